From an optimization exercise on the open Yosys and OpenROAD flow, aimed at small area, a short achievable clock period and few clock cycles per item; shortcuts taken in it are not production practice.
Where RTL was checked, it was by simulation tests only, not by an equivalence proof against the original.
Runs are listed by start time; runs that overlapped did not see each other's results, and the first one shown may already differ from the original design.
Some runs may be left out. An edit can pass the tests and still lose a function that they never use.
For run 10, only the layout was checked, not whether the RTL still works.

## config.mk

```make
export PLATFORM = sky130hd
export DESIGN_NAME = lfcore
export DESIGN_NICKNAME = lfcore
export VERILOG_FILES = /design/flow/design.v
export SDC_FILE = /design/flow/constraint.sdc
export NUM_CORES = 4
export LEC_CHECK = 0
export CAP_MARGIN = 20
export CORE_MARGIN = 2
export CORE_UTILIZATION = 40
export SLEW_MARGIN = 20
```

## constraint.sdc

```tcl
create_clock -name core_clock -period 12.0 [get_ports {clk}]
set_input_delay 2.4000 -clock core_clock [delete_from_list [all_inputs] [get_ports {clk}]]
set_output_delay 2.4000 -clock core_clock [all_outputs]
set_load 0.01 [all_outputs]
```

## design.v

```verilog
module lfcore_div (
    input  wire        clk,
    input  wire        rst,
    input  wire        start,
    input  wire [31:0] dividend,
    input  wire [15:0] divisor,
    output reg         busy,
    output reg         done,
    output wire [31:0] quotient
);
    reg [31:0] q;
    reg [16:0] r;
    reg [15:0] d;
    reg [5:0]  cnt;
    wire [16:0] rem_sh = {r[15:0], q[31]};
    wire        ge     = rem_sh >= {1'b0, d};
    assign quotient = q;
    always @(posedge clk) begin
        if (rst) begin
            busy <= 1'b0;
            done <= 1'b0;
            cnt  <= 6'd0;
        end else begin
            done <= 1'b0;
            if (start) begin
                busy <= 1'b1;
                q    <= dividend;
                r    <= 17'd0;
                d    <= divisor;
                cnt  <= 6'd32;
            end else if (busy) begin
                r   <= ge ? (rem_sh - {1'b0, d}) : rem_sh;
                q   <= {q[30:0], ge};
                cnt <= cnt - 6'd1;
                if (cnt == 6'd1) begin
                    busy <= 1'b0;
                    done <= 1'b1;
                end
            end
        end
    end
endmodule
module lfcore (
    input  wire         clk,
    input  wire         rst,
    input  wire         cmd_valid,
    input  wire [31:0]  cmd,
    output wire         cmd_ready,
    output reg          rsp_valid,
    output reg  [31:0]  result,
    output reg          cmd_err,
    output reg  [127:0] frame_out,
    output reg          frame_valid,
    output wire [127:0] dc_out,
    output reg          dc_write,
    output wire         sleep_req,
    output wire [31:0]  now_ms
);
    localparam [15:0] MAXB      = 16'd63;
    localparam [15:0] HOLD_MS   = 16'd10000;
    localparam [15:0] SHORT_MS  = 16'd50;
    localparam [15:0] LONG_MS   = 16'd1000;
    localparam [15:0] FADE_MS   = 16'd500;
    localparam        GATE      = 1'b1;
    localparam        LONG_LOCK = 1'b1;
    localparam        CLOSED    = 1'b0;
    localparam [15:0] DC_FULL   = 16'd63;
    localparam [15:0] DC_HALF   = 16'd31;
    localparam        NZ        = 4;
    localparam        NG        = 3;
    localparam [15:0] GP        = 16'd1000;
    localparam [15:0] GUP       = 16'd500;    
    localparam [15:0] G1_ON     = 16'd500;
    localparam [15:0] G1_MIN    = 16'd0;
    localparam [15:0] G1_MAX    = 16'd63;
    localparam [15:0] G2_R      = 16'd600;    
    localparam [15:0] G2_ON1E   = 16'd700;    
    localparam [15:0] G2_ON2S   = 16'd900;    
    localparam [15:0] G2_MIN    = 16'd0;
    localparam [15:0] G2_MAX    = 16'd100;
    localparam [1:0] M_STOPPED  = 2'd0;
    localparam [1:0] M_RUNNING  = 2'd1;
    localparam [1:0] M_STOPPING = 2'd2;
    localparam [1:0] S_IDLE     = 2'd0;
    localparam [1:0] S_FADEIN   = 2'd1;
    localparam [1:0] S_STEADY   = 2'd2;
    localparam [1:0] S_FADEOUT  = 2'd3;
    localparam [7:0] OP_TICK    = 8'h01;
    localparam [7:0] OP_REFRESH = 8'h02;
    localparam [7:0] OP_MEDGE   = 8'h03;
    localparam [7:0] OP_BEDGE   = 8'h04;
    localparam [7:0] OP_POLL    = 8'h05;
    localparam [7:0] OP_RESET   = 8'h06;
    localparam [7:0] OP_STATUS  = 8'h07;
    localparam [7:0] OP_GSTART  = 8'h10;
    localparam [7:0] OP_GSTOP   = 8'h11;
    localparam [7:0] OP_GISRUN  = 8'h12;
    localparam [7:0] OP_GSTEP   = 8'h13;
    localparam [7:0] OP_ZON     = 8'h20;
    localparam [7:0] OP_ZOFF    = 8'h21;
    localparam [7:0] OP_ZRUN    = 8'h22;
    localparam [7:0] OP_MTICK   = 8'h30;
    localparam [7:0] OP_BCONS   = 8'h40;
    localparam [7:0] OP_SCHED   = 8'h50;
    localparam [1:0] C_IDLE = 2'd0;
    localparam [1:0] C_EXEC = 2'd1;
    localparam [1:0] C_UOP  = 2'd2;
    localparam [1:0] C_DIV  = 2'd3;
    localparam [3:0] Q_BTN   = 4'd0;
    localparam [3:0] Q_MTICK = 4'd1;
    localparam [3:0] Q_SCHED = 4'd2;
    localparam [3:0] Q_ZACT  = 4'd3;
    localparam [3:0] Q_GACT  = 4'd4;
    localparam [3:0] Q_SLEEP = 4'd5;
    localparam [3:0] Q_ZRUN  = 4'd6;
    localparam [3:0] Q_GSTEP = 4'd7;
    localparam [3:0] Q_ZSET  = 4'd8;
    localparam [3:0] Q_GSTOP = 4'd9;
    localparam [2:0] A_NONE   = 3'd0;
    localparam [2:0] A_ON     = 3'd1;
    localparam [2:0] A_STEADY = 3'd2;
    localparam [2:0] A_OFF    = 3'd3;
    localparam [2:0] A_IDLE   = 3'd4;
    function [1:0] ch_zone(input integer ch);
        case (ch)
            0, 1, 2, 3: ch_zone = 2'd0;
            4:          ch_zone = 2'd1;
            5:          ch_zone = 2'd2;
            default:    ch_zone = 2'd3;
        endcase
    endfunction
    function zone_ambient(input [1:0] z);
        zone_ambient = (z == 2'd0);
    endfunction
    reg [31:0]  now;
    reg         inMotion;
    reg [15:0]  motionTimer;
    reg         lastLevel;
    reg         depressed;
    reg [15:0]  shortTimer;
    reg [15:0]  longTimer;
    reg [1:0]   pressClass;
    reg         halfBrightness;
    reg         lockout;
    reg [1:0]   sched;
    reg [15:0]  fadeInTimer;
    reg [15:0]  fadeOutTimer;
    reg         asleep;
    reg [63:0]  zcur, zfrom, ztgt, zdur, zel;      
    reg [5:0]   gmode;                             
    reg [47:0]  gacc, glast, gfade;                
    reg [127:0] frame;                             
    reg [127:0] dcreg;                             
    assign dc_out    = dcreg;
    assign sleep_req = asleep;
    assign now_ms    = now;
    reg [1:0]  cstate;
    reg [31:0] cmd_r;
    reg [3:0]  step;
    reg [1:0]  uidx;
    reg        poll;
    reg [2:0]  sact;
    reg [15:0] zs_t;
    reg [15:0] zs_d;
    reg        have_q;
    reg [31:0] q_reg;
    reg        dcw_pend;
    assign cmd_ready = (cstate == C_IDLE);
    wire [7:0]  op  = cmd_r[31:24];
    wire [7:0]  idx = cmd_r[23:16];
    wire [15:0] imm = cmd_r[15:0];
    reg op_ok;
    always @(*) begin
        case (op)
            OP_TICK, OP_REFRESH, OP_MEDGE, OP_POLL, OP_RESET, OP_STATUS,
            OP_MTICK, OP_BCONS, OP_SCHED:
                op_ok = (cmd_r[23:0] == 24'd0);
            OP_BEDGE:
                op_ok = (cmd_r[23:1] == 23'd0);
            OP_GSTART, OP_GSTOP, OP_GISRUN, OP_GSTEP:
                op_ok = (imm == 16'd0) && (idx < NG);
            OP_ZRUN:
                op_ok = (imm == 16'd0) && (idx < NZ);
            OP_ZON, OP_ZOFF:
                op_ok = (idx < NZ);
            default:
                op_ok = 1'b0;
        endcase
    end
    reg         div_start;
    reg  [31:0] div_a;
    reg  [15:0] div_b;
    wire        div_busy, div_done;
    wire [31:0] div_q;
    lfcore_div u_div (
        .clk(clk), .rst(rst), .start(div_start),
        .dividend(div_a), .divisor(div_b),
        .busy(div_busy), .done(div_done), .quotient(div_q)
    );
    wire [15:0] z_f = zfrom[16*uidx +: 16];
    wire [15:0] z_t = ztgt [16*uidx +: 16];
    wire [15:0] z_d = zdur [16*uidx +: 16];
    wire [15:0] z_e = zel  [16*uidx +: 16];
    wire        z_settled = (z_e >= z_d);
    wire        z_up      = (z_t >= z_f);
    wire [15:0] z_diff    = z_up ? (z_t - z_f) : (z_f - z_t);
    wire [31:0] z_num     = z_diff * z_e;
    wire [15:0] z_level   = z_settled ? z_t :
                            (z_up ? (z_f + q_reg[15:0]) : (z_f - q_reg[15:0]));
    wire [1:0]  g_mode = gmode[2*uidx +: 2];
    wire [15:0] g_acc  = gacc [16*uidx +: 16];
    wire [15:0] g_fade = gfade[16*uidx +: 16];
    wire        g_pulse = (uidx == 2'd0);
    wire [15:0] g_tri   = (g_acc < GUP) ? g_acc : (GP - g_acc);
    wire [31:0] g_num   = (g_mode == M_STOPPING) ? (32'd63 * g_acc) : (32'd63 * g_tri);
    wire is_zset  = (step == Q_ZSET) || (step == Q_ZACT && zone_ambient(uidx));
    wire is_zrun  = (step == Q_ZRUN);
    wire is_gstop = (step == Q_GSTOP) || (step == Q_GACT && sact == A_OFF);
    wire is_gstrt = (step == Q_GACT) &&
                    ((sact == A_STEADY && GATE) || (sact == A_ON && !GATE));
    wire is_gstep = (step == Q_GSTEP);
    reg need_div;
    always @(*) begin
        need_div = 1'b0;
        div_a    = g_num;
        div_b    = GUP;
        if (is_zset || is_zrun) begin
            need_div = !z_settled;
            div_a    = z_num;
            div_b    = z_d;
        end else if (is_gstop) begin
            need_div = (g_mode == M_RUNNING) && g_pulse;
        end else if (is_gstep) begin
            need_div = ((g_mode == M_RUNNING) && g_pulse) || (g_mode == M_STOPPING);
        end
    end
    reg [15:0] gs_b;
    reg        gs_on;
    always @(*) begin
        gs_b  = 16'd0;
        gs_on = 1'b0;
        if (g_mode == M_RUNNING) begin
            case (uidx)
                2'd0: begin
                    gs_b  = q_reg[15:0];
                    gs_on = (q_reg[15:0] != 16'd0);
                end
                2'd1: begin
                    gs_on = (g_acc < G1_ON);
                    gs_b  = gs_on ? G1_MAX : G1_MIN;
                end
                default: begin
                    gs_on = (g_acc >= G2_R && g_acc < G2_ON1E) || (g_acc >= G2_ON2S);
                    gs_b  = gs_on ? G2_MAX : G2_MIN;
                end
            endcase
        end else if (g_mode == M_STOPPING) begin
            gs_b  = ({16'd0, g_fade} > q_reg) ? (g_fade - q_reg[15:0]) : 16'd0;
            gs_on = 1'b0;
        end
    end
    wire [15:0] gs_clamp = (gs_b > MAXB) ? MAXB : gs_b;
    wire [15:0] zl_clamp = (z_level > MAXB) ? MAXB : z_level;
    wire [31:0] status_word = {22'd0, lastLevel, pressClass, sched, asleep,
                               lockout, halfBrightness, depressed, inMotion};
    integer i;
    reg [1:0]  cls;
    reg        short_now;
    always @(posedge clk) begin
        if (rst) begin
            cstate         <= C_IDLE;
            rsp_valid      <= 1'b0;
            result         <= 32'd0;
            cmd_err        <= 1'b0;
            frame_valid    <= 1'b0;
            dc_write       <= 1'b0;
            frame_out      <= 128'd0;
            div_start      <= 1'b0;
            have_q         <= 1'b0;
            dcw_pend       <= 1'b0;
            now            <= 32'd0;
            inMotion       <= 1'b0;
            motionTimer    <= 16'd0;
            lastLevel      <= ~CLOSED;
            depressed      <= 1'b0;
            shortTimer     <= 16'd0;
            longTimer      <= 16'd0;
            pressClass     <= 2'd0;
            halfBrightness <= 1'b0;
            lockout        <= 1'b0;
            sched          <= S_IDLE;
            fadeInTimer    <= 16'd0;
            fadeOutTimer   <= 16'd0;
            asleep         <= 1'b0;
            zcur  <= 64'd0; zfrom <= 64'd0; ztgt <= 64'd0; zdur <= 64'd0; zel <= 64'd0;
            gmode <= 6'd0;  gacc  <= 48'd0; glast <= 48'd0; gfade <= 48'd0;
            frame <= 128'd0;
            for (i = 0; i < 8; i = i + 1)
                dcreg[16*i +: 16] <= DC_FULL;
        end else begin
            rsp_valid   <= 1'b0;
            frame_valid <= 1'b0;
            dc_write    <= 1'b0;
            div_start   <= 1'b0;
            short_now    = 1'b0;
            case (cstate)
            C_IDLE: begin
                if (cmd_valid) begin
                    cmd_r    <= cmd;
                    dcw_pend <= 1'b0;
                    cstate   <= C_EXEC;
                end
            end
            C_EXEC: begin
                poll   <= 1'b0;
                uidx   <= idx[1:0];
                if (!op_ok) begin
                    rsp_valid <= 1'b1;
                    result    <= 32'd0;
                    cmd_err   <= 1'b1;
                    cstate    <= C_IDLE;
                end else begin
                    rsp_valid <= 1'b1;
                    result    <= 32'd0;
                    cmd_err   <= 1'b0;
                    cstate    <= C_IDLE;
                    case (op)
                    OP_TICK: begin
                        asleep       <= 1'b0;
                        now          <= now + 32'd1;
                        motionTimer  <= (motionTimer  != 16'd0) ? motionTimer  - 16'd1 : 16'd0;
                        shortTimer   <= (shortTimer   != 16'd0) ? shortTimer   - 16'd1 : 16'd0;
                        longTimer    <= (longTimer    != 16'd0) ? longTimer    - 16'd1 : 16'd0;
                        fadeInTimer  <= (fadeInTimer  != 16'd0) ? fadeInTimer  - 16'd1 : 16'd0;
                        fadeOutTimer <= (fadeOutTimer != 16'd0) ? fadeOutTimer - 16'd1 : 16'd0;
                        for (i = 0; i < NZ; i = i + 1)
                            if (zel[16*i +: 16] < zdur[16*i +: 16])
                                zel[16*i +: 16] <= zel[16*i +: 16] + 16'd1;
                        for (i = 0; i < NG; i = i + 1) begin
                            if (gmode[2*i +: 2] == M_RUNNING)
                                gacc[16*i +: 16] <= (gacc[16*i +: 16] + 16'd1 >= GP) ?
                                                    16'd0 : gacc[16*i +: 16] + 16'd1;
                            else if (gmode[2*i +: 2] == M_STOPPING)
                                gacc[16*i +: 16] <= (gacc[16*i +: 16] == 16'hFFFF) ?
                                                    16'hFFFF : gacc[16*i +: 16] + 16'd1;
                        end
                    end
                    OP_REFRESH: begin
                        asleep      <= 1'b0;
                        frame_out   <= frame;
                        frame_valid <= 1'b1;
                    end
                    OP_MEDGE: begin
                        asleep <= 1'b0;
                        if (!lockout) begin
                            motionTimer <= HOLD_MS;
                            inMotion    <= 1'b1;
                        end
                    end
                    OP_BEDGE: begin
                        asleep <= 1'b0;
                        if (cmd_r[0] != lastLevel) begin
                            lastLevel <= cmd_r[0];
                            if (cmd_r[0] == CLOSED) begin
                                depressed  <= 1'b1;
                                shortTimer <= SHORT_MS;
                                longTimer  <= LONG_MS;
                            end else if (depressed) begin
                                if (longTimer == 16'd0)       cls = 2'd2;
                                else if (shortTimer == 16'd0) cls = 2'd1;
                                else                          cls = 2'd0;
                                depressed <= 1'b0;
                                if (cls != 2'd0)
                                    pressClass <= cls;
                            end
                        end
                    end
                    OP_POLL: begin
                        if (!asleep) begin
                            rsp_valid <= 1'b0;
                            cstate    <= C_UOP;
                            step      <= Q_BTN;
                            poll      <= 1'b1;
                        end
                    end
                    OP_RESET: begin
                        now            <= 32'd0;
                        inMotion       <= 1'b0;
                        motionTimer    <= 16'd0;
                        lastLevel      <= ~CLOSED;
                        depressed      <= 1'b0;
                        shortTimer     <= 16'd0;
                        longTimer      <= 16'd0;
                        pressClass     <= 2'd0;
                        halfBrightness <= 1'b0;
                        lockout        <= 1'b0;
                        sched          <= S_IDLE;
                        fadeInTimer    <= 16'd0;
                        fadeOutTimer   <= 16'd0;
                        asleep         <= 1'b0;
                        zcur  <= 64'd0; zfrom <= 64'd0; ztgt <= 64'd0; zdur <= 64'd0; zel <= 64'd0;
                        gmode <= 6'd0;  gacc  <= 48'd0; glast <= 48'd0; gfade <= 48'd0;
                        frame     <= 128'd0;
                        frame_out <= 128'd0;
                        for (i = 0; i < 8; i = i + 1)
                            dcreg[16*i +: 16] <= DC_FULL;
                        dc_write <= 1'b1;
                    end
                    OP_STATUS: begin
                        result <= status_word;
                    end
                    OP_GSTART: begin
                        gmode[2*idx[1:0] +: 2]  <= M_RUNNING;
                        gacc[16*idx[1:0] +: 16] <= 16'd0;
                    end
                    OP_GISRUN: begin
                        result <= {31'd0, gmode[2*idx[1:0] +: 2] == M_RUNNING};
                    end
                    default: begin
                        rsp_valid <= 1'b0;
                        cstate    <= C_UOP;
                        case (op)
                            OP_GSTOP: step <= Q_GSTOP;
                            OP_GSTEP: step <= Q_GSTEP;
                            OP_ZON:   begin step <= Q_ZSET; zs_t <= MAXB;  zs_d <= imm; end
                            OP_ZOFF:  begin step <= Q_ZSET; zs_t <= 16'd0; zs_d <= imm; end
                            OP_ZRUN:  step <= Q_ZRUN;
                            OP_MTICK: step <= Q_MTICK;
                            OP_BCONS: step <= Q_BTN;
                            default:  step <= Q_SCHED;    
                        endcase
                    end
                    endcase
                end
            end
            C_DIV: begin
                if (div_done) begin
                    q_reg  <= div_q;
                    have_q <= 1'b1;
                    cstate <= C_UOP;
                end
            end
            C_UOP: begin
                if (need_div && !have_q) begin
                    div_start <= 1'b1;
                    cstate    <= C_DIV;
                end else begin
                    have_q <= 1'b0;
                    case (step)
                    Q_BTN: begin
                        pressClass <= 2'd0;
                        if (pressClass == 2'd1) begin
                            halfBrightness <= ~halfBrightness;
                            for (i = 0; i < 8; i = i + 1)
                                dcreg[16*i +: 16] <= halfBrightness ? DC_FULL : DC_HALF;
                            short_now = 1'b1;
                            dcw_pend <= 1'b1;
                        end else if (pressClass == 2'd2) begin
                            inMotion    <= 1'b0;
                            motionTimer <= 16'd0;
                            if (LONG_LOCK)
                                lockout <= ~lockout;
                        end
                        if (poll) step <= Q_MTICK;
                        else begin
                            rsp_valid <= 1'b1;
                            result    <= 32'd0;
                            cmd_err   <= 1'b0;
                            dc_write  <= short_now;
                            cstate    <= C_IDLE;
                        end
                    end
                    Q_MTICK: begin
                        if (motionTimer == 16'd0)
                            inMotion <= 1'b0;
                        if (poll) step <= Q_SCHED;
                        else begin
                            rsp_valid <= 1'b1;
                            result    <= 32'd0;
                            cmd_err   <= 1'b0;
                            cstate    <= C_IDLE;
                        end
                    end
                    Q_SCHED: begin
                        sact <= A_NONE;
                        step <= Q_SLEEP;
                        if (sched == S_IDLE || sched == S_FADEOUT) begin
                            if (inMotion) begin
                                sact        <= A_ON;
                                fadeInTimer <= FADE_MS;
                                sched       <= S_FADEIN;
                                zs_t        <= MAXB;
                                zs_d        <= FADE_MS;
                                step        <= Q_ZACT;
                                uidx        <= 2'd0;
                            end else if (sched == S_FADEOUT && fadeOutTimer == 16'd0) begin
                                sact  <= A_IDLE;
                                sched <= S_IDLE;
                            end
                        end else begin
                            if (!inMotion) begin
                                sact         <= A_OFF;
                                fadeOutTimer <= FADE_MS;
                                sched        <= S_FADEOUT;
                                zs_t         <= 16'd0;
                                zs_d         <= FADE_MS;
                                step         <= Q_ZACT;
                                uidx         <= 2'd0;
                            end else if (sched == S_FADEIN && fadeInTimer == 16'd0) begin
                                sact  <= A_STEADY;
                                sched <= S_STEADY;
                                if (GATE) begin
                                    step <= Q_GACT;
                                    uidx <= 2'd0;
                                end
                            end
                        end
                    end
                    Q_ZACT, Q_ZSET: begin
                        if (is_zset) begin
                            if (!(z_level == zs_t && z_t == zs_t)) begin
                                zfrom[16*uidx +: 16] <= z_level;
                                zcur [16*uidx +: 16] <= z_level;
                                ztgt [16*uidx +: 16] <= zs_t;
                                zdur [16*uidx +: 16] <= zs_d;
                                zel  [16*uidx +: 16] <= 16'd0;
                            end
                        end
                        if (step == Q_ZSET) begin
                            rsp_valid <= 1'b1;
                            result    <= 32'd0;
                            cmd_err   <= 1'b0;
                            cstate    <= C_IDLE;
                        end else if (uidx == NZ - 1) begin
                            uidx <= 2'd0;
                            if (sact == A_OFF || (sact == A_ON && !GATE))
                                step <= Q_GACT;
                            else
                                step <= Q_SLEEP;
                        end else begin
                            uidx <= uidx + 2'd1;
                        end
                    end
                    Q_GACT, Q_GSTOP: begin
                        if (is_gstrt) begin
                            gmode[2*uidx +: 2]  <= M_RUNNING;
                            gacc[16*uidx +: 16] <= 16'd0;
                        end else if (is_gstop && g_mode == M_RUNNING) begin
                            if (g_pulse && q_reg[15:0] != 16'd0) begin
                                gfade[16*uidx +: 16] <= q_reg[15:0];
                                gmode[2*uidx +: 2]   <= M_STOPPING;
                                gacc[16*uidx +: 16]  <= 16'd0;
                            end else begin
                                gmode[2*uidx +: 2]   <= M_STOPPED;
                                gacc[16*uidx +: 16]  <= 16'd0;
                            end
                        end
                        if (step == Q_GSTOP) begin
                            rsp_valid <= 1'b1;
                            result    <= 32'd0;
                            cmd_err   <= 1'b0;
                            cstate    <= C_IDLE;
                        end else if (uidx == NG - 1) begin
                            step <= Q_SLEEP;
                        end else begin
                            uidx <= uidx + 2'd1;
                        end
                    end
                    Q_SLEEP: begin
                        if (sched == S_IDLE && !inMotion && !depressed &&
                            pressClass == 2'd0 &&
                            gmode[1:0] != M_STOPPING && gmode[3:2] != M_STOPPING &&
                            gmode[5:4] != M_STOPPING)
                            asleep <= 1'b1;
                        if (poll) begin
                            step <= Q_ZRUN;
                            uidx <= 2'd0;
                        end else begin
                            rsp_valid <= 1'b1;
                            result    <= 32'd0;
                            cmd_err   <= 1'b0;
                            cstate    <= C_IDLE;
                        end
                    end
                    Q_ZRUN: begin
                        zcur[16*uidx +: 16] <= z_level;
                        if (zone_ambient(uidx))
                            for (i = 0; i < 8; i = i + 1)
                                if (ch_zone(i) == uidx)
                                    frame[16*i +: 16] <= zl_clamp;
                        if (!poll) begin
                            rsp_valid <= 1'b1;
                            result    <= {16'd0, z_level};
                            cmd_err   <= 1'b0;
                            cstate    <= C_IDLE;
                        end else if (uidx == NZ - 1) begin
                            step <= Q_GSTEP;
                            uidx <= 2'd0;
                        end else begin
                            uidx <= uidx + 2'd1;
                        end
                    end
                    Q_GSTEP: begin
                        glast[16*uidx +: 16] <= gs_b;
                        if (g_mode == M_STOPPING && gs_b == 16'd0) begin
                            gmode[2*uidx +: 2]  <= M_STOPPED;
                            gacc[16*uidx +: 16] <= 16'd0;
                        end
                        for (i = 0; i < 8; i = i + 1)
                            if (ch_zone(i) == uidx + 2'd1)
                                frame[16*i +: 16] <= gs_clamp;
                        if (!poll || uidx == NG - 1) begin
                            rsp_valid <= 1'b1;
                            result    <= poll ? 32'd0 : {15'd0, gs_on, gs_b};
                            cmd_err   <= 1'b0;
                            dc_write  <= dcw_pend;
                            cstate    <= C_IDLE;
                        end else begin
                            uidx <= uidx + 2'd1;
                        end
                    end
                    default: begin
                        rsp_valid <= 1'b1;
                        result    <= 32'd0;
                        cmd_err   <= 1'b0;
                        cstate    <= C_IDLE;
                    end
                    endcase
                end
            end
            endcase
        end
    end
endmodule
```

## run.sh

```bash
#!/bin/bash
# synth_recipe.tcl (not shown) runs the flow's synth.tcl, then flattens the netlist and writes it again
# the make line also repeats each setting of config.mk as NAME=value (left out here)
make -C /OpenROAD-flow-scripts/flow DESIGN_CONFIG=/design/flow/config.mk WORK_HOME=/design/flow/orfs CLKGATE_MAP_FILE= SYNTH_SCRIPT=/design/flow/synth_recipe.tcl finish
```

==> summary.md, run 1 <==
| Metric | Value |
|---|---|
| Drt wl/cell | `21.01 um` |
| Share of layout cells above drive strength 1 | `0.06567` |
| Die W | `381.8 um` |
| Avg Cell Area, Syn | `approximately 8.9 sq um` |
| Root buffer cell | `clkbuf_16` |
| Initial antenna violation count | `2` |
| Most frequent cells in the layout | `dfxtp_1, inv_1, nand2_1` |
| Antenna-violating nets left | `0` |
| Vias in the first global route | `roughly 45000` |
| First-pass GRT wire length | `269.9 mm` |
| R2R cell count | `35` |
| Critical Setup Path Class | `flop to flop` |
| Cell Rows | `roughly 140` |
| Total length of routed wires | `~180 mm` |
| Endpoint with the worst hold slack | `q_reg[20]` |
| Worst Setup Start Kind | `flop` |
| Drc violations | `0` |
| 1st-iter DRT viols | `3979` |
| Worst-Margin Slew | `~1.1 ns` |
| Setup Buffers After CTS | `0` |
| Clock skew | `0.04612 ns` |
| Final setup fails | `0` |
| Placer Congestion | `0.9318` |
| Post-synthesis async set-or-reset flop share | `0` |
| Die height | `roughly 380 um` |
| Post-Layout Cell Count | `about 8400` |
| Core area | `roughly 140000 sq um` |
| WP data arrival | `between 10 and 15 ns` |
| Placed Instances | `8226` |
| Worst reg-to-reg setup slack | `0.87 ns` |
| Share of the synthesized area in the top cell type | `0.2254` |
| CP most frequent cell | `fa_1` |
| Hold_buf cts | `0` |
| Num CTS Buffers | `93` |
| Status | `complete, no violations` |
| Synthesized cell area | `57100 sq um` |
| CTS H-tree depth | `3` |
| Hold Crit Depth | `0` |
| Drt pass-1 iters | `7` |
| Maximum clock frequency | `89.82 MHz` |
| CP max stage cell | `edfxtp_1` |
| Worst EP required | `between 10 and 15 ns` |
| RR Startpoint | `uidx[0]` |
| Clk buf depth | `3` |
| Fin. Hold Viols | `0` |
| Hold Crit Class | `flop to flop` |
| Crit-path max cell delay | `roughly 0.71 ns` |
| Setup total negative slack | `0 ns` |
| Unrepaired setup endpoints after global routing | `false` |
| Placed cell area | `slightly above 60000 sq um` |
| I/O Pins | `between 300 and 400` |
| Max-cap violation count | `0` |
| Crit path capture type | `flop` |
| CTS sink count | `roughly 800` |
| Min Clock Period, post-route | `11.13 ns` |
| Max_slew headroom | `0.2379` |
| Grt ovf | `0` |
| Reg2reg end | `u_div.q[31]` |
| Global Route Usage Sum | `0.2348` |
| #FFs+latches synth | `around 800` |
| Die ar. | `145800 sq um` |
| Antenna diodes | `0` |
| Final #Nets | `between 7000 and 8000` |
| Number of I/O port buffers | `between 200 and 250` |
| Synth area leader | `dfxtp_1` |
| Vias | `47338` |
| Most common cell after layout, fill and taps aside | `dfxtp_1` |
| Number of distinct library cells after synthesis | `~100` |
| Primary FF master, synth | `dfxtp_1` |
| Initial Util | `0.4033` |
| EDFF count, synth | `approximately 160` |
| Vias per cell | `approximately 5.6` |
| Syn Inst Count | `between 6000 and 7000` |
| Post-synthesis sequential area ratio | `0.3069` |
| Final instance area | `63430 sq um` |
| CTS clk-pin slew, worst paths | `roughly 0.07 ns` |
| Skew-Pair Late Insertion Delay | `approximately 0.75 ns` |
| Detailed placement HPWL | `between 100 and 150 mm` |
| Largest cells by area after synthesis | `dfxtp_1, fa_1, ha_1` |
| Min-delay src | `u_div.q[20]` |
| Synth Warn # | `2` |
| Crit path max fanout | `24` |
| Post-cts resize count | `0` |
| CTS tree | `done` |
| Period Utilization, post-route | `0.9278` |
| Final core occ | `0.4480` |
| Final Slew Violations | `0` |
| Synth-to-Final Area Change | `11.08%` |
| Largest net degree at the start of global routing | `a little over 60` |
[critical path, delay by kind of cell (launching register included)]
family / cells / cell delay [ns]
AO/OA/AOI/OAI: 13 / 2.87
adder cells (fa/ha/maj): 8 / 3.96
multiplexers: 2 / 1.02
XOR/XNOR: 1 / 0.09
buffers and inverters: 6 / 0.75
AND/OR/NAND/NOR: 5 / 1.43
flip-flops: 1 / 0.71
[worst max-delay path by stage]
| stage | startpoint | to | slack, ns | depth (start not counted) |
|---|---|---|---|---|
| floorplan | uidx[1] | u_div.q[31] | 0.12 | 38 |
| global placement | uidx[0] | u_div.q[31] | 1.05 | 37 |
| detailed placement | uidx[0] | u_div.q[31] | 0.99 | 35 |
| CTS | uidx[0] | u_div.q[31] | 0.90 | 37 |
| global route | uidx[0] | u_div.q[30] | 0.16 | 37 |
| finish | uidx[0] | u_div.q[31] | 0.87 | 35 |
[stage by stage]
stage	hold WS (ns)	worst slack, ns
3_3_place_gp	0.4279	1.050
2_1_floorplan	0.4130	0.1240
5_1_grt	0.4565	0.1562
4_1_cts	0.4422	0.9043
6_report	0.4345	0.8662
3_5_place_dp	0.4341	0.9899
[cells in the mapped netlist (28+ instances only)]
library cell / instances
mux4_2: 56
a31oi_1: 59
and2_1: 150
nand4_1: 38
edfxtp_1: 155
o2bb2ai_1: 43
buf_1: 33
nor4_1: 55
xor2_1: 73
a21o_1: 82
o21ai_1: 28
nand2_1: 528
buf_4: 214
inv_1: 561
o21ai_0: 286
buf_2: 31
mux2i_1: 82
nand3_1: 179
nor2_1: 513
a32o_1: 84
clkbuf_1: 224
or3_1: 47
a21oi_1: 324
xnor2_1: 150
ha_1: 399
a22o_1: 163
and3_1: 89
fa_1: 285
nand2b_1: 86
dfxtp_1: 643
a211oi_1: 39
nor2b_1: 49
nor3_1: 139
o22ai_1: 29
o211ai_1: 34
o311ai_0: 29
[cell type report]
type / count / area (sq um)
Fill cell: 13779 / 78150
Multi-Input combinational cell: 4637 / 35340
Sequential cell: 798 / 17530
Timing Repair Buffer: 333 / 3072
Clock buffer: 116 / 2525
Tap cell: 1890 / 2365
Inverter: 569 / 2136
Clock inverter: 49 / 470.5
[routing by layer]
metal	GRT usage	share of wire
met1	0.3360	0.46
met2	0.3695	0.45
met3	0.03062	0.065
met4	0.06686	0.025
met5	0	0.000068
[logic make-up (layout without fill, tap and decap cells)]
family,Yosys count,after routing,synth area share
AND/OR/NAND/NOR,1963,1963,0.1652
adder cells (fa/ha/maj),684,684,0.1873
flip-flops,798,798,0.3069
other,2,135,0.0001315
buffers and inverters,1079,1067,0.08672
XOR/XNOR,223,223,0.03420
multiplexers,164,164,0.04159
AO/OA/AOI/OAI,1468,1468,0.1779
Testbench counts, summed over its fixed seeds: cycles 6,364,372, ops 472,456.
Power of run 1 is not shown: the default activity estimate is doubtful for this run.
==> inputs of run 2 (changes only) <==
==> design.v (replaced) <==
module lfcore_div (
    input  wire        clk,
    input  wire        rst,
    input  wire        start,
    input  wire        clr,
    input  wire [5:0]  diff,
    input  wire [15:0] rem,
    input  wire [15:0] d,
    output reg         busy,
    output reg         done,
    output wire [5:0]  qc
);
    reg [17:0] r;
    reg [5:0]  q;
    reg [2:0]  bitn;
    reg [1:0]  ph;
    wire        addp = (ph == 2'd0);
    wire [18:0] opa  = addp ? {r, 1'b0} : {1'b0, r};
    wire [18:0] opb  = addp ? (diff[bitn] ? {3'd0, rem} : 19'd0) : ~{3'd0, d};
    wire [18:0] sum  = opa + opb + {18'd0, ~addp};
    wire        take = !addp && !sum[18];
    assign qc = q + {5'd0, (r != 18'd0)};
    always @(posedge clk) begin
        if (rst || clr) begin
            busy <= 1'b0;
            done <= 1'b0;
        end else if (start && !busy && !done) begin
            busy <= 1'b1;
            r    <= 18'd0;
            q    <= 6'd0;
            bitn <= 3'd5;
            ph   <= 2'd0;
        end else if (busy) begin
            if (addp) begin
                r  <= sum[17:0];
                q  <= {q[4:0], 1'b0};
                ph <= 2'd1;
            end else begin
                if (take) begin
                    r <= sum[17:0];
                    q <= q + 6'd1;
                end
                if (ph == 2'd2) begin
                    ph <= 2'd0;
                    if (bitn == 3'd0) begin
                        busy <= 1'b0;
                        done <= 1'b1;
                    end
                    bitn <= bitn - 3'd1;
                end else begin
                    ph <= 2'd2;
                end
            end
        end
    end
endmodule
module lfcore (
    input  wire         clk,
    input  wire         rst,
    input  wire         cmd_valid,
    input  wire [31:0]  cmd,
    output wire         cmd_ready,
    output reg          rsp_valid,
    output wire [31:0]  result,
    output reg          cmd_err,
    output wire [127:0] frame_out,
    output reg          frame_valid,
    output wire [127:0] dc_out,
    output reg          dc_write,
    output wire         sleep_req,
    output wire [31:0]  now_ms
);
    localparam K_TICK = 0, K_REFRESH = 1, K_MEDGE = 2, K_BEDGE = 3, K_POLL = 4,
               K_RESET = 5, K_STATUS = 6, K_GSTART = 7, K_GSTOP = 8,
               K_GISRUN = 9, K_GSTEP = 10, K_ZON = 11, K_ZOFF = 12,
               K_ZRUN = 13, K_MTICK = 14, K_BCONS = 15, K_SCHED = 16;
    localparam [1:0] M_STOPPED  = 2'd0;
    localparam [1:0] M_RUNNING  = 2'd1;
    localparam [1:0] M_STOPPING = 2'd2;
    localparam [1:0] S_IDLE    = 2'd0;
    localparam [1:0] S_FADEIN  = 2'd1;
    localparam [1:0] S_STEADY  = 2'd2;
    localparam [1:0] S_FADEOUT = 2'd3;
    reg [31:0] now;
    reg        inMotion;
    reg [13:0] mt;             
    reg        lastLevel;
    reg        depressed;
    reg [5:0]  st;             
    reg [9:0]  lt;             
    reg [1:0]  pc;             
    reg        half;           
    reg        lockout;
    reg [1:0]  sched;
    reg [8:0]  fit;            
    reg [8:0]  fot;            
    reg        asleep;
    reg [5:0]  zf0, zf1, zf2, zf3;
    reg [3:0]  zt;
    reg [15:0] zd0, zd1, zd2, zd3;
    reg [15:0] zr0, zr1, zr2, zr3;
    reg [15:0] z0r;
    reg [5:0]  z0q;
    reg [1:0]  g0m;            
    reg        g1r, g2r;       
    reg [9:0]  ga0, ga1, ga2;  
    reg [5:0]  gfade;          
    reg [6:0]  pq;
    reg [8:0]  pr;
    reg [5:0]  fz, fg0;
    reg        fg1, fg2;
    assign sleep_req = asleep;
    assign now_ms    = now;
    wire [15:0] fz16  = {10'd0, fz};
    wire [15:0] fg016 = {10'd0, fg0};
    wire [15:0] fg116 = {10'd0, {6{fg1}}};
    wire [15:0] fg216 = {10'd0, {6{fg2}}};
    assign frame_out = {fg216, fg216, fg116, fg016, fz16, fz16, fz16, fz16};
    wire [15:0] dc16 = {10'd0, ~half, 5'b11111};
    assign dc_out = {8{dc16}};
    reg [9:0]  res_lo;
    reg        res16;
    assign result = {15'd0, res16, 6'd0, res_lo};
    reg        rdy;
    reg        s_v;
    reg [16:0] s_oh;
    reg [1:0]  s_idx;
    reg [15:0] s_imm;
    reg        s_lvl;
    assign cmd_ready = rdy;
    wire [7:0] c_op  = cmd[31:24];
    wire [7:0] c_idx = cmd[23:16];
    wire       c_z24 = (cmd[23:0] == 24'd0);
    wire       c_z23 = (cmd[23:1] == 23'd0);
    wire       c_imm0 = (cmd[15:0] == 16'd0);
    wire       c_gi  = (c_idx[7:2] == 6'd0) && (c_idx[1:0] != 2'd3);
    wire       c_zi  = (c_idx[7:2] == 6'd0);
    reg [16:0] c_oh;
    always @(*) begin
        c_oh = 17'd0;
        c_oh[K_TICK]    = (c_op == 8'h01) && c_z24;
        c_oh[K_REFRESH] = (c_op == 8'h02) && c_z24;
        c_oh[K_MEDGE]   = (c_op == 8'h03) && c_z24;
        c_oh[K_BEDGE]   = (c_op == 8'h04) && c_z23;
        c_oh[K_POLL]    = (c_op == 8'h05) && c_z24;
        c_oh[K_RESET]   = (c_op == 8'h06) && c_z24;
        c_oh[K_STATUS]  = (c_op == 8'h07) && c_z24;
        c_oh[K_GSTART]  = (c_op == 8'h10) && c_imm0 && c_gi;
        c_oh[K_GSTOP]   = (c_op == 8'h11) && c_imm0 && c_gi;
        c_oh[K_GISRUN]  = (c_op == 8'h12) && c_imm0 && c_gi;
        c_oh[K_GSTEP]   = (c_op == 8'h13) && c_imm0 && c_gi;
        c_oh[K_ZON]     = (c_op == 8'h20) && c_zi;
        c_oh[K_ZOFF]    = (c_op == 8'h21) && c_zi;
        c_oh[K_ZRUN]    = (c_op == 8'h22) && c_imm0 && c_zi;
        c_oh[K_MTICK]   = (c_op == 8'h30) && c_z24;
        c_oh[K_BCONS]   = (c_op == 8'h40) && c_z24;
        c_oh[K_SCHED]   = (c_op == 8'h50) && c_z24;
    end
    wire z0slow = (zd0[15:6] == 10'd0) && (zd0[5:0] != 6'd0);
    wire c_slow = (c_op == 8'h20) || (c_op == 8'h21) || (c_op == 8'h22) ||
                  (((c_op == 8'h05) || (c_op == 8'h50)) && z0slow);
    wire acc = cmd_valid && rdy;
    wire is_pz = s_oh[K_POLL] | s_oh[K_SCHED];
    wire [1:0] zsel = is_pz ? 2'd0 : s_idx;
    reg [5:0]  zs_f;
    reg        zs_t;
    reg [15:0] zs_d, zs_r;
    always @(*) begin
        case (zsel)
            2'd0: begin zs_f = zf0; zs_d = zd0; zs_r = zr0; end
            2'd1: begin zs_f = zf1; zs_d = zd1; zs_r = zr1; end
            2'd2: begin zs_f = zf2; zs_d = zd2; zs_r = zr2; end
            default: begin zs_f = zf3; zs_d = zd3; zs_r = zr3; end
        endcase
        zs_t = zt[zsel];
    end
    wire zs_settled = (zs_r == 16'd0);
    wire        z0_settled = (zr0 == 16'd0);
    wire [5:0]  z0_diff    = zf0 ^ {6{zt[0]}};
    wire [5:0]  z0_lvlf    = z0_settled ? {6{zt[0]}} :
                             (zt[0] ? zf0 + z0q : zf0 - z0q);
    wire        need_lvl = s_oh[K_ZON] | s_oh[K_ZOFF] | s_oh[K_ZRUN] |
                           (s_oh[K_POLL] & ~asleep) | s_oh[K_SCHED];
    wire        fastok   = zs_settled || ((zsel == 2'd0) && !z0slow);
    wire        dv_busy, dv_done;
    wire [5:0]  dv_qc;
    wire        need_div = s_v && need_lvl && !fastok && !dv_done;
    wire        go       = s_v && !need_div;
    lfcore_div u_div (
        .clk(clk), .rst(rst), .start(need_div), .clr(go),
        .diff(zs_f ^ {6{zs_t}}), .rem(zs_r), .d(zs_d),
        .busy(dv_busy), .done(dv_done), .qc(dv_qc)
    );
    wire [5:0] dv_lvl = zs_t ? ~dv_qc : dv_qc;
    wire [5:0] lvl0 = dv_done ? dv_lvl : z0_lvlf;
    wire [5:0] lvlz = dv_done ? dv_lvl : ((zsel == 2'd0) ? z0_lvlf : {6{zs_t}});
    wire s_bad = (s_oh == 17'd0);
    wire poll_aw = s_oh[K_POLL] & ~asleep;
    wire do_btn   = poll_aw | s_oh[K_BCONS];
    wire do_mtick = poll_aw | s_oh[K_MTICK];
    wire do_sched = poll_aw | s_oh[K_SCHED];
    wire do_run   = poll_aw;
    wire btn_short = do_btn && (pc == 2'd1);
    wire btn_long  = do_btn && (pc == 2'd2);
    wire im1 = btn_long ? 1'b0 : inMotion;
    wire mt1z = btn_long || (mt == 14'd0);
    wire im2 = (do_mtick && mt1z) ? 1'b0 : im1;
    wire idle_or_fo = (sched == S_IDLE) || (sched == S_FADEOUT);
    wire a_on     = do_sched &&  idle_or_fo && im2;
    wire a_idle   = do_sched && (sched == S_FADEOUT) && !im2 && (fot == 9'd0);
    wire a_off    = do_sched && !idle_or_fo && !im2;
    wire a_steady = do_sched && (sched == S_FADEIN) && im2 && (fit == 9'd0);
    reg [1:0] sched_n;
    always @(*) begin
        sched_n = sched;
        if (a_on)     sched_n = S_FADEIN;
        if (a_idle)   sched_n = S_IDLE;
        if (a_off)    sched_n = S_FADEOUT;
        if (a_steady) sched_n = S_STEADY;
    end
    wire g0sel = (s_idx == 2'd0), g1sel = (s_idx == 2'd1), g2sel = (s_idx == 2'd2);
    wire start0 = a_steady || (s_oh[K_GSTART] && g0sel);
    wire start1 = a_steady || (s_oh[K_GSTART] && g1sel);
    wire start2 = a_steady || (s_oh[K_GSTART] && g2sel);
    wire stop0  = a_off || (s_oh[K_GSTOP] && g0sel);
    wire stop1  = a_off || (s_oh[K_GSTOP] && g1sel);
    wire stop2  = a_off || (s_oh[K_GSTOP] && g2sel);
    wire step0  = do_run || (s_oh[K_GSTEP] && g0sel);
    wire step1  = do_run || (s_oh[K_GSTEP] && g1sel);
    wire step2  = do_run || (s_oh[K_GSTEP] && g2sel);
    wire g0run  = (g0m == M_RUNNING);
    wire g0stp  = (g0m == M_STOPPING);
    wire [6:0] fsub   = {1'b0, gfade} - pq;
    wire [5:0] g0_sb  = fsub[6] ? 6'd0 : fsub[5:0];
    wire [5:0] g0_b   = g0run ? pq[5:0] : (g0stp ? g0_sb : 6'd0);
    wire       g0_end = g0stp && (g0_sb == 6'd0);
    wire       g1r_a  = start1 ? 1'b1 : (stop1 ? 1'b0 : g1r);
    wire       g2r_a  = start2 ? 1'b1 : (stop2 ? 1'b0 : g2r);
    wire [9:0] ga1_a  = (start1 || stop1) ? 10'd0 : ga1;
    wire [9:0] ga2_a  = (start2 || stop2) ? 10'd0 : ga2;
    wire       g1_on  = g1r_a && (ga1_a < 10'd500);
    wire       g2_on  = g2r_a && (((ga2_a >= 10'd600) && (ga2_a < 10'd700)) || (ga2_a >= 10'd900));
    reg [1:0] g0m_a;
    always @(*) begin
        g0m_a = g0m;
        if (start0)               g0m_a = M_RUNNING;
        else if (stop0 && g0run)  g0m_a = (pq[5:0] != 6'd0) ? M_STOPPING : M_STOPPED;
    end
    wire g0_rst = start0 || (stop0 && g0run);       
    wire [5:0] g0_bs = start0 ? 6'd0 : g0_b;         
    wire pc_a = do_btn ? 1'b0 : (pc != 2'd0);
    wire sleep_ok = (sched_n == S_IDLE) && !im2 && !depressed && !pc_a &&
                    (g0m_a != M_STOPPING);
    wire zs_T = a_on;                     
    wire z0set_s = (a_on || a_off) && !((lvl0 == {6{zs_T}}) && (zt[0] == zs_T));
    wire zop_set = s_oh[K_ZON] | s_oh[K_ZOFF];
    wire zop_T   = s_oh[K_ZON];
    wire zop_do  = zop_set && !((lvlz == {6{zop_T}}) && (zs_t == zop_T));
    wire [16:0] z0_sum = {1'b0, z0r} + {11'd0, z0_diff};
    wire [17:0] z0_sub = {1'b0, z0_sum} - {2'd0, zd0};
    wire        z0_wrap = !z0_sub[17];
    wire        g0_up   = g0stp || (ga0 < 10'd500);
    wire [9:0]  pr_up   = {1'b0, pr} + 10'd63;
    wire [9:0]  pr_upw  = pr_up - 10'd500;
    wire        up_c    = !pr_upw[9];
    wire [9:0]  pr_dn   = {1'b0, pr} - 10'd63;
    wire        dn_c    = pr_dn[9];
    wire [9:0]  pr_dnw  = pr_dn + 10'd500;
    integer i;
    always @(posedge clk) begin
        if (rst) begin
            rdy         <= 1'b1;
            s_v         <= 1'b0;
            rsp_valid   <= 1'b0;
            frame_valid <= 1'b0;
            dc_write    <= 1'b0;
        end else begin
            rdy <= acc ? !c_slow : (!s_v || go);
            if (acc) begin
                s_v   <= 1'b1;
                s_oh  <= c_oh;
                s_idx <= c_idx[1:0];
                s_imm <= cmd[15:0];
                s_lvl <= cmd[0];
            end else if (go) begin
                s_v <= 1'b0;
            end
            rsp_valid   <= go;
            frame_valid <= go && s_oh[K_REFRESH];
            dc_write    <= go && (s_oh[K_RESET] || btn_short);
            if (go) begin
                cmd_err <= s_bad;
                res16   <= s_oh[K_GSTEP] && (g0sel ? (g0run && pq[5:0] != 6'd0) :
                                             g1sel ? g1_on : g2_on);
                res_lo  <= 10'd0;
                if (s_oh[K_STATUS])
                    res_lo <= {lastLevel, pc, sched, asleep, lockout, half, depressed, inMotion};
                if (s_oh[K_GISRUN])
                    res_lo <= {9'd0, g0sel ? g0run : g1sel ? g1r : g2r};
                if (s_oh[K_GSTEP])
                    res_lo <= g0sel ? {4'd0, g0_b} :
                              g1sel ? {4'd0, {6{g1_on}}} : {3'd0, g2_on, g2_on, 2'd0, g2_on, 2'd0};
                if (s_oh[K_ZRUN])
                    res_lo <= {4'd0, lvlz};
            end
        end
        if (rst || (go && s_oh[K_RESET])) begin
            now       <= 32'd0;
            inMotion  <= 1'b0;
            mt        <= 14'd0;
            lastLevel <= 1'b1;
            depressed <= 1'b0;
            st        <= 6'd0;
            lt        <= 10'd0;
            pc        <= 2'd0;
            half      <= 1'b0;
            lockout   <= 1'b0;
            sched     <= S_IDLE;
            fit       <= 9'd0;
            fot       <= 9'd0;
            asleep    <= 1'b0;
            zf0 <= 6'd0; zf1 <= 6'd0; zf2 <= 6'd0; zf3 <= 6'd0;
            zt  <= 4'd0;
            zd0 <= 16'd0; zd1 <= 16'd0; zd2 <= 16'd0; zd3 <= 16'd0;
            zr0 <= 16'd0; zr1 <= 16'd0; zr2 <= 16'd0; zr3 <= 16'd0;
            z0r <= 16'd0; z0q <= 6'd0;
            g0m <= M_STOPPED; g1r <= 1'b0; g2r <= 1'b0;
            ga0 <= 10'd0; ga1 <= 10'd0; ga2 <= 10'd0;
            gfade <= 6'd0;
            pq  <= 7'd0; pr <= 9'd0;
            fz  <= 6'd0; fg0 <= 6'd0; fg1 <= 1'b0; fg2 <= 1'b0;
        end else if (go && !s_bad) begin
            if (s_oh[K_TICK] | s_oh[K_REFRESH] | s_oh[K_MEDGE] | s_oh[K_BEDGE])
                asleep <= 1'b0;
            else if (do_sched && sleep_ok)
                asleep <= 1'b1;
            if (s_oh[K_TICK]) begin
                now <= now + 32'd1;
                if (mt  != 14'd0) mt  <= mt  - 14'd1;
                if (st  != 6'd0)  st  <= st  - 6'd1;
                if (lt  != 10'd0) lt  <= lt  - 10'd1;
                if (fit != 9'd0)  fit <= fit - 9'd1;
                if (fot != 9'd0)  fot <= fot - 9'd1;
                if (zr0 != 16'd0) begin
                    zr0 <= zr0 - 16'd1;
                    if (z0_wrap) begin
                        z0r <= z0_sub[15:0];
                        z0q <= z0q + 6'd1;
                    end else begin
                        z0r <= z0_sum[15:0];
                    end
                end
                if (zr1 != 16'd0) zr1 <= zr1 - 16'd1;
                if (zr2 != 16'd0) zr2 <= zr2 - 16'd1;
                if (zr3 != 16'd0) zr3 <= zr3 - 16'd1;
                if (g0run || g0stp) begin
                    if (g0run)
                        ga0 <= (ga0 == 10'd999) ? 10'd0 : ga0 + 10'd1;
                    if (g0_up) begin
                        if (pq != 7'd64) begin
                            if (up_c) begin
                                pr <= pr_upw[8:0];
                                pq <= pq + 7'd1;
                            end else begin
                                pr <= pr_up[8:0];
                            end
                        end
                    end else begin
                        if (dn_c) begin
                            pr <= pr_dnw[8:0];
                            pq <= pq - 7'd1;
                        end else begin
                            pr <= pr_dn[8:0];
                        end
                    end
                end
                if (g1r) ga1 <= (ga1 == 10'd999) ? 10'd0 : ga1 + 10'd1;
                if (g2r) ga2 <= (ga2 == 10'd999) ? 10'd0 : ga2 + 10'd1;
            end
            if (s_oh[K_MEDGE] && !lockout) begin
                mt       <= 14'd10000;
                inMotion <= 1'b1;
            end
            if (s_oh[K_BEDGE] && (s_lvl != lastLevel)) begin
                lastLevel <= s_lvl;
                if (!s_lvl) begin
                    depressed <= 1'b1;
                    st        <= 6'd50;
                    lt        <= 10'd1000;
                end else if (depressed) begin
                    depressed <= 1'b0;
                    if (lt == 10'd0)      pc <= 2'd2;
                    else if (st == 6'd0)  pc <= 2'd1;
                end
            end
            if (do_btn) begin
                pc <= 2'd0;
                if (btn_short) half <= ~half;
                if (btn_long)  lockout <= ~lockout;
            end
            if (do_btn || do_mtick) begin
                inMotion <= im2;
                if (btn_long) mt <= 14'd0;
            end
            if (do_sched) begin
                sched <= sched_n;
                if (a_on)  fit <= 9'd500;
                if (a_off) fot <= 9'd500;
            end
            if (z0set_s) begin
                zf0   <= lvl0;
                zt[0] <= zs_T;
                zd0   <= 16'd500;
                zr0   <= 16'd500;
                z0r   <= 16'd0;
                z0q   <= 6'd0;
            end
            if (zop_do) begin
                zt[s_idx] <= zop_T;
                case (s_idx)
                    2'd0: begin zf0 <= lvlz; zd0 <= s_imm; zr0 <= s_imm; z0r <= 16'd0; z0q <= 6'd0; end
                    2'd1: begin zf1 <= lvlz; zd1 <= s_imm; zr1 <= s_imm; end
                    2'd2: begin zf2 <= lvlz; zd2 <= s_imm; zr2 <= s_imm; end
                    default: begin zf3 <= lvlz; zd3 <= s_imm; zr3 <= s_imm; end
                endcase
            end
            if (do_run)
                fz <= lvl0;
            if (s_oh[K_ZRUN] && (s_idx == 2'd0))
                fz <= lvlz;
            if (start0 || stop0 || step0) begin
                g0m <= g0m_a;
                if (stop0 && g0run && (pq[5:0] != 6'd0))
                    gfade <= pq[5:0];
                if (g0_rst || (step0 && g0_end)) begin
                    ga0 <= 10'd0;
                    pq  <= 7'd0;
                    pr  <= 9'd0;
                end
                if (step0) begin
                    fg0 <= g0_bs;
                    if (!g0_rst && g0_end)
                        g0m <= M_STOPPED;
                end
            end
            if (start1 || stop1 || step1) begin
                g1r <= g1r_a;
                ga1 <= ga1_a;
                if (step1) fg1 <= g1_on;
            end
            if (start2 || stop2 || step2) begin
                g2r <= g2r_a;
                ga2 <= ga2_a;
                if (step2) fg2 <= g2_on;
            end
        end
    end
endmodule
==> summary.md, run 2 <==
| Metric | Value |
|---|---|
| Pre-CTS WS | `5.321 ns (was 0.9899 ns)` |
| Hold Crit Class | `flop to flop (unchanged)` |
| Initial antenna violation count | `1 (was 2)` |
| Most numerous cell in the Yosys netlist | `nand2_1 (was dfxtp_1)` |
| Hold_buf cts | `0 (unchanged)` |
| Syn Inst Count | `3537 (was 6381)` |
| Maximum clock frequency | `148.9 MHz (was 89.82 MHz)` |
| I/O Pins | `361 (unchanged)` |
| Largest cells by area after synthesis | `dfxtp_1, edfxtp_1, buf_4 (was dfxtp_1, fa_1, ha_1)` |
| Global Route Usage Sum | `0.2334 (was 0.2348)` |
| Drt wl/cell | `19.90 um (was 21.01 um)` |
| R2R cell count | `11 (was 35)` |
| Endpoint with the worst hold slack | `zd3[4] (was q_reg[20])` |
| Post-synthesis sequential area ratio | `0.3236 (was 0.3069)` |
| Met1 Use GR | `0.3337 (was 0.3360)` |
| Drt pass-1 iters | `9 (was 7)` |
| Number of distinct library cells after synthesis | `105 (was 101)` |
| Number of I/O port buffers | `139 (was 225)` |
| Root buffer cell | `clkbuf_16 (unchanged)` |
| #FFs+latches synth | `421 (was 798)` |
| Largest net degree at the start of global routing | `174 (was 62)` |
| Largest register FFs | `32` |
| Fin. Hold Viols | `0 (unchanged)` |
| RR Startpoint | `s_idx[0] (was uidx[0])` |
| Post-synthesis async set-or-reset flop share | `0 (unchanged)` |
| Skew-Pair Late Insertion Delay | `0.63 ns (was 0.75 ns)` |
| Synth area leader | `dfxtp_1 (unchanged)` |
| Biggest regs | `now: 32 flops, u_div.r: 18 flops, s_oh: 17 flops` |
| Core area | `70150 sq um (was 141600 sq um)` |
| Worst Setup Start Kind | `flop (unchanged)` |
| Post-route setup slack | `5.282 ns (was 0.8662 ns)` |
| Period Utilization, post-route | `0.5598 (was 0.9278)` |
| Detailed placement HPWL | `64.02 mm (was 132.3 mm)` |
| Die W | `270.4 um (was 381.8 um)` |
| Crit path capture type | `flop (unchanged)` |
| Synth Warn # | `2 (unchanged)` |
| Min Clock Period, post-route | `6.718 ns (was 11.13 ns)` |
| First-pass GRT wire length | `137.6 mm (was 269.9 mm)` |
| Die height | `270.4 um (was 381.8 um)` |
| Antenna-violating nets left | `0 (unchanged)` |
| Vias | `25996 (was 47338)` |
| Worst EP required | `12.49 ns (was 12.48 ns)` |
| Sum of buffers and inverters on the critical path | `2 (was 6)` |
| CTS sink count | `421 (was 798)` |
| EDFF count, synth | `76 (was 155)` |
| Max_slew headroom | `0.2389 (was 0.2379)` |
| WP data arrival | `7.21 ns (was 11.61 ns)` |
| Met2 Usage GRT | `0.3626 (was 0.3695)` |
| Final core occ | `0.4440 (was 0.4480)` |
| Clock skew | `0.03913 ns (was 0.04612 ns)` |
| CP most frequent cell | `buf_4 (was fa_1)` |
| CTS H-tree depth | `2 (was 3)` |
| Hold Crit Depth | `2 (was 0)` |
| Met3 Use GR | `0.04179 (was 0.03062)` |
| Grt peak-use layer | `met2 (unchanged)` |
| Most frequent cells after synthesis | `nand2_1, dfxtp_1, nor2_1 (was dfxtp_1, inv_1, nand2_1)` |
| Die ar. | `73140 sq um (was 145800 sq um)` |
| Crit path max fanout | `75 (was 24)` |
| Share of layout cells above drive strength 1 | `0.05755 (was 0.06567)` |
| Primary FF master, synth | `dfxtp_1 (unchanged)` |
| Worst reg-to-reg setup slack | `5.28 ns (was 0.87 ns)` |
| Initial Util | `0.4048 (was 0.4033)` |
| Post-cts resize count | `0 (unchanged)` |
| 1st-iter DRT viols | `2857 (was 3979)` |
| CTS clk-pin slew, worst paths | `0.06 ns (was 0.07 ns)` |
| Avg Cell Area, Syn | `8.029 sq um (was 8.949 sq um)` |
| CTS tree | `done (unchanged)` |
| Critical Setup Path Class | `flop to flop (unchanged)` |
| Num CTS Buffers | `50 (was 93)` |
| Setup total negative slack | `0 ns (unchanged)` |
| Worst-Margin Slew | `1.139 ns (was 1.133 ns)` |
| Clk buf depth | `3 (unchanged)` |
| Synthesized cell area | `28400 sq um (was 57100 sq um)` |
| Setup Buffers After CTS | `0 (unchanged)` |
| Status | `complete, no violations (unchanged)` |
| Vias per cell | `5.773 (was 5.641)` |
| Placer Congestion | `0.9578 (was 0.9318)` |
| Vias in the first global route | `23132 (was 44843)` |
| Total length of routed wires | `89.61 mm (was 176.3 mm)` |
| Unrepaired setup endpoints after global routing | `false (unchanged)` |
| Share of the synthesized area in the top cell type | `0.2432 (was 0.2254)` |
| Synth-to-Final Area Change | `9.676% (was 11.08%)` |
| Family with the most delay on the worst path | `simple AND/OR/NAND/NOR gates (was adder cells)` |
| Final setup fails | `0 (unchanged)` |
| Drc violations | `0 (unchanged)` |
| Most flops, register | `now` |
| Final #Nets | `3650 (was 7151)` |
| Crit-path max cell delay | `1.04 ns (was 0.71 ns)` |
| Grt ovf | `0 (unchanged)` |
| Reg2reg end | `zd2[0] (was u_div.q[31])` |
| Cell Rows | `97 (was 138)` |
| Final Slew Violations | `0 (unchanged)` |
| Min-delay src | `zd3[4] (was u_div.q[20])` |
| CP max stage cell | `nand3_1 (was edfxtp_1)` |
| Most common cell after layout, fill and taps aside | `nand2_1 (was dfxtp_1)` |
| Max-cap violation count | `0 (unchanged)` |
| Most frequent cells in the layout | `nand2_1, dfxtp_1, nor2_1 (was dfxtp_1, inv_1, nand2_1)` |
| CP Cell Sequence | `buf_4 > nand4bb_1 > o221ai_1 > o32ai_1 > or4_4 > o41a_4 > nor2_4 > buf_4 > nand3_1 > mux2i_1 > nor2_1` |
==> run 2: cells by family after synthesis <==
family                   share of synthesized area
AO/OA/AOI/OAI                               0.2054
XOR/XNOR                                   0.04719
adder cells (fa/ha/maj)                    0.04292
buffers and inverters                       0.1129
flip-flops                                  0.3236
multiplexers                               0.03115
other                                    0.0002645
AND/OR/NAND/NOR                             0.2366
==> run 2: through the flow <==
stage	hold WS [ns]	cell area, sq um	instances
after floorplan	0.4329	29220	3756
after global placement	0.4399	29350	4410
after detailed placement	0.4464	29350	4410
after CTS	0.4543	31120	4502
after global routing	0.4692	31140	4502
final	0.4551	31140	4503
==> run 2: layer usage <==
metal / up-vias / routed length, um
li1: 12396 / -
met1: 12404 / 40080
met2: 1053 / 39930
met3: 143 / 7560
met4: 0 / 2042
met5: - / 0
==> run 2: worst max path at each step <==
| stage | start | end | depth (start not counted) |
|---|---|---|---|
| 2_1_floorplan | s_idx[1] | u_div.q[0] | 25 |
| 3_3_place_gp | s_idx[0] | zt[1] | 11 |
| 3_5_place_dp | s_idx[0] | zt[1] | 11 |
| 4_1_cts | s_idx[0] | zt[1] | 11 |
| 5_1_grt | s_idx[0] | zf2[0] | 11 |
| 6_report | s_idx[0] | zd2[0] | 11 |
==> run 2: layout make-up <==
| class | count | area, sq um |
|---|---|---|
| Multi-Input combinational cell | 2768 | 16920 |
| Tap cell | 940 | 1176 |
| Clock inverter | 25 | 376.6 |
| Fill cell | 7067 | 39000 |
| Inverter | 103 | 386.6 |
| Sequential cell | 421 | 9189 |
| Antenna cell | 1 | 2.502 |
| Timing Repair Buffer | 178 | 1697 |
| Clock buffer | 67 | 1396 |
==> run 2: worst reg2reg max path, delay by kind of cell (launching register included) <==
family / cells / cell delay, ns
compound gates: 3 / 1.29
buf+inv: 2 / 1.23
flops: 1 / 0.33
mux: 1 / 0.44
simple gates: 5 / 3.30
Testbench counts for the RTL of run 2, summed over its fixed seeds: cycles 472,464, ops 472,456.
Power of run 2 is not shown: the default activity estimate is doubtful for this run.
==> inputs of run 3 (changes only) <==
--- a/design.v
+++ b/design.v
@@ -4,53 +4,72 @@
     input  wire        start,
     input  wire        clr,
     input  wire [5:0]  diff,
+    input  wire        tgt,
     input  wire [15:0] rem,
     input  wire [15:0] d,
-    output reg         busy,
+    input  wire        fast,
+    input  wire [5:0]  fastlvl,
     output reg         done,
-    output wire [5:0]  qc
+    output reg  [5:0]  lvl
 );
+    reg        busy;
     reg [17:0] r;
     reg [5:0]  q;
     reg [2:0]  bitn;
-    reg [1:0]  ph;
+    reg [1:0]  ph;        
+    reg [15:0] opb;
     wire        addp = (ph == 2'd0);
     wire [18:0] opa  = addp ? {r, 1'b0} : {1'b0, r};
-    wire [18:0] opb  = addp ? (diff[bitn] ? {3'd0, rem} : 19'd0) : ~{3'd0, d};
-    wire [18:0] sum  = opa + opb + {18'd0, ~addp};
+    wire [18:0] opx  = addp ? {3'd0, opb} : {3'b111, opb};
+    wire [18:0] sum  = opa + opx + {18'd0, ~addp};
     wire        take = !addp && !sum[18];
-    assign qc = q + {5'd0, (r != 18'd0)};
+    wire [5:0]  qc   = q + {5'd0, (r != 18'd0)};
+    wire [2:0]  bitm = bitn - 3'd1;
+    wire [7:0]  dpad = {2'b00, diff};
+    wire go = start && !busy && !done;
     always @(posedge clk) begin
         if (rst || clr) begin
             busy <= 1'b0;
             done <= 1'b0;
-        end else if (start && !busy && !done) begin
+        end else if (go) begin
             busy <= 1'b1;
+        end else if (busy && ph == 2'd3) begin
+            busy <= 1'b0;
+            done <= 1'b1;
+        end
+    end
+    always @(posedge clk) begin
+        if (go) begin
             r    <= 18'd0;
             q    <= 6'd0;
             bitn <= 3'd5;
             ph   <= 2'd0;
+            opb  <= diff[5] ? rem : 16'd0;
         end else if (busy) begin
-            if (addp) begin
-                r  <= sum[17:0];
-                q  <= {q[4:0], 1'b0};
-                ph <= 2'd1;
-            end else begin
+            case (ph)
+            2'd0: begin
+                r   <= sum[17:0];
+                q   <= {q[4:0], 1'b0};
+                ph  <= 2'd1;
+                opb <= ~d;
+            end
+            2'd1, 2'd2: begin
                 if (take) begin
                     r <= sum[17:0];
                     q <= q + 6'd1;
                 end
                 if (ph == 2'd2) begin
-                    ph <= 2'd0;
-                    if (bitn == 3'd0) begin
-                        busy <= 1'b0;
-                        done <= 1'b1;
-                    end
-                    bitn <= bitn - 3'd1;
+                    bitn <= bitm;
+                    ph   <= (bitn == 3'd0) ? 2'd3 : 2'd0;
+                    opb  <= dpad[bitm] ? rem : 16'd0;
                 end else begin
                     ph <= 2'd2;
                 end
             end
+            default: begin
+                lvl  <= fast ? fastlvl : (tgt ? ~qc : qc);
+            end
+            endcase
         end
     end
 endmodule
@@ -100,7 +119,7 @@
     reg [15:0] zd0, zd1, zd2, zd3;
     reg [15:0] zr0, zr1, zr2, zr3;
     reg [15:0] z0r;
-    reg [5:0]  z0q;
+    reg [5:0]  z0c;
     reg [1:0]  g0m;            
     reg        g1r, g2r;       
     reg [9:0]  ga0, ga1, ga2;  
@@ -126,7 +145,6 @@
     reg [16:0] s_oh;
     reg [1:0]  s_idx;
     reg [15:0] s_imm;
-    reg        s_lvl;
     assign cmd_ready = rdy;
     wire [7:0] c_op  = cmd[31:24];
     wire [7:0] c_idx = cmd[23:16];
@@ -158,8 +176,7 @@
     end
     wire z0slow = (zd0[15:6] == 10'd0) && (zd0[5:0] != 6'd0);
     wire c_slow = (c_op == 8'h20) || (c_op == 8'h21) || (c_op == 8'h22) ||
-                  (((c_op == 8'h05) || (c_op == 8'h50)) && z0slow);
-    wire acc = cmd_valid && rdy;
+                  (((c_op == 8'h05) || (c_op == 8'h50)) && z0slow && (zr0 != 16'd0));
     wire is_pz = s_oh[K_POLL] | s_oh[K_SCHED];
     wire [1:0] zsel = is_pz ? 2'd0 : s_idx;
     reg [5:0]  zs_f;
@@ -174,26 +191,19 @@
         endcase
         zs_t = zt[zsel];
     end
-    wire zs_settled = (zs_r == 16'd0);
-    wire        z0_settled = (zr0 == 16'd0);
-    wire [5:0]  z0_diff    = zf0 ^ {6{zt[0]}};
-    wire [5:0]  z0_lvlf    = z0_settled ? {6{zt[0]}} :
-                             (zt[0] ? zf0 + z0q : zf0 - z0q);
-    wire        need_lvl = s_oh[K_ZON] | s_oh[K_ZOFF] | s_oh[K_ZRUN] |
-                           (s_oh[K_POLL] & ~asleep) | s_oh[K_SCHED];
-    wire        fastok   = zs_settled || ((zsel == 2'd0) && !z0slow);
-    wire        dv_busy, dv_done;
-    wire [5:0]  dv_qc;
-    wire        need_div = s_v && need_lvl && !fastok && !dv_done;
-    wire        go       = s_v && !need_div;
+    wire zs_fast = (zs_r == 16'd0) || ((zsel == 2'd0) && !z0slow);
+    reg         s_wait;
+    wire        go = s_v && !s_wait;
+    wire        dv_done;
+    wire [5:0]  dv_lvl;
     lfcore_div u_div (
-        .clk(clk), .rst(rst), .start(need_div), .clr(go),
-        .diff(zs_f ^ {6{zs_t}}), .rem(zs_r), .d(zs_d),
-        .busy(dv_busy), .done(dv_done), .qc(dv_qc)
+        .clk(clk), .rst(rst), .start(s_v && s_wait), .clr(go),
+        .diff(zs_f), .tgt(zs_t), .rem(zs_r), .d(zs_d),
+        .fast(zs_fast), .fastlvl((zsel == 2'd0) ? z0c : {6{zs_t}}),
+        .done(dv_done), .lvl(dv_lvl)
     );
-    wire [5:0] dv_lvl = zs_t ? ~dv_qc : dv_qc;
-    wire [5:0] lvl0 = dv_done ? dv_lvl : z0_lvlf;
-    wire [5:0] lvlz = dv_done ? dv_lvl : ((zsel == 2'd0) ? z0_lvlf : {6{zs_t}});
+    wire [5:0] lvl0 = dv_done ? dv_lvl : z0c;
+    wire [5:0] lvlz = dv_lvl;
     wire s_bad = (s_oh == 17'd0);
     wire poll_aw = s_oh[K_POLL] & ~asleep;
     wire do_btn   = poll_aw | s_oh[K_BCONS];
@@ -256,8 +266,9 @@
     wire zop_set = s_oh[K_ZON] | s_oh[K_ZOFF];
     wire zop_T   = s_oh[K_ZON];
     wire zop_do  = zop_set && !((lvlz == {6{zop_T}}) && (zs_t == zop_T));
-    wire [16:0] z0_sum = {1'b0, z0r} + {11'd0, z0_diff};
-    wire [17:0] z0_sub = {1'b0, z0_sum} - {2'd0, zd0};
+    wire [5:0] zop_diff = zop_T ? ~lvlz : lvlz;
+    wire [16:0] z0_sum = {1'b0, z0r} + {11'd0, zf0};
+    wire [17:0] z0_sub = {2'd0, z0r} + {12'd0, zf0} + {2'b11, ~zd0} + 18'd1;
     wire        z0_wrap = !z0_sub[17];
     wire        g0_up   = g0stp || (ga0 < 10'd500);
     wire [9:0]  pr_up   = {1'b0, pr} + 10'd63;
@@ -266,7 +277,7 @@
     wire [9:0]  pr_dn   = {1'b0, pr} - 10'd63;
     wire        dn_c    = pr_dn[9];
     wire [9:0]  pr_dnw  = pr_dn + 10'd500;
-    integer i;
+    reg rst_q;
     always @(posedge clk) begin
         if (rst) begin
             rdy         <= 1'b1;
@@ -275,19 +286,24 @@
             frame_valid <= 1'b0;
             dc_write    <= 1'b0;
         end else begin
-            rdy <= acc ? !c_slow : (!s_v || go);
-            if (acc) begin
-                s_v   <= 1'b1;
-                s_oh  <= c_oh;
-                s_idx <= c_idx[1:0];
-                s_imm <= cmd[15:0];
-                s_lvl <= cmd[0];
-            end else if (go) begin
+            rdy <= rdy ? !(cmd_valid && c_slow) : go;
+            if (rdy)
+                s_v <= cmd_valid;
+            else if (go)
                 s_v <= 1'b0;
-            end
             rsp_valid   <= go;
             frame_valid <= go && s_oh[K_REFRESH];
             dc_write    <= go && (s_oh[K_RESET] || btn_short);
+        end
+        if (rdy) begin
+            s_wait <= c_slow;
+            s_oh   <= c_oh;
+            s_idx  <= c_idx[1:0];
+            s_imm  <= cmd[15:0];
+        end else if (dv_done) begin
+            s_wait <= 1'b0;
+        end
+        begin
             if (go) begin
                 cmd_err <= s_bad;
                 res16   <= s_oh[K_GSTEP] && (g0sel ? (g0run && pq[5:0] != 6'd0) :
@@ -304,7 +320,8 @@
                     res_lo <= {4'd0, lvlz};
             end
         end
-        if (rst || (go && s_oh[K_RESET])) begin
+        rst_q <= rst;
+        if (rst_q || (go && s_oh[K_RESET])) begin
             now       <= 32'd0;
             inMotion  <= 1'b0;
             mt        <= 14'd0;
@@ -323,7 +340,7 @@
             zt  <= 4'd0;
             zd0 <= 16'd0; zd1 <= 16'd0; zd2 <= 16'd0; zd3 <= 16'd0;
             zr0 <= 16'd0; zr1 <= 16'd0; zr2 <= 16'd0; zr3 <= 16'd0;
-            z0r <= 16'd0; z0q <= 6'd0;
+            z0r <= 16'd0; z0c <= 6'd0;
             g0m <= M_STOPPED; g1r <= 1'b0; g2r <= 1'b0;
             ga0 <= 10'd0; ga1 <= 10'd0; ga2 <= 10'd0;
             gfade <= 6'd0;
@@ -345,10 +362,12 @@
                     zr0 <= zr0 - 16'd1;
                     if (z0_wrap) begin
                         z0r <= z0_sub[15:0];
-                        z0q <= z0q + 6'd1;
+                        z0c <= zt[0] ? z0c + 6'd1 : z0c - 6'd1;
                     end else begin
                         z0r <= z0_sum[15:0];
                     end
+                    if (zr0 == 16'd1)
+                        z0c <= {6{zt[0]}};
                 end
                 if (zr1 != 16'd0) zr1 <= zr1 - 16'd1;
                 if (zr2 != 16'd0) zr2 <= zr2 - 16'd1;
@@ -381,9 +400,9 @@
                 mt       <= 14'd10000;
                 inMotion <= 1'b1;
             end
-            if (s_oh[K_BEDGE] && (s_lvl != lastLevel)) begin
-                lastLevel <= s_lvl;
-                if (!s_lvl) begin
+            if (s_oh[K_BEDGE] && (s_imm[0] != lastLevel)) begin
+                lastLevel <= s_imm[0];
+                if (!s_imm[0]) begin
                     depressed <= 1'b1;
                     st        <= 6'd50;
                     lt        <= 10'd1000;
@@ -408,20 +427,23 @@
                 if (a_off) fot <= 9'd500;
             end
             if (z0set_s) begin
-                zf0   <= lvl0;
+                zf0   <= zs_T ? ~lvl0 : lvl0;
                 zt[0] <= zs_T;
                 zd0   <= 16'd500;
                 zr0   <= 16'd500;
                 z0r   <= 16'd0;
-                z0q   <= 6'd0;
+                z0c   <= lvl0;
             end
             if (zop_do) begin
                 zt[s_idx] <= zop_T;
                 case (s_idx)
-                    2'd0: begin zf0 <= lvlz; zd0 <= s_imm; zr0 <= s_imm; z0r <= 16'd0; z0q <= 6'd0; end
-                    2'd1: begin zf1 <= lvlz; zd1 <= s_imm; zr1 <= s_imm; end
-                    2'd2: begin zf2 <= lvlz; zd2 <= s_imm; zr2 <= s_imm; end
-                    default: begin zf3 <= lvlz; zd3 <= s_imm; zr3 <= s_imm; end
+                    2'd0: begin
+                        zf0 <= zop_diff; zd0 <= s_imm; zr0 <= s_imm; z0r <= 16'd0;
+                        z0c <= (s_imm == 16'd0) ? {6{zop_T}} : lvlz;
+                    end
+                    2'd1: begin zf1 <= zop_diff; zd1 <= s_imm; zr1 <= s_imm; end
+                    2'd2: begin zf2 <= zop_diff; zd2 <= s_imm; zr2 <= s_imm; end
+                    default: begin zf3 <= zop_diff; zd3 <= s_imm; zr3 <= s_imm; end
                 endcase
             end
             if (do_run)
==> summary.md, run 3 <==
| Metric | Value |
|---|---|
| Post-cts resize count | `0 (unchanged)` |
| Root buffer cell | `clkbuf_16 (unchanged)` |
| Worst EP required | `9.60 ns (was 12.49 ns)` |
| Avg Cell Area, Syn | `7.919 sq um (was 8.029 sq um)` |
| Period Utilization, post-route | `0.3887 (was 0.5598)` |
| Vias | `25830 (was 25996)` |
| Core area | `71360 sq um (was 70150 sq um)` |
| Hold Crit Depth | `2 (unchanged)` |
| Grt ovf | `0 (unchanged)` |
| Clock skew | `0.03011 ns (was 0.03913 ns)` |
| Crit path capture type | `output pin (was flop)` |
| Global Route Usage Sum | `0.2228 (was 0.2334)` |
| 1st-iter DRT viols | `2162 (was 2857)` |
| Crit path max fanout | `42 (was 75)` |
| Final core occ | `0.4413 (was 0.4440)` |
| Compound-gate portion of the synthesized area | `0.2134 (was 0.2054)` |
| Share of the synthesized area in the top cell type | `0.2608 (was 0.2432)` |
| Crit-path max cell delay | `0.95 ns (was 1.04 ns)` |
| Most flops, register | `now (unchanged)` |
| Synth-to-Final Area Change | `9.410% (was 9.676%)` |
| Status | `complete, no violations (unchanged)` |
| EDFF count, synth | `70 (was 76)` |
| Most numerous cell in the Yosys netlist | `nor2_1 (was nand2_1)` |
| Drc violations | `0 (unchanged)` |
| First-pass GRT wire length | `133.3 mm (was 137.6 mm)` |
| Simple-Gate Fraction of Synth Area | `0.2182 (was 0.2366)` |
| Primary FF master, synth | `dfxtp_1 (unchanged)` |
| Final #Nets | `3759 (was 3650)` |
| Post-route setup slack | `7.336 ns (was 5.282 ns)` |
| Largest family of logic cells by synthesized area | `simple AND/OR/NAND/NOR gates (unchanged)` |
| Detailed placement HPWL | `60.65 mm (was 64.02 mm)` |
| Synthesized cell area | `28790 sq um (was 28400 sq um)` |
| Hold_buf cts | `0 (unchanged)` |
| Hold_ws | `0.4541 ns (was 0.4551 ns)` |
| Placer Congestion | `0.8858 (was 0.9578)` |
| Drt pass-1 iters | `6 (was 9)` |
| Worst Setup Start Kind | `flop (unchanged)` |
| #FFs+latches synth | `445 (was 421)` |
| Number of distinct library cells after synthesis | `100 (was 105)` |
| Critical Setup Path Class | `flop to output pin (was flop to flop)` |
| WP data arrival | `2.26 ns (was 7.21 ns)` |
| Largest cells by area after synthesis | `dfxtp_1, edfxtp_1, buf_4 (unchanged)` |
| Die height | `272.3 um (was 270.4 um)` |
| Vias in the first global route | `22997 (was 23132)` |
| CTS H-tree depth | `2 (unchanged)` |
| Die ar. | `74130 sq um (was 73140 sq um)` |
| I/O Pins | `361 (unchanged)` |
| R2R cell count | `9 (was 11)` |
| Skew-Pair Late Insertion Delay | `0.63 ns (about the same)` |
| Drt wl/cell | `18.88 um (was 19.90 um)` |
| Initial Util | `0.4034 (was 0.4048)` |
| Total length of routed wires | `86.92 mm (was 89.61 mm)` |
| Cell Rows | `98 (was 97)` |
| Setup total negative slack | `0 ns (unchanged)` |
| Most frequent cells after synthesis | `nor2_1, nand2_1, dfxtp_1 (was nand2_1, dfxtp_1, nor2_1)` |
| Max_slew headroom | `0.3054 (was 0.2389)` |
| Max-cap violation count | `0 (unchanged)` |
| Largest net degree at the start of global routing | `73 (was 174)` |
| Vias per cell | `5.612 (was 5.773)` |
| RR Startpoint | `s_oh[16] (was s_idx[0])` |
| Die W | `272.3 um (was 270.4 um)` |
| Pre-CTS WS | `6.938 ns (was 5.321 ns)` |
| Setup Buffers After CTS | `0 (unchanged)` |
| Synth Warn # | `2 (unchanged)` |
| Largest register FFs | `32 (unchanged)` |
| Sum of buffers and inverters on the critical path | `1 (was 2)` |
| Min-delay src | `zd1[13] (was zd3[4])` |
| Antenna-violating nets left | `0 (unchanged)` |
| CP Cell Sequence | `clkdlybuf4s50_1 (was buf_4 > nand4bb_1 > o221ai_1 > o32ai_1 > or4_4 > o41a_4 > nor2_4 > buf_4 > nand3_1 > mux2i_1 > nor2_1)` |
| Mux contribution to synthesized area | `0.03016 (was 0.03115)` |
| Adder-cell share of the synthesized area | `0.05268 (was 0.04292)` |
| Maximum clock frequency | `214.4 MHz (was 148.9 MHz)` |
| Worst reg-to-reg setup slack | `7.54 ns (was 5.28 ns)` |
| Syn Inst Count | `3635 (was 3537)` |
| Worst-Margin Slew | `1.036 ns (was 1.139 ns)` |
| CTS sink count | `445 (was 421)` |
| Number of I/O port buffers | `139 (unchanged)` |
| Antenna diodes | `0 (was 1)` |
| Biggest regs | `now: 32 flops, u_div.r: 18 flops, s_oh: 17 flops (unchanged)` |
| Final Slew Violations | `0 (unchanged)` |
| Post-synthesis sequential area ratio | `0.3338 (was 0.3236)` |
| Hold Crit Class | `flop to flop (unchanged)` |
| Family with the most delay on the worst path | `flip-flops (was simple AND/OR/NAND/NOR gates)` |
| Reg2reg end | `zr2[11] (was zd2[0])` |
| Synth area leader | `dfxtp_1 (unchanged)` |
| CTS tree | `done (unchanged)` |
| Clk buf depth | `3 (unchanged)` |
| Share of layout cells above drive strength 1 | `0.05064 (was 0.05755)` |
| Fin. Hold Viols | `0 (unchanged)` |
| Min Clock Period, post-route | `4.664 ns (was 6.718 ns)` |
| Initial antenna violation count | `0 (was 1)` |
| CTS clk-pin slew, worst paths | `0.06 ns (about the same)` |
| Post-synthesis xor/xnor area fraction | `0.04164 (was 0.04719)` |
| Num CTS Buffers | `52 (was 50)` |
| Most common cell after layout, fill and taps aside | `nor2_1 (was nand2_1)` |
| Unrepaired setup endpoints after global routing | `false (unchanged)` |
| Final setup fails | `0 (unchanged)` |
| Endpoint with the worst hold slack | `zd1[13] (was zd3[4])` |
| CP max stage cell | `dfxtp_2 (was nand3_1)` |
| Post-synthesis async set-or-reset flop share | `0 (unchanged)` |
| Most frequent cells in the layout | `nor2_1, nand2_1, dfxtp_1 (was nand2_1, dfxtp_1, nor2_1)` |
run 3: per-stage QoR:
step	std cells	cell area, sq um
6_report	4603	31500
4_1_cts	4603	31490
2_1_floorplan	3854	29610
3_5_place_dp	4506	29700
5_1_grt	4603	31500
3_3_place_gp	4506	29700
run 3: cells by family after synthesis:
| kind of cell | after synthesis |
|---|---|
| compound gates | 973 |
| xor+xnor | 136 |
| fa+ha+maj | 114 |
| buf+inv | 569 |
| flops | 445 |
| mux | 83 |
| other cells | 2 |
| simple gates | 1313 |
run 3: worst min-delay path: stages (launching register included):
cell and delay, ns:
dfxtp_1 0.31, nand2_1 0.05, a21oi_1 0.05
run 3: layout make-up:
type                            count  area [sq um]
Multi-Input combinational cell   2840         16900
Tap cell                          950          1189
Inverter                          100         375.4
Timing Repair Buffer              171          1632
Clock buffer                       72          1489
Sequential cell                   445          9610
Clock inverter                     25         296.5
Fill cell                        7194         39870
run 3: layer usage:
metal | global-route usage | vias up | wire length [um]
met5 | 0 | - | 0
met4 | 0.06564 | 0 | 2225
met3 | 0.02803 | 131 | 6462
met2 | 0.3453 | 947 | 38720
met1 | 0.3225 | 12211 | 39510
li1 | - | 12541 | -
run 3: worst max path at each step:
stage	from	endpoint	slack, ns	cells past startpoint
after detailed placement	cmd[4]	s_oh[10]	6.94	6
after floorplan	cmd[9]	s_oh[10]	8.04	5
final	rdy	cmd_ready	7.34	1
after CTS	rdy	cmd_ready	7.30	1
after global placement	cmd[5]	s_oh[10]	6.99	6
after global routing	rdy	cmd_ready	7.21	1
Testbench counts for the RTL of run 3, summed over its fixed seeds: cycles 472,464, ops 472,456.
Power of run 3 is not shown: the default activity estimate is doubtful for this run.
==> inputs of run 4 (changes only) <==
==> design.v (replaced) <==
module lfcore_div (
    input  wire        first,
    input  wire [5:0]  diff,
    input  wire        tgt,
    input  wire [15:0] d,
    input  wire [15:0] r,
    input  wire [5:0]  c,
    output wire [15:0] r_n,
    output wire [5:0]  c_n,
    output wire        more
);
    wire [5:0]  add = first ? diff : 6'd0;
    wire [16:0] a   = {1'b0, r} + {11'd0, add};
    wire [17:0] x   = {2'd0, r};
    wire [17:0] y   = {12'd0, add};
    wire [17:0] z   = {2'b11, ~d};
    wire [17:0] s   = x ^ y ^ z;
    wire [17:0] m   = (x & y) | (x & z) | (y & z);
    wire [17:0] b   = s + {m[16:0], 1'b1};
    assign more = !b[17];
    assign r_n  = more ? b[15:0] : a[15:0];
    assign c_n  = more ? (tgt ? c + 6'd1 : c - 6'd1) : c;
endmodule
module lfcore (
    input  wire         clk,
    input  wire         rst,
    input  wire         cmd_valid,
    input  wire [31:0]  cmd,
    output wire         cmd_ready,
    output reg          rsp_valid,
    output wire [31:0]  result,
    output reg          cmd_err,
    output wire [127:0] frame_out,
    output reg          frame_valid,
    output wire [127:0] dc_out,
    output reg          dc_write,
    output wire         sleep_req,
    output wire [31:0]  now_ms
);
    localparam K_TICK = 0, K_REFRESH = 1, K_MEDGE = 2, K_BEDGE = 3, K_POLL = 4,
               K_RESET = 5, K_STATUS = 6, K_GSTART = 7, K_GSTOP = 8,
               K_GISRUN = 9, K_GSTEP = 10, K_ZON = 11, K_ZOFF = 12,
               K_ZRUN = 13, K_MTICK = 14, K_BCONS = 15, K_SCHED = 16;
    localparam [1:0] M_STOPPED  = 2'd0;
    localparam [1:0] M_RUNNING  = 2'd1;
    localparam [1:0] M_STOPPING = 2'd2;
    localparam [1:0] S_IDLE    = 2'd0;
    localparam [1:0] S_FADEIN  = 2'd1;
    localparam [1:0] S_STEADY  = 2'd2;
    localparam [1:0] S_FADEOUT = 2'd3;
    reg [31:0] now;
    reg        inMotion;
    reg [13:0] mt;             
    reg        lastLevel;
    reg        depressed;
    reg [9:0]  lt;             
    reg [1:0]  pc;             
    reg        half;           
    reg        lockout;
    reg [1:0]  sched;
    reg [8:0]  ft;             
    reg        asleep;
    reg [23:0] zc;
    reg [3:0]  zt;
    reg [23:0] zf;
    reg [63:0] zd;
    reg [63:0] zr;
    reg [63:0] zq;
    reg [1:0]  g0m;
    reg        g0dn;
    reg [6:0]  pq;
    reg [8:0]  pr;
    reg [5:0]  gfade;
    reg        g1r, g2r;
    reg [9:0]  ga1, ga2;
    reg [5:0]  fz, fg0;
    reg        fg1, fg2;
    assign sleep_req = asleep;
    assign now_ms    = now;
    wire [15:0] fz16  = {10'd0, fz};
    wire [15:0] fg016 = {10'd0, fg0};
    wire [15:0] fg116 = {10'd0, {6{fg1}}};
    wire [15:0] fg216 = {10'd0, {6{fg2}}};
    assign frame_out = {fg216, fg216, fg116, fg016, fz16, fz16, fz16, fz16};
    wire [15:0] dc16 = {10'd0, ~half, 5'b11111};
    assign dc_out = {8{dc16}};
    reg [9:0]  res_lo;
    reg        res16;
    assign result = {15'd0, res16, 6'd0, res_lo};
    reg        rdy;
    reg        s_v;
    reg        s_wait;
    reg [16:0] s_oh;
    reg [1:0]  s_idx;
    reg [15:0] s_imm;
    assign cmd_ready = rdy;
    wire [7:0] c_op  = cmd[31:24];
    wire [7:0] c_idx = cmd[23:16];
    wire       c_z24 = (cmd[23:0] == 24'd0);
    wire       c_z23 = (cmd[23:1] == 23'd0);
    wire       c_imm0 = (cmd[15:0] == 16'd0);
    wire       c_gi  = (c_idx[7:2] == 6'd0) && (c_idx[1:0] != 2'd3);
    wire       c_zi  = (c_idx[7:2] == 6'd0);
    reg [16:0] c_oh;
    always @(*) begin
        c_oh = 17'd0;
        c_oh[K_TICK]    = (c_op == 8'h01) && c_z24;
        c_oh[K_REFRESH] = (c_op == 8'h02) && c_z24;
        c_oh[K_MEDGE]   = (c_op == 8'h03) && c_z24;
        c_oh[K_BEDGE]   = (c_op == 8'h04) && c_z23;
        c_oh[K_POLL]    = (c_op == 8'h05) && c_z24;
        c_oh[K_RESET]   = (c_op == 8'h06) && c_z24;
        c_oh[K_STATUS]  = (c_op == 8'h07) && c_z24;
        c_oh[K_GSTART]  = (c_op == 8'h10) && c_imm0 && c_gi;
        c_oh[K_GSTOP]   = (c_op == 8'h11) && c_imm0 && c_gi;
        c_oh[K_GISRUN]  = (c_op == 8'h12) && c_imm0 && c_gi;
        c_oh[K_GSTEP]   = (c_op == 8'h13) && c_imm0 && c_gi;
        c_oh[K_ZON]     = (c_op == 8'h20) && c_zi;
        c_oh[K_ZOFF]    = (c_op == 8'h21) && c_zi;
        c_oh[K_ZRUN]    = (c_op == 8'h22) && c_imm0 && c_zi;
        c_oh[K_MTICK]   = (c_op == 8'h30) && c_z24;
        c_oh[K_BCONS]   = (c_op == 8'h40) && c_z24;
        c_oh[K_SCHED]   = (c_op == 8'h50) && c_z24;
    end
    wire [15:0] zd0 = zd[15:0];
    wire [3:0]  zact;
    genvar gz;
    generate for (gz = 0; gz < 4; gz = gz + 1) begin : g_act
        assign zact[gz] = (zr[16*gz +: 16] != 16'd0);
    end endgenerate
    wire z0slow = (zd0[15:6] == 10'd0);
    wire [3:0] zser = {zact[3:1], zact[0] & z0slow};
    wire c_slow = (c_op == 8'h01) &&
                  ((zser != 4'd0) || (s_v && (s_oh[K_ZON] | s_oh[K_ZOFF])));
    wire       go = s_v && !s_wait;
    reg [3:0]  zoh;
    reg        zfirst;         
    wire [15:0] e_r = ({16{zoh[0]}} & zq[15:0])  | ({16{zoh[1]}} & zq[31:16]) |
                      ({16{zoh[2]}} & zq[47:32]) | ({16{zoh[3]}} & zq[63:48]);
    wire [15:0] e_d = ({16{zoh[0]}} & zd[15:0])  | ({16{zoh[1]}} & zd[31:16]) |
                      ({16{zoh[2]}} & zd[47:32]) | ({16{zoh[3]}} & zd[63:48]);
    wire [5:0]  e_f = ({6{zoh[0]}} & zf[5:0])   | ({6{zoh[1]}} & zf[11:6]) |
                      ({6{zoh[2]}} & zf[17:12]) | ({6{zoh[3]}} & zf[23:18]);
    wire [5:0]  e_c = ({6{zoh[0]}} & zc[5:0])   | ({6{zoh[1]}} & zc[11:6]) |
                      ({6{zoh[2]}} & zc[17:12]) | ({6{zoh[3]}} & zc[23:18]);
    wire        e_t = |(zoh & zt);
    wire [15:0] e_rn;
    wire [5:0]  e_cn;
    wire        e_more;
    lfcore_div u_step (
        .first(zfirst | ~s_wait), .diff(e_f), .tgt(e_t), .d(e_d),
        .r(e_r), .c(e_c), .r_n(e_rn), .c_n(e_cn), .more(e_more)
    );
    wire w_on   = s_v && s_wait;
    wire w_step = w_on && (!zfirst || ((zser & zoh) != 4'd0));
    wire w_next = w_on && !(w_step && e_more);
    wire [5:0] lvl0 = zc[5:0];
    reg  [5:0] lvlz;
    always @(*) begin
        case (s_idx)
            2'd0: lvlz = zc[5:0];
            2'd1: lvlz = zc[11:6];
            2'd2: lvlz = zc[17:12];
            default: lvlz = zc[23:18];
        endcase
    end
    wire       zs_t = zt[s_idx];
    wire s_bad    = (s_oh == 17'd0);
    wire poll_aw  = s_oh[K_POLL] & ~asleep;
    wire do_btn   = poll_aw | s_oh[K_BCONS];
    wire do_mtick = poll_aw | s_oh[K_MTICK];
    wire do_sched = poll_aw | s_oh[K_SCHED];
    wire do_run   = poll_aw;
    wire btn_short = do_btn && (pc == 2'd1);
    wire btn_long  = do_btn && (pc == 2'd2);
    wire im2 = inMotion && !btn_long && !(do_mtick && (mt == 14'd0));
    wire idle_or_fo = (sched == S_IDLE) || (sched == S_FADEOUT);
    wire ft0      = (ft == 9'd0);
    wire a_on     = do_sched &&  idle_or_fo && im2;
    wire a_idle   = do_sched && (sched == S_FADEOUT) && !im2 && ft0;
    wire a_off    = do_sched && !idle_or_fo && !im2;
    wire a_steady = do_sched && (sched == S_FADEIN) && im2 && ft0;
    wire [1:0] sched_n = a_on ? S_FADEIN : a_off ? S_FADEOUT :
                         a_idle ? S_IDLE : a_steady ? S_STEADY : sched;
    wire g0sel = (s_idx == 2'd0), g1sel = (s_idx == 2'd1), g2sel = (s_idx == 2'd2);
    wire start0 = a_steady || (s_oh[K_GSTART] && g0sel);
    wire start1 = a_steady || (s_oh[K_GSTART] && g1sel);
    wire start2 = a_steady || (s_oh[K_GSTART] && g2sel);
    wire stop0  = a_off || (s_oh[K_GSTOP] && g0sel);
    wire stop1  = a_off || (s_oh[K_GSTOP] && g1sel);
    wire stop2  = a_off || (s_oh[K_GSTOP] && g2sel);
    wire step0  = do_run || (s_oh[K_GSTEP] && g0sel);
    wire step1  = do_run || (s_oh[K_GSTEP] && g1sel);
    wire step2  = do_run || (s_oh[K_GSTEP] && g2sel);
    wire g0run  = (g0m == M_RUNNING);
    wire g0stp  = (g0m == M_STOPPING);
    wire pq0    = (pq[5:0] == 6'd0);
    wire [6:0] fsub   = {1'b0, gfade} - pq;
    wire [5:0] g0_sb  = fsub[6] ? 6'd0 : fsub[5:0];
    wire [5:0] g0_b   = g0run ? pq[5:0] : (g0stp ? g0_sb : 6'd0);
    wire       g0_end = g0stp && (g0_sb == 6'd0);
    wire       g0_stopr = stop0 && g0run;              
    wire       g0_clr   = start0 || g0_stopr || (step0 && g0_end);
    wire [1:0] g0m_a    = start0 ? M_RUNNING :
                          g0_stopr ? (pq0 ? M_STOPPED : M_STOPPING) : g0m;
    wire [1:0] g0m_n    = (step0 && g0_end && !start0) ? M_STOPPED : g0m_a;
    wire       g1r_a  = start1 || (!stop1 && g1r);
    wire       g2r_a  = start2 || (!stop2 && g2r);
    wire [9:0] ga1_a  = (start1 || stop1) ? 10'd0 : ga1;
    wire [9:0] ga2_a  = (start2 || stop2) ? 10'd0 : ga2;
    wire       g1_on  = g1r_a && (ga1_a < 10'd500);
    wire       g2_on  = g2r_a && (((ga2_a >= 10'd600) && (ga2_a < 10'd700)) || (ga2_a >= 10'd900));
    wire sleep_ok = (sched_n == S_IDLE) && !im2 && !depressed &&
                    (do_btn || (pc == 2'd0)) && (g0m_a != M_STOPPING);
    wire zs_T    = a_on;                  
    wire z0set_s = (a_on || a_off) && !((lvl0 == {6{zs_T}}) && (zt[0] == zs_T));
    wire zop_T    = s_oh[K_ZON];
    wire zop_do   = (s_oh[K_ZON] | s_oh[K_ZOFF]) && !((lvlz == {6{zop_T}}) && (zs_t == zop_T));
    wire        g0_up   = g0stp || !g0dn;
    wire [9:0]  pr_up   = {1'b0, pr} + 10'd63;
    wire [9:0]  pr_upw  = pr_up - 10'd500;
    wire        up_c    = !pr_upw[9];
    wire [9:0]  pr_dn   = {1'b0, pr} - 10'd63;
    wire        dn_c    = pr_dn[9];
    wire [9:0]  pr_dnw  = pr_dn + 10'd500;
    always @(posedge clk) begin
        if (rst) begin
            rdy         <= 1'b1;
            s_v         <= 1'b0;
            rsp_valid   <= 1'b0;
            frame_valid <= 1'b0;
            dc_write    <= 1'b0;
        end else begin
            rdy <= rdy ? !(cmd_valid && c_slow) : go;
            if (rdy)
                s_v <= cmd_valid;
            else if (go)
                s_v <= 1'b0;
            rsp_valid   <= go;
            frame_valid <= go && s_oh[K_REFRESH];
            dc_write    <= go && (s_oh[K_RESET] || btn_short);
        end
    end
    always @(posedge clk) begin
        if (!w_on) begin
            s_wait <= c_slow;
            s_oh   <= c_oh;
            s_idx  <= c_idx[1:0];
            s_imm  <= cmd[15:0];
            zoh    <= 4'b0001;
            zfirst <= 1'b1;
        end else if (w_next) begin
            zfirst <= 1'b1;
            zoh    <= {zoh[2:0], zoh[3]};
            if (zoh[3])
                s_wait <= 1'b0;
        end else begin
            zfirst <= 1'b0;
        end
        if (go) begin
            cmd_err <= s_bad;
            res16   <= s_oh[K_GSTEP] && (g0sel ? (g0run && !pq0) : g1sel ? g1_on : g2_on);
            res_lo  <= ({10{s_oh[K_STATUS]}} &
                        {lastLevel, pc, sched, asleep, lockout, half, depressed, inMotion}) |
                       ({10{s_oh[K_GISRUN]}} & {9'd0, g0sel ? g0run : g1sel ? g1r : g2r}) |
                       ({10{s_oh[K_GSTEP] & g0sel}} & {4'd0, g0_b}) |
                       ({10{s_oh[K_GSTEP] & g1sel & g1_on}} & 10'd63) |
                       ({10{s_oh[K_GSTEP] & g2sel & g2_on}} & 10'd100) |
                       ({10{s_oh[K_ZRUN]}} & {4'd0, lvlz});
        end
    end
    reg rst_q;
    always @(posedge clk)
        rst_q <= rst;
    wire rs  = rst_q || (go && s_oh[K_RESET]);
    wire ex  = go;                           
    wire x_tick = ex && s_oh[K_TICK];
    always @(posedge clk) begin
        if (rs) begin
            now       <= 32'd0;
            inMotion  <= 1'b0;
            mt        <= 14'd0;
            lastLevel <= 1'b1;
            depressed <= 1'b0;
            lt        <= 10'd0;
            pc        <= 2'd0;
            half      <= 1'b0;
            lockout   <= 1'b0;
            sched     <= S_IDLE;
            ft        <= 9'd0;
            asleep    <= 1'b0;
        end else if (ex) begin
            if (s_oh[K_TICK])
                now <= now + 32'd1;
            if (s_oh[K_TICK] | s_oh[K_REFRESH] | s_oh[K_MEDGE] | s_oh[K_BEDGE])
                asleep <= 1'b0;
            else if (do_sched && sleep_ok)
                asleep <= 1'b1;
            if (s_oh[K_MEDGE]) begin
                if (!lockout) begin
                    mt       <= 14'd10000;
                    inMotion <= 1'b1;
                end
            end else if (s_oh[K_TICK]) begin
                if (mt != 14'd0) mt <= mt - 14'd1;
            end else begin
                if (btn_long) mt <= 14'd0;
                if (do_btn || do_mtick) inMotion <= im2;
            end
            if (s_oh[K_BEDGE]) begin
                if (s_imm[0] != lastLevel) begin
                    lastLevel <= s_imm[0];
                    if (!s_imm[0]) begin
                        depressed <= 1'b1;
                        lt        <= 10'd1000;
                    end else if (depressed) begin
                        depressed <= 1'b0;
                        if (lt == 10'd0)        pc <= 2'd2;
                        else if (lt <= 10'd950) pc <= 2'd1;
                    end
                end
            end else if (s_oh[K_TICK]) begin
                if (lt != 10'd0) lt <= lt - 10'd1;
            end else if (do_btn) begin
                pc <= 2'd0;
                if (btn_short) half <= ~half;
                if (btn_long)  lockout <= ~lockout;
            end
            if (s_oh[K_TICK]) begin
                if (!ft0) ft <= ft - 9'd1;
            end else if (do_sched) begin
                sched <= sched_n;
                if (a_on || a_off) ft <= 9'd500;
            end
        end
    end
    wire z0_tick = ex && s_oh[K_TICK] && zact[0] && !z0slow;
    generate for (gz = 0; gz < 4; gz = gz + 1) begin : g_zone
        wire wz   = w_step && zoh[gz];
        wire step = wz || ((gz == 0) && z0_tick);
        wire dec  = (wz && zfirst) || ((gz == 0) && z0_tick);
        wire zop  = ex && zop_do && (s_idx == gz);
        wire zsch = (gz == 0) && ex && z0set_s;
        wire [5:0] lv = zc[6*gz +: 6];
        always @(posedge clk) begin
            if (rs) begin
                zc[6*gz +: 6]   <= 6'd0;
                zt[gz]          <= 1'b0;
                zf[6*gz +: 6]   <= 6'd0;
                zd[16*gz +: 16] <= 16'd0;
                zr[16*gz +: 16] <= 16'd0;
                zq[16*gz +: 16] <= 16'd0;
            end else if (zop) begin
                zt[gz]          <= zop_T;
                zf[6*gz +: 6]   <= zop_T ? ~lv : lv;
                zd[16*gz +: 16] <= s_imm;
                zr[16*gz +: 16] <= s_imm;
                zq[16*gz +: 16] <= 16'd0;
                if (s_imm == 16'd0)
                    zc[6*gz +: 6] <= {6{zop_T}};
            end else if (zsch) begin
                zt[gz]          <= zs_T;
                zf[6*gz +: 6]   <= zs_T ? ~lv : lv;
                zd[16*gz +: 16] <= 16'd500;
                zr[16*gz +: 16] <= 16'd500;
                zq[16*gz +: 16] <= 16'd0;
            end else begin
                if (step) begin
                    zq[16*gz +: 16] <= e_rn;
                    zc[6*gz +: 6]   <= e_cn;
                end
                if (dec)
                    zr[16*gz +: 16] <= zr[16*gz +: 16] - 16'd1;
            end
        end
    end endgenerate
    always @(posedge clk) begin
        if (rs)
            fz <= 6'd0;
        else if (ex && do_run)
            fz <= lvl0;
        else if (ex && s_oh[K_ZRUN] && (s_idx == 2'd0))
            fz <= lvlz;
    end
    always @(posedge clk) begin
        if (rs) begin
            g0m   <= M_STOPPED;
            g0dn  <= 1'b0;
            pq    <= 7'd0;
            pr    <= 9'd0;
            gfade <= 6'd0;
            g1r   <= 1'b0;
            g2r   <= 1'b0;
            ga1   <= 10'd0;
            ga2   <= 10'd0;
            fg0   <= 6'd0;
            fg1   <= 1'b0;
            fg2   <= 1'b0;
        end else if (ex) begin
            if (s_oh[K_TICK]) begin
                if (g0run || g0stp) begin
                    if (g0_up) begin
                        if (pq != 7'd64) begin
                            pr <= up_c ? pr_upw[8:0] : pr_up[8:0];
                            pq <= pq + {6'd0, up_c};
                        end
                        if (pq == 7'd62 && pr == 9'd437) g0dn <= 1'b1;
                    end else begin
                        pr <= dn_c ? pr_dnw[8:0] : pr_dn[8:0];
                        pq <= pq - {6'd0, dn_c};
                        if (pq == 7'd0 && pr == 9'd63) g0dn <= 1'b0;
                    end
                end
                if (g1r) ga1 <= (ga1 == 10'd999) ? 10'd0 : ga1 + 10'd1;
                if (g2r) ga2 <= (ga2 == 10'd999) ? 10'd0 : ga2 + 10'd1;
            end else begin
                g0m <= g0m_n;
                if (g0_stopr && !pq0)
                    gfade <= pq[5:0];
                if (g0_clr) begin
                    g0dn <= 1'b0;
                    pq   <= 7'd0;
                    pr   <= 9'd0;
                end
                if (step0)
                    fg0 <= start0 ? 6'd0 : g0_b;
                g1r <= g1r_a;
                ga1 <= ga1_a;
                if (step1) fg1 <= g1_on;
                g2r <= g2r_a;
                ga2 <= ga2_a;
                if (step2) fg2 <= g2_on;
            end
        end
    end
endmodule
==> summary.md, run 4 <==
| Metric | Value |
|---|---|
| Critical Setup Path Class | `flop to flop (was flop to output pin)` |
| Min-delay src | `zd[18] (was zd1[13])` |
| Unrepaired setup endpoints after global routing | `false (unchanged)` |
| Detailed placement HPWL | `53.32 mm (was 60.65 mm)` |
| Antenna diodes | `0 (unchanged)` |
| Sum of buffers and inverters on the critical path | `1 (unchanged)` |
| Num CTS Buffers | `49 (was 52)` |
| Skew-Pair Late Insertion Delay | `0.60 ns (was 0.63 ns)` |
| Hold_buf cts | `0 (unchanged)` |
| Most numerous cell in the Yosys netlist | `dfxtp_1 (was nor2_1)` |
| Cell Rows | `92 (was 98)` |
| Placer Congestion | `0.9156 (was 0.8858)` |
| Final #Nets | `3195 (was 3759)` |
| Die W | `256.7 um (was 272.3 um)` |
| Max_slew headroom | `0.3284 (was 0.3054)` |
| Final instance area | `28130 sq um (was 31500 sq um)` |
| RR Startpoint | `zoh[1] (was s_oh[16])` |
| Post-synthesis xor/xnor area fraction | `0.05210 (was 0.04164)` |
| FILL cells | `6263 (was 7194)` |
| Drt pass-1 iters | `6 (unchanged)` |
| Fin. Hold Viols | `0 (unchanged)` |
| Final Slew Violations | `0 (unchanged)` |
| Clock skew | `0.02277 ns (was 0.03011 ns)` |
| CTS H-tree depth | `2 (unchanged)` |
| Status | `complete, no violations (unchanged)` |
| Root buffer cell | `clkbuf_16 (unchanged)` |
| Crit path max fanout | `30 (was 42)` |
| Drc violations | `0 (unchanged)` |
| Worst reg-to-reg setup slack | `6.83 ns (was 7.54 ns)` |
| Adder-cell share of the synthesized area | `0.04270 (was 0.05268)` |
| CP Cell Sequence | `buf_4 > a22oi_1 > a21oi_1 > fa_1 > ha_1 > a21o_1 > nor3_1 > a211oi_1 > a211oi_1 > or2_2 > mux2_2 > o21a_1 > a21oi_1 (was clkdlybuf4s50_1)` |
| Min Clock Period, post-route | `5.170 ns (was 4.664 ns)` |
| CTS tree | `done (unchanged)` |
| #FFs+latches synth | `439 (was 445)` |
| Total length of routed wires | `75.67 mm (was 86.92 mm)` |
| Vias | `22350 (was 25830)` |
| Family with the most delay on the worst path | `compound AO/OA/AOI/OAI gates (was flip-flops)` |
| Most common cell after layout, fill and taps aside | `dfxtp_1 (was nor2_1)` |
| Simple-Gate Fraction of Synth Area | `0.1975 (was 0.2182)` |
| Worst EP required | `12.51 ns (was 9.60 ns)` |
| Setup Buffers After CTS | `0 (unchanged)` |
| Clk buf depth | `3 (unchanged)` |
| Initial Util | `0.4051 (was 0.4034)` |
| Largest cells by area after synthesis | `dfxtp_1, buf_4, edfxtp_1 (was dfxtp_1, edfxtp_1, buf_4)` |
| EDFF count, synth | `48 (was 70)` |
| Max-cap violation count | `0 (unchanged)` |
| Biggest regs | `zd: 64 flops, zq: 64 flops, zr: 64 flops (was now: 32 flops, u_div.r: 18 flops, s_oh: 17 flops)` |
| Number of I/O port buffers | `139 (unchanged)` |
| Worst Setup Start Kind | `flop (unchanged)` |
| Critical Path Start | `zoh[1] (was rdy)` |
| Post-synthesis sequential area ratio | `0.3627 (was 0.3338)` |
| Hold_ws | `0.4559 ns (was 0.4541 ns)` |
| CTS sink count | `439 (was 445)` |
| Avg Cell Area, Syn | `8.288 sq um (was 7.919 sq um)` |
| WP data arrival | `5.68 ns (was 2.26 ns)` |
| Compound-gate portion of the synthesized area | `0.2079 (was 0.2134)` |
| Synth-to-Final Area Change | `10.08% (was 9.410%)` |
| Die ar. | `65920 sq um (was 74130 sq um)` |
| Most frequent cells in the layout | `dfxtp_1, nand2_1, nor2_1 (was nor2_1, nand2_1, dfxtp_1)` |
| Core area | `63080 sq um (was 71360 sq um)` |
| Antenna-violating nets left | `0 (unchanged)` |
| CTS clk-pin slew, worst paths | `0.06 ns (about the same)` |
| Period Utilization, post-route | `0.4308 (was 0.3887)` |
| Crit path capture type | `flop (was output pin)` |
| Maximum clock frequency | `193.4 MHz (was 214.4 MHz)` |
| Placed cell area | `26380 sq um (was 29700 sq um)` |
| Synth Warn # | `1 (was 2)` |
| Post-cts resize count | `0 (unchanged)` |
| CP max stage cell | `a211oi_1 (was dfxtp_2)` |
| Vias per cell | `5.634 (was 5.612)` |
| Largest net degree at the start of global routing | `150 (was 73)` |
| Syn Inst Count | `3083 (was 3635)` |
| Vias in the first global route | `20973 (was 22997)` |
| Setup total negative slack | `0 ns (unchanged)` |
| 1st-iter DRT viols | `2023 (was 2162)` |
| Synthesized cell area | `25550 sq um (was 28790 sq um)` |
| Most frequent cells after synthesis | `dfxtp_1, nand2_1, nor2_1 (was nor2_1, nand2_1, dfxtp_1)` |
| Synth area leader | `dfxtp_1 (unchanged)` |
| Number of distinct library cells after synthesis | `98 (was 100)` |
| Initial antenna violation count | `0 (unchanged)` |
| Share of layout cells above drive strength 1 | `0.05767 (was 0.05064)` |
| Largest family of logic cells by synthesized area | `compound AO/OA/AOI/OAI gates (was simple AND/OR/NAND/NOR gates)` |
| Final setup fails | `0 (unchanged)` |
| Grt ovf | `0 (unchanged)` |
| Crit-path max cell delay | `0.80 ns (was 0.95 ns)` |
| Post-synthesis async set-or-reset flop share | `0 (unchanged)` |
| Drt wl/cell | `19.07 um (was 18.88 um)` |
| Share of the synthesized area in the top cell type | `0.3063 (was 0.2608)` |
| First-pass GRT wire length | `117.0 mm (was 133.3 mm)` |
| I/O Pins | `361 (unchanged)` |
| Hold Crit Class | `flop to flop (unchanged)` |
| Mux contribution to synthesized area | `0.02091 (was 0.03016)` |
| Worst-Margin Slew | `1.006 ns (was 1.036 ns)` |
| Global Route Usage Sum | `0.2192 (was 0.2228)` |
| Primary FF master, synth | `dfxtp_1 (unchanged)` |
| Die height | `256.7 um (was 272.3 um)` |
-- run 4: kinds of logic (layout without fill, tap and decap cells) --
family / after synthesis / count (layout)
AO/OA/AOI/OAI: 795 / 795
adder cells (fa/ha/maj): 80 / 80
buffers and inverters: 512 / 331
XOR/XNOR: 152 / 152
multiplexers: 44 / 44
AND/OR/NAND/NOR: 1059 / 1059
other: 2 / 221
flip-flops: 439 / 439
-- run 4: area by class of cell --
| class | instances | area, sq um | area share |
|---|---|---|---|
| Multi-Input combinational cell | 2351 | 14170 | 0.5036 |
| Sequential cell | 439 | 9274 | 0.3297 |
| Timing Repair Buffer | 169 | 1627 | 0.05783 |
| Clock buffer | 72 | 1523 | 0.05414 |
| Tap cell | 846 | 1059 | 0.03763 |
| Inverter | 70 | 262.8 | 0.009342 |
| Clock inverter | 20 | 216.5 | 0.007696 |
-- run 4: metrics by stage --
step | instances | setup slack [ns] | utilization
after floorplan | 3302 | 7.319 | -
after global placement | 3874 | 6.659 | 0.4182
after detailed placement | 3874 | 6.868 | 0.4182
after CTS | 3966 | 6.825 | 0.4458
after global routing | 3967 | 6.360 | 0.4459
final | 3967 | 6.830 | 0.4459
-- run 4: final timing paths --
kind             to  depth (start not counted)
max reg2reg   zc[1]                         13
min reg2reg  zd[18]                          2
min          zd[18]                          2
max           zc[1]                         13
-- run 4: worst reg2reg max path: stages, from the launching register on --
cell and delay (ns):
dfxtp_2 0.67, buf_4 0.46, a22oi_1 0.13, a21oi_1 0.30
fa_1 0.44, ha_1 0.36, a21o_1 0.21, nor3_1 0.20
a211oi_1 0.18, a211oi_1 0.80, or2_2 0.56, mux2_2 0.44
o21a_1 0.18, a21oi_1 0.15
-- run 4: layer usage --
metal,track usage,part of all wire,up-vias
met5,0,0,-
met4,0.09625,0.036,0
met3,0.03025,0.061,154
met2,0.3688,0.48,832
met1,0.2794,0.43,10805
li1,-,-,10559
Testbench counts for the RTL of run 4, summed over its fixed seeds: cycles 472,464, ops 472,456.
Power of run 4 is not shown: the default activity estimate is doubtful for this run.
==> inputs of run 5 (changes only) <==
--- a/design.v
+++ b/design.v
@@ -64,7 +64,6 @@
     reg [3:0]  zt;
     reg [23:0] zf;
     reg [63:0] zd;
-    reg [63:0] zr;
     reg [63:0] zq;
     reg [1:0]  g0m;
     reg        g0dn;
@@ -126,34 +125,27 @@
     wire [3:0]  zact;
     genvar gz;
     generate for (gz = 0; gz < 4; gz = gz + 1) begin : g_act
-        assign zact[gz] = (zr[16*gz +: 16] != 16'd0);
+        assign zact[gz] = (zc[6*gz +: 6] != {6{zt[gz]}});
     end endgenerate
     wire z0slow = (zd0[15:6] == 10'd0);
     wire [3:0] zser = {zact[3:1], zact[0] & z0slow};
     wire c_slow = (c_op == 8'h01) &&
                   ((zser != 4'd0) || (s_v && (s_oh[K_ZON] | s_oh[K_ZOFF])));
     wire       go = s_v && !s_wait;
-    reg [3:0]  zoh;
+    reg [3:0]  zoh;            
     reg        zfirst;         
-    wire [15:0] e_r = ({16{zoh[0]}} & zq[15:0])  | ({16{zoh[1]}} & zq[31:16]) |
-                      ({16{zoh[2]}} & zq[47:32]) | ({16{zoh[3]}} & zq[63:48]);
-    wire [15:0] e_d = ({16{zoh[0]}} & zd[15:0])  | ({16{zoh[1]}} & zd[31:16]) |
-                      ({16{zoh[2]}} & zd[47:32]) | ({16{zoh[3]}} & zd[63:48]);
-    wire [5:0]  e_f = ({6{zoh[0]}} & zf[5:0])   | ({6{zoh[1]}} & zf[11:6]) |
-                      ({6{zoh[2]}} & zf[17:12]) | ({6{zoh[3]}} & zf[23:18]);
-    wire [5:0]  e_c = ({6{zoh[0]}} & zc[5:0])   | ({6{zoh[1]}} & zc[11:6]) |
-                      ({6{zoh[2]}} & zc[17:12]) | ({6{zoh[3]}} & zc[23:18]);
-    wire        e_t = |(zoh & zt);
+    reg        zdone;          
     wire [15:0] e_rn;
     wire [5:0]  e_cn;
     wire        e_more;
     lfcore_div u_step (
-        .first(zfirst | ~s_wait), .diff(e_f), .tgt(e_t), .d(e_d),
-        .r(e_r), .c(e_c), .r_n(e_rn), .c_n(e_cn), .more(e_more)
+        .first(zfirst | ~s_wait), .diff(zf[5:0]), .tgt(zt[0]), .d(zd0),
+        .r(zq[15:0]), .c(zc[5:0]), .r_n(e_rn), .c_n(e_cn), .more(e_more)
     );
     wire w_on   = s_v && s_wait;
-    wire w_step = w_on && (!zfirst || ((zser & zoh) != 4'd0));
-    wire w_next = w_on && !(w_step && e_more);
+    wire w_need = zact[0] && (!zoh[0] || z0slow);
+    wire w_step = w_on && !zdone && (!zfirst || w_need);
+    wire w_rot  = w_on && !w_step;
     wire [5:0] lvl0 = zc[5:0];
     reg  [5:0] lvlz;
     always @(*) begin
@@ -217,12 +209,12 @@
     wire zop_T    = s_oh[K_ZON];
     wire zop_do   = (s_oh[K_ZON] | s_oh[K_ZOFF]) && !((lvlz == {6{zop_T}}) && (zs_t == zop_T));
     wire        g0_up   = g0stp || !g0dn;
-    wire [9:0]  pr_up   = {1'b0, pr} + 10'd63;
-    wire [9:0]  pr_upw  = pr_up - 10'd500;
-    wire        up_c    = !pr_upw[9];
-    wire [9:0]  pr_dn   = {1'b0, pr} - 10'd63;
-    wire        dn_c    = pr_dn[9];
-    wire [9:0]  pr_dnw  = pr_dn + 10'd500;
+    wire        up_c    = (pr >= 9'd437);            
+    wire [8:0]  pr_up   = up_c ? pr - 9'd437 : pr + 9'd63;
+    wire        dn_c    = (pr < 9'd63);              
+    wire [8:0]  pr_dn   = dn_c ? pr + 9'd437 : pr - 9'd63;
+    wire [6:0]  pq_inc  = pq + 7'd1;
+    wire [6:0]  pq_dec  = pq - 7'd1;
     always @(posedge clk) begin
         if (rst) begin
             rdy         <= 1'b1;
@@ -249,13 +241,17 @@
             s_imm  <= cmd[15:0];
             zoh    <= 4'b0001;
             zfirst <= 1'b1;
-        end else if (w_next) begin
+            zdone  <= 1'b0;
+        end else if (w_rot) begin
             zfirst <= 1'b1;
+            zdone  <= 1'b0;
             zoh    <= {zoh[2:0], zoh[3]};
             if (zoh[3])
                 s_wait <= 1'b0;
         end else begin
             zfirst <= 1'b0;
+            if (!e_more)
+                zdone <= 1'b1;
         end
         if (go) begin
             cmd_err <= s_bad;
@@ -336,9 +332,8 @@
     end
     wire z0_tick = ex && s_oh[K_TICK] && zact[0] && !z0slow;
     generate for (gz = 0; gz < 4; gz = gz + 1) begin : g_zone
-        wire wz   = w_step && zoh[gz];
-        wire step = wz || ((gz == 0) && z0_tick);
-        wire dec  = (wz && zfirst) || ((gz == 0) && z0_tick);
+        wire step = (gz == 0) && (w_step || z0_tick);
+        localparam integer gn = (gz + 1) % 4;
         wire zop  = ex && zop_do && (s_idx == gz);
         wire zsch = (gz == 0) && ex && z0set_s;
         wire [5:0] lv = zc[6*gz +: 6];
@@ -348,13 +343,17 @@
                 zt[gz]          <= 1'b0;
                 zf[6*gz +: 6]   <= 6'd0;
                 zd[16*gz +: 16] <= 16'd0;
-                zr[16*gz +: 16] <= 16'd0;
                 zq[16*gz +: 16] <= 16'd0;
+            end else if (w_rot) begin
+                zc[6*gz +: 6]   <= zc[6*gn +: 6];
+                zt[gz]          <= zt[gn];
+                zf[6*gz +: 6]   <= zf[6*gn +: 6];
+                zd[16*gz +: 16] <= zd[16*gn +: 16];
+                zq[16*gz +: 16] <= zq[16*gn +: 16];
             end else if (zop) begin
                 zt[gz]          <= zop_T;
                 zf[6*gz +: 6]   <= zop_T ? ~lv : lv;
                 zd[16*gz +: 16] <= s_imm;
-                zr[16*gz +: 16] <= s_imm;
                 zq[16*gz +: 16] <= 16'd0;
                 if (s_imm == 16'd0)
                     zc[6*gz +: 6] <= {6{zop_T}};
@@ -362,15 +361,12 @@
                 zt[gz]          <= zs_T;
                 zf[6*gz +: 6]   <= zs_T ? ~lv : lv;
                 zd[16*gz +: 16] <= 16'd500;
-                zr[16*gz +: 16] <= 16'd500;
                 zq[16*gz +: 16] <= 16'd0;
             end else begin
                 if (step) begin
                     zq[16*gz +: 16] <= e_rn;
                     zc[6*gz +: 6]   <= e_cn;
                 end
-                if (dec)
-                    zr[16*gz +: 16] <= zr[16*gz +: 16] - 16'd1;
             end
         end
     end endgenerate
@@ -401,13 +397,13 @@
                 if (g0run || g0stp) begin
                     if (g0_up) begin
                         if (pq != 7'd64) begin
-                            pr <= up_c ? pr_upw[8:0] : pr_up[8:0];
-                            pq <= pq + {6'd0, up_c};
+                            pr <= pr_up;
+                            if (up_c) pq <= pq_inc;
                         end
                         if (pq == 7'd62 && pr == 9'd437) g0dn <= 1'b1;
                     end else begin
-                        pr <= dn_c ? pr_dnw[8:0] : pr_dn[8:0];
-                        pq <= pq - {6'd0, dn_c};
+                        pr <= pr_dn;
+                        if (dn_c) pq <= pq_dec;
                         if (pq == 7'd0 && pr == 9'd63) g0dn <= 1'b0;
                     end
                 end
==> flow/run.sh (new file) <==
#!/bin/bash
cp standard.sh flow/standard.sh.copy 2>/dev/null
export BUFFER_PORTS_ARGS="-buffer_cell sky130_fd_sc_hd__buf_2"
bash standard.sh > standard.log 2>&1
==> standard.sh (new file) <==
#!/bin/bash
# synth_recipe.tcl (not shown) runs the flow's synth.tcl, then flattens the netlist and writes it again
# the make line also repeats each setting of config.mk as NAME=value (left out here)
make -C /OpenROAD-flow-scripts/flow DESIGN_CONFIG=/design/flow/config.mk WORK_HOME=/design/flow/orfs CLKGATE_MAP_FILE= SYNTH_SCRIPT=/design/flow/synth_recipe.tcl "${@:-finish}"
removed: run.sh
==> summary.md, run 5 <==
| Metric | Value |
|---|---|
| Vias | `18656 (was 22350)` |
| Most frequent cells in the layout | `dfxtp_1, a21oi_1, nor2_1 (was dfxtp_1, nand2_1, nor2_1)` |
| Largest cells by area after synthesis | `dfxtp_1, buf_4, edfxtp_1 (unchanged)` |
| Total length of routed wires | `58.46 mm (was 75.67 mm)` |
| Crit path capture type | `flop (unchanged)` |
| Drc violations | `0 (unchanged)` |
| Root buffer cell | `clkbuf_16 (unchanged)` |
| Min Clock Period, post-route | `4.878 ns (was 5.170 ns)` |
| Most frequent cells after synthesis | `dfxtp_1, buf_4, a21oi_1 (was dfxtp_1, nand2_1, nor2_1)` |
| Grt ovf | `0 (unchanged)` |
| Period Utilization, post-route | `0.4065 (was 0.4308)` |
| Number of I/O port buffers | `139 (unchanged)` |
| Largest net degree at the start of global routing | `107 (was 150)` |
| Die W | `238.3 um (was 256.7 um)` |
| Status | `complete, no violations (unchanged)` |
| Post-synthesis async set-or-reset flop share | `0 (unchanged)` |
| Hold Crit Depth | `2 (unchanged)` |
| CTS tree | `done (unchanged)` |
| I/O Pins | `361 (unchanged)` |
| WP data arrival | `5.36 ns (was 5.68 ns)` |
| Max_slew headroom | `0.2947 (was 0.3284)` |
| 1st-iter DRT viols | `1596 (was 2023)` |
| Antenna diodes | `0 (unchanged)` |
| Initial antenna violation count | `0 (unchanged)` |
| Max-cap violation count | `0 (unchanged)` |
| Min-delay src | `zq[47] (was zd[18])` |
| Vias in the first global route | `16894 (was 20973)` |
| Endpoint with the worst hold slack | `zq[31] (was zd[18])` |
| Number of distinct library cells after synthesis | `83 (was 98)` |
| Synth-to-Final Area Change | `7.540% (was 10.08%)` |
| Vias per cell | `5.498 (was 5.634)` |
| Placer Congestion | `0.9253 (was 0.9156)` |
| CTS H-tree depth | `2 (unchanged)` |
| Global Route Usage Sum | `0.1972 (was 0.2192)` |
| Most numerous cell in the Yosys netlist | `dfxtp_1 (unchanged)` |
| #FFs+latches synth | `376 (was 439)` |
| Setup total negative slack | `0 ns (unchanged)` |
| Fin. Hold Viols | `0 (unchanged)` |
| RR Startpoint | `zt[0] (was zoh[1])` |
| Share of layout cells above drive strength 1 | `0.1027 (was 0.05767)` |
| Synth area leader | `dfxtp_1 (unchanged)` |
| Syn Inst Count | `2646 (was 3083)` |
| Worst-Margin Slew | `1.058 ns (was 1.006 ns)` |
| Hold_buf cts | `0 (unchanged)` |
| Clk buf depth | `3 (unchanged)` |
| Unrepaired setup endpoints after global routing | `false (unchanged)` |
| Post-synthesis sequential area ratio | `0.3648 (was 0.3627)` |
| Drt pass-1 iters | `8 (was 6)` |
| First-pass GRT wire length | `91.72 mm (was 117.0 mm)` |
| Setup Buffers After CTS | `0 (unchanged)` |
| Initial Util | `0.4063 (was 0.4051)` |
| R2R cell count | `10 (was 13)` |
| Die height | `238.3 um (was 256.7 um)` |
| Share of the synthesized area in the top cell type | `0.2991 (was 0.3063)` |
| Worst reg-to-reg setup slack | `7.12 ns (was 6.83 ns)` |
| Avg Cell Area, Syn | `8.296 sq um (was 8.288 sq um)` |
| Detailed placement HPWL | `40.20 mm (was 53.32 mm)` |
| Worst Setup Start Kind | `flop (unchanged)` |
| Die ar. | `56770 sq um (was 65920 sq um)` |
| Synth Warn # | `1 (unchanged)` |
| Final #Nets | `2768 (was 3195)` |
| CTS clk-pin slew, worst paths | `0.07 ns (was 0.06 ns)` |
| Critical Setup Path Class | `flop to flop (unchanged)` |
| Synthesized cell area | `21950 sq um (was 25550 sq um)` |
| Crit path max fanout | `100 (was 30)` |
| Primary FF master, synth | `dfxtp_1 (unchanged)` |
| Cell Rows | `85 (was 92)` |
| CTS sink count | `376 (was 439)` |
| Num CTS Buffers | `45 (was 49)` |
| Antenna-violating nets left | `0 (unchanged)` |
| Clock skew | `0.03847 ns (was 0.02277 ns)` |
| Final Slew Violations | `0 (unchanged)` |
| Biggest regs | `zd: 64 flops, zq: 64 flops, now: 32 flops (was zd: 64 flops, zq: 64 flops, zr: 64 flops)` |
| Hold Crit Class | `flop to flop (unchanged)` |
| Post-cts resize count | `0 (unchanged)` |
| Maximum clock frequency | `205.0 MHz (was 193.4 MHz)` |
| Core area | `54030 sq um (was 63080 sq um)` |
| Final setup fails | `0 (unchanged)` |
| Skew-Pair Late Insertion Delay | `0.60 ns (about the same)` |
| Most common cell after layout, fill and taps aside | `dfxtp_1 (unchanged)` |
| Drt wl/cell | `17.23 um (was 19.07 um)` |
| Worst EP required | `12.48 ns (was 12.51 ns)` |
| EDFF count, synth | `48 (unchanged)` |
| Reg2reg end | `zc[10] (was zc[1])` |
[run 5: cell types whose count changed after synthesis, sizes merged, moves of 27 or more]
| cell | before | now |
|---|---|---|
| nand2 | 331 | 193 |
| a22oi | 79 | 13 |
| dfxtp | 391 | 328 |
| mux2i | 32 | 84 |
| nand3 | 95 | 143 |
| a211oi | 69 | 23 |
| nor2 | 295 | 251 |
| o21ai | 142 | 179 |
| nor3 | 69 | 37 |
| xnor2 | 90 | 63 |
[run 5: cell families after synthesis]
family / count (synthesis) / share of synthesized area
simple gates: 849 / 0.1892
compound gates: 646 / 0.1765
buf+inv: 499 / 0.1338
flops: 376 / 0.3648
xor+xnor: 106 / 0.04229
mux: 93 / 0.04651
fa+ha+maj: 75 / 0.04662
other cells: 2 / 0.0003421
[run 5: how the worst max path moves through the flow]
stage / startpoint / to / cells after the start
after global routing: zt[0] / zc[22] / 10
after detailed placement: zt[0] / zc[20] / 10
after global placement: zt[0] / zc[22] / 10
after CTS: zt[0] / zc[17] / 10
final: zt[0] / zc[10] / 10
after floorplan: cmd[5] / s_oh[16] / 7
[run 5: worst max-delay path: stages, from the launching register on]
cell and delay [ns]:
dfxtp_1 0.54, inv_1 0.19, ha_1 0.38, nand4_1 0.13
a21oi_1 0.10, a221oi_2 0.69, nand2b_4 0.86, buf_4 0.70
and2_1 0.69, a21oi_1 0.10, o31ai_1 0.25
[run 5: layout make-up]
cell class / instances / area (sq um)
multi-input combinational: 1990 / 11870
sequential: 376 / 8008
tap: 696 / 870.8
inverter: 86 / 322.8
timing repair buffer: 161 / 860.8
clock buffer: 50 / 1175
clock inverter: 34 / 496.7
fill: 5306 / 30420
[run 5: routing by layer]
metal / routed length (um) / global-route usage / vias to the layer above / share of wire
li1: - / - / 8927 / -
met4: 1329 / 0.06174 / 0 / 0.023
met2: 26720 / 0.3141 / 664 / 0.46
met3: 3955 / 0.03228 / 101 / 0.068
met5: 0 / 0 / - / 0
met1: 26460 / 0.2732 / 8964 / 0.45
[run 5: stage by stage]
| step | setup WS (ns) | cell area (sq um) | utilization | hold slack [ns] | std cells |
|---|---|---|---|---|---|
| after floorplan | 8.091 | 22770 | - | 0.4313 | 2865 |
| after global placement | 7.436 | 21940 | 0.4060 | 0.4369 | 3309 |
| after detailed placement | 7.275 | 21940 | 0.4060 | 0.4448 | 3309 |
| after CTS | 7.263 | 23610 | 0.4370 | 0.4493 | 3393 |
| after global routing | 6.799 | 23610 | 0.4370 | 0.4639 | 3393 |
| final | 7.122 | 23610 | 0.4370 | 0.4463 | 3393 |
Testbench counts for the RTL of run 5, summed over its fixed seeds: cycles 472,464, ops 472,456.
Power of run 5 is not shown: the default activity estimate is doubtful for this run.
==> inputs of run 6 (changes only) <==
==> run.sh (new file) <==
#!/bin/bash
# synth_recipe.tcl (not shown) runs the flow's synth.tcl, then flattens the netlist and writes it again
# the make line also repeats each setting of config.mk as NAME=value (left out here)
make -C /OpenROAD-flow-scripts/flow DESIGN_CONFIG=/design/flow/config.mk WORK_HOME=/design/flow/orfs CLKGATE_MAP_FILE= SYNTH_SCRIPT=/design/flow/synth_recipe.tcl finish
removed: flow/run.sh
removed: standard.sh
==> summary.md, run 6 <==
| Metric | Value |
|---|---|
| Drt wl/cell | `17.04 um (was 17.23 um)` |
| Placed cell area | `22620 sq um (was 21940 sq um)` |
| Status | `complete, no violations (unchanged)` |
| Largest family of logic cells by synthesized area | `simple AND/OR/NAND/NOR gates (unchanged)` |
| CTS clk-pin slew, worst paths | `0.06 ns (was 0.07 ns)` |
| CTS H-tree depth | `2 (unchanged)` |
| Grt ovf | `0 (unchanged)` |
| Post-synthesis xor/xnor area fraction | `0.04229 (unchanged)` |
| Initial antenna violation count | `0 (unchanged)` |
| Max_slew headroom | `0.3057 (was 0.2947)` |
| Period Utilization, post-route | `0.3599 (was 0.4065)` |
| Crit path max fanout | `66 (was 100)` |
| CTS tree | `done (unchanged)` |
| Die height | `238.3 um (unchanged)` |
| Mux contribution to synthesized area | `0.04651 (unchanged)` |
| Vias | `18545 (was 18656)` |
| Synth area leader | `dfxtp_1 (unchanged)` |
| Number of I/O port buffers | `139 (unchanged)` |
| FILL cells | `5306 (unchanged)` |
| Core area | `54030 sq um (unchanged)` |
| Number of distinct library cells after synthesis | `83 (unchanged)` |
| Global Route Usage Sum | `0.1946 (was 0.1972)` |
| Post-synthesis async set-or-reset flop share | `0 (unchanged)` |
| EDFF count, synth | `48 (unchanged)` |
| Worst Setup Start Kind | `flop (unchanged)` |
| Most numerous cell in the Yosys netlist | `dfxtp_1 (unchanged)` |
| Final setup fails | `0 (unchanged)` |
| Critical Setup Path Class | `flop to flop (unchanged)` |
| Share of the synthesized area in the top cell type | `0.2991 (unchanged)` |
| Post-cts resize count | `0 (unchanged)` |
| Most frequent cells after synthesis | `dfxtp_1, buf_4, a21oi_1 (unchanged)` |
| Area of the multi-input gates | `11870 sq um (unchanged)` |
| Share of layout cells above drive strength 1 | `0.04611 (was 0.1027)` |
| Post-synthesis sequential area ratio | `0.3648 (unchanged)` |
| Drt pass-1 iters | `7 (was 8)` |
| Largest net degree at the start of global routing | `129 (was 107)` |
| I/O Pins | `361 (unchanged)` |
| Skew-Pair Late Insertion Delay | `0.59 ns (was 0.60 ns)` |
| Synth-to-Final Area Change | `9.194% (was 7.540%)` |
| Synthesized cell area | `21950 sq um (unchanged)` |
| Post-route setup slack | `7.682 ns (was 7.122 ns)` |
| WP data arrival | `4.75 ns (was 5.36 ns)` |
| Root buffer cell | `clkbuf_16 (unchanged)` |
| Primary FF master, synth | `dfxtp_1 (unchanged)` |
| Final Slew Violations | `0 (unchanged)` |
| Placer Congestion | `0.8921 (was 0.9253)` |
| Biggest regs | `zd: 64 flops, zq: 64 flops, now: 32 flops (unchanged)` |
| #FFs+latches synth | `376 (unchanged)` |
| Detailed placement HPWL | `40.33 mm (was 40.20 mm)` |
| Adder-cell share of the synthesized area | `0.04662 (unchanged)` |
| Crit path capture type | `flop (unchanged)` |
| Synth Warn # | `1 (unchanged)` |
| Most common cell after layout, fill and taps aside | `dfxtp_1 (unchanged)` |
| Clock skew | `0.03115 ns (was 0.03847 ns)` |
| Worst-Margin Slew | `1.038 ns (was 1.058 ns)` |
| CP Cell Sequence | `inv_1 > ha_1 > nand4_1 > a21oi_1 > a221oi_2 > nor2_4 > buf_4 > buf_4 > or3_4 > nor2_4 > a222oi_1 > nor2_1 (was inv_1 > ha_1 > nand4_1 > a21oi_1 > a221oi_2 > nand2b_4 > buf_4 > and2_1 > a21oi_1 > o31ai_1)` |
| Setup total negative slack | `0 ns (unchanged)` |
| Max-cap violation count | `0 (unchanged)` |
| Min Clock Period, post-route | `4.318 ns (was 4.878 ns)` |
| Fin. Hold Viols | `0 (unchanged)` |
| Compound-gate portion of the synthesized area | `0.1765 (unchanged)` |
| Hold_buf cts | `0 (unchanged)` |
| Antenna diodes | `0 (unchanged)` |
| Num CTS Buffers | `42 (was 45)` |
| Die W | `238.3 um (unchanged)` |
| Simple-Gate Fraction of Synth Area | `0.1892 (unchanged)` |
| Worst EP required | `12.44 ns (was 12.48 ns)` |
| Die ar. | `56770 sq um (unchanged)` |
| Total length of routed wires | `57.69 mm (was 58.46 mm)` |
| Pre-CTS WS | `7.169 ns (was 7.275 ns)` |
| Seq. cell area | `8008 sq um (unchanged)` |
| Setup Buffers After CTS | `0 (unchanged)` |
| Clk buf depth | `3 (unchanged)` |
| Cell Rows | `85 (unchanged)` |
| Largest cells by area after synthesis | `dfxtp_1, buf_4, edfxtp_1 (unchanged)` |
| CP max stage cell | `buf_4 (was nand2b_4)` |
| Initial Util | `0.4063 (unchanged)` |
| Final #Nets | `2763 (was 2768)` |
| 1st-iter DRT viols | `1387 (was 1596)` |
| Hold Crit Class | `flop to flop (unchanged)` |
| First-pass GRT wire length | `90.30 mm (was 91.72 mm)` |
| Vias in the first global route | `16691 (was 16894)` |
| Unrepaired setup endpoints after global routing | `false (unchanged)` |
| Vias per cell | `5.479 (was 5.498)` |
| Antenna-violating nets left | `0 (unchanged)` |
| Maximum clock frequency | `231.6 MHz (was 205.0 MHz)` |
| CTS sink count | `376 (unchanged)` |
| Avg Cell Area, Syn | `8.296 sq um (unchanged)` |
| Crit-path max cell delay | `0.66 ns (was 0.86 ns)` |
| Most frequent cells in the layout | `dfxtp_1, a21oi_1, nor2_1 (unchanged)` |
| Final instance area | `23970 sq um (was 23610 sq um)` |
| Syn Inst Count | `2646 (unchanged)` |
| Drc violations | `0 (unchanged)` |
==> run 6: kinds of logic (layout without fill, tap and decap cells) <==
group	Yosys count	after routing
and+or+nand+nor	849	849
AOI/OAI and AO/OA	646	646
buffers and inverters	499	323
DFF	376	376
xor gates and xnor gates	106	106
muxes	93	93
adders and majority gates	75	75
other	2	221
==> run 6: final cells by class <==
type | instances | share of cell area
Clock buffer | 66 | 0.05272
Clock inverter | 12 | 0.003602
Inverter | 86 | 0.01347
Multi-Input combinational cell | 1990 | 0.4954
Sequential cell | 376 | 0.3341
Tap cell | 696 | 0.03633
Timing Repair Buffer | 159 | 0.06446
==> run 6: worst paths after layout <==
path / startpoint / end / slack (ns) / depth (start not counted)
max reg2reg: zt[0] / zq[13] / 7.68 / 12
max: zt[0] / zq[13] / 7.68 / 12
min reg2reg: zq[47] / zq[31] / 0.45 / 2
min: zq[47] / zq[31] / 0.45 / 2
==> run 6: worst max-delay path: cells and delay by family, from the launching register on <==
kind / cells / cell delay [ns]
buffers and inverters: 3 / 1.44
AOI/OAI and AO/OA: 3 / 0.88
and+or+nand+nor: 5 / 0.85
DFF: 1 / 0.56
adders and majority gates: 1 / 0.40
==> run 6: through the flow <==
stage | util | std cells | hold slack (ns)
2_1_floorplan | - | 2865 | 0.4313
3_3_place_gp | 0.4186 | 3307 | 0.4363
3_5_place_dp | 0.4186 | 3307 | 0.4429
4_1_cts | 0.4436 | 3385 | 0.4512
5_1_grt | 0.4437 | 3385 | 0.4678
6_report | 0.4437 | 3385 | 0.4459
==> run 6: layer usage <==
metal / GRT usage / part of all wire
met2: 0.2993 / 0.45
met4: 0.06799 / 0.027
met5: 0 / 0
met1: 0.2724 / 0.45
met3: 0.03690 / 0.068
Power of run 6 is not shown: the default activity estimate is doubtful for this run.
==> inputs of run 7 (changes only) <==
--- a/design.v
+++ b/design.v
@@ -67,9 +67,8 @@
     reg [63:0] zq;
     reg [1:0]  g0m;
     reg        g0dn;
-    reg [6:0]  pq;
+    reg [5:0]  pq;
     reg [8:0]  pr;
-    reg [5:0]  gfade;
     reg        g1r, g2r;
     reg [9:0]  ga1, ga2;
     reg [5:0]  fz, fg0;
@@ -90,6 +89,7 @@
     reg        s_v;
     reg        s_wait;
     reg [16:0] s_oh;
+    reg [4:0]  s_fl;
     reg [1:0]  s_idx;
     reg [15:0] s_imm;
     assign cmd_ready = rdy;
@@ -103,24 +103,25 @@
     reg [16:0] c_oh;
     always @(*) begin
         c_oh = 17'd0;
-        c_oh[K_TICK]    = (c_op == 8'h01) && c_z24;
-        c_oh[K_REFRESH] = (c_op == 8'h02) && c_z24;
-        c_oh[K_MEDGE]   = (c_op == 8'h03) && c_z24;
-        c_oh[K_BEDGE]   = (c_op == 8'h04) && c_z23;
-        c_oh[K_POLL]    = (c_op == 8'h05) && c_z24;
-        c_oh[K_RESET]   = (c_op == 8'h06) && c_z24;
-        c_oh[K_STATUS]  = (c_op == 8'h07) && c_z24;
-        c_oh[K_GSTART]  = (c_op == 8'h10) && c_imm0 && c_gi;
-        c_oh[K_GSTOP]   = (c_op == 8'h11) && c_imm0 && c_gi;
-        c_oh[K_GISRUN]  = (c_op == 8'h12) && c_imm0 && c_gi;
-        c_oh[K_GSTEP]   = (c_op == 8'h13) && c_imm0 && c_gi;
-        c_oh[K_ZON]     = (c_op == 8'h20) && c_zi;
-        c_oh[K_ZOFF]    = (c_op == 8'h21) && c_zi;
-        c_oh[K_ZRUN]    = (c_op == 8'h22) && c_imm0 && c_zi;
-        c_oh[K_MTICK]   = (c_op == 8'h30) && c_z24;
-        c_oh[K_BCONS]   = (c_op == 8'h40) && c_z24;
-        c_oh[K_SCHED]   = (c_op == 8'h50) && c_z24;
+        c_oh[K_TICK]    = (c_op == 8'h01);
+        c_oh[K_REFRESH] = (c_op == 8'h02);
+        c_oh[K_MEDGE]   = (c_op == 8'h03);
+        c_oh[K_BEDGE]   = (c_op == 8'h04);
+        c_oh[K_POLL]    = (c_op == 8'h05);
+        c_oh[K_RESET]   = (c_op == 8'h06);
+        c_oh[K_STATUS]  = (c_op == 8'h07);
+        c_oh[K_GSTART]  = (c_op == 8'h10);
+        c_oh[K_GSTOP]   = (c_op == 8'h11);
+        c_oh[K_GISRUN]  = (c_op == 8'h12);
+        c_oh[K_GSTEP]   = (c_op == 8'h13);
+        c_oh[K_ZON]     = (c_op == 8'h20);
+        c_oh[K_ZOFF]    = (c_op == 8'h21);
+        c_oh[K_ZRUN]    = (c_op == 8'h22);
+        c_oh[K_MTICK]   = (c_op == 8'h30);
+        c_oh[K_BCONS]   = (c_op == 8'h40);
+        c_oh[K_SCHED]   = (c_op == 8'h50);
     end
+    wire [4:0] c_fl = {c_z24, c_z23, c_imm0 && c_gi, c_zi, c_imm0 && c_zi};
     wire [15:0] zd0 = zd[15:0];
     wire [3:0]  zact;
     genvar gz;
@@ -129,12 +130,13 @@
     end endgenerate
     wire z0slow = (zd0[15:6] == 10'd0);
     wire [3:0] zser = {zact[3:1], zact[0] & z0slow};
-    wire c_slow = (c_op == 8'h01) &&
-                  ((zser != 4'd0) || (s_v && (s_oh[K_ZON] | s_oh[K_ZOFF])));
+    wire c_slow = ((c_op == 8'h01) &&
+                   ((zser != 4'd0) || (s_oh[K_ZON] | s_oh[K_ZOFF]))) ||
+                  (c_op == 8'h06);
     wire       go = s_v && !s_wait;
     reg [3:0]  zoh;            
     reg        zfirst;         
-    reg        zdone;          
+    reg        zrot;           
     wire [15:0] e_rn;
     wire [5:0]  e_cn;
     wire        e_more;
@@ -142,10 +144,11 @@
         .first(zfirst | ~s_wait), .diff(zf[5:0]), .tgt(zt[0]), .d(zd0),
         .r(zq[15:0]), .c(zc[5:0]), .r_n(e_rn), .c_n(e_cn), .more(e_more)
     );
-    wire w_on   = s_v && s_wait;
+    wire s_hold = s_v && s_wait;
+    wire w_on   = s_hold && s_oh[K_TICK];
     wire w_need = zact[0] && (!zoh[0] || z0slow);
-    wire w_step = w_on && !zdone && (!zfirst || w_need);
-    wire w_rot  = w_on && !w_step;
+    wire w_step = w_on && !zrot && s_fl[4] && (!zfirst || w_need);
+    wire w_rot  = zrot;
     wire [5:0] lvl0 = zc[5:0];
     reg  [5:0] lvlz;
     always @(*) begin
@@ -157,11 +160,30 @@
         endcase
     end
     wire       zs_t = zt[s_idx];
-    wire s_bad    = (s_oh == 17'd0);
-    wire poll_aw  = s_oh[K_POLL] & ~asleep;
-    wire do_btn   = poll_aw | s_oh[K_BCONS];
-    wire do_mtick = poll_aw | s_oh[K_MTICK];
-    wire do_sched = poll_aw | s_oh[K_SCHED];
+    wire v_tick    = s_oh[K_TICK]    & s_fl[4] & ~s_wait;
+    wire v_refresh = s_oh[K_REFRESH] & s_fl[4];
+    wire v_medge   = s_oh[K_MEDGE]   & s_fl[4];
+    wire v_bedge   = s_oh[K_BEDGE]   & s_fl[3];
+    wire v_poll    = s_oh[K_POLL]    & s_fl[4];
+    wire v_reset   = s_oh[K_RESET]   & s_fl[4] & ~s_wait;
+    wire v_status  = s_oh[K_STATUS]  & s_fl[4];
+    wire v_gstart  = s_oh[K_GSTART]  & s_fl[2];
+    wire v_gstop   = s_oh[K_GSTOP]   & s_fl[2];
+    wire v_gisrun  = s_oh[K_GISRUN]  & s_fl[2];
+    wire v_gstep   = s_oh[K_GSTEP]   & s_fl[2];
+    wire v_zon     = s_oh[K_ZON]     & s_fl[1];
+    wire v_zoff    = s_oh[K_ZOFF]    & s_fl[1];
+    wire v_zrun    = s_oh[K_ZRUN]    & s_fl[0];
+    wire v_mtick   = s_oh[K_MTICK]   & s_fl[4];
+    wire v_bcons   = s_oh[K_BCONS]   & s_fl[4];
+    wire v_sched   = s_oh[K_SCHED]   & s_fl[4];
+    wire s_ok = v_tick | v_refresh | v_medge | v_bedge | v_poll | v_reset |
+                v_status | v_gstart | v_gstop | v_gisrun | v_gstep | v_zon |
+                v_zoff | v_zrun | v_mtick | v_bcons | v_sched;
+    wire poll_aw  = v_poll & ~asleep;
+    wire do_btn   = poll_aw | v_bcons;
+    wire do_mtick = poll_aw | v_mtick;
+    wire do_sched = poll_aw | v_sched;
     wire do_run   = poll_aw;
     wire btn_short = do_btn && (pc == 2'd1);
     wire btn_long  = do_btn && (pc == 2'd2);
@@ -175,22 +197,20 @@
     wire [1:0] sched_n = a_on ? S_FADEIN : a_off ? S_FADEOUT :
                          a_idle ? S_IDLE : a_steady ? S_STEADY : sched;
     wire g0sel = (s_idx == 2'd0), g1sel = (s_idx == 2'd1), g2sel = (s_idx == 2'd2);
-    wire start0 = a_steady || (s_oh[K_GSTART] && g0sel);
-    wire start1 = a_steady || (s_oh[K_GSTART] && g1sel);
-    wire start2 = a_steady || (s_oh[K_GSTART] && g2sel);
-    wire stop0  = a_off || (s_oh[K_GSTOP] && g0sel);
-    wire stop1  = a_off || (s_oh[K_GSTOP] && g1sel);
-    wire stop2  = a_off || (s_oh[K_GSTOP] && g2sel);
-    wire step0  = do_run || (s_oh[K_GSTEP] && g0sel);
-    wire step1  = do_run || (s_oh[K_GSTEP] && g1sel);
-    wire step2  = do_run || (s_oh[K_GSTEP] && g2sel);
+    wire start0 = a_steady || (v_gstart && g0sel);
+    wire start1 = a_steady || (v_gstart && g1sel);
+    wire start2 = a_steady || (v_gstart && g2sel);
+    wire stop0  = a_off || (v_gstop && g0sel);
+    wire stop1  = a_off || (v_gstop && g1sel);
+    wire stop2  = a_off || (v_gstop && g2sel);
+    wire step0  = do_run || (v_gstep && g0sel);
+    wire step1  = do_run || (v_gstep && g1sel);
+    wire step2  = do_run || (v_gstep && g2sel);
     wire g0run  = (g0m == M_RUNNING);
     wire g0stp  = (g0m == M_STOPPING);
-    wire pq0    = (pq[5:0] == 6'd0);
-    wire [6:0] fsub   = {1'b0, gfade} - pq;
-    wire [5:0] g0_sb  = fsub[6] ? 6'd0 : fsub[5:0];
-    wire [5:0] g0_b   = g0run ? pq[5:0] : (g0stp ? g0_sb : 6'd0);
-    wire       g0_end = g0stp && (g0_sb == 6'd0);
+    wire pq0    = (pq == 6'd0);
+    wire [5:0] g0_b   = pq;
+    wire       g0_end = g0stp && pq0;
     wire       g0_stopr = stop0 && g0run;              
     wire       g0_clr   = start0 || g0_stopr || (step0 && g0_end);
     wire [1:0] g0m_a    = start0 ? M_RUNNING :
@@ -207,14 +227,13 @@
     wire zs_T    = a_on;                  
     wire z0set_s = (a_on || a_off) && !((lvl0 == {6{zs_T}}) && (zt[0] == zs_T));
     wire zop_T    = s_oh[K_ZON];
-    wire zop_do   = (s_oh[K_ZON] | s_oh[K_ZOFF]) && !((lvlz == {6{zop_T}}) && (zs_t == zop_T));
-    wire        g0_up   = g0stp || !g0dn;
+    wire zop_do   = (v_zon | v_zoff) && !((lvlz == {6{zop_T}}) && (zs_t == zop_T));
     wire        up_c    = (pr >= 9'd437);            
     wire [8:0]  pr_up   = up_c ? pr - 9'd437 : pr + 9'd63;
     wire        dn_c    = (pr < 9'd63);              
     wire [8:0]  pr_dn   = dn_c ? pr + 9'd437 : pr - 9'd63;
-    wire [6:0]  pq_inc  = pq + 7'd1;
-    wire [6:0]  pq_dec  = pq - 7'd1;
+    wire [5:0]  pq_inc  = pq + 6'd1;
+    wire [5:0]  pq_dec  = pq - 6'd1;
     always @(posedge clk) begin
         if (rst) begin
             rdy         <= 1'b1;
@@ -229,48 +248,55 @@
             else if (go)
                 s_v <= 1'b0;
             rsp_valid   <= go;
-            frame_valid <= go && s_oh[K_REFRESH];
-            dc_write    <= go && (s_oh[K_RESET] || btn_short);
+            frame_valid <= v_refresh;
+            dc_write    <= v_reset || btn_short;
         end
     end
     always @(posedge clk) begin
-        if (!w_on) begin
+        if (rst) begin
+            s_oh   <= 17'd0;
+        end else if (!s_hold) begin
+            s_oh   <= (rdy && cmd_valid) ? c_oh : 17'd0;
+        end
+        if (!s_hold) begin
             s_wait <= c_slow;
-            s_oh   <= c_oh;
+            s_fl   <= c_fl;
             s_idx  <= c_idx[1:0];
             s_imm  <= cmd[15:0];
             zoh    <= 4'b0001;
             zfirst <= 1'b1;
-            zdone  <= 1'b0;
-        end else if (w_rot) begin
+            zrot   <= 1'b0;
+        end else if (!s_oh[K_TICK]) begin
+            s_wait <= 1'b0;
+        end else if (zrot) begin
+            zrot   <= 1'b0;
             zfirst <= 1'b1;
-            zdone  <= 1'b0;
             zoh    <= {zoh[2:0], zoh[3]};
             if (zoh[3])
                 s_wait <= 1'b0;
         end else begin
             zfirst <= 1'b0;
-            if (!e_more)
-                zdone <= 1'b1;
+            if (!w_step || !e_more)
+                zrot <= 1'b1;
         end
         if (go) begin
-            cmd_err <= s_bad;
-            res16   <= s_oh[K_GSTEP] && (g0sel ? (g0run && !pq0) : g1sel ? g1_on : g2_on);
-            res_lo  <= ({10{s_oh[K_STATUS]}} &
+            cmd_err <= !s_ok;
+            res16   <= v_gstep && (g0sel ? (g0run && !pq0) : g1sel ? g1_on : g2_on);
+            res_lo  <= ({10{v_status}} &
                         {lastLevel, pc, sched, asleep, lockout, half, depressed, inMotion}) |
-                       ({10{s_oh[K_GISRUN]}} & {9'd0, g0sel ? g0run : g1sel ? g1r : g2r}) |
-                       ({10{s_oh[K_GSTEP] & g0sel}} & {4'd0, g0_b}) |
-                       ({10{s_oh[K_GSTEP] & g1sel & g1_on}} & 10'd63) |
-                       ({10{s_oh[K_GSTEP] & g2sel & g2_on}} & 10'd100) |
-                       ({10{s_oh[K_ZRUN]}} & {4'd0, lvlz});
+                       ({10{v_gisrun}} & {9'd0, g0sel ? g0run : g1sel ? g1r : g2r}) |
+                       ({10{v_gstep & g0sel}} & {4'd0, g0_b}) |
+                       ({10{v_gstep & g1sel & g1_on}} & 10'd63) |
+                       ({10{v_gstep & g2sel & g2_on}} & 10'd100) |
+                       ({10{v_zrun}} & {4'd0, lvlz});
         end
     end
-    reg rst_q;
-    always @(posedge clk)
-        rst_q <= rst;
-    wire rs  = rst_q || (go && s_oh[K_RESET]);
-    wire ex  = go;                           
-    wire x_tick = ex && s_oh[K_TICK];
+    reg rst_q, rstop_q;
+    always @(posedge clk) begin
+        rst_q   <= rst;
+        rstop_q <= !rst && s_hold && s_oh[K_RESET] && s_fl[4];
+    end
+    wire rs  = rst_q || rstop_q;
     always @(posedge clk) begin
         if (rs) begin
             now       <= 32'd0;
@@ -285,25 +311,25 @@
             sched     <= S_IDLE;
             ft        <= 9'd0;
             asleep    <= 1'b0;
-        end else if (ex) begin
-            if (s_oh[K_TICK])
+        end else begin
+            if (v_tick)
                 now <= now + 32'd1;
-            if (s_oh[K_TICK] | s_oh[K_REFRESH] | s_oh[K_MEDGE] | s_oh[K_BEDGE])
+            if (v_tick | v_refresh | v_medge | v_bedge)
                 asleep <= 1'b0;
             else if (do_sched && sleep_ok)
                 asleep <= 1'b1;
-            if (s_oh[K_MEDGE]) begin
+            if (v_medge) begin
                 if (!lockout) begin
                     mt       <= 14'd10000;
                     inMotion <= 1'b1;
                 end
-            end else if (s_oh[K_TICK]) begin
+            end else if (v_tick) begin
                 if (mt != 14'd0) mt <= mt - 14'd1;
             end else begin
                 if (btn_long) mt <= 14'd0;
                 if (do_btn || do_mtick) inMotion <= im2;
             end
-            if (s_oh[K_BEDGE]) begin
+            if (v_bedge) begin
                 if (s_imm[0] != lastLevel) begin
                     lastLevel <= s_imm[0];
                     if (!s_imm[0]) begin
@@ -315,14 +341,14 @@
                         else if (lt <= 10'd950) pc <= 2'd1;
                     end
                 end
-            end else if (s_oh[K_TICK]) begin
+            end else if (v_tick) begin
                 if (lt != 10'd0) lt <= lt - 10'd1;
             end else if (do_btn) begin
                 pc <= 2'd0;
                 if (btn_short) half <= ~half;
                 if (btn_long)  lockout <= ~lockout;
             end
-            if (s_oh[K_TICK]) begin
+            if (v_tick) begin
                 if (!ft0) ft <= ft - 9'd1;
             end else if (do_sched) begin
                 sched <= sched_n;
@@ -330,12 +356,12 @@
             end
         end
     end
-    wire z0_tick = ex && s_oh[K_TICK] && zact[0] && !z0slow;
+    wire z0_tick = v_tick && zact[0] && !z0slow;
     generate for (gz = 0; gz < 4; gz = gz + 1) begin : g_zone
         wire step = (gz == 0) && (w_step || z0_tick);
         localparam integer gn = (gz + 1) % 4;
-        wire zop  = ex && zop_do && (s_idx == gz);
-        wire zsch = (gz == 0) && ex && z0set_s;
+        wire zop  = zop_do && (s_idx == gz);
+        wire zsch = (gz == 0) && z0set_s;
         wire [5:0] lv = zc[6*gz +: 6];
         always @(posedge clk) begin
             if (rs) begin
@@ -373,18 +399,17 @@
     always @(posedge clk) begin
         if (rs)
             fz <= 6'd0;
-        else if (ex && do_run)
+        else if (do_run)
             fz <= lvl0;
-        else if (ex && s_oh[K_ZRUN] && (s_idx == 2'd0))
+        else if (v_zrun && (s_idx == 2'd0))
             fz <= lvlz;
     end
     always @(posedge clk) begin
         if (rs) begin
             g0m   <= M_STOPPED;
             g0dn  <= 1'b0;
-            pq    <= 7'd0;
+            pq    <= 6'd0;
             pr    <= 9'd0;
-            gfade <= 6'd0;
             g1r   <= 1'b0;
             g2r   <= 1'b0;
             ga1   <= 10'd0;
@@ -392,32 +417,32 @@
             fg0   <= 6'd0;
             fg1   <= 1'b0;
             fg2   <= 1'b0;
-        end else if (ex) begin
-            if (s_oh[K_TICK]) begin
-                if (g0run || g0stp) begin
-                    if (g0_up) begin
-                        if (pq != 7'd64) begin
-                            pr <= pr_up;
-                            if (up_c) pq <= pq_inc;
-                        end
-                        if (pq == 7'd62 && pr == 9'd437) g0dn <= 1'b1;
+        end else begin
+            if (v_tick) begin
+                if (g0stp) begin
+                    pr <= pr_up;
+                    if (up_c && !pq0) pq <= pq_dec;
+                end else if (g0run) begin
+                    if (!g0dn) begin
+                        pr <= pr_up;
+                        if (up_c) pq <= pq_inc;
+                        if (pq == 6'd62 && pr == 9'd437) g0dn <= 1'b1;
                     end else begin
                         pr <= pr_dn;
                         if (dn_c) pq <= pq_dec;
-                        if (pq == 7'd0 && pr == 9'd63) g0dn <= 1'b0;
+                        if (pq == 6'd0 && pr == 9'd63) g0dn <= 1'b0;
                     end
                 end
                 if (g1r) ga1 <= (ga1 == 10'd999) ? 10'd0 : ga1 + 10'd1;
                 if (g2r) ga2 <= (ga2 == 10'd999) ? 10'd0 : ga2 + 10'd1;
             end else begin
                 g0m <= g0m_n;
-                if (g0_stopr && !pq0)
-                    gfade <= pq[5:0];
                 if (g0_clr) begin
                     g0dn <= 1'b0;
-                    pq   <= 7'd0;
                     pr   <= 9'd0;
                 end
+                if (start0)
+                    pq <= 6'd0;
                 if (step0)
                     fg0 <= start0 ? 6'd0 : g0_b;
                 g1r <= g1r_a;
==> flow/run.sh (new file) <==
#!/bin/bash
# The standard layout, with sky130_fd_sc_hd__buf_2 as the port buffer
# cell (every input and output port still gets its own buffer).
# The make output goes to standard.log in this folder.
export BUFFER_PORTS_ARGS="-buffer_cell sky130_fd_sc_hd__buf_2"
bash standard.sh > standard.log 2>&1
==> standard.sh (new file) <==
#!/bin/bash
# synth_recipe.tcl (not shown) runs the flow's synth.tcl, then flattens the netlist and writes it again
# the make line also repeats each setting of config.mk as NAME=value (left out here)
make -C /OpenROAD-flow-scripts/flow DESIGN_CONFIG=/design/flow/config.mk WORK_HOME=/design/flow/orfs CLKGATE_MAP_FILE= SYNTH_SCRIPT=/design/flow/synth_recipe.tcl "${@:-finish}"
removed: run.sh
==> summary.md, run 7 <==
| Metric | Value |
|---|---|
| Post-synthesis async set-or-reset flop share | `0 (unchanged)` |
| RR Startpoint | `s_wait (was zt[0])` |
| Initial antenna violation count | `0 (unchanged)` |
| Initial Util | `0.4022 (was 0.4063)` |
| Final core occ | `0.4285 (was 0.4437)` |
| Max_slew headroom | `0.3116 (was 0.3057)` |
| CP Cell Sequence | `nand2b_1 > and2_1 > fa_1 > ha_1 > a211oi_1 > o21ai_0 > o2111ai_1 > a21oi_1 > o31a_1 > a21oi_2 > mux2i_1 > a221oi_1 > a211oi_1 (was inv_1 > ha_1 > nand4_1 > a21oi_1 > a221oi_2 > nor2_4 > buf_4 > buf_4 > or3_4 > nor2_4 > a222oi_1 > nor2_1)` |
| Setup Buffers After CTS | `0 (unchanged)` |
| Seq. cell area | `7871 sq um (was 8008 sq um)` |
| Final setup fails | `0 (unchanged)` |
| CP most frequent cell | `a211oi_1` |
| Share of the synthesized area in the top cell type | `0.3148 (was 0.2991)` |
| Min Clock Period, post-route | `4.434 ns (was 4.318 ns)` |
| Cell Rows | `85 (unchanged)` |
| Number of I/O port buffers | `139 (unchanged)` |
| CTS tree | `done (unchanged)` |
| Area of the multi-input gates | `11630 sq um (was 11870 sq um)` |
| Vias per cell | `5.320 (was 5.479)` |
| Global Route Usage Sum | `0.1938 (was 0.1946)` |
| Syn Inst Count | `2759 (was 2646)` |
| Worst reg-to-reg setup slack | `7.57 ns (was 7.68 ns)` |
| Num CTS Buffers | `41 (was 42)` |
| Synthesized cell area | `21560 sq um (was 21950 sq um)` |
| Most common cell after layout, fill and taps aside | `nor2_1 (was dfxtp_1)` |
| Critical Path Start | `s_wait (was zt[0])` |
| Vias | `18550 (was 18545)` |
| Post-Layout Cell Count | `3487 (was 3385)` |
| First-pass GRT wire length | `89.71 mm (was 90.30 mm)` |
| Primary FF master, synth | `dfxtp_1 (unchanged)` |
| FILL cells | `5404 (was 5306)` |
| Biggest regs | `zd: 64 flops, zq: 64 flops, now: 32 flops (unchanged)` |
| Avg Cell Area, Syn | `7.814 sq um (was 8.296 sq um)` |
| Family with the most delay on the worst path | `compound AO/OA/AOI/OAI gates (was buffers and inverters)` |
| WP data arrival | `4.83 ns (was 4.75 ns)` |
| Maximum clock frequency | `225.5 MHz (was 231.6 MHz)` |
| Drc violations | `0 (unchanged)` |
| Fin. Hold Viols | `0 (unchanged)` |
| Most frequent cells in the layout | `nor2_1, a21oi_1, dfxtp_1 (was dfxtp_1, a21oi_1, nor2_1)` |
| I/O Pins | `361 (unchanged)` |
| Worst EP required | `12.40 ns (was 12.44 ns)` |
| Antenna diodes | `0 (unchanged)` |
| Hold Crit Class | `flop to flop (unchanged)` |
| Share of layout cells above drive strength 1 | `0.09566 (was 0.04611)` |
| Detailed placement HPWL | `38.29 mm (was 40.33 mm)` |
| Clk buf depth | `3 (unchanged)` |
| Post-synthesis sequential area ratio | `0.3649 (was 0.3648)` |
| Crit-path max cell delay | `0.68 ns (was 0.66 ns)` |
| R2R cell count | `13 (was 12)` |
| Post-cts resize count | `0 (unchanged)` |
| Root buffer cell | `clkbuf_16 (unchanged)` |
| Vias in the first global route | `16829 (was 16691)` |
| Worst Setup Start Kind | `flop (unchanged)` |
| Number of distinct library cells after synthesis | `78 (was 83)` |
| Placed Instances | `3409 (was 3307)` |
| Core area | `53600 sq um (was 54030 sq um)` |
| Most numerous cell in the Yosys netlist | `nor2_1 (was dfxtp_1)` |
| Clock skew | `0.02459 ns (was 0.03115 ns)` |
| Hold_buf cts | `0 (unchanged)` |
| Stages on worst setup path | `13 (was 12)` |
| Placer Congestion | `0.8675 (was 0.8921)` |
| CP max stage cell | `a21oi_2 (was buf_4)` |
| Setup total negative slack | `0 ns (unchanged)` |
| Sum of buffers and inverters on the critical path | `0 (was 3)` |
| Largest net degree at the start of global routing | `117 (was 129)` |
| Drt pass-1 iters | `5 (was 7)` |
| Die ar. | `55770 sq um (was 56770 sq um)` |
| Unrepaired setup endpoints after global routing | `false (unchanged)` |
| Synth-to-Final Area Change | `6.535% (was 9.194%)` |
| Status | `complete, no violations (unchanged)` |
| Max-cap violation count | `0 (unchanged)` |
| CP endpoint | `zq[1] (was zq[13])` |
| Drt wl/cell | `16.27 um (was 17.04 um)` |
| Antenna-violating nets left | `0 (unchanged)` |
| Skew-Pair Late Insertion Delay | `0.56 ns (was 0.59 ns)` |
| #FFs+latches synth | `375 (was 376)` |
| Final #Nets | `2856 (was 2763)` |
| Period Utilization, post-route | `0.3695 (was 0.3599)` |
| Die height | `236.2 um (was 238.3 um)` |
| Most frequent cells after synthesis | `nor2_1, a21oi_1, dfxtp_1 (was dfxtp_1, buf_4, a21oi_1)` |
| Total length of routed wires | `56.74 mm (was 57.69 mm)` |
| CTS sink count | `375 (was 376)` |
| Synth Warn # | `1 (unchanged)` |
| Reg2reg end | `zq[1] (was zq[13])` |
| Grt ovf | `0 (unchanged)` |
| Critical Setup Path Class | `flop to flop (unchanged)` |
| EDFF count, synth | `36 (was 48)` |
| Final Slew Violations | `0 (unchanged)` |
| Die W | `236.2 um (was 238.3 um)` |
| CTS clk-pin slew, worst paths | `0.06 ns (about the same)` |
| Largest cells by area after synthesis | `dfxtp_1, buf_4, a21oi_1 (was dfxtp_1, buf_4, edfxtp_1)` |
| 1st-iter DRT viols | `1520 (was 1387)` |
| Synth area leader | `dfxtp_1 (unchanged)` |
| Worst-Margin Slew | `1.023 ns (was 1.038 ns)` |
| CTS H-tree depth | `2 (unchanged)` |
| Crit path capture type | `flop (unchanged)` |
| Crit path max fanout | `10 (was 66)` |
==> run 7: cell types whose count changed after synthesis, moves of 13 or more <==
cell      previous run  this run
a21oi_1            259       351
a222oi_1            20         6
clkbuf_1           109       123
mux2i_1             84        36
nand2_1            192       267
nand3_1            143        87
nand3b_1            15         2
nor2_1             247       389
nor3_1              36        66
nor3b_1              3        21
o21ai_0            166       113
o31ai_1             25        11
xor2_1              43        57
==> run 7: cell families after synthesis <==
| group | after synthesis | synth area share |
|---|---|---|
| buffers and inverters | 501 | 0.1351 |
| DFF | 375 | 0.3649 |
| adders and majority gates | 63 | 0.03993 |
| xor gates and xnor gates | 111 | 0.04510 |
| muxes | 46 | 0.02559 |
| other | 2 | 0.0003484 |
| and+or+nand+nor | 1009 | 0.2124 |
| AOI/OAI and AO/OA | 652 | 0.1766 |
==> run 7: metal layers <==
layer | part of all wire | track usage
met5 | 0 | 0
met4 | 0.026 | 0.06080
met3 | 0.056 | 0.02528
met2 | 0.47 | 0.3219
met1 | 0.45 | 0.2617
==> run 7: worst min path at each step <==
stage	start	end	slack (ns)	depth (start not counted)
after floorplan	s_oh[1]	frame_valid	0.42	2
after global placement	fg0[3]	fg0[3]	0.44	2
after detailed placement	fg0[0]	fg0[0]	0.45	2
after CTS	fg0[0]	fg0[0]	0.45	2
after global routing	fg0[0]	fg0[0]	0.47	2
final	fg0[2]	fg0[2]	0.45	2
==> run 7: worst reg2reg max path: stages (launching register included) <==
cell and delay [ns]:
edfxtp_1 0.47, nand2b_1 0.31, and2_1 0.25, fa_1 0.47, ha_1 0.31, a211oi_1 0.25
o21ai_0 0.23, o2111ai_1 0.27, a21oi_1 0.12, o31a_1 0.32, a21oi_2 0.68, mux2i_1 0.20
a221oi_1 0.31, a211oi_1 0.08
==> run 7: final cells by class <==
cell class,count,share of cell area
Clock buffer,62,0.05295
Clock inverter,13,0.008499
Inverter,78,0.01275
Multi-Input combinational cell,2102,0.5064
Sequential cell,375,0.3427
Tap cell,696,0.03792
Timing Repair Buffer,161,0.03879
==> run 7: metrics by stage <==
stage / area, sq um / hold slack, ns / setup WS [ns]
2_1_floorplan: 22380 / 0.4198 / 8.230
3_3_place_gp: 21500 / 0.4384 / 7.741
3_5_place_dp: 21500 / 0.4454 / 7.632
4_1_cts: 22910 / 0.4516 / 7.607
5_1_grt: 22970 / 0.4652 / 7.290
6_report: 22970 / 0.4495 / 7.566
Testbench counts for the RTL of run 7, summed over its fixed seeds: cycles 472,464, ops 472,456.
Power of run 7 is not shown: the default activity estimate is doubtful for this run.
==> inputs of run 8 (changes only) <==
==> design.v (replaced) <==
module lfcore_div (
    input  wire        first,
    input  wire [5:0]  diff,
    input  wire        tgt,
    input  wire [15:0] d,
    input  wire [16:0] u,
    input  wire [5:0]  c,
    output wire [16:0] u_n,
    output wire [5:0]  c_n,
    output wire        more
);
    wire [5:0]  dx = first ? diff : 6'd0;
    assign more = u[16] || ((u[15:6] == 10'd0) && (u[5:0] <= dx));
    wire [16:0] a  = u - {11'd0, dx};
    wire [16:0] x  = u;
    wire [16:0] y  = ~{11'd0, dx};
    wire [16:0] z  = {1'b0, d};
    wire [16:0] s  = x ^ y ^ z;
    wire [16:0] m  = (x & y) | (x & z) | (y & z);
    wire [16:0] b  = s + {m[15:0], 1'b1};
    assign u_n = more ? b : a;
    assign c_n = more ? (tgt ? c + 6'd1 : c - 6'd1) : c;
endmodule
module lfcore (
    input  wire         clk,
    input  wire         rst,
    input  wire         cmd_valid,
    input  wire [31:0]  cmd,
    output wire         cmd_ready,
    output reg          rsp_valid,
    output wire [31:0]  result,
    output reg          cmd_err,
    output wire [127:0] frame_out,
    output reg          frame_valid,
    output wire [127:0] dc_out,
    output reg          dc_write,
    output wire         sleep_req,
    output wire [31:0]  now_ms
);
    localparam K_TICK = 0, K_REFRESH = 1, K_MEDGE = 2, K_BEDGE = 3, K_POLL = 4,
               K_RESET = 5, K_STATUS = 6, K_GSTART = 7, K_GSTOP = 8,
               K_GISRUN = 9, K_GSTEP = 10, K_ZON = 11, K_ZOFF = 12,
               K_ZRUN = 13, K_MTICK = 14, K_BCONS = 15, K_SCHED = 16;
    localparam [1:0] M_STOPPED  = 2'd0;
    localparam [1:0] M_RUNNING  = 2'd1;
    localparam [1:0] M_STOPPING = 2'd2;
    localparam [1:0] S_IDLE    = 2'd0;
    localparam [1:0] S_FADEIN  = 2'd1;
    localparam [1:0] S_STEADY  = 2'd2;
    localparam [1:0] S_FADEOUT = 2'd3;
    reg [31:0] now;
    reg        inMotion;
    localparam [8:0]  T9   = 9'd272;       
    localparam [9:0]  T10  = 10'd576;      
    localparam [13:0] T14  = 14'd14338;    
    localparam [8:0]  FT_END = 9'd196;     
    localparam [13:0] MT_END = 14'd1470;   
    localparam [9:0]  LT_END = 10'd940;    
    localparam [9:0]  LT_49  = 10'd647;    
    localparam [9:0]  P499 = 10'd502, P599 = 10'd958, P699 = 10'd370,
                      P899 = 10'd188, P999 = 10'd982;
    reg [13:0] mt;             
    reg        lastLevel;
    reg        depressed;
    reg [9:0]  lt;             
    reg        sdone;
    reg [1:0]  pc;             
    reg        full;           
    reg        lockout;
    reg [1:0]  sched;
    reg [8:0]  ft;             
    reg        asleep;
    reg [23:0] zc;
    reg [3:0]  zt;
    reg [23:0] zf;
    reg [63:0] zd;
    reg [67:0] zq;             
    reg [1:0]  g0m;
    reg        g0dn;
    reg [5:0]  pq;
    reg [8:0]  pr;
    reg        g1r, g2r;
    reg [9:0]  ga1, ga2;       
    reg        go1, go2;       
    reg [5:0]  fz, fg0;
    reg        fg1, fg2;
    assign sleep_req = asleep;
    assign now_ms    = now;
    wire [15:0] fz16  = {10'd0, fz};
    wire [15:0] fg016 = {10'd0, fg0};
    wire [15:0] fg116 = {10'd0, {6{fg1}}};
    wire [15:0] fg216 = {10'd0, {6{fg2}}};
    assign frame_out = {fg216, fg216, fg116, fg016, fz16, fz16, fz16, fz16};
    wire [15:0] dc16 = {10'd0, full, 5'b11111};
    assign dc_out = {8{dc16}};
    reg [9:0]  res_lo;
    reg        res16;
    assign result = {15'd0, res16, 6'd0, res_lo};
    reg        rdy;
    reg        s_v;
    reg        s_wait;
    reg [5:0]  s_hi;
    reg [7:0]  s_lo;
    wire [16:0] s_oh;
    assign s_oh[K_TICK]    = s_hi[0] & s_lo[1];
    assign s_oh[K_REFRESH] = s_hi[0] & s_lo[2];
    assign s_oh[K_MEDGE]   = s_hi[0] & s_lo[3];
    assign s_oh[K_BEDGE]   = s_hi[0] & s_lo[4];
    assign s_oh[K_POLL]    = s_hi[0] & s_lo[5];
    assign s_oh[K_RESET]   = s_hi[0] & s_lo[6];
    assign s_oh[K_STATUS]  = s_hi[0] & s_lo[7];
    assign s_oh[K_GSTART]  = s_hi[1] & s_lo[0];
    assign s_oh[K_GSTOP]   = s_hi[1] & s_lo[1];
    assign s_oh[K_GISRUN]  = s_hi[1] & s_lo[2];
    assign s_oh[K_GSTEP]   = s_hi[1] & s_lo[3];
    assign s_oh[K_ZON]     = s_hi[2] & s_lo[0];
    assign s_oh[K_ZOFF]    = s_hi[2] & s_lo[1];
    assign s_oh[K_ZRUN]    = s_hi[2] & s_lo[2];
    assign s_oh[K_MTICK]   = s_hi[3] & s_lo[0];
    assign s_oh[K_BCONS]   = s_hi[4] & s_lo[0];
    assign s_oh[K_SCHED]   = s_hi[5] & s_lo[0];
    reg [4:0]  s_fl;
    reg [1:0]  s_idx;
    reg [15:0] s_imm;
    assign cmd_ready = rdy;
    wire [7:0] c_op  = cmd[31:24];
    wire [7:0] c_idx = cmd[23:16];
    wire       c_z24 = (cmd[23:0] == 24'd0);
    wire       c_z23 = (cmd[23:1] == 23'd0);
    wire       c_imm0 = (cmd[15:0] == 16'd0);
    wire       c_gi  = (c_idx[7:2] == 6'd0) && (c_idx[1:0] != 2'd3);
    wire       c_zi  = (c_idx[7:2] == 6'd0);
    wire [5:0] c_hi;
    wire [7:0] c_lo;
    genvar gk;
    generate
        for (gk = 0; gk < 6; gk = gk + 1) begin : g_hi
            assign c_hi[gk] = (c_op[7:4] == gk);
        end
        for (gk = 0; gk < 8; gk = gk + 1) begin : g_lo
            assign c_lo[gk] = (c_op[3:0] == gk);
        end
    endgenerate
    wire [4:0] c_fl = {c_z24, c_z23, c_imm0 && c_gi, c_zi, c_imm0 && c_zi};
    wire [15:0] zd0 = zd[15:0];
    wire [3:0]  zact;
    genvar gz;
    generate for (gz = 0; gz < 4; gz = gz + 1) begin : g_act
        assign zact[gz] = (zc[6*gz +: 6] != {6{zt[gz]}});
    end endgenerate
    wire z0slow = (zd0[15:6] == 10'd0);
    wire [3:0] zser = {zact[3:1], zact[0] & z0slow};
    wire c_slow = ((c_op == 8'h01) && (zser != 4'd0)) ||
                  (c_op == 8'h20) || (c_op == 8'h21) || (c_op == 8'h22) ||
                  (c_op == 8'h06);
    wire       go = s_v && !s_wait;
    reg [3:0]  zoh;            
    reg        zfirst;         
    reg        zrot;           
    wire [16:0] e_rn;
    wire [5:0]  e_cn;
    wire        e_more;
    lfcore_div u_step (
        .first(zfirst | ~s_wait), .diff(zf[5:0]), .tgt(zt[0]), .d(zd0),
        .u(zq[16:0]), .c(zc[5:0]), .u_n(e_rn), .c_n(e_cn), .more(e_more)
    );
    wire s_hold = s_v && s_wait;
    wire w_on   = s_hold && s_oh[K_TICK];
    wire w_need = zact[0] && (!zoh[0] || z0slow);
    wire w_step = w_on && !zrot && s_fl[4] && (!zfirst || w_need);
    wire w_rot  = zrot;
    wire w_zop  = s_hold && !zrot && (zoh[s_idx]);
    wire [5:0] lvl0 = zc[5:0];
    wire v_tick    = s_oh[K_TICK]    & s_fl[4] & ~s_wait;
    wire v_refresh = s_oh[K_REFRESH] & s_fl[4];
    wire v_medge   = s_oh[K_MEDGE]   & s_fl[4];
    wire v_bedge   = s_oh[K_BEDGE]   & s_fl[3];
    wire v_poll    = s_oh[K_POLL]    & s_fl[4];
    wire v_reset   = s_oh[K_RESET]   & s_fl[4] & ~s_wait;
    wire v_status  = s_oh[K_STATUS]  & s_fl[4];
    wire v_gstart  = s_oh[K_GSTART]  & s_fl[2];
    wire v_gstop   = s_oh[K_GSTOP]   & s_fl[2];
    wire v_gisrun  = s_oh[K_GISRUN]  & s_fl[2];
    wire v_gstep   = s_oh[K_GSTEP]   & s_fl[2];
    wire v_zon     = s_oh[K_ZON]     & s_fl[1];
    wire v_zoff    = s_oh[K_ZOFF]    & s_fl[1];
    wire v_zrun    = s_oh[K_ZRUN]    & s_fl[0];
    wire v_mtick   = s_oh[K_MTICK]   & s_fl[4];
    wire v_bcons   = s_oh[K_BCONS]   & s_fl[4];
    wire v_sched   = s_oh[K_SCHED]   & s_fl[4];
    wire s_ok = v_tick | v_refresh | v_medge | v_bedge | v_poll | v_reset |
                v_status | v_gstart | v_gstop | v_gisrun | v_gstep | v_zon |
                v_zoff | v_zrun | v_mtick | v_bcons | v_sched;
    wire poll_aw  = v_poll & ~asleep;
    wire do_btn   = poll_aw | v_bcons;
    wire do_mtick = poll_aw | v_mtick;
    wire do_sched = poll_aw | v_sched;
    wire do_run   = poll_aw;
    wire btn_short = do_btn && (pc == 2'd1);
    wire btn_long  = do_btn && (pc == 2'd2);
    wire im2 = inMotion && !btn_long && !(do_mtick && (mt == MT_END));
    wire idle_or_fo = (sched == S_IDLE) || (sched == S_FADEOUT);
    wire ft0      = (ft == FT_END);
    wire a_on     = do_sched &&  idle_or_fo && im2;
    wire a_idle   = do_sched && (sched == S_FADEOUT) && !im2 && ft0;
    wire a_off    = do_sched && !idle_or_fo && !im2;
    wire a_steady = do_sched && (sched == S_FADEIN) && im2 && ft0;
    wire [1:0] sched_n = a_on ? S_FADEIN : a_off ? S_FADEOUT :
                         a_idle ? S_IDLE : a_steady ? S_STEADY : sched;
    wire g0sel = (s_idx == 2'd0), g1sel = (s_idx == 2'd1), g2sel = (s_idx == 2'd2);
    wire start0 = a_steady || (v_gstart && g0sel);
    wire start1 = a_steady || (v_gstart && g1sel);
    wire start2 = a_steady || (v_gstart && g2sel);
    wire stop0  = a_off || (v_gstop && g0sel);
    wire stop1  = a_off || (v_gstop && g1sel);
    wire stop2  = a_off || (v_gstop && g2sel);
    wire step0  = do_run || (v_gstep && g0sel);
    wire step1  = do_run || (v_gstep && g1sel);
    wire step2  = do_run || (v_gstep && g2sel);
    wire g0run  = (g0m == M_RUNNING);
    wire g0stp  = (g0m == M_STOPPING);
    wire pq0    = (pq == 6'd0);
    wire [5:0] g0_b   = pq;
    wire       g0_end = g0stp && pq0;
    wire       g0_stopr = stop0 && g0run;              
    wire       g0_clr   = start0 || g0_stopr || (step0 && g0_end);
    wire [1:0] g0m_a    = start0 ? M_RUNNING :
                          g0_stopr ? (pq0 ? M_STOPPED : M_STOPPING) : g0m;
    wire [1:0] g0m_n    = (step0 && g0_end && !start0) ? M_STOPPED : g0m_a;
    wire       g1r_a  = start1 || (!stop1 && g1r);
    wire       g2r_a  = start2 || (!stop2 && g2r);
    wire       g1_clr = start1 || stop1;
    wire       g2_clr = start2 || stop2;
    wire       g1_on  = g1r_a && (g1_clr || go1);
    wire       g2_on  = g2r_a && !g2_clr && go2;
    wire sleep_ok = (sched_n == S_IDLE) && !im2 && !depressed &&
                    (do_btn || (pc == 2'd0)) && (g0m_a != M_STOPPING);
    wire zs_T    = a_on;                  
    wire z0set_s = (a_on || a_off) && !((lvl0 == {6{zs_T}}) && (zt[0] == zs_T));
    wire zop_T    = s_oh[K_ZON];
    wire zop_do   = w_zop && (v_zon | v_zoff) && !((lvl0 == {6{zop_T}}) && (zt[0] == zop_T));
    wire zrun_do  = w_zop && v_zrun;
    wire        up_c    = (pr >= 9'd437);            
    wire [8:0]  pr_up   = up_c ? pr - 9'd437 : pr + 9'd63;
    wire        dn_c    = (pr < 9'd63);              
    wire [8:0]  pr_dn   = dn_c ? pr + 9'd437 : pr - 9'd63;
    wire [5:0]  pq_inc  = pq + 6'd1;
    wire [5:0]  pq_dec  = pq - 6'd1;
    always @(posedge clk) begin
        if (rst) begin
            rdy         <= 1'b1;
            s_v         <= 1'b0;
            rsp_valid   <= 1'b0;
            frame_valid <= 1'b0;
            dc_write    <= 1'b0;
        end else begin
            rdy <= rdy ? !(cmd_valid && c_slow) : go;
            if (rdy)
                s_v <= cmd_valid;
            else if (go)
                s_v <= 1'b0;
            rsp_valid   <= go;
            frame_valid <= v_refresh;
            dc_write    <= v_reset || btn_short;
        end
    end
    always @(posedge clk) begin
        if (rst) begin
            s_hi   <= 6'd0;
        end else if (!s_hold) begin
            s_hi   <= (rdy && cmd_valid) ? c_hi : 6'd0;
        end
        if (!s_hold) begin
            s_wait <= c_slow;
            s_lo   <= c_lo;
            s_fl   <= c_fl;
            s_idx  <= c_idx[1:0];
            s_imm  <= cmd[15:0];
            zoh    <= 4'b0001;
            zfirst <= 1'b1;
            zrot   <= 1'b0;
        end else if (s_oh[K_RESET]) begin
            s_wait <= 1'b0;
        end else if (zrot) begin
            zrot   <= 1'b0;
            zfirst <= 1'b1;
            zoh    <= {zoh[2:0], zoh[3]};
            if (zoh[3])
                s_wait <= 1'b0;
        end else begin
            zfirst <= 1'b0;
            if (!w_step || !e_more)
                zrot <= 1'b1;
        end
        if (zrun_do) begin
            res_lo <= {4'd0, lvl0};
        end else if (go && !v_zrun) begin
            res_lo  <= ({10{v_status}} &
                        {lastLevel, pc, sched, asleep, lockout, ~full, depressed, inMotion}) |
                       ({10{v_gisrun}} & {9'd0, g0sel ? g0run : g1sel ? g1r : g2r}) |
                       ({10{v_gstep & g0sel}} & {4'd0, g0_b}) |
                       ({10{v_gstep & g1sel & g1_on}} & 10'd63) |
                       ({10{v_gstep & g2sel & g2_on}} & 10'd100);
        end
        if (go) begin
            cmd_err <= !s_ok;
            res16   <= v_gstep && (g0sel ? (g0run && !pq0) : g1sel ? g1_on : g2_on);
        end
    end
    reg rst_q, rstop_q;
    always @(posedge clk) begin
        rst_q   <= rst;
        rstop_q <= !rst && s_hold && s_oh[K_RESET] && s_fl[4];
    end
    wire rs  = rst_q || rstop_q;
    always @(posedge clk) begin
        if (rs) begin
            now       <= 32'd0;
            inMotion  <= 1'b0;
            mt        <= MT_END;
            lastLevel <= 1'b1;
            depressed <= 1'b0;
            lt        <= LT_END;
            sdone     <= 1'b1;
            pc        <= 2'd0;
            full      <= 1'b1;
            lockout   <= 1'b0;
            sched     <= S_IDLE;
            ft        <= FT_END;
            asleep    <= 1'b0;
        end else begin
            if (v_tick)
                now <= now + 32'd1;
            if (v_tick | v_refresh | v_medge | v_bedge)
                asleep <= 1'b0;
            else if (do_sched && sleep_ok)
                asleep <= 1'b1;
            if (v_medge) begin
                if (!lockout) begin
                    mt       <= 14'd1;
                    inMotion <= 1'b1;
                end
            end else if (v_tick) begin
                if (mt != MT_END) mt <= {mt[12:0], ^(mt & T14)};
            end else begin
                if (btn_long) mt <= MT_END;
                if (do_btn || do_mtick) inMotion <= im2;
            end
            if (v_bedge) begin
                if (s_imm[0] != lastLevel) begin
                    lastLevel <= s_imm[0];
                    if (!s_imm[0]) begin
                        depressed <= 1'b1;
                        lt        <= 10'd1;
                        sdone     <= 1'b0;
                    end else if (depressed) begin
                        depressed <= 1'b0;
                        if (lt == LT_END)  pc <= 2'd2;
                        else if (sdone)    pc <= 2'd1;
                    end
                end
            end else if (v_tick) begin
                if (lt != LT_END) lt <= {lt[8:0], ^(lt & T10)};
                if (lt == LT_49)  sdone <= 1'b1;
            end else if (do_btn) begin
                pc <= 2'd0;
                if (btn_short) full <= ~full;
                if (btn_long)  lockout <= ~lockout;
            end
            if (v_tick) begin
                if (!ft0) ft <= {ft[7:0], ^(ft & T9)};
            end else if (do_sched) begin
                sched <= sched_n;
                if (a_on || a_off) ft <= 9'd1;
            end
        end
    end
    wire z0_tick = v_tick && zact[0] && !z0slow;
    wire z0_step = w_step || z0_tick;
    generate for (gz = 0; gz < 4; gz = gz + 1) begin : g_zone
        localparam integer gn = (gz + 1) % 4;
        always @(posedge clk) begin
            if (rs) begin
                zc[6*gz +: 6] <= 6'd0;
                zt[gz]        <= 1'b0;
            end else if (w_rot) begin
                zc[6*gz +: 6] <= zc[6*gn +: 6];
                zt[gz]        <= zt[gn];
            end else if (gz == 0) begin
                if (zop_do) begin
                    zt[0] <= zop_T;
                    if (s_imm == 16'd0)
                        zc[5:0] <= {6{zop_T}};
                end else if (z0set_s) begin
                    zt[0] <= zs_T;
                end else if (z0_step) begin
                    zc[5:0] <= e_cn;
                end
            end
        end
        always @(posedge clk) begin
            if (w_rot) begin
                zf[6*gz +: 6]   <= zf[6*gn +: 6];
                zd[16*gz +: 16] <= zd[16*gn +: 16];
                zq[17*gz +: 17] <= zq[17*gn +: 17];
            end else if (gz == 0) begin
                if (zop_do) begin
                    zf[5:0]   <= zop_T ? ~lvl0 : lvl0;
                    zd[15:0]  <= s_imm;
                    zq[16:0]  <= {1'b0, s_imm};
                end else if (z0set_s) begin
                    zf[5:0]   <= zs_T ? ~lvl0 : lvl0;
                    zd[15:0]  <= 16'd500;
                    zq[16:0]  <= 17'd500;
                end else if (z0_step) begin
                    zq[16:0]  <= e_rn;
                end
            end
        end
    end endgenerate
    always @(posedge clk) begin
        if (rs)
            fz <= 6'd0;
        else if (do_run || (zrun_do && (s_idx == 2'd0)))
            fz <= lvl0;
    end
    always @(posedge clk) begin
        if (rs) begin
            g0m   <= M_STOPPED;
            g0dn  <= 1'b0;
            pq    <= 6'd0;
            pr    <= 9'd0;
            g1r   <= 1'b0;
            g2r   <= 1'b0;
            ga1   <= 10'd1;
            ga2   <= 10'd1;
            go1   <= 1'b1;
            go2   <= 1'b0;
            fg0   <= 6'd0;
            fg1   <= 1'b0;
            fg2   <= 1'b0;
        end else begin
            if (v_tick) begin
                if (g0stp) begin
                    pr <= pr_up;
                    if (up_c && !pq0) pq <= pq_dec;
                end else if (g0run) begin
                    if (!g0dn) begin
                        pr <= pr_up;
                        if (up_c) pq <= pq_inc;
                        if (pq == 6'd62 && pr == 9'd437) g0dn <= 1'b1;
                    end else begin
                        pr <= pr_dn;
                        if (dn_c) pq <= pq_dec;
                        if (pq == 6'd0 && pr == 9'd63) g0dn <= 1'b0;
                    end
                end
                if (g1r) begin
                    ga1 <= (ga1 == P999) ? 10'd1 : {ga1[8:0], ^(ga1 & T10)};
                    if (ga1 == P499) go1 <= 1'b0;
                    if (ga1 == P999) go1 <= 1'b1;
                end
                if (g2r) begin
                    ga2 <= (ga2 == P999) ? 10'd1 : {ga2[8:0], ^(ga2 & T10)};
                    if (ga2 == P599 || ga2 == P899) go2 <= 1'b1;
                    if (ga2 == P699 || ga2 == P999) go2 <= 1'b0;
                end
            end else begin
                g0m <= g0m_n;
                if (g0_clr) begin
                    g0dn <= 1'b0;
                    pr   <= 9'd0;
                end
                if (start0)
                    pq <= 6'd0;
                if (step0)
                    fg0 <= start0 ? 6'd0 : g0_b;
                g1r <= g1r_a;
                if (g1_clr) begin
                    ga1 <= 10'd1;
                    go1 <= 1'b1;
                end
                if (step1) fg1 <= g1_on;
                g2r <= g2r_a;
                if (g2_clr) begin
                    ga2 <= 10'd1;
                    go2 <= 1'b0;
                end
                if (step2) fg2 <= g2_on;
            end
        end
    end
endmodule
==> flow/run.sh (replaced) <==
#!/bin/bash
# The standard layout (standard.sh) with three changes to how the
# layout is made:
#  - sky130_fd_sc_hd__buf_2 as the port buffer cell (every input and
#    output port still gets its own buffer);
#  - constant outputs keep the synthesis's shared tie cells (no per-port
#    tie copies); repair_design buffers those nets as needed;
#  - clock tree synthesis without dummy loads.
# The make output goes to standard.log in this folder.
export BUFFER_PORTS_ARGS="-buffer_cell sky130_fd_sc_hd__buf_2"
export SKIP_REPAIR_TIE_FANOUT=1
export CTS_ARGS="-sink_clustering_enable -repair_clock_nets -dont_use_dummy_load"
bash standard.sh > standard.log 2>&1
==> summary.md, run 8 <==
| Metric | Value |
|---|---|
| Largest register FFs | `68` |
| Min Clock Period, post-route | `4.054 ns (was 4.434 ns)` |
| First-pass GRT wire length | `75.06 mm (was 89.71 mm)` |
| CTS tree | `done (unchanged)` |
| Cell Rows | `82 (was 85)` |
| Total length of routed wires | `47.40 mm (was 56.74 mm)` |
| Max_slew headroom | `0.2785 (was 0.3116)` |
| Post-synthesis sequential area ratio | `0.4756 (was 0.3649)` |
| Adder-cell share of the synthesized area | `0.03764 (was 0.03993)` |
| Avg Cell Area, Syn | `9.804 sq um (was 7.814 sq um)` |
| Syn Inst Count | `2048 (was 2759)` |
| Die ar. | `52010 sq um (was 55770 sq um)` |
| Worst EP required | `12.32 ns (was 12.40 ns)` |
| Status | `complete, no violations (unchanged)` |
| Initial antenna violation count | `4 (was 0)` |
| Most frequent cells after synthesis | `buf_4, edfxtp_1, dfxtp_1 (was nor2_1, a21oi_1, dfxtp_1)` |
| Final setup fails | `0 (unchanged)` |
| Setup total negative slack | `0 ns (unchanged)` |
| Synth-to-Final Area Change | `1.807% (was 6.535%)` |
| CTS clk-pin slew, worst paths | `0.06 ns (about the same)` |
| Primary FF master, synth | `edfxtp_1 (was dfxtp_1)` |
| Synth Warn # | `1 (unchanged)` |
| Share of layout cells above drive strength 1 | `0.1252 (was 0.09566)` |
| CTS sink count | `379 (was 375)` |
| Area of the multi-input gates | `7787 sq um (was 11630 sq um)` |
| Unrepaired setup endpoints after global routing | `false (unchanged)` |
| Synth area leader | `edfxtp_1 (was dfxtp_1)` |
| Most frequent cells in the layout | `edfxtp_1, dfxtp_1, nor2_1 (was nor2_1, a21oi_1, dfxtp_1)` |
| CTS H-tree depth | `2 (unchanged)` |
| Compound-gate portion of the synthesized area | `0.1392 (was 0.1766)` |
| Period Utilization, post-route | `0.3378 (was 0.3695)` |
| Critical Setup Path Class | `flop to flop (unchanged)` |
| Maximum clock frequency | `246.7 MHz (was 225.5 MHz)` |
| Largest cells by area after synthesis | `edfxtp_1, dfxtp_1, buf_4 (was dfxtp_1, buf_4, a21oi_1)` |
| Biggest regs | `zq: 68 flops, zd: 64 flops, now: 32 flops (was zd: 64 flops, zq: 64 flops, now: 32 flops)` |
| Share of the synthesized area in the top cell type | `0.2931 (was 0.3148)` |
| Initial Util | `0.4027 (was 0.4022)` |
| Vias | `14084 (was 18550)` |
| Vias per cell | `5.504 (was 5.320)` |
| Largest family of logic cells by synthesized area | `simple AND/OR/NAND/NOR gates (unchanged)` |
| Crit path max fanout | `16 (was 10)` |
| Worst-Margin Slew | `1.082 ns (was 1.023 ns)` |
| Seq. cell area | `9553 sq um (was 7871 sq um)` |
| Final Slew Violations | `0 (unchanged)` |
| Antenna-violating nets left | `0 (unchanged)` |
| Setup Buffers After CTS | `0 (unchanged)` |
| Post-cts resize count | `0 (unchanged)` |
| EDFF count, synth | `196 (was 36)` |
| Most flops, register | `zq` |
| Clk buf depth | `3 (unchanged)` |
| 1st-iter DRT viols | `1290 (was 1520)` |
| Largest net degree at the start of global routing | `182 (was 117)` |
| Simple-Gate Fraction of Synth Area | `0.1561 (was 0.2124)` |
| WP data arrival | `4.37 ns (was 4.83 ns)` |
| Grt ovf | `0 (unchanged)` |
| Most common cell after layout, fill and taps aside | `edfxtp_1 (was nor2_1)` |
| Most numerous cell in the Yosys netlist | `buf_4 (was nor2_1)` |
| Fin. Hold Viols | `0 (unchanged)` |
| Die W | `228.1 um (was 236.2 um)` |
| #FFs+latches synth | `379 (was 375)` |
| Global Route Usage Sum | `0.1789 (was 0.1938)` |
| Synthesized cell area | `20080 sq um (was 21560 sq um)` |
| Drc violations | `0 (unchanged)` |
| Worst Setup Start Kind | `flop (unchanged)` |
| Post-synthesis xor/xnor area fraction | `0.03184 (was 0.04510)` |
| Hold Crit Class | `flop to flop (unchanged)` |
| Hold_buf cts | `0 (unchanged)` |
| I/O Pins | `361 (unchanged)` |
| Number of I/O port buffers | `139 (unchanged)` |
| FILL cells | `4888 (was 5404)` |
| Vias in the first global route | `13331 (was 16829)` |
| Clock skew | `0.04885 ns (was 0.02459 ns)` |
| Max-cap violation count | `0 (unchanged)` |
| Mux contribution to synthesized area | `0.02181 (was 0.02559)` |
| Detailed placement HPWL | `32.75 mm (was 38.29 mm)` |
| Final #Nets | `1977 (was 2856)` |
| Die height | `228.1 um (was 236.2 um)` |
| Drt wl/cell | `18.52 um (was 16.27 um)` |
| Post-synthesis async set-or-reset flop share | `0 (unchanged)` |
| Root buffer cell | `clkbuf_16 (unchanged)` |
| Core area | `49860 sq um (was 53600 sq um)` |
| Skew-Pair Late Insertion Delay | `0.57 ns (was 0.56 ns)` |
| Drt pass-1 iters | `6 (was 5)` |
| Placer Congestion | `0.9326 (was 0.8675)` |
| Number of distinct library cells after synthesis | `94 (was 78)` |
| Num CTS Buffers | `43 (was 41)` |
| Crit path capture type | `flop (unchanged)` |
run 8: critical path, stage by stage, from the launching register on:
cell and delay [ns]:
edfxtp_1 0.50, nand2_1 0.25, and2_1 0.20, ha_1 0.18, inv_1 0.06, fa_1 0.41
a211oi_1 0.33, nor2_1 0.12, o31ai_1 0.35, a41oi_4 0.41, buf_4 0.35, nor4b_2 0.29
a211oi_1 0.09, a221o_1 0.28
run 8: path summary, 6_finish.rpt:
path	start	endpoint	slack [ns]	cells after the start
max	s_wait	zq[9]	7.95	13
min	zd[50]	zd[34]	0.41	0
max reg2reg	s_wait	zq[9]	7.95	13
min reg2reg	zd[50]	zd[34]	0.41	0
run 8: logic make-up (layout without fill, tap and decap cells):
group | after synthesis | after routing
other | 2 | 4
AOI/OAI and AO/OA | 402 | 402
DFF | 379 | 379
buffers and inverters | 465 | 302
and+or+nand+nor | 630 | 630
xor gates and xnor gates | 73 | 73
adders and majority gates | 55 | 55
muxes | 42 | 42
run 8: cell type report:
type | instances | area share
inverter | 111 | 0.02038
antenna | 2 | 0.0002448
tap | 672 | 0.04113
multi-input combinational | 1204 | 0.3810
sequential | 379 | 0.4673
timing repair buffer | 148 | 0.03734
clock buffer | 43 | 0.05264
run 8: metal layers:
metal	global-route usage	up-vias	routed length, um	share of wire
li1	-	6717	-	-
met1	0.2581	6795	22210	0.47
met2	0.2709	492	20610	0.43
met3	0.03250	78	3408	0.072
met4	0.05801	2	1156	0.024
met5	0	-	8	0.00017
run 8: per-stage QoR:
| stage | worst slack, ns | hold slack (ns) | util | cells | cell area [sq um] |
|---|---|---|---|---|---|
| finish | 7.946 | 0.4079 | 0.4100 | 2559 | 20440 |
| global route | 7.721 | 0.4146 | 0.4099 | 2558 | 20440 |
| CTS | 7.957 | 0.4116 | 0.4099 | 2557 | 20440 |
| detailed placement | 7.570 | 0.4045 | 0.3883 | 2514 | 19360 |
| global placement | 7.584 | 0.4005 | 0.3883 | 2514 | 19360 |
| floorplan | 7.170 | 0.4003 | - | 2048 | 20080 |
Testbench counts for the RTL of run 8, summed over its fixed seeds: cycles 472,464, ops 472,456.
Power of run 8 is not shown: the default activity estimate is doubtful for this run.
==> inputs of run 9 (changes only) <==
--- a/design.v
+++ b/design.v
@@ -65,7 +65,7 @@
     reg [9:0]  lt;             
     reg        sdone;
     reg [1:0]  pc;             
-    reg        full;           
+    reg        half;           
     reg        lockout;
     reg [1:0]  sched;
     reg [8:0]  ft;             
@@ -91,7 +91,7 @@
     wire [15:0] fg116 = {10'd0, {6{fg1}}};
     wire [15:0] fg216 = {10'd0, {6{fg2}}};
     assign frame_out = {fg216, fg216, fg116, fg016, fz16, fz16, fz16, fz16};
-    wire [15:0] dc16 = {10'd0, full, 5'b11111};
+    wire [15:0] dc16 = {10'd0, ~half, 5'b11111};
     assign dc_out = {8{dc16}};
     reg [9:0]  res_lo;
     reg        res16;
@@ -99,26 +99,7 @@
     reg        rdy;
     reg        s_v;
     reg        s_wait;
-    reg [5:0]  s_hi;
-    reg [7:0]  s_lo;
-    wire [16:0] s_oh;
-    assign s_oh[K_TICK]    = s_hi[0] & s_lo[1];
-    assign s_oh[K_REFRESH] = s_hi[0] & s_lo[2];
-    assign s_oh[K_MEDGE]   = s_hi[0] & s_lo[3];
-    assign s_oh[K_BEDGE]   = s_hi[0] & s_lo[4];
-    assign s_oh[K_POLL]    = s_hi[0] & s_lo[5];
-    assign s_oh[K_RESET]   = s_hi[0] & s_lo[6];
-    assign s_oh[K_STATUS]  = s_hi[0] & s_lo[7];
-    assign s_oh[K_GSTART]  = s_hi[1] & s_lo[0];
-    assign s_oh[K_GSTOP]   = s_hi[1] & s_lo[1];
-    assign s_oh[K_GISRUN]  = s_hi[1] & s_lo[2];
-    assign s_oh[K_GSTEP]   = s_hi[1] & s_lo[3];
-    assign s_oh[K_ZON]     = s_hi[2] & s_lo[0];
-    assign s_oh[K_ZOFF]    = s_hi[2] & s_lo[1];
-    assign s_oh[K_ZRUN]    = s_hi[2] & s_lo[2];
-    assign s_oh[K_MTICK]   = s_hi[3] & s_lo[0];
-    assign s_oh[K_BCONS]   = s_hi[4] & s_lo[0];
-    assign s_oh[K_SCHED]   = s_hi[5] & s_lo[0];
+    reg [16:0] s_oh;
     reg [4:0]  s_fl;
     reg [1:0]  s_idx;
     reg [15:0] s_imm;
@@ -130,17 +111,27 @@
     wire       c_imm0 = (cmd[15:0] == 16'd0);
     wire       c_gi  = (c_idx[7:2] == 6'd0) && (c_idx[1:0] != 2'd3);
     wire       c_zi  = (c_idx[7:2] == 6'd0);
-    wire [5:0] c_hi;
-    wire [7:0] c_lo;
-    genvar gk;
-    generate
-        for (gk = 0; gk < 6; gk = gk + 1) begin : g_hi
-            assign c_hi[gk] = (c_op[7:4] == gk);
-        end
-        for (gk = 0; gk < 8; gk = gk + 1) begin : g_lo
-            assign c_lo[gk] = (c_op[3:0] == gk);
-        end
-    endgenerate
+    reg [16:0] c_oh;
+    always @(*) begin
+        c_oh = 17'd0;
+        c_oh[K_TICK]    = (c_op == 8'h01);
+        c_oh[K_REFRESH] = (c_op == 8'h02);
+        c_oh[K_MEDGE]   = (c_op == 8'h03);
+        c_oh[K_BEDGE]   = (c_op == 8'h04);
+        c_oh[K_POLL]    = (c_op == 8'h05);
+        c_oh[K_RESET]   = (c_op == 8'h06);
+        c_oh[K_STATUS]  = (c_op == 8'h07);
+        c_oh[K_GSTART]  = (c_op == 8'h10);
+        c_oh[K_GSTOP]   = (c_op == 8'h11);
+        c_oh[K_GISRUN]  = (c_op == 8'h12);
+        c_oh[K_GSTEP]   = (c_op == 8'h13);
+        c_oh[K_ZON]     = (c_op == 8'h20);
+        c_oh[K_ZOFF]    = (c_op == 8'h21);
+        c_oh[K_ZRUN]    = (c_op == 8'h22);
+        c_oh[K_MTICK]   = (c_op == 8'h30);
+        c_oh[K_BCONS]   = (c_op == 8'h40);
+        c_oh[K_SCHED]   = (c_op == 8'h50);
+    end
     wire [4:0] c_fl = {c_z24, c_z23, c_imm0 && c_gi, c_zi, c_imm0 && c_zi};
     wire [15:0] zd0 = zd[15:0];
     wire [3:0]  zact;
@@ -266,13 +257,12 @@
     end
     always @(posedge clk) begin
         if (rst) begin
-            s_hi   <= 6'd0;
+            s_oh   <= 17'd0;
         end else if (!s_hold) begin
-            s_hi   <= (rdy && cmd_valid) ? c_hi : 6'd0;
+            s_oh   <= (rdy && cmd_valid) ? c_oh : 17'd0;
         end
         if (!s_hold) begin
             s_wait <= c_slow;
-            s_lo   <= c_lo;
             s_fl   <= c_fl;
             s_idx  <= c_idx[1:0];
             s_imm  <= cmd[15:0];
@@ -296,7 +286,7 @@
             res_lo <= {4'd0, lvl0};
         end else if (go && !v_zrun) begin
             res_lo  <= ({10{v_status}} &
-                        {lastLevel, pc, sched, asleep, lockout, ~full, depressed, inMotion}) |
+                        {lastLevel, pc, sched, asleep, lockout, half, depressed, inMotion}) |
                        ({10{v_gisrun}} & {9'd0, g0sel ? g0run : g1sel ? g1r : g2r}) |
                        ({10{v_gstep & g0sel}} & {4'd0, g0_b}) |
                        ({10{v_gstep & g1sel & g1_on}} & 10'd63) |
@@ -323,7 +313,7 @@
             lt        <= LT_END;
             sdone     <= 1'b1;
             pc        <= 2'd0;
-            full      <= 1'b1;
+            half      <= 1'b0;
             lockout   <= 1'b0;
             sched     <= S_IDLE;
             ft        <= FT_END;
@@ -364,7 +354,7 @@
                 if (lt == LT_49)  sdone <= 1'b1;
             end else if (do_btn) begin
                 pc <= 2'd0;
-                if (btn_short) full <= ~full;
+                if (btn_short) half <= ~half;
                 if (btn_long)  lockout <= ~lockout;
             end
             if (v_tick) begin
==> summary.md, run 9 <==
| Metric | Value |
|---|---|
| Max-cap violation count | `0 (unchanged)` |
| Setup total negative slack | `0 ns (unchanged)` |
| Maximum clock frequency | `252.3 MHz (was 246.7 MHz)` |
| Final #Nets | `2009 (was 1977)` |
| Placer Congestion | `0.8846 (was 0.9326)` |
| Die height | `227.9 um (was 228.1 um)` |
| Post-cts resize count | `0 (unchanged)` |
| Worst Setup Start Kind | `flop (unchanged)` |
| Min Clock Period, post-route | `3.963 ns (was 4.054 ns)` |
| Drt wl/cell | `17.65 um (was 18.52 um)` |
| Synth area leader | `edfxtp_1 (unchanged)` |
| CTS H-tree depth | `2 (unchanged)` |
| Core area | `49860 sq um (unchanged)` |
| Global Route Usage Sum | `0.1706 (was 0.1789)` |
| Most common cell after layout, fill and taps aside | `dfxtp_1 (was edfxtp_1)` |
| Period Utilization, post-route | `0.3303 (was 0.3378)` |
| Detailed placement HPWL | `31.92 mm (was 32.75 mm)` |
| EDFF count, synth | `188 (was 196)` |
| WP data arrival | `4.29 ns (was 4.37 ns)` |
| Clk buf depth | `3 (unchanged)` |
| Biggest regs | `zq: 68 flops, zd: 64 flops, now: 32 flops (unchanged)` |
| Vias | `13975 (was 14084)` |
| Final Slew Violations | `0 (unchanged)` |
| Cell Rows | `82 (unchanged)` |
| CTS clk-pin slew, worst paths | `0.06 ns (about the same)` |
| Status | `complete, no violations (unchanged)` |
| Largest net degree at the start of global routing | `182 (unchanged)` |
| Hold_ws | `0.3538 ns (was 0.4079 ns)` |
| Worst-Margin Slew | `0.9993 ns (was 1.082 ns)` |
| Clock skew | `0.07524 ns (was 0.04885 ns)` |
| Worst EP required | `12.33 ns (was 12.32 ns)` |
| Area of the multi-input gates | `7787 sq um (unchanged)` |
| Skew-Pair Late Insertion Delay | `0.58 ns (was 0.57 ns)` |
| Antenna-violating nets left | `0 (unchanged)` |
| Die W | `227.9 um (was 228.1 um)` |
| I/O Pins | `361 (unchanged)` |
| Crit path capture type | `flop (unchanged)` |
| Vias per cell | `5.394 (was 5.504)` |
| Synth-to-Final Area Change | `1.516% (was 1.807%)` |
| Total length of routed wires | `45.73 mm (was 47.40 mm)` |
| FILL cells | `4940 (was 4888)` |
| Drt pass-1 iters | `5 (was 6)` |
| First-pass GRT wire length | `71.65 mm (was 75.06 mm)` |
| Max_slew headroom | `0.3331 (was 0.2785)` |
| CTS tree | `done (unchanged)` |
| Share of the synthesized area in the top cell type | `0.2815 (was 0.2931)` |
| Hold_buf cts | `0 (unchanged)` |
| Number of I/O port buffers | `139 (unchanged)` |
| Fin. Hold Viols | `0 (unchanged)` |
| Largest register FFs | `68 (unchanged)` |
| Synth Warn # | `1 (unchanged)` |
| Primary FF master, synth | `dfxtp_1 (was edfxtp_1)` |
| 1st-iter DRT viols | `966 (was 1290)` |
| Unrepaired setup endpoints after global routing | `false (unchanged)` |
| Critical Setup Path Class | `flop to flop (unchanged)` |
| Setup Buffers After CTS | `0 (unchanged)` |
| Initial antenna violation count | `0 (was 4)` |
| #FFs+latches synth | `382 (was 379)` |
| Hold Crit Class | `flop to flop (unchanged)` |
| Synthesized cell area | `20050 sq um (was 20080 sq um)` |
| Post-synthesis async set-or-reset flop share | `0 (unchanged)` |
| Share of layout cells above drive strength 1 | `0.1111 (was 0.1252)` |
| Most flops, register | `zq (unchanged)` |
| Most numerous cell in the Yosys netlist | `buf_4 (unchanged)` |
| Root buffer cell | `clkbuf_16 (unchanged)` |
| Most frequent cells after synthesis | `buf_4, dfxtp_1, edfxtp_1 (was buf_4, edfxtp_1, dfxtp_1)` |
| Most frequent cells in the layout | `dfxtp_1, edfxtp_1, nand2_1 (was edfxtp_1, dfxtp_1, nor2_1)` |
| Largest cells by area after synthesis | `edfxtp_1, dfxtp_1, buf_4 (unchanged)` |
| Vias in the first global route | `13061 (was 13331)` |
| Post-synthesis sequential area ratio | `0.4752 (was 0.4756)` |
| Drc violations | `0 (unchanged)` |
| Worst reg-to-reg setup slack | `8.04 ns (was 7.95 ns)` |
| Seq. cell area | `9533 sq um (was 9553 sq um)` |
| Grt ovf | `0 (unchanged)` |
| Final setup fails | `0 (unchanged)` |
| Die ar. | `51940 sq um (was 52010 sq um)` |
| Syn Inst Count | `2081 (was 2048)` |
| Crit path max fanout | `11 (was 16)` |
| Avg Cell Area, Syn | `9.636 sq um (was 9.804 sq um)` |
| CTS sink count | `382 (was 379)` |
| Num CTS Buffers | `42 (was 43)` |
| Initial Util | `0.4021 (was 0.4027)` |
| Number of distinct library cells after synthesis | `89 (was 94)` |
run 9: changes by cell type in the layout (fill, tap and decap cells not counted), moves of 9 or more:
cell	delta
inv_1	-10
a21oi_1	+13
o21ai_1	+27
a2bb2oi_1	-9
dfxtp_1	+11
nand3_1	-13
nand2_1	+30
or3_1	+14
a22o_1	-12
run 9: worst paths after layout:
path / depth (start not counted) / endpoint / start
setup / recovery: 12 / zq[15] / s_wait
hold / removal: 0 / zf[8] / zf[14]
setup reg to reg: 12 / zq[15] / s_wait
hold reg to reg: 0 / zf[8] / zf[14]
run 9: layout make-up:
| cell class | count | area share |
|---|---|---|
| sequential | 382 | 0.4683 |
| multi-input combinational | 1244 | 0.3826 |
| clock buffer | 42 | 0.05163 |
| tap | 672 | 0.04131 |
| timing repair buffer | 147 | 0.03713 |
| inverter | 102 | 0.01881 |
| antenna | 2 | 0.0002459 |
run 9: through the flow:
| stage | area [sq um] | util | cells | setup WS (ns) |
|---|---|---|---|---|
| 3_3_place_gp | 19300 | 0.3871 | 2547 | 7.587 |
| 2_1_floorplan | 20050 | - | 2081 | 7.115 |
| 3_5_place_dp | 19300 | 0.3871 | 2547 | 7.522 |
| 6_report | 20360 | 0.4082 | 2591 | 8.037 |
| 4_1_cts | 20350 | 0.4081 | 2589 | 8.064 |
| 5_1_grt | 20350 | 0.4081 | 2589 | 7.803 |
run 9: kinds of logic (layout without fill, tap and decap cells):
logic type / after synthesis / count (layout) / synth area share
buffers and inverters: 455 / 291 / 0.1370
AND/OR/NAND/NOR: 648 / 648 / 0.1596
flip-flops: 382 / 382 / 0.4752
XOR/XNOR: 67 / 67 / 0.02927
AO/OA/AOI/OAI: 421 / 421 / 0.1347
multiplexers: 50 / 50 / 0.02571
other: 2 / 4 / 0.0003745
adder cells (fa/ha/maj): 56 / 56 / 0.03819
run 9: critical path: stages, from the launching register on:
cell	delay (ns)
edfxtp_1	0.62
nand2_1	0.34
nand2_1	0.19
inv_1	0.06
fa_1	0.47
inv_1	0.04
ha_1	0.22
or4_1	0.56
o211ai_1	0.25
a31oi_1	0.21
nor3b_1	0.20
or4_1	0.39
a31o_1	0.21
run 9: metal layers:
metal  routed length, um  track usage  vias up
li1                    -            -     6784
met1               20770       0.2312     6733
met2               20900       0.2739      376
met3                2465      0.02875       82
met4                1589      0.06373        0
met5                   0            0        -
Testbench counts for the RTL of run 9, summed over its fixed seeds: cycles 472,464, ops 472,456.
Power of run 9 is not shown: the default activity estimate is doubtful for this run.
==> inputs of run 10 (changes only) <==
--- a/design.v
+++ b/design.v
@@ -65,7 +65,7 @@
     reg [9:0]  lt;             
     reg        sdone;
     reg [1:0]  pc;             
-    reg        half;           
+    reg        full;           
     reg        lockout;
     reg [1:0]  sched;
     reg [8:0]  ft;             
@@ -91,7 +91,7 @@
     wire [15:0] fg116 = {10'd0, {6{fg1}}};
     wire [15:0] fg216 = {10'd0, {6{fg2}}};
     assign frame_out = {fg216, fg216, fg116, fg016, fz16, fz16, fz16, fz16};
-    wire [15:0] dc16 = {10'd0, ~half, 5'b11111};
+    wire [15:0] dc16 = {10'd0, full, 5'b11111};
     assign dc_out = {8{dc16}};
     reg [9:0]  res_lo;
     reg        res16;
@@ -99,40 +99,43 @@
     reg        rdy;
     reg        s_v;
     reg        s_wait;
-    reg [16:0] s_oh;
-    reg [4:0]  s_fl;
+    reg [5:0]  s_hi;
+    reg [7:0]  s_lo;
+    wire [16:0] s_oh;
+    assign s_oh[K_TICK]    = s_hi[0] & s_lo[1];
+    assign s_oh[K_REFRESH] = s_hi[0] & s_lo[2];
+    assign s_oh[K_MEDGE]   = s_hi[0] & s_lo[3];
+    assign s_oh[K_BEDGE]   = s_hi[0] & s_lo[4];
+    assign s_oh[K_POLL]    = s_hi[0] & s_lo[5];
+    assign s_oh[K_RESET]   = s_hi[0] & s_lo[6];
+    assign s_oh[K_STATUS]  = s_hi[0] & s_lo[7];
+    assign s_oh[K_GSTART]  = s_hi[1] & s_lo[0];
+    assign s_oh[K_GSTOP]   = s_hi[1] & s_lo[1];
+    assign s_oh[K_GISRUN]  = s_hi[1] & s_lo[2];
+    assign s_oh[K_GSTEP]   = s_hi[1] & s_lo[3];
+    assign s_oh[K_ZON]     = s_hi[2] & s_lo[0];
+    assign s_oh[K_ZOFF]    = s_hi[2] & s_lo[1];
+    assign s_oh[K_ZRUN]    = s_hi[2] & s_lo[2];
+    assign s_oh[K_MTICK]   = s_hi[3] & s_lo[0];
+    assign s_oh[K_BCONS]   = s_hi[4] & s_lo[0];
+    assign s_oh[K_SCHED]   = s_hi[5] & s_lo[0];
+    reg        s_za;           
     reg [1:0]  s_idx;
     reg [15:0] s_imm;
     assign cmd_ready = rdy;
     wire [7:0] c_op  = cmd[31:24];
     wire [7:0] c_idx = cmd[23:16];
-    wire       c_z24 = (cmd[23:0] == 24'd0);
-    wire       c_z23 = (cmd[23:1] == 23'd0);
-    wire       c_imm0 = (cmd[15:0] == 16'd0);
-    wire       c_gi  = (c_idx[7:2] == 6'd0) && (c_idx[1:0] != 2'd3);
-    wire       c_zi  = (c_idx[7:2] == 6'd0);
-    reg [16:0] c_oh;
-    always @(*) begin
-        c_oh = 17'd0;
-        c_oh[K_TICK]    = (c_op == 8'h01);
-        c_oh[K_REFRESH] = (c_op == 8'h02);
-        c_oh[K_MEDGE]   = (c_op == 8'h03);
-        c_oh[K_BEDGE]   = (c_op == 8'h04);
-        c_oh[K_POLL]    = (c_op == 8'h05);
-        c_oh[K_RESET]   = (c_op == 8'h06);
-        c_oh[K_STATUS]  = (c_op == 8'h07);
-        c_oh[K_GSTART]  = (c_op == 8'h10);
-        c_oh[K_GSTOP]   = (c_op == 8'h11);
-        c_oh[K_GISRUN]  = (c_op == 8'h12);
-        c_oh[K_GSTEP]   = (c_op == 8'h13);
-        c_oh[K_ZON]     = (c_op == 8'h20);
-        c_oh[K_ZOFF]    = (c_op == 8'h21);
-        c_oh[K_ZRUN]    = (c_op == 8'h22);
-        c_oh[K_MTICK]   = (c_op == 8'h30);
-        c_oh[K_BCONS]   = (c_op == 8'h40);
-        c_oh[K_SCHED]   = (c_op == 8'h50);
-    end
-    wire [4:0] c_fl = {c_z24, c_z23, c_imm0 && c_gi, c_zi, c_imm0 && c_zi};
+    wire [5:0] c_hi;
+    wire [7:0] c_lo;
+    genvar gk;
+    generate
+        for (gk = 0; gk < 6; gk = gk + 1) begin : g_hi
+            assign c_hi[gk] = (c_op[7:4] == gk);
+        end
+        for (gk = 0; gk < 8; gk = gk + 1) begin : g_lo
+            assign c_lo[gk] = (c_op[3:0] == gk);
+        end
+    endgenerate
     wire [15:0] zd0 = zd[15:0];
     wire [3:0]  zact;
     genvar gz;
@@ -152,7 +155,7 @@
     wire [5:0]  e_cn;
     wire        e_more;
     lfcore_div u_step (
-        .first(zfirst | ~s_wait), .diff(zf[5:0]), .tgt(zt[0]), .d(zd0),
+        .first(zfirst), .diff(zf[5:0]), .tgt(zt[0]), .d(zd0),
         .u(zq[16:0]), .c(zc[5:0]), .u_n(e_rn), .c_n(e_cn), .more(e_more)
     );
     wire s_hold = s_v && s_wait;
@@ -162,6 +165,11 @@
     wire w_rot  = zrot;
     wire w_zop  = s_hold && !zrot && (zoh[s_idx]);
     wire [5:0] lvl0 = zc[5:0];
+    wire s_imm1 = (s_imm[15:1] == 15'd0);
+    wire s_imm0 = s_imm1 && !s_imm[0];
+    wire s_idx0 = s_za && (s_idx == 2'd0);
+    wire [4:0] s_fl = {s_idx0 && s_imm0, s_idx0 && s_imm1,
+                       s_za && (s_idx != 2'd3) && s_imm0, s_za, s_za && s_imm0};
     wire v_tick    = s_oh[K_TICK]    & s_fl[4] & ~s_wait;
     wire v_refresh = s_oh[K_REFRESH] & s_fl[4];
     wire v_medge   = s_oh[K_MEDGE]   & s_fl[4];
@@ -257,13 +265,14 @@
     end
     always @(posedge clk) begin
         if (rst) begin
-            s_oh   <= 17'd0;
+            s_hi   <= 6'd0;
         end else if (!s_hold) begin
-            s_oh   <= (rdy && cmd_valid) ? c_oh : 17'd0;
+            s_hi   <= (rdy && cmd_valid) ? c_hi : 6'd0;
         end
         if (!s_hold) begin
             s_wait <= c_slow;
-            s_fl   <= c_fl;
+            s_lo   <= c_lo;
+            s_za   <= (c_idx[7:2] == 6'd0);
             s_idx  <= c_idx[1:0];
             s_imm  <= cmd[15:0];
             zoh    <= 4'b0001;
@@ -286,7 +295,7 @@
             res_lo <= {4'd0, lvl0};
         end else if (go && !v_zrun) begin
             res_lo  <= ({10{v_status}} &
-                        {lastLevel, pc, sched, asleep, lockout, half, depressed, inMotion}) |
+                        {lastLevel, pc, sched, asleep, lockout, ~full, depressed, inMotion}) |
                        ({10{v_gisrun}} & {9'd0, g0sel ? g0run : g1sel ? g1r : g2r}) |
                        ({10{v_gstep & g0sel}} & {4'd0, g0_b}) |
                        ({10{v_gstep & g1sel & g1_on}} & 10'd63) |
@@ -313,7 +322,7 @@
             lt        <= LT_END;
             sdone     <= 1'b1;
             pc        <= 2'd0;
-            half      <= 1'b0;
+            full      <= 1'b1;
             lockout   <= 1'b0;
             sched     <= S_IDLE;
             ft        <= FT_END;
@@ -354,7 +363,7 @@
                 if (lt == LT_49)  sdone <= 1'b1;
             end else if (do_btn) begin
                 pc <= 2'd0;
-                if (btn_short) half <= ~half;
+                if (btn_short) full <= ~full;
                 if (btn_long)  lockout <= ~lockout;
             end
             if (v_tick) begin
--- a/config.mk
+++ b/config.mk
@@ -7,5 +7,7 @@
 export LEC_CHECK = 0
 export CAP_MARGIN = 20
 export CORE_MARGIN = 2
-export CORE_UTILIZATION = 40
+export CORE_UTILIZATION = 55
+export CTS_CLUSTER_DIAMETER = 150
+export CTS_CLUSTER_SIZE = 40
 export SLEW_MARGIN = 20
==> summary.md, run 10 <==
| Metric | Value |
|---|---|
| Cell Rows | `69 (was 82)` |
| Post-synthesis async set-or-reset flop share | `0 (unchanged)` |
| Period Utilization, post-route | `0.3405 (was 0.3303)` |
| Placed cell area | `18930 sq um (was 19300 sq um)` |
| Clock skew | `0.03430 ns (was 0.07524 ns)` |
| First-pass GRT wire length | `73.41 mm (was 71.65 mm)` |
| CTS clk-pin slew, worst paths | `0.06 ns (about the same)` |
| Share of the synthesized area in the top cell type | `0.2900 (was 0.2815)` |
| EDFF count, synth | `192 (was 188)` |
| Num CTS Buffers | `41 (was 42)` |
| Number of distinct library cells after synthesis | `93 (was 89)` |
| Most flops, register | `zq (unchanged)` |
| CP max stage cell | `nand2_1 (was edfxtp_1)` |
| Total length of routed wires | `46.83 mm (was 45.73 mm)` |
| Worst-Margin Slew | `1.078 ns (was 0.9993 ns)` |
| Largest register FFs | `68 (unchanged)` |
| CP Cell Sequence | `nor4_1 > and3_1 > nand3_1 > o211ai_2 > nor2_1 > o21ai_1 > nand2_1 (was nand2_1 > nand2_1 > inv_1 > fa_1 > inv_1 > ha_1 > or4_1 > o211ai_1 > a31oi_1 > nor3b_1 > or4_1 > a31o_1)` |
| Synth area leader | `edfxtp_1 (unchanged)` |
| Max-cap violation count | `0 (unchanged)` |
| CTS sink count | `375 (was 382)` |
| CTS H-tree depth | `2 (unchanged)` |
| Sum of buffers and inverters on the critical path | `0 (was 2)` |
| FILL cells | `3202 (was 4940)` |
| Final setup fails | `0 (unchanged)` |
| Setup Buffers After CTS | `0 (unchanged)` |
| Syn Inst Count | `2053 (was 2081)` |
| Crit path capture type | `flop (unchanged)` |
| I/O Pins | `361 (unchanged)` |
| Vias | `13916 (was 13975)` |
| Root buffer cell | `clkbuf_16 (unchanged)` |
| Family with the most delay on the worst path | `simple AND/OR/NAND/NOR gates (unchanged)` |
| Unrepaired setup endpoints after global routing | `false (unchanged)` |
| Most frequent cells after synthesis | `buf_4, nor2_1, edfxtp_1 (was buf_4, dfxtp_1, edfxtp_1)` |
| Drt pass-1 iters | `5 (unchanged)` |
| Most common cell after layout, fill and taps aside | `nor2_1 (was dfxtp_1)` |
| Hold_buf cts | `0 (unchanged)` |
| 1st-iter DRT viols | `1192 (was 966)` |
| Synth-to-Final Area Change | `0.4214% (was 1.516%)` |
| Synthesized cell area | `19880 sq um (was 20050 sq um)` |
| Detailed placement HPWL | `32.70 mm (was 31.92 mm)` |
| Final instance area | `19970 sq um (was 20360 sq um)` |
| Drc violations | `0 (unchanged)` |
| Setup total negative slack | `0 ns (unchanged)` |
| Vias per cell | `5.899 (was 5.394)` |
| Vias in the first global route | `13001 (was 13061)` |
| CTS tree | `done (unchanged)` |
| Placer Congestion | `0.8892 (was 0.8846)` |
| Worst EP required | `12.07 ns (was 12.33 ns)` |
| Biggest regs | `zq: 68 flops, zd: 64 flops, now: 32 flops (unchanged)` |
| Share of layout cells above drive strength 1 | `0.1224 (was 0.1111)` |
| Final Slew Violations | `0 (unchanged)` |
| Initial Util | `0.5590 (was 0.4021)` |
| #FFs+latches synth | `375 (was 382)` |
| Largest cells by area after synthesis | `edfxtp_1, dfxtp_1, buf_4 (unchanged)` |
| Number of I/O port buffers | `139 (unchanged)` |
| Post-synthesis sequential area ratio | `0.4742 (was 0.4752)` |
| Avg Cell Area, Syn | `9.685 sq um (was 9.636 sq um)` |
| Most frequent cells in the layout | `nor2_1, edfxtp_1, dfxtp_1 (was dfxtp_1, edfxtp_1, nand2_1)` |
| Clk buf depth | `3 (unchanged)` |
| Min Clock Period, post-route | `4.086 ns (was 3.963 ns)` |
| Global Route Usage Sum | `0.2441 (was 0.1706)` |
| Final #Nets | `1988 (was 2009)` |
| Drt wl/cell | `19.85 um (was 17.65 um)` |
| Most numerous cell in the Yosys netlist | `buf_4 (unchanged)` |
| Primary FF master, synth | `edfxtp_1 (was dfxtp_1)` |
| Initial antenna violation count | `4 (was 0)` |
| Crit-path max cell delay | `0.74 ns (was 0.62 ns)` |
| Max_slew headroom | `0.2812 (was 0.3331)` |
| Worst Setup Start Kind | `flop (unchanged)` |
| Crit path max fanout | `17 (was 11)` |
| Fin. Hold Viols | `0 (unchanged)` |
| Skew-Pair Late Insertion Delay | `0.56 ns (was 0.58 ns)` |
| Die W | `194.1 um (was 227.9 um)` |
| Maximum clock frequency | `244.8 MHz (was 252.3 MHz)` |
| Synth Warn # | `1 (unchanged)` |
| WP data arrival | `4.15 ns (was 4.29 ns)` |
| Post-cts resize count | `0 (unchanged)` |
| Die height | `194.1 um (was 227.9 um)` |
| Status | `complete, no violations (unchanged)` |
| Core area | `35570 sq um (was 49860 sq um)` |
| Critical Setup Path Class | `flop to flop (unchanged)` |
| Grt ovf | `0 (unchanged)` |
| Hold Crit Class | `flop to flop (unchanged)` |
| Die ar. | `37690 sq um (was 51940 sq um)` |
| Largest net degree at the start of global routing | `182 (unchanged)` |
| Antenna-violating nets left | `0 (unchanged)` |
[run 10: cell count changes after synthesis, sizes merged, moves of 8 or more]
cell	previous run	this run
a221oi	1	9
a22o	12	25
buf	276	287
clkbuf	77	66
dfxtp	194	183
nand2	174	141
nand3	77	85
nor2	162	197
nor2b	20	12
nor3	35	45
o21ai	115	93
or3	32	23
[run 10: final timing paths]
kind / start / to / slack, ns / depth (start not counted)
worst max-delay path: s_imm[10] / zq[3] / 7.91 / 7
worst min-delay path: zq[46] / zq[29] / 0.41 / 0
worst max register to register: s_imm[10] / zq[3] / 7.91 / 7
worst min register to register: zq[46] / zq[29] / 0.41 / 0
[run 10: cell type report]
class                      instances  area (sq um)  share of cell area
timing repair buffer             155         815.8             0.04086
inverter                         103         386.6             0.01936
sequential                       375          9433              0.4724
antenna                            2         5.005           0.0002507
clock buffer                      41          1026             0.05138
multi-input combinational       1222          7724              0.3868
tap                              461         576.8             0.02889
[run 10: cells by family after synthesis]
group                      count (synthesis)  share of synthesized area
and+or+nand+nor                          651                     0.1626
buffers and inverters                    456                     0.1382
muxes                                     42                    0.02184
DFF                                      375                     0.4742
adders and majority gates                 57                    0.03902
xor gates and xnor gates                  60                    0.02643
AOI/OAI and AO/OA                        410                     0.1373
other                                      2                  0.0003777
[run 10: metal layers]
metal / GRT usage / part of all wire
met5: 0 / 0.00023
met4: 0.07015 / 0.022
met3: 0.03670 / 0.061
met2: 0.3714 / 0.44
met1: 0.3613 / 0.48
[run 10: through the flow]
| step | std cells | hold slack (ns) | setup slack, ns | util |
|---|---|---|---|---|
| global placement | 2316 | 0.4002 | 8.007 | 0.5322 |
| detailed placement | 2316 | 0.4045 | 7.841 | 0.5322 |
| floorplan | 2053 | 0.4003 | 7.310 | - |
| finish | 2359 | 0.4087 | 7.914 | 0.5613 |
| CTS | 2357 | 0.4107 | 7.827 | 0.5611 |
| global route | 2359 | 0.4173 | 7.600 | 0.5613 |
Power of run 10 is not shown: the default activity estimate is doubtful for this run.
==> inputs of run 11 (changes only) <==
--- a/design.v
+++ b/design.v
@@ -120,6 +120,7 @@
     assign s_oh[K_BCONS]   = s_hi[4] & s_lo[0];
     assign s_oh[K_SCHED]   = s_hi[5] & s_lo[0];
     reg        s_za;           
+    reg        s_z1;           
     reg [1:0]  s_idx;
     reg [15:0] s_imm;
     assign cmd_ready = rdy;
@@ -165,7 +166,7 @@
     wire w_rot  = zrot;
     wire w_zop  = s_hold && !zrot && (zoh[s_idx]);
     wire [5:0] lvl0 = zc[5:0];
-    wire s_imm1 = (s_imm[15:1] == 15'd0);
+    wire s_imm1 = s_z1;
     wire s_imm0 = s_imm1 && !s_imm[0];
     wire s_idx0 = s_za && (s_idx == 2'd0);
     wire [4:0] s_fl = {s_idx0 && s_imm0, s_idx0 && s_imm1,
@@ -273,6 +274,7 @@
             s_wait <= c_slow;
             s_lo   <= c_lo;
             s_za   <= (c_idx[7:2] == 6'd0);
+            s_z1   <= (cmd[15:1] == 15'd0);
             s_idx  <= c_idx[1:0];
             s_imm  <= cmd[15:0];
             zoh    <= 4'b0001;
--- a/config.mk
+++ b/config.mk
@@ -7,7 +7,5 @@
 export LEC_CHECK = 0
 export CAP_MARGIN = 20
 export CORE_MARGIN = 2
-export CORE_UTILIZATION = 55
-export CTS_CLUSTER_DIAMETER = 150
-export CTS_CLUSTER_SIZE = 40
+export CORE_UTILIZATION = 40
 export SLEW_MARGIN = 20
==> summary.md, run 11 <==
| Metric | Value |
|---|---|
| Status | `complete, no violations (unchanged)` |
| Syn Inst Count | `2070 (was 2053)` |
| Number of I/O port buffers | `139 (unchanged)` |
| #FFs+latches synth | `376 (was 375)` |
| Most numerous cell in the Yosys netlist | `buf_4 (unchanged)` |
| Die height | `228.4 um (was 194.1 um)` |
| WP data arrival | `4.36 ns (was 4.15 ns)` |
| Placed cell area | `19450 sq um (was 18930 sq um)` |
| Max_slew headroom | `0.3095 (was 0.2812)` |
| Post-synthesis sequential area ratio | `0.4698 (was 0.4742)` |
| Setup Buffers After CTS | `0 (unchanged)` |
| Die W | `228.4 um (was 194.1 um)` |
| Core area | `49970 sq um (was 35570 sq um)` |
| Worst reg-to-reg setup slack | `7.75 ns (was 7.91 ns)` |
| RR Startpoint | `zc[0] (was s_imm[10])` |
| CTS sink count | `376 (was 375)` |
| Hold_buf cts | `0 (unchanged)` |
| Largest cells by area after synthesis | `edfxtp_1, dfxtp_1, buf_4 (unchanged)` |
| Critical Setup Path Class | `flop to flop (unchanged)` |
| Synthesized cell area | `20140 sq um (was 19880 sq um)` |
| Min-delay src | `zq[52] (was zq[46])` |
| Post-Route M1 WL | `21.78 mm (was 22.29 mm)` |
| Clock skew | `0.09665 ns (was 0.03430 ns)` |
| Post-route setup slack | `7.752 ns (was 7.914 ns)` |
| CTS H-tree depth | `2 (unchanged)` |
| Adder-cell share of the synthesized area | `0.03753 (was 0.03902)` |
| Crit-path max cell delay | `0.70 ns (was 0.74 ns)` |
| Compound-gate portion of the synthesized area | `0.1391 (was 0.1373)` |
| Drt pass-1 iters | `5 (unchanged)` |
| Unrepaired setup endpoints after global routing | `false (unchanged)` |
| Top Layer Used | `met4 (was met5)` |
| Synth-to-Final Area Change | `1.995% (was 0.4214%)` |
| Vias in the first global route | `13860 (was 13001)` |
| Clk buf depth | `3 (unchanged)` |
| Share of layout cells above drive strength 1 | `0.1211 (was 0.1224)` |
| Final setup fails | `0 (unchanged)` |
| Largest register FFs | `68 (unchanged)` |
| Crit path max fanout | `30 (was 17)` |
| Maximum clock frequency | `235.4 MHz (was 244.8 MHz)` |
| Vias per cell | `5.581 (was 5.899)` |
| Most common cell after layout, fill and taps aside | `edfxtp_1 (was nor2_1)` |
| Most flops, register | `zq (unchanged)` |
| Drt wl/cell | `19.34 um (was 19.85 um)` |
| Die ar. | `52150 sq um (was 37690 sq um)` |
| Number of distinct library cells after synthesis | `89 (was 93)` |
| Biggest regs | `zq: 68 flops, zd: 64 flops, now: 32 flops (unchanged)` |
| Initial Util | `0.4030 (was 0.5590)` |
| Wire length on met3 | `2.886 mm (was 2.876 mm)` |
| Share of the synthesized area in the top cell type | `0.2878 (was 0.2900)` |
| Final instance area | `20540 sq um (was 19970 sq um)` |
| Crit path capture type | `flop (unchanged)` |
| Num CTS Buffers | `43 (was 41)` |
| Mux contribution to synthesized area | `0.02001 (was 0.02184)` |
| Pre-CTS WS | `7.710 ns (was 7.841 ns)` |
| Total length of routed wires | `50.09 mm (was 46.83 mm)` |
| Post-synthesis xor/xnor area fraction | `0.02827 (was 0.02643)` |
| 1st-iter DRT viols | `1230 (was 1192)` |
| Period Utilization, post-route | `0.3540 (was 0.3405)` |
| Worst-Margin Slew | `1.034 ns (was 1.078 ns)` |
| First-pass GRT wire length | `78.91 mm (was 73.41 mm)` |
| Drc violations | `0 (unchanged)` |
| Sum of buffers and inverters on the critical path | `1 (was 0)` |
| Final Slew Violations | `0 (unchanged)` |
| Endpoint with the worst hold slack | `zq[35] (was zq[29])` |
| Largest family of logic cells by synthesized area | `simple AND/OR/NAND/NOR gates (unchanged)` |
| DR WL met2 | `23.73 mm (was 20.63 mm)` |
| Largest net degree at the start of global routing | `182 (unchanged)` |
| Most frequent cells after synthesis | `buf_4, edfxtp_1, dfxtp_1 (was buf_4, nor2_1, edfxtp_1)` |
| Primary FF master, synth | `edfxtp_1 (unchanged)` |
| EDFF count, synth | `193 (was 192)` |
| Initial antenna violation count | `3 (was 4)` |
| Min Clock Period, post-route | `4.248 ns (was 4.086 ns)` |
| FILL cells | `4878 (was 3202)` |
| Family with the most delay on the worst path | `simple AND/OR/NAND/NOR gates (unchanged)` |
| Global Route Usage Sum | `0.1894 (was 0.2441)` |
| Worst EP required | `12.11 ns (was 12.07 ns)` |
| Reg2reg end | `zq[0] (was zq[3])` |
| CTS clk-pin slew, worst paths | `0.06 ns (about the same)` |
| Setup total negative slack | `0 ns (unchanged)` |
| Synth area leader | `edfxtp_1 (unchanged)` |
| Cell Rows | `82 (was 69)` |
| Fin. Hold Viols | `0 (unchanged)` |
| Max-cap violation count | `0 (unchanged)` |
| CP max stage cell | `dfxtp_1 (was nand2_1)` |
| I/O Pins | `361 (unchanged)` |
| R2R cell count | `7 (unchanged)` |
| Grt ovf | `0 (unchanged)` |
| Hold Crit Class | `flop to flop (unchanged)` |
| Final #Nets | `2008 (was 1988)` |
| Avg Cell Area, Syn | `9.727 sq um (was 9.685 sq um)` |
| Hold Crit Depth | `0 (unchanged)` |
| Antenna-violating nets left | `0 (unchanged)` |
| CP Cell Sequence | `nand4_1 > nor3_1 > a211o_1 > nand2_2 > nor3_4 > inv_2 > or2_1 (was nor4_1 > and3_1 > nand3_1 > o211ai_2 > nor2_1 > o21ai_1 > nand2_1)` |
| Synth Warn # | `1 (unchanged)` |
| Placer Congestion | `0.9358 (was 0.8892)` |
| Post-synthesis async set-or-reset flop share | `0 (unchanged)` |
| Root buffer cell | `clkbuf_16 (unchanged)` |
| Skew-Pair Late Insertion Delay | `0.60 ns (was 0.56 ns)` |
| Detailed placement HPWL | `35.43 mm (was 32.70 mm)` |
| Simple-Gate Fraction of Synth Area | `0.1700 (was 0.1626)` |
| Worst Setup Start Kind | `flop (unchanged)` |
| Post-cts resize count | `0 (unchanged)` |
| CTS tree | `done (unchanged)` |
| Vias | `14455 (was 13916)` |
| Most frequent cells in the layout | `edfxtp_1, dfxtp_1, nor2_1 (was nor2_1, edfxtp_1, dfxtp_1)` |
## run 11: changes by cell type in the layout (fill, tap and decap cells not counted), moves of 9 or more
cell	previous run	this run
nor2_1	193	167
a22oi_1	33	22
nor3_1	40	53
o21ai_1	1	30
nand4_1	21	30
nand2_1	141	150
o21ai_0	91	57
## run 11: cells by family (layout without fill, tap and decap cells)
kind of cell	count (synthesis)	in the layout
AO/OA/AOI/OAI	418	418
buffers and inverters	450	296
AND/OR/NAND/NOR	665	665
adder cells (fa/ha/maj)	55	55
flip-flops	376	376
XOR/XNOR	65	65
other	2	4
multiplexers	39	39
## run 11: final cells by class
class	count	area (sq um)	area share
inverter	102	382.9	0.01864
timing repair buffer	151	785.8	0.03826
multi-input combinational	1244	7984	0.3888
sequential	376	9463	0.4608
antenna	2	5.005	0.0002437
clock buffer	43	1076	0.05239
tap	672	840.8	0.04094
## run 11: worst max-delay path by stage
stage,startpoint,to,slack (ns),cells after the start
global placement,s_idx[0],zq[11],7.83,7
detailed placement,s_idx[0],zq[7],7.71,7
CTS,zc[0],zq[0],7.67,7
global route,zc[0],zq[0],7.38,7
floorplan,zrot,zq[0],6.87,8
finish,zc[0],zq[0],7.75,7
## run 11: stage by stage
stage	util	hold WS, ns	std cells
after floorplan	-	0.4003	2070
after global placement	0.3892	0.4001	2545
after detailed placement	0.3892	0.4045	2545
after CTS	0.4108	0.3553	2588
after global routing	0.4110	0.3572	2590
final	0.4110	0.3491	2590
## run 11: layer usage
metal	global-route usage	up-vias
li1	-	6843
met1	0.2469	7035
met2	0.3135	476
met3	0.03555	101
met4	0.07006	0
met5	0	-
## run 11: worst register-to-register path: stages, from the launching register on
cell,delay (ns)
dfxtp_1,0.70
nand4_1,0.20
nor3_1,0.51
a211o_1,0.50
nand2_2,0.26
nor3_4,0.48
inv_2,0.42
or2_1,0.69
Testbench counts for the RTL of run 11, summed over its fixed seeds: cycles 472,464, ops 472,456.
Power of run 11 is not shown: the default activity estimate is doubtful for this run.
==> inputs of run 12 (changes only) <==
==> flow/run.sh (replaced) <==
#!/bin/bash
# The standard layout (standard.sh) with three changes to how the
# layout is made:
#  - sky130_fd_sc_hd__buf_2 as the port buffer cell (every input and
#    output port still gets its own buffer);
#  - constant outputs keep the synthesis's shared tie cells (no per-port
#    tie copies); repair_design buffers those nets as needed;
#  - clock tree synthesis without dummy loads, with sink clusters of up
#    to 24 flip-flops (120 um), for fewer clock buffers.
# The make output goes to standard.log in this folder.
export BUFFER_PORTS_ARGS="-buffer_cell sky130_fd_sc_hd__buf_2"
export SKIP_REPAIR_TIE_FANOUT=1
export CTS_ARGS="-sink_clustering_enable -sink_clustering_size 24 -sink_clustering_max_diameter 120 -repair_clock_nets -dont_use_dummy_load"
bash standard.sh > standard.log 2>&1
==> summary.md, run 12 <==
| Metric | Value |
|---|---|
| Global Route Usage Sum | `0.1848 (was 0.1894)` |
| Seq. cell area | `9463 sq um (unchanged)` |
| Synth area leader | `edfxtp_1 (unchanged)` |
| Worst Setup Start Kind | `flop (unchanged)` |
| Adder-cell share of the synthesized area | `0.03753 (unchanged)` |
| Drc violations | `0 (unchanged)` |
| Initial antenna violation count | `3 (unchanged)` |
| Crit path capture type | `flop (unchanged)` |
| Post-synthesis xor/xnor area fraction | `0.02827 (unchanged)` |
| Met2 Usage GRT | `0.3102 (was 0.3135)` |
| Hold_buf cts | `0 (unchanged)` |
| Largest register FFs | `68 (unchanged)` |
| Min Clock Period, post-route | `4.276 ns (was 4.248 ns)` |
| Final #Nets | `1984 (was 2008)` |
| CTS clk-pin slew, worst paths | `0.09 ns (was 0.06 ns)` |
| Simple-Gate Fraction of Synth Area | `0.1700 (unchanged)` |
| Largest net degree at the start of global routing | `182 (unchanged)` |
| Most common cell after layout, fill and taps aside | `edfxtp_1 (unchanged)` |
| Number of distinct library cells after synthesis | `89 (unchanged)` |
| Syn Inst Count | `2070 (unchanged)` |
| Initial Util | `0.4030 (unchanged)` |
| Placer Congestion | `0.9358 (unchanged)` |
| Drt wl/cell | `19.26 um (was 19.34 um)` |
| I/O Pins | `361 (unchanged)` |
| Setup Buffers After CTS | `0 (unchanged)` |
| Post-synthesis async set-or-reset flop share | `0 (unchanged)` |
| Total length of routed wires | `49.41 mm (was 50.09 mm)` |
| Maximum clock frequency | `233.9 MHz (was 235.4 MHz)` |
| Clock skew | `0.05251 ns (was 0.09665 ns)` |
| Met3 Use GR | `0.02445 (was 0.03555)` |
| Grt ovf | `0 (unchanged)` |
| Share of layout cells above drive strength 1 | `0.1099 (was 0.1211)` |
| Grt peak-use layer | `met2 (unchanged)` |
| Primary FF master, synth | `edfxtp_1 (unchanged)` |
| Hold Crit Depth | `0 (unchanged)` |
| Vias per cell | `5.534 (was 5.581)` |
| Most frequent cells after synthesis | `buf_4, edfxtp_1, dfxtp_1 (unchanged)` |
| CTS tree | `done (unchanged)` |
| Biggest regs | `zq: 68 flops, zd: 64 flops, now: 32 flops (unchanged)` |
| Met1 Use GR | `0.2469 (about the same)` |
| Most frequent cells in the layout | `edfxtp_1, dfxtp_1, nor2_1 (unchanged)` |
| Worst-Margin Slew | `1.049 ns (was 1.034 ns)` |
| Root buffer cell | `clkbuf_16 (unchanged)` |
| Crit path max fanout | `30 (unchanged)` |
| Core area | `49970 sq um (unchanged)` |
| Die ar. | `52150 sq um (unchanged)` |
| R2R cell count | `7 (unchanged)` |
| Largest cells by area after synthesis | `edfxtp_1, dfxtp_1, buf_4 (unchanged)` |
| Period Utilization, post-route | `0.3563 (was 0.3540)` |
| Post-synthesis sequential area ratio | `0.4698 (unchanged)` |
| Endpoint with the worst hold slack | `zq[35] (unchanged)` |
| Vias | `14199 (was 14455)` |
| RR Startpoint | `s_idx[0] (was zc[0])` |
| Synthesized cell area | `20140 sq um (unchanged)` |
| Setup total negative slack | `0 ns (unchanged)` |
| #FFs+latches synth | `376 (unchanged)` |
| Critical Path Start | `s_idx[0] (was zc[0])` |
| Min-delay src | `zq[52] (unchanged)` |
| Largest family of logic cells by synthesized area | `simple AND/OR/NAND/NOR gates (unchanged)` |
| Clk buf depth | `3 (unchanged)` |
| Die W | `228.4 um (unchanged)` |
| Reg2reg end | `zq[0] (unchanged)` |
| Drt pass-1 iters | `6 (was 5)` |
| Cell Rows | `82 (unchanged)` |
| Compound-gate portion of the synthesized area | `0.1391 (unchanged)` |
| First-pass GRT wire length | `77.70 mm (was 78.91 mm)` |
| Most flops, register | `zq (unchanged)` |
| Status | `complete, no violations (unchanged)` |
| Num CTS Buffers | `19 (was 43)` |
| Most numerous cell in the Yosys netlist | `buf_4 (unchanged)` |
| 1st-iter DRT viols | `1161 (was 1230)` |
| Hold Crit Class | `flop to flop (unchanged)` |
| Synth Warn # | `1 (unchanged)` |
| Mux contribution to synthesized area | `0.02001 (unchanged)` |
| Share of the synthesized area in the top cell type | `0.2878 (unchanged)` |
| Detailed placement HPWL | `35.43 mm (unchanged)` |
| WP data arrival | `4.39 ns (was 4.36 ns)` |
| Final setup fails | `0 (unchanged)` |
| Max_slew headroom | `0.3005 (was 0.3095)` |
| CTS sink count | `376 (unchanged)` |
| Antenna-violating nets left | `0 (unchanged)` |
| Skew-Pair Late Insertion Delay | `0.55 ns (was 0.60 ns)` |
| Number of I/O port buffers | `139 (unchanged)` |
| Final Slew Violations | `0 (unchanged)` |
| Max-cap violation count | `0 (unchanged)` |
| Fin. Hold Viols | `0 (unchanged)` |
| Vias in the first global route | `13629 (was 13860)` |
| Critical Setup Path Class | `flop to flop (unchanged)` |
| Avg Cell Area, Syn | `9.727 sq um (unchanged)` |
| FILL cells | `4927 (was 4878)` |
| EDFF count, synth | `193 (unchanged)` |
| Synth-to-Final Area Change | `-0.9881% (was 1.995%)` |
| Post-cts resize count | `0 (unchanged)` |
| Die height | `228.4 um (unchanged)` |
| Worst EP required | `12.12 ns (was 12.11 ns)` |
| Area of the multi-input gates | `7984 sq um (unchanged)` |
| Unrepaired setup endpoints after global routing | `false (unchanged)` |
| CTS H-tree depth | `1 (was 2)` |
| Worst reg-to-reg setup slack | `7.72 ns (was 7.75 ns)` |
[run 12: changes by cell type in the layout (fill, tap and decap cells not counted)]
cell	previous run	this run
clkbuf_16	43	19
[run 12: worst max-delay path, stage by stage (launching register included)]
cell and delay, ns:
edfxtp_1 0.71, mux4_2 0.61, nand3_1 0.19, a211o_1 0.48, nand2_2 0.26, nor3_4 0.50
inv_2 0.43, or2_1 0.69
[run 12: worst max path at each step]
stage | cells after the start | to | slack [ns]
finish | 7 | zq[0] | 7.72
global route | 7 | zq[0] | 7.44
CTS | 7 | zq[0] | 7.72
detailed placement | 7 | zq[7] | 7.71
global placement | 7 | zq[11] | 7.83
floorplan | 8 | zq[0] | 6.87
[run 12: area by class of cell]
class / instances / area share
Timing Repair Buffer: 151 / 0.03941
Sequential cell: 376 / 0.4746
Tap cell: 672 / 0.04217
Antenna cell: 2 / 0.0002510
Clock buffer: 19 / 0.02385
Multi-Input combinational cell: 1244 / 0.4005
Inverter: 102 / 0.01920
[run 12: kinds of logic after synthesis]
family                     after synthesis
adders and majority gates               55
buffers and inverters                  450
DFF                                    376
and+or+nand+nor                        665
other                                    2
AOI/OAI and AO/OA                      418
muxes                                   39
xor gates and xnor gates                65
[run 12: through the flow]
stage	utilization	hold slack (ns)	setup WS (ns)	cells	cell area, sq um
6_report	0.3990	0.4055	7.724	2566	19940
5_1_grt	0.3990	0.4101	7.444	2566	19940
4_1_cts	0.3988	0.4104	7.717	2564	19920
3_5_place_dp	0.3892	0.4045	7.710	2545	19450
3_3_place_gp	0.3892	0.4001	7.830	2545	19450
2_1_floorplan	-	0.4003	6.871	2070	20140
[run 12: per-layer routing]
layer	vias to the layer above	routed length (um)
li1	6805	-
met1	6956	21930
met2	371	23590
met3	67	2413
met4	0	1480
met5	-	0
Power of run 12 is not shown: the default activity estimate is doubtful for this run.
==> inputs of run 13 (changes only) <==
--- a/design.v
+++ b/design.v
@@ -141,7 +141,7 @@
     wire [3:0]  zact;
     genvar gz;
     generate for (gz = 0; gz < 4; gz = gz + 1) begin : g_act
-        assign zact[gz] = (zc[6*gz +: 6] != {6{zt[gz]}});
+        assign zact[gz] = (zf[6*gz +: 6] != 6'd0);
     end endgenerate
     wire z0slow = (zd0[15:6] == 10'd0);
     wire [3:0] zser = {zact[3:1], zact[0] & z0slow};
@@ -236,9 +236,9 @@
     wire sleep_ok = (sched_n == S_IDLE) && !im2 && !depressed &&
                     (do_btn || (pc == 2'd0)) && (g0m_a != M_STOPPING);
     wire zs_T    = a_on;                  
-    wire z0set_s = (a_on || a_off) && !((lvl0 == {6{zs_T}}) && (zt[0] == zs_T));
+    wire z0set_s = a_on || a_off;
     wire zop_T    = s_oh[K_ZON];
-    wire zop_do   = w_zop && (v_zon | v_zoff) && !((lvl0 == {6{zop_T}}) && (zt[0] == zop_T));
+    wire zop_do   = w_zop && (v_zon | v_zoff);
     wire zrun_do  = w_zop && v_zrun;
     wire        up_c    = (pr >= 9'd437);            
     wire [8:0]  pr_up   = up_c ? pr - 9'd437 : pr + 9'd63;
@@ -376,45 +376,61 @@
             end
         end
     end
-    wire z0_tick = v_tick && zact[0] && !z0slow;
+    wire z0_tick = v_tick && !z0slow;
     wire z0_step = w_step || z0_tick;
+    wire e_settle = e_more && (zt[0] ? (zc[5:0] == 6'd62) : (zc[5:0] == 6'd1));
     generate for (gz = 0; gz < 4; gz = gz + 1) begin : g_zone
         localparam integer gn = (gz + 1) % 4;
         always @(posedge clk) begin
             if (rs) begin
                 zc[6*gz +: 6] <= 6'd0;
                 zt[gz]        <= 1'b0;
+                zf[6*gz +: 6] <= 6'd0;
             end else if (w_rot) begin
                 zc[6*gz +: 6] <= zc[6*gn +: 6];
                 zt[gz]        <= zt[gn];
+                zf[6*gz +: 6] <= zf[6*gn +: 6];
             end else if (gz == 0) begin
                 if (zop_do) begin
                     zt[0] <= zop_T;
-                    if (s_imm == 16'd0)
+                    if (s_imm == 16'd0) begin
                         zc[5:0] <= {6{zop_T}};
+                        zf[5:0] <= 6'd0;
+                    end else begin
+                        zf[5:0] <= zop_T ? ~lvl0 : lvl0;
+                    end
                 end else if (z0set_s) begin
-                    zt[0] <= zs_T;
+                    zt[0]   <= zs_T;
+                    zf[5:0] <= zs_T ? ~lvl0 : lvl0;
                 end else if (z0_step) begin
                     zc[5:0] <= e_cn;
+                    if (e_settle)
+                        zf[5:0] <= 6'd0;
                 end
             end
         end
-        always @(posedge clk) begin
-            if (w_rot) begin
-                zf[6*gz +: 6]   <= zf[6*gn +: 6];
-                zd[16*gz +: 16] <= zd[16*gn +: 16];
-                zq[17*gz +: 17] <= zq[17*gn +: 17];
-            end else if (gz == 0) begin
-                if (zop_do) begin
-                    zf[5:0]   <= zop_T ? ~lvl0 : lvl0;
-                    zd[15:0]  <= s_imm;
-                    zq[16:0]  <= {1'b0, s_imm};
+        if (gz == 0) begin : g_s0
+            always @(posedge clk) begin
+                if (rs) begin
+                    zq[16:0] <= 17'd1;
+                end else if (w_rot) begin
+                    zd[15:0] <= zd[31:16];
+                    zq[16:0] <= zq[33:17];
+                end else if (zop_do) begin
+                    zd[15:0] <= s_imm;
+                    zq[16:0] <= {1'b0, s_imm};
                 end else if (z0set_s) begin
-                    zf[5:0]   <= zs_T ? ~lvl0 : lvl0;
-                    zd[15:0]  <= 16'd500;
-                    zq[16:0]  <= 17'd500;
+                    zd[15:0] <= 16'd500;
+                    zq[16:0] <= 17'd500;
                 end else if (z0_step) begin
-                    zq[16:0]  <= e_rn;
+                    zq[16:0] <= e_rn;
+                end
+            end
+        end else begin : g_sk
+            always @(posedge clk) begin
+                if (w_rot) begin
+                    zd[16*gz +: 16] <= zd[16*gn +: 16];
+                    zq[17*gz +: 17] <= zq[17*gn +: 17];
                 end
             end
         end
==> summary.md, run 13 <==
| Metric | Value |
|---|---|
| Placer Congestion | `0.9051 (was 0.9358)` |
| Antenna-violating nets left | `0 (unchanged)` |
| Synth-to-Final Area Change | `-1.171% (was -0.9881%)` |
| Cell Rows | `81 (was 82)` |
| Synth Warn # | `1 (unchanged)` |
| Num CTS Buffers | `19 (unchanged)` |
| Setup total negative slack | `0 ns (unchanged)` |
| Most common cell after layout, fill and taps aside | `dfxtp_1 (was edfxtp_1)` |
| Share of layout cells above drive strength 1 | `0.1075 (was 0.1099)` |
| FILL cells | `4878 (was 4927)` |
| Crit path capture type | `flop (unchanged)` |
| WP data arrival | `4.29 ns (was 4.39 ns)` |
| Die ar. | `51500 sq um (was 52150 sq um)` |
| CTS clk-pin slew, worst paths | `0.11 ns (was 0.09 ns)` |
| Sum of buffers and inverters on the critical path | `1 (unchanged)` |
| Hold_ws | `0.3839 ns (was 0.4055 ns)` |
| Max-cap violation count | `0 (unchanged)` |
| Largest register FFs | `68 (unchanged)` |
| CTS H-tree depth | `1 (unchanged)` |
| Worst Setup Start Kind | `flop (unchanged)` |
| Crit path max fanout | `15 (was 30)` |
| CP max stage cell | `nor2_2 (was edfxtp_1)` |
| Final #Nets | `2017 (was 1984)` |
| I/O Pins | `361 (unchanged)` |
| CTS tree | `done (unchanged)` |
| Most frequent cells in the layout | `dfxtp_1, nor2_1, nand2_1 (was edfxtp_1, dfxtp_1, nor2_1)` |
| Grt ovf | `0 (unchanged)` |
| Vias | `14260 (was 14199)` |
| Hold Crit Class | `flop to flop (unchanged)` |
| Syn Inst Count | `2109 (was 2070)` |
| Total length of routed wires | `48.60 mm (was 49.41 mm)` |
| Critical Setup Path Class | `flop to flop (unchanged)` |
| Avg Cell Area, Syn | `9.427 sq um (was 9.727 sq um)` |
| Core area | `49050 sq um (was 49970 sq um)` |
| Worst EP required | `12.43 ns (was 12.12 ns)` |
| Clock skew | `0.05269 ns (was 0.05251 ns)` |
| Final Slew Violations | `0 (unchanged)` |
| Number of distinct library cells after synthesis | `94 (was 89)` |
| Area of the multi-input gates | `8124 sq um (was 7984 sq um)` |
| Post-synthesis async set-or-reset flop share | `0 (unchanged)` |
| Vias in the first global route | `13280 (was 13629)` |
| Hold_buf cts | `0 (unchanged)` |
| Share of the synthesized area in the top cell type | `0.2296 (was 0.2878)` |
| Worst-Margin Slew | `1.073 ns (was 1.049 ns)` |
| Detailed placement HPWL | `34.48 mm (was 35.43 mm)` |
| Clk buf depth | `3 (unchanged)` |
| Most flops, register | `zq (unchanged)` |
| Vias per cell | `5.502 (was 5.534)` |
| Number of I/O port buffers | `139 (unchanged)` |
| CP Cell Sequence | `nand3b_1 > a2111oi_4 > a211oi_2 > buf_4 > mux2i_1 > nand2_1 > nor2_2 > a31oi_1 > o221a_2 (was mux4_2 > nand3_1 > a211o_1 > nand2_2 > nor3_4 > inv_2 > or2_1)` |
| Final setup fails | `0 (unchanged)` |
| Final core occ | `0.4006 (was 0.3990)` |
| #FFs+latches synth | `376 (unchanged)` |
| Largest cells by area after synthesis | `edfxtp_1, dfxtp_1, buf_4 (unchanged)` |
| Drt wl/cell | `18.75 um (was 19.26 um)` |
| Skew-Pair Late Insertion Delay | `0.56 ns (was 0.55 ns)` |
| Period Utilization, post-route | `0.3217 (was 0.3563)` |
| Family with the most delay on the worst path | `simple AND/OR/NAND/NOR gates (unchanged)` |
| Drt pass-1 iters | `6 (unchanged)` |
| Die height | `226.9 um (was 228.4 um)` |
| Initial Util | `0.4053 (was 0.4030)` |
| Drc violations | `0 (unchanged)` |
| CTS sink count | `376 (unchanged)` |
| Post-synthesis sequential area ratio | `0.4551 (was 0.4698)` |
| Most frequent cells after synthesis | `buf_4, dfxtp_1, nor2_1 (was buf_4, edfxtp_1, dfxtp_1)` |
| Most numerous cell in the Yosys netlist | `buf_4 (unchanged)` |
| Post-cts resize count | `0 (unchanged)` |
| Maximum clock frequency | `259.1 MHz (was 233.9 MHz)` |
| Min Clock Period, post-route | `3.860 ns (was 4.276 ns)` |
| Fin. Hold Viols | `0 (unchanged)` |
| Primary FF master, synth | `dfxtp_1 (was edfxtp_1)` |
| First-pass GRT wire length | `75.68 mm (was 77.70 mm)` |
| Largest net degree at the start of global routing | `182 (unchanged)` |
| Root buffer cell | `clkbuf_16 (unchanged)` |
| Die W | `226.9 um (was 228.4 um)` |
| Synthesized cell area | `19880 sq um (was 20140 sq um)` |
| Seq. cell area | `9052 sq um (was 9463 sq um)` |
| Synth area leader | `edfxtp_1 (unchanged)` |
| Max_slew headroom | `0.2848 (was 0.3005)` |
| Setup Buffers After CTS | `0 (unchanged)` |
| Crit-path max cell delay | `0.66 ns (was 0.71 ns)` |
| Global Route Usage Sum | `0.1850 (was 0.1848)` |
| Initial antenna violation count | `2 (was 3)` |
| 1st-iter DRT viols | `1145 (was 1161)` |
| EDFF count, synth | `152 (was 193)` |
| Status | `complete, no violations (unchanged)` |
| Biggest regs | `zq: 68 flops, zd: 64 flops, now: 32 flops (unchanged)` |
| Unrepaired setup endpoints after global routing | `false (unchanged)` |
[run 13: changes by cell type in the layout (fill, tap and decap cells not counted), sizes merged, moves of 7 or more]
| cell | delta |
|---|---|
| nor3 | +7 |
| edfxtp | -41 |
| nand3 | +8 |
| a22oi | +11 |
| dfxtp | +41 |
| nand4b | -9 |
| a31oi | +8 |
| xnor2 | -8 |
| mux2i | +20 |
| nor2 | +29 |
| nand4 | -9 |
| a21o | +7 |
| a21oi | -17 |
[run 13: cell families (layout without fill, tap and decap cells)]
| group | count (synthesis) | in the layout | share of synthesized area |
|---|---|---|---|
| flip-flops | 376 | 376 | 0.4551 |
| buffers and inverters | 452 | 269 | 0.1374 |
| XOR/XNOR | 61 | 61 | 0.02687 |
| other | 2 | 4 | 0.0003777 |
| adder cells (fa/ha/maj) | 56 | 56 | 0.03801 |
| AO/OA/AOI/OAI | 423 | 423 | 0.1458 |
| multiplexers | 60 | 60 | 0.03109 |
| AND/OR/NAND/NOR | 679 | 679 | 0.1654 |
[run 13: metrics by stage]
stage               instances  area (sq um)  worst slack (ns)
floorplan                2109         19880             7.585
global placement         2571         19160             8.335
detailed placement       2571         19160             8.218
CTS                      2590         19640             8.186
global route             2590         19640             7.948
finish                   2592         19650             8.140
[run 13: path summary, 6_finish.rpt]
kind                            startpoint  endpoint  slack [ns]  cells after the start
worst max-delay path              s_imm[0]    zq[10]        8.14                      9
worst min-delay path                zq[35]    zq[18]        0.38                      0
worst max register to register    s_imm[0]    zq[10]        8.14                      9
worst min register to register      zq[35]    zq[18]        0.38                      0
[run 13: area by class of cell]
| type | instances | share of cell area |
|---|---|---|
| antenna | 2 | 0.0002547 |
| clock buffer | 19 | 0.02420 |
| inverter | 98 | 0.01872 |
| multi-input combinational | 1281 | 0.4135 |
| sequential | 376 | 0.4607 |
| tap | 664 | 0.04228 |
| timing repair buffer | 152 | 0.04037 |
[run 13: worst reg2reg max path: stages, from the launching register on]
cell and delay, ns:
edfxtp_1 0.57, nand3b_1 0.61, a2111oi_4 0.63, a211oi_2 0.09
buf_4 0.23, mux2i_1 0.32, nand2_1 0.31, nor2_2 0.66
a31oi_1 0.09, o221a_2 0.27
[run 13: metal layers]
| layer | GRT usage | part of all wire | wire length, um |
|---|---|---|---|
| met5 | 0 | 0 | 0 |
| met4 | 0.03922 | 0.017 | 836 |
| met3 | 0.02130 | 0.049 | 2400 |
| met2 | 0.3061 | 0.48 | 23090 |
| met1 | 0.2613 | 0.46 | 22270 |
Testbench counts for the RTL of run 13, summed over its fixed seeds: cycles 472,464, ops 472,456.
Power of run 13 is not shown: the default activity estimate is doubtful for this run.
==> inputs of run 14 (changes only) <==
==> flow/run.sh (replaced) <==
#!/bin/bash
# The standard layout (standard.sh) with three changes to how the
# layout is made:
#  - sky130_fd_sc_hd__buf_2 as the port buffer cell (every input and
#    output port still gets its own buffer);
#  - constant outputs keep the synthesis's shared tie cells (no per-port
#    tie copies); repair_design buffers those nets as needed;
#  - clock tree synthesis without dummy loads.
# The make output goes to standard.log in this folder.
export BUFFER_PORTS_ARGS="-buffer_cell sky130_fd_sc_hd__buf_2"
export SKIP_REPAIR_TIE_FANOUT=1
export CTS_ARGS="-sink_clustering_enable -repair_clock_nets -dont_use_dummy_load"
bash standard.sh > standard.log 2>&1
==> summary.md, run 14 <==
| Metric | Value |
|---|---|
| Post-synthesis async set-or-reset flop share | `0 (unchanged)` |
| Most common cell after layout, fill and taps aside | `dfxtp_1 (unchanged)` |
| Die ar. | `51500 sq um (unchanged)` |
| Crit path capture type | `flop (unchanged)` |
| #FFs+latches synth | `376 (unchanged)` |
| Critical Setup Path Class | `flop to flop (unchanged)` |
| WP data arrival | `4.25 ns (was 4.29 ns)` |
| Hold Crit Class | `flop to flop (unchanged)` |
| CTS tree | `done (unchanged)` |
| Num CTS Buffers | `41 (was 19)` |
| Crit path max fanout | `15 (unchanged)` |
| Wire length on met3 | `2.500 mm (was 2.400 mm)` |
| Largest cells by area after synthesis | `edfxtp_1, dfxtp_1, buf_4 (unchanged)` |
| Setup Buffers After CTS | `0 (unchanged)` |
| Drt pass-1 iters | `6 (unchanged)` |
| RR Startpoint | `s_imm[0] (unchanged)` |
| Total length of routed wires | `49.23 mm (was 48.60 mm)` |
| Die W | `226.9 um (unchanged)` |
| Setup total negative slack | `0 ns (unchanged)` |
| Worst-Margin Slew | `1.054 ns (was 1.073 ns)` |
| Drt wl/cell | `18.84 um (was 18.75 um)` |
| Final setup fails | `0 (unchanged)` |
| Vias in the first global route | `13507 (was 13280)` |
| Drc violations | `0 (unchanged)` |
| Detailed placement HPWL | `34.48 mm (unchanged)` |
| Synth-to-Final Area Change | `1.586% (was -1.171%)` |
| Die height | `226.9 um (unchanged)` |
| Vias | `14313 (was 14260)` |
| CTS H-tree depth | `2 (was 1)` |
| CP Cell Sequence | `nand3b_1 > a2111oi_4 > a211oi_2 > buf_4 > mux2i_1 > nand2_1 > nor2_2 > a31oi_1 > o221a_2 (unchanged)` |
| Vias per cell | `5.478 (was 5.502)` |
| Root buffer cell | `clkbuf_16 (unchanged)` |
| Most flops, register | `zq (unchanged)` |
| Sum of buffers and inverters on the critical path | `1 (unchanged)` |
| Most numerous cell in the Yosys netlist | `buf_4 (unchanged)` |
| Synth area leader | `edfxtp_1 (unchanged)` |
| Initial Util | `0.4053 (unchanged)` |
| Antenna-violating nets left | `0 (unchanged)` |
| Largest net degree at the start of global routing | `182 (unchanged)` |
| Post-synthesis sequential area ratio | `0.4551 (unchanged)` |
| EDFF count, synth | `152 (unchanged)` |
| Number of I/O port buffers | `139 (unchanged)` |
| I/O Pins | `361 (unchanged)` |
| CP max stage cell | `nor2_2 (unchanged)` |
| Clock skew | `0.05523 ns (was 0.05269 ns)` |
| Initial antenna violation count | `2 (unchanged)` |
| Family with the most delay on the worst path | `simple AND/OR/NAND/NOR gates (unchanged)` |
| Period Utilization, post-route | `0.3189 (was 0.3217)` |
| Placer Congestion | `0.9051 (unchanged)` |
| Hold_buf cts | `0 (unchanged)` |
| Max-cap violation count | `0 (unchanged)` |
| Critical Path Start | `s_imm[0] (unchanged)` |
| Final #Nets | `2039 (was 2017)` |
| Primary FF master, synth | `dfxtp_1 (unchanged)` |
| Grt ovf | `0 (unchanged)` |
| Most frequent cells in the layout | `dfxtp_1, nor2_1, nand2_1 (unchanged)` |
| Post-Route M1 WL | `22.53 mm (was 22.27 mm)` |
| Skew-Pair Late Insertion Delay | `0.58 ns (was 0.56 ns)` |
| Clk buf depth | `3 (unchanged)` |
| 1st-iter DRT viols | `1128 (was 1145)` |
| Status | `complete, no violations (unchanged)` |
| Worst Setup Start Kind | `flop (unchanged)` |
| Post-cts resize count | `0 (unchanged)` |
| Max_slew headroom | `0.2970 (was 0.2848)` |
| FILL cells | `4838 (was 4878)` |
| CTS sink count | `376 (unchanged)` |
| Fin. Hold Viols | `0 (unchanged)` |
| Biggest regs | `zq: 68 flops, zd: 64 flops, now: 32 flops (unchanged)` |
| Final Slew Violations | `0 (unchanged)` |
| Syn Inst Count | `2109 (unchanged)` |
| Share of the synthesized area in the top cell type | `0.2296 (unchanged)` |
| Share of layout cells above drive strength 1 | `0.1176 (was 0.1075)` |
| Global Route Usage Sum | `0.1889 (was 0.1850)` |
| Min Clock Period, post-route | `3.827 ns (was 3.860 ns)` |
| First-pass GRT wire length | `76.47 mm (was 75.68 mm)` |
| Cell Rows | `81 (unchanged)` |
| Number of distinct library cells after synthesis | `94 (unchanged)` |
| Unrepaired setup endpoints after global routing | `false (unchanged)` |
| Min-delay src | `zq[50] (was zq[35])` |
| Top Layer Used | `met4 (unchanged)` |
| Synth Warn # | `1 (unchanged)` |
| Avg Cell Area, Syn | `9.427 sq um (unchanged)` |
| Largest register FFs | `68 (unchanged)` |
| DR WL met2 | `23.01 mm (was 23.09 mm)` |
| Crit-path max cell delay | `0.65 ns (was 0.66 ns)` |
| Maximum clock frequency | `261.3 MHz (was 259.1 MHz)` |
| Most frequent cells after synthesis | `buf_4, dfxtp_1, nor2_1 (unchanged)` |
| Worst EP required | `12.42 ns (was 12.43 ns)` |
| CTS clk-pin slew, worst paths | `0.06 ns (was 0.11 ns)` |
| Synthesized cell area | `19880 sq um (unchanged)` |
| Core area | `49050 sq um (unchanged)` |
## run 14: cell types whose count changed in the layout (fill, tap and decap cells not counted)
cell | previous run | this run
diode_2 | 2 | 1
clkbuf_16 | 19 | 41
## run 14: worst paths after layout
| path | endpoint | slack, ns | cells after the start |
|---|---|---|---|
| max | zq[10] | 8.17 | 9 |
| min reg2reg | zq[33] | 0.40 | 0 |
| min | zq[33] | 0.40 | 0 |
| max reg2reg | zq[10] | 8.17 | 9 |
## run 14: layout make-up
cell class | count | area [sq um] | area share
Tap cell | 664 | 830.8 | 0.04113
Inverter | 98 | 367.9 | 0.01821
Multi-Input combinational cell | 1281 | 8124 | 0.4022
Timing Repair Buffer | 152 | 793.3 | 0.03928
Clock buffer | 41 | 1026 | 0.05080
Sequential cell | 376 | 9052 | 0.4482
Antenna cell | 1 | 2.502 | 0.0001239
## run 14: per-layer routing
layer,GRT usage,vias up
met5,0,-
met4,0.06346,0
met3,0.02788,67
met2,0.3040,376
met1,0.2609,6951
li1,-,6919
## run 14: logic make-up after synthesis
family,Yosys count,synth area share
buffers and inverters,452,0.1374
AND/OR/NAND/NOR,679,0.1654
other,2,0.0003777
XOR/XNOR,61,0.02687
flip-flops,376,0.4551
adder cells (fa/ha/maj),56,0.03801
multiplexers,60,0.03109
AO/OA/AOI/OAI,423,0.1458
## run 14: metrics by stage
stage,cell area (sq um),cells,hold slack (ns),setup slack (ns),utilization
finish,20200,2613,0.4013,8.173,0.4117
global route,20190,2612,0.4198,7.966,0.4117
CTS,20190,2612,0.4112,8.207,0.4116
detailed placement,19160,2571,0.4045,8.218,0.3906
global placement,19160,2571,0.4007,8.335,0.3906
floorplan,19880,2109,0.4003,7.585,-
Power of run 14 is not shown: the default activity estimate is doubtful for this run.
==> inputs of run 15 (changes only) <==
--- a/design.v
+++ b/design.v
@@ -119,13 +119,17 @@
     assign s_oh[K_MTICK]   = s_hi[3] & s_lo[0];
     assign s_oh[K_BCONS]   = s_hi[4] & s_lo[0];
     assign s_oh[K_SCHED]   = s_hi[5] & s_lo[0];
-    reg        s_za;           
-    reg        s_z1;           
+    reg [4:0]  s_fl;           
     reg [1:0]  s_idx;
     reg [15:0] s_imm;
     assign cmd_ready = rdy;
     wire [7:0] c_op  = cmd[31:24];
     wire [7:0] c_idx = cmd[23:16];
+    wire       c_z23  = (cmd[23:1] == 23'd0);
+    wire       c_imm0 = (cmd[15:0] == 16'd0);
+    wire       c_zi   = (c_idx[7:2] == 6'd0);
+    wire [4:0] c_fl = {c_z23 && !cmd[0], c_z23, c_imm0 && c_zi && (c_idx[1:0] != 2'd3),
+                       c_zi, c_imm0 && c_zi};
     wire [5:0] c_hi;
     wire [7:0] c_lo;
     genvar gk;
@@ -166,11 +170,6 @@
     wire w_rot  = zrot;
     wire w_zop  = s_hold && !zrot && (zoh[s_idx]);
     wire [5:0] lvl0 = zc[5:0];
-    wire s_imm1 = s_z1;
-    wire s_imm0 = s_imm1 && !s_imm[0];
-    wire s_idx0 = s_za && (s_idx == 2'd0);
-    wire [4:0] s_fl = {s_idx0 && s_imm0, s_idx0 && s_imm1,
-                       s_za && (s_idx != 2'd3) && s_imm0, s_za, s_za && s_imm0};
     wire v_tick    = s_oh[K_TICK]    & s_fl[4] & ~s_wait;
     wire v_refresh = s_oh[K_REFRESH] & s_fl[4];
     wire v_medge   = s_oh[K_MEDGE]   & s_fl[4];
@@ -273,8 +272,7 @@
         if (!s_hold) begin
             s_wait <= c_slow;
             s_lo   <= c_lo;
-            s_za   <= (c_idx[7:2] == 6'd0);
-            s_z1   <= (cmd[15:1] == 15'd0);
+            s_fl   <= c_fl;
             s_idx  <= c_idx[1:0];
             s_imm  <= cmd[15:0];
             zoh    <= 4'b0001;
==> flow/run.sh (replaced) <==
#!/bin/bash
# The standard layout (standard.sh) with three changes to how the
# layout is made:
#  - sky130_fd_sc_hd__buf_2 as the port buffer cell (every input and
#    output port still gets its own buffer);
#  - constant outputs keep the synthesis's shared tie cells (no per-port
#    tie copies); repair_design buffers those nets as needed;
#  - clock tree synthesis without dummy loads, with sink clusters of up
#    to 24 flip-flops (120 um), for fewer clock buffers.
# The make output goes to standard.log in this folder.
export BUFFER_PORTS_ARGS="-buffer_cell sky130_fd_sc_hd__buf_2"
export SKIP_REPAIR_TIE_FANOUT=1
export CTS_ARGS="-sink_clustering_enable -sink_clustering_size 24 -sink_clustering_max_diameter 120 -repair_clock_nets -dont_use_dummy_load"
bash standard.sh > standard.log 2>&1
--- a/config.mk
+++ b/config.mk
@@ -7,5 +7,5 @@
 export LEC_CHECK = 0
 export CAP_MARGIN = 20
 export CORE_MARGIN = 2
-export CORE_UTILIZATION = 40
+export CORE_UTILIZATION = 50
 export SLEW_MARGIN = 20
==> summary.md, run 15 <==
| Metric | Value |
|---|---|
| Antenna diodes | `0 (was 1)` |
| Synth area leader | `edfxtp_1 (unchanged)` |
| Critical Setup Path Class | `input pin to flop (was flop to flop)` |
| Max-cap violation count | `0 (unchanged)` |
| DR WL met2 | `20.83 mm (was 23.01 mm)` |
| Cell Rows | `72 (was 81)` |
| CP most frequent cell | `nor4_1` |
| Most common cell after layout, fill and taps aside | `dfxtp_1 (unchanged)` |
| Most frequent cells after synthesis | `buf_4, dfxtp_1, nor2_1 (unchanged)` |
| Final core occ | `0.4977 (was 0.4117)` |
| Seq. cell area | `9143 sq um (was 9052 sq um)` |
| CP Cell Sequence | `buf_2 > nor4_1 > nand4_1 > nor4_1 > nor2b_1 > a21boi_0 (was nand3b_1 > a2111oi_4 > a211oi_2 > buf_4 > mux2i_1 > nand2_1 > nor2_2 > a31oi_1 > o221a_2)` |
| Grt ovf | `0 (unchanged)` |
| Worst reg-to-reg setup slack | `8.22 ns (was 8.17 ns)` |
| Min-delay src | `zd[38] (was zq[50])` |
| Most numerous cell in the Yosys netlist | `buf_4 (unchanged)` |
| Core area | `38740 sq um (was 49050 sq um)` |
| CTS tree | `done (unchanged)` |
| FILL cells | `3633 (was 4838)` |
| CP max stage cell | `nor4_1 (was nor2_2)` |
| Primary FF master, synth | `dfxtp_1 (unchanged)` |
| Hold Crit Class | `flop to flop (unchanged)` |
| Global Route Usage Sum | `0.2171 (was 0.1889)` |
| Final setup fails | `0 (unchanged)` |
| Crit path max fanout | `2 (was 15)` |
| Compound-gate portion of the synthesized area | `0.1378 (was 0.1458)` |
| Status | `complete, no violations (unchanged)` |
| EDFF count, synth | `155 (was 152)` |
| Largest net degree at the start of global routing | `182 (unchanged)` |
| Hold Crit Depth | `0 (unchanged)` |
| Post-synthesis xor/xnor area fraction | `0.03073 (was 0.02687)` |
| RR Startpoint | `zfirst (was s_imm[0])` |
| Num CTS Buffers | `19 (was 41)` |
| Largest cells by area after synthesis | `edfxtp_1, dfxtp_1, buf_4 (unchanged)` |
| R2R cell count | `12 (was 9)` |
| Unrepaired setup endpoints after global routing | `false (unchanged)` |
| Drt wl/cell | `18.96 um (was 18.84 um)` |
| Number of I/O port buffers | `139 (unchanged)` |
| Worst EP required | `12.38 ns (was 12.42 ns)` |
| Vias per cell | `5.724 (was 5.478)` |
| WP data arrival | `4.36 ns (was 4.25 ns)` |
| Crit-path max cell delay | `0.71 ns (was 0.65 ns)` |
| Avg Cell Area, Syn | `9.484 sq um (was 9.427 sq um)` |
| Antenna-violating nets left | `0 (unchanged)` |
| Final #Nets | `1981 (was 2039)` |
| Drt pass-1 iters | `5 (was 6)` |
| Post-synthesis async set-or-reset flop share | `0 (unchanged)` |
| #FFs+latches synth | `379 (was 376)` |
| Post-cts resize count | `0 (unchanged)` |
| Fin. Hold Viols | `0 (unchanged)` |
| CTS clk-pin slew, worst paths | `0.11 ns (was 0.06 ns)` |
| Synth-to-Final Area Change | `-1.972% (was 1.586%)` |
| Vias in the first global route | `12702 (was 13507)` |
| Post-Route M1 WL | `21.46 mm (was 22.53 mm)` |
| Area of the multi-input gates | `7869 sq um (was 8124 sq um)` |
| Mux contribution to synthesized area | `0.03003 (was 0.03109)` |
| Top Layer Used | `met4 (unchanged)` |
| Endpoint with the worst hold slack | `zd[22] (was zq[33])` |
| Clock skew | `0.03089 ns (was 0.05523 ns)` |
| Initial Util | `0.5078 (was 0.4053)` |
| Simple-Gate Fraction of Synth Area | `0.1611 (was 0.1654)` |
| Worst-Margin Slew | `1.023 ns (was 1.054 ns)` |
| Drc violations | `0 (unchanged)` |
| Detailed placement HPWL | `32.00 mm (was 34.48 mm)` |
| Most frequent cells in the layout | `dfxtp_1, nor2_1, edfxtp_1 (was dfxtp_1, nor2_1, nand2_1)` |
| Vias | `13784 (was 14313)` |
| Initial antenna violation count | `0 (was 2)` |
| Wire length on met3 | `2.544 mm (was 2.500 mm)` |
| Synth Warn # | `1 (unchanged)` |
| Die height | `202.3 um (was 226.9 um)` |
| Skew-Pair Late Insertion Delay | `0.54 ns (was 0.58 ns)` |
| Hold_buf cts | `0 (unchanged)` |
| Die ar. | `40940 sq um (was 51500 sq um)` |
| Setup total negative slack | `0 ns (unchanged)` |
| Syn Inst Count | `2074 (was 2109)` |
| Clk buf depth | `3 (unchanged)` |
| Post-synthesis sequential area ratio | `0.4646 (was 0.4551)` |
| 1st-iter DRT viols | `1106 (was 1128)` |
| Largest register FFs | `68 (unchanged)` |
| Reg2reg end | `zc[1] (was zq[10])` |
| Maximum clock frequency | `251.0 MHz (was 261.3 MHz)` |
| Final Slew Violations | `0 (unchanged)` |
| CTS H-tree depth | `1 (was 2)` |
| Min Clock Period, post-route | `3.984 ns (was 3.827 ns)` |
| Biggest regs | `zq: 68 flops, zd: 64 flops, now: 32 flops (unchanged)` |
| Total length of routed wires | `45.66 mm (was 49.23 mm)` |
| Adder-cell share of the synthesized area | `0.03791 (was 0.03801)` |
| Die W | `202.3 um (was 226.9 um)` |
| Largest family of logic cells by synthesized area | `simple AND/OR/NAND/NOR gates (unchanged)` |
| Placer Congestion | `0.8676 (was 0.9051)` |
| First-pass GRT wire length | `71.72 mm (was 76.47 mm)` |
| Root buffer cell | `clkbuf_16 (unchanged)` |
| Crit path capture type | `flop (unchanged)` |
| CTS sink count | `379 (was 376)` |
| Number of distinct library cells after synthesis | `90 (was 94)` |
| Synthesized cell area | `19670 sq um (was 19880 sq um)` |
| Period Utilization, post-route | `0.3320 (was 0.3189)` |
| Setup Buffers After CTS | `0 (unchanged)` |
| I/O Pins | `361 (unchanged)` |
| Max_slew headroom | `0.3148 (was 0.2970)` |
| Share of layout cells above drive strength 1 | `0.1063 (was 0.1176)` |
| Most flops, register | `zq (unchanged)` |
| Share of the synthesized area in the top cell type | `0.2366 (was 0.2296)` |
| Worst Setup Start Kind | `input pin (was flop)` |
-- run 15: cell type report --
| cell class | instances | share of cell area |
|---|---|---|
| sequential | 379 | 0.4742 |
| inverter | 94 | 0.01830 |
| timing repair buffer | 152 | 0.04114 |
| tap | 518 | 0.03361 |
| multi-input combinational | 1246 | 0.4081 |
| clock buffer | 19 | 0.02466 |
-- run 15: worst max-delay path, delay by kind of cell --
family | cells | cell delay (ns)
AO/OA/AOI/OAI | 1 | 0.21
buffers and inverters | 1 | 0.11
AND/OR/NAND/NOR | 4 | 1.63
-- run 15: layer usage --
metal,vias to the layer above,GRT usage
met5,-,0
met4,0,0.04692
met3,43,0.02499
met2,345,0.3453
met1,6684,0.3186
li1,6712,-
-- run 15: worst max-delay path by stage --
stage / startpoint / end / slack (ns) / depth (start not counted)
6_report: cmd[2] / s_fl[2] / 8.02 / 6
5_1_grt: zfirst / zc[1] / 7.91 / 12
4_1_cts: cmd[2] / s_fl[2] / 8.08 / 6
3_5_place_dp: cmd[2] / s_fl[2] / 7.52 / 6
3_3_place_gp: cmd[2] / s_fl[4] / 7.54 / 6
2_1_floorplan: zrot / zd[0] / 7.48 / 5
-- run 15: cell families (layout without fill, tap and decap cells) --
logic type | count (synthesis) | count (layout)
and+or+nand+nor | 656 | 656
other | 2 | 2
DFF | 379 | 379
buffers and inverters | 449 | 265
muxes | 54 | 54
adders and majority gates | 55 | 55
AOI/OAI and AO/OA | 410 | 410
xor gates and xnor gates | 69 | 69
-- run 15: stage by stage --
stage / std cells / setup slack [ns] / hold slack (ns) / cell area [sq um]
final: 2408 / 8.016 / 0.4070 / 19280
after global routing: 2408 / 7.910 / 0.4204 / 19280
after CTS: 2408 / 8.076 / 0.4115 / 19270
after detailed placement: 2389 / 7.521 / 0.4045 / 18790
after global placement: 2389 / 7.545 / 0.4006 / 18790
after floorplan: 2074 / 7.483 / 0.4003 / 19670
Testbench counts for the RTL of run 15, summed over its fixed seeds: cycles 472,464, ops 472,456.
Power of run 15 is not shown: the default activity estimate is doubtful for this run.
==> inputs of run 16 (changes only) <==
--- a/design.v
+++ b/design.v
@@ -119,17 +119,14 @@
     assign s_oh[K_MTICK]   = s_hi[3] & s_lo[0];
     assign s_oh[K_BCONS]   = s_hi[4] & s_lo[0];
     assign s_oh[K_SCHED]   = s_hi[5] & s_lo[0];
-    reg [4:0]  s_fl;           
+    reg        s_za;           
+    reg        s_zh;           
+    reg        s_zl;           
     reg [1:0]  s_idx;
     reg [15:0] s_imm;
     assign cmd_ready = rdy;
     wire [7:0] c_op  = cmd[31:24];
     wire [7:0] c_idx = cmd[23:16];
-    wire       c_z23  = (cmd[23:1] == 23'd0);
-    wire       c_imm0 = (cmd[15:0] == 16'd0);
-    wire       c_zi   = (c_idx[7:2] == 6'd0);
-    wire [4:0] c_fl = {c_z23 && !cmd[0], c_z23, c_imm0 && c_zi && (c_idx[1:0] != 2'd3),
-                       c_zi, c_imm0 && c_zi};
     wire [5:0] c_hi;
     wire [7:0] c_lo;
     genvar gk;
@@ -170,6 +167,11 @@
     wire w_rot  = zrot;
     wire w_zop  = s_hold && !zrot && (zoh[s_idx]);
     wire [5:0] lvl0 = zc[5:0];
+    wire s_imm1 = s_zh && s_zl;
+    wire s_imm0 = s_imm1 && !s_imm[0];
+    wire s_idx0 = s_za && (s_idx == 2'd0);
+    wire [4:0] s_fl = {s_idx0 && s_imm0, s_idx0 && s_imm1,
+                       s_za && (s_idx != 2'd3) && s_imm0, s_za, s_za && s_imm0};
     wire v_tick    = s_oh[K_TICK]    & s_fl[4] & ~s_wait;
     wire v_refresh = s_oh[K_REFRESH] & s_fl[4];
     wire v_medge   = s_oh[K_MEDGE]   & s_fl[4];
@@ -272,7 +274,9 @@
         if (!s_hold) begin
             s_wait <= c_slow;
             s_lo   <= c_lo;
-            s_fl   <= c_fl;
+            s_za   <= (c_idx[7:2] == 6'd0);
+            s_zh   <= (cmd[15:8] == 8'd0);
+            s_zl   <= (cmd[7:1] == 7'd0);
             s_idx  <= c_idx[1:0];
             s_imm  <= cmd[15:0];
             zoh    <= 4'b0001;
==> summary.md, run 16 <==
| Metric | Value |
|---|---|
| Status | `complete, no violations (unchanged)` |
| EDFF count, synth | `153 (was 155)` |
| Total length of routed wires | `47.73 mm (was 45.66 mm)` |
| Largest cells by area after synthesis | `edfxtp_1, dfxtp_1, buf_4 (unchanged)` |
| Maximum clock frequency | `242.4 MHz (was 251.0 MHz)` |
| Share of layout cells above drive strength 1 | `0.1070 (was 0.1063)` |
| Die ar. | `41030 sq um (was 40940 sq um)` |
| Largest register FFs | `68 (unchanged)` |
| Pre-CTS WS | `7.940 ns (was 7.521 ns)` |
| Synthesized cell area | `19710 sq um (was 19670 sq um)` |
| Antenna-violating nets left | `0 (unchanged)` |
| Antenna diodes | `0 (unchanged)` |
| CTS clk-pin slew, worst paths | `0.09 ns (was 0.11 ns)` |
| Biggest regs | `zq: 68 flops, zd: 64 flops, now: 32 flops (unchanged)` |
| Drt wl/cell | `19.69 um (was 18.96 um)` |
| Post-route setup slack | `7.875 ns (was 8.016 ns)` |
| Fin. Hold Viols | `0 (unchanged)` |
| Setup Buffers After CTS | `0 (unchanged)` |
| I/O Pins | `361 (unchanged)` |
| Cell Rows | `72 (unchanged)` |
| Die height | `202.6 um (was 202.3 um)` |
| Vias in the first global route | `13404 (was 12702)` |
| Initial Util | `0.5077 (was 0.5078)` |
| Primary FF master, synth | `dfxtp_1 (unchanged)` |
| WP data arrival | `4.49 ns (was 4.36 ns)` |
| Drt pass-1 iters | `8 (was 5)` |
| Avg Cell Area, Syn | `9.446 sq um (was 9.484 sq um)` |
| Crit path capture type | `flop (unchanged)` |
| Post-synthesis async set-or-reset flop share | `0 (unchanged)` |
| Vias | `14077 (was 13784)` |
| Critical Setup Path Class | `flop to flop (was input pin to flop)` |
| Post-synthesis sequential area ratio | `0.4605 (was 0.4646)` |
| Worst Setup Start Kind | `flop (was input pin)` |
| Max-cap violation count | `0 (unchanged)` |
| Most frequent cells in the layout | `dfxtp_1, nor2_1, nand2_1 (was dfxtp_1, nor2_1, edfxtp_1)` |
| Hold Crit Class | `flop to flop (unchanged)` |
| Core area | `38830 sq um (was 38740 sq um)` |
| Most numerous cell in the Yosys netlist | `buf_4 (unchanged)` |
| Setup total negative slack | `0 ns (unchanged)` |
| Worst-Margin Slew | `1.044 ns (was 1.023 ns)` |
| #FFs+latches synth | `377 (was 379)` |
| Min Clock Period, post-route | `4.125 ns (was 3.984 ns)` |
| Drc violations | `0 (unchanged)` |
| Clock skew | `0.04561 ns (was 0.03089 ns)` |
| Global Route Usage Sum | `0.2285 (was 0.2171)` |
| Number of I/O port buffers | `139 (unchanged)` |
| Detailed placement HPWL | `34.00 mm (was 32.00 mm)` |
| Seq. cell area | `9082 sq um (was 9143 sq um)` |
| Most common cell after layout, fill and taps aside | `dfxtp_1 (unchanged)` |
| First-pass GRT wire length | `75.24 mm (was 71.72 mm)` |
| Final Slew Violations | `0 (unchanged)` |
| Final setup fails | `0 (unchanged)` |
| Synth-to-Final Area Change | `-1.999% (was -1.972%)` |
| Hold_buf cts | `0 (unchanged)` |
| Initial antenna violation count | `0 (unchanged)` |
| 1st-iter DRT viols | `1009 (was 1106)` |
| Most flops, register | `zq (unchanged)` |
| Most frequent cells after synthesis | `buf_4, dfxtp_1, nor2_1 (unchanged)` |
| Worst EP required | `12.36 ns (was 12.38 ns)` |
| Period Utilization, post-route | `0.3438 (was 0.3320)` |
| FILL cells | `3628 (was 3633)` |
| Num CTS Buffers | `19 (unchanged)` |
| Share of the synthesized area in the top cell type | `0.2331 (was 0.2366)` |
| Post-cts resize count | `0 (unchanged)` |
| CTS sink count | `377 (was 379)` |
| Placed Instances | `2405 (was 2389)` |
| Syn Inst Count | `2087 (was 2074)` |
| CTS tree | `done (unchanged)` |
| Final #Nets | `1997 (was 1981)` |
| Vias per cell | `5.807 (was 5.724)` |
| Unrepaired setup endpoints after global routing | `false (unchanged)` |
| Placer Congestion | `0.9241 (was 0.8676)` |
| CTS H-tree depth | `1 (unchanged)` |
| Die W | `202.6 um (was 202.3 um)` |
| Worst reg-to-reg setup slack | `7.87 ns (was 8.22 ns)` |
| Skew-Pair Late Insertion Delay | `0.55 ns (was 0.54 ns)` |
| Clk buf depth | `3 (unchanged)` |
| Number of distinct library cells after synthesis | `90 (unchanged)` |
| Synth area leader | `edfxtp_1 (unchanged)` |
| Grt ovf | `0 (unchanged)` |
| Hold_ws | `0.4109 ns (was 0.4070 ns)` |
| Area of the multi-input gates | `7964 sq um (was 7869 sq um)` |
| Post-Layout Cell Count | `2424 (was 2408)` |
| Synth Warn # | `1 (unchanged)` |
| Root buffer cell | `clkbuf_16 (unchanged)` |
| Largest net degree at the start of global routing | `182 (unchanged)` |
| Crit path max fanout | `17 (was 2)` |
| Max_slew headroom | `0.3008 (was 0.3148)` |
## run 16: path summary, 6_finish.rpt
| path | endpoint | cells after the start | from |
|---|---|---|---|
| setup / recovery | zc[0] | 8 | s_idx[1] |
| hold / removal | zd[41] | 0 | zd[57] |
| setup reg to reg | zc[0] | 8 | s_idx[1] |
| hold reg to reg | zd[41] | 0 | zd[57] |
## run 16: cell families (layout without fill, tap and decap cells)
kind of cell,count (synthesis),count (layout),share of synthesized area
compound gates,418,418,0.1434
other cells,2,2,0.0003809
mux,54,54,0.02818
flops,377,377,0.4605
fa+ha+maj,55,55,0.03783
buf+inv,447,266,0.1363
simple gates,670,670,0.1650
xor+xnor,64,64,0.02843
## run 16: per-layer routing
layer | wire length [um] | track usage | vias to the layer above
met5 | 0 | 0 | -
met2 | 22410 | 0.3795 | 406
met1 | 21330 | 0.3134 | 6821
li1 | - | - | 6776
met4 | 1591 | 0.07351 | 0
met3 | 2390 | 0.02472 | 74
## run 16: layout make-up
cell class                 instances  share of cell area
sequential                       377              0.4701
multi-input combinational       1263              0.4122
timing repair buffer             151             0.04087
tap                              518             0.03355
clock buffer                      19             0.02461
inverter                          96             0.01865
## run 16: critical path, cell delays in order (launching register included)
cell,delay (ns)
edfxtp_1,0.51
nor2_1,0.58
nand2_2,0.28
o311ai_4,0.81
mux2i_1,0.65
nand3_1,0.24
a22o_1,0.35
a2111oi_0,0.44
a211oi_1,0.09
## run 16: metrics by stage
| stage | area [sq um] | utilization |
|---|---|---|
| detailed placement | 18840 | 0.4852 |
| global route | 19320 | 0.4976 |
| finish | 19320 | 0.4976 |
| floorplan | 19710 | - |
| global placement | 18840 | 0.4852 |
| CTS | 19320 | 0.4975 |
Testbench counts for the RTL of run 16, summed over its fixed seeds: cycles 472,464, ops 472,456.
Power of run 16 is not shown: the default activity estimate is doubtful for this run.
==> inputs of run 17 (changes only) <==
--- a/config.mk
+++ b/config.mk
@@ -7,5 +7,5 @@
 export LEC_CHECK = 0
 export CAP_MARGIN = 20
 export CORE_MARGIN = 2
-export CORE_UTILIZATION = 50
+export CORE_UTILIZATION = 40
 export SLEW_MARGIN = 20
==> summary.md, run 17 <==
| Metric | Value |
|---|---|
| Clock skew | `0.02386 ns (was 0.04561 ns)` |
| Critical Setup Path Class | `flop to flop (unchanged)` |
| Post-synthesis async set-or-reset flop share | `0 (unchanged)` |
| Initial Util | `0.4044 (was 0.5077)` |
| Family with the most delay on the worst path | `compound AO/OA/AOI/OAI gates (unchanged)` |
| Global Route Usage Sum | `0.1823 (was 0.2285)` |
| #FFs+latches synth | `377 (unchanged)` |
| Final #Nets | `1999 (was 1997)` |
| Share of layout cells above drive strength 1 | `0.1080 (was 0.1070)` |
| Antenna-violating nets left | `0 (unchanged)` |
| Max_slew headroom | `0.3180 (was 0.3008)` |
| Core area | `48750 sq um (was 38830 sq um)` |
| CTS tree | `done (unchanged)` |
| Skew-Pair Late Insertion Delay | `0.54 ns (was 0.55 ns)` |
| Maximum clock frequency | `241.2 MHz (was 242.4 MHz)` |
| Synth Warn # | `1 (unchanged)` |
| Clk buf depth | `3 (unchanged)` |
| Period Utilization, post-route | `0.3455 (was 0.3438)` |
| Detailed placement HPWL | `33.87 mm (was 34.00 mm)` |
| Die W | `226 um (was 202.6 um)` |
| Primary FF master, synth | `dfxtp_1 (unchanged)` |
| Drt wl/cell | `18.31 um (was 19.69 um)` |
| Vias | `14045 (was 14077)` |
| Vias per cell | `5.461 (was 5.807)` |
| Synth area leader | `edfxtp_1 (unchanged)` |
| Most numerous cell in the Yosys netlist | `buf_4 (unchanged)` |
| WP data arrival | `4.53 ns (was 4.49 ns)` |
| Setup total negative slack | `0 ns (unchanged)` |
| Share of the synthesized area in the top cell type | `0.2331 (unchanged)` |
| Drt pass-1 iters | `6 (was 8)` |
| Worst EP required | `12.38 ns (was 12.36 ns)` |
| Worst reg-to-reg setup slack | `7.85 ns (was 7.87 ns)` |
| Sum of buffers and inverters on the critical path | `0 (unchanged)` |
| Biggest regs | `zq: 68 flops, zd: 64 flops, now: 32 flops (unchanged)` |
| CTS clk-pin slew, worst paths | `0.10 ns (was 0.09 ns)` |
| CTS sink count | `377 (unchanged)` |
| Worst-Margin Slew | `1.023 ns (was 1.044 ns)` |
| Hold_buf cts | `0 (unchanged)` |
| Max-cap violation count | `0 (unchanged)` |
| 1st-iter DRT viols | `1088 (was 1009)` |
| Setup Buffers After CTS | `0 (unchanged)` |
| Fin. Hold Viols | `0 (unchanged)` |
| Largest cells by area after synthesis | `edfxtp_1, dfxtp_1, buf_4 (unchanged)` |
| Number of I/O port buffers | `139 (unchanged)` |
| Initial antenna violation count | `1 (was 0)` |
| Most common cell after layout, fill and taps aside | `dfxtp_1 (unchanged)` |
| Post-synthesis sequential area ratio | `0.4605 (unchanged)` |
| Most flops, register | `zq (unchanged)` |
| Pre-CTS WS | `7.901 ns (was 7.940 ns)` |
| Placer Congestion | `0.9324 (was 0.9241)` |
| Most frequent cells in the layout | `dfxtp_1, nor2_1, nand2_1 (unchanged)` |
| Hold Crit Class | `flop to flop (unchanged)` |
| Root buffer cell | `clkbuf_16 (unchanged)` |
| CP max stage cell | `o311ai_4 (unchanged)` |
| I/O Pins | `361 (unchanged)` |
| Largest register FFs | `68 (unchanged)` |
| Num CTS Buffers | `19 (unchanged)` |
| Worst Setup Start Kind | `flop (unchanged)` |
| Die ar. | `51080 sq um (was 41030 sq um)` |
| Synthesized cell area | `19710 sq um (unchanged)` |
| Antenna diodes | `0 (unchanged)` |
| Most frequent cells after synthesis | `buf_4, dfxtp_1, nor2_1 (unchanged)` |
| Crit-path max cell delay | `0.77 ns (was 0.81 ns)` |
| Grt ovf | `0 (unchanged)` |
| Crit path capture type | `flop (unchanged)` |
| EDFF count, synth | `153 (unchanged)` |
| First-pass GRT wire length | `74.52 mm (was 75.24 mm)` |
| CP Cell Sequence | `nor2_1 > nand2_2 > o311ai_4 > mux2i_1 > nand3_1 > a22o_1 > a2111oi_0 > a211oi_1 (unchanged)` |
| Drc violations | `0 (unchanged)` |
| Cell Rows | `81 (was 72)` |
| Die height | `226 um (was 202.6 um)` |
| Largest net degree at the start of global routing | `182 (unchanged)` |
| Vias in the first global route | `13424 (was 13404)` |
| Post-route setup slack | `7.854 ns (was 7.875 ns)` |
| CTS H-tree depth | `1 (unchanged)` |
| Syn Inst Count | `2087 (unchanged)` |
| Synth-to-Final Area Change | `-1.016% (was -1.999%)` |
| Min Clock Period, post-route | `4.146 ns (was 4.125 ns)` |
| Avg Cell Area, Syn | `9.446 sq um (unchanged)` |
| Final Slew Violations | `0 (unchanged)` |
| Status | `complete, no violations (unchanged)` |
| Final setup fails | `0 (unchanged)` |
| Number of distinct library cells after synthesis | `90 (unchanged)` |
| Unrepaired setup endpoints after global routing | `false (unchanged)` |
| Post-cts resize count | `0 (unchanged)` |
| Crit path max fanout | `17 (unchanged)` |
| Total length of routed wires | `47.11 mm (was 47.73 mm)` |
==> run 17: cells by family (layout without fill, tap and decap cells) <==
group,Yosys count,after routing,synth area share
compound gates,418,418,0.1434
xor+xnor,64,64,0.02843
fa+ha+maj,55,55,0.03783
buf+inv,447,268,0.1363
flops,377,377,0.4605
mux,54,54,0.02818
other cells,2,2,0.0003809
simple gates,670,670,0.1650
==> run 17: layer usage <==
layer / GRT usage / up-vias / wire length [um]
li1: - / 6775 / -
met3: 0.01965 / 66 / 2449
met2: 0.3131 / 408 / 23060
met4: 0.04935 / 0 / 1027
met1: 0.2435 / 6796 / 20570
met5: 0 / - / 0
==> run 17: layout make-up <==
| type | instances | area (sq um) |
|---|---|---|
| Fill cell | 4806 | 29230 |
| Inverter | 96 | 360.3 |
| Multi-Input combinational cell | 1263 | 7964 |
| Clock buffer | 19 | 475.5 |
| Tap cell | 664 | 830.8 |
| Sequential cell | 377 | 9082 |
| Timing Repair Buffer | 153 | 800.8 |
==> run 17: worst paths after layout <==
kind,startpoint,to,depth (start not counted)
setup / recovery,s_idx[1],zc[0],8
hold / removal,zq[36],zq[19],0
setup reg to reg,s_idx[1],zc[0],8
hold reg to reg,zq[36],zq[19],0
==> run 17: worst register-to-register path, stage by stage (launching register included) <==
cell	delay [ns]
edfxtp_1	0.53
nor2_1	0.59
nand2_2	0.29
o311ai_4	0.77
mux2i_1	0.69
nand3_1	0.23
a22o_1	0.35
a2111oi_0	0.46
a211oi_1	0.09
==> run 17: metrics by stage <==
step / area [sq um] / hold WS (ns) / cells / util
2_1_floorplan: 19710 / 0.4003 / 2087 / -
4_1_cts: 19510 / 0.4217 / 2572 / 0.4003
3_3_place_gp: 19040 / 0.4004 / 2553 / 0.3905
3_5_place_dp: 19040 / 0.4045 / 2553 / 0.3905
6_report: 19510 / 0.4142 / 2572 / 0.4003
5_1_grt: 19510 / 0.4232 / 2572 / 0.4003
Power of run 17 is not shown: the default activity estimate is doubtful for this run.
==> inputs of run 18 (changes only) <==
--- a/design.v
+++ b/design.v
@@ -10,7 +10,9 @@
     output wire        more
 );
     wire [5:0]  dx = first ? diff : 6'd0;
-    assign more = u[16] || ((u[15:6] == 10'd0) && (u[5:0] <= dx));
+    wire        u_le_diff = (u[15:6] == 10'd0) && (u[5:0] <= diff);
+    wire        u_le_0    = (u[15:0] == 16'd0);
+    assign more = u[16] || (first ? u_le_diff : u_le_0);
     wire [16:0] a  = u - {11'd0, dx};
     wire [16:0] x  = u;
     wire [16:0] y  = ~{11'd0, dx};
@@ -120,8 +122,7 @@
     assign s_oh[K_BCONS]   = s_hi[4] & s_lo[0];
     assign s_oh[K_SCHED]   = s_hi[5] & s_lo[0];
     reg        s_za;           
-    reg        s_zh;           
-    reg        s_zl;           
+    reg        s_z1;           
     reg [1:0]  s_idx;
     reg [15:0] s_imm;
     assign cmd_ready = rdy;
@@ -167,7 +168,7 @@
     wire w_rot  = zrot;
     wire w_zop  = s_hold && !zrot && (zoh[s_idx]);
     wire [5:0] lvl0 = zc[5:0];
-    wire s_imm1 = s_zh && s_zl;
+    wire s_imm1 = s_z1;
     wire s_imm0 = s_imm1 && !s_imm[0];
     wire s_idx0 = s_za && (s_idx == 2'd0);
     wire [4:0] s_fl = {s_idx0 && s_imm0, s_idx0 && s_imm1,
@@ -275,8 +276,7 @@
             s_wait <= c_slow;
             s_lo   <= c_lo;
             s_za   <= (c_idx[7:2] == 6'd0);
-            s_zh   <= (cmd[15:8] == 8'd0);
-            s_zl   <= (cmd[7:1] == 7'd0);
+            s_z1   <= (cmd[15:1] == 15'd0);
             s_idx  <= c_idx[1:0];
             s_imm  <= cmd[15:0];
             zoh    <= 4'b0001;
==> summary.md, run 18 <==
| Metric | Value |
|---|---|
| Drc violations | `0 (unchanged)` |
| Hold Crit Depth | `0 (unchanged)` |
| Clk buf depth | `3 (unchanged)` |
| Final setup fails | `0 (unchanged)` |
| Drt pass-1 iters | `5 (was 6)` |
| Most common cell after layout, fill and taps aside | `dfxtp_1 (unchanged)` |
| Post-synthesis async set-or-reset flop share | `0 (unchanged)` |
| Min Clock Period, post-route | `3.776 ns (was 4.146 ns)` |
| CP max stage cell | `dfxtp_1 (was o311ai_4)` |
| Share of layout cells above drive strength 1 | `0.1108 (was 0.1080)` |
| Largest family of logic cells by synthesized area | `simple AND/OR/NAND/NOR gates (unchanged)` |
| Most numerous cell in the Yosys netlist | `buf_4 (unchanged)` |
| Worst Setup Start Kind | `flop (unchanged)` |
| Post-synthesis xor/xnor area fraction | `0.02750 (was 0.02843)` |
| Root buffer cell | `clkbuf_16 (unchanged)` |
| CTS clk-pin slew, worst paths | `0.11 ns (was 0.10 ns)` |
| Die height | `228.0 um (was 226 um)` |
| Largest net degree at the start of global routing | `182 (unchanged)` |
| Mux contribution to synthesized area | `0.02944 (was 0.02818)` |
| Share of the synthesized area in the top cell type | `0.2275 (was 0.2331)` |
| First-pass GRT wire length | `75.49 mm (was 74.52 mm)` |
| Crit-path max cell delay | `0.61 ns (was 0.77 ns)` |
| Post-synthesis sequential area ratio | `0.4510 (was 0.4605)` |
| Hold Crit Class | `flop to flop (unchanged)` |
| Sum of buffers and inverters on the critical path | `1 (was 0)` |
| Max-cap violation count | `0 (unchanged)` |
| Number of distinct library cells after synthesis | `97 (was 90)` |
| Global Route Usage Sum | `0.1777 (was 0.1823)` |
| CTS sink count | `376 (was 377)` |
| Initial antenna violation count | `2 (was 1)` |
| Detailed placement HPWL | `33.88 mm (was 33.87 mm)` |
| Skew-Pair Late Insertion Delay | `0.55 ns (was 0.54 ns)` |
| Most frequent cells in the layout | `dfxtp_1, nor2_1, nand2_1 (unchanged)` |
| Simple-Gate Fraction of Synth Area | `0.1678 (was 0.1650)` |
| Final #Nets | `2038 (was 1999)` |
| #FFs+latches synth | `376 (was 377)` |
| Crit path capture type | `output pin (was flop)` |
| Core area | `49860 sq um (was 48750 sq um)` |
| Vias | `14313 (was 14045)` |
| Crit path max fanout | `13 (was 17)` |
| Most flops, register | `zq (unchanged)` |
| Unrepaired setup endpoints after global routing | `false (unchanged)` |
| Family with the most delay on the worst path | `flip-flops (was compound AO/OA/AOI/OAI gates)` |
| Vias per cell | `5.476 (was 5.461)` |
| Clock skew | `0.02110 ns (was 0.02386 ns)` |
| Period Utilization, post-route | `0.3146 (was 0.3455)` |
| R2R cell count | `7 (was 8)` |
| Maximum clock frequency | `264.9 MHz (was 241.2 MHz)` |
| Cell Rows | `82 (was 81)` |
| Hold_buf cts | `0 (unchanged)` |
| Reg2reg end | `ga2[0] (was zc[0])` |
| Setup total negative slack | `0 ns (unchanged)` |
| Num CTS Buffers | `19 (unchanged)` |
| Avg Cell Area, Syn | `9.450 sq um (was 9.446 sq um)` |
| Vias in the first global route | `13730 (was 13424)` |
| Most frequent cells after synthesis | `buf_4, dfxtp_1, nor2_1 (unchanged)` |
| Fin. Hold Viols | `0 (unchanged)` |
| Adder-cell share of the synthesized area | `0.04091 (was 0.03783)` |
| Largest register FFs | `68 (unchanged)` |
| Die ar. | `51960 sq um (was 51080 sq um)` |
| Total length of routed wires | `47.69 mm (was 47.11 mm)` |
| CTS tree | `done (unchanged)` |
| WP data arrival | `1.38 ns (was 4.53 ns)` |
| Die W | `228.0 um (was 226 um)` |
| CTS H-tree depth | `1 (unchanged)` |
| Compound-gate portion of the synthesized area | `0.1439 (was 0.1434)` |
| Synthesized cell area | `20060 sq um (was 19710 sq um)` |
| I/O Pins | `361 (unchanged)` |
| Synth area leader | `edfxtp_1 (unchanged)` |
| Largest cells by area after synthesis | `edfxtp_1, dfxtp_1, buf_4 (unchanged)` |
| Drt wl/cell | `18.24 um (was 18.31 um)` |
| Endpoint with the worst hold slack | `zq[36] (was zq[19])` |
| Number of I/O port buffers | `139 (unchanged)` |
| Status | `complete, no violations (unchanged)` |
| Post-Layout Cell Count | `2614 (was 2572)` |
| Antenna-violating nets left | `0 (unchanged)` |
| Synth Warn # | `1 (unchanged)` |
| RR Startpoint | `s_imm[0] (was s_idx[1])` |
| Placer Congestion | `0.9382 (was 0.9324)` |
| EDFF count, synth | `152 (was 153)` |
| Placed Instances | `2594 (was 2553)` |
| 1st-iter DRT viols | `1009 (was 1088)` |
| Grt ovf | `0 (unchanged)` |
| CP Cell Sequence | `buf_2 (was nor2_1 > nand2_2 > o311ai_4 > mux2i_1 > nand3_1 > a22o_1 > a2111oi_0 > a211oi_1)` |
| Primary FF master, synth | `dfxtp_1 (unchanged)` |
| Post-cts resize count | `0 (unchanged)` |
| Biggest regs | `zq: 68 flops, zd: 64 flops, now: 32 flops (unchanged)` |
| Worst reg-to-reg setup slack | `8.42 ns (was 7.85 ns)` |
| Synth-to-Final Area Change | `-1.179% (was -1.016%)` |
| Min-delay src | `zq[53] (was zq[36])` |
| Worst EP required | `9.60 ns (was 12.38 ns)` |
| Initial Util | `0.4023 (was 0.4044)` |
| Setup Buffers After CTS | `0 (unchanged)` |
| Max_slew headroom | `0.2944 (was 0.3180)` |
| Final Slew Violations | `0 (unchanged)` |
| Critical Setup Path Class | `flop to output pin (was flop to flop)` |
| Worst-Margin Slew | `1.058 ns (was 1.023 ns)` |
| Syn Inst Count | `2123 (was 2087)` |
-- run 18: cell types whose count changed in the layout (fill, tap and decap cells not counted), moves of 9 or more --
| cell | delta |
|---|---|
| inv_1 | +13 |
| nand2_1 | +9 |
| nand2b_1 | -9 |
| nor2_1 | -26 |
| o21ai_0 | +21 |
| o31ai_1 | -9 |
-- run 18: cells by family (layout without fill, tap and decap cells) --
family / count (synthesis) / after routing
flip-flops: 376 / 376
buffers and inverters: 465 / 283
AND/OR/NAND/NOR: 668 / 668
multiplexers: 57 / 57
other: 2 / 3
AO/OA/AOI/OAI: 431 / 431
adder cells (fa/ha/maj): 61 / 61
XOR/XNOR: 63 / 63
-- run 18: layer usage --
| metal | share of wire | GRT usage | vias up | wire, um |
|---|---|---|---|---|
| li1 | - | - | 6893 | - |
| met1 | 0.45 | 0.2404 | 6930 | 21360 |
| met2 | 0.47 | 0.2965 | 410 | 22530 |
| met3 | 0.051 | 0.02313 | 80 | 2455 |
| met4 | 0.028 | 0.05453 | 0 | 1348 |
| met5 | 0 | 0 | - | 0 |
-- run 18: cell type report --
type | count | area (sq um)
Fill cell | 4990 | 30040
Sequential cell | 376 | 9052
Multi-Input combinational cell | 1282 | 8233
Tap cell | 672 | 840.8
Timing Repair Buffer | 154 | 808.3
Clock buffer | 19 | 475.5
Inverter | 110 | 412.9
Antenna cell | 1 | 2.502
-- run 18: how the worst max path moves through the flow --
stage / from / endpoint / slack, ns / cells past startpoint
6_report: fg2 / frame_out[114] / 8.22 / 1
5_1_grt: fg2 / frame_out[114] / 8.14 / 1
4_1_cts: fg2 / frame_out[96] / 8.18 / 1
3_5_place_dp: s_imm[0] / ga2[0] / 8.45 / 7
3_3_place_gp: s_imm[0] / ga2[0] / 8.49 / 7
2_1_floorplan: zrot / zd[0] / 7.77 / 4
-- run 18: per-stage QoR --
step / instance area [sq um] / utilization / hold slack [ns] / setup WS (ns)
6_report: 19830 / 0.3976 / 0.4025 / 8.224
5_1_grt: 19820 / 0.3975 / 0.4038 / 8.142
4_1_cts: 19820 / 0.3975 / 0.4027 / 8.181
3_5_place_dp: 19350 / 0.3880 / 0.4045 / 8.454
3_3_place_gp: 19350 / 0.3880 / 0.4015 / 8.490
2_1_floorplan: 20060 / - / 0.4003 / 7.765
Testbench counts for the RTL of run 18, summed over its fixed seeds: cycles 472,464, ops 472,456.
Power of run 18 is not shown: the default activity estimate is doubtful for this run.
==> inputs of run 19 (changes only) <==
--- a/config.mk
+++ b/config.mk
@@ -7,5 +7,5 @@
 export LEC_CHECK = 0
 export CAP_MARGIN = 20
 export CORE_MARGIN = 2
-export CORE_UTILIZATION = 40
+export CORE_UTILIZATION = 50
 export SLEW_MARGIN = 20
==> summary.md, run 19 <==
| Metric | Value |
|---|---|
| Most common cell after layout, fill and taps aside | `dfxtp_1 (unchanged)` |
| First-pass GRT wire length | `73.84 mm (was 75.49 mm)` |
| Critical Path Start | `zrot (was fg2)` |
| Wire length on met3 | `2.313 mm (was 2.455 mm)` |
| Drt pass-1 iters | `5 (unchanged)` |
| Worst Setup Start Kind | `flop (unchanged)` |
| Die height | `204.3 um (was 228.0 um)` |
| Final setup fails | `0 (unchanged)` |
| Synth-to-Final Area Change | `-2.046% (was -1.179%)` |
| CP Cell Sequence | `buf_4 > buf_4 > nor2_1 > and3_1 > buf_4 > o32ai_1 > nand2_1 > o21ai_0 > a221o_1 (was buf_2)` |
| Grt ovf | `0 (unchanged)` |
| Min-delay src | `zq[37] (was zq[53])` |
| Die W | `204.3 um (was 228.0 um)` |
| CTS H-tree depth | `1 (unchanged)` |
| Synth Warn # | `1 (unchanged)` |
| Most numerous cell in the Yosys netlist | `buf_4 (unchanged)` |
| Worst EP required | `12.50 ns (was 9.60 ns)` |
| Crit-path max cell delay | `0.68 ns (was 0.61 ns)` |
| Biggest regs | `zq: 68 flops, zd: 64 flops, now: 32 flops (unchanged)` |
| Total length of routed wires | `46.67 mm (was 47.69 mm)` |
| Most frequent cells after synthesis | `buf_4, dfxtp_1, nor2_1 (unchanged)` |
| Final Slew Violations | `0 (unchanged)` |
| Initial Util | `0.5061 (was 0.4023)` |
| Fin. Hold Viols | `0 (unchanged)` |
| Largest net degree at the start of global routing | `182 (unchanged)` |
| CTS clk-pin slew, worst paths | `0.11 ns (about the same)` |
| Clock skew | `0.04395 ns (was 0.02110 ns)` |
| Num CTS Buffers | `19 (unchanged)` |
| I/O Pins | `361 (unchanged)` |
| Synthesized cell area | `20060 sq um (unchanged)` |
| Min Clock Period, post-route | `3.906 ns (was 3.776 ns)` |
| CTS sink count | `376 (unchanged)` |
| Post-Route M1 WL | `20.29 mm (was 21.36 mm)` |
| Hold Crit Class | `flop to flop (unchanged)` |
| Share of layout cells above drive strength 1 | `0.1112 (was 0.1108)` |
| Unrepaired setup endpoints after global routing | `false (unchanged)` |
| Worst-Margin Slew | `0.8969 ns (was 1.058 ns)` |
| FILL cells | `3740 (was 4990)` |
| Synth area leader | `edfxtp_1 (unchanged)` |
| Antenna-violating nets left | `0 (unchanged)` |
| Detailed placement HPWL | `33.25 mm (was 33.88 mm)` |
| Crit path max fanout | `63 (was 13)` |
| Setup total negative slack | `0 ns (unchanged)` |
| Max-cap violation count | `0 (unchanged)` |
| Most flops, register | `zq (unchanged)` |
| Number of distinct library cells after synthesis | `97 (unchanged)` |
| Hold_ws | `0.4013 ns (was 0.4025 ns)` |
| Seq. cell area | `9052 sq um (unchanged)` |
| Max_slew headroom | `0.4009 (was 0.2944)` |
| Placer Congestion | `0.8759 (was 0.9382)` |
| Core area | `39640 sq um (was 49860 sq um)` |
| CP most frequent cell | `buf_4` |
| Post-cts resize count | `0 (unchanged)` |
| Vias | `14321 (was 14313)` |
| Worst reg-to-reg setup slack | `8.09 ns (was 8.42 ns)` |
| RR Startpoint | `zrot (was s_imm[0])` |
| CTS tree | `done (unchanged)` |
| Initial antenna violation count | `2 (unchanged)` |
| Post-synthesis async set-or-reset flop share | `0 (unchanged)` |
| Placed Instances | `2448 (was 2594)` |
| Clk buf depth | `3 (unchanged)` |
| Die ar. | `41740 sq um (was 51960 sq um)` |
| Period Utilization, post-route | `0.3255 (was 0.3146)` |
| Number of I/O port buffers | `139 (unchanged)` |
| Hold_buf cts | `0 (unchanged)` |
| #FFs+latches synth | `376 (unchanged)` |
| Cell Rows | `73 (was 82)` |
| Vias in the first global route | `13511 (was 13730)` |
| Status | `complete, no violations (unchanged)` |
| Reg2reg end | `zf[3] (was ga2[0])` |
| Vias per cell | `5.800 (was 5.476)` |
| Root buffer cell | `clkbuf_16 (unchanged)` |
| Critical Setup Path Class | `flop to flop (was flop to output pin)` |
| Final #Nets | `2039 (was 2038)` |
| Largest cells by area after synthesis | `edfxtp_1, dfxtp_1, buf_4 (unchanged)` |
| Primary FF master, synth | `dfxtp_1 (unchanged)` |
| Drt wl/cell | `18.90 um (was 18.24 um)` |
| Setup Buffers After CTS | `0 (unchanged)` |
| Share of the synthesized area in the top cell type | `0.2275 (unchanged)` |
| EDFF count, synth | `152 (unchanged)` |
| Global Route Usage Sum | `0.2206 (was 0.1777)` |
| Post-synthesis sequential area ratio | `0.4510 (unchanged)` |
| Post-Layout Cell Count | `2469 (was 2614)` |
| Largest register FFs | `68 (unchanged)` |
| Top Layer Used | `met5 (was met4)` |
| Most frequent cells in the layout | `dfxtp_1, nor2_1, nand2_1 (unchanged)` |
| Maximum clock frequency | `256.0 MHz (was 264.9 MHz)` |
| R2R cell count | `9 (was 7)` |
| CP max stage cell | `dfxtp_4 (was dfxtp_1)` |
| Skew-Pair Late Insertion Delay | `0.56 ns (was 0.55 ns)` |
| Hold Crit Depth | `0 (unchanged)` |
| Endpoint with the worst hold slack | `zq[20] (was zq[36])` |
| Drc violations | `0 (unchanged)` |
| Area of the multi-input gates | `8233 sq um (unchanged)` |
| Crit path capture type | `flop (was output pin)` |
| Avg Cell Area, Syn | `9.450 sq um (unchanged)` |
| WP data arrival | `4.41 ns (was 1.38 ns)` |
| DR WL met2 | `22.71 mm (was 22.53 mm)` |
| Syn Inst Count | `2123 (unchanged)` |
| 1st-iter DRT viols | `1101 (was 1009)` |
-- run 19: cell type report --
| class | count | area share |
|---|---|---|
| antenna | 2 | 0.0002547 |
| multi-input combinational | 1282 | 0.4189 |
| clock buffer | 19 | 0.02419 |
| timing repair buffer | 155 | 0.04151 |
| inverter | 110 | 0.02101 |
| tap | 525 | 0.03343 |
| sequential | 376 | 0.4607 |
-- run 19: critical path, delay by kind of cell, from the launching register on --
family	cells	cell delay (ns)
buf+inv	3	1.51
compound gates	3	0.93
simple gates	3	0.61
flops	1	0.68
-- run 19: how the worst max path moves through the flow --
stage	endpoint	slack [ns]	depth (start not counted)
finish	zf[3]	8.09	9
global route	zf[2]	7.77	9
CTS	zf[3]	8.14	9
detailed placement	zf[3]	8.18	9
global placement	zf[3]	8.32	9
floorplan	zd[0]	7.77	4
-- run 19: cells by family (layout without fill, tap and decap cells) --
kind of cell               count (synthesis)  count (layout)  share of synthesized area
and+or+nand+nor                          668             668                     0.1678
buffers and inverters                    465             284                     0.1391
AOI/OAI and AO/OA                        431             431                     0.1439
DFF                                      376             376                     0.4510
xor gates and xnor gates                  63              63                    0.02750
adders and majority gates                 61              61                    0.04091
muxes                                     57              57                    0.02944
other                                      2               4                  0.0003743
-- run 19: per-stage QoR --
| stage | utilization | cell area (sq um) | setup WS (ns) |
|---|---|---|---|
| final | 0.4957 | 19650 | 8.094 |
| after global routing | 0.4956 | 19650 | 7.774 |
| after CTS | 0.4956 | 19650 | 8.140 |
| after detailed placement | 0.4836 | 19170 | 8.177 |
| after global placement | 0.4836 | 19170 | 8.320 |
| after floorplan | - | 20060 | 7.765 |
-- run 19: per-layer routing --
layer	up-vias	global-route usage
met2	371	0.3797
met4	2	0.06522
li1	6908	-
met5	-	0
met1	6965	0.2902
met3	75	0.02806
Power of run 19 is not shown: the default activity estimate is doubtful for this run.

-- what the ideal ports hide --
No port has a modelled driver above. Below, the same layouts with a new extraction and two added sets of constraints. Step 1 (the two cells are an assumption about what drives the block):
set clk [get_ports {clk}]
set_driving_cell -lib_cell sky130_fd_sc_hd__clkbuf_16 $clk
set_driving_cell -lib_cell sky130_fd_sc_hd__buf_2 [delete_from_list [all_inputs] $clk]
Step 2 also shifts input and output timing later by t, the mid clock arrival at the registers, as if the neighbouring blocks saw the same clock. a / b / c = ideal ports / drivers / drivers and shift; a / b = the first two.
| run | shift t [ns] | setup slack, ns | worst setup path after step 2 |
|---|---|---|---|
| run 1 | 0.808 | 0.866 / 0.866 / 0.866 | register to register |
| run 2 | 0.676 | 5.282 / 5.282 / 5.282 | register to register |
| run 3 | 0.678 | 7.336 / 7.269 / 6.873 | input to register |
| run 4 | 0.657 | 6.830 / 6.830 / 6.830 | register to register |
| run 5 | 0.638 | 7.122 / 7.122 / 7.122 | register to register |
| run 6 | 0.631 | 7.682 / 7.682 / 7.242 | input to register |
| run 7 | 0.603 | 7.566 / 7.566 / 7.566 | register to register |
| run 8 | 0.605 | 7.946 / 7.946 / 7.640 | input to register |
| run 9 | 0.594 | 8.037 / 8.037 / 7.550 | input to register |
| run 10 | 0.594 | 7.914 / 7.914 / 7.914 | register to register |
| run 11 | 0.603 | 7.752 / 7.752 / 7.752 | register to register |
| run 12 | 0.581 | 7.724 / 7.724 / 7.724 | register to register |
| run 13 | 0.587 | 8.140 / 8.140 / 8.140 | register to register |
| run 14 | 0.609 | 8.173 / 8.173 / 8.173 | register to register |
| run 15 | 0.577 | 8.016 / 8.049 / 7.472 | input to register |
| run 16 | 0.581 | 7.875 / 7.875 / 7.875 | register to register |
| run 17 | 0.583 | 7.854 / 7.854 / 7.854 | register to register |
| run 18 | 0.586 | 8.224 / 8.172 / 8.416 | register to register |
| run 19 | 0.599 | 8.094 / 8.094 / 8.094 | register to register |
After both steps every run listed still meets setup and hold. For run 15, which loses most, drivers alone change the setup slack by +0.033 ns; drivers and shift together by -0.544 ns.
